From an optimization exercise on the open Yosys and OpenROAD flow, aimed at small area, a short achievable clock period and few clock cycles per item; shortcuts taken in it are not production practice. RTL that was checked went through simulation tests only; none was proved equivalent to the original. Runs are listed by start time; runs that overlapped did not see each other's results, and the first one shown may already differ from the original design. Some runs may be left out. An edit can pass the tests and still lose a function that they never use. No functional check of the RTL was part of runs 1 to 6 and 21.

===== design/flow/design.v =====
module cva_cost_wta (
    input  wire         clk,
    input  wire         rst,         
    input  wire         in_valid,
    output wire         in_ready,
    input  wire         in_last,
    input  wire [15:0]  in_d,
    input  wire [2:0]   in_c,        
    input  wire [16:0]  in_wq,       
    input  wire [287:0] in_lwin,
    input  wire [287:0] in_rwin,
    output reg          out_valid,
    output reg          out_last,
    output reg  [31:0]  out_cost,
    output reg  [15:0]  out_disp
);
    assign in_ready = 1'b1;
    reg          s1_valid;
    reg          s1_last;
    reg [15:0]   s1_d;
    reg [2:0]    s1_c;
    reg [16:0]   s1_wq;
    reg [287:0]  s1_lwin;
    reg [287:0]  s1_rwin;
    always @(posedge clk) begin
        if (rst) begin
            s1_valid <= 1'b0;
        end else begin
            s1_valid <= in_valid;
        end
        if (in_valid) begin
            s1_last <= in_last;
            s1_d    <= in_d;
            s1_c    <= in_c;
            s1_wq   <= in_wq;
            s1_lwin <= in_lwin;
            s1_rwin <= in_rwin;
        end
    end
    wire [7:0] L [0:35];
    wire [7:0] R [0:35];
    genvar g;
    generate
        for (g = 0; g < 36; g = g + 1) begin : g_unpack
            assign L[g] = s1_lwin[g*8 +: 8];
            assign R[g] = s1_rwin[g*8 +: 8];
        end
    endgenerate
    wire [7:0] sad_term [0:35];
    generate
        for (g = 0; g < 36; g = g + 1) begin : g_sad
            wire chan_en = ((g % 4) < s1_c);
            wire [7:0] diff = (L[g] > R[g]) ? (L[g] - R[g]) : (R[g] - L[g]);
            assign sad_term[g] = chan_en ? diff : 8'd0;
        end
    endgenerate
    wire [9:0] gx_term [0:23];
    wire [9:0] gy_term [0:23];
    generate
        for (g = 0; g < 24; g = g + 1) begin : g_grad
            localparam integer cx = g % 4;
            localparam integer ix = (g / 4) % 2;
            localparam integer jx = g / 8;
            localparam integer px0 = (jx*3 + ix)*4 + cx;
            localparam integer px1 = (jx*3 + ix + 1)*4 + cx;
            localparam integer cy = g % 4;
            localparam integer iy = (g / 4) % 3;
            localparam integer jy = g / 12;
            localparam integer py0 = (jy*3 + iy)*4 + cy;
            localparam integer py1 = ((jy + 1)*3 + iy)*4 + cy;
            wire signed [9:0] gxl = $signed({2'b00, L[px1]}) - $signed({2'b00, L[px0]});
            wire signed [9:0] gxr = $signed({2'b00, R[px1]}) - $signed({2'b00, R[px0]});
            wire signed [9:0] gyl = $signed({2'b00, L[py1]}) - $signed({2'b00, L[py0]});
            wire signed [9:0] gyr = $signed({2'b00, R[py1]}) - $signed({2'b00, R[py0]});
            wire signed [10:0] dx = gxl - gxr;
            wire signed [10:0] dy = gyl - gyr;
            wire [10:0] adx = dx[10] ? -dx : dx;
            wire [10:0] ady = dy[10] ? -dy : dy;
            assign gx_term[g] = (cx < s1_c) ? adx[9:0] : 10'd0;
            assign gy_term[g] = (cy < s1_c) ? ady[9:0] : 10'd0;
        end
    endgenerate
    reg [13:0] sad;
    reg [14:0] grad;
    integer k;
    always @(*) begin
        sad = 14'd0;
        for (k = 0; k < 36; k = k + 1)
            sad = sad + {6'd0, sad_term[k]};
        grad = 15'd0;
        for (k = 0; k < 24; k = k + 1)
            grad = grad + {5'd0, gx_term[k]} + {5'd0, gy_term[k]};
    end
    wire [16:0] w_sad  = 17'd65536 - s1_wq;
    wire [31:0] c_sad  = w_sad * sad;
    wire [31:0] c_grad = s1_wq * grad;
    wire [31:0] cost   = c_sad + c_grad;
    reg          s2_valid;
    reg          s2_last;
    reg [15:0]   s2_d;
    reg [31:0]   s2_cost;
    always @(posedge clk) begin
        if (rst) begin
            s2_valid <= 1'b0;
        end else begin
            s2_valid <= s1_valid;
        end
        if (s1_valid) begin
            s2_last <= s1_last;
            s2_d    <= s1_d;
            s2_cost <= cost;
        end
    end
    reg          in_pixel;     
    reg [15:0]   best_d;
    reg [31:0]   best_cost;
    wire         take    = !in_pixel || (s2_cost < best_cost);
    wire [15:0]  new_d   = take ? s2_d    : best_d;
    wire [31:0]  new_bc  = take ? s2_cost : best_cost;
    always @(posedge clk) begin
        if (rst) begin
            in_pixel  <= 1'b0;
            out_valid <= 1'b0;
            out_last  <= 1'b0;
            out_cost  <= 32'd0;
            out_disp  <= 16'd0;
            best_d    <= 16'd0;
            best_cost <= 32'd0;
        end else begin
            out_valid <= s2_valid;
            if (s2_valid) begin
                in_pixel  <= !s2_last;
                best_d    <= new_d;
                best_cost <= new_bc;
                out_last  <= s2_last;
                out_cost  <= s2_cost;
                out_disp  <= new_d;
            end
        end
    end
endmodule

===== design/flow/run.sh =====
#!/bin/bash
# synth_recipe.tcl (not shown) runs the flow's synth.tcl, then flattens the netlist and writes it again
# the make line also repeats each setting of config.mk as NAME=value (left out here)
make -C /OpenROAD-flow-scripts/flow DESIGN_CONFIG=/design/flow/config.mk WORK_HOME=/design/flow/orfs CLKGATE_MAP_FILE= SYNTH_SCRIPT=/design/flow/synth_recipe.tcl finish

===== design/flow/config.mk =====
export PLATFORM = sky130hd
export DESIGN_NAME = cva_cost_wta
export DESIGN_NICKNAME = cva_cost_wta
export VERILOG_FILES = /design/flow/design.v
export SDC_FILE = /design/flow/constraint.sdc
export NUM_CORES = 4
export LEC_CHECK = 0
export CAP_MARGIN = 20
export CORE_MARGIN = 2
export CORE_UTILIZATION = 40
export SLEW_MARGIN = 20

===== design/flow/constraint.sdc =====
create_clock -name core_clock -period 20.0 [get_ports {clk}]
set_input_delay 4.0000 -clock core_clock [delete_from_list [all_inputs] [get_ports {clk}]]
set_output_delay 4.0000 -clock core_clock [all_outputs]
set_load 0.01 [all_outputs]

==> results of run 1 <==
==> cell type report <==
type,count,area [sq um]
diodes,7,17.5
flip-flops and latches,747,21600
multi-input cells,11571,104000
clock inverters,67,624
well taps,4536,5680
inverters,2699,10100
clock buffers,107,2490
repair buffers,737,7270
fillers,33201,188000
==> worst max-delay path by stage <==
stage / startpoint / endpoint / slack [ns] / depth (start not counted)
3_3_place_gp: s1_rwin[1] / s2_cost[30] / 1.89 / 57
6_report: s1_rwin[153] / s2_cost[30] / 1.46 / 61
5_1_grt: s1_rwin[1] / s2_cost[30] / 0.87 / 57
2_1_floorplan: s1_rwin[145] / s2_cost[30] / 3.81 / 58
4_1_cts: s1_rwin[33] / s2_cost[30] / 1.73 / 57
3_5_place_dp: s1_rwin[1] / s2_cost[30] / 1.75 / 57
==> registers in the layout (all words and copies together) (netlist names), 3 cells and up <==
signal	cells
s1_lwin	288
s1_rwin	288
best_cost	32
out_cost	32
s2_cost	32
s1_wq	17
best_d	16
s1_d	16
s2_d	16
s1_c	3
==> placed cells by master, fill, tap and decap left out, types with 28 or more instances in the layout <==
cell / n
sky130_fd_sc_hd__and2_1: 233
sky130_fd_sc_hd__nand2b_1: 299
sky130_fd_sc_hd__o21a_1: 182
sky130_fd_sc_hd__dfxtp_1: 83
sky130_fd_sc_hd__nor2_1: 798
sky130_fd_sc_hd__o31ai_1: 117
sky130_fd_sc_hd__clkdlybuf4s50_1: 663
sky130_fd_sc_hd__clkbuf_16: 98
sky130_fd_sc_hd__o21bai_1: 234
sky130_fd_sc_hd__fa_1: 1364
sky130_fd_sc_hd__nor4_1: 28
sky130_fd_sc_hd__nand2_1: 1162
sky130_fd_sc_hd__or2_2: 74
sky130_fd_sc_hd__a21oi_1: 800
sky130_fd_sc_hd__a31oi_1: 57
sky130_fd_sc_hd__a211oi_1: 35
sky130_fd_sc_hd__mux2i_1: 237
sky130_fd_sc_hd__o21ai_0: 722
sky130_fd_sc_hd__or3_1: 123
sky130_fd_sc_hd__a21boi_0: 97
sky130_fd_sc_hd__o31a_1: 36
sky130_fd_sc_hd__a21o_1: 180
sky130_fd_sc_hd__o41ai_1: 44
sky130_fd_sc_hd__buf_4: 67
sky130_fd_sc_hd__o211ai_1: 54
sky130_fd_sc_hd__nand4_1: 89
sky130_fd_sc_hd__a211o_1: 47
sky130_fd_sc_hd__nand3_1: 159
sky130_fd_sc_hd__ha_1: 2077
sky130_fd_sc_hd__o22ai_1: 139
sky130_fd_sc_hd__edfxtp_1: 662
sky130_fd_sc_hd__xor2_1: 328
sky130_fd_sc_hd__nor2b_1: 377
sky130_fd_sc_hd__xnor2_1: 978
sky130_fd_sc_hd__inv_1: 2699
sky130_fd_sc_hd__a31o_2: 59
sky130_fd_sc_hd__mux2_2: 69
sky130_fd_sc_hd__nor3_1: 112
==> cells in the mapped netlist (44+ instances only) <==
library cell,count
sky130_fd_sc_hd__a211o_1,47
sky130_fd_sc_hd__a21boi_0,97
sky130_fd_sc_hd__a21o_1,181
sky130_fd_sc_hd__a21oi_1,801
sky130_fd_sc_hd__a31o_2,59
sky130_fd_sc_hd__a31oi_1,59
sky130_fd_sc_hd__and2_1,233
sky130_fd_sc_hd__clkbuf_1,239
sky130_fd_sc_hd__dfxtp_1,85
sky130_fd_sc_hd__edfxtp_1,662
sky130_fd_sc_hd__fa_1,1364
sky130_fd_sc_hd__ha_1,2077
sky130_fd_sc_hd__inv_1,2699
sky130_fd_sc_hd__mux2_2,69
sky130_fd_sc_hd__mux2i_1,237
sky130_fd_sc_hd__nand2_1,1162
sky130_fd_sc_hd__nand2b_1,299
sky130_fd_sc_hd__nand3_1,159
sky130_fd_sc_hd__nand4_1,89
sky130_fd_sc_hd__nor2_1,800
sky130_fd_sc_hd__nor2b_1,378
sky130_fd_sc_hd__nor3_1,112
sky130_fd_sc_hd__o211ai_1,54
sky130_fd_sc_hd__o21a_1,182
sky130_fd_sc_hd__o21ai_0,722
sky130_fd_sc_hd__o21bai_1,234
sky130_fd_sc_hd__o22ai_1,139
sky130_fd_sc_hd__o31ai_1,117
sky130_fd_sc_hd__o41ai_1,44
sky130_fd_sc_hd__or2_2,74
sky130_fd_sc_hd__or3_1,124
sky130_fd_sc_hd__xnor2_1,988
sky130_fd_sc_hd__xor2_1,338
==> stage by stage <==
step	utilization [%]	setup slack, ns
global route	44.7	0.870
finish	44.7	1.46
floorplan	-	3.81
detailed placement	43.8	1.75
global placement	43.8	1.89
CTS	44.7	1.73
==> critical path, delay by kind of cell (launching register included) <==
| kind | cells | cell delay, ns |
|---|---|---|
| fa+ha+maj | 22 | 10.51 |
| flops | 1 | 0.63 |
| simple gates | 9 | 1.55 |
| xor+xnor | 3 | 1.22 |
| buf+inv | 12 | 0.91 |
| compound gates | 15 | 3.42 |
==> layer usage <==
metal,vias to the layer above,track usage (%)
li1,51767,-
met1,54621,44.1
met2,4975,44.6
met3,773,6.64
met4,8,12.1
met5,-,0
==> kinds of logic (layout without fill, tap and decap cells) <==
family | after synthesis | after routing
compound gates | 2961 | 2961
xor+xnor | 1327 | 1327
fa+ha+maj | 3441 | 3441
buf+inv | 2972 | 3610
flops | 747 | 747
mux | 306 | 306
other cells | 1 | 8
simple gates | 3535 | 3535
==> run_summary.xml, run 1 <==
<?xml version="1.0" encoding="UTF-8"?>
<metrics>
  <group name="synth">
    <metric name="syn_avg_cell_area" unit="sq um">8.93</metric>
    <metric name="yosys_warnings" unit="">1</metric>
    <metric name="synth_mux_area_share" unit="%">2.31</metric>
    <metric name="simple_gate_fraction_of_synth_area" unit="%">12.5</metric>
    <metric name="synth-seq-cells" unit="">747</metric>
    <metric name="yosys.area.top_type" unit="">sky130_fd_sc_hd__fa_1</metric>
    <metric name="ys_top_cells_by_area" unit="">sky130_fd_sc_hd__fa_1 (20%), sky130_fd_sc_hd__ha_1 (19%), sky130_fd_sc_hd__edfxtp_1 (15%), sky130_fd_sc_hd__inv_1 (7.4%), sky130_fd_sc_hd__xnor2_1 (6.3%)</metric>
    <metric name="synth-xor-area-share" unit="%">8.51</metric>
    <metric name="dominant_combinational_cell_family_by_area_after_synthesis" unit="">adder cells</metric>
    <metric name="synth_seq_area_share" unit="%">15.8</metric>
    <metric name="synth-edff-count" unit="">662</metric>
    <metric name="synth.distinct_cells" unit="">75</metric>
    <metric name="synth-async-reset-ratio" unit="%">0</metric>
    <metric name="synth-compound-area-share" unit="%">13.7</metric>
    <metric name="post_synthesis_cell_count" unit="">15290</metric>
    <metric name="yosys.area.top_type_share" unit="%">20.0</metric>
    <metric name="postSynthNetCount" unit="">19347</metric>
    <metric name="synth.cell_area" unit="sq um">137000</metric>
    <metric name="yosys_most_used_dff" unit="">sky130_fd_sc_hd__edfxtp_1</metric>
    <metric name="post_synth_fa_ha_maj_area_fraction" unit="%">39.0</metric>
  </group>
  <group name="setup_path">
    <metric name="criticalPathCategory" unit="">reg -&gt; reg</metric>
    <metric name="required" unit="ns">20.58</metric>
    <metric name="cp_max_fo" unit="">17</metric>
    <metric name="cpMaxStageDelayCell" unit="">sky130_fd_sc_hd__xnor2_1</metric>
    <metric name="worstRegToRegCells" unit="">61</metric>
    <metric name="r2r_start" unit="">s1_rwin[153]</metric>
    <metric name="regToRegEndpoint" unit="">s2_cost[30]</metric>
    <metric name="worst-endpoint-arrival" unit="ns">19.11</metric>
    <metric name="path_common_cell" unit="">sky130_fd_sc_hd__fa_1</metric>
    <metric name="startpoint_type" unit="">flip-flop</metric>
    <metric name="cp-end-kind" unit="">flip-flop</metric>
    <metric name="critical_path.max_stage_delay" unit="ns">0.76</metric>
    <metric name="regToRegSetupSlack" unit="ns">1.46</metric>
  </group>
  <group name="route">
    <metric name="drc_errors" unit="">0</metric>
    <metric name="met2RoutedLength" unit="mm">221</metric>
    <metric name="drt_iter0_drc" unit="">12439</metric>
    <metric name="vias_per_cell" unit="">5.48</metric>
    <metric name="met3_wirelength" unit="mm">54.3</metric>
    <metric name="dr.max_layer_used" unit="">met5</metric>
    <metric name="postRouteWirelength" unit="mm">543</metric>
    <metric name="route.vias.total" unit="">112144</metric>
    <metric name="detailedRoute.firstPassIterationCount" unit="">6</metric>
    <metric name="drt-wirelength-per-cell" unit="um">26.5</metric>
    <metric name="drt.antenna.violating_nets" unit="">0</metric>
    <metric name="route.layer.met1.wl" unit="mm">242</metric>
  </group>
  <group name="clock_tree">
    <metric name="cts-resized-gates" unit="">0</metric>
    <metric name="cts-hold-fix-buffers" unit="">0</metric>
    <metric name="post_cts.repair.setup_buffers" unit="">0</metric>
    <metric name="cts_htree_levels" unit="">3</metric>
    <metric name="tritoncts" unit="">done</metric>
    <metric name="clk_pin_slew" unit="ns">0.07</metric>
    <metric name="clkLatencyLatePin" unit="ns">0.86</metric>
    <metric name="cts-root-to-sink-buffers" unit="">4</metric>
    <metric name="cts_inserted_buffers" unit="">97</metric>
    <metric name="cts_sinks" unit="">747</metric>
    <metric name="clock_root_buffer" unit="">sky130_fd_sc_hd__clkbuf_16</metric>
  </group>
  <group name="grt">
    <metric name="vias_in_the_first_global_route" unit="">106916</metric>
    <metric name="grt.overflow.total" unit="">0</metric>
    <metric name="gr-usage-all-layers" unit="%">30.7</metric>
    <metric name="first_pass_grt_wire_length" unit="mm">761</metric>
    <metric name="grt_start_max_net_pins" unit="">141</metric>
    <metric name="antenna_found_initial" unit="">27</metric>
  </group>
  <group name="sta">
    <metric name="clock-skew-final" unit="ns">0.0560</metric>
    <metric name="timing_max_transition_violations_final" unit="">0</metric>
    <metric name="period_minus_slack" unit="ns">18.54</metric>
    <metric name="final_hold_viol_count" unit="">0</metric>
    <metric name="slew_margin_rel" unit="%">11.7</metric>
    <metric name="setup_violations" unit="">0</metric>
    <metric name="max_slew.worst_pin.slew" unit="ns">1.32</metric>
    <metric name="timing.hold.ws" unit="ns">0.410</metric>
    <metric name="grt_setup_unrepaired" unit="">no</metric>
    <metric name="timing.fmax" unit="MHz">53.9</metric>
    <metric name="finalCritPeriodShare" unit="%">92.7</metric>
    <metric name="setup-tns-final" unit="ns">0</metric>
  </group>
  <group name="outcome">
    <metric name="run_status" unit="">no timing/DRC/antenna violations</metric>
  </group>
  <group name="place">
    <metric name="placedInstanceArea" unit="sq um">149000</metric>
    <metric name="io_buffer_count" unit="">665</metric>
    <metric name="finalWeightedCongestion" unit="">1.07</metric>
    <metric name="place.detailed.instances" unit="">20290</metric>
    <metric name="hpwlAfterDp" unit="mm">470</metric>
  </group>
  <group name="finish">
    <metric name="area_delta_synth_final" unit="%">11.2</metric>
    <metric name="number_of_non_filler_instances_in_the_completed_layout" unit="">20471</metric>
    <metric name="stdcell_area" unit="sq um">152000</metric>
    <metric name="layout.nets" unit="">19910</metric>
    <metric name="proportion_of_layout_cells_with_a_drive_suffix_above_1" unit="%">3.28</metric>
  </group>
  <group name="floorplanning">
    <metric name="initial_core_util" unit="%">40.2</metric>
    <metric name="die_x" unit="um">588</metric>
    <metric name="placementRows" unit="">214</metric>
    <metric name="fp.dieArea" unit="sq um">346000</metric>
    <metric name="io_pins" unit="">667</metric>
    <metric name="fp.dieH" unit="um">588</metric>
    <metric name="core-area" unit="sq um">340000</metric>
  </group>
  <group name="min_path">
    <metric name="holdCritPathClass" unit="">reg -&gt; reg</metric>
    <metric name="hp-start" unit="">s1_d[10]</metric>
    <metric name="worst_hold_path.num_cells" unit="">0</metric>
    <metric name="worst_hold_path.endpoint" unit="">s2_d[10]</metric>
  </group>
  <group name="run">
    <metric name="max_cap_viol_count" unit="">0</metric>
  </group>
</metrics>
Power of run 1 is not shown: default switching activity piles up to over one toggle a cycle in this logic, so the estimate is an artifact.
## Run 2: large edit since run 1, in outline
design/flow/design.v: 141 -> 7483 lines; modules unchanged: 0
  cva_cost_wta: edited, 141 -> 7483 lines, shown in part
==> module cva_cost_wta, changes in run 2, first 71 of 7602 lines <==
@@ -1,12 +1,12 @@
 module cva_cost_wta (
     input  wire         clk,
-    input  wire         rst,         
+    input  wire         rst,
     input  wire         in_valid,
     output wire         in_ready,
     input  wire         in_last,
     input  wire [15:0]  in_d,
-    input  wire [2:0]   in_c,        
-    input  wire [16:0]  in_wq,       
+    input  wire [2:0]   in_c,
+    input  wire [16:0]  in_wq,
     input  wire [287:0] in_lwin,
     input  wire [287:0] in_rwin,
     output reg          out_valid,
@@ -15,127 +15,7469 @@
     output reg  [15:0]  out_disp
 );
     assign in_ready = 1'b1;
-    reg          s1_valid;
-    reg          s1_last;
-    reg [15:0]   s1_d;
-    reg [2:0]    s1_c;
-    reg [16:0]   s1_wq;
-    reg [287:0]  s1_lwin;
-    reg [287:0]  s1_rwin;
+    reg [8:0] dr_0_0;
+    reg [8:0] dr_0_1;
+    reg [8:0] dr_0_2;
+    reg [8:0] dr_0_3;
+    reg [8:0] dr_1_0;
+    reg [8:0] dr_1_1;
+    reg [8:0] dr_1_2;
+    reg [8:0] dr_1_3;
+    reg [8:0] dr_2_0;
+    reg [8:0] dr_2_1;
+    reg [8:0] dr_2_2;
+    reg [8:0] dr_2_3;
+    reg [8:0] dr_3_0;
+    reg [8:0] dr_3_1;
+    reg [8:0] dr_3_2;
+    reg [8:0] dr_3_3;
+    reg [8:0] dr_4_0;
+    reg [8:0] dr_4_1;
+    reg [8:0] dr_4_2;
+    reg [8:0] dr_4_3;
+    reg [8:0] dr_5_0;
+    reg [8:0] dr_5_1;
+    reg [8:0] dr_5_2;
+    reg [8:0] dr_5_3;
+    reg [8:0] dr_6_0;
+    reg [8:0] dr_6_1;
+    reg [8:0] dr_6_2;
+    reg [8:0] dr_6_3;
+    reg [8:0] dr_7_0;
+    reg [8:0] dr_7_1;
+    reg [8:0] dr_7_2;
+    reg [8:0] dr_7_3;
+    reg [8:0] dr_8_0;
+    reg [8:0] dr_8_1;
+    reg [8:0] dr_8_2;
+    reg [8:0] dr_8_3;
+    reg [3:0] enA;
+    reg [16:0] wqA;
+    reg [6:1] vP;
+    reg [6:1] lastP;
+    reg [15:0] dP1;
+    reg [15:0] dP2;
+    reg [15:0] dP3;
+    reg [15:0] dP4;
==> run_summary.xml, run 2 <==
<?xml version="1.0" encoding="UTF-8"?>
<metrics>
  <group name="outcome">
    <metric name="run_status" unit="">no timing/DRC/antenna violations</metric>
  </group>
  <group name="sta">
    <metric name="max_slew.worst_pin.slew" unit="ns">1.15</metric>
    <metric name="setup-tns-final" unit="ns">0</metric>
    <metric name="timing_max_transition_violations_final" unit="">0</metric>
    <metric name="period_minus_slack" unit="ns">5.85</metric>
    <metric name="setup_violations" unit="">0</metric>
    <metric name="clock-skew-final" unit="ns">0.0874</metric>
    <metric name="grt_setup_unrepaired" unit="">no</metric>
    <metric name="worst_slack" unit="ns">14.15</metric>
    <metric name="final_hold_viol_count" unit="">0</metric>
    <metric name="timing.fmax" unit="MHz">171</metric>
    <metric name="finalCritPeriodShare" unit="%">29.2</metric>
    <metric name="slew_margin_rel" unit="%">23.1</metric>
  </group>
  <group name="floorplanning">
    <metric name="placementRows" unit="">169</metric>
    <metric name="die_x" unit="um">466</metric>
    <metric name="fp.dieArea" unit="sq um">217000</metric>
    <metric name="io_pins" unit="">667</metric>
    <metric name="initial_core_util" unit="%">40.3</metric>
    <metric name="core-area" unit="sq um">212000</metric>
    <metric name="fp.dieH" unit="um">466</metric>
  </group>
  <group name="synth">
    <metric name="synth-async-reset-ratio" unit="%">0</metric>
    <metric name="synth.distinct_cells" unit="">64</metric>
    <metric name="postSynthNetCount" unit="">11155</metric>
    <metric name="synth.cell_area" unit="sq um">85500</metric>
    <metric name="syn_avg_cell_area" unit="sq um">9.87</metric>
    <metric name="yosys.area.top_type_share" unit="%">26.1</metric>
    <metric name="synth_seq_area_share" unit="%">23.9</metric>
    <metric name="ys_top_cells_by_area" unit="">sky130_fd_sc_hd__fa_1 (26%), sky130_fd_sc_hd__dfxtp_1 (22%), sky130_fd_sc_hd__ha_1 (11%), sky130_fd_sc_hd__xnor2_1 (9.2%), sky130_fd_sc_hd__inv_1 (8.2%)</metric>
    <metric name="post-synth-top-count-cell" unit="">sky130_fd_sc_hd__inv_1</metric>
    <metric name="yosys_most_used_dff" unit="">sky130_fd_sc_hd__dfxtp_1</metric>
    <metric name="synth-edff-count" unit="">48</metric>
    <metric name="yosys_warnings" unit="">1</metric>
    <metric name="post_synthesis_cell_count" unit="">8656</metric>
    <metric name="yosys.area.top_type" unit="">sky130_fd_sc_hd__fa_1</metric>
    <metric name="synth.top_cells.by_count" unit="">sky130_fd_sc_hd__inv_1 (1,864), sky130_fd_sc_hd__fa_1 (1,113), sky130_fd_sc_hd__dfxtp_1 (947)</metric>
    <metric name="synth-seq-cells" unit="">995</metric>
  </group>
  <group name="clock_tree">
    <metric name="cts-resized-gates" unit="">0</metric>
    <metric name="tritoncts" unit="">done</metric>
    <metric name="post_cts.repair.setup_buffers" unit="">0</metric>
    <metric name="clock_root_buffer" unit="">sky130_fd_sc_hd__clkbuf_16</metric>
    <metric name="cts-hold-fix-buffers" unit="">0</metric>
    <metric name="cts-root-to-sink-buffers" unit="">3</metric>
    <metric name="clkLatencyLatePin" unit="ns">0.80</metric>
    <metric name="cts_sinks" unit="">995</metric>
    <metric name="clk_pin_slew" unit="ns">0.07</metric>
    <metric name="cts_inserted_buffers" unit="">110</metric>
    <metric name="cts_htree_levels" unit="">3</metric>
  </group>
  <group name="grt">
    <metric name="gr-usage-all-layers" unit="%">22.8</metric>
    <metric name="first_pass_grt_wire_length" unit="mm">374</metric>
    <metric name="vias_in_the_first_global_route" unit="">62708</metric>
    <metric name="grt_start_max_net_pins" unit="">43</metric>
    <metric name="antenna_found_initial" unit="">8</metric>
    <metric name="grt.overflow.total" unit="">0</metric>
  </group>
  <group name="setup_path">
    <metric name="cp-end-kind" unit="">flip-flop</metric>
    <metric name="cpMaxStageDelayCell" unit="">sky130_fd_sc_hd__a2bb2oi_4</metric>
    <metric name="required" unit="ns">20.38</metric>
    <metric name="startpoint_type" unit="">flip-flop</metric>
    <metric name="cp_max_fo" unit="">42</metric>
    <metric name="regToRegSetupSlack" unit="ns">14.15</metric>
    <metric name="cp_cell_sequence" unit="">ha_1 -&gt; ha_1 -&gt; nand4_1 -&gt; nor2_1 -&gt; nand2_1 -&gt; o31ai_1 -&gt; a2111oi_0 -&gt; nor2_1 -&gt; xor2_1 -&gt; ha_1 -&gt; and3_4 -&gt; a2111oi_4 -&gt; nor2_1 -&gt; a2111o_1 -&gt; a2bb2oi_4 -&gt; and2_2 -&gt; buf_4</metric>
    <metric name="worstRegToRegCells" unit="">17</metric>
    <metric name="critical_path.max_stage_delay" unit="ns">0.64</metric>
    <metric name="r2r_start" unit="">p2474_q6</metric>
    <metric name="worst-endpoint-arrival" unit="ns">6.23</metric>
    <metric name="criticalPathCategory" unit="">reg -&gt; reg</metric>
    <metric name="regToRegEndpoint" unit="">best_d[10]</metric>
  </group>
  <group name="place">
    <metric name="io_buffer_count" unit="">665</metric>
    <metric name="placedInstanceArea" unit="sq um">95500</metric>
    <metric name="hpwlAfterDp" unit="mm">212</metric>
    <metric name="finalWeightedCongestion" unit="">0.939</metric>
    <metric name="placement.setup.worst_slack" unit="ns">13.59</metric>
    <metric name="place.detailed.instances" unit="">12066</metric>
  </group>
  <group name="route">
    <metric name="postRouteWirelength" unit="mm">246</metric>
    <metric name="vias_per_cell" unit="">4.78</metric>
    <metric name="drc_errors" unit="">0</metric>
    <metric name="drt.antenna.violating_nets" unit="">0</metric>
    <metric name="drt_iter0_drc" unit="">3039</metric>
    <metric name="detailedRoute.firstPassIterationCount" unit="">5</metric>
    <metric name="drt-wirelength-per-cell" unit="um">20.0</metric>
    <metric name="route.vias.total" unit="">58715</metric>
  </group>
  <group name="finish">
    <metric name="layout.nets" unit="">11856</metric>
    <metric name="layout.cells.most_common" unit="">sky130_fd_sc_hd__inv_1</metric>
    <metric name="biggestRegsByFlops" unit="">best_cost (32), out_cost (32), wqA (17)</metric>
    <metric name="area_delta_synth_final" unit="%">16.6</metric>
    <metric name="layout_common_cells" unit="">sky130_fd_sc_hd__inv_1 (1,864), sky130_fd_sc_hd__fa_1 (1,113), sky130_fd_sc_hd__dfxtp_1 (947)</metric>
    <metric name="fillers" unit="">20212</metric>
    <metric name="stdcell_area" unit="sq um">99700</metric>
    <metric name="proportion_of_layout_cells_with_a_drive_suffix_above_1" unit="%">3.23</metric>
    <metric name="number_of_non_filler_instances_in_the_completed_layout" unit="">12280</metric>
  </group>
  <group name="min_path">
    <metric name="worst_hold_path.endpoint" unit="">f2342_q4</metric>
    <metric name="hp-start" unit="">f2342_q3</metric>
    <metric name="holdCritPathClass" unit="">reg -&gt; reg</metric>
    <metric name="worst_hold_path.num_cells" unit="">0</metric>
  </group>
  <group name="run">
    <metric name="max_cap_viol_count" unit="">0</metric>
  </group>
</metrics>
-- run 2: cell count changes after synthesis, sizes merged, moves of 201 or more --
| cell | before | now |
|---|---|---|
| inv | 2699 | 1864 |
| ha | 2077 | 770 |
| dfxtp | 85 | 947 |
| fa | 1364 | 1113 |
| mux2i | 237 | 12 |
| nand2 | 1162 | 252 |
| o21bai | 247 | 46 |
| nor2 | 801 | 189 |
| a21oi | 812 | 356 |
| o21ai | 734 | 334 |
| edfxtp | 662 | 48 |
-- run 2: worst max path at each step --
stage,startpoint,cells after the start,endpoint
after detailed placement,in_lwin[40],11,dr_1_1[8]
final,p2474_q6,17,best_d[10]
after global placement,in_lwin[40],11,dr_1_1[8]
after floorplan,in_lwin[0],10,dr_0_0[8]
after global routing,p2474_q6,17,best_d[10]
after CTS,p2474_q6,17,best_d[10]
-- run 2: routing by layer --
layer	wire length [um]	up-vias	track usage [%]
li1	-	28142	-
met1	112000	28836	31.1
met2	115000	1420	37.9
met3	11300	315	2.97
met4	7700	2	6.54
met5	13	-	0
-- run 2: through the flow --
| step | hold slack, ns | util, % |
|---|---|---|
| global route | 0.304 | 46.9 |
| floorplan | 0.310 | - |
| CTS | 0.287 | 46.9 |
| finish | 0.284 | 46.9 |
| global placement | 0.310 | 45.0 |
| detailed placement | 0.312 | 45.0 |
-- run 2: cell type report --
class / count / area [sq um] / area share (%)
flip-flops and latches: 995 / 20400 / 20.5
clock inverters: 71 / 1020 / 1.02
well taps: 2821 / 3530 / 3.54
inverters: 1864 / 7000 / 7.02
clock buffers: 137 / 3080 / 3.09
repair buffers: 712 / 7010 / 7.03
multi-input cells: 5674 / 57600 / 57.8
diodes: 6 / 15.0 / 0.0151
-- run 2: critical path: cells and delay by family, from the launching register on --
family | cells | cell delay (ns)
AOI/OAI and AO/OA | 5 | 1.86
buffers and inverters | 1 | 0.53
adders and majority gates | 3 | 0.73
DFF | 1 | 0.31
xor gates and xnor gates | 1 | 0.39
and+or+nand+nor | 7 | 1.59
-- run 2: kinds of logic (layout without fill, tap and decap cells) --
group,Yosys count,in the layout,synth area share (%)
other,1,7,0.00439
multiplexers,29,29,0.404
flip-flops,995,995,23.9
adder cells (fa/ha/maj),1883,1883,37.3
XOR/XNOR,1223,1223,12.5
AND/OR/NAND/NOR,1415,1415,8.99
AO/OA/AOI/OAI,1123,1123,8.04
buffers and inverters,1987,2784,8.82
Power of run 2 is left out for the same reason.
--- run 3: outline of the changes from run 2 ---
design/flow/design.v: 7483 -> 7056 lines; modules unchanged: 0
  cva_cost_wta: edited, 7483 -> 7046 lines, shown in part
  cva_fa: new, 10 lines
==> module cva_cost_wta, changes in run 3, first 46 of 12705 lines <==
@@ -1,12 +1,12 @@
 module cva_cost_wta (
     input  wire         clk,
-    input  wire         rst,
+    input  wire         rst,         
     input  wire         in_valid,
     output wire         in_ready,
     input  wire         in_last,
     input  wire [15:0]  in_d,
-    input  wire [2:0]   in_c,
-    input  wire [16:0]  in_wq,
+    input  wire [2:0]   in_c,        
+    input  wire [16:0]  in_wq,       
     input  wire [287:0] in_lwin,
     input  wire [287:0] in_rwin,
     output reg          out_valid,
@@ -51,63 +51,61 @@
     reg [8:0] dr_8_1;
     reg [8:0] dr_8_2;
     reg [8:0] dr_8_3;
-    reg [3:0] enA;
+    reg [3:0]  enA;      
     reg [16:0] wqA;
-    reg [6:1] vP;
-    reg [6:1] lastP;
+    reg [5:1] vP;      
+    reg [5:1] lastP;
     reg [15:0] dP1;
     reg [15:0] dP2;
     reg [15:0] dP3;
     reg [15:0] dP4;
     reg [15:0] dP5;
-    reg [15:0] dP6;
     always @(posedge clk) begin
         dr_0_0 <= {1'b0, in_lwin[0 +: 8]} - {1'b0, in_rwin[0 +: 8]};
         dr_0_1 <= {1'b0, in_lwin[8 +: 8]} - {1'b0, in_rwin[8 +: 8]};
         dr_0_2 <= {1'b0, in_lwin[16 +: 8]} - {1'b0, in_rwin[16 +: 8]};
         dr_0_3 <= {1'b0, in_lwin[24 +: 8]} - {1'b0, in_rwin[24 +: 8]};
-        dr_1_0 <= {1'b0, in_lwin[32 +: 8]} - {1'b0, in_rwin[32 +: 8]};
-        dr_1_1 <= {1'b0, in_lwin[40 +: 8]} - {1'b0, in_rwin[40 +: 8]};
-        dr_1_2 <= {1'b0, in_lwin[48 +: 8]} - {1'b0, in_rwin[48 +: 8]};
-        dr_1_3 <= {1'b0, in_lwin[56 +: 8]} - {1'b0, in_rwin[56 +: 8]};
+        dr_1_0 <= {1'b0, in_rwin[32 +: 8]} - {1'b0, in_lwin[32 +: 8]};
+        dr_1_1 <= {1'b0, in_rwin[40 +: 8]} - {1'b0, in_lwin[40 +: 8]};
+        dr_1_2 <= {1'b0, in_rwin[48 +: 8]} - {1'b0, in_lwin[48 +: 8]};
+        dr_1_3 <= {1'b0, in_rwin[56 +: 8]} - {1'b0, in_lwin[56 +: 8]};
==> module cva_fa as of run 3 <==
module cva_fa (
    input  wire a,
    input  wire b,
    input  wire c,
    output wire s,
    output wire co
);
    assign s  = a ^ b ^ c;
    assign co = (a & b) | (a & c) | (b & c);
endmodule
--- a/design/flow/config.mk
+++ b/design/flow/config.mk
@@ -7,5 +7,7 @@
 export LEC_CHECK = 0
 export CAP_MARGIN = 20
 export CORE_MARGIN = 2
-export CORE_UTILIZATION = 40
+export CORE_UTILIZATION = 60
+export PLACE_DENSITY = 0.7
 export SLEW_MARGIN = 20
+export SYNTH_HIERARCHICAL = 1
==> run_summary.xml, run 3 <==
<?xml version="1.0" encoding="UTF-8"?>
<metrics>
  <group name="place">
    <metric name="placement.setup.worst_slack" unit="ns">13.64</metric>
    <metric name="hpwlAfterDp" unit="mm">189</metric>
    <metric name="io_buffer_count" unit="">665</metric>
    <metric name="finalWeightedCongestion" unit="">1.03</metric>
  </group>
  <group name="floorplanning">
    <metric name="fp.dieH" unit="um">372</metric>
    <metric name="fp.dieArea" unit="sq um">139000</metric>
    <metric name="initial_core_util" unit="%">60.3</metric>
    <metric name="placementRows" unit="">135</metric>
    <metric name="io_pins" unit="">667</metric>
    <metric name="core-area" unit="sq um">135000</metric>
    <metric name="die_x" unit="um">372</metric>
  </group>
  <group name="synth">
    <metric name="ys_top_cells_by_area" unit="">sky130_fd_sc_hd__fa_1 (27%), sky130_fd_sc_hd__dfxtp_1 (21%), sky130_fd_sc_hd__ha_1 (14%), sky130_fd_sc_hd__xnor2_1 (7.0%), sky130_fd_sc_hd__xor2_1 (5.6%)</metric>
    <metric name="yosys.area.top_type" unit="">sky130_fd_sc_hd__fa_1</metric>
    <metric name="synth.distinct_cells" unit="">69</metric>
    <metric name="syn_avg_cell_area" unit="sq um">10.9</metric>
    <metric name="yosys_most_used_dff" unit="">sky130_fd_sc_hd__dfxtp_1</metric>
    <metric name="yosys.area.top_type_share" unit="%">26.9</metric>
    <metric name="synth-edff-count" unit="">48</metric>
    <metric name="synth_seq_area_share" unit="%">23.2</metric>
    <metric name="post-synth-top-count-cell" unit="">sky130_fd_sc_hd__fa_1</metric>
    <metric name="synth.cell_area" unit="sq um">81400</metric>
    <metric name="postSynthNetCount" unit="">10156</metric>
    <metric name="yosys_warnings" unit="">7</metric>
    <metric name="synth.top_cells.by_count" unit="">sky130_fd_sc_hd__fa_1 (1,095), sky130_fd_sc_hd__ha_1 (943), sky130_fd_sc_hd__dfxtp_1 (873)</metric>
    <metric name="synth-seq-cells" unit="">921</metric>
    <metric name="synth-async-reset-ratio" unit="%">0</metric>
    <metric name="post_synthesis_cell_count" unit="">7502</metric>
  </group>
  <group name="finish">
    <metric name="layout_common_cells" unit="">sky130_fd_sc_hd__fa_1 (1,095), sky130_fd_sc_hd__ha_1 (943), sky130_fd_sc_hd__dfxtp_1 (873)</metric>
    <metric name="fillers" unit="">10201</metric>
    <metric name="area.sequential" unit="sq um">18900</metric>
    <metric name="multiInputGateArea" unit="sq um">59400</metric>
    <metric name="proportion_of_layout_cells_with_a_drive_suffix_above_1" unit="%">3.95</metric>
    <metric name="area_delta_synth_final" unit="%">14.9</metric>
    <metric name="finalCoreUtilization" unit="%">69.3</metric>
    <metric name="biggestRegsByFlops" unit="">best_cost (32), out_cost (32), wqA (17)</metric>
    <metric name="layout.nets" unit="">10843</metric>
    <metric name="layout.cells.most_common" unit="">sky130_fd_sc_hd__fa_1</metric>
  </group>
  <group name="route">
    <metric name="route.vias.total" unit="">55328</metric>
    <metric name="drt-wirelength-per-cell" unit="um">22.1</metric>
    <metric name="vias_per_cell" unit="">5.50</metric>
    <metric name="postRouteWirelength" unit="mm">222</metric>
    <metric name="drt.antenna.violating_nets" unit="">0</metric>
    <metric name="detailedRoute.firstPassIterationCount" unit="">6</metric>
    <metric name="drt_iter0_drc" unit="">3370</metric>
    <metric name="drc_errors" unit="">0</metric>
  </group>
  <group name="clock_tree">
    <metric name="tritoncts" unit="">done</metric>
    <metric name="cts-resized-gates" unit="">0</metric>
    <metric name="cts_sinks" unit="">921</metric>
    <metric name="cts_htree_levels" unit="">3</metric>
    <metric name="clk_pin_slew" unit="ns">0.06</metric>
    <metric name="clock_root_buffer" unit="">sky130_fd_sc_hd__clkbuf_16</metric>
    <metric name="cts-root-to-sink-buffers" unit="">3</metric>
    <metric name="clkLatencyLatePin" unit="ns">0.77</metric>
    <metric name="cts-hold-fix-buffers" unit="">0</metric>
    <metric name="post_cts.repair.setup_buffers" unit="">0</metric>
    <metric name="cts_inserted_buffers" unit="">96</metric>
  </group>
  <group name="sta">
    <metric name="setup_violations" unit="">0</metric>
    <metric name="period_minus_slack" unit="ns">5.74</metric>
    <metric name="timing_max_transition_violations_final" unit="">0</metric>
    <metric name="worst_slack" unit="ns">14.26</metric>
    <metric name="max_slew.worst_pin.slew" unit="ns">1.03</metric>
    <metric name="final_hold_viol_count" unit="">0</metric>
    <metric name="slew_margin_rel" unit="%">30.9</metric>
    <metric name="grt_setup_unrepaired" unit="">no</metric>
    <metric name="timing.fmax" unit="MHz">174</metric>
    <metric name="setup-tns-final" unit="ns">0</metric>
    <metric name="finalCritPeriodShare" unit="%">28.7</metric>
    <metric name="clock-skew-final" unit="ns">0.0704</metric>
  </group>
  <group name="grt">
    <metric name="antenna_found_initial" unit="">3</metric>
    <metric name="vias_in_the_first_global_route" unit="">59038</metric>
    <metric name="grt.overflow.total" unit="">0</metric>
    <metric name="gr-usage-all-layers" unit="%">32.5</metric>
    <metric name="first_pass_grt_wire_length" unit="mm">340</metric>
    <metric name="grt_start_max_net_pins" unit="">49</metric>
  </group>
  <group name="setup_path">
    <metric name="critical_path.top_delay_family" unit="">buffers and inverters</metric>
    <metric name="cp_max_fo" unit="">1</metric>
    <metric name="worst-endpoint-arrival" unit="ns">1.74</metric>
    <metric name="startpoint_type" unit="">flip-flop</metric>
    <metric name="cp-end-kind" unit="">output pin</metric>
    <metric name="cpMaxStageDelayCell" unit="">sky130_fd_sc_hd__clkdlybuf4s50_1</metric>
    <metric name="criticalPathCategory" unit="">reg -&gt; out</metric>
    <metric name="required" unit="ns">16.00</metric>
    <metric name="path_buf_inv" unit="">1</metric>
    <metric name="critical_path.max_stage_delay" unit="ns">0.57</metric>
    <metric name="cp_cell_sequence" unit="">clkdlybuf4s50_1</metric>
  </group>
  <group name="outcome">
    <metric name="run_status" unit="">no timing/DRC/antenna violations</metric>
  </group>
  <group name="run">
    <metric name="max_cap_viol_count" unit="">0</metric>
  </group>
  <group name="min_path">
    <metric name="holdCritPathClass" unit="">reg -&gt; reg</metric>
  </group>
</metrics>
-- run 3: cell types whose count changed in the layout (fill, tap and decap cells not counted), moves of 157 or more --
cell                      previous run  this run
sky130_fd_sc_hd__inv_1            1864       744
sky130_fd_sc_hd__xnor2_1           894       646
sky130_fd_sc_hd__nor2b_1           357       102
sky130_fd_sc_hd__a21o_1            131       304
sky130_fd_sc_hd__o21ai_0           334       177
sky130_fd_sc_hd__xor2_1            321       516
sky130_fd_sc_hd__and2_1            121       446
sky130_fd_sc_hd__ha_1              770       943
-- run 3: cell type report --
class,count,share of cell area (%)
antenna,1,0.00267
clock buffer,128,2.88
clock inverter,52,0.838
inverter,744,2.98
multi-input combinational,5738,63.4
sequential,921,20.2
tap,1781,2.38
timing repair buffer,688,7.29
-- run 3: per-module statistics from Yosys (local to each module, per instance) --
| module | cells | cell area, sq um | flops+latches |
|---|---|---|---|
| cva_fa | 1 | 20.0 | 0 |
| cva_cost_wta | 6493 | 61200 | 921 |
-- run 3: metrics by stage --
stage                     instances  hold WS, ns  area [sq um]
after detailed placement       9872        0.312         90100
after global routing          10053        0.315         93600
after floorplan                7502        0.310         81400
after global placement         9872        0.309         90100
final                         10053        0.316         93600
after CTS                     10052        0.304         93600
-- run 3: cells by family after synthesis --
logic type,share of synthesized area (%)
other,0.00460
buffers and inverters,3.92
AOI/OAI and AO/OA,10.2
adders and majority gates,41.4
xor gates and xnor gates,12.6
DFF,23.2
muxes,0.512
and+or+nand+nor,8.13
-- run 3: routing by layer --
layer | track usage (%) | routed length, um | part of all wire [%]
met5 | 0 | 13 | 0.0059
met3 | 4.30 | 11700 | 5.3
met4 | 11.1 | 8430 | 3.8
met2 | 54.9 | 107000 | 48
met1 | 43.2 | 95000 | 43
-- run 3: worst paths after layout --
check / from / endpoint / slack, ns / cells past startpoint
min reg2reg: wqA[14] / wqA_14_q2 / 0.32 / 0
min: wqA[14] / wqA_14_q2 / 0.32 / 0
max: out_cost[16] / out_cost[16] / 14.26 / 1
max reg2reg: dr_3_3[1] / s2215_q2 / 14.50 / 14
Power of run 3 is left out for the same reason.
==> inputs of run 4 (changes only) <==
--- a/design/flow/config.mk
+++ b/design/flow/config.mk
@@ -7,7 +7,6 @@
 export LEC_CHECK = 0
 export CAP_MARGIN = 20
 export CORE_MARGIN = 2
-export CORE_UTILIZATION = 60
-export PLACE_DENSITY = 0.7
+export CORE_UTILIZATION = 40
 export SLEW_MARGIN = 20
 export SYNTH_HIERARCHICAL = 1
==> run_summary.xml, run 4 <==
<?xml version="1.0" encoding="UTF-8"?>
<metrics>
  <group name="finish">
    <metric name="fillers" unit="">18711</metric>
    <metric name="layout.nets" unit="">10851</metric>
    <metric name="biggestRegsByFlops" unit="">best_cost (32), out_cost (32), wqA (17)</metric>
    <metric name="area_delta_synth_final" unit="%">16.8</metric>
    <metric name="proportion_of_layout_cells_with_a_drive_suffix_above_1" unit="%">4.22</metric>
    <metric name="layout.cells.most_common" unit="">sky130_fd_sc_hd__fa_1</metric>
    <metric name="layout_common_cells" unit="">sky130_fd_sc_hd__fa_1 (1,095), sky130_fd_sc_hd__ha_1 (943), sky130_fd_sc_hd__dfxtp_1 (873)</metric>
  </group>
  <group name="clock_tree">
    <metric name="cts_inserted_buffers" unit="">103</metric>
    <metric name="cts-root-to-sink-buffers" unit="">3</metric>
    <metric name="clock_root_buffer" unit="">sky130_fd_sc_hd__clkbuf_16</metric>
    <metric name="cts-resized-gates" unit="">0</metric>
    <metric name="cts-hold-fix-buffers" unit="">0</metric>
    <metric name="cts_sinks" unit="">921</metric>
    <metric name="cts_htree_levels" unit="">3</metric>
    <metric name="post_cts.repair.setup_buffers" unit="">0</metric>
    <metric name="clkLatencyLatePin" unit="ns">0.78</metric>
    <metric name="tritoncts" unit="">done</metric>
    <metric name="clk_pin_slew" unit="ns">0.06</metric>
  </group>
  <group name="grt">
    <metric name="grt_start_max_net_pins" unit="">33</metric>
    <metric name="use_met3" unit="%">2.97</metric>
    <metric name="antenna_found_initial" unit="">11</metric>
    <metric name="grt.overflow.total" unit="">0</metric>
    <metric name="gr-usage-all-layers" unit="%">22.9</metric>
    <metric name="grtUsageMet2" unit="%">39.5</metric>
    <metric name="vias_in_the_first_global_route" unit="">59017</metric>
    <metric name="globalRoute.busiestLayer" unit="">met2</metric>
    <metric name="grt.met1_usage" unit="%">29.7</metric>
    <metric name="first_pass_grt_wire_length" unit="mm">356</metric>
  </group>
  <group name="setup_path">
    <metric name="required" unit="ns">20.66</metric>
    <metric name="r2r_start" unit="">dr_3_3[1]</metric>
    <metric name="worst-endpoint-arrival" unit="ns">6.73</metric>
    <metric name="cp-end-kind" unit="">flip-flop</metric>
    <metric name="cp_max_fo" unit="">3</metric>
    <metric name="criticalPathCategory" unit="">in -&gt; reg</metric>
    <metric name="regToRegSetupSlack" unit="ns">14.46</metric>
    <metric name="regToRegEndpoint" unit="">s2215_q2</metric>
    <metric name="worstRegToRegCells" unit="">14</metric>
    <metric name="startpoint_type" unit="">input port</metric>
  </group>
  <group name="sta">
    <metric name="final_hold_viol_count" unit="">0</metric>
    <metric name="period_minus_slack" unit="ns">6.07</metric>
    <metric name="setup_violations" unit="">0</metric>
    <metric name="grt_setup_unrepaired" unit="">no</metric>
    <metric name="timing.hold.ws" unit="ns">0.320</metric>
    <metric name="max_slew.worst_pin.slew" unit="ns">1.07</metric>
    <metric name="setup-tns-final" unit="ns">0</metric>
    <metric name="slew_margin_rel" unit="%">28.6</metric>
    <metric name="timing.fmax" unit="MHz">165</metric>
    <metric name="clock-skew-final" unit="ns">0.0509</metric>
    <metric name="timing_max_transition_violations_final" unit="">0</metric>
    <metric name="finalCritPeriodShare" unit="%">30.3</metric>
  </group>
  <group name="floorplanning">
    <metric name="die_x" unit="um">455</metric>
    <metric name="io_pins" unit="">667</metric>
    <metric name="initial_core_util" unit="%">40.3</metric>
    <metric name="fp.dieH" unit="um">455</metric>
    <metric name="fp.dieArea" unit="sq um">207000</metric>
    <metric name="core-area" unit="sq um">202000</metric>
    <metric name="placementRows" unit="">165</metric>
  </group>
  <group name="synth">
    <metric name="synth-seq-cells" unit="">921</metric>
    <metric name="syn_avg_cell_area" unit="sq um">10.9</metric>
    <metric name="yosys_warnings" unit="">7</metric>
    <metric name="synth-async-reset-ratio" unit="%">0</metric>
    <metric name="yosys.area.top_type_share" unit="%">26.9</metric>
    <metric name="synth.distinct_cells" unit="">69</metric>
    <metric name="ys_top_cells_by_area" unit="">sky130_fd_sc_hd__fa_1 (27%), sky130_fd_sc_hd__dfxtp_1 (21%), sky130_fd_sc_hd__ha_1 (14%), sky130_fd_sc_hd__xnor2_1 (7.0%), sky130_fd_sc_hd__xor2_1 (5.6%)</metric>
    <metric name="synth.top_cells.by_count" unit="">sky130_fd_sc_hd__fa_1 (1,095), sky130_fd_sc_hd__ha_1 (943), sky130_fd_sc_hd__dfxtp_1 (873)</metric>
    <metric name="synth.cell_area" unit="sq um">81400</metric>
    <metric name="yosys.area.top_type" unit="">sky130_fd_sc_hd__fa_1</metric>
    <metric name="synth-edff-count" unit="">48</metric>
    <metric name="yosys_most_used_dff" unit="">sky130_fd_sc_hd__dfxtp_1</metric>
    <metric name="postSynthNetCount" unit="">10156</metric>
    <metric name="post-synth-top-count-cell" unit="">sky130_fd_sc_hd__fa_1</metric>
    <metric name="post_synthesis_cell_count" unit="">7502</metric>
    <metric name="synth_seq_area_share" unit="%">23.2</metric>
  </group>
  <group name="min_path">
    <metric name="hp-start" unit="">dP3[1]</metric>
    <metric name="worst_hold_path.endpoint" unit="">dP4[1]</metric>
    <metric name="holdCritPathClass" unit="">reg -&gt; reg</metric>
    <metric name="worst_hold_path.num_cells" unit="">0</metric>
  </group>
  <group name="place">
    <metric name="hpwlAfterDp" unit="mm">203</metric>
    <metric name="io_buffer_count" unit="">665</metric>
    <metric name="finalWeightedCongestion" unit="">0.944</metric>
  </group>
  <group name="route">
    <metric name="postRouteWirelength" unit="mm">236</metric>
    <metric name="drt_iter0_drc" unit="">2511</metric>
    <metric name="drt.antenna.violating_nets" unit="">0</metric>
    <metric name="route.vias.total" unit="">54501</metric>
    <metric name="vias_per_cell" unit="">4.97</metric>
    <metric name="drt-wirelength-per-cell" unit="um">21.6</metric>
    <metric name="detailedRoute.firstPassIterationCount" unit="">5</metric>
    <metric name="drc_errors" unit="">0</metric>
  </group>
  <group name="outcome">
    <metric name="run_status" unit="">no timing/DRC/antenna violations</metric>
  </group>
  <group name="run">
    <metric name="max_cap_viol_count" unit="">0</metric>
  </group>
</metrics>
[run 4: cell count changes in the layout (fill, tap and decap cells not counted), sizes merged]
cell	previous run	this run
clkinvlp	5	11
bufinv	12	17
clkbuf	128	131
clkinv	30	28
diode	1	3
inv	749	751
buf	23	24
[run 4: worst max-delay path: stages]
cell and delay (ns):
sky130_fd_sc_hd__clkdlybuf4s50_1 0.45, sky130_fd_sc_hd__inv_1 0.04, sky130_fd_sc_hd__ha_1 0.53, sky130_fd_sc_hd__o21ai_1 0.58
sky130_fd_sc_hd__a21boi_0 0.28, sky130_fd_sc_hd__o21ai_0 0.22, sky130_fd_sc_hd__nand2b_1 0.11, sky130_fd_sc_hd__a21o_1 0.18
sky130_fd_sc_hd__a21oi_1 0.17, sky130_fd_sc_hd__xnor2_1 0.14
[run 4: how the worst max path moves through the flow]
| stage | startpoint | endpoint | slack, ns |
|---|---|---|---|
| 3_5_place_dp | in_rwin[257] | dr_8_0[7] | 13.12 |
| 3_3_place_gp | in_rwin[257] | dr_8_0[7] | 12.64 |
| 2_1_floorplan | in_lwin[33] | dr_1_0[7] | 14.55 |
| 4_1_cts | in_rwin[257] | dr_8_0[7] | 13.91 |
| 5_1_grt | in_rwin[257] | dr_8_0[7] | 13.83 |
| 6_report | in_rwin[258] | dr_8_0[7] | 13.93 |
[run 4: cells by family (layout without fill, tap and decap cells)]
logic type	Yosys count	after routing	share of synthesized area, %
fa+ha+maj	2038	2038	41.4
xor+xnor	1167	1167	12.6
mux	34	34	0.512
other cells	1	4	0.00460
flops	921	921	23.2
buf+inv	843	1627	3.92
compound gates	1222	1222	10.2
simple gates	1276	1276	8.13
[run 4: layer usage]
layer  part of all wire, %  vias up
met1                    43    26980
li1                      -    25951
met3                   4.4      332
met2                    49     1232
met4                   3.6        6
met5                 0.016        -
[run 4: area by class of cell]
cell class,count,area (sq um),area share [%]
Multi-Input combinational cell,5738,59400,62.4
Sequential cell,921,18900,19.9
Timing Repair Buffer,689,6840,7.18
Tap cell,2672,3340,3.51
Clock buffer,131,2890,3.03
Inverter,744,2790,2.93
Clock inverter,63,1000,1.06
Antenna cell,3,7.51,0.00789
[run 4: metrics by stage]
stage	cells	instance area, sq um	utilization, %	setup WS (ns)
final	10961	95200	47.0	13.93
after global routing	10960	95200	47.0	13.83
after CTS	10958	95200	47.0	13.91
after detailed placement	10764	91300	45.1	13.12
after global placement	10764	91300	45.1	12.64
after floorplan	7502	81400	-	14.55
[run 4: Yosys stat by module, one instance, submodules excluded]
module / cells / cell area (sq um) / copies in the design
cva_cost_wta: 6493 / 61200 / 1
cva_fa: 1 / 20.0 / 1009
Power of run 4 is left out for the same reason.
==> inputs of run 5 (changes only) <==
--- a/design/flow/design.v
+++ b/design/flow/design.v
@@ -53,13 +53,12 @@
     reg [8:0] dr_8_3;
     reg [3:0]  enA;      
     reg [16:0] wqA;
-    reg [5:1] vP;      
-    reg [5:1] lastP;
+    reg [4:1] vP;      
+    reg [4:1] lastP;
     reg [15:0] dP1;
     reg [15:0] dP2;
     reg [15:0] dP3;
     reg [15:0] dP4;
-    reg [15:0] dP5;
     always @(posedge clk) begin
         dr_0_0 <= {1'b0, in_lwin[0 +: 8]} - {1'b0, in_rwin[0 +: 8]};
         dr_0_1 <= {1'b0, in_lwin[8 +: 8]} - {1'b0, in_rwin[8 +: 8]};
@@ -99,14 +98,14 @@
         dr_8_3 <= {1'b0, in_lwin[280 +: 8]} - {1'b0, in_rwin[280 +: 8]};
         enA <= {(in_c > 3'd3), (in_c > 3'd2), (in_c > 3'd1), (in_c > 3'd0)};
         wqA <= in_wq;
-        vP <= rst ? 5'd0 : {vP[4:1], in_valid};
-        lastP <= {lastP[4:1], in_last};
+        vP <= rst ? 4'd0 : {vP[3:1], in_valid};
+        lastP <= {lastP[3:1], in_last};
         dP1 <= in_d;
         dP2 <= dP1;
         dP3 <= dP2;
         dP4 <= dP3;
-        dP5 <= dP4;
     end
+    reg [31:0] best_cost;   
     wire a1;
     wire a2;
     wire a3;
@@ -3679,7 +3678,6 @@
     wire c3570;
     wire h3571;
     wire h3572;
-    wire [31:0] cs3573;
     reg c520_q2;
     reg s487_q2;
     reg s521_q2;
@@ -3847,40 +3845,10 @@
     reg c2691_q2;
     reg k2689_q2;
     reg h2741_q2;
-    reg k2796_q3;
-    reg s2794_q3;
-    reg s2792_q3;
-    reg s2790_q3;
-    reg s2788_q3;
-    reg s2786_q3;
-    reg s2784_q3;
-    reg s2782_q3;
-    reg s2780_q3;
-    reg s2778_q3;
-    reg s2776_q3;
-    reg s2774_q3;
-    reg s2772_q3;
-    reg s2770_q3;
     reg s2690_q2;
-    reg s2690_q3;
-    reg k2797_q3;
-    reg c2795_q3;
-    reg c2793_q3;
-    reg c2791_q3;
-    reg c2789_q3;
-    reg c2787_q3;
-    reg c2785_q3;
-    reg c2783_q3;
-    reg c2781_q3;
-    reg c2779_q3;
-    reg c2777_q3;
-    reg c2775_q3;
-    reg c2773_q3;
-    reg c2771_q3;
     reg h2769_q2;
-    reg h2769_q3;
     reg h2768_q2;
-    reg h2768_q3;
+    reg x2798_0_q3;
     reg wqA_0_q2;
     reg wqA_0_q3;
     reg wqA_1_q2;
@@ -3915,6 +3883,21 @@
     reg wqA_15_q3;
     reg wqA_16_q2;
     reg wqA_16_q3;
+    reg x2798_1_q3;
+    reg x2798_2_q3;
+    reg x2798_3_q3;
+    reg x2798_4_q3;
+    reg x2798_5_q3;
+    reg x2798_6_q3;
+    reg x2798_7_q3;
+    reg x2798_8_q3;
+    reg x2798_9_q3;
+    reg x2798_10_q3;
+    reg x2798_11_q3;
+    reg x2798_12_q3;
+    reg x2798_13_q3;
+    reg x2798_14_q3;
+    reg x2798_15_q3;
     reg s2459_q2;
     reg s2459_q3;
     reg h2523_q2;
@@ -3946,127 +3929,69 @@
     reg c2544_q3;
     reg s2545_q3;
     reg c2546_q3;
-    reg c3400_q4;
-    reg s3403_q4;
-    reg c3402_q4;
-    reg c3404_q4;
-    reg s3407_q4;
-    reg c3406_q4;
-    reg c3408_q4;
-    reg s3411_q4;
-    reg c3410_q4;
-    reg s3415_q4;
-    reg c3412_q4;
-    reg c3414_q4;
-    reg c3416_q4;
-    reg s3419_q4;
-    reg c3418_q4;
-    reg s3423_q4;
-    reg c3420_q4;
-    reg s3425_q4;
-    reg s3427_q4;
-    reg c3424_q4;
-    reg s3429_q4;
-    reg c3428_q4;
-    reg s3431_q4;
-    reg s3433_q4;
-    reg s3385_q4;
-    reg c3472_q4;
-    reg s3473_q4;
-    reg s3389_q4;
-    reg c3474_q4;
-    reg s3475_q4;
-    reg s3393_q4;
-    reg c3476_q4;
-    reg s3477_q4;
-    reg s3397_q4;
-    reg c3478_q4;
-    reg s3479_q4;
-    reg c3480_q4;
-    reg s3401_q4;
-    reg s3481_q4;
-    reg s3405_q4;
-    reg c3482_q4;
-    reg s3409_q4;
-    reg s3413_q4;
-    reg s3417_q4;
-    reg s3421_q4;
-    reg c3422_q4;
-    reg c3426_q4;
-    reg c3430_q4;
-    reg c3434_q4;
-    reg s3499_q4;
-    reg s3441_q4;
-    reg s3501_q4;
-    reg c3500_q4;
-    reg c3442_q4;
-    reg c3502_q4;
-    reg s3503_q4;
-    reg c3446_q4;
-    reg s3505_q4;
-    reg c3504_q4;
-    reg c3450_q4;
-    reg s3507_q4;
-    reg c3506_q4;
-    reg h3571_q4;
-    reg s3569_q4;
-    reg s3567_q4;
-    reg s3529_q4;
-    reg s3527_q4;
-    reg s3525_q4;
-    reg s3523_q4;
-    reg s3521_q4;
-    reg s3519_q4;
-    reg s3517_q4;
-    reg s3515_q4;
-    reg p2833_q4;
-    reg p2800_q4;
     reg p2799_q4;
-    reg c3570_q4;
-    reg c3568_q4;
-    reg c3530_q4;
-    reg c3528_q4;
-    reg c3526_q4;
-    reg c3524_q4;
-    reg c3522_q4;
-    reg c3520_q4;
-    reg c3518_q4;
-    reg c3516_q4;
-    reg h3514_q4;
-    reg h3513_q4;
+    reg p2800_q4;
+    reg p2833_q4;
+    reg s3515_q4;
+    reg s3517_q4;
+    reg s3519_q4;
+    reg s3521_q4;
+    reg s3523_q4;
+    reg s3525_q4;
+    reg s3527_q4;
+    reg s3529_q4;
+    reg s3531_q4;
+    reg s3533_q4;
+    reg s3535_q4;
+    reg s3537_q4;
+    reg s3539_q4;
+    reg s3541_q4;
+    reg s3543_q4;
+    reg s3545_q4;
+    reg s3547_q4;
+    reg s3549_q4;
+    reg s3551_q4;
+    reg s3553_q4;
+    reg s3555_q4;
+    reg s3557_q4;
+    reg s3559_q4;
+    reg s3561_q4;
+    reg s3563_q4;
+    reg s3565_q4;
+    reg s3567_q4;
+    reg s3569_q4;
+    reg h3571_q4;
     reg p2816_q4;
-    reg cs3573_0_q5;
-    reg cs3573_1_q5;
-    reg cs3573_2_q5;
-    reg cs3573_3_q5;
-    reg cs3573_4_q5;
-    reg cs3573_5_q5;
-    reg cs3573_6_q5;
-    reg cs3573_7_q5;
-    reg cs3573_8_q5;
-    reg cs3573_9_q5;
-    reg cs3573_10_q5;
-    reg cs3573_11_q5;
-    reg cs3573_12_q5;
-    reg cs3573_13_q5;
-    reg cs3573_14_q5;
-    reg cs3573_15_q5;
-    reg cs3573_16_q5;
-    reg cs3573_17_q5;
-    reg cs3573_18_q5;
-    reg cs3573_19_q5;
-    reg cs3573_20_q5;
-    reg cs3573_21_q5;
-    reg cs3573_22_q5;
-    reg cs3573_23_q5;
-    reg cs3573_24_q5;
-    reg cs3573_25_q5;
-    reg cs3573_26_q5;
-    reg cs3573_27_q5;
-    reg cs3573_28_q5;
-    reg cs3573_29_q5;
-    reg cs3573_30_q5;
-    reg cs3573_31_q5;
+    reg h3513_q4;
+    reg h3514_q4;
+    reg c3516_q4;
+    reg c3518_q4;
+    reg c3520_q4;
+    reg c3522_q4;
+    reg c3524_q4;
+    reg c3526_q4;
+    reg c3528_q4;
+    reg c3530_q4;
+    reg c3532_q4;
+    reg c3534_q4;
+    reg c3536_q4;
+    reg c3538_q4;
+    reg c3540_q4;
+    reg c3542_q4;
+    reg c3544_q4;
+    reg c3546_q4;
+    reg c3548_q4;
+    reg c3550_q4;
+    reg c3552_q4;
+    reg c3554_q4;
+    reg c3556_q4;
+    reg c3558_q4;
+    reg c3560_q4;
+    reg c3562_q4;
+    reg c3564_q4;
+    reg c3566_q4;
+    reg c3568_q4;
+    reg c3570_q4;
     assign a1 = dr_0_0[0] ^ dr_0_0[8];
     assign a2 = dr_0_0[1] ^ dr_0_0[8];
     assign a3 = dr_0_0[2] ^ dr_0_0[8];
@@ -6089,285 +6014,285 @@
     cva_fa us2794 (.a(h2766), .b(c2739), .c(c2765), .s(s2794), .co(c2795));
     assign k2796 = ~h2767;
     assign k2797 = h2767;
-    assign x2798 = {1'b1, k2796_q3, s2794_q3, s2792_q3, s2790_q3, s2788_q3, s2786_q3, s2784_q3, s2782_q3, s2780_q3, s2778_q3, s2776_q3, s2774_q3, s2772_q3, s2770_q3, s2690_q3} + {k2797_q3, c2795_q3, c2793_q3, c2791_q3, c2789_q3, c2787_q3, c2785_q3, c2783_q3, c2781_q3, c2779_q3, c2777_q3, c2775_q3, c2773_q3, c2771_q3, h2769_q3, h2768_q3};
-    assign p2799 = x2798[0] & wqA_0_q3;
-    assign p2800 = x2798[0] & wqA_1_q3;
-    assign p2801 = x2798[0] & wqA_2_q3;
-    assign p2802 = x2798[0] & wqA_3_q3;
-    assign p2803 = x2798[0] & wqA_4_q3;
-    assign p2804 = x2798[0] & wqA_5_q3;
-    assign p2805 = x2798[0] & wqA_6_q3;
-    assign p2806 = x2798[0] & wqA_7_q3;
-    assign p2807 = x2798[0] & wqA_8_q3;
-    assign p2808 = x2798[0] & wqA_9_q3;
-    assign p2809 = x2798[0] & wqA_10_q3;
-    assign p2810 = x2798[0] & wqA_11_q3;
-    assign p2811 = x2798[0] & wqA_12_q3;
-    assign p2812 = x2798[0] & wqA_13_q3;
-    assign p2813 = x2798[0] & wqA_14_q3;
-    assign p2814 = x2798[0] & wqA_15_q3;
-    assign p2815 = x2798[0] & wqA_16_q3;
-    assign p2816 = x2798[1] & wqA_0_q3;
-    assign p2817 = x2798[1] & wqA_1_q3;
-    assign p2818 = x2798[1] & wqA_2_q3;
-    assign p2819 = x2798[1] & wqA_3_q3;
-    assign p2820 = x2798[1] & wqA_4_q3;
-    assign p2821 = x2798[1] & wqA_5_q3;
-    assign p2822 = x2798[1] & wqA_6_q3;
-    assign p2823 = x2798[1] & wqA_7_q3;
-    assign p2824 = x2798[1] & wqA_8_q3;
-    assign p2825 = x2798[1] & wqA_9_q3;
-    assign p2826 = x2798[1] & wqA_10_q3;
-    assign p2827 = x2798[1] & wqA_11_q3;
-    assign p2828 = x2798[1] & wqA_12_q3;
-    assign p2829 = x2798[1] & wqA_13_q3;
-    assign p2830 = x2798[1] & wqA_14_q3;
-    assign p2831 = x2798[1] & wqA_15_q3;
-    assign p2832 = x2798[1] & wqA_16_q3;
-    assign p2833 = x2798[2] & wqA_0_q3;
-    assign p2834 = x2798[2] & wqA_1_q3;
-    assign p2835 = x2798[2] & wqA_2_q3;
-    assign p2836 = x2798[2] & wqA_3_q3;
-    assign p2837 = x2798[2] & wqA_4_q3;
-    assign p2838 = x2798[2] & wqA_5_q3;
-    assign p2839 = x2798[2] & wqA_6_q3;
-    assign p2840 = x2798[2] & wqA_7_q3;
-    assign p2841 = x2798[2] & wqA_8_q3;
-    assign p2842 = x2798[2] & wqA_9_q3;
-    assign p2843 = x2798[2] & wqA_10_q3;
-    assign p2844 = x2798[2] & wqA_11_q3;
-    assign p2845 = x2798[2] & wqA_12_q3;
-    assign p2846 = x2798[2] & wqA_13_q3;
-    assign p2847 = x2798[2] & wqA_14_q3;
-    assign p2848 = x2798[2] & wqA_15_q3;
-    assign p2849 = x2798[2] & wqA_16_q3;
-    assign p2850 = x2798[3] & wqA_0_q3;
-    assign p2851 = x2798[3] & wqA_1_q3;
-    assign p2852 = x2798[3] & wqA_2_q3;
-    assign p2853 = x2798[3] & wqA_3_q3;
-    assign p2854 = x2798[3] & wqA_4_q3;
-    assign p2855 = x2798[3] & wqA_5_q3;
-    assign p2856 = x2798[3] & wqA_6_q3;
-    assign p2857 = x2798[3] & wqA_7_q3;
-    assign p2858 = x2798[3] & wqA_8_q3;
-    assign p2859 = x2798[3] & wqA_9_q3;
-    assign p2860 = x2798[3] & wqA_10_q3;
-    assign p2861 = x2798[3] & wqA_11_q3;
-    assign p2862 = x2798[3] & wqA_12_q3;
-    assign p2863 = x2798[3] & wqA_13_q3;
-    assign p2864 = x2798[3] & wqA_14_q3;
-    assign p2865 = x2798[3] & wqA_15_q3;
-    assign p2866 = x2798[3] & wqA_16_q3;
-    assign p2867 = x2798[4] & wqA_0_q3;
-    assign p2868 = x2798[4] & wqA_1_q3;
-    assign p2869 = x2798[4] & wqA_2_q3;
-    assign p2870 = x2798[4] & wqA_3_q3;
-    assign p2871 = x2798[4] & wqA_4_q3;
-    assign p2872 = x2798[4] & wqA_5_q3;
-    assign p2873 = x2798[4] & wqA_6_q3;
-    assign p2874 = x2798[4] & wqA_7_q3;
-    assign p2875 = x2798[4] & wqA_8_q3;
-    assign p2876 = x2798[4] & wqA_9_q3;
-    assign p2877 = x2798[4] & wqA_10_q3;
-    assign p2878 = x2798[4] & wqA_11_q3;
-    assign p2879 = x2798[4] & wqA_12_q3;
-    assign p2880 = x2798[4] & wqA_13_q3;
-    assign p2881 = x2798[4] & wqA_14_q3;
-    assign p2882 = x2798[4] & wqA_15_q3;
-    assign p2883 = x2798[4] & wqA_16_q3;
-    assign p2884 = x2798[5] & wqA_0_q3;
-    assign p2885 = x2798[5] & wqA_1_q3;
-    assign p2886 = x2798[5] & wqA_2_q3;
-    assign p2887 = x2798[5] & wqA_3_q3;
-    assign p2888 = x2798[5] & wqA_4_q3;
-    assign p2889 = x2798[5] & wqA_5_q3;
-    assign p2890 = x2798[5] & wqA_6_q3;
-    assign p2891 = x2798[5] & wqA_7_q3;
-    assign p2892 = x2798[5] & wqA_8_q3;
-    assign p2893 = x2798[5] & wqA_9_q3;
-    assign p2894 = x2798[5] & wqA_10_q3;
-    assign p2895 = x2798[5] & wqA_11_q3;
-    assign p2896 = x2798[5] & wqA_12_q3;
-    assign p2897 = x2798[5] & wqA_13_q3;
-    assign p2898 = x2798[5] & wqA_14_q3;
-    assign p2899 = x2798[5] & wqA_15_q3;
-    assign p2900 = x2798[5] & wqA_16_q3;
-    assign p2901 = x2798[6] & wqA_0_q3;
-    assign p2902 = x2798[6] & wqA_1_q3;
-    assign p2903 = x2798[6] & wqA_2_q3;
-    assign p2904 = x2798[6] & wqA_3_q3;
-    assign p2905 = x2798[6] & wqA_4_q3;
-    assign p2906 = x2798[6] & wqA_5_q3;
-    assign p2907 = x2798[6] & wqA_6_q3;
-    assign p2908 = x2798[6] & wqA_7_q3;
-    assign p2909 = x2798[6] & wqA_8_q3;
-    assign p2910 = x2798[6] & wqA_9_q3;
-    assign p2911 = x2798[6] & wqA_10_q3;
-    assign p2912 = x2798[6] & wqA_11_q3;
-    assign p2913 = x2798[6] & wqA_12_q3;
-    assign p2914 = x2798[6] & wqA_13_q3;
-    assign p2915 = x2798[6] & wqA_14_q3;
-    assign p2916 = x2798[6] & wqA_15_q3;
-    assign p2917 = x2798[6] & wqA_16_q3;
-    assign p2918 = x2798[7] & wqA_0_q3;
-    assign p2919 = x2798[7] & wqA_1_q3;
-    assign p2920 = x2798[7] & wqA_2_q3;
-    assign p2921 = x2798[7] & wqA_3_q3;
-    assign p2922 = x2798[7] & wqA_4_q3;
-    assign p2923 = x2798[7] & wqA_5_q3;
-    assign p2924 = x2798[7] & wqA_6_q3;
-    assign p2925 = x2798[7] & wqA_7_q3;
-    assign p2926 = x2798[7] & wqA_8_q3;
-    assign p2927 = x2798[7] & wqA_9_q3;
-    assign p2928 = x2798[7] & wqA_10_q3;
-    assign p2929 = x2798[7] & wqA_11_q3;
-    assign p2930 = x2798[7] & wqA_12_q3;
-    assign p2931 = x2798[7] & wqA_13_q3;
-    assign p2932 = x2798[7] & wqA_14_q3;
-    assign p2933 = x2798[7] & wqA_15_q3;
-    assign p2934 = x2798[7] & wqA_16_q3;
-    assign p2935 = x2798[8] & wqA_0_q3;
-    assign p2936 = x2798[8] & wqA_1_q3;
-    assign p2937 = x2798[8] & wqA_2_q3;
-    assign p2938 = x2798[8] & wqA_3_q3;
-    assign p2939 = x2798[8] & wqA_4_q3;
-    assign p2940 = x2798[8] & wqA_5_q3;
-    assign p2941 = x2798[8] & wqA_6_q3;
-    assign p2942 = x2798[8] & wqA_7_q3;
-    assign p2943 = x2798[8] & wqA_8_q3;
-    assign p2944 = x2798[8] & wqA_9_q3;
-    assign p2945 = x2798[8] & wqA_10_q3;
-    assign p2946 = x2798[8] & wqA_11_q3;
-    assign p2947 = x2798[8] & wqA_12_q3;
-    assign p2948 = x2798[8] & wqA_13_q3;
-    assign p2949 = x2798[8] & wqA_14_q3;
-    assign p2950 = x2798[8] & wqA_15_q3;
-    assign p2951 = x2798[8] & wqA_16_q3;
-    assign p2952 = x2798[9] & wqA_0_q3;
-    assign p2953 = x2798[9] & wqA_1_q3;
-    assign p2954 = x2798[9] & wqA_2_q3;
-    assign p2955 = x2798[9] & wqA_3_q3;
-    assign p2956 = x2798[9] & wqA_4_q3;
-    assign p2957 = x2798[9] & wqA_5_q3;
-    assign p2958 = x2798[9] & wqA_6_q3;
-    assign p2959 = x2798[9] & wqA_7_q3;
-    assign p2960 = x2798[9] & wqA_8_q3;
-    assign p2961 = x2798[9] & wqA_9_q3;
-    assign p2962 = x2798[9] & wqA_10_q3;
-    assign p2963 = x2798[9] & wqA_11_q3;
-    assign p2964 = x2798[9] & wqA_12_q3;
-    assign p2965 = x2798[9] & wqA_13_q3;
-    assign p2966 = x2798[9] & wqA_14_q3;
-    assign p2967 = x2798[9] & wqA_15_q3;
-    assign p2968 = x2798[9] & wqA_16_q3;
-    assign p2969 = x2798[10] & wqA_0_q3;
-    assign p2970 = x2798[10] & wqA_1_q3;
-    assign p2971 = x2798[10] & wqA_2_q3;
-    assign p2972 = x2798[10] & wqA_3_q3;
-    assign p2973 = x2798[10] & wqA_4_q3;
-    assign p2974 = x2798[10] & wqA_5_q3;
-    assign p2975 = x2798[10] & wqA_6_q3;
-    assign p2976 = x2798[10] & wqA_7_q3;
-    assign p2977 = x2798[10] & wqA_8_q3;
-    assign p2978 = x2798[10] & wqA_9_q3;
-    assign p2979 = x2798[10] & wqA_10_q3;
-    assign p2980 = x2798[10] & wqA_11_q3;
-    assign p2981 = x2798[10] & wqA_12_q3;
-    assign p2982 = x2798[10] & wqA_13_q3;
-    assign p2983 = x2798[10] & wqA_14_q3;
-    assign p2984 = x2798[10] & wqA_15_q3;
-    assign p2985 = x2798[10] & wqA_16_q3;
-    assign p2986 = x2798[11] & wqA_0_q3;
-    assign p2987 = x2798[11] & wqA_1_q3;
-    assign p2988 = x2798[11] & wqA_2_q3;
-    assign p2989 = x2798[11] & wqA_3_q3;
-    assign p2990 = x2798[11] & wqA_4_q3;
-    assign p2991 = x2798[11] & wqA_5_q3;
-    assign p2992 = x2798[11] & wqA_6_q3;
-    assign p2993 = x2798[11] & wqA_7_q3;
-    assign p2994 = x2798[11] & wqA_8_q3;
-    assign p2995 = x2798[11] & wqA_9_q3;
-    assign p2996 = x2798[11] & wqA_10_q3;
-    assign p2997 = x2798[11] & wqA_11_q3;
-    assign p2998 = x2798[11] & wqA_12_q3;
-    assign p2999 = x2798[11] & wqA_13_q3;
-    assign p3000 = x2798[11] & wqA_14_q3;
-    assign p3001 = x2798[11] & wqA_15_q3;
-    assign p3002 = x2798[11] & wqA_16_q3;
-    assign p3003 = x2798[12] & wqA_0_q3;
-    assign p3004 = x2798[12] & wqA_1_q3;
-    assign p3005 = x2798[12] & wqA_2_q3;
-    assign p3006 = x2798[12] & wqA_3_q3;
-    assign p3007 = x2798[12] & wqA_4_q3;
-    assign p3008 = x2798[12] & wqA_5_q3;
-    assign p3009 = x2798[12] & wqA_6_q3;
-    assign p3010 = x2798[12] & wqA_7_q3;
-    assign p3011 = x2798[12] & wqA_8_q3;
-    assign p3012 = x2798[12] & wqA_9_q3;
-    assign p3013 = x2798[12] & wqA_10_q3;
-    assign p3014 = x2798[12] & wqA_11_q3;
-    assign p3015 = x2798[12] & wqA_12_q3;
-    assign p3016 = x2798[12] & wqA_13_q3;
-    assign p3017 = x2798[12] & wqA_14_q3;
-    assign p3018 = x2798[12] & wqA_15_q3;
-    assign p3019 = x2798[12] & wqA_16_q3;
-    assign p3020 = x2798[13] & wqA_0_q3;
-    assign p3021 = x2798[13] & wqA_1_q3;
-    assign p3022 = x2798[13] & wqA_2_q3;
-    assign p3023 = x2798[13] & wqA_3_q3;
-    assign p3024 = x2798[13] & wqA_4_q3;
-    assign p3025 = x2798[13] & wqA_5_q3;
-    assign p3026 = x2798[13] & wqA_6_q3;
-    assign p3027 = x2798[13] & wqA_7_q3;
-    assign p3028 = x2798[13] & wqA_8_q3;
-    assign p3029 = x2798[13] & wqA_9_q3;
-    assign p3030 = x2798[13] & wqA_10_q3;
-    assign p3031 = x2798[13] & wqA_11_q3;
-    assign p3032 = x2798[13] & wqA_12_q3;
-    assign p3033 = x2798[13] & wqA_13_q3;
-    assign p3034 = x2798[13] & wqA_14_q3;
-    assign p3035 = x2798[13] & wqA_15_q3;
-    assign p3036 = x2798[13] & wqA_16_q3;
-    assign p3037 = x2798[14] & wqA_0_q3;
-    assign p3038 = x2798[14] & wqA_1_q3;
-    assign p3039 = x2798[14] & wqA_2_q3;
-    assign p3040 = x2798[14] & wqA_3_q3;
-    assign p3041 = x2798[14] & wqA_4_q3;
-    assign p3042 = x2798[14] & wqA_5_q3;
-    assign p3043 = x2798[14] & wqA_6_q3;
-    assign p3044 = x2798[14] & wqA_7_q3;
-    assign p3045 = x2798[14] & wqA_8_q3;
-    assign p3046 = x2798[14] & wqA_9_q3;
-    assign p3047 = x2798[14] & wqA_10_q3;
-    assign p3048 = x2798[14] & wqA_11_q3;
-    assign p3049 = x2798[14] & wqA_12_q3;
-    assign p3050 = x2798[14] & wqA_13_q3;
-    assign p3051 = x2798[14] & wqA_14_q3;
-    assign p3052 = x2798[14] & wqA_15_q3;
-    assign p3053 = x2798[14] & wqA_16_q3;
-    assign p3054 = x2798[15] & ~wqA_0_q3;
-    assign p3055 = x2798[15] & ~wqA_1_q3;
-    assign p3056 = x2798[15] & ~wqA_2_q3;
-    assign p3057 = x2798[15] & ~wqA_3_q3;
-    assign p3058 = x2798[15] & ~wqA_4_q3;
-    assign p3059 = x2798[15] & ~wqA_5_q3;
-    assign p3060 = x2798[15] & ~wqA_6_q3;
-    assign p3061 = x2798[15] & ~wqA_7_q3;
-    assign p3062 = x2798[15] & ~wqA_8_q3;
-    assign p3063 = x2798[15] & ~wqA_9_q3;
-    assign p3064 = x2798[15] & ~wqA_10_q3;
-    assign p3065 = x2798[15] & ~wqA_11_q3;
-    assign p3066 = x2798[15] & ~wqA_12_q3;
-    assign p3067 = x2798[15] & ~wqA_13_q3;
-    assign p3068 = x2798[15] & ~wqA_14_q3;
-    assign p3069 = x2798[15] & ~wqA_15_q3;
-    assign p3070 = x2798[15] & ~wqA_16_q3;
+    assign x2798 = {1'b1, k2796, s2794, s2792, s2790, s2788, s2786, s2784, s2782, s2780, s2778, s2776, s2774, s2772, s2770, s2690_q2} + {k2797, c2795, c2793, c2791, c2789, c2787, c2785, c2783, c2781, c2779, c2777, c2775, c2773, c2771, h2769_q2, h2768_q2};
+    assign p2799 = x2798_0_q3 & wqA_0_q3;
+    assign p2800 = x2798_0_q3 & wqA_1_q3;
+    assign p2801 = x2798_0_q3 & wqA_2_q3;
+    assign p2802 = x2798_0_q3 & wqA_3_q3;
+    assign p2803 = x2798_0_q3 & wqA_4_q3;
+    assign p2804 = x2798_0_q3 & wqA_5_q3;
+    assign p2805 = x2798_0_q3 & wqA_6_q3;
+    assign p2806 = x2798_0_q3 & wqA_7_q3;
+    assign p2807 = x2798_0_q3 & wqA_8_q3;
+    assign p2808 = x2798_0_q3 & wqA_9_q3;
+    assign p2809 = x2798_0_q3 & wqA_10_q3;
+    assign p2810 = x2798_0_q3 & wqA_11_q3;
+    assign p2811 = x2798_0_q3 & wqA_12_q3;
+    assign p2812 = x2798_0_q3 & wqA_13_q3;
+    assign p2813 = x2798_0_q3 & wqA_14_q3;
+    assign p2814 = x2798_0_q3 & wqA_15_q3;
+    assign p2815 = x2798_0_q3 & wqA_16_q3;
+    assign p2816 = x2798_1_q3 & wqA_0_q3;
+    assign p2817 = x2798_1_q3 & wqA_1_q3;
+    assign p2818 = x2798_1_q3 & wqA_2_q3;
+    assign p2819 = x2798_1_q3 & wqA_3_q3;
+    assign p2820 = x2798_1_q3 & wqA_4_q3;
+    assign p2821 = x2798_1_q3 & wqA_5_q3;
+    assign p2822 = x2798_1_q3 & wqA_6_q3;
+    assign p2823 = x2798_1_q3 & wqA_7_q3;
+    assign p2824 = x2798_1_q3 & wqA_8_q3;
+    assign p2825 = x2798_1_q3 & wqA_9_q3;
+    assign p2826 = x2798_1_q3 & wqA_10_q3;
+    assign p2827 = x2798_1_q3 & wqA_11_q3;
+    assign p2828 = x2798_1_q3 & wqA_12_q3;
+    assign p2829 = x2798_1_q3 & wqA_13_q3;
+    assign p2830 = x2798_1_q3 & wqA_14_q3;
+    assign p2831 = x2798_1_q3 & wqA_15_q3;
+    assign p2832 = x2798_1_q3 & wqA_16_q3;
+    assign p2833 = x2798_2_q3 & wqA_0_q3;
+    assign p2834 = x2798_2_q3 & wqA_1_q3;
+    assign p2835 = x2798_2_q3 & wqA_2_q3;
+    assign p2836 = x2798_2_q3 & wqA_3_q3;
+    assign p2837 = x2798_2_q3 & wqA_4_q3;
+    assign p2838 = x2798_2_q3 & wqA_5_q3;
+    assign p2839 = x2798_2_q3 & wqA_6_q3;
+    assign p2840 = x2798_2_q3 & wqA_7_q3;
+    assign p2841 = x2798_2_q3 & wqA_8_q3;
+    assign p2842 = x2798_2_q3 & wqA_9_q3;
+    assign p2843 = x2798_2_q3 & wqA_10_q3;
+    assign p2844 = x2798_2_q3 & wqA_11_q3;
+    assign p2845 = x2798_2_q3 & wqA_12_q3;
+    assign p2846 = x2798_2_q3 & wqA_13_q3;
+    assign p2847 = x2798_2_q3 & wqA_14_q3;
+    assign p2848 = x2798_2_q3 & wqA_15_q3;
+    assign p2849 = x2798_2_q3 & wqA_16_q3;
+    assign p2850 = x2798_3_q3 & wqA_0_q3;
+    assign p2851 = x2798_3_q3 & wqA_1_q3;
+    assign p2852 = x2798_3_q3 & wqA_2_q3;
+    assign p2853 = x2798_3_q3 & wqA_3_q3;
+    assign p2854 = x2798_3_q3 & wqA_4_q3;
+    assign p2855 = x2798_3_q3 & wqA_5_q3;
+    assign p2856 = x2798_3_q3 & wqA_6_q3;
+    assign p2857 = x2798_3_q3 & wqA_7_q3;
+    assign p2858 = x2798_3_q3 & wqA_8_q3;
+    assign p2859 = x2798_3_q3 & wqA_9_q3;
+    assign p2860 = x2798_3_q3 & wqA_10_q3;
+    assign p2861 = x2798_3_q3 & wqA_11_q3;
+    assign p2862 = x2798_3_q3 & wqA_12_q3;
+    assign p2863 = x2798_3_q3 & wqA_13_q3;
+    assign p2864 = x2798_3_q3 & wqA_14_q3;
+    assign p2865 = x2798_3_q3 & wqA_15_q3;
+    assign p2866 = x2798_3_q3 & wqA_16_q3;
+    assign p2867 = x2798_4_q3 & wqA_0_q3;
+    assign p2868 = x2798_4_q3 & wqA_1_q3;
+    assign p2869 = x2798_4_q3 & wqA_2_q3;
+    assign p2870 = x2798_4_q3 & wqA_3_q3;
+    assign p2871 = x2798_4_q3 & wqA_4_q3;
+    assign p2872 = x2798_4_q3 & wqA_5_q3;
+    assign p2873 = x2798_4_q3 & wqA_6_q3;
+    assign p2874 = x2798_4_q3 & wqA_7_q3;
+    assign p2875 = x2798_4_q3 & wqA_8_q3;
+    assign p2876 = x2798_4_q3 & wqA_9_q3;
+    assign p2877 = x2798_4_q3 & wqA_10_q3;
+    assign p2878 = x2798_4_q3 & wqA_11_q3;
+    assign p2879 = x2798_4_q3 & wqA_12_q3;
+    assign p2880 = x2798_4_q3 & wqA_13_q3;
+    assign p2881 = x2798_4_q3 & wqA_14_q3;
+    assign p2882 = x2798_4_q3 & wqA_15_q3;
+    assign p2883 = x2798_4_q3 & wqA_16_q3;
+    assign p2884 = x2798_5_q3 & wqA_0_q3;
+    assign p2885 = x2798_5_q3 & wqA_1_q3;
+    assign p2886 = x2798_5_q3 & wqA_2_q3;
+    assign p2887 = x2798_5_q3 & wqA_3_q3;
+    assign p2888 = x2798_5_q3 & wqA_4_q3;
+    assign p2889 = x2798_5_q3 & wqA_5_q3;
+    assign p2890 = x2798_5_q3 & wqA_6_q3;
+    assign p2891 = x2798_5_q3 & wqA_7_q3;
+    assign p2892 = x2798_5_q3 & wqA_8_q3;
+    assign p2893 = x2798_5_q3 & wqA_9_q3;
+    assign p2894 = x2798_5_q3 & wqA_10_q3;
+    assign p2895 = x2798_5_q3 & wqA_11_q3;
+    assign p2896 = x2798_5_q3 & wqA_12_q3;
+    assign p2897 = x2798_5_q3 & wqA_13_q3;
+    assign p2898 = x2798_5_q3 & wqA_14_q3;
+    assign p2899 = x2798_5_q3 & wqA_15_q3;
+    assign p2900 = x2798_5_q3 & wqA_16_q3;
+    assign p2901 = x2798_6_q3 & wqA_0_q3;
+    assign p2902 = x2798_6_q3 & wqA_1_q3;
+    assign p2903 = x2798_6_q3 & wqA_2_q3;
+    assign p2904 = x2798_6_q3 & wqA_3_q3;
+    assign p2905 = x2798_6_q3 & wqA_4_q3;
+    assign p2906 = x2798_6_q3 & wqA_5_q3;
+    assign p2907 = x2798_6_q3 & wqA_6_q3;
+    assign p2908 = x2798_6_q3 & wqA_7_q3;
+    assign p2909 = x2798_6_q3 & wqA_8_q3;
+    assign p2910 = x2798_6_q3 & wqA_9_q3;
+    assign p2911 = x2798_6_q3 & wqA_10_q3;
+    assign p2912 = x2798_6_q3 & wqA_11_q3;
+    assign p2913 = x2798_6_q3 & wqA_12_q3;
+    assign p2914 = x2798_6_q3 & wqA_13_q3;
+    assign p2915 = x2798_6_q3 & wqA_14_q3;
+    assign p2916 = x2798_6_q3 & wqA_15_q3;
+    assign p2917 = x2798_6_q3 & wqA_16_q3;
+    assign p2918 = x2798_7_q3 & wqA_0_q3;
+    assign p2919 = x2798_7_q3 & wqA_1_q3;
+    assign p2920 = x2798_7_q3 & wqA_2_q3;
+    assign p2921 = x2798_7_q3 & wqA_3_q3;
+    assign p2922 = x2798_7_q3 & wqA_4_q3;
+    assign p2923 = x2798_7_q3 & wqA_5_q3;
+    assign p2924 = x2798_7_q3 & wqA_6_q3;
+    assign p2925 = x2798_7_q3 & wqA_7_q3;
+    assign p2926 = x2798_7_q3 & wqA_8_q3;
+    assign p2927 = x2798_7_q3 & wqA_9_q3;
+    assign p2928 = x2798_7_q3 & wqA_10_q3;
+    assign p2929 = x2798_7_q3 & wqA_11_q3;
+    assign p2930 = x2798_7_q3 & wqA_12_q3;
+    assign p2931 = x2798_7_q3 & wqA_13_q3;
+    assign p2932 = x2798_7_q3 & wqA_14_q3;
+    assign p2933 = x2798_7_q3 & wqA_15_q3;
+    assign p2934 = x2798_7_q3 & wqA_16_q3;
+    assign p2935 = x2798_8_q3 & wqA_0_q3;
+    assign p2936 = x2798_8_q3 & wqA_1_q3;
+    assign p2937 = x2798_8_q3 & wqA_2_q3;
+    assign p2938 = x2798_8_q3 & wqA_3_q3;
+    assign p2939 = x2798_8_q3 & wqA_4_q3;
+    assign p2940 = x2798_8_q3 & wqA_5_q3;
+    assign p2941 = x2798_8_q3 & wqA_6_q3;
+    assign p2942 = x2798_8_q3 & wqA_7_q3;
+    assign p2943 = x2798_8_q3 & wqA_8_q3;
+    assign p2944 = x2798_8_q3 & wqA_9_q3;
+    assign p2945 = x2798_8_q3 & wqA_10_q3;
+    assign p2946 = x2798_8_q3 & wqA_11_q3;
+    assign p2947 = x2798_8_q3 & wqA_12_q3;
+    assign p2948 = x2798_8_q3 & wqA_13_q3;
+    assign p2949 = x2798_8_q3 & wqA_14_q3;
+    assign p2950 = x2798_8_q3 & wqA_15_q3;
+    assign p2951 = x2798_8_q3 & wqA_16_q3;
+    assign p2952 = x2798_9_q3 & wqA_0_q3;
+    assign p2953 = x2798_9_q3 & wqA_1_q3;
+    assign p2954 = x2798_9_q3 & wqA_2_q3;
+    assign p2955 = x2798_9_q3 & wqA_3_q3;
+    assign p2956 = x2798_9_q3 & wqA_4_q3;
+    assign p2957 = x2798_9_q3 & wqA_5_q3;
+    assign p2958 = x2798_9_q3 & wqA_6_q3;
+    assign p2959 = x2798_9_q3 & wqA_7_q3;
+    assign p2960 = x2798_9_q3 & wqA_8_q3;
+    assign p2961 = x2798_9_q3 & wqA_9_q3;
+    assign p2962 = x2798_9_q3 & wqA_10_q3;
+    assign p2963 = x2798_9_q3 & wqA_11_q3;
+    assign p2964 = x2798_9_q3 & wqA_12_q3;
+    assign p2965 = x2798_9_q3 & wqA_13_q3;
+    assign p2966 = x2798_9_q3 & wqA_14_q3;
+    assign p2967 = x2798_9_q3 & wqA_15_q3;
+    assign p2968 = x2798_9_q3 & wqA_16_q3;
+    assign p2969 = x2798_10_q3 & wqA_0_q3;
+    assign p2970 = x2798_10_q3 & wqA_1_q3;
+    assign p2971 = x2798_10_q3 & wqA_2_q3;
+    assign p2972 = x2798_10_q3 & wqA_3_q3;
+    assign p2973 = x2798_10_q3 & wqA_4_q3;
+    assign p2974 = x2798_10_q3 & wqA_5_q3;
+    assign p2975 = x2798_10_q3 & wqA_6_q3;
+    assign p2976 = x2798_10_q3 & wqA_7_q3;
+    assign p2977 = x2798_10_q3 & wqA_8_q3;
+    assign p2978 = x2798_10_q3 & wqA_9_q3;
+    assign p2979 = x2798_10_q3 & wqA_10_q3;
+    assign p2980 = x2798_10_q3 & wqA_11_q3;
+    assign p2981 = x2798_10_q3 & wqA_12_q3;
+    assign p2982 = x2798_10_q3 & wqA_13_q3;
+    assign p2983 = x2798_10_q3 & wqA_14_q3;
+    assign p2984 = x2798_10_q3 & wqA_15_q3;
+    assign p2985 = x2798_10_q3 & wqA_16_q3;
+    assign p2986 = x2798_11_q3 & wqA_0_q3;
+    assign p2987 = x2798_11_q3 & wqA_1_q3;
+    assign p2988 = x2798_11_q3 & wqA_2_q3;
+    assign p2989 = x2798_11_q3 & wqA_3_q3;
+    assign p2990 = x2798_11_q3 & wqA_4_q3;
+    assign p2991 = x2798_11_q3 & wqA_5_q3;
+    assign p2992 = x2798_11_q3 & wqA_6_q3;
+    assign p2993 = x2798_11_q3 & wqA_7_q3;
+    assign p2994 = x2798_11_q3 & wqA_8_q3;
+    assign p2995 = x2798_11_q3 & wqA_9_q3;
+    assign p2996 = x2798_11_q3 & wqA_10_q3;
+    assign p2997 = x2798_11_q3 & wqA_11_q3;
+    assign p2998 = x2798_11_q3 & wqA_12_q3;
+    assign p2999 = x2798_11_q3 & wqA_13_q3;
+    assign p3000 = x2798_11_q3 & wqA_14_q3;
+    assign p3001 = x2798_11_q3 & wqA_15_q3;
+    assign p3002 = x2798_11_q3 & wqA_16_q3;
+    assign p3003 = x2798_12_q3 & wqA_0_q3;
+    assign p3004 = x2798_12_q3 & wqA_1_q3;
+    assign p3005 = x2798_12_q3 & wqA_2_q3;
+    assign p3006 = x2798_12_q3 & wqA_3_q3;
+    assign p3007 = x2798_12_q3 & wqA_4_q3;
+    assign p3008 = x2798_12_q3 & wqA_5_q3;
+    assign p3009 = x2798_12_q3 & wqA_6_q3;
+    assign p3010 = x2798_12_q3 & wqA_7_q3;
+    assign p3011 = x2798_12_q3 & wqA_8_q3;
+    assign p3012 = x2798_12_q3 & wqA_9_q3;
+    assign p3013 = x2798_12_q3 & wqA_10_q3;
+    assign p3014 = x2798_12_q3 & wqA_11_q3;
+    assign p3015 = x2798_12_q3 & wqA_12_q3;
+    assign p3016 = x2798_12_q3 & wqA_13_q3;
+    assign p3017 = x2798_12_q3 & wqA_14_q3;
+    assign p3018 = x2798_12_q3 & wqA_15_q3;
+    assign p3019 = x2798_12_q3 & wqA_16_q3;
+    assign p3020 = x2798_13_q3 & wqA_0_q3;
+    assign p3021 = x2798_13_q3 & wqA_1_q3;
+    assign p3022 = x2798_13_q3 & wqA_2_q3;
+    assign p3023 = x2798_13_q3 & wqA_3_q3;
+    assign p3024 = x2798_13_q3 & wqA_4_q3;
+    assign p3025 = x2798_13_q3 & wqA_5_q3;
+    assign p3026 = x2798_13_q3 & wqA_6_q3;
+    assign p3027 = x2798_13_q3 & wqA_7_q3;
+    assign p3028 = x2798_13_q3 & wqA_8_q3;
+    assign p3029 = x2798_13_q3 & wqA_9_q3;
+    assign p3030 = x2798_13_q3 & wqA_10_q3;
+    assign p3031 = x2798_13_q3 & wqA_11_q3;
+    assign p3032 = x2798_13_q3 & wqA_12_q3;
+    assign p3033 = x2798_13_q3 & wqA_13_q3;
+    assign p3034 = x2798_13_q3 & wqA_14_q3;
+    assign p3035 = x2798_13_q3 & wqA_15_q3;
+    assign p3036 = x2798_13_q3 & wqA_16_q3;
+    assign p3037 = x2798_14_q3 & wqA_0_q3;
+    assign p3038 = x2798_14_q3 & wqA_1_q3;
+    assign p3039 = x2798_14_q3 & wqA_2_q3;
+    assign p3040 = x2798_14_q3 & wqA_3_q3;
+    assign p3041 = x2798_14_q3 & wqA_4_q3;
+    assign p3042 = x2798_14_q3 & wqA_5_q3;
+    assign p3043 = x2798_14_q3 & wqA_6_q3;
+    assign p3044 = x2798_14_q3 & wqA_7_q3;
+    assign p3045 = x2798_14_q3 & wqA_8_q3;
+    assign p3046 = x2798_14_q3 & wqA_9_q3;
+    assign p3047 = x2798_14_q3 & wqA_10_q3;
+    assign p3048 = x2798_14_q3 & wqA_11_q3;
+    assign p3049 = x2798_14_q3 & wqA_12_q3;
+    assign p3050 = x2798_14_q3 & wqA_13_q3;
+    assign p3051 = x2798_14_q3 & wqA_14_q3;
+    assign p3052 = x2798_14_q3 & wqA_15_q3;
+    assign p3053 = x2798_14_q3 & wqA_16_q3;
+    assign p3054 = x2798_15_q3 & ~wqA_0_q3;
+    assign p3055 = x2798_15_q3 & ~wqA_1_q3;
+    assign p3056 = x2798_15_q3 & ~wqA_2_q3;
+    assign p3057 = x2798_15_q3 & ~wqA_3_q3;
+    assign p3058 = x2798_15_q3 & ~wqA_4_q3;
+    assign p3059 = x2798_15_q3 & ~wqA_5_q3;
+    assign p3060 = x2798_15_q3 & ~wqA_6_q3;
+    assign p3061 = x2798_15_q3 & ~wqA_7_q3;
+    assign p3062 = x2798_15_q3 & ~wqA_8_q3;
+    assign p3063 = x2798_15_q3 & ~wqA_9_q3;
+    assign p3064 = x2798_15_q3 & ~wqA_10_q3;
+    assign p3065 = x2798_15_q3 & ~wqA_11_q3;
+    assign p3066 = x2798_15_q3 & ~wqA_12_q3;
+    assign p3067 = x2798_15_q3 & ~wqA_13_q3;
+    assign p3068 = x2798_15_q3 & ~wqA_14_q3;
+    assign p3069 = x2798_15_q3 & ~wqA_15_q3;
+    assign p3070 = x2798_15_q3 & ~wqA_16_q3;
     assign h3071 = p2812 ^ p2828;
     assign h3072 = p2812 & p2828;
     cva_fa us3073 (.a(p2813), .b(p2829), .c(p2845), .s(s3073), .co(c3074));
     assign h3075 = p2861 ^ p2877;
     assign h3076 = p2861 & p2877;
-    cva_fa us3077 (.a(x2798[15]), .b(p2814), .c(p2830), .s(s3077), .co(c3078));
+    cva_fa us3077 (.a(x2798_15_q3), .b(p2814), .c(p2830), .s(s3077), .co(c3078));
     cva_fa us3079 (.a(p2846), .b(p2862), .c(p2878), .s(s3079), .co(c3080));
     cva_fa us3081 (.a(p2894), .b(p2910), .c(p2926), .s(s3081), .co(c3082));
     cva_fa us3083 (.a(s2459_q3), .b(h2523_q3), .c(p2815), .s(s3083), .co(c3084));
@@ -6582,14 +6507,14 @@
     cva_fa us3477 (.a(c3388), .b(s3391), .c(c3390), .s(s3477), .co(c3478));
     cva_fa us3479 (.a(c3392), .b(s3395), .c(c3394), .s(s3479), .co(c3480));
     cva_fa us3481 (.a(c3396), .b(s3399), .c(c3398), .s(s3481), .co(c3482));
-    cva_fa us3483 (.a(c3400_q4), .b(s3403_q4), .c(c3402_q4), .s(s3483), .co(c3484));
-    cva_fa us3485 (.a(c3404_q4), .b(s3407_q4), .c(c3406_q4), .s(s3485), .co(c3486));
-    cva_fa us3487 (.a(c3408_q4), .b(s3411_q4), .c(c3410_q4), .s(s3487), .co(c3488));
-    cva_fa us3489 (.a(s3415_q4), .b(c3412_q4), .c(c3414_q4), .s(s3489), .co(c3490));
-    cva_fa us3491 (.a(c3416_q4), .b(s3419_q4), .c(c3418_q4), .s(s3491), .co(c3492));
-    cva_fa us3493 (.a(s3423_q4), .b(c3420_q4), .c(s3425_q4), .s(s3493), .co(c3494));
-    cva_fa us3495 (.a(s3427_q4), .b(c3424_q4), .c(s3429_q4), .s(s3495), .co(c3496));
-    cva_fa us3497 (.a(c3428_q4), .b(s3431_q4), .c(s3433_q4), .s(s3497), .co(c3498));
+    cva_fa us3483 (.a(c3400), .b(s3403), .c(c3402), .s(s3483), .co(c3484));
+    cva_fa us3485 (.a(c3404), .b(s3407), .c(c3406), .s(s3485), .co(c3486));
+    cva_fa us3487 (.a(c3408), .b(s3411), .c(c3410), .s(s3487), .co(c3488));
+    cva_fa us3489 (.a(s3415), .b(c3412), .c(c3414), .s(s3489), .co(c3490));
+    cva_fa us3491 (.a(c3416), .b(s3419), .c(c3418), .s(s3491), .co(c3492));
+    cva_fa us3493 (.a(s3423), .b(c3420), .c(s3425), .s(s3493), .co(c3494));
+    cva_fa us3495 (.a(s3427), .b(c3424), .c(s3429), .s(s3495), .co(c3496));
+    cva_fa us3497 (.a(c3428), .b(s3431), .c(s3433), .s(s3497), .co(c3498));
     cva_fa us3499 (.a(s3435), .b(c3432), .c(s3437), .s(s3499), .co(c3500));
     cva_fa us3501 (.a(s3439), .b(c3436), .c(c3438), .s(s3501), .co(c3502));
     cva_fa us3503 (.a(c3440), .b(s3443), .c(s3445), .s(s3503), .co(c3504));
@@ -6608,29 +6533,28 @@
     cva_fa us3525 (.a(s3373), .b(c3466), .c(s3467), .s(s3525), .co(c3526));
     cva_fa us3527 (.a(s3377), .b(c3468), .c(s3469), .s(s3527), .co(c3528));
     cva_fa us3529 (.a(c3470), .b(s3381), .c(s3471), .s(s3529), .co(c3530));
-    cva_fa us3531 (.a(s3385_q4), .b(c3472_q4), .c(s3473_q4), .s(s3531), .co(c3532));
-    cva_fa us3533 (.a(s3389_q4), .b(c3474_q4), .c(s3475_q4), .s(s3533), .co(c3534));
-    cva_fa us3535 (.a(s3393_q4), .b(c3476_q4), .c(s3477_q4), .s(s3535), .co(c3536));
-    cva_fa us3537 (.a(s3397_q4), .b(c3478_q4), .c(s3479_q4), .s(s3537), .co(c3538));
-    cva_fa us3539 (.a(c3480_q4), .b(s3401_q4), .c(s3481_q4), .s(s3539), .co(c3540));
-    cva_fa us3541 (.a(s3405_q4), .b(c3482_q4), .c(s3483), .s(s3541), .co(c3542));
-    cva_fa us3543 (.a(s3409_q4), .b(c3484), .c(s3485), .s(s3543), .co(c3544));
-    cva_fa us3545 (.a(s3413_q4), .b(c3486), .c(s3487), .s(s3545), .co(c3546));
-    cva_fa us3547 (.a(s3417_q4), .b(c3488), .c(s3489), .s(s3547), .co(c3548));
-    cva_fa us3549 (.a(s3421_q4), .b(c3490), .c(s3491), .s(s3549), .co(c3550));
-    cva_fa us3551 (.a(c3422_q4), .b(c3492), .c(s3493), .s(s3551), .co(c3552));
-    cva_fa us3553 (.a(c3426_q4), .b(c3494), .c(s3495), .s(s3553), .co(c3554));
-    cva_fa us3555 (.a(c3430_q4), .b(c3496), .c(s3497), .s(s3555), .co(c3556));
-    cva_fa us3557 (.a(c3434_q4), .b(s3499_q4), .c(c3498), .s(s3557), .co(c3558));
-    cva_fa us3559 (.a(s3441_q4), .b(s3501_q4), .c(c3500_q4), .s(s3559), .co(c3560));
-    cva_fa us3561 (.a(c3442_q4), .b(c3502_q4), .c(s3503_q4), .s(s3561), .co(c3562));
-    cva_fa us3563 (.a(c3446_q4), .b(s3505_q4), .c(c3504_q4), .s(s3563), .co(c3564));
-    cva_fa us3565 (.a(c3450_q4), .b(s3507_q4), .c(c3506_q4), .s(s3565), .co(c3566));
+    cva_fa us3531 (.a(s3385), .b(c3472), .c(s3473), .s(s3531), .co(c3532));
+    cva_fa us3533 (.a(s3389), .b(c3474), .c(s3475), .s(s3533), .co(c3534));
+    cva_fa us3535 (.a(s3393), .b(c3476), .c(s3477), .s(s3535), .co(c3536));
+    cva_fa us3537 (.a(s3397), .b(c3478), .c(s3479), .s(s3537), .co(c3538));
+    cva_fa us3539 (.a(c3480), .b(s3401), .c(s3481), .s(s3539), .co(c3540));
+    cva_fa us3541 (.a(s3405), .b(c3482), .c(s3483), .s(s3541), .co(c3542));
+    cva_fa us3543 (.a(s3409), .b(c3484), .c(s3485), .s(s3543), .co(c3544));
+    cva_fa us3545 (.a(s3413), .b(c3486), .c(s3487), .s(s3545), .co(c3546));
+    cva_fa us3547 (.a(s3417), .b(c3488), .c(s3489), .s(s3547), .co(c3548));
+    cva_fa us3549 (.a(s3421), .b(c3490), .c(s3491), .s(s3549), .co(c3550));
+    cva_fa us3551 (.a(c3422), .b(c3492), .c(s3493), .s(s3551), .co(c3552));
+    cva_fa us3553 (.a(c3426), .b(s3495), .c(c3494), .s(s3553), .co(c3554));
+    cva_fa us3555 (.a(c3430), .b(s3497), .c(c3496), .s(s3555), .co(c3556));
+    cva_fa us3557 (.a(c3434), .b(s3499), .c(c3498), .s(s3557), .co(c3558));
+    cva_fa us3559 (.a(s3441), .b(s3501), .c(c3500), .s(s3559), .co(c3560));
+    cva_fa us3561 (.a(c3442), .b(c3502), .c(s3503), .s(s3561), .co(c3562));
+    cva_fa us3563 (.a(c3446), .b(s3505), .c(c3504), .s(s3563), .co(c3564));
+    cva_fa us3565 (.a(c3450), .b(s3507), .c(c3506), .s(s3565), .co(c3566));
     cva_fa us3567 (.a(c3454), .b(s3509), .c(c3508), .s(s3567), .co(c3568));
     cva_fa us3569 (.a(h3511), .b(c3456), .c(c3510), .s(s3569), .co(c3570));
     assign h3571 = p3070 ^ h3512;
     assign h3572 = p3070 & h3512;
-    assign cs3573 = {h3571_q4, s3569_q4, s3567_q4, s3565, s3563, s3561, s3559, s3557, s3555, s3553, s3551, s3549, s3547, s3545, s3543, s3541, s3539, s3537, s3535, s3533, s3531, s3529_q4, s3527_q4, s3525_q4, s3523_q4, s3521_q4, s3519_q4, s3517_q4, s3515_q4, p2833_q4, p2800_q4, p2799_q4} + {c3570_q4, c3568_q4, c3566, c3564, c3562, c3560, c3558, c3556, c3554, c3552, c3550, c3548, c3546, c3544, c3542, c3540, c3538, c3536, c3534, c3532, c3530_q4, c3528_q4, c3526_q4, c3524_q4, c3522_q4, c3520_q4, c3518_q4, c3516_q4, h3514_q4, h3513_q4, p2816_q4, 1'b0};
     always @(posedge clk) begin
         c520_q2 <= c520;
         s487_q2 <= s487;
@@ -6799,40 +6723,10 @@
         c2691_q2 <= c2691;
         k2689_q2 <= k2689;
         h2741_q2 <= h2741;
-        k2796_q3 <= k2796;
-        s2794_q3 <= s2794;
-        s2792_q3 <= s2792;
-        s2790_q3 <= s2790;
-        s2788_q3 <= s2788;
-        s2786_q3 <= s2786;
-        s2784_q3 <= s2784;
-        s2782_q3 <= s2782;
-        s2780_q3 <= s2780;
-        s2778_q3 <= s2778;
-        s2776_q3 <= s2776;
-        s2774_q3 <= s2774;
-        s2772_q3 <= s2772;
-        s2770_q3 <= s2770;
         s2690_q2 <= s2690;
-        s2690_q3 <= s2690_q2;
-        k2797_q3 <= k2797;
-        c2795_q3 <= c2795;
-        c2793_q3 <= c2793;
-        c2791_q3 <= c2791;
-        c2789_q3 <= c2789;
-        c2787_q3 <= c2787;
-        c2785_q3 <= c2785;
-        c2783_q3 <= c2783;
-        c2781_q3 <= c2781;
-        c2779_q3 <= c2779;
-        c2777_q3 <= c2777;
-        c2775_q3 <= c2775;
-        c2773_q3 <= c2773;
-        c2771_q3 <= c2771;
         h2769_q2 <= h2769;
-        h2769_q3 <= h2769_q2;
         h2768_q2 <= h2768;
-        h2768_q3 <= h2768_q2;
+        x2798_0_q3 <= x2798[0];
         wqA_0_q2 <= wqA[0];
         wqA_0_q3 <= wqA_0_q2;
         wqA_1_q2 <= wqA[1];
@@ -6867,6 +6761,21 @@
         wqA_15_q3 <= wqA_15_q2;
         wqA_16_q2 <= wqA[16];
         wqA_16_q3 <= wqA_16_q2;
+        x2798_1_q3 <= x2798[1];
+        x2798_2_q3 <= x2798[2];
+        x2798_3_q3 <= x2798[3];
+        x2798_4_q3 <= x2798[4];
+        x2798_5_q3 <= x2798[5];
+        x2798_6_q3 <= x2798[6];
+        x2798_7_q3 <= x2798[7];
+        x2798_8_q3 <= x2798[8];
+        x2798_9_q3 <= x2798[9];
+        x2798_10_q3 <= x2798[10];
+        x2798_11_q3 <= x2798[11];
+        x2798_12_q3 <= x2798[12];
+        x2798_13_q3 <= x2798[13];
+        x2798_14_q3 <= x2798[14];
+        x2798_15_q3 <= x2798[15];
         s2459_q2 <= s2459;
         s2459_q3 <= s2459_q2;
         h2523_q2 <= h2523;
@@ -6898,136 +6807,174 @@
         c2544_q3 <= c2544;
         s2545_q3 <= s2545;
         c2546_q3 <= c2546;
-        c3400_q4 <= c3400;
-        s3403_q4 <= s3403;
-        c3402_q4 <= c3402;
-        c3404_q4 <= c3404;
-        s3407_q4 <= s3407;
-        c3406_q4 <= c3406;
-        c3408_q4 <= c3408;
-        s3411_q4 <= s3411;
-        c3410_q4 <= c3410;
-        s3415_q4 <= s3415;
-        c3412_q4 <= c3412;
-        c3414_q4 <= c3414;
-        c3416_q4 <= c3416;
-        s3419_q4 <= s3419;
-        c3418_q4 <= c3418;
-        s3423_q4 <= s3423;
-        c3420_q4 <= c3420;
-        s3425_q4 <= s3425;
-        s3427_q4 <= s3427;
-        c3424_q4 <= c3424;
-        s3429_q4 <= s3429;
-        c3428_q4 <= c3428;
-        s3431_q4 <= s3431;
-        s3433_q4 <= s3433;
-        s3385_q4 <= s3385;
-        c3472_q4 <= c3472;
-        s3473_q4 <= s3473;
-        s3389_q4 <= s3389;
-        c3474_q4 <= c3474;
-        s3475_q4 <= s3475;
-        s3393_q4 <= s3393;
-        c3476_q4 <= c3476;
-        s3477_q4 <= s3477;
-        s3397_q4 <= s3397;
-        c3478_q4 <= c3478;
-        s3479_q4 <= s3479;
-        c3480_q4 <= c3480;
-        s3401_q4 <= s3401;
-        s3481_q4 <= s3481;
-        s3405_q4 <= s3405;
-        c3482_q4 <= c3482;
-        s3409_q4 <= s3409;
-        s3413_q4 <= s3413;
-        s3417_q4 <= s3417;
-        s3421_q4 <= s3421;
-        c3422_q4 <= c3422;
-        c3426_q4 <= c3426;
-        c3430_q4 <= c3430;
-        c3434_q4 <= c3434;
-        s3499_q4 <= s3499;
-        s3441_q4 <= s3441;
-        s3501_q4 <= s3501;
-        c3500_q4 <= c3500;
-        c3442_q4 <= c3442;
-        c3502_q4 <= c3502;
-        s3503_q4 <= s3503;
-        c3446_q4 <= c3446;
-        s3505_q4 <= s3505;
-        c3504_q4 <= c3504;
-        c3450_q4 <= c3450;
-        s3507_q4 <= s3507;
-        c3506_q4 <= c3506;
-        h3571_q4 <= h3571;
-        s3569_q4 <= s3569;
-        s3567_q4 <= s3567;
-        s3529_q4 <= s3529;
-        s3527_q4 <= s3527;
-        s3525_q4 <= s3525;
-        s3523_q4 <= s3523;
-        s3521_q4 <= s3521;
-        s3519_q4 <= s3519;
-        s3517_q4 <= s3517;
-        s3515_q4 <= s3515;
-        p2833_q4 <= p2833;
-        p2800_q4 <= p2800;
         p2799_q4 <= p2799;
-        c3570_q4 <= c3570;
-        c3568_q4 <= c3568;
-        c3530_q4 <= c3530;
-        c3528_q4 <= c3528;
-        c3526_q4 <= c3526;
-        c3524_q4 <= c3524;
-        c3522_q4 <= c3522;
-        c3520_q4 <= c3520;
-        c3518_q4 <= c3518;
-        c3516_q4 <= c3516;
-        h3514_q4 <= h3514;
-        h3513_q4 <= h3513;
+        p2800_q4 <= p2800;
+        p2833_q4 <= p2833;
+        s3515_q4 <= s3515;
+        s3517_q4 <= s3517;
+        s3519_q4 <= s3519;
+        s3521_q4 <= s3521;
+        s3523_q4 <= s3523;
+        s3525_q4 <= s3525;
+        s3527_q4 <= s3527;
+        s3529_q4 <= s3529;
+        s3531_q4 <= s3531;
+        s3533_q4 <= s3533;
+        s3535_q4 <= s3535;
+        s3537_q4 <= s3537;
+        s3539_q4 <= s3539;
+        s3541_q4 <= s3541;
+        s3543_q4 <= s3543;
+        s3545_q4 <= s3545;
+        s3547_q4 <= s3547;
+        s3549_q4 <= s3549;
+        s3551_q4 <= s3551;
+        s3553_q4 <= s3553;
+        s3555_q4 <= s3555;
+        s3557_q4 <= s3557;
+        s3559_q4 <= s3559;
+        s3561_q4 <= s3561;
+        s3563_q4 <= s3563;
+        s3565_q4 <= s3565;
+        s3567_q4 <= s3567;
+        s3569_q4 <= s3569;
+        h3571_q4 <= h3571;
         p2816_q4 <= p2816;
-        cs3573_0_q5 <= cs3573[0];
-        cs3573_1_q5 <= cs3573[1];
-        cs3573_2_q5 <= cs3573[2];
-        cs3573_3_q5 <= cs3573[3];
-        cs3573_4_q5 <= cs3573[4];
-        cs3573_5_q5 <= cs3573[5];
-        cs3573_6_q5 <= cs3573[6];
-        cs3573_7_q5 <= cs3573[7];
-        cs3573_8_q5 <= cs3573[8];
-        cs3573_9_q5 <= cs3573[9];
-        cs3573_10_q5 <= cs3573[10];
-        cs3573_11_q5 <= cs3573[11];
-        cs3573_12_q5 <= cs3573[12];
-        cs3573_13_q5 <= cs3573[13];
-        cs3573_14_q5 <= cs3573[14];
-        cs3573_15_q5 <= cs3573[15];
-        cs3573_16_q5 <= cs3573[16];
-        cs3573_17_q5 <= cs3573[17];
-        cs3573_18_q5 <= cs3573[18];
-        cs3573_19_q5 <= cs3573[19];
-        cs3573_20_q5 <= cs3573[20];
-        cs3573_21_q5 <= cs3573[21];
-        cs3573_22_q5 <= cs3573[22];
-        cs3573_23_q5 <= cs3573[23];
-        cs3573_24_q5 <= cs3573[24];
-        cs3573_25_q5 <= cs3573[25];
-        cs3573_26_q5 <= cs3573[26];
-        cs3573_27_q5 <= cs3573[27];
-        cs3573_28_q5 <= cs3573[28];
-        cs3573_29_q5 <= cs3573[29];
-        cs3573_30_q5 <= cs3573[30];
-        cs3573_31_q5 <= cs3573[31];
+        h3513_q4 <= h3513;
+        h3514_q4 <= h3514;
+        c3516_q4 <= c3516;
+        c3518_q4 <= c3518;
+        c3520_q4 <= c3520;
+        c3522_q4 <= c3522;
+        c3524_q4 <= c3524;
+        c3526_q4 <= c3526;
+        c3528_q4 <= c3528;
+        c3530_q4 <= c3530;
+        c3532_q4 <= c3532;
+        c3534_q4 <= c3534;
+        c3536_q4 <= c3536;
+        c3538_q4 <= c3538;
+        c3540_q4 <= c3540;
+        c3542_q4 <= c3542;
+        c3544_q4 <= c3544;
+        c3546_q4 <= c3546;
+        c3548_q4 <= c3548;
+        c3550_q4 <= c3550;
+        c3552_q4 <= c3552;
+        c3554_q4 <= c3554;
+        c3556_q4 <= c3556;
+        c3558_q4 <= c3558;
+        c3560_q4 <= c3560;
+        c3562_q4 <= c3562;
+        c3564_q4 <= c3564;
+        c3566_q4 <= c3566;
+        c3568_q4 <= c3568;
+        c3570_q4 <= c3570;
     end
-    wire [31:0] cost  = {cs3573_31_q5, cs3573_30_q5, cs3573_29_q5, cs3573_28_q5, cs3573_27_q5, cs3573_26_q5, cs3573_25_q5, cs3573_24_q5, cs3573_23_q5, cs3573_22_q5, cs3573_21_q5, cs3573_20_q5, cs3573_19_q5, cs3573_18_q5, cs3573_17_q5, cs3573_16_q5, cs3573_15_q5, cs3573_14_q5, cs3573_13_q5, cs3573_12_q5, cs3573_11_q5, cs3573_10_q5, cs3573_9_q5, cs3573_8_q5, cs3573_7_q5, cs3573_6_q5, cs3573_5_q5, cs3573_4_q5, cs3573_3_q5, cs3573_2_q5, cs3573_1_q5, cs3573_0_q5};
-    wire        vE    = vP[5];
-    wire        lastE = lastP[5];
-    wire [15:0] dE    = dP5;
+    wire cmp_s0;
+    wire cmp_c0;
+    wire cmp_s1;
+    wire cmp_c1;
+    wire cmp_s2;
+    wire cmp_c2;
+    wire cmp_s3;
+    wire cmp_c3;
+    wire cmp_s4;
+    wire cmp_c4;
+    wire cmp_s5;
+    wire cmp_c5;
+    wire cmp_s6;
+    wire cmp_c6;
+    wire cmp_s7;
+    wire cmp_c7;
+    wire cmp_s8;
+    wire cmp_c8;
+    wire cmp_s9;
+    wire cmp_c9;
+    wire cmp_s10;
+    wire cmp_c10;
+    wire cmp_s11;
+    wire cmp_c11;
+    wire cmp_s12;
+    wire cmp_c12;
+    wire cmp_s13;
+    wire cmp_c13;
+    wire cmp_s14;
+    wire cmp_c14;
+    wire cmp_s15;
+    wire cmp_c15;
+    wire cmp_s16;
+    wire cmp_c16;
+    wire cmp_s17;
+    wire cmp_c17;
+    wire cmp_s18;
+    wire cmp_c18;
+    wire cmp_s19;
+    wire cmp_c19;
+    wire cmp_s20;
+    wire cmp_c20;
+    wire cmp_s21;
+    wire cmp_c21;
+    wire cmp_s22;
+    wire cmp_c22;
+    wire cmp_s23;
+    wire cmp_c23;
+    wire cmp_s24;
+    wire cmp_c24;
+    wire cmp_s25;
+    wire cmp_c25;
+    wire cmp_s26;
+    wire cmp_c26;
+    wire cmp_s27;
+    wire cmp_c27;
+    wire cmp_s28;
+    wire cmp_c28;
+    wire cmp_s29;
+    wire cmp_c29;
+    wire cmp_s30;
+    wire cmp_c30;
+    wire cmp_s31;
+    wire cmp_c31;
+    cva_fa ucmp0 (.a(p2799_q4), .b(1'b0), .c(~best_cost[0]), .s(cmp_s0), .co(cmp_c0));
+    cva_fa ucmp1 (.a(p2800_q4), .b(p2816_q4), .c(~best_cost[1]), .s(cmp_s1), .co(cmp_c1));
+    cva_fa ucmp2 (.a(p2833_q4), .b(h3513_q4), .c(~best_cost[2]), .s(cmp_s2), .co(cmp_c2));
+    cva_fa ucmp3 (.a(s3515_q4), .b(h3514_q4), .c(~best_cost[3]), .s(cmp_s3), .co(cmp_c3));
+    cva_fa ucmp4 (.a(s3517_q4), .b(c3516_q4), .c(~best_cost[4]), .s(cmp_s4), .co(cmp_c4));
+    cva_fa ucmp5 (.a(s3519_q4), .b(c3518_q4), .c(~best_cost[5]), .s(cmp_s5), .co(cmp_c5));
+    cva_fa ucmp6 (.a(s3521_q4), .b(c3520_q4), .c(~best_cost[6]), .s(cmp_s6), .co(cmp_c6));
+    cva_fa ucmp7 (.a(s3523_q4), .b(c3522_q4), .c(~best_cost[7]), .s(cmp_s7), .co(cmp_c7));
+    cva_fa ucmp8 (.a(s3525_q4), .b(c3524_q4), .c(~best_cost[8]), .s(cmp_s8), .co(cmp_c8));
+    cva_fa ucmp9 (.a(s3527_q4), .b(c3526_q4), .c(~best_cost[9]), .s(cmp_s9), .co(cmp_c9));
+    cva_fa ucmp10 (.a(s3529_q4), .b(c3528_q4), .c(~best_cost[10]), .s(cmp_s10), .co(cmp_c10));
+    cva_fa ucmp11 (.a(s3531_q4), .b(c3530_q4), .c(~best_cost[11]), .s(cmp_s11), .co(cmp_c11));
+    cva_fa ucmp12 (.a(s3533_q4), .b(c3532_q4), .c(~best_cost[12]), .s(cmp_s12), .co(cmp_c12));
+    cva_fa ucmp13 (.a(s3535_q4), .b(c3534_q4), .c(~best_cost[13]), .s(cmp_s13), .co(cmp_c13));
+    cva_fa ucmp14 (.a(s3537_q4), .b(c3536_q4), .c(~best_cost[14]), .s(cmp_s14), .co(cmp_c14));
+    cva_fa ucmp15 (.a(s3539_q4), .b(c3538_q4), .c(~best_cost[15]), .s(cmp_s15), .co(cmp_c15));
+    cva_fa ucmp16 (.a(s3541_q4), .b(c3540_q4), .c(~best_cost[16]), .s(cmp_s16), .co(cmp_c16));
+    cva_fa ucmp17 (.a(s3543_q4), .b(c3542_q4), .c(~best_cost[17]), .s(cmp_s17), .co(cmp_c17));
+    cva_fa ucmp18 (.a(s3545_q4), .b(c3544_q4), .c(~best_cost[18]), .s(cmp_s18), .co(cmp_c18));
+    cva_fa ucmp19 (.a(s3547_q4), .b(c3546_q4), .c(~best_cost[19]), .s(cmp_s19), .co(cmp_c19));
+    cva_fa ucmp20 (.a(s3549_q4), .b(c3548_q4), .c(~best_cost[20]), .s(cmp_s20), .co(cmp_c20));
+    cva_fa ucmp21 (.a(s3551_q4), .b(c3550_q4), .c(~best_cost[21]), .s(cmp_s21), .co(cmp_c21));
+    cva_fa ucmp22 (.a(s3553_q4), .b(c3552_q4), .c(~best_cost[22]), .s(cmp_s22), .co(cmp_c22));
+    cva_fa ucmp23 (.a(s3555_q4), .b(c3554_q4), .c(~best_cost[23]), .s(cmp_s23), .co(cmp_c23));
+    cva_fa ucmp24 (.a(s3557_q4), .b(c3556_q4), .c(~best_cost[24]), .s(cmp_s24), .co(cmp_c24));
+    cva_fa ucmp25 (.a(s3559_q4), .b(c3558_q4), .c(~best_cost[25]), .s(cmp_s25), .co(cmp_c25));
+    cva_fa ucmp26 (.a(s3561_q4), .b(c3560_q4), .c(~best_cost[26]), .s(cmp_s26), .co(cmp_c26));
+    cva_fa ucmp27 (.a(s3563_q4), .b(c3562_q4), .c(~best_cost[27]), .s(cmp_s27), .co(cmp_c27));
+    cva_fa ucmp28 (.a(s3565_q4), .b(c3564_q4), .c(~best_cost[28]), .s(cmp_s28), .co(cmp_c28));
+    cva_fa ucmp29 (.a(s3567_q4), .b(c3566_q4), .c(~best_cost[29]), .s(cmp_s29), .co(cmp_c29));
+    cva_fa ucmp30 (.a(s3569_q4), .b(c3568_q4), .c(~best_cost[30]), .s(cmp_s30), .co(cmp_c30));
+    cva_fa ucmp31 (.a(h3571_q4), .b(c3570_q4), .c(~best_cost[31]), .s(cmp_s31), .co(cmp_c31));
+    wire [31:0] cost  = {h3571_q4, s3569_q4, s3567_q4, s3565_q4, s3563_q4, s3561_q4, s3559_q4, s3557_q4, s3555_q4, s3553_q4, s3551_q4, s3549_q4, s3547_q4, s3545_q4, s3543_q4, s3541_q4, s3539_q4, s3537_q4, s3535_q4, s3533_q4, s3531_q4, s3529_q4, s3527_q4, s3525_q4, s3523_q4, s3521_q4, s3519_q4, s3517_q4, s3515_q4, p2833_q4, p2800_q4, p2799_q4} + {c3570_q4, c3568_q4, c3566_q4, c3564_q4, c3562_q4, c3560_q4, c3558_q4, c3556_q4, c3554_q4, c3552_q4, c3550_q4, c3548_q4, c3546_q4, c3544_q4, c3542_q4, c3540_q4, c3538_q4, c3536_q4, c3534_q4, c3532_q4, c3530_q4, c3528_q4, c3526_q4, c3524_q4, c3522_q4, c3520_q4, c3518_q4, c3516_q4, h3514_q4, h3513_q4, p2816_q4, 1'b0};
+    wire [31:0] diff  = {cmp_s31, cmp_s30, cmp_s29, cmp_s28, cmp_s27, cmp_s26, cmp_s25, cmp_s24, cmp_s23, cmp_s22, cmp_s21, cmp_s20, cmp_s19, cmp_s18, cmp_s17, cmp_s16, cmp_s15, cmp_s14, cmp_s13, cmp_s12, cmp_s11, cmp_s10, cmp_s9, cmp_s8, cmp_s7, cmp_s6, cmp_s5, cmp_s4, cmp_s3, cmp_s2, cmp_s1, cmp_s0} + {cmp_c30, cmp_c29, cmp_c28, cmp_c27, cmp_c26, cmp_c25, cmp_c24, cmp_c23, cmp_c22, cmp_c21, cmp_c20, cmp_c19, cmp_c18, cmp_c17, cmp_c16, cmp_c15, cmp_c14, cmp_c13, cmp_c12, cmp_c11, cmp_c10, cmp_c9, cmp_c8, cmp_c7, cmp_c6, cmp_c5, cmp_c4, cmp_c3, cmp_c2, cmp_c1, cmp_c0, 1'b1};    
+    wire        vE    = vP[4];
+    wire        lastE = lastP[4];
+    wire [15:0] dE    = dP4;
     reg         in_pixel;     
-    reg [31:0]  best_cost;
     reg [15:0]  best_d;
-    wire        take  = !in_pixel || (cost < best_cost);
+    wire        take  = !in_pixel || diff[31];
     wire [15:0] new_d = take ? dE : best_d;
     always @(posedge clk) begin
         out_valid <= rst ? 1'b0 : vE;
==> design/flow/flow/run.sh (new file) <==
#!/bin/bash
# Layout flow: the standard flow (standard.sh, all steps), with the
# input and output port buffers made of sky130_fd_sc_hd__buf_2 cells.
# Each ORFS step writes its own log under orfs/logs/; the driver's own
# output goes to flow_run.log.
set -o pipefail
export BUFFER_PORTS_ARGS="-buffer_cell sky130_fd_sc_hd__buf_2"
bash standard.sh > flow_run.log 2>&1
==> design/flow/standard.sh (new file) <==
#!/bin/bash
# synth_recipe.tcl (not shown) runs the flow's synth.tcl, then flattens the netlist and writes it again
# the make line also repeats each setting of config.mk as NAME=value (left out here)
make -C /OpenROAD-flow-scripts/flow DESIGN_CONFIG=/design/flow/config.mk WORK_HOME=/design/flow/orfs CLKGATE_MAP_FILE= SYNTH_SCRIPT=/design/flow/synth_recipe.tcl "${@:-finish}"
--- a/design/flow/config.mk
+++ b/design/flow/config.mk
@@ -7,6 +7,7 @@
 export LEC_CHECK = 0
 export CAP_MARGIN = 20
 export CORE_MARGIN = 2
-export CORE_UTILIZATION = 40
+export CORE_UTILIZATION = 60
+export PLACE_DENSITY = 0.7
 export SLEW_MARGIN = 20
 export SYNTH_HIERARCHICAL = 1
removed: design/flow/run.sh
==> run_summary.xml, run 5 <==
<?xml version="1.0" encoding="UTF-8"?>
<metrics>
  <group name="finish">
    <metric name="layout_common_cells" unit="">sky130_fd_sc_hd__fa_1 (1,127), sky130_fd_sc_hd__ha_1 (942), sky130_fd_sc_hd__dfxtp_1 (782)</metric>
    <metric name="area_delta_synth_final" unit="%">10.3</metric>
    <metric name="biggestRegsByFlops" unit="">best_cost (32), out_cost (32), wqA (17)</metric>
    <metric name="stdcell_area" unit="sq um">90700</metric>
    <metric name="layout.cells.most_common" unit="">sky130_fd_sc_hd__fa_1</metric>
    <metric name="proportion_of_layout_cells_with_a_drive_suffix_above_1" unit="%">10.9</metric>
    <metric name="layout.nets" unit="">11185</metric>
  </group>
  <group name="synth">
    <metric name="synth-async-reset-ratio" unit="%">0</metric>
    <metric name="postSynthNetCount" unit="">10523</metric>
    <metric name="yosys_most_used_dff" unit="">sky130_fd_sc_hd__dfxtp_1</metric>
    <metric name="synth-edff-count" unit="">48</metric>
    <metric name="synth_seq_area_share" unit="%">20.8</metric>
    <metric name="synth.distinct_cells" unit="">64</metric>
    <metric name="syn_avg_cell_area" unit="sq um">10.5</metric>
    <metric name="post-synth-top-count-cell" unit="">sky130_fd_sc_hd__fa_1</metric>
    <metric name="yosys.area.top_type_share" unit="%">27.4</metric>
    <metric name="synth-seq-cells" unit="">830</metric>
    <metric name="yosys.area.top_type" unit="">sky130_fd_sc_hd__fa_1</metric>
    <metric name="ys_top_cells_by_area" unit="">sky130_fd_sc_hd__fa_1 (27%), sky130_fd_sc_hd__dfxtp_1 (19%), sky130_fd_sc_hd__ha_1 (14%), sky130_fd_sc_hd__xnor2_1 (6.5%), sky130_fd_sc_hd__xor2_1 (5.5%)</metric>
    <metric name="synth.top_cells.by_count" unit="">sky130_fd_sc_hd__fa_1 (1,127), sky130_fd_sc_hd__ha_1 (942), sky130_fd_sc_hd__dfxtp_1 (782)</metric>
    <metric name="synth.cell_area" unit="sq um">82300</metric>
    <metric name="yosys_warnings" unit="">7</metric>
    <metric name="post_synthesis_cell_count" unit="">7838</metric>
  </group>
  <group name="grt">
    <metric name="grt_start_max_net_pins" unit="">28</metric>
    <metric name="antenna_found_initial" unit="">10</metric>
    <metric name="grt.overflow.total" unit="">0</metric>
    <metric name="first_pass_grt_wire_length" unit="mm">356</metric>
    <metric name="vias_in_the_first_global_route" unit="">61496</metric>
    <metric name="gr-usage-all-layers" unit="%">33.4</metric>
  </group>
  <group name="clock_tree">
    <metric name="clock_root_buffer" unit="">sky130_fd_sc_hd__clkbuf_16</metric>
    <metric name="post_cts.repair.setup_buffers" unit="">0</metric>
    <metric name="tritoncts" unit="">done</metric>
    <metric name="cts-root-to-sink-buffers" unit="">3</metric>
    <metric name="cts_htree_levels" unit="">3</metric>
    <metric name="cts-resized-gates" unit="">0</metric>
    <metric name="cts_sinks" unit="">830</metric>
    <metric name="clkLatencyLatePin" unit="ns">0.74</metric>
    <metric name="cts_inserted_buffers" unit="">92</metric>
    <metric name="cts-hold-fix-buffers" unit="">0</metric>
    <metric name="clk_pin_slew" unit="ns">0.06</metric>
  </group>
  <group name="min_path">
    <metric name="holdCritPathClass" unit="">reg -&gt; reg</metric>
  </group>
  <group name="floorplanning">
    <metric name="fp.dieArea" unit="sq um">140000</metric>
    <metric name="fp.dieH" unit="um">374</metric>
    <metric name="die_x" unit="um">374</metric>
    <metric name="placementRows" unit="">135</metric>
    <metric name="initial_core_util" unit="%">60.6</metric>
    <metric name="core-area" unit="sq um">136000</metric>
    <metric name="io_pins" unit="">667</metric>
  </group>
  <group name="setup_path">
    <metric name="cpMaxStageDelayCell" unit="">sky130_fd_sc_hd__dfxtp_1</metric>
    <metric name="cp_max_fo" unit="">9</metric>
    <metric name="cp-end-kind" unit="">flip-flop</metric>
    <metric name="criticalPathCategory" unit="">reg -&gt; reg</metric>
    <metric name="critical_path.max_stage_delay" unit="ns">0.79</metric>
    <metric name="path_common_cell" unit="">sky130_fd_sc_hd__fa_1</metric>
    <metric name="cp_cell_sequence" unit="">ha_1 -&gt; a21o_1 -&gt; a211oi_1 -&gt; o21ai_0 -&gt; and2_1 -&gt; nand2_1 -&gt; a31oi_2 -&gt; xnor2_1 -&gt; fa_1 -&gt; fa_1 -&gt; fa_1 -&gt; fa_1</metric>
    <metric name="startpoint_type" unit="">flip-flop</metric>
    <metric name="worst-endpoint-arrival" unit="ns">6.18</metric>
    <metric name="required" unit="ns">20.57</metric>
  </group>
  <group name="route">
    <metric name="drc_errors" unit="">0</metric>
    <metric name="drt.antenna.violating_nets" unit="">0</metric>
    <metric name="postRouteWirelength" unit="mm">232</metric>
    <metric name="detailedRoute.firstPassIterationCount" unit="">6</metric>
    <metric name="drt-wirelength-per-cell" unit="um">22.4</metric>
    <metric name="route.vias.total" unit="">59105</metric>
    <metric name="vias_per_cell" unit="">5.70</metric>
    <metric name="drt_iter0_drc" unit="">4313</metric>
  </group>
  <group name="sta">
    <metric name="final_hold_viol_count" unit="">0</metric>
    <metric name="slew_margin_rel" unit="%">26.9</metric>
    <metric name="worst_slack" unit="ns">14.39</metric>
    <metric name="clock-skew-final" unit="ns">0.0387</metric>
    <metric name="timing.fmax" unit="MHz">178</metric>
    <metric name="grt_setup_unrepaired" unit="">no</metric>
    <metric name="max_slew.worst_pin.slew" unit="ns">1.10</metric>
    <metric name="period_minus_slack" unit="ns">5.61</metric>
    <metric name="setup_violations" unit="">0</metric>
    <metric name="finalCritPeriodShare" unit="%">28.0</metric>
    <metric name="timing_max_transition_violations_final" unit="">0</metric>
    <metric name="setup-tns-final" unit="ns">0</metric>
  </group>
  <group name="run">
    <metric name="max_cap_viol_count" unit="">0</metric>
  </group>
  <group name="place">
    <metric name="hpwlAfterDp" unit="mm">198</metric>
    <metric name="placement.setup.worst_slack" unit="ns">14.16</metric>
    <metric name="finalWeightedCongestion" unit="">0.990</metric>
    <metric name="io_buffer_count" unit="">665</metric>
    <metric name="placedInstanceArea" unit="sq um">87400</metric>
  </group>
  <group name="outcome">
    <metric name="run_status" unit="">no timing/DRC/antenna violations</metric>
  </group>
</metrics>
-- run 5: area by class of cell --
cell class | count | area (sq um)
Antenna cell | 2 | 5.00
Clock buffer | 123 | 2610
Clock inverter | 50 | 683
Fill cell | 10812 | 45100
Inverter | 670 | 2510
Multi-Input combinational cell | 6235 | 62200
Sequential cell | 830 | 17100
Tap cell | 1781 | 2230
Timing Repair Buffer | 671 | 3370
-- run 5: modules after synthesis (local to each module, per instance) --
module | cells inside | cell area (sq um) | copies in the design | flip-flops and latches
cva_fa | 1 | 20.0 | 1041 | 0
cva_cost_wta | 6797 | 61400 | 1 | 830
-- run 5: per-stage QoR --
step,instances,utilization (%),hold WS [ns]
2_1_floorplan,7838,-,0.310
3_3_place_gp,10187,64.4,0.310
3_5_place_dp,10187,64.4,0.312
4_1_cts,10360,66.8,0.318
5_1_grt,10360,66.8,0.328
6_report,10362,66.8,0.320
-- run 5: cells by family after synthesis --
logic type | synth area share [%]
flip-flops | 20.8
AND/OR/NAND/NOR | 10.3
other | 0.00913
adder cells (fa/ha/maj) | 41.8
multiplexers | 0.362
buffers and inverters | 3.55
XOR/XNOR | 12.0
AO/OA/AOI/OAI | 11.2
-- run 5: worst paths after layout --
check,start,to,depth (start not counted),slack [ns]
worst max register to register,dr_4_2[1],s1647_q2,12,14.39
worst max-delay path,dr_4_2[1],s1647_q2,12,14.39
worst min-delay path,wqA[7],wqA_7_q2,0,0.32
worst min register to register,wqA[7],wqA_7_q2,0,0.32
-- run 5: worst max-delay path: cells and delay by family, from the launching register on --
| kind | cells | cell delay [ns] |
|---|---|---|
| AND/OR/NAND/NOR | 2 | 0.36 |
| XOR/XNOR | 1 | 0.46 |
| adder cells (fa/ha/maj) | 5 | 2.37 |
| flip-flops | 1 | 0.79 |
| AO/OA/AOI/OAI | 4 | 1.46 |
-- run 5: routing by layer --
metal,track usage (%),wire [um],vias to the layer above
met2,56.6,111000,1976
met1,44.0,96900,29168
met3,4.49,14600,426
met4,11.4,9410,10
met5,0,66,-
li1,-,-,27525
Power of run 5 is left out for the same reason.
==> inputs of run 6 (changes only) <==
--- a/design/flow/config.mk
+++ b/design/flow/config.mk
@@ -8,6 +8,8 @@
 export CAP_MARGIN = 20
 export CORE_MARGIN = 2
 export CORE_UTILIZATION = 60
+export CTS_BUF_LIST = sky130_fd_sc_hd__clkbuf_8
+export CTS_CLUSTER_SIZE = 30
 export PLACE_DENSITY = 0.7
 export SLEW_MARGIN = 20
 export SYNTH_HIERARCHICAL = 1
==> run_summary.xml, run 6 <==
<?xml version="1.0" encoding="UTF-8"?>
<metrics>
  <group name="sta">
    <metric name="setup_violations" unit="">0</metric>
    <metric name="finalCritPeriodShare" unit="%">28.0</metric>
    <metric name="period_minus_slack" unit="ns">5.61</metric>
    <metric name="max_slew.worst_pin.slew" unit="ns">1.11</metric>
    <metric name="slew_margin_rel" unit="%">26.2</metric>
    <metric name="timing.fmax" unit="MHz">178</metric>
    <metric name="timing_max_transition_violations_final" unit="">0</metric>
    <metric name="grt_setup_unrepaired" unit="">no</metric>
    <metric name="clock-skew-final" unit="ns">0.0649</metric>
    <metric name="final_hold_viol_count" unit="">0</metric>
    <metric name="worst_slack" unit="ns">14.39</metric>
    <metric name="setup-tns-final" unit="ns">0</metric>
  </group>
  <group name="synth">
    <metric name="synth_seq_area_share" unit="%">20.8</metric>
    <metric name="synth-seq-cells" unit="">830</metric>
    <metric name="synth.cell_area" unit="sq um">82300</metric>
    <metric name="synth.top_cells.by_count" unit="">sky130_fd_sc_hd__fa_1 (1,127), sky130_fd_sc_hd__ha_1 (942), sky130_fd_sc_hd__dfxtp_1 (782)</metric>
    <metric name="syn_avg_cell_area" unit="sq um">10.5</metric>
    <metric name="synth-edff-count" unit="">48</metric>
    <metric name="postSynthNetCount" unit="">10523</metric>
    <metric name="yosys_most_used_dff" unit="">sky130_fd_sc_hd__dfxtp_1</metric>
    <metric name="yosys.area.top_type_share" unit="%">27.4</metric>
    <metric name="yosys_warnings" unit="">7</metric>
    <metric name="post_synthesis_cell_count" unit="">7838</metric>
    <metric name="yosys.area.top_type" unit="">sky130_fd_sc_hd__fa_1</metric>
    <metric name="post-synth-top-count-cell" unit="">sky130_fd_sc_hd__fa_1</metric>
    <metric name="synth.distinct_cells" unit="">64</metric>
    <metric name="synth-async-reset-ratio" unit="%">0</metric>
    <metric name="ys_top_cells_by_area" unit="">sky130_fd_sc_hd__fa_1 (27%), sky130_fd_sc_hd__dfxtp_1 (19%), sky130_fd_sc_hd__ha_1 (14%), sky130_fd_sc_hd__xnor2_1 (6.5%), sky130_fd_sc_hd__xor2_1 (5.5%)</metric>
  </group>
  <group name="floorplanning">
    <metric name="core-area" unit="sq um">136000</metric>
    <metric name="die_x" unit="um">374</metric>
    <metric name="fp.dieArea" unit="sq um">140000</metric>
    <metric name="placementRows" unit="">135</metric>
    <metric name="fp.dieH" unit="um">374</metric>
    <metric name="io_pins" unit="">667</metric>
    <metric name="initial_core_util" unit="%">60.6</metric>
  </group>
  <group name="setup_path">
    <metric name="cp-end-kind" unit="">flip-flop</metric>
    <metric name="cpMaxStageDelayCell" unit="">sky130_fd_sc_hd__dfxtp_1</metric>
    <metric name="critical_path.top_delay_family" unit="">adder cells</metric>
    <metric name="critical_path.max_stage_delay" unit="ns">0.79</metric>
    <metric name="worst_setup_path_startpoint" unit="">dr_4_2[1]</metric>
    <metric name="r2r_start" unit="">dr_4_2[1]</metric>
    <metric name="path_common_cell" unit="">sky130_fd_sc_hd__fa_1</metric>
    <metric name="startpoint_type" unit="">flip-flop</metric>
    <metric name="worst-endpoint-arrival" unit="ns">6.33</metric>
    <metric name="required" unit="ns">20.72</metric>
    <metric name="criticalPathCategory" unit="">reg -&gt; reg</metric>
    <metric name="cp_max_fo" unit="">9</metric>
    <metric name="path_buf_inv" unit="">0</metric>
    <metric name="cp_cell_sequence" unit="">ha_1 -&gt; a21o_1 -&gt; a211oi_1 -&gt; o21ai_0 -&gt; and2_1 -&gt; nand2_1 -&gt; a31oi_2 -&gt; xnor2_1 -&gt; fa_1 -&gt; fa_1 -&gt; fa_1 -&gt; fa_1</metric>
  </group>
  <group name="route">
    <metric name="drt.antenna.violating_nets" unit="">0</metric>
    <metric name="detailedRoute.firstPassIterationCount" unit="">6</metric>
    <metric name="route.vias.total" unit="">59377</metric>
    <metric name="met3_wirelength" unit="mm">14.9</metric>
    <metric name="postRouteWirelength" unit="mm">232</metric>
    <metric name="route.layer.met1.wl" unit="mm">97.0</metric>
    <metric name="drc_errors" unit="">0</metric>
    <metric name="dr.max_layer_used" unit="">met5</metric>
    <metric name="vias_per_cell" unit="">5.69</metric>
    <metric name="drt_iter0_drc" unit="">4266</metric>
    <metric name="drt-wirelength-per-cell" unit="um">22.2</metric>
    <metric name="met2RoutedLength" unit="mm">111</metric>
  </group>
  <group name="place">
    <metric name="finalWeightedCongestion" unit="">0.990</metric>
    <metric name="hpwlAfterDp" unit="mm">198</metric>
    <metric name="placement.setup.worst_slack" unit="ns">14.16</metric>
    <metric name="io_buffer_count" unit="">665</metric>
  </group>
  <group name="grt">
    <metric name="grt_start_max_net_pins" unit="">28</metric>
    <metric name="vias_in_the_first_global_route" unit="">61816</metric>
    <metric name="grt.overflow.total" unit="">0</metric>
    <metric name="first_pass_grt_wire_length" unit="mm">355</metric>
    <metric name="gr-usage-all-layers" unit="%">33.4</metric>
    <metric name="antenna_found_initial" unit="">10</metric>
  </group>
  <group name="clock_tree">
    <metric name="cts_htree_levels" unit="">4</metric>
    <metric name="clock_root_buffer" unit="">sky130_fd_sc_hd__clkbuf_8</metric>
    <metric name="cts-resized-gates" unit="">0</metric>
    <metric name="clkLatencyLatePin" unit="ns">0.91</metric>
    <metric name="cts-root-to-sink-buffers" unit="">3</metric>
    <metric name="cts_sinks" unit="">830</metric>
    <metric name="post_cts.repair.setup_buffers" unit="">0</metric>
    <metric name="cts_inserted_buffers" unit="">140</metric>
    <metric name="tritoncts" unit="">done</metric>
    <metric name="clk_pin_slew" unit="ns">0.07</metric>
    <metric name="cts-hold-fix-buffers" unit="">0</metric>
  </group>
  <group name="finish">
    <metric name="biggestRegsByFlops" unit="">best_cost (32), out_cost (32), wqA (17)</metric>
    <metric name="layout_common_cells" unit="">sky130_fd_sc_hd__fa_1 (1,127), sky130_fd_sc_hd__ha_1 (942), sky130_fd_sc_hd__dfxtp_1 (782)</metric>
    <metric name="layout.cells.most_common" unit="">sky130_fd_sc_hd__fa_1</metric>
    <metric name="layout.nets" unit="">11233</metric>
    <metric name="area_delta_synth_final" unit="%">9.88</metric>
    <metric name="proportion_of_layout_cells_with_a_drive_suffix_above_1" unit="%">11.4</metric>
  </group>
  <group name="min_path">
    <metric name="holdCritPathClass" unit="">reg -&gt; reg</metric>
    <metric name="hp-start" unit="">dP2[0]</metric>
  </group>
  <group name="run">
    <metric name="max_cap_viol_count" unit="">0</metric>
  </group>
  <group name="outcome">
    <metric name="run_status" unit="">no timing/DRC/antenna violations</metric>
  </group>
</metrics>
run 6: cell counts after synthesis:
Identical to the previous run, type by type.
run 6: logic make-up after synthesis:
| logic type | count (synthesis) | synth area share, % |
|---|---|---|
| and+or+nand+nor | 1578 | 10.3 |
| muxes | 24 | 0.362 |
| xor gates and xnor gates | 1126 | 12.0 |
| buffers and inverters | 773 | 3.55 |
| DFF | 830 | 20.8 |
| AOI/OAI and AO/OA | 1436 | 11.2 |
| adders and majority gates | 2069 | 41.8 |
| other | 2 | 0.00913 |
run 6: cell type report:
| cell class | instances | area, sq um |
|---|---|---|
| clock inverter | 81 | 608 |
| antenna | 4 | 10.0 |
| clock buffer | 168 | 2310 |
| tap | 1781 | 2230 |
| multi-input combinational | 6235 | 62200 |
| timing repair buffer | 671 | 3370 |
| fill | 10911 | 45400 |
| sequential | 830 | 17100 |
| inverter | 670 | 2510 |
run 6: per-layer routing:
layer  GRT usage, %  up-vias
li1               -    27619
met1           44.0    29316
met2           56.1     2002
met3           4.68      430
met4           12.2       10
met5              0        -
run 6: metrics by stage:
step                      cells  area (sq um)  util [%]  hold WS (ns)
after floorplan            7838         82300         -         0.310
after global placement    10187         87400      64.4         0.310
after detailed placement  10187         87400      64.4         0.312
after CTS                 10436         90400      66.5         0.271
after global routing      10437         90400      66.5         0.292
final                     10440         90400      66.6         0.275
run 6: final timing paths:
check | end | cells past startpoint | slack [ns]
worst max-delay path | s1647_q2 | 12 | 14.39
worst min register to register | dP3[0] | 0 | 0.28
worst max register to register | s1647_q2 | 12 | 14.39
worst min-delay path | dP3[0] | 0 | 0.28
run 6: per-module statistics from Yosys, one instance, submodules excluded:
module / area, sq um / flip-flops and latches / times used
cva_cost_wta: 61400 / 830 / 1
cva_fa: 20.0 / 0 / 1041
Power of run 6 is left out for the same reason.
==> inputs of run 7 (changes only) <==
--- a/design/flow/design.v
+++ b/design/flow/design.v
@@ -6871,110 +6871,13 @@
         c3568_q4 <= c3568;
         c3570_q4 <= c3570;
     end
-    wire cmp_s0;
-    wire cmp_c0;
-    wire cmp_s1;
-    wire cmp_c1;
-    wire cmp_s2;
-    wire cmp_c2;
-    wire cmp_s3;
-    wire cmp_c3;
-    wire cmp_s4;
-    wire cmp_c4;
-    wire cmp_s5;
-    wire cmp_c5;
-    wire cmp_s6;
-    wire cmp_c6;
-    wire cmp_s7;
-    wire cmp_c7;
-    wire cmp_s8;
-    wire cmp_c8;
-    wire cmp_s9;
-    wire cmp_c9;
-    wire cmp_s10;
-    wire cmp_c10;
-    wire cmp_s11;
-    wire cmp_c11;
-    wire cmp_s12;
-    wire cmp_c12;
-    wire cmp_s13;
-    wire cmp_c13;
-    wire cmp_s14;
-    wire cmp_c14;
-    wire cmp_s15;
-    wire cmp_c15;
-    wire cmp_s16;
-    wire cmp_c16;
-    wire cmp_s17;
-    wire cmp_c17;
-    wire cmp_s18;
-    wire cmp_c18;
-    wire cmp_s19;
-    wire cmp_c19;
-    wire cmp_s20;
-    wire cmp_c20;
-    wire cmp_s21;
-    wire cmp_c21;
-    wire cmp_s22;
-    wire cmp_c22;
-    wire cmp_s23;
-    wire cmp_c23;
-    wire cmp_s24;
-    wire cmp_c24;
-    wire cmp_s25;
-    wire cmp_c25;
-    wire cmp_s26;
-    wire cmp_c26;
-    wire cmp_s27;
-    wire cmp_c27;
-    wire cmp_s28;
-    wire cmp_c28;
-    wire cmp_s29;
-    wire cmp_c29;
-    wire cmp_s30;
-    wire cmp_c30;
-    wire cmp_s31;
-    wire cmp_c31;
-    cva_fa ucmp0 (.a(p2799_q4), .b(1'b0), .c(~best_cost[0]), .s(cmp_s0), .co(cmp_c0));
-    cva_fa ucmp1 (.a(p2800_q4), .b(p2816_q4), .c(~best_cost[1]), .s(cmp_s1), .co(cmp_c1));
-    cva_fa ucmp2 (.a(p2833_q4), .b(h3513_q4), .c(~best_cost[2]), .s(cmp_s2), .co(cmp_c2));
-    cva_fa ucmp3 (.a(s3515_q4), .b(h3514_q4), .c(~best_cost[3]), .s(cmp_s3), .co(cmp_c3));
-    cva_fa ucmp4 (.a(s3517_q4), .b(c3516_q4), .c(~best_cost[4]), .s(cmp_s4), .co(cmp_c4));
-    cva_fa ucmp5 (.a(s3519_q4), .b(c3518_q4), .c(~best_cost[5]), .s(cmp_s5), .co(cmp_c5));
-    cva_fa ucmp6 (.a(s3521_q4), .b(c3520_q4), .c(~best_cost[6]), .s(cmp_s6), .co(cmp_c6));
-    cva_fa ucmp7 (.a(s3523_q4), .b(c3522_q4), .c(~best_cost[7]), .s(cmp_s7), .co(cmp_c7));
-    cva_fa ucmp8 (.a(s3525_q4), .b(c3524_q4), .c(~best_cost[8]), .s(cmp_s8), .co(cmp_c8));
-    cva_fa ucmp9 (.a(s3527_q4), .b(c3526_q4), .c(~best_cost[9]), .s(cmp_s9), .co(cmp_c9));
-    cva_fa ucmp10 (.a(s3529_q4), .b(c3528_q4), .c(~best_cost[10]), .s(cmp_s10), .co(cmp_c10));
-    cva_fa ucmp11 (.a(s3531_q4), .b(c3530_q4), .c(~best_cost[11]), .s(cmp_s11), .co(cmp_c11));
-    cva_fa ucmp12 (.a(s3533_q4), .b(c3532_q4), .c(~best_cost[12]), .s(cmp_s12), .co(cmp_c12));
-    cva_fa ucmp13 (.a(s3535_q4), .b(c3534_q4), .c(~best_cost[13]), .s(cmp_s13), .co(cmp_c13));
-    cva_fa ucmp14 (.a(s3537_q4), .b(c3536_q4), .c(~best_cost[14]), .s(cmp_s14), .co(cmp_c14));
-    cva_fa ucmp15 (.a(s3539_q4), .b(c3538_q4), .c(~best_cost[15]), .s(cmp_s15), .co(cmp_c15));
-    cva_fa ucmp16 (.a(s3541_q4), .b(c3540_q4), .c(~best_cost[16]), .s(cmp_s16), .co(cmp_c16));
-    cva_fa ucmp17 (.a(s3543_q4), .b(c3542_q4), .c(~best_cost[17]), .s(cmp_s17), .co(cmp_c17));
-    cva_fa ucmp18 (.a(s3545_q4), .b(c3544_q4), .c(~best_cost[18]), .s(cmp_s18), .co(cmp_c18));
-    cva_fa ucmp19 (.a(s3547_q4), .b(c3546_q4), .c(~best_cost[19]), .s(cmp_s19), .co(cmp_c19));
-    cva_fa ucmp20 (.a(s3549_q4), .b(c3548_q4), .c(~best_cost[20]), .s(cmp_s20), .co(cmp_c20));
-    cva_fa ucmp21 (.a(s3551_q4), .b(c3550_q4), .c(~best_cost[21]), .s(cmp_s21), .co(cmp_c21));
-    cva_fa ucmp22 (.a(s3553_q4), .b(c3552_q4), .c(~best_cost[22]), .s(cmp_s22), .co(cmp_c22));
-    cva_fa ucmp23 (.a(s3555_q4), .b(c3554_q4), .c(~best_cost[23]), .s(cmp_s23), .co(cmp_c23));
-    cva_fa ucmp24 (.a(s3557_q4), .b(c3556_q4), .c(~best_cost[24]), .s(cmp_s24), .co(cmp_c24));
-    cva_fa ucmp25 (.a(s3559_q4), .b(c3558_q4), .c(~best_cost[25]), .s(cmp_s25), .co(cmp_c25));
-    cva_fa ucmp26 (.a(s3561_q4), .b(c3560_q4), .c(~best_cost[26]), .s(cmp_s26), .co(cmp_c26));
-    cva_fa ucmp27 (.a(s3563_q4), .b(c3562_q4), .c(~best_cost[27]), .s(cmp_s27), .co(cmp_c27));
-    cva_fa ucmp28 (.a(s3565_q4), .b(c3564_q4), .c(~best_cost[28]), .s(cmp_s28), .co(cmp_c28));
-    cva_fa ucmp29 (.a(s3567_q4), .b(c3566_q4), .c(~best_cost[29]), .s(cmp_s29), .co(cmp_c29));
-    cva_fa ucmp30 (.a(s3569_q4), .b(c3568_q4), .c(~best_cost[30]), .s(cmp_s30), .co(cmp_c30));
-    cva_fa ucmp31 (.a(h3571_q4), .b(c3570_q4), .c(~best_cost[31]), .s(cmp_s31), .co(cmp_c31));
     wire [31:0] cost  = {h3571_q4, s3569_q4, s3567_q4, s3565_q4, s3563_q4, s3561_q4, s3559_q4, s3557_q4, s3555_q4, s3553_q4, s3551_q4, s3549_q4, s3547_q4, s3545_q4, s3543_q4, s3541_q4, s3539_q4, s3537_q4, s3535_q4, s3533_q4, s3531_q4, s3529_q4, s3527_q4, s3525_q4, s3523_q4, s3521_q4, s3519_q4, s3517_q4, s3515_q4, p2833_q4, p2800_q4, p2799_q4} + {c3570_q4, c3568_q4, c3566_q4, c3564_q4, c3562_q4, c3560_q4, c3558_q4, c3556_q4, c3554_q4, c3552_q4, c3550_q4, c3548_q4, c3546_q4, c3544_q4, c3542_q4, c3540_q4, c3538_q4, c3536_q4, c3534_q4, c3532_q4, c3530_q4, c3528_q4, c3526_q4, c3524_q4, c3522_q4, c3520_q4, c3518_q4, c3516_q4, h3514_q4, h3513_q4, p2816_q4, 1'b0};
-    wire [31:0] diff  = {cmp_s31, cmp_s30, cmp_s29, cmp_s28, cmp_s27, cmp_s26, cmp_s25, cmp_s24, cmp_s23, cmp_s22, cmp_s21, cmp_s20, cmp_s19, cmp_s18, cmp_s17, cmp_s16, cmp_s15, cmp_s14, cmp_s13, cmp_s12, cmp_s11, cmp_s10, cmp_s9, cmp_s8, cmp_s7, cmp_s6, cmp_s5, cmp_s4, cmp_s3, cmp_s2, cmp_s1, cmp_s0} + {cmp_c30, cmp_c29, cmp_c28, cmp_c27, cmp_c26, cmp_c25, cmp_c24, cmp_c23, cmp_c22, cmp_c21, cmp_c20, cmp_c19, cmp_c18, cmp_c17, cmp_c16, cmp_c15, cmp_c14, cmp_c13, cmp_c12, cmp_c11, cmp_c10, cmp_c9, cmp_c8, cmp_c7, cmp_c6, cmp_c5, cmp_c4, cmp_c3, cmp_c2, cmp_c1, cmp_c0, 1'b1};    
     wire        vE    = vP[4];
     wire        lastE = lastP[4];
     wire [15:0] dE    = dP4;
     reg         in_pixel;     
     reg [15:0]  best_d;
-    wire        take  = !in_pixel || diff[31];
+    wire        take  = !in_pixel || (cost < best_cost);
     wire [15:0] new_d = take ? dE : best_d;
     always @(posedge clk) begin
         out_valid <= rst ? 1'b0 : vE;
--- a/design/flow/config.mk
+++ b/design/flow/config.mk
@@ -8,8 +8,6 @@
 export CAP_MARGIN = 20
 export CORE_MARGIN = 2
 export CORE_UTILIZATION = 60
-export CTS_BUF_LIST = sky130_fd_sc_hd__clkbuf_8
-export CTS_CLUSTER_SIZE = 30
 export PLACE_DENSITY = 0.7
-export SLEW_MARGIN = 20
+export SLEW_MARGIN = 80
 export SYNTH_HIERARCHICAL = 1
==> run_summary.xml, run 7 <==
<?xml version="1.0" encoding="UTF-8"?>
<metrics>
  <group name="outcome">
    <metric name="run_status" unit="">no timing/DRC/antenna violations</metric>
  </group>
  <group name="synth">
    <metric name="synth_mux_area_share" unit="%">0.296</metric>
    <metric name="synth.cell_area" unit="sq um">79500</metric>
    <metric name="ys_top_cells_by_area" unit="">sky130_fd_sc_hd__fa_1 (28%), sky130_fd_sc_hd__dfxtp_1 (20%), sky130_fd_sc_hd__ha_1 (15%), sky130_fd_sc_hd__xnor2_1 (7.4%), sky130_fd_sc_hd__xor2_1 (5.6%)</metric>
    <metric name="yosys.area.top_type_share" unit="%">27.6</metric>
    <metric name="dominant_combinational_cell_family_by_area_after_synthesis" unit="">adder cells</metric>
    <metric name="post_synthesis_cell_count" unit="">7331</metric>
    <metric name="synth.distinct_cells" unit="">69</metric>
    <metric name="synth-compound-area-share" unit="%">10.1</metric>
    <metric name="post-synth-top-count-cell" unit="">sky130_fd_sc_hd__fa_1</metric>
    <metric name="syn_avg_cell_area" unit="sq um">10.8</metric>
    <metric name="synth.top_cells.by_count" unit="">sky130_fd_sc_hd__fa_1 (1,095), sky130_fd_sc_hd__ha_1 (943), sky130_fd_sc_hd__dfxtp_1 (782)</metric>
    <metric name="yosys.area.top_type" unit="">sky130_fd_sc_hd__fa_1</metric>
    <metric name="post_synth_fa_ha_maj_area_fraction" unit="%">42.4</metric>
    <metric name="synth-edff-count" unit="">48</metric>
    <metric name="yosys_warnings" unit="">7</metric>
    <metric name="simple_gate_fraction_of_synth_area" unit="%">9.03</metric>
    <metric name="synth-xor-area-share" unit="%">12.9</metric>
    <metric name="synth_seq_area_share" unit="%">21.5</metric>
    <metric name="postSynthNetCount" unit="">9985</metric>
    <metric name="synth-async-reset-ratio" unit="%">0</metric>
    <metric name="yosys_most_used_dff" unit="">sky130_fd_sc_hd__dfxtp_1</metric>
    <metric name="synth-seq-cells" unit="">830</metric>
  </group>
  <group name="clock_tree">
    <metric name="clkLatencyLatePin" unit="ns">0.74</metric>
    <metric name="post_cts.repair.setup_buffers" unit="">0</metric>
    <metric name="clk_pin_slew" unit="ns">0.07</metric>
    <metric name="cts-resized-gates" unit="">0</metric>
    <metric name="cts-hold-fix-buffers" unit="">0</metric>
    <metric name="tritoncts" unit="">done</metric>
    <metric name="cts-root-to-sink-buffers" unit="">3</metric>
    <metric name="cts_htree_levels" unit="">3</metric>
    <metric name="cts_inserted_buffers" unit="">88</metric>
    <metric name="cts_sinks" unit="">830</metric>
    <metric name="clock_root_buffer" unit="">sky130_fd_sc_hd__clkbuf_16</metric>
  </group>
  <group name="sta">
    <metric name="clock-skew-final" unit="ns">0.0411</metric>
    <metric name="timing_max_transition_violations_final" unit="">0</metric>
    <metric name="grt_setup_unrepaired" unit="">no</metric>
    <metric name="period_minus_slack" unit="ns">7.10</metric>
    <metric name="final_hold_viol_count" unit="">0</metric>
    <metric name="setup_violations" unit="">0</metric>
    <metric name="timing.fmax" unit="MHz">141</metric>
    <metric name="finalCritPeriodShare" unit="%">35.5</metric>
    <metric name="setup-tns-final" unit="ns">0</metric>
  </group>
  <group name="finish">
    <metric name="biggestRegsByFlops" unit="">best_cost (32), out_cost (32), wqA (17)</metric>
    <metric name="layout_common_cells" unit="">sky130_fd_sc_hd__fa_1 (1,088), sky130_fd_sc_hd__ha_1 (912), sky130_fd_sc_hd__buf_2 (763)</metric>
    <metric name="fillers" unit="">9879</metric>
    <metric name="area_delta_synth_final" unit="%">17.0</metric>
    <metric name="proportion_of_layout_cells_with_a_drive_suffix_above_1" unit="%">20.7</metric>
    <metric name="layout.cells.most_common" unit="">sky130_fd_sc_hd__fa_1</metric>
    <metric name="layout.nets" unit="">10836</metric>
  </group>
  <group name="setup_path">
    <metric name="criticalPathCategory" unit="">reg -&gt; reg</metric>
    <metric name="worstRegToRegCells" unit="">29</metric>
    <metric name="required" unit="ns">20.61</metric>
    <metric name="regToRegSetupSlack" unit="ns">12.90</metric>
    <metric name="regToRegEndpoint" unit="">out_disp[0]</metric>
    <metric name="worst_setup_path_startpoint" unit="">p2800_q4</metric>
    <metric name="critPathCapture" unit="">out_disp[0]</metric>
    <metric name="path_buf_inv" unit="">12</metric>
    <metric name="cp_num_cells" unit="">29</metric>
    <metric name="cp_max_fo" unit="">4</metric>
    <metric name="cp-end-kind" unit="">flip-flop</metric>
    <metric name="startpoint_type" unit="">flip-flop</metric>
    <metric name="worst-endpoint-arrival" unit="ns">7.71</metric>
    <metric name="r2r_start" unit="">p2800_q4</metric>
    <metric name="critical_path.top_delay_family" unit="">buffers and inverters</metric>
    <metric name="cpMaxStageDelayCell" unit="">sky130_fd_sc_hd__clkdlybuf4s50_1</metric>
    <metric name="critical_path.max_stage_delay" unit="ns">0.47</metric>
  </group>
  <group name="route">
    <metric name="drt_iter0_drc" unit="">3428</metric>
    <metric name="detailedRoute.firstPassIterationCount" unit="">6</metric>
    <metric name="postRouteWirelength" unit="mm">223</metric>
    <metric name="vias_per_cell" unit="">5.55</metric>
    <metric name="drc_errors" unit="">0</metric>
    <metric name="route.vias.total" unit="">55598</metric>
    <metric name="drt-wirelength-per-cell" unit="um">22.3</metric>
    <metric name="drt.antenna.violating_nets" unit="">0</metric>
  </group>
  <group name="min_path">
    <metric name="holdCritPathClass" unit="">reg -&gt; reg</metric>
  </group>
  <group name="run">
    <metric name="max_cap_viol_count" unit="">0</metric>
  </group>
  <group name="floorplanning">
    <metric name="fp.dieArea" unit="sq um">135000</metric>
    <metric name="die_x" unit="um">368</metric>
    <metric name="initial_core_util" unit="%">60.5</metric>
    <metric name="placementRows" unit="">133</metric>
    <metric name="fp.dieH" unit="um">368</metric>
    <metric name="io_pins" unit="">667</metric>
    <metric name="core-area" unit="sq um">131000</metric>
  </group>
  <group name="grt">
    <metric name="grt_start_max_net_pins" unit="">27</metric>
    <metric name="first_pass_grt_wire_length" unit="mm">342</metric>
    <metric name="antenna_found_initial" unit="">6</metric>
    <metric name="gr-usage-all-layers" unit="%">33.3</metric>
    <metric name="vias_in_the_first_global_route" unit="">59860</metric>
    <metric name="grt.overflow.total" unit="">0</metric>
  </group>
  <group name="place">
    <metric name="hpwlAfterDp" unit="mm">191</metric>
    <metric name="io_buffer_count" unit="">665</metric>
    <metric name="finalWeightedCongestion" unit="">0.977</metric>
  </group>
</metrics>
## run 7: changes by cell type after synthesis, moves of 41 or more
cell / previous run / this run
sky130_fd_sc_hd__a21oi_2: 5 / 46
sky130_fd_sc_hd__nor2b_1: 157 / 220
sky130_fd_sc_hd__and2_1: 482 / 438
sky130_fd_sc_hd__xnor2_1: 612 / 670
sky130_fd_sc_hd__o21bai_1: 93 / 25
sky130_fd_sc_hd__o21a_1: 25 / 86
sky130_fd_sc_hd__nand2_1: 288 / 129
sky130_fd_sc_hd__nand3_1: 131 / 16
sky130_fd_sc_hd__a31oi_2: 42 / 0
sky130_fd_sc_hd__a21oi_1: 358 / 276
sky130_fd_sc_hd__o21ai_0: 378 / 221
## run 7: worst min-delay path by stage
stage,start,endpoint,slack (ns),cells past startpoint
floorplan,c2526_q2,c2526_q3,0.31,0
global placement,dP3[9],dP4[9],0.31,0
detailed placement,wqA_11_q2,wqA_11_q3,0.31,0
CTS,dP3[13],dP4[13],0.32,0
global route,dP2[2],dP3[2],0.33,0
finish,dP3[13],dP4[13],0.32,0
## run 7: worst register-to-register path: cells and delay by family, from the launching register on
kind / cells / cell delay (ns)
AO/OA/AOI/OAI: 8 / 1.93
adder cells (fa/ha/maj): 3 / 0.77
flip-flops: 1 / 0.30
buffers and inverters: 12 / 2.68
AND/OR/NAND/NOR: 5 / 1.03
multiplexers: 1 / 0.31
## run 7: per-layer routing
metal	part of all wire, %	track usage [%]	wire length [um]	vias up
met5	0.019	0	42	-
met4	3.9	11.2	8630	6
met3	5.2	4.33	11600	403
met2	48	56.2	107000	1603
met1	43	44.3	95700	27728
li1	-	-	-	25858
## run 7: area by class of cell
class	count	area (sq um)	area share [%]
Antenna cell	1	2.50	0.00269
Clock inverter	48	581	0.624
Sequential cell	830	17600	19.0
Clock buffer	116	2530	2.72
Tap cell	1755	2200	2.36
Inverter	672	2520	2.71
Multi-Input combinational cell	5729	62800	67.6
Timing Repair Buffer	861	4710	5.06
## run 7: stage by stage
stage | std cells | util [%] | worst slack (ns) | hold slack, ns | area [sq um]
2_1_floorplan | 7331 | - | 14.32 | 0.310 | 79500
3_3_place_gp | 9656 | 64.4 | 13.58 | 0.310 | 84700
3_5_place_dp | 9824 | 67.3 | 13.31 | 0.312 | 88500
4_1_cts | 9988 | 69.7 | 13.24 | 0.321 | 91600
5_1_grt | 10011 | 70.7 | 12.62 | 0.328 | 93000
6_report | 10012 | 70.7 | 12.90 | 0.320 | 93000
## run 7: cell families after synthesis
family                     Yosys count
muxes                               18
other                                1
xor gates and xnor gates          1174
DFF                                830
adders and majority gates         2038
buffers and inverters              772
AOI/OAI and AO/OA                 1212
and+or+nand+nor                   1286
## run 7: per-module statistics from Yosys, one instance, submodules excluded
| module | area [sq um] | cells inside | times used | flip-flops and latches |
|---|---|---|---|---|
| cva_fa | 20.0 | 1 | 1009 | 0 |
| cva_cost_wta | 59300 | 6322 | 1 | 830 |
Testbench counts for the RTL of run 7, summed over its fixed seeds: cycles 86,022, items 85,982.
Power of run 7 is left out for the same reason.
==> inputs of run 8 (changes only) <==
--- a/design/flow/config.mk
+++ b/design/flow/config.mk
@@ -5,9 +5,9 @@
 export SDC_FILE = /design/flow/constraint.sdc
 export NUM_CORES = 4
 export LEC_CHECK = 0
-export CAP_MARGIN = 20
+export CAP_MARGIN = 50
 export CORE_MARGIN = 2
 export CORE_UTILIZATION = 60
 export PLACE_DENSITY = 0.7
-export SLEW_MARGIN = 80
+export SLEW_MARGIN = 60
 export SYNTH_HIERARCHICAL = 1
==> run_summary.xml, run 8 <==
<?xml version="1.0" encoding="UTF-8"?>
<metrics>
  <group name="clock_tree">
    <metric name="clkLatencyLatePin" unit="ns">0.70</metric>
    <metric name="cts-resized-gates" unit="">0</metric>
    <metric name="post_cts.repair.setup_buffers" unit="">0</metric>
    <metric name="cts-hold-fix-buffers" unit="">0</metric>
    <metric name="clk_pin_slew" unit="ns">0.06</metric>
    <metric name="cts_sinks" unit="">830</metric>
    <metric name="cts_inserted_buffers" unit="">90</metric>
    <metric name="tritoncts" unit="">done</metric>
    <metric name="cts-root-to-sink-buffers" unit="">3</metric>
    <metric name="cts_htree_levels" unit="">3</metric>
    <metric name="clock_root_buffer" unit="">sky130_fd_sc_hd__clkbuf_16</metric>
  </group>
  <group name="sta">
    <metric name="grt_setup_unrepaired" unit="">no</metric>
    <metric name="timing.fmax" unit="MHz">175</metric>
    <metric name="setup_violations" unit="">0</metric>
    <metric name="finalCritPeriodShare" unit="%">28.6</metric>
    <metric name="max_slew.worst_pin.slew" unit="ns">0.616</metric>
    <metric name="final_hold_viol_count" unit="">0</metric>
    <metric name="timing_max_transition_violations_final" unit="">0</metric>
    <metric name="period_minus_slack" unit="ns">5.71</metric>
    <metric name="clock-skew-final" unit="ns">0.0249</metric>
    <metric name="setup-tns-final" unit="ns">0</metric>
    <metric name="slew_margin_rel" unit="%">58.7</metric>
  </group>
  <group name="synth">
    <metric name="synth-seq-cells" unit="">830</metric>
    <metric name="synth.top_cells.by_count" unit="">sky130_fd_sc_hd__fa_1 (1,095), sky130_fd_sc_hd__ha_1 (943), sky130_fd_sc_hd__dfxtp_1 (782)</metric>
    <metric name="synth.cell_area" unit="sq um">79500</metric>
    <metric name="synth.distinct_cells" unit="">69</metric>
    <metric name="synth-async-reset-ratio" unit="%">0</metric>
    <metric name="synth_seq_area_share" unit="%">21.5</metric>
    <metric name="syn_avg_cell_area" unit="sq um">10.8</metric>
    <metric name="yosys_warnings" unit="">7</metric>
    <metric name="synth-edff-count" unit="">48</metric>
    <metric name="post_synthesis_cell_count" unit="">7331</metric>
    <metric name="yosys.area.top_type_share" unit="%">27.6</metric>
    <metric name="postSynthNetCount" unit="">9985</metric>
    <metric name="yosys.area.top_type" unit="">sky130_fd_sc_hd__fa_1</metric>
    <metric name="post-synth-top-count-cell" unit="">sky130_fd_sc_hd__fa_1</metric>
    <metric name="yosys_most_used_dff" unit="">sky130_fd_sc_hd__dfxtp_1</metric>
    <metric name="ys_top_cells_by_area" unit="">sky130_fd_sc_hd__fa_1 (28%), sky130_fd_sc_hd__dfxtp_1 (20%), sky130_fd_sc_hd__ha_1 (15%), sky130_fd_sc_hd__xnor2_1 (7.4%), sky130_fd_sc_hd__xor2_1 (5.6%)</metric>
  </group>
  <group name="finish">
    <metric name="area_delta_synth_final" unit="%">11.5</metric>
    <metric name="layout.nets" unit="">10652</metric>
    <metric name="layout.cells.most_common" unit="">sky130_fd_sc_hd__fa_1</metric>
    <metric name="stdcell_area" unit="sq um">88600</metric>
    <metric name="proportion_of_layout_cells_with_a_drive_suffix_above_1" unit="%">13.1</metric>
    <metric name="finalCoreUtilization" unit="%">67.4</metric>
    <metric name="layout_common_cells" unit="">sky130_fd_sc_hd__fa_1 (1,095), sky130_fd_sc_hd__ha_1 (942), sky130_fd_sc_hd__dfxtp_1 (704)</metric>
    <metric name="biggestRegsByFlops" unit="">best_cost (32), out_cost (32), wqA (17)</metric>
    <metric name="insertedDiodeCount" unit="">0</metric>
  </group>
  <group name="setup_path">
    <metric name="criticalPathCategory" unit="">reg -&gt; reg</metric>
    <metric name="startpoint_type" unit="">flip-flop</metric>
    <metric name="cp_max_fo" unit="">4</metric>
    <metric name="required" unit="ns">20.53</metric>
    <metric name="cp-end-kind" unit="">flip-flop</metric>
    <metric name="worst-endpoint-arrival" unit="ns">6.24</metric>
  </group>
  <group name="route">
    <metric name="detailedRoute.firstPassIterationCount" unit="">5</metric>
    <metric name="drt-wirelength-per-cell" unit="um">22.2</metric>
    <metric name="drc_errors" unit="">0</metric>
    <metric name="drt.antenna.violating_nets" unit="">0</metric>
    <metric name="vias_per_cell" unit="">5.55</metric>
    <metric name="drt_iter0_drc" unit="">3169</metric>
    <metric name="route.vias.total" unit="">54590</metric>
    <metric name="postRouteWirelength" unit="mm">218</metric>
  </group>
  <group name="grt">
    <metric name="gr-usage-all-layers" unit="%">32.5</metric>
    <metric name="antenna_found_initial" unit="">2</metric>
    <metric name="grt_start_max_net_pins" unit="">27</metric>
    <metric name="grt.overflow.total" unit="">0</metric>
    <metric name="first_pass_grt_wire_length" unit="mm">335</metric>
    <metric name="vias_in_the_first_global_route" unit="">58453</metric>
  </group>
  <group name="place">
    <metric name="hpwlAfterDp" unit="mm">187</metric>
    <metric name="finalWeightedCongestion" unit="">0.977</metric>
    <metric name="io_buffer_count" unit="">665</metric>
    <metric name="placedInstanceArea" unit="sq um">85200</metric>
  </group>
  <group name="min_path">
    <metric name="holdCritPathClass" unit="">reg -&gt; reg</metric>
  </group>
  <group name="run">
    <metric name="max_cap_viol_count" unit="">0</metric>
  </group>
  <group name="floorplanning">
    <metric name="io_pins" unit="">667</metric>
    <metric name="die_x" unit="um">368</metric>
    <metric name="initial_core_util" unit="%">60.5</metric>
    <metric name="fp.dieArea" unit="sq um">135000</metric>
    <metric name="placementRows" unit="">133</metric>
    <metric name="fp.dieH" unit="um">368</metric>
    <metric name="core-area" unit="sq um">131000</metric>
  </group>
  <group name="outcome">
    <metric name="run_status" unit="">no timing/DRC/antenna violations</metric>
  </group>
</metrics>
[run 8: worst paths after layout]
check / start / endpoint / slack, ns / cells past startpoint
min: c2526_q2 / c2526_q3 / 0.32 / 0
min reg2reg: c2526_q2 / c2526_q3 / 0.32 / 0
max: c520_q2 / x2798_15_q3 / 14.29 / 16
max reg2reg: c520_q2 / x2798_15_q3 / 14.29 / 16
[run 8: layer usage]
metal / track usage, % / up-vias / routed length [um]
met2: 54.4 / 1601 / 104000
met4: 11.2 / 2 / 7730
met1: 43.7 / 27124 / 93600
met3: 4.19 / 338 / 12600
li1: - / 25525 / -
met5: 0 / - / 13
[run 8: cell type report]
| cell class | instances | area [sq um] |
|---|---|---|
| well taps | 1755 | 2200 |
| clock inverters | 46 | 581 |
| flip-flops and latches | 830 | 17200 |
| multi-input cells | 5729 | 60200 |
| fillers | 10345 | 42800 |
| inverters | 672 | 2520 |
| clock buffers | 121 | 2530 |
| repair buffers | 675 | 3420 |
[run 8: cells by family after synthesis]
logic type	Yosys count	share of synthesized area, %
and+or+nand+nor	1286	9.03
adders and majority gates	2038	42.4
buffers and inverters	772	3.66
AOI/OAI and AO/OA	1212	10.1
muxes	18	0.296
other	1	0.00472
xor gates and xnor gates	1174	12.9
DFF	830	21.5
[run 8: metrics by stage]
stage,hold WS [ns],setup slack (ns),cells
2_1_floorplan,0.310,14.32,7331
3_3_place_gp,0.310,13.58,9656
3_5_place_dp,0.312,14.08,9661
4_1_cts,0.325,14.30,9828
5_1_grt,0.329,14.11,9828
6_report,0.319,14.29,9828
[run 8: critical path, cell delays in order (launching register included)]
cell and delay (ns):
sky130_fd_sc_hd__dfxtp_1 0.32, sky130_fd_sc_hd__fa_1 0.44, sky130_fd_sc_hd__and2_1 0.24, sky130_fd_sc_hd__fa_1 0.54, sky130_fd_sc_hd__fa_1 0.43, sky130_fd_sc_hd__fa_1 0.38
sky130_fd_sc_hd__fa_1 0.51, sky130_fd_sc_hd__fa_1 0.42, sky130_fd_sc_hd__ha_1 0.34, sky130_fd_sc_hd__o21a_1 0.20, sky130_fd_sc_hd__o21ai_0 0.23, sky130_fd_sc_hd__o32ai_1 0.17
sky130_fd_sc_hd__o41a_1 0.37, sky130_fd_sc_hd__a221o_1 0.34, sky130_fd_sc_hd__a21o_1 0.19, sky130_fd_sc_hd__a21oi_1 0.17, sky130_fd_sc_hd__xnor2_1 0.26
[run 8: Yosys stat by module (local to each module, per instance)]
| module | flip-flops and latches | cell area (sq um) | copies in the design |
|---|---|---|---|
| cva_cost_wta | 830 | 59300 | 1 |
| cva_fa | 0 | 20.0 | 1009 |
Power of run 8 is left out for the same reason.
==> inputs of run 9 (changes only) <==
==> design/flow/flow/run.sh (replaced) <==
#!/bin/bash
# Layout flow: the standard flow (standard.sh, all steps), with the
# input and output port buffers made of sky130_fd_sc_hd__buf_2 cells and
# the resizer's setup repair aiming for 15.2 ns of slack (a 4.8 ns path
# target; the clock and the constraints are the design's own).
# Each ORFS step writes its own log under orfs/logs/; the driver's own
# output goes to flow_run.log.
set -o pipefail
export BUFFER_PORTS_ARGS="-buffer_cell sky130_fd_sc_hd__buf_2"
export SETUP_SLACK_MARGIN=15.2
bash standard.sh > flow_run.log 2>&1
==> run_summary.xml, run 9 <==
<?xml version="1.0" encoding="UTF-8"?>
<metrics>
  <group name="setup_path">
    <metric name="cp-end-kind" unit="">flip-flop</metric>
    <metric name="cp_cell_sequence" unit="">fa_1 -&gt; and2_1 -&gt; fa_1 -&gt; fa_1 -&gt; fa_1 -&gt; fa_1 -&gt; fa_1 -&gt; ha_4 -&gt; a21oi_1 -&gt; o32ai_2 -&gt; o41a_1 -&gt; a221o_1 -&gt; a21o_1 -&gt; a21oi_2 -&gt; xnor2_2</metric>
    <metric name="critical_path.max_stage_delay" unit="ns">0.58</metric>
    <metric name="cpMaxStageDelayCell" unit="">sky130_fd_sc_hd__fa_1</metric>
    <metric name="cp_max_fo" unit="">5</metric>
    <metric name="required" unit="ns">20.57</metric>
    <metric name="startpoint_type" unit="">flip-flop</metric>
    <metric name="worstRegToRegCells" unit="">15</metric>
    <metric name="path_common_cell" unit="">sky130_fd_sc_hd__fa_1</metric>
    <metric name="worst-endpoint-arrival" unit="ns">5.93</metric>
    <metric name="criticalPathCategory" unit="">reg -&gt; reg</metric>
  </group>
  <group name="floorplanning">
    <metric name="placementRows" unit="">133</metric>
    <metric name="fp.dieH" unit="um">368</metric>
    <metric name="initial_core_util" unit="%">60.5</metric>
    <metric name="fp.dieArea" unit="sq um">135000</metric>
    <metric name="die_x" unit="um">368</metric>
    <metric name="core-area" unit="sq um">131000</metric>
    <metric name="io_pins" unit="">667</metric>
  </group>
  <group name="route">
    <metric name="drc_errors" unit="">0</metric>
    <metric name="vias_per_cell" unit="">5.58</metric>
    <metric name="route.vias.total" unit="">57237</metric>
    <metric name="drt.antenna.violating_nets" unit="">0</metric>
    <metric name="detailedRoute.firstPassIterationCount" unit="">5</metric>
    <metric name="drt-wirelength-per-cell" unit="um">22.4</metric>
    <metric name="postRouteWirelength" unit="mm">230</metric>
    <metric name="drt_iter0_drc" unit="">3855</metric>
  </group>
  <group name="synth">
    <metric name="synth.top_cells.by_count" unit="">sky130_fd_sc_hd__fa_1 (1,095), sky130_fd_sc_hd__ha_1 (943), sky130_fd_sc_hd__dfxtp_1 (782)</metric>
    <metric name="yosys_warnings" unit="">7</metric>
    <metric name="ys_top_cells_by_area" unit="">sky130_fd_sc_hd__fa_1 (28%), sky130_fd_sc_hd__dfxtp_1 (20%), sky130_fd_sc_hd__ha_1 (15%), sky130_fd_sc_hd__xnor2_1 (7.4%), sky130_fd_sc_hd__xor2_1 (5.6%)</metric>
    <metric name="syn_avg_cell_area" unit="sq um">10.8</metric>
    <metric name="synth-edff-count" unit="">48</metric>
    <metric name="synth_seq_area_share" unit="%">21.5</metric>
    <metric name="synth.cell_area" unit="sq um">79500</metric>
    <metric name="synth-async-reset-ratio" unit="%">0</metric>
    <metric name="synth-seq-cells" unit="">830</metric>
    <metric name="yosys.area.top_type" unit="">sky130_fd_sc_hd__fa_1</metric>
    <metric name="synth.distinct_cells" unit="">69</metric>
    <metric name="yosys.area.top_type_share" unit="%">27.6</metric>
    <metric name="yosys_most_used_dff" unit="">sky130_fd_sc_hd__dfxtp_1</metric>
    <metric name="postSynthNetCount" unit="">9985</metric>
    <metric name="post-synth-top-count-cell" unit="">sky130_fd_sc_hd__fa_1</metric>
    <metric name="post_synthesis_cell_count" unit="">7331</metric>
  </group>
  <group name="place">
    <metric name="hpwlAfterDp" unit="mm">186</metric>
    <metric name="place.detailed.instances" unit="">9660</metric>
    <metric name="io_buffer_count" unit="">665</metric>
    <metric name="placedInstanceArea" unit="sq um">87500</metric>
    <metric name="finalWeightedCongestion" unit="">1.01</metric>
  </group>
  <group name="min_path">
    <metric name="worst_hold_path.num_cells" unit="">0</metric>
    <metric name="holdCritPathClass" unit="">reg -&gt; reg</metric>
  </group>
  <group name="sta">
    <metric name="max_slew.worst_pin.slew" unit="ns">0.599</metric>
    <metric name="period_minus_slack" unit="ns">5.35</metric>
    <metric name="timing.fmax" unit="MHz">187</metric>
    <metric name="final_hold_viol_count" unit="">0</metric>
    <metric name="clock-skew-final" unit="ns">0.0510</metric>
    <metric name="timing_max_transition_violations_final" unit="">0</metric>
    <metric name="grt_setup_unrepaired" unit="">yes</metric>
    <metric name="setup_violations" unit="">0</metric>
    <metric name="setup-tns-final" unit="ns">0</metric>
    <metric name="finalCritPeriodShare" unit="%">26.8</metric>
    <metric name="slew_margin_rel" unit="%">60.0</metric>
  </group>
  <group name="clock_tree">
    <metric name="cts-hold-fix-buffers" unit="">0</metric>
    <metric name="clk_pin_slew" unit="ns">0.07</metric>
    <metric name="cts-root-to-sink-buffers" unit="">3</metric>
    <metric name="cts_htree_levels" unit="">3</metric>
    <metric name="tritoncts" unit="">done</metric>
    <metric name="cts_sinks" unit="">830</metric>
    <metric name="cts_inserted_buffers" unit="">92</metric>
    <metric name="clock_root_buffer" unit="">sky130_fd_sc_hd__clkbuf_16</metric>
    <metric name="clkLatencyLatePin" unit="ns">0.71</metric>
  </group>
  <group name="grt">
    <metric name="vias_in_the_first_global_route" unit="">59797</metric>
    <metric name="grt.overflow.total" unit="">0</metric>
    <metric name="antenna_found_initial" unit="">5</metric>
    <metric name="gr-usage-all-layers" unit="%">32.8</metric>
    <metric name="grt_start_max_net_pins" unit="">27</metric>
    <metric name="first_pass_grt_wire_length" unit="mm">340</metric>
  </group>
  <group name="finish">
    <metric name="stdcell_area" unit="sq um">98000</metric>
    <metric name="biggestRegsByFlops" unit="">best_cost (32), out_cost (32), wqA (17)</metric>
    <metric name="layout.nets" unit="">11068</metric>
    <metric name="layout.cells.most_common" unit="">sky130_fd_sc_hd__fa_1</metric>
    <metric name="proportion_of_layout_cells_with_a_drive_suffix_above_1" unit="%">25.6</metric>
    <metric name="layout_common_cells" unit="">sky130_fd_sc_hd__fa_1 (1,039), sky130_fd_sc_hd__ha_1 (819), sky130_fd_sc_hd__xnor2_1 (619)</metric>
    <metric name="multiInputGateArea" unit="sq um">64200</metric>
    <metric name="area_delta_synth_final" unit="%">23.3</metric>
    <metric name="fillers" unit="">9202</metric>
    <metric name="area.sequential" unit="sq um">17500</metric>
    <metric name="number_of_non_filler_instances_in_the_completed_layout" unit="">10251</metric>
  </group>
  <group name="run">
    <metric name="max_cap_viol_count" unit="">0</metric>
  </group>
  <group name="outcome">
    <metric name="run_status" unit="">no timing/DRC/antenna violations</metric>
  </group>
</metrics>
[run 9: cell types whose count changed in the layout (fill, tap and decap cells not counted), sizes merged, moves of 2 or more]
cell,previous run,this run
buf,673,1077
a21oi,322,332
clkinvlp,6,11
clkbuf,121,125
inv,680,676
clkinv,23,26
diode,0,3
clkdlybuf4s50,2,0
[run 9: path summary, 6_finish.rpt]
path / start / to / slack, ns
hold / removal: dP1[11] / dP2[11] / 0.32
setup reg to reg: c496_q2 / x2798_15_q3 / 14.65
hold reg to reg: dP1[11] / dP2[11] / 0.32
setup / recovery: c496_q2 / x2798_15_q3 / 14.65
[run 9: Yosys stat by module (local to each module, per instance)]
module	flip-flops and latches	times used	area, sq um
cva_cost_wta	830	1	59300
cva_fa	0	1009	20.0
[run 9: logic make-up after synthesis]
logic type / synth area share, %
flip-flops: 21.5
adder cells (fa/ha/maj): 42.4
other: 0.00472
XOR/XNOR: 12.9
multiplexers: 0.296
AND/OR/NAND/NOR: 9.03
AO/OA/AOI/OAI: 10.1
buffers and inverters: 3.66
[run 9: cell type report]
cell class	instances	area share (%)
well taps	1755	2.24
flip-flops and latches	830	17.8
diodes	3	0.00766
inverters	672	3.34
multi-input cells	5740	65.5
clock buffers	124	2.63
clock inverters	49	0.601
repair buffers	1078	7.83
[run 9: metal layers]
layer	vias to the layer above	global-route usage (%)	share of wire, %
met5	-	0	0.023
met4	8	11.4	3.9
met3	453	4.57	6.1
met2	1874	55.4	49
met1	28502	43.4	41
li1	26400	-	-
[run 9: worst max-delay path, delay by kind of cell, from the launching register on]
kind / cells / cell delay (ns)
fa+ha+maj: 7 / 3.07
compound gates: 6 / 1.43
flops: 1 / 0.32
simple gates: 1 / 0.23
xor+xnor: 1 / 0.19
[run 9: timing repair]
item                                    CTS  global route
pin swaps                                98           485
endpoints found under the setup margin  292           313
gates cloned                              4            10
gates resized for setup                 347           631
setup buffers                            97           304
[run 9: per-stage QoR]
step	hold WS, ns	setup WS, ns	util (%)
detailed placement	0.312	14.26	66.6
global placement	0.310	14.29	66.2
global route	0.326	14.52	74.5
finish	0.322	14.65	74.5
CTS	0.324	14.72	70.7
floorplan	0.310	14.69	-
Power of run 9 is left out for the same reason.
==> inputs of run 10 (changes only) <==
==> design/flow/flow/run.sh (replaced) <==
#!/bin/bash
# Layout flow: the standard flow (standard.sh, all steps), with the
# input and output port buffers made of sky130_fd_sc_hd__buf_2 cells and
# the resizer's setup repair aiming for 14.7 ns of slack (a 5.3 ns path
# target; the clock and the constraints are the design's own).
# Each ORFS step writes its own log under orfs/logs/; the driver's own
# output goes to flow_run.log.
set -o pipefail
export BUFFER_PORTS_ARGS="-buffer_cell sky130_fd_sc_hd__buf_2"
export SETUP_SLACK_MARGIN=14.7
bash standard.sh > flow_run.log 2>&1
==> run_summary.xml, run 10 <==
<?xml version="1.0" encoding="UTF-8"?>
<metrics>
  <group name="synth">
    <metric name="synth_seq_area_share" unit="%">21.5</metric>
    <metric name="synth-seq-cells" unit="">830</metric>
    <metric name="post_synthesis_cell_count" unit="">7331</metric>
    <metric name="ys_top_cells_by_area" unit="">sky130_fd_sc_hd__fa_1 (28%), sky130_fd_sc_hd__dfxtp_1 (20%), sky130_fd_sc_hd__ha_1 (15%), sky130_fd_sc_hd__xnor2_1 (7.4%), sky130_fd_sc_hd__xor2_1 (5.6%)</metric>
    <metric name="synth.top_cells.by_count" unit="">sky130_fd_sc_hd__fa_1 (1,095), sky130_fd_sc_hd__ha_1 (943), sky130_fd_sc_hd__dfxtp_1 (782)</metric>
    <metric name="synth.cell_area" unit="sq um">79500</metric>
    <metric name="postSynthNetCount" unit="">9985</metric>
    <metric name="yosys.area.top_type_share" unit="%">27.6</metric>
    <metric name="yosys_most_used_dff" unit="">sky130_fd_sc_hd__dfxtp_1</metric>
    <metric name="yosys_warnings" unit="">7</metric>
    <metric name="synth-edff-count" unit="">48</metric>
    <metric name="syn_avg_cell_area" unit="sq um">10.8</metric>
    <metric name="synth.distinct_cells" unit="">69</metric>
    <metric name="yosys.area.top_type" unit="">sky130_fd_sc_hd__fa_1</metric>
    <metric name="synth-async-reset-ratio" unit="%">0</metric>
    <metric name="post-synth-top-count-cell" unit="">sky130_fd_sc_hd__fa_1</metric>
  </group>
  <group name="finish">
    <metric name="layout_common_cells" unit="">sky130_fd_sc_hd__fa_1 (1,059), sky130_fd_sc_hd__ha_1 (869), sky130_fd_sc_hd__dfxtp_1 (686)</metric>
    <metric name="layout.nets" unit="">10666</metric>
    <metric name="area_delta_synth_final" unit="%">13.8</metric>
    <metric name="proportion_of_layout_cells_with_a_drive_suffix_above_1" unit="%">16.5</metric>
    <metric name="stdcell_area" unit="sq um">90400</metric>
    <metric name="layout.cells.most_common" unit="">sky130_fd_sc_hd__fa_1</metric>
    <metric name="finalCoreUtilization" unit="%">68.8</metric>
    <metric name="biggestRegsByFlops" unit="">best_cost (32), out_cost (32), wqA (17)</metric>
  </group>
  <group name="floorplanning">
    <metric name="placementRows" unit="">133</metric>
    <metric name="fp.dieArea" unit="sq um">135000</metric>
    <metric name="die_x" unit="um">368</metric>
    <metric name="initial_core_util" unit="%">60.5</metric>
    <metric name="io_pins" unit="">667</metric>
    <metric name="fp.dieH" unit="um">368</metric>
    <metric name="core-area" unit="sq um">131000</metric>
  </group>
  <group name="setup_path">
    <metric name="criticalPathCategory" unit="">reg -&gt; reg</metric>
    <metric name="cp_cell_sequence" unit="">fa_1 -&gt; and2_2 -&gt; fa_1 -&gt; fa_1 -&gt; fa_1 -&gt; fa_1 -&gt; fa_1 -&gt; ha_4 -&gt; o21a_1 -&gt; o21ai_2 -&gt; o32ai_1 -&gt; o41a_1 -&gt; a221o_1 -&gt; a21o_1 -&gt; a21oi_2 -&gt; xnor2_2</metric>
    <metric name="required" unit="ns">20.60</metric>
    <metric name="cpMaxStageDelayCell" unit="">sky130_fd_sc_hd__fa_1</metric>
    <metric name="worst-endpoint-arrival" unit="ns">6.05</metric>
    <metric name="cp-end-kind" unit="">flip-flop</metric>
    <metric name="path_common_cell" unit="">sky130_fd_sc_hd__fa_1</metric>
    <metric name="startpoint_type" unit="">flip-flop</metric>
    <metric name="critical_path.max_stage_delay" unit="ns">0.56</metric>
    <metric name="cp_max_fo" unit="">4</metric>
  </group>
  <group name="grt">
    <metric name="grt_start_max_net_pins" unit="">27</metric>
    <metric name="first_pass_grt_wire_length" unit="mm">338</metric>
    <metric name="globalRoute.busiestLayer" unit="">met2</metric>
    <metric name="gr-usage-all-layers" unit="%">32.8</metric>
    <metric name="vias_in_the_first_global_route" unit="">58646</metric>
    <metric name="grt.met1_usage" unit="%">43.9</metric>
    <metric name="use_met3" unit="%">5.28</metric>
    <metric name="grtUsageMet2" unit="%">54.8</metric>
    <metric name="antenna_found_initial" unit="">6</metric>
    <metric name="grt.overflow.total" unit="">0</metric>
  </group>
  <group name="sta">
    <metric name="period_minus_slack" unit="ns">5.46</metric>
    <metric name="worst_slack" unit="ns">14.54</metric>
    <metric name="timing_max_transition_violations_final" unit="">0</metric>
    <metric name="final_hold_viol_count" unit="">0</metric>
    <metric name="clock-skew-final" unit="ns">0.0534</metric>
    <metric name="grt_setup_unrepaired" unit="">yes</metric>
    <metric name="max_slew.worst_pin.slew" unit="ns">0.613</metric>
    <metric name="slew_margin_rel" unit="%">59.1</metric>
    <metric name="setup_violations" unit="">0</metric>
    <metric name="timing.fmax" unit="MHz">183</metric>
    <metric name="setup-tns-final" unit="ns">0</metric>
    <metric name="finalCritPeriodShare" unit="%">27.3</metric>
  </group>
  <group name="clock_tree">
    <metric name="clk_pin_slew" unit="ns">0.07</metric>
    <metric name="tritoncts" unit="">done</metric>
    <metric name="clock_root_buffer" unit="">sky130_fd_sc_hd__clkbuf_16</metric>
    <metric name="cts_inserted_buffers" unit="">92</metric>
    <metric name="clkLatencyLatePin" unit="ns">0.75</metric>
    <metric name="cts-root-to-sink-buffers" unit="">3</metric>
    <metric name="cts-hold-fix-buffers" unit="">0</metric>
    <metric name="cts_sinks" unit="">830</metric>
    <metric name="cts_htree_levels" unit="">3</metric>
  </group>
  <group name="route">
    <metric name="route.vias.total" unit="">55005</metric>
    <metric name="drc_errors" unit="">0</metric>
    <metric name="drt-wirelength-per-cell" unit="um">22.3</metric>
    <metric name="vias_per_cell" unit="">5.59</metric>
    <metric name="drt_iter0_drc" unit="">3493</metric>
    <metric name="drt.antenna.violating_nets" unit="">0</metric>
    <metric name="postRouteWirelength" unit="mm">219</metric>
    <metric name="detailedRoute.firstPassIterationCount" unit="">8</metric>
  </group>
  <group name="run">
    <metric name="max_cap_viol_count" unit="">0</metric>
  </group>
  <group name="place">
    <metric name="placement.setup.worst_slack" unit="ns">14.33</metric>
    <metric name="hpwlAfterDp" unit="mm">187</metric>
    <metric name="io_buffer_count" unit="">665</metric>
    <metric name="finalWeightedCongestion" unit="">1.01</metric>
    <metric name="placedInstanceArea" unit="sq um">86700</metric>
  </group>
  <group name="min_path">
    <metric name="holdCritPathClass" unit="">reg -&gt; reg</metric>
  </group>
  <group name="outcome">
    <metric name="run_status" unit="">no timing/DRC/antenna violations</metric>
  </group>
</metrics>
## run 10: cell counts after synthesis
No cell type changed its count.
## run 10: layout make-up
type,instances,area (sq um)
tap,1755,2200
multi-input combinational,5730,61400
antenna,2,5.00
clock buffer,125,2590
inverter,672,2770
sequential,830,17200
timing repair buffer,686,3520
clock inverter,46,681
fill,10163,41000
## run 10: final timing paths
kind	from	endpoint	slack (ns)	cells after the start
max	c520_q2	x2798_15_q3	14.54	16
min	wqA_5_q2	wqA_5_q3	0.30	0
max reg2reg	c520_q2	x2798_15_q3	14.54	16
min reg2reg	wqA_5_q2	wqA_5_q3	0.30	0
## run 10: kinds of logic after synthesis
group | after synthesis | share of synthesized area (%)
AOI/OAI and AO/OA | 1212 | 10.1
xor gates and xnor gates | 1174 | 12.9
adders and majority gates | 2038 | 42.4
buffers and inverters | 772 | 3.66
DFF | 830 | 21.5
muxes | 18 | 0.296
other | 1 | 0.00472
and+or+nand+nor | 1286 | 9.03
## run 10: repair_timing
| item | CTS | global route |
|---|---|---|
| pin swaps | 2 | 1 |
| gates resized for setup | 19 | 33 |
| setup buffers | 2 | 6 |
| gates cloned | 1 | 0 |
| setup endpoints to repair | 47 | 87 |
## run 10: per-module statistics from Yosys, one instance, submodules excluded
module,flops+latches,cells,cell area [sq um]
cva_cost_wta,830,6322,59300
cva_fa,0,1,20.0
## run 10: metal layers
metal  share of wire, %  vias to the layer above
met5              0.021                        -
met4                3.5                        8
met3                6.6                      367
met2                 48                     1777
met1                 42                    27255
li1                   -                    25598
## run 10: per-stage QoR
stage	hold WS (ns)	std cells
after CTS	0.288	9838
after detailed placement	0.312	9664
after floorplan	0.310	7331
final	0.297	9846
after global routing	0.302	9844
after global placement	0.310	9661
## run 10: worst max-delay path: cells and delay by family, from the launching register on
kind	cells	cell delay, ns
adder cells (fa/ha/maj)	7	3.07
AO/OA/AOI/OAI	7	1.53
XOR/XNOR	1	0.17
AND/OR/NAND/NOR	1	0.26
flip-flops	1	0.32
Power of run 10 is left out for the same reason.
==> inputs of run 11 (changes only) <==
==> design/flow/flow/run.sh (replaced) <==
#!/bin/bash
# Layout flow: the standard flow (standard.sh, all steps), with the
# input and output port buffers made of sky130_fd_sc_hd__buf_2 cells and
# the resizer's setup repair aiming for 14.3 ns of slack (a 5.7 ns path
# target; the clock and the constraints are the design's own).
# Each ORFS step writes its own log under orfs/logs/; the driver's own
# output goes to flow_run.log.
set -o pipefail
export BUFFER_PORTS_ARGS="-buffer_cell sky130_fd_sc_hd__buf_2"
export SETUP_SLACK_MARGIN=14.3
bash standard.sh > flow_run.log 2>&1
==> run_summary.xml, run 11 <==
<?xml version="1.0" encoding="UTF-8"?>
<metrics>
  <group name="synth">
    <metric name="synth-async-reset-ratio" unit="%">0</metric>
    <metric name="synth.top_cells.by_count" unit="">sky130_fd_sc_hd__fa_1 (1,095), sky130_fd_sc_hd__ha_1 (943), sky130_fd_sc_hd__dfxtp_1 (782)</metric>
    <metric name="yosys.area.top_type" unit="">sky130_fd_sc_hd__fa_1</metric>
    <metric name="post_synthesis_cell_count" unit="">7331</metric>
    <metric name="post-synth-top-count-cell" unit="">sky130_fd_sc_hd__fa_1</metric>
    <metric name="yosys.area.top_type_share" unit="%">27.6</metric>
    <metric name="synth_seq_area_share" unit="%">21.5</metric>
    <metric name="synth-edff-count" unit="">48</metric>
    <metric name="synth.distinct_cells" unit="">69</metric>
    <metric name="yosys_most_used_dff" unit="">sky130_fd_sc_hd__dfxtp_1</metric>
    <metric name="synth-seq-cells" unit="">830</metric>
    <metric name="synth.cell_area" unit="sq um">79500</metric>
    <metric name="syn_avg_cell_area" unit="sq um">10.8</metric>
    <metric name="yosys_warnings" unit="">7</metric>
    <metric name="ys_top_cells_by_area" unit="">sky130_fd_sc_hd__fa_1 (28%), sky130_fd_sc_hd__dfxtp_1 (20%), sky130_fd_sc_hd__ha_1 (15%), sky130_fd_sc_hd__xnor2_1 (7.4%), sky130_fd_sc_hd__xor2_1 (5.6%)</metric>
    <metric name="postSynthNetCount" unit="">9985</metric>
  </group>
  <group name="sta">
    <metric name="timing.fmax" unit="MHz">179</metric>
    <metric name="slew_margin_rel" unit="%">59.5</metric>
    <metric name="final_hold_viol_count" unit="">0</metric>
    <metric name="max_slew.worst_pin.slew" unit="ns">0.603</metric>
    <metric name="setup-tns-final" unit="ns">0</metric>
    <metric name="period_minus_slack" unit="ns">5.58</metric>
    <metric name="grt_setup_unrepaired" unit="">yes</metric>
    <metric name="clock-skew-final" unit="ns">0.0243</metric>
    <metric name="setup_violations" unit="">0</metric>
    <metric name="finalCritPeriodShare" unit="%">27.9</metric>
    <metric name="timing_max_transition_violations_final" unit="">0</metric>
  </group>
  <group name="grt">
    <metric name="first_pass_grt_wire_length" unit="mm">335</metric>
    <metric name="grt.overflow.total" unit="">0</metric>
    <metric name="grt_start_max_net_pins" unit="">27</metric>
    <metric name="vias_in_the_first_global_route" unit="">58453</metric>
    <metric name="antenna_found_initial" unit="">2</metric>
    <metric name="gr-usage-all-layers" unit="%">32.5</metric>
  </group>
  <group name="floorplanning">
    <metric name="initial_core_util" unit="%">60.5</metric>
    <metric name="io_pins" unit="">667</metric>
    <metric name="die_x" unit="um">368</metric>
    <metric name="fp.dieArea" unit="sq um">135000</metric>
    <metric name="placementRows" unit="">133</metric>
    <metric name="core-area" unit="sq um">131000</metric>
    <metric name="fp.dieH" unit="um">368</metric>
  </group>
  <group name="min_path">
    <metric name="hp-start" unit="">c2526_q2</metric>
    <metric name="holdCritPathClass" unit="">reg -&gt; reg</metric>
    <metric name="worst_hold_path.endpoint" unit="">c2526_q3</metric>
    <metric name="worst_hold_path.num_cells" unit="">0</metric>
  </group>
  <group name="finish">
    <metric name="biggestRegsByFlops" unit="">best_cost (32), out_cost (32), wqA (17)</metric>
    <metric name="layout.cells.most_common" unit="">sky130_fd_sc_hd__fa_1</metric>
    <metric name="multiInputGateArea" unit="sq um">60200</metric>
    <metric name="area_delta_synth_final" unit="%">11.5</metric>
    <metric name="area.sequential" unit="sq um">17200</metric>
    <metric name="proportion_of_layout_cells_with_a_drive_suffix_above_1" unit="%">13.2</metric>
    <metric name="layout_common_cells" unit="">sky130_fd_sc_hd__fa_1 (1,095), sky130_fd_sc_hd__ha_1 (942), sky130_fd_sc_hd__dfxtp_1 (703)</metric>
    <metric name="layout.nets" unit="">10652</metric>
    <metric name="insertedDiodeCount" unit="">0</metric>
    <metric name="fillers" unit="">10341</metric>
  </group>
  <group name="setup_path">
    <metric name="cp_max_fo" unit="">4</metric>
    <metric name="cp-end-kind" unit="">flip-flop</metric>
    <metric name="r2r_start" unit="">c520_q2</metric>
    <metric name="worstRegToRegCells" unit="">16</metric>
    <metric name="regToRegEndpoint" unit="">x2798_15_q3</metric>
    <metric name="required" unit="ns">20.57</metric>
    <metric name="regToRegSetupSlack" unit="ns">14.42</metric>
    <metric name="critical_path.top_delay_family" unit="">adder cells</metric>
    <metric name="worst-endpoint-arrival" unit="ns">6.15</metric>
    <metric name="cp_cell_sequence" unit="">fa_1 -&gt; and2_1 -&gt; fa_1 -&gt; fa_1 -&gt; fa_1 -&gt; fa_1 -&gt; fa_1 -&gt; ha_1 -&gt; o21a_1 -&gt; o21ai_1 -&gt; o32ai_1 -&gt; o41a_1 -&gt; a221o_1 -&gt; a21o_1 -&gt; a21oi_1 -&gt; xnor2_2</metric>
    <metric name="path_buf_inv" unit="">0</metric>
    <metric name="criticalPathCategory" unit="">reg -&gt; reg</metric>
    <metric name="critical_path.max_stage_delay" unit="ns">0.54</metric>
    <metric name="startpoint_type" unit="">flip-flop</metric>
    <metric name="path_common_cell" unit="">sky130_fd_sc_hd__fa_1</metric>
    <metric name="cpMaxStageDelayCell" unit="">sky130_fd_sc_hd__fa_1</metric>
  </group>
  <group name="route">
    <metric name="drt.antenna.violating_nets" unit="">0</metric>
    <metric name="drt-wirelength-per-cell" unit="um">22.2</metric>
    <metric name="postRouteWirelength" unit="mm">218</metric>
    <metric name="drt_iter0_drc" unit="">3175</metric>
    <metric name="detailedRoute.firstPassIterationCount" unit="">7</metric>
    <metric name="route.vias.total" unit="">54630</metric>
    <metric name="vias_per_cell" unit="">5.56</metric>
    <metric name="drc_errors" unit="">0</metric>
  </group>
  <group name="clock_tree">
    <metric name="cts-root-to-sink-buffers" unit="">3</metric>
    <metric name="cts_sinks" unit="">830</metric>
    <metric name="tritoncts" unit="">done</metric>
    <metric name="cts_inserted_buffers" unit="">90</metric>
    <metric name="clkLatencyLatePin" unit="ns">0.70</metric>
    <metric name="clock_root_buffer" unit="">sky130_fd_sc_hd__clkbuf_16</metric>
    <metric name="post_cts.repair.setup_buffers" unit="">0</metric>
    <metric name="cts-hold-fix-buffers" unit="">0</metric>
    <metric name="clk_pin_slew" unit="ns">0.06</metric>
    <metric name="cts_htree_levels" unit="">3</metric>
  </group>
  <group name="place">
    <metric name="io_buffer_count" unit="">665</metric>
    <metric name="hpwlAfterDp" unit="mm">187</metric>
    <metric name="finalWeightedCongestion" unit="">0.977</metric>
  </group>
  <group name="outcome">
    <metric name="run_status" unit="">no timing/DRC/antenna violations</metric>
  </group>
  <group name="run">
    <metric name="max_cap_viol_count" unit="">0</metric>
  </group>
</metrics>
==> run 11: cell counts after synthesis <==
No cell type changed its count.
==> run 11: logic make-up (layout without fill, tap and decap cells) <==
logic type                 count (synthesis)  in the layout  share of synthesized area, %
buffers and inverters                    772           1514                          3.66
adders and majority gates               2038           2038                          42.4
AOI/OAI and AO/OA                       1212           1212                          10.1
xor gates and xnor gates                1174           1174                          12.9
and+or+nand+nor                         1286           1286                          9.03
other                                      1              1                       0.00472
muxes                                     18             18                         0.296
DFF                                      830            830                          21.5
==> run 11: worst reg2reg max path: stages (launching register included) <==
cell                      delay, ns
sky130_fd_sc_hd__dfxtp_1       0.32
sky130_fd_sc_hd__fa_1          0.44
sky130_fd_sc_hd__and2_1        0.24
sky130_fd_sc_hd__fa_1          0.54
sky130_fd_sc_hd__fa_1          0.44
sky130_fd_sc_hd__fa_1          0.38
sky130_fd_sc_hd__fa_1          0.51
sky130_fd_sc_hd__fa_1          0.42
sky130_fd_sc_hd__ha_1          0.34
sky130_fd_sc_hd__o21a_1        0.20
sky130_fd_sc_hd__o21ai_1       0.17
sky130_fd_sc_hd__o32ai_1       0.15
sky130_fd_sc_hd__o41a_1        0.37
sky130_fd_sc_hd__a221o_1       0.34
sky130_fd_sc_hd__a21o_1        0.19
sky130_fd_sc_hd__a21oi_1       0.23
sky130_fd_sc_hd__xnor2_2       0.19
==> run 11: final cells by class <==
| class | instances | area share, % |
|---|---|---|
| timing repair buffer | 675 | 3.86 |
| clock inverter | 46 | 0.655 |
| tap | 1755 | 2.48 |
| sequential | 830 | 19.4 |
| multi-input combinational | 5729 | 67.9 |
| clock buffer | 121 | 2.86 |
| inverter | 672 | 2.85 |
==> run 11: stage by stage <==
stage	hold slack (ns)	utilization, %	instances	setup WS (ns)	cell area (sq um)
finish	0.319	67.4	9828	14.42	88600
global route	0.329	67.4	9828	14.26	88600
CTS	0.325	67.2	9828	14.34	88400
detailed placement	0.312	64.8	9661	14.08	85200
global placement	0.310	64.4	9656	13.58	84700
floorplan	0.310	-	7331	14.32	79500
==> run 11: timing repair <==
action | CTS | global route
gates resized for setup | 1 | 3
endpoints found under the setup margin | 1 | 4
pin swaps | 0 | 0
==> run 11: worst max-delay path by stage <==
stage	from	endpoint	slack, ns	cells past startpoint
floorplan	p2800_q4	best_cost[0]	14.32	19
global placement	p2800_q4	best_cost[0]	13.58	18
detailed placement	in_lwin[57]	dr_1_3[7]	14.08	11
CTS	c520_q2	x2798_15_q3	14.34	16
global route	c2506_q2	x2798_15_q3	14.26	16
finish	c520_q2	x2798_15_q3	14.42	16
==> run 11: layer usage <==
| layer | part of all wire, % | up-vias | track usage, % |
|---|---|---|---|
| li1 | - | 25525 | - |
| met1 | 43 | 27134 | 43.7 |
| met2 | 48 | 1623 | 54.4 |
| met3 | 5.7 | 346 | 4.19 |
| met4 | 3.6 | 2 | 11.2 |
| met5 | 0.0060 | - | 0 |
==> run 11: modules after synthesis (local to each module, per instance) <==
module,flops+latches,cells inside
cva_cost_wta,830,6322
cva_fa,0,1
Power of run 11 is left out for the same reason.
==> inputs of run 12 (changes only) <==
==> design/flow/flow/run.sh (replaced) <==
#!/bin/bash
# Layout flow: the standard flow (standard.sh, all steps), with the
# input and output port buffers made of sky130_fd_sc_hd__buf_2 cells and
# the resizer's setup repair aiming for 14.5 ns of slack (a 5.5 ns path
# target; the clock and the constraints are the design's own).
# Each ORFS step writes its own log under orfs/logs/; the driver's own
# output goes to flow_run.log.
set -o pipefail
export BUFFER_PORTS_ARGS="-buffer_cell sky130_fd_sc_hd__buf_2"
export SETUP_SLACK_MARGIN=14.5
bash standard.sh > flow_run.log 2>&1
==> run_summary.xml, run 12 <==
<?xml version="1.0" encoding="UTF-8"?>
<metrics>
  <group name="synth">
    <metric name="yosys_most_used_dff" unit="">sky130_fd_sc_hd__dfxtp_1</metric>
    <metric name="post_synthesis_cell_count" unit="">7331</metric>
    <metric name="synth.top_cells.by_count" unit="">sky130_fd_sc_hd__fa_1 (1,095), sky130_fd_sc_hd__ha_1 (943), sky130_fd_sc_hd__dfxtp_1 (782)</metric>
    <metric name="synth.distinct_cells" unit="">69</metric>
    <metric name="synth-async-reset-ratio" unit="%">0</metric>
    <metric name="synth_seq_area_share" unit="%">21.5</metric>
    <metric name="synth-edff-count" unit="">48</metric>
    <metric name="synth-seq-cells" unit="">830</metric>
    <metric name="synth.cell_area" unit="sq um">79500</metric>
    <metric name="syn_avg_cell_area" unit="sq um">10.8</metric>
    <metric name="post-synth-top-count-cell" unit="">sky130_fd_sc_hd__fa_1</metric>
    <metric name="yosys_warnings" unit="">7</metric>
    <metric name="postSynthNetCount" unit="">9985</metric>
    <metric name="yosys.area.top_type_share" unit="%">27.6</metric>
    <metric name="ys_top_cells_by_area" unit="">sky130_fd_sc_hd__fa_1 (28%), sky130_fd_sc_hd__dfxtp_1 (20%), sky130_fd_sc_hd__ha_1 (15%), sky130_fd_sc_hd__xnor2_1 (7.4%), sky130_fd_sc_hd__xor2_1 (5.6%)</metric>
    <metric name="yosys.area.top_type" unit="">sky130_fd_sc_hd__fa_1</metric>
  </group>
  <group name="sta">
    <metric name="setup-tns-final" unit="ns">0</metric>
    <metric name="slew_margin_rel" unit="%">58.8</metric>
    <metric name="timing_max_transition_violations_final" unit="">0</metric>
    <metric name="grt_setup_unrepaired" unit="">yes</metric>
    <metric name="setup_violations" unit="">0</metric>
    <metric name="max_slew.worst_pin.slew" unit="ns">0.617</metric>
    <metric name="period_minus_slack" unit="ns">5.49</metric>
    <metric name="worst_slack" unit="ns">14.51</metric>
    <metric name="finalCritPeriodShare" unit="%">27.4</metric>
    <metric name="timing.fmax" unit="MHz">182</metric>
    <metric name="clock-skew-final" unit="ns">0.0177</metric>
    <metric name="final_hold_viol_count" unit="">0</metric>
  </group>
  <group name="floorplanning">
    <metric name="placementRows" unit="">133</metric>
    <metric name="fp.dieArea" unit="sq um">135000</metric>
    <metric name="io_pins" unit="">667</metric>
    <metric name="fp.dieH" unit="um">368</metric>
    <metric name="die_x" unit="um">368</metric>
    <metric name="initial_core_util" unit="%">60.5</metric>
    <metric name="core-area" unit="sq um">131000</metric>
  </group>
  <group name="clock_tree">
    <metric name="clkLatencyLatePin" unit="ns">0.68</metric>
    <metric name="cts_htree_levels" unit="">3</metric>
    <metric name="cts_sinks" unit="">830</metric>
    <metric name="clock_root_buffer" unit="">sky130_fd_sc_hd__clkbuf_16</metric>
    <metric name="tritoncts" unit="">done</metric>
    <metric name="cts-root-to-sink-buffers" unit="">3</metric>
    <metric name="cts_inserted_buffers" unit="">90</metric>
    <metric name="clk_pin_slew" unit="ns">0.06</metric>
  </group>
  <group name="setup_path">
    <metric name="path_buf_inv" unit="">1</metric>
    <metric name="regToRegSetupSlack" unit="ns">14.51</metric>
    <metric name="cpMaxStageDelayCell" unit="">sky130_fd_sc_hd__fa_1</metric>
    <metric name="worst-endpoint-arrival" unit="ns">6.01</metric>
    <metric name="criticalPathCategory" unit="">reg -&gt; reg</metric>
    <metric name="cp-end-kind" unit="">flip-flop</metric>
    <metric name="critical_path.max_stage_delay" unit="ns">0.57</metric>
    <metric name="critical_path.top_delay_family" unit="">adder cells</metric>
    <metric name="cp_max_fo" unit="">4</metric>
    <metric name="worstRegToRegCells" unit="">15</metric>
    <metric name="r2r_start" unit="">c520_q2</metric>
    <metric name="required" unit="ns">20.52</metric>
    <metric name="cp_cell_sequence" unit="">fa_1 -&gt; and2_4 -&gt; fa_2 -&gt; fa_1 -&gt; fa_2 -&gt; fa_1 -&gt; fa_1 -&gt; ha_4 -&gt; o21a_1 -&gt; o21ai_2 -&gt; o32ai_1 -&gt; o41a_1 -&gt; a221o_1 -&gt; buf_4 -&gt; xor2_1</metric>
    <metric name="worst_setup_path_startpoint" unit="">c520_q2</metric>
    <metric name="path_common_cell" unit="">sky130_fd_sc_hd__fa_1</metric>
    <metric name="cp_num_cells" unit="">15</metric>
    <metric name="startpoint_type" unit="">flip-flop</metric>
  </group>
  <group name="route">
    <metric name="vias_per_cell" unit="">5.57</metric>
    <metric name="detailedRoute.firstPassIterationCount" unit="">5</metric>
    <metric name="drt.antenna.violating_nets" unit="">0</metric>
    <metric name="drt-wirelength-per-cell" unit="um">22.3</metric>
    <metric name="route.vias.total" unit="">54788</metric>
    <metric name="drc_errors" unit="">0</metric>
    <metric name="drt_iter0_drc" unit="">3657</metric>
    <metric name="postRouteWirelength" unit="mm">219</metric>
  </group>
  <group name="min_path">
    <metric name="holdCritPathClass" unit="">reg -&gt; reg</metric>
    <metric name="worst_hold_path.num_cells" unit="">0</metric>
    <metric name="hp-start" unit="">wqA[4]</metric>
  </group>
  <group name="finish">
    <metric name="proportion_of_layout_cells_with_a_drive_suffix_above_1" unit="%">13.5</metric>
    <metric name="layout.cells.most_common" unit="">sky130_fd_sc_hd__fa_1</metric>
    <metric name="biggestRegsByFlops" unit="">best_cost (32), out_cost (32), wqA (17)</metric>
    <metric name="layout.nets" unit="">10664</metric>
    <metric name="area_delta_synth_final" unit="%">11.7</metric>
    <metric name="layout_common_cells" unit="">sky130_fd_sc_hd__fa_1 (1,090), sky130_fd_sc_hd__ha_1 (940), sky130_fd_sc_hd__dfxtp_1 (704)</metric>
  </group>
  <group name="grt">
    <metric name="gr-usage-all-layers" unit="%">32.6</metric>
    <metric name="antenna_found_initial" unit="">4</metric>
    <metric name="first_pass_grt_wire_length" unit="mm">335</metric>
    <metric name="grt.overflow.total" unit="">0</metric>
    <metric name="vias_in_the_first_global_route" unit="">58378</metric>
    <metric name="grt_start_max_net_pins" unit="">27</metric>
  </group>
  <group name="place">
    <metric name="io_buffer_count" unit="">665</metric>
    <metric name="finalWeightedCongestion" unit="">1.00</metric>
    <metric name="placement.setup.worst_slack" unit="ns">14.06</metric>
    <metric name="hpwlAfterDp" unit="mm">187</metric>
  </group>
  <group name="run">
    <metric name="max_cap_viol_count" unit="">0</metric>
  </group>
  <group name="outcome">
    <metric name="run_status" unit="">no timing/DRC/antenna violations</metric>
  </group>
</metrics>
-- run 12: final timing paths --
kind,endpoint
max reg2reg,x2798_13_q3
min reg2reg,wqA_4_q2
min,wqA_4_q2
max,x2798_13_q3
-- run 12: kinds of logic after synthesis --
kind of cell,synth area share [%]
muxes,0.296
xor gates and xnor gates,12.9
other,0.00472
buffers and inverters,3.66
adders and majority gates,42.4
DFF,21.5
AOI/OAI and AO/OA,10.1
and+or+nand+nor,9.03
-- run 12: metal layers --
layer / part of all wire, % / global-route usage (%) / wire length, um
met1: 42 / 43.2 / 93000
met2: 48 / 55.2 / 106000
met3: 5.9 / 4.33 / 13000
met4: 3.5 / 10.7 / 7790
met5: 0.0041 / 0 / 9
-- run 12: cell type report --
cell class,count,area (sq um)
repair buffers,686,3510
diodes,1,2.50
clock inverters,34,419
clock buffers,128,2660
well taps,1755,2200
inverters,672,2520
fillers,10332,42700
multi-input cells,5730,60300
flip-flops and latches,830,17200
-- run 12: per-module statistics from Yosys (local to each module, per instance) --
| module | area [sq um] | flops+latches | copies in the design | cells inside |
|---|---|---|---|---|
| cva_fa | 20.0 | 0 | 1009 | 1 |
| cva_cost_wta | 59300 | 830 | 1 | 6322 |
-- run 12: worst reg2reg max path: cells and delay by family, from the launching register on --
kind	cells	cell delay [ns]
xor+xnor	1	0.38
fa+ha+maj	7	3.05
buf+inv	1	0.15
simple gates	1	0.20
flops	1	0.32
compound gates	5	1.25
-- run 12: what timing repair did --
action                                  CTS  global route
endpoints found under the setup margin    3            59
resized for setup                         4            16
pin swaps                                 0            13
setup buffers                             0             7
hold buffers                              0             0
gates cloned                              0             1
-- run 12: metrics by stage --
stage	cell area (sq um)	hold WS, ns	cells	util (%)
3_3_place_gp	84700	0.310	9662	64.4
5_1_grt	88800	0.330	9835	67.5
3_5_place_dp	85300	0.312	9665	64.9
2_1_floorplan	79500	0.310	7331	-
4_1_cts	88400	0.322	9827	67.2
6_report	88800	0.324	9836	67.5
Power of run 12 is left out for the same reason.
==> inputs of run 13 (changes only) <==
--- a/design/flow/design.v
+++ b/design/flow/design.v
@@ -12,7 +12,7 @@
     output reg          out_valid,
     output reg          out_last,
     output reg  [31:0]  out_cost,
-    output reg  [15:0]  out_disp
+    output wire [15:0]  out_disp
 );
     assign in_ready = 1'b1;
     reg [8:0] dr_0_0;
@@ -6876,14 +6876,13 @@
     wire        lastE = lastP[4];
     wire [15:0] dE    = dP4;
     reg         in_pixel;     
-    reg [15:0]  best_d;
+    reg [15:0]  best_d;       
     wire        take  = !in_pixel || (cost < best_cost);
-    wire [15:0] new_d = take ? dE : best_d;
+    assign out_disp = best_d;
     always @(posedge clk) begin
         out_valid <= rst ? 1'b0 : vE;
         out_last  <= lastE;
         out_cost  <= cost;
-        out_disp  <= new_d;
         if (rst)
             in_pixel <= 1'b0;
         else if (vE)
==> run_summary.xml, run 13 <==
<?xml version="1.0" encoding="UTF-8"?>
<metrics>
  <group name="min_path">
    <metric name="holdCritPathClass" unit="">reg -&gt; reg</metric>
  </group>
  <group name="finish">
    <metric name="multiInputGateArea" unit="sq um">60900</metric>
    <metric name="layout_common_cells" unit="">sky130_fd_sc_hd__fa_1 (1,095), sky130_fd_sc_hd__ha_1 (943), sky130_fd_sc_hd__dfxtp_1 (691)</metric>
    <metric name="proportion_of_layout_cells_with_a_drive_suffix_above_1" unit="%">13.2</metric>
    <metric name="layout.nets" unit="">10778</metric>
    <metric name="area_delta_synth_final" unit="%">10.7</metric>
    <metric name="fillers" unit="">10563</metric>
    <metric name="number_of_non_filler_instances_in_the_completed_layout" unit="">9964</metric>
    <metric name="biggestRegsByFlops" unit="">best_cost (32), out_cost (32), wqA (17)</metric>
    <metric name="area.sequential" unit="sq um">16900</metric>
    <metric name="layout.cells.most_common" unit="">sky130_fd_sc_hd__fa_1</metric>
  </group>
  <group name="setup_path">
    <metric name="critical_path.max_stage_delay" unit="ns">0.67</metric>
    <metric name="cp_cell_sequence" unit="">ha_1 -&gt; a21o_1 -&gt; a21oi_1 -&gt; o21bai_1 -&gt; a21oi_1 -&gt; a211oi_2 -&gt; a2111oi_2 -&gt; a21oi_2 -&gt; buf_4 -&gt; inv_1 -&gt; fa_1 -&gt; ha_1 -&gt; ha_1 -&gt; ha_1 -&gt; and2_1 -&gt; fa_1 -&gt; ha_1</metric>
    <metric name="cpMaxStageDelayCell" unit="">sky130_fd_sc_hd__dfxtp_1</metric>
    <metric name="path_common_cell" unit="">sky130_fd_sc_hd__ha_1</metric>
    <metric name="cp-end-kind" unit="">flip-flop</metric>
    <metric name="criticalPathCategory" unit="">reg -&gt; reg</metric>
    <metric name="startpoint_type" unit="">flip-flop</metric>
    <metric name="worst-endpoint-arrival" unit="ns">5.95</metric>
    <metric name="cp_max_fo" unit="">9</metric>
    <metric name="required" unit="ns">20.59</metric>
  </group>
  <group name="clock_tree">
    <metric name="cts-hold-fix-buffers" unit="">0</metric>
    <metric name="cts_sinks" unit="">814</metric>
    <metric name="clk_pin_slew" unit="ns">0.07</metric>
    <metric name="clkLatencyLatePin" unit="ns">0.72</metric>
    <metric name="cts-resized-gates" unit="">0</metric>
    <metric name="cts-root-to-sink-buffers" unit="">3</metric>
    <metric name="post_cts.repair.setup_buffers" unit="">0</metric>
    <metric name="cts_inserted_buffers" unit="">86</metric>
    <metric name="clock_root_buffer" unit="">sky130_fd_sc_hd__clkbuf_16</metric>
    <metric name="cts_htree_levels" unit="">3</metric>
    <metric name="tritoncts" unit="">done</metric>
  </group>
  <group name="synth">
    <metric name="yosys_most_used_dff" unit="">sky130_fd_sc_hd__dfxtp_1</metric>
    <metric name="synth_seq_area_share" unit="%">20.9</metric>
    <metric name="yosys_warnings" unit="">7</metric>
    <metric name="post_synthesis_cell_count" unit="">7490</metric>
    <metric name="syn_avg_cell_area" unit="sq um">10.7</metric>
    <metric name="synth.top_cells.by_count" unit="">sky130_fd_sc_hd__fa_1 (1,095), sky130_fd_sc_hd__ha_1 (943), sky130_fd_sc_hd__dfxtp_1 (766)</metric>
    <metric name="postSynthNetCount" unit="">10144</metric>
    <metric name="post-synth-top-count-cell" unit="">sky130_fd_sc_hd__fa_1</metric>
    <metric name="synth.distinct_cells" unit="">74</metric>
    <metric name="synth-edff-count" unit="">48</metric>
    <metric name="synth-seq-cells" unit="">814</metric>
    <metric name="synth-async-reset-ratio" unit="%">0</metric>
    <metric name="synth.cell_area" unit="sq um">80400</metric>
    <metric name="yosys.area.top_type_share" unit="%">27.3</metric>
    <metric name="ys_top_cells_by_area" unit="">sky130_fd_sc_hd__fa_1 (27%), sky130_fd_sc_hd__dfxtp_1 (19%), sky130_fd_sc_hd__ha_1 (15%), sky130_fd_sc_hd__xnor2_1 (6.6%), sky130_fd_sc_hd__xor2_1 (6.0%)</metric>
    <metric name="yosys.area.top_type" unit="">sky130_fd_sc_hd__fa_1</metric>
  </group>
  <group name="floorplanning">
    <metric name="die_x" unit="um">370</metric>
    <metric name="initial_core_util" unit="%">60.3</metric>
    <metric name="fp.dieArea" unit="sq um">137000</metric>
    <metric name="placementRows" unit="">134</metric>
    <metric name="core-area" unit="sq um">133000</metric>
    <metric name="io_pins" unit="">667</metric>
    <metric name="fp.dieH" unit="um">370</metric>
  </group>
  <group name="place">
    <metric name="finalWeightedCongestion" unit="">1.01</metric>
    <metric name="hpwlAfterDp" unit="mm">188</metric>
    <metric name="place.detailed.instances" unit="">9804</metric>
    <metric name="io_buffer_count" unit="">665</metric>
  </group>
  <group name="sta">
    <metric name="grt_setup_unrepaired" unit="">no</metric>
    <metric name="setup_violations" unit="">0</metric>
    <metric name="timing.hold.ws" unit="ns">0.310</metric>
    <metric name="final_hold_viol_count" unit="">0</metric>
    <metric name="setup-tns-final" unit="ns">0</metric>
    <metric name="clock-skew-final" unit="ns">0.0448</metric>
    <metric name="timing_max_transition_violations_final" unit="">0</metric>
    <metric name="finalCritPeriodShare" unit="%">26.8</metric>
    <metric name="slew_margin_rel" unit="%">58.4</metric>
    <metric name="timing.fmax" unit="MHz">187</metric>
    <metric name="max_slew.worst_pin.slew" unit="ns">0.624</metric>
    <metric name="period_minus_slack" unit="ns">5.36</metric>
  </group>
  <group name="route">
    <metric name="drt.antenna.violating_nets" unit="">0</metric>
    <metric name="drc_errors" unit="">0</metric>
    <metric name="drt-wirelength-per-cell" unit="um">21.8</metric>
    <metric name="vias_per_cell" unit="">5.57</metric>
    <metric name="postRouteWirelength" unit="mm">217</metric>
    <metric name="detailedRoute.firstPassIterationCount" unit="">7</metric>
    <metric name="route.vias.total" unit="">55512</metric>
    <metric name="drt_iter0_drc" unit="">3554</metric>
  </group>
  <group name="outcome">
    <metric name="run_status" unit="">no timing/DRC/antenna violations</metric>
  </group>
  <group name="grt">
    <metric name="vias_in_the_first_global_route" unit="">58577</metric>
    <metric name="gr-usage-all-layers" unit="%">32.1</metric>
    <metric name="first_pass_grt_wire_length" unit="mm">333</metric>
    <metric name="grt_start_max_net_pins" unit="">49</metric>
    <metric name="grt.overflow.total" unit="">0</metric>
    <metric name="antenna_found_initial" unit="">10</metric>
  </group>
  <group name="run">
    <metric name="max_cap_viol_count" unit="">0</metric>
  </group>
</metrics>
[run 13: kinds of logic (layout without fill, tap and decap cells)]
kind of cell / after synthesis / count (layout) / share of synthesized area [%]
compound gates: 1267 / 1267 / 11.2
xor+xnor: 1156 / 1156 / 12.6
fa+ha+maj: 2038 / 2038 / 41.9
buf+inv: 796 / 1500 / 3.74
flops: 814 / 814 / 20.9
mux: 4 / 4 / 0.0513
other cells: 1 / 3 / 0.00466
simple gates: 1414 / 1414 / 9.59
[run 13: cell type report]
cell class                      instances  share of cell area (%)
Antenna cell                            2                 0.00562
Clock buffer                          113                    2.71
Clock inverter                         45                   0.787
Inverter                              664                    2.80
Multi-Input combinational cell       5880                    68.4
Sequential cell                       814                    18.9
Tap cell                             1768                    2.48
Timing Repair Buffer                  678                    3.84
[run 13: worst paths after layout]
check                  from  depth (start not counted)  slack, ns  endpoint
setup / recovery  dr_5_0[1]                         17      14.64  h2768_q2
hold / removal     wqA_9_q2                          0       0.31  wqA_9_q3
setup reg to reg  dr_5_0[1]                         17      14.64  h2768_q2
hold reg to reg    wqA_9_q2                          0       0.31  wqA_9_q3
[run 13: critical path: cells and delay by family (launching register included)]
kind / cells / cell delay (ns)
AO/OA/AOI/OAI: 7 / 1.52
adder cells (fa/ha/maj): 7 / 2.47
buffers and inverters: 2 / 0.34
flip-flops: 1 / 0.67
AND/OR/NAND/NOR: 1 / 0.23
[run 13: through the flow]
| step | utilization (%) | cell area [sq um] | setup slack, ns |
|---|---|---|---|
| after floorplan | - | 80400 | 14.55 |
| after global placement | 64.2 | 85500 | 14.07 |
| after detailed placement | 64.4 | 85900 | 14.05 |
| after CTS | 66.8 | 89000 | 14.59 |
| after global routing | 66.8 | 89100 | 14.49 |
| final | 66.8 | 89100 | 14.64 |
[run 13: routing by layer]
metal,vias up,wire length (um),global-route usage [%]
li1,26069,-,-
met1,27416,92300,42.5
met2,1651,106000,54.7
met3,374,11400,3.89
met4,2,7920,10.5
met5,-,13,0
[run 13: Yosys stat by module (local to each module, per instance)]
module	cells	times used	cell area, sq um	flops+latches
cva_cost_wta	6481	1	60200	814
cva_fa	1	1009	20.0	0
Testbench counts for the RTL of run 13, summed over its fixed seeds: cycles 86,022, items 85,982.
Power of run 13 is left out for the same reason.
==> inputs of run 14 (changes only) <==
--- a/design/flow/config.mk
+++ b/design/flow/config.mk
@@ -7,7 +7,7 @@
 export LEC_CHECK = 0
 export CAP_MARGIN = 50
 export CORE_MARGIN = 2
-export CORE_UTILIZATION = 60
-export PLACE_DENSITY = 0.7
+export CORE_UTILIZATION = 65
+export PLACE_DENSITY = 0.8
 export SLEW_MARGIN = 60
 export SYNTH_HIERARCHICAL = 1
==> run_summary.xml, run 14 <==
<?xml version="1.0" encoding="UTF-8"?>
<metrics>
  <group name="clock_tree">
    <metric name="tritoncts" unit="">done</metric>
    <metric name="clock_root_buffer" unit="">sky130_fd_sc_hd__clkbuf_16</metric>
    <metric name="post_cts.repair.setup_buffers" unit="">0</metric>
    <metric name="cts-root-to-sink-buffers" unit="">3</metric>
    <metric name="cts_htree_levels" unit="">3</metric>
    <metric name="clkLatencyLatePin" unit="ns">0.69</metric>
    <metric name="cts_inserted_buffers" unit="">85</metric>
    <metric name="cts-hold-fix-buffers" unit="">0</metric>
    <metric name="cts_sinks" unit="">814</metric>
    <metric name="clk_pin_slew" unit="ns">0.07</metric>
    <metric name="cts-resized-gates" unit="">0</metric>
  </group>
  <group name="grt">
    <metric name="grt.overflow.total" unit="">0</metric>
    <metric name="gr-usage-all-layers" unit="%">34.9</metric>
    <metric name="grt_start_max_net_pins" unit="">49</metric>
    <metric name="grt.met1_usage" unit="%">44.1</metric>
    <metric name="vias_in_the_first_global_route" unit="">60195</metric>
    <metric name="globalRoute.busiestLayer" unit="">met2</metric>
    <metric name="antenna_found_initial" unit="">10</metric>
    <metric name="use_met3" unit="%">5.07</metric>
    <metric name="grtUsageMet2" unit="%">59.7</metric>
    <metric name="first_pass_grt_wire_length" unit="mm">336</metric>
  </group>
  <group name="finish">
    <metric name="multiInputGateArea" unit="sq um">60900</metric>
    <metric name="layout.nets" unit="">10778</metric>
    <metric name="layout_common_cells" unit="">sky130_fd_sc_hd__fa_1 (1,095), sky130_fd_sc_hd__ha_1 (943), sky130_fd_sc_hd__dfxtp_1 (694)</metric>
    <metric name="area_delta_synth_final" unit="%">10.3</metric>
    <metric name="proportion_of_layout_cells_with_a_drive_suffix_above_1" unit="%">13.1</metric>
    <metric name="area.sequential" unit="sq um">16900</metric>
    <metric name="layout.cells.most_common" unit="">sky130_fd_sc_hd__fa_1</metric>
    <metric name="fillers" unit="">8954</metric>
    <metric name="biggestRegsByFlops" unit="">best_cost (32), out_cost (32), wqA (17)</metric>
  </group>
  <group name="synth">
    <metric name="synth_seq_area_share" unit="%">20.9</metric>
    <metric name="syn_avg_cell_area" unit="sq um">10.7</metric>
    <metric name="yosys_most_used_dff" unit="">sky130_fd_sc_hd__dfxtp_1</metric>
    <metric name="ys_top_cells_by_area" unit="">sky130_fd_sc_hd__fa_1 (27%), sky130_fd_sc_hd__dfxtp_1 (19%), sky130_fd_sc_hd__ha_1 (15%), sky130_fd_sc_hd__xnor2_1 (6.6%), sky130_fd_sc_hd__xor2_1 (6.0%)</metric>
    <metric name="postSynthNetCount" unit="">10144</metric>
    <metric name="synth-async-reset-ratio" unit="%">0</metric>
    <metric name="synth.cell_area" unit="sq um">80400</metric>
    <metric name="synth-seq-cells" unit="">814</metric>
    <metric name="post_synthesis_cell_count" unit="">7490</metric>
    <metric name="yosys_warnings" unit="">7</metric>
    <metric name="post-synth-top-count-cell" unit="">sky130_fd_sc_hd__fa_1</metric>
    <metric name="synth-edff-count" unit="">48</metric>
    <metric name="yosys.area.top_type" unit="">sky130_fd_sc_hd__fa_1</metric>
    <metric name="synth.distinct_cells" unit="">74</metric>
    <metric name="yosys.area.top_type_share" unit="%">27.3</metric>
    <metric name="synth.top_cells.by_count" unit="">sky130_fd_sc_hd__fa_1 (1,095), sky130_fd_sc_hd__ha_1 (943), sky130_fd_sc_hd__dfxtp_1 (766)</metric>
  </group>
  <group name="sta">
    <metric name="grt_setup_unrepaired" unit="">no</metric>
    <metric name="worst_slack" unit="ns">14.61</metric>
    <metric name="period_minus_slack" unit="ns">5.40</metric>
    <metric name="setup_violations" unit="">0</metric>
    <metric name="timing_max_transition_violations_final" unit="">0</metric>
    <metric name="clock-skew-final" unit="ns">0.0195</metric>
    <metric name="final_hold_viol_count" unit="">0</metric>
    <metric name="max_slew.worst_pin.slew" unit="ns">0.621</metric>
    <metric name="timing.fmax" unit="MHz">185</metric>
    <metric name="slew_margin_rel" unit="%">58.2</metric>
    <metric name="setup-tns-final" unit="ns">0</metric>
    <metric name="finalCritPeriodShare" unit="%">27.0</metric>
  </group>
  <group name="setup_path">
    <metric name="cp_max_fo" unit="">5</metric>
    <metric name="r2r_start" unit="">c2470_q2</metric>
    <metric name="cp-end-kind" unit="">flip-flop</metric>
    <metric name="startpoint_type" unit="">flip-flop</metric>
    <metric name="worst-endpoint-arrival" unit="ns">5.91</metric>
    <metric name="required" unit="ns">20.52</metric>
    <metric name="criticalPathCategory" unit="">reg -&gt; reg</metric>
    <metric name="worst_setup_path_startpoint" unit="">c2470_q2</metric>
  </group>
  <group name="run">
    <metric name="max_cap_viol_count" unit="">0</metric>
  </group>
  <group name="floorplanning">
    <metric name="fp.dieArea" unit="sq um">127000</metric>
    <metric name="io_pins" unit="">667</metric>
    <metric name="fp.dieH" unit="um">356</metric>
    <metric name="core-area" unit="sq um">123000</metric>
    <metric name="die_x" unit="um">356</metric>
    <metric name="placementRows" unit="">129</metric>
    <metric name="initial_core_util" unit="%">65.2</metric>
  </group>
  <group name="place">
    <metric name="placement.setup.worst_slack" unit="ns">14.07</metric>
    <metric name="hpwlAfterDp" unit="mm">185</metric>
    <metric name="finalWeightedCongestion" unit="">1.05</metric>
    <metric name="io_buffer_count" unit="">665</metric>
  </group>
  <group name="min_path">
    <metric name="hp-start" unit="">wqA[12]</metric>
    <metric name="holdCritPathClass" unit="">reg -&gt; reg</metric>
  </group>
  <group name="route">
    <metric name="drt.antenna.violating_nets" unit="">0</metric>
    <metric name="drt-wirelength-per-cell" unit="um">22.3</metric>
    <metric name="drc_errors" unit="">0</metric>
    <metric name="drt_iter0_drc" unit="">4224</metric>
    <metric name="route.vias.total" unit="">56512</metric>
    <metric name="detailedRoute.firstPassIterationCount" unit="">6</metric>
    <metric name="vias_per_cell" unit="">5.75</metric>
    <metric name="postRouteWirelength" unit="mm">219</metric>
  </group>
  <group name="outcome">
    <metric name="run_status" unit="">no timing/DRC/antenna violations</metric>
  </group>
</metrics>
## run 14: cell type report
| class | instances | area share (%) |
|---|---|---|
| diodes | 1 | 0.00282 |
| clock buffers | 111 | 2.67 |
| clock inverters | 45 | 0.621 |
| inverters | 664 | 2.81 |
| multi-input cells | 5880 | 68.7 |
| flip-flops and latches | 814 | 19.0 |
| well taps | 1637 | 2.31 |
| repair buffers | 679 | 3.87 |
## run 14: layer usage
layer | up-vias | share of wire, %
li1 | 26074 | -
met1 | 27829 | 40
met2 | 2084 | 48
met3 | 521 | 6.5
met4 | 4 | 4.8
met5 | - | 0.013
## run 14: per-stage QoR
step	util (%)	instance area [sq um]	hold WS [ns]	instances
3_3_place_gp	69.2	85400	0.309	9670
6_report	71.9	88700	0.317	9831
3_5_place_dp	69.5	85700	0.312	9674
5_1_grt	71.9	88700	0.325	9830
4_1_cts	71.9	88600	0.317	9830
2_1_floorplan	-	80400	0.310	7490
## run 14: kinds of logic after synthesis
family	after synthesis	synth area share [%]
adder cells (fa/ha/maj)	2038	41.9
AO/OA/AOI/OAI	1267	11.2
XOR/XNOR	1156	12.6
buffers and inverters	796	3.74
other	1	0.00466
AND/OR/NAND/NOR	1414	9.59
flip-flops	814	20.9
multiplexers	4	0.0513
## run 14: worst max-delay path, cell delays in order, from the launching register on
cell and delay, ns:
sky130_fd_sc_hd__dfxtp_1 0.32, sky130_fd_sc_hd__fa_1 0.49, sky130_fd_sc_hd__fa_1 0.61, sky130_fd_sc_hd__inv_1 0.09, sky130_fd_sc_hd__fa_1 0.49, sky130_fd_sc_hd__fa_1 0.40
sky130_fd_sc_hd__fa_1 0.52, sky130_fd_sc_hd__fa_1 0.41, sky130_fd_sc_hd__ha_1 0.23, sky130_fd_sc_hd__or3_1 0.37, sky130_fd_sc_hd__o211ai_1 0.31, sky130_fd_sc_hd__o21ai_0 0.26
sky130_fd_sc_hd__nand3_1 0.16, sky130_fd_sc_hd__o21ai_0 0.11, sky130_fd_sc_hd__xnor2_1 0.44
## run 14: modules after synthesis (local to each module, per instance)
module / cell area [sq um] / times used
cva_fa: 20.0 / 1009
cva_cost_wta: 60200 / 1
## run 14: path summary, 6_finish.rpt
check / endpoint / slack [ns] / depth (start not counted)
max: x2798_15_q3 / 14.61 / 14
min: wqA_12_q2 / 0.32 / 0
max reg2reg: x2798_15_q3 / 14.61 / 14
min reg2reg: wqA_12_q2 / 0.32 / 0
Power of run 14 is left out for the same reason.
==> inputs of run 15 (changes only) <==
--- a/design/flow/config.mk
+++ b/design/flow/config.mk
@@ -7,7 +7,9 @@
 export LEC_CHECK = 0
 export CAP_MARGIN = 50
 export CORE_MARGIN = 2
-export CORE_UTILIZATION = 65
-export PLACE_DENSITY = 0.8
+export CORE_UTILIZATION = 60
+export CTS_BUF_LIST = sky130_fd_sc_hd__clkbuf_8
+export CTS_CLUSTER_SIZE = 20
+export PLACE_DENSITY = 0.7
 export SLEW_MARGIN = 60
 export SYNTH_HIERARCHICAL = 1
==> run_summary.xml, run 15 <==
<?xml version="1.0" encoding="UTF-8"?>
<metrics>
  <group name="route">
    <metric name="drt.antenna.violating_nets" unit="">0</metric>
    <metric name="drt_iter0_drc" unit="">3459</metric>
    <metric name="postRouteWirelength" unit="mm">217</metric>
    <metric name="route.vias.total" unit="">55797</metric>
    <metric name="detailedRoute.firstPassIterationCount" unit="">6</metric>
    <metric name="vias_per_cell" unit="">5.55</metric>
    <metric name="drt-wirelength-per-cell" unit="um">21.6</metric>
    <metric name="drc_errors" unit="">0</metric>
  </group>
  <group name="synth">
    <metric name="synth-edff-count" unit="">48</metric>
    <metric name="synth.top_cells.by_count" unit="">sky130_fd_sc_hd__fa_1 (1,095), sky130_fd_sc_hd__ha_1 (943), sky130_fd_sc_hd__dfxtp_1 (766)</metric>
    <metric name="synth.cell_area" unit="sq um">80400</metric>
    <metric name="postSynthNetCount" unit="">10144</metric>
    <metric name="synth_seq_area_share" unit="%">20.9</metric>
    <metric name="post-synth-top-count-cell" unit="">sky130_fd_sc_hd__fa_1</metric>
    <metric name="yosys.area.top_type" unit="">sky130_fd_sc_hd__fa_1</metric>
    <metric name="yosys.area.top_type_share" unit="%">27.3</metric>
    <metric name="synth-seq-cells" unit="">814</metric>
    <metric name="synth-async-reset-ratio" unit="%">0</metric>
    <metric name="synth.distinct_cells" unit="">74</metric>
    <metric name="syn_avg_cell_area" unit="sq um">10.7</metric>
    <metric name="yosys_most_used_dff" unit="">sky130_fd_sc_hd__dfxtp_1</metric>
    <metric name="post_synthesis_cell_count" unit="">7490</metric>
    <metric name="ys_top_cells_by_area" unit="">sky130_fd_sc_hd__fa_1 (27%), sky130_fd_sc_hd__dfxtp_1 (19%), sky130_fd_sc_hd__ha_1 (15%), sky130_fd_sc_hd__xnor2_1 (6.6%), sky130_fd_sc_hd__xor2_1 (6.0%)</metric>
    <metric name="yosys_warnings" unit="">7</metric>
  </group>
  <group name="setup_path">
    <metric name="cp_cell_sequence" unit="">buf_2</metric>
    <metric name="criticalPathCategory" unit="">reg -&gt; out</metric>
    <metric name="startpoint_type" unit="">flip-flop</metric>
    <metric name="path_buf_inv" unit="">1</metric>
    <metric name="cp-end-kind" unit="">output pin</metric>
    <metric name="worst-endpoint-arrival" unit="ns">1.41</metric>
    <metric name="cpMaxStageDelayCell" unit="">sky130_fd_sc_hd__edfxtp_1</metric>
    <metric name="critPathCapture" unit="">out_disp[14]</metric>
    <metric name="r2r_start" unit="">dr_5_0[1]</metric>
    <metric name="critical_path.max_stage_delay" unit="ns">0.39</metric>
    <metric name="regToRegSetupSlack" unit="ns">14.67</metric>
    <metric name="worstRegToRegCells" unit="">17</metric>
    <metric name="critical_path.top_delay_family" unit="">flip-flops</metric>
    <metric name="cp_num_cells" unit="">1</metric>
    <metric name="worst_setup_path_startpoint" unit="">best_d[14]</metric>
    <metric name="required" unit="ns">16.00</metric>
    <metric name="cp_max_fo" unit="">1</metric>
    <metric name="regToRegEndpoint" unit="">h2768_q2</metric>
  </group>
  <group name="finish">
    <metric name="proportion_of_layout_cells_with_a_drive_suffix_above_1" unit="%">13.9</metric>
    <metric name="layout_common_cells" unit="">sky130_fd_sc_hd__fa_1 (1,095), sky130_fd_sc_hd__ha_1 (943), sky130_fd_sc_hd__inv_1 (699)</metric>
    <metric name="layout.cells.most_common" unit="">sky130_fd_sc_hd__fa_1</metric>
    <metric name="biggestRegsByFlops" unit="">best_cost (32), out_cost (32), wqA (17)</metric>
    <metric name="area_delta_synth_final" unit="%">10.6</metric>
    <metric name="layout.nets" unit="">10832</metric>
  </group>
  <group name="sta">
    <metric name="clock-skew-final" unit="ns">0.0622</metric>
    <metric name="timing_max_transition_violations_final" unit="">0</metric>
    <metric name="max_slew.worst_pin.slew" unit="ns">0.612</metric>
    <metric name="finalCritPeriodShare" unit="%">27.1</metric>
    <metric name="setup-tns-final" unit="ns">0</metric>
    <metric name="grt_setup_unrepaired" unit="">yes</metric>
    <metric name="slew_margin_rel" unit="%">58.9</metric>
    <metric name="period_minus_slack" unit="ns">5.41</metric>
    <metric name="timing.fmax" unit="MHz">185</metric>
    <metric name="setup_violations" unit="">0</metric>
    <metric name="final_hold_viol_count" unit="">0</metric>
  </group>
  <group name="floorplanning">
    <metric name="fp.dieArea" unit="sq um">137000</metric>
    <metric name="die_x" unit="um">370</metric>
    <metric name="initial_core_util" unit="%">60.3</metric>
    <metric name="core-area" unit="sq um">133000</metric>
    <metric name="placementRows" unit="">134</metric>
    <metric name="io_pins" unit="">667</metric>
    <metric name="fp.dieH" unit="um">370</metric>
  </group>
  <group name="clock_tree">
    <metric name="cts-root-to-sink-buffers" unit="">3</metric>
    <metric name="clk_pin_slew" unit="ns">0.06</metric>
    <metric name="cts-hold-fix-buffers" unit="">0</metric>
    <metric name="cts_sinks" unit="">814</metric>
    <metric name="tritoncts" unit="">done</metric>
    <metric name="post_cts.repair.setup_buffers" unit="">0</metric>
    <metric name="clkLatencyLatePin" unit="ns">0.90</metric>
    <metric name="cts_inserted_buffers" unit="">140</metric>
    <metric name="clock_root_buffer" unit="">sky130_fd_sc_hd__clkbuf_8</metric>
    <metric name="cts_htree_levels" unit="">4</metric>
  </group>
  <group name="min_path">
    <metric name="holdCritPathClass" unit="">reg -&gt; reg</metric>
  </group>
  <group name="run">
    <metric name="max_cap_viol_count" unit="">0</metric>
  </group>
  <group name="place">
    <metric name="finalWeightedCongestion" unit="">1.01</metric>
    <metric name="io_buffer_count" unit="">665</metric>
    <metric name="hpwlAfterDp" unit="mm">188</metric>
  </group>
  <group name="grt">
    <metric name="first_pass_grt_wire_length" unit="mm">334</metric>
    <metric name="grt_start_max_net_pins" unit="">49</metric>
    <metric name="grt.overflow.total" unit="">0</metric>
    <metric name="vias_in_the_first_global_route" unit="">58869</metric>
    <metric name="antenna_found_initial" unit="">11</metric>
    <metric name="gr-usage-all-layers" unit="%">32.2</metric>
  </group>
  <group name="outcome">
    <metric name="run_status" unit="">no timing/DRC/antenna violations</metric>
  </group>
</metrics>
==> run 15: cell counts after synthesis <==
Identical to the previous run, type by type.
==> run 15: area by class of cell <==
class	count	area (sq um)
diodes	7	17.5
well taps	1768	2210
clock inverters	85	717
fillers	10609	44400
repair buffers	678	3420
flip-flops and latches	814	16900
multi-input cells	5880	61000
inverters	664	2490
clock buffers	164	2260
==> run 15: what timing repair did <==
item,4_1_cts,5_1_grt
endpoints found under the hold margin,0,0
setup endpoints to repair,1,2
cloned,0,0
resized for setup,0,1
==> run 15: per-layer routing <==
layer | vias up | wire [um] | global-route usage [%]
met2 | 1685 | 106000 | 54.7
met3 | 394 | 12200 | 4.51
met1 | 27509 | 91900 | 42.3
li1 | 26207 | - | -
met5 | - | 16 | 0
met4 | 2 | 7760 | 11.1
==> run 15: how the worst min path moves through the flow <==
| stage | slack (ns) | startpoint | cells past startpoint | end |
|---|---|---|---|---|
| 3_3_place_gp | 0.31 | wqA_4_q2 | 0 | wqA_4_q3 |
| 4_1_cts | 0.30 | wqA_6_q2 | 0 | wqA_6_q3 |
| 5_1_grt | 0.30 | wqA_6_q2 | 0 | wqA_6_q3 |
| 3_5_place_dp | 0.31 | c2528_q2 | 0 | c2528_q3 |
| 2_1_floorplan | 0.31 | c2526_q2 | 0 | c2526_q3 |
| 6_report | 0.31 | wqA_6_q2 | 0 | wqA_6_q3 |
==> run 15: per-module statistics from Yosys, one instance, submodules excluded <==
module	area [sq um]	cells inside
cva_fa	20.0	1
cva_cost_wta	60200	6481
==> run 15: logic make-up after synthesis <==
family,after synthesis,synth area share (%)
muxes,4,0.0513
and+or+nand+nor,1414,9.59
AOI/OAI and AO/OA,1267,11.2
buffers and inverters,796,3.74
DFF,814,20.9
other,1,0.00466
adders and majority gates,2038,41.9
xor gates and xnor gates,1156,12.6
==> run 15: per-stage QoR <==
step	util (%)	cells	hold WS [ns]	worst slack, ns	instance area, sq um
finish	66.7	10060	0.309	14.59	88900
global route	66.7	10057	0.302	14.49	88900
CTS	66.6	10053	0.296	14.50	88800
detailed placement	64.4	9804	0.312	14.05	85900
global placement	64.2	9800	0.311	14.07	85500
floorplan	-	7490	0.310	14.55	80400
Power of run 15 is left out for the same reason.
==> inputs of run 16 (changes only) <==
==> design/flow/flow/run.sh (replaced) <==
#!/bin/bash
# Layout flow: the standard flow (standard.sh, all steps), with the
# input and output port buffers made of sky130_fd_sc_hd__buf_1 cells and
# the resizer's setup repair aiming for 14.6 ns of slack (a 5.4 ns path
# target; the clock and the constraints are the design's own).
# Each ORFS step writes its own log under orfs/logs/; the driver's own
# output goes to flow_run.log.
set -o pipefail
export BUFFER_PORTS_ARGS="-buffer_cell sky130_fd_sc_hd__buf_1"
export SETUP_SLACK_MARGIN=14.6
bash standard.sh > flow_run.log 2>&1
--- a/design/flow/config.mk
+++ b/design/flow/config.mk
@@ -7,9 +7,9 @@
 export LEC_CHECK = 0
 export CAP_MARGIN = 50
 export CORE_MARGIN = 2
-export CORE_UTILIZATION = 60
+export CORE_UTILIZATION = 65
 export CTS_BUF_LIST = sky130_fd_sc_hd__clkbuf_8
 export CTS_CLUSTER_SIZE = 20
-export PLACE_DENSITY = 0.7
+export PLACE_DENSITY = 0.8
 export SLEW_MARGIN = 60
 export SYNTH_HIERARCHICAL = 1
==> run_summary.xml, run 16 <==
<?xml version="1.0" encoding="UTF-8"?>
<metrics>
  <group name="synth">
    <metric name="yosys.area.top_type" unit="">sky130_fd_sc_hd__fa_1</metric>
    <metric name="synth.distinct_cells" unit="">74</metric>
    <metric name="yosys_most_used_dff" unit="">sky130_fd_sc_hd__dfxtp_1</metric>
    <metric name="postSynthNetCount" unit="">10144</metric>
    <metric name="synth.cell_area" unit="sq um">80400</metric>
    <metric name="simple_gate_fraction_of_synth_area" unit="%">9.59</metric>
    <metric name="synth.top_cells.by_count" unit="">sky130_fd_sc_hd__fa_1 (1,095), sky130_fd_sc_hd__ha_1 (943), sky130_fd_sc_hd__dfxtp_1 (766)</metric>
    <metric name="post-synth-top-count-cell" unit="">sky130_fd_sc_hd__fa_1</metric>
    <metric name="syn_avg_cell_area" unit="sq um">10.7</metric>
    <metric name="synth-async-reset-ratio" unit="%">0</metric>
    <metric name="dominant_combinational_cell_family_by_area_after_synthesis" unit="">adder cells</metric>
    <metric name="synth-xor-area-share" unit="%">12.6</metric>
    <metric name="yosys_warnings" unit="">7</metric>
    <metric name="synth-seq-cells" unit="">814</metric>
    <metric name="yosys.area.top_type_share" unit="%">27.3</metric>
    <metric name="post_synth_fa_ha_maj_area_fraction" unit="%">41.9</metric>
    <metric name="post_synthesis_cell_count" unit="">7490</metric>
    <metric name="ys_top_cells_by_area" unit="">sky130_fd_sc_hd__fa_1 (27%), sky130_fd_sc_hd__dfxtp_1 (19%), sky130_fd_sc_hd__ha_1 (15%), sky130_fd_sc_hd__xnor2_1 (6.6%), sky130_fd_sc_hd__xor2_1 (6.0%)</metric>
    <metric name="synth-edff-count" unit="">48</metric>
    <metric name="synth_seq_area_share" unit="%">20.9</metric>
    <metric name="synth-compound-area-share" unit="%">11.2</metric>
    <metric name="synth_mux_area_share" unit="%">0.0513</metric>
  </group>
  <group name="route">
    <metric name="vias_per_cell" unit="">5.71</metric>
    <metric name="drt-wirelength-per-cell" unit="um">22.0</metric>
    <metric name="postRouteWirelength" unit="mm">218</metric>
    <metric name="drc_errors" unit="">0</metric>
    <metric name="drt_iter0_drc" unit="">3987</metric>
    <metric name="detailedRoute.firstPassIterationCount" unit="">6</metric>
    <metric name="drt.antenna.violating_nets" unit="">0</metric>
    <metric name="route.vias.total" unit="">56687</metric>
  </group>
  <group name="place">
    <metric name="hpwlAfterDp" unit="mm">186</metric>
    <metric name="place.detailed.instances" unit="">9672</metric>
    <metric name="finalWeightedCongestion" unit="">1.01</metric>
    <metric name="placement.setup.worst_slack" unit="ns">14.17</metric>
    <metric name="io_buffer_count" unit="">665</metric>
  </group>
  <group name="finish">
    <metric name="layout.cells.most_common" unit="">sky130_fd_sc_hd__fa_1</metric>
    <metric name="biggestRegsByFlops" unit="">best_cost (32), out_cost (32), wqA (17)</metric>
    <metric name="layout.nets" unit="">10835</metric>
    <metric name="area_delta_synth_final" unit="%">9.62</metric>
    <metric name="number_of_non_filler_instances_in_the_completed_layout" unit="">9927</metric>
    <metric name="layout_common_cells" unit="">sky130_fd_sc_hd__fa_1 (1,094), sky130_fd_sc_hd__ha_1 (942), sky130_fd_sc_hd__inv_1 (692)</metric>
    <metric name="proportion_of_layout_cells_with_a_drive_suffix_above_1" unit="%">6.66</metric>
    <metric name="fillers" unit="">9039</metric>
    <metric name="area.sequential" unit="sq um">16900</metric>
    <metric name="multiInputGateArea" unit="sq um">61000</metric>
  </group>
  <group name="sta">
    <metric name="final_hold_viol_count" unit="">0</metric>
    <metric name="setup-tns-final" unit="ns">0</metric>
    <metric name="finalCritPeriodShare" unit="%">27.1</metric>
    <metric name="grt_setup_unrepaired" unit="">yes</metric>
    <metric name="clock-skew-final" unit="ns">0.0587</metric>
    <metric name="period_minus_slack" unit="ns">5.42</metric>
    <metric name="slew_margin_rel" unit="%">59.1</metric>
    <metric name="timing_max_transition_violations_final" unit="">0</metric>
    <metric name="timing.fmax" unit="MHz">185</metric>
    <metric name="setup_violations" unit="">0</metric>
    <metric name="worst_slack" unit="ns">14.58</metric>
    <metric name="max_slew.worst_pin.slew" unit="ns">0.607</metric>
  </group>
  <group name="min_path">
    <metric name="hp-start" unit="">dP3[9]</metric>
    <metric name="worst_hold_path.num_cells" unit="">0</metric>
    <metric name="worst_hold_path.endpoint" unit="">dP4[9]</metric>
    <metric name="holdCritPathClass" unit="">reg -&gt; reg</metric>
  </group>
  <group name="setup_path">
    <metric name="critical_path.top_delay_family" unit="">flip-flops</metric>
    <metric name="worst-endpoint-arrival" unit="ns">1.42</metric>
    <metric name="startpoint_type" unit="">flip-flop</metric>
    <metric name="criticalPathCategory" unit="">reg -&gt; out</metric>
    <metric name="cpMaxStageDelayCell" unit="">sky130_fd_sc_hd__edfxtp_1</metric>
    <metric name="regToRegEndpoint" unit="">x2798_15_q3</metric>
    <metric name="critical_path.max_stage_delay" unit="ns">0.37</metric>
    <metric name="cp_cell_sequence" unit="">clkbuf_2</metric>
    <metric name="cp_max_fo" unit="">1</metric>
    <metric name="regToRegSetupSlack" unit="ns">14.75</metric>
    <metric name="r2r_start" unit="">s491_q2</metric>
    <metric name="required" unit="ns">16.00</metric>
    <metric name="cp-end-kind" unit="">output pin</metric>
    <metric name="worstRegToRegCells" unit="">14</metric>
    <metric name="path_buf_inv" unit="">1</metric>
  </group>
  <group name="clock_tree">
    <metric name="clk_pin_slew" unit="ns">0.07</metric>
    <metric name="cts_sinks" unit="">814</metric>
    <metric name="clock_root_buffer" unit="">sky130_fd_sc_hd__clkbuf_8</metric>
    <metric name="cts_htree_levels" unit="">4</metric>
    <metric name="cts-root-to-sink-buffers" unit="">3</metric>
    <metric name="clkLatencyLatePin" unit="ns">0.92</metric>
    <metric name="tritoncts" unit="">done</metric>
    <metric name="cts_inserted_buffers" unit="">137</metric>
  </group>
  <group name="grt">
    <metric name="grt.overflow.total" unit="">0</metric>
    <metric name="grt_start_max_net_pins" unit="">49</metric>
    <metric name="gr-usage-all-layers" unit="%">35.0</metric>
    <metric name="vias_in_the_first_global_route" unit="">60183</metric>
    <metric name="antenna_found_initial" unit="">6</metric>
    <metric name="first_pass_grt_wire_length" unit="mm">336</metric>
  </group>
  <group name="outcome">
    <metric name="run_status" unit="">no timing/DRC/antenna violations</metric>
  </group>
  <group name="floorplanning">
    <metric name="io_pins" unit="">667</metric>
    <metric name="initial_core_util" unit="%">65.2</metric>
    <metric name="core-area" unit="sq um">123000</metric>
    <metric name="fp.dieH" unit="um">356</metric>
    <metric name="fp.dieArea" unit="sq um">127000</metric>
    <metric name="die_x" unit="um">356</metric>
    <metric name="placementRows" unit="">129</metric>
  </group>
  <group name="run">
    <metric name="max_cap_viol_count" unit="">0</metric>
  </group>
</metrics>
run 16: cell types whose count changed in the layout (fill, tap and decap cells not counted), sizes merged:
cell           previous run  this run
clkdlybuf4s15             0         2
buf                     678       667
clkinv                   29        26
inv                     710       706
clkinvlp                  2         5
clkbuf                  164       180
diode                     7         2
run 16: how the worst max path moves through the flow:
stage	to	slack (ns)	startpoint	cells past startpoint
after floorplan	dr_0_0[8]	14.60	in_lwin[0]	10
after global placement	dr_1_3[7]	14.28	in_lwin[57]	11
after detailed placement	dr_0_0[7]	14.17	in_rwin[1]	11
after CTS	out_disp[4]	14.50	best_d[4]	1
after global routing	out_disp[14]	14.51	best_d[14]	1
final	out_disp[4]	14.58	best_d[4]	1
run 16: layout make-up:
type                            count  share of cell area (%)
Antenna cell                        2                 0.00568
Timing Repair Buffer              684                    3.11
Sequential cell                   814                    19.1
Inverter                          664                    2.83
Multi-Input combinational cell   5880                    69.2
Clock inverter                     81                   0.839
Tap cell                         1637                    2.32
Clock buffer                      165                    2.58
run 16: logic make-up (layout without fill, tap and decap cells):
kind of cell / count (synthesis) / after routing
fa+ha+maj: 2038 / 2038
mux: 4 / 4
xor+xnor: 1156 / 1156
flops: 814 / 814
other cells: 1 / 3
simple gates: 1414 / 1414
buf+inv: 796 / 1594
compound gates: 1267 / 1267
run 16: repair_timing:
item | in CTS | in global routing
gates resized for setup | 38 | 31
hold buffers | 0 | 0
setup endpoints to repair | 48 | 28
cloned | 0 | 0
setup buffers | 0 | 7
pin swaps | 0 | 2
run 16: Yosys stat by module, one instance, submodules excluded:
| module | flip-flops and latches | times used |
|---|---|---|
| cva_cost_wta | 814 | 1 |
| cva_fa | 0 | 1009 |
run 16: stage by stage:
stage               utilization (%)  hold WS [ns]  area [sq um]
floorplan                         -         0.310         80400
global placement               68.5         0.310         84500
detailed placement             68.8         0.312         84800
CTS                            71.3         0.296         87900
global route                   71.5         0.305         88200
finish                         71.5         0.302         88200
run 16: layer usage:
| layer | GRT usage [%] | routed length (um) |
|---|---|---|
| met1 | 44.8 | 88600 |
| met2 | 58.6 | 105000 |
| met3 | 5.76 | 14100 |
| met4 | 15.7 | 10800 |
| met5 | 0 | 27 |
Power of run 16 is left out for the same reason.
==> inputs of run 17 (changes only) <==
==> design/flow/flow/run.sh (replaced) <==
#!/bin/bash
# Layout flow: the standard flow (standard.sh, all steps), with the
# input and output port buffers made of sky130_fd_sc_hd__buf_2 cells and
# the resizer's setup repair aiming for 14.6 ns of slack (a 5.4 ns path
# target; the clock and the constraints are the design's own).
# Each ORFS step writes its own log under orfs/logs/; the driver's own
# output goes to flow_run.log.
set -o pipefail
export BUFFER_PORTS_ARGS="-buffer_cell sky130_fd_sc_hd__buf_2"
export SETUP_SLACK_MARGIN=14.6
bash standard.sh > flow_run.log 2>&1
==> run_summary.xml, run 17 <==
<?xml version="1.0" encoding="UTF-8"?>
<metrics>
  <group name="clock_tree">
    <metric name="tritoncts" unit="">done</metric>
    <metric name="cts_inserted_buffers" unit="">136</metric>
    <metric name="cts_htree_levels" unit="">4</metric>
    <metric name="clock_root_buffer" unit="">sky130_fd_sc_hd__clkbuf_8</metric>
    <metric name="clk_pin_slew" unit="ns">0.07</metric>
    <metric name="clkLatencyLatePin" unit="ns">0.90</metric>
    <metric name="cts-hold-fix-buffers" unit="">0</metric>
    <metric name="cts-root-to-sink-buffers" unit="">3</metric>
    <metric name="cts_sinks" unit="">814</metric>
  </group>
  <group name="synth">
    <metric name="synth.distinct_cells" unit="">74</metric>
    <metric name="synth-async-reset-ratio" unit="%">0</metric>
    <metric name="yosys_most_used_dff" unit="">sky130_fd_sc_hd__dfxtp_1</metric>
    <metric name="synth.cell_area" unit="sq um">80400</metric>
    <metric name="yosys.area.top_type_share" unit="%">27.3</metric>
    <metric name="ys_top_cells_by_area" unit="">sky130_fd_sc_hd__fa_1 (27%), sky130_fd_sc_hd__dfxtp_1 (19%), sky130_fd_sc_hd__ha_1 (15%), sky130_fd_sc_hd__xnor2_1 (6.6%), sky130_fd_sc_hd__xor2_1 (6.0%)</metric>
    <metric name="synth.top_cells.by_count" unit="">sky130_fd_sc_hd__fa_1 (1,095), sky130_fd_sc_hd__ha_1 (943), sky130_fd_sc_hd__dfxtp_1 (766)</metric>
    <metric name="post_synthesis_cell_count" unit="">7490</metric>
    <metric name="yosys_warnings" unit="">7</metric>
    <metric name="postSynthNetCount" unit="">10144</metric>
    <metric name="yosys.area.top_type" unit="">sky130_fd_sc_hd__fa_1</metric>
    <metric name="post-synth-top-count-cell" unit="">sky130_fd_sc_hd__fa_1</metric>
    <metric name="synth-edff-count" unit="">48</metric>
    <metric name="syn_avg_cell_area" unit="sq um">10.7</metric>
    <metric name="synth-seq-cells" unit="">814</metric>
    <metric name="synth_seq_area_share" unit="%">20.9</metric>
  </group>
  <group name="sta">
    <metric name="clock-skew-final" unit="ns">0.0515</metric>
    <metric name="timing.fmax" unit="MHz">186</metric>
    <metric name="slew_margin_rel" unit="%">54.8</metric>
    <metric name="setup-tns-final" unit="ns">0</metric>
    <metric name="max_slew.worst_pin.slew" unit="ns">0.670</metric>
    <metric name="grt_setup_unrepaired" unit="">yes</metric>
    <metric name="final_hold_viol_count" unit="">0</metric>
    <metric name="finalCritPeriodShare" unit="%">26.9</metric>
    <metric name="period_minus_slack" unit="ns">5.39</metric>
    <metric name="timing_max_transition_violations_final" unit="">0</metric>
    <metric name="setup_violations" unit="">0</metric>
  </group>
  <group name="floorplanning">
    <metric name="core-area" unit="sq um">123000</metric>
    <metric name="initial_core_util" unit="%">65.2</metric>
    <metric name="fp.dieArea" unit="sq um">127000</metric>
    <metric name="placementRows" unit="">129</metric>
    <metric name="die_x" unit="um">356</metric>
    <metric name="io_pins" unit="">667</metric>
    <metric name="fp.dieH" unit="um">356</metric>
  </group>
  <group name="setup_path">
    <metric name="criticalPathCategory" unit="">reg -&gt; out</metric>
    <metric name="startpoint_type" unit="">flip-flop</metric>
    <metric name="cpMaxStageDelayCell" unit="">sky130_fd_sc_hd__edfxtp_1</metric>
    <metric name="path_buf_inv" unit="">1</metric>
    <metric name="cp_cell_sequence" unit="">buf_2</metric>
    <metric name="critical_path.top_delay_family" unit="">flip-flops</metric>
    <metric name="worst-endpoint-arrival" unit="ns">1.39</metric>
    <metric name="critical_path.max_stage_delay" unit="ns">0.36</metric>
    <metric name="cp-end-kind" unit="">output pin</metric>
    <metric name="required" unit="ns">16.00</metric>
    <metric name="cp_max_fo" unit="">1</metric>
  </group>
  <group name="place">
    <metric name="hpwlAfterDp" unit="mm">186</metric>
    <metric name="place.detailed.instances" unit="">9672</metric>
    <metric name="finalWeightedCongestion" unit="">1.00</metric>
    <metric name="io_buffer_count" unit="">665</metric>
  </group>
  <group name="grt">
    <metric name="gr-usage-all-layers" unit="%">35.0</metric>
    <metric name="first_pass_grt_wire_length" unit="mm">336</metric>
    <metric name="antenna_found_initial" unit="">17</metric>
    <metric name="grt.overflow.total" unit="">0</metric>
    <metric name="grt_start_max_net_pins" unit="">49</metric>
    <metric name="vias_in_the_first_global_route" unit="">60414</metric>
  </group>
  <group name="route">
    <metric name="drt.antenna.violating_nets" unit="">0</metric>
    <metric name="postRouteWirelength" unit="mm">218</metric>
    <metric name="detailedRoute.firstPassIterationCount" unit="">6</metric>
    <metric name="drt_iter0_drc" unit="">4091</metric>
    <metric name="vias_per_cell" unit="">5.71</metric>
    <metric name="drc_errors" unit="">0</metric>
    <metric name="drt-wirelength-per-cell" unit="um">22.0</metric>
    <metric name="route.vias.total" unit="">56696</metric>
  </group>
  <group name="min_path">
    <metric name="holdCritPathClass" unit="">reg -&gt; reg</metric>
  </group>
  <group name="finish">
    <metric name="biggestRegsByFlops" unit="">best_cost (32), out_cost (32), wqA (17)</metric>
    <metric name="layout_common_cells" unit="">sky130_fd_sc_hd__fa_1 (1,095), sky130_fd_sc_hd__ha_1 (943), sky130_fd_sc_hd__inv_1 (701)</metric>
    <metric name="layout.nets" unit="">10834</metric>
    <metric name="area_delta_synth_final" unit="%">10.3</metric>
    <metric name="number_of_non_filler_instances_in_the_completed_layout" unit="">9928</metric>
    <metric name="proportion_of_layout_cells_with_a_drive_suffix_above_1" unit="%">13.9</metric>
    <metric name="layout.cells.most_common" unit="">sky130_fd_sc_hd__fa_1</metric>
  </group>
  <group name="outcome">
    <metric name="run_status" unit="">no timing/DRC/antenna violations</metric>
  </group>
  <group name="run">
    <metric name="max_cap_viol_count" unit="">0</metric>
  </group>
</metrics>
==> run 17: cell counts after synthesis <==
Identical to the previous run, type by type.
==> run 17: routing by layer <==
layer / global-route usage (%) / part of all wire, % / vias up
li1: - / - / 26216
met1: 44.4 / 40 / 27966
met2: 58.8 / 48 / 2008
met3: 5.92 / 6.5 / 502
met4: 15.8 / 5.0 / 4
met5: 0 / 0.014 / -
==> run 17: per-stage QoR <==
stage | instance area (sq um) | hold slack (ns) | setup slack (ns) | utilization [%]
after floorplan | 80400 | 0.310 | 14.60 | -
after global placement | 85400 | 0.310 | 14.29 | 69.2
after detailed placement | 85700 | 0.312 | 14.20 | 69.5
after CTS | 88600 | 0.321 | 14.53 | 71.8
after global routing | 88700 | 0.322 | 14.53 | 71.9
final | 88700 | 0.321 | 14.61 | 71.9
==> run 17: layout make-up <==
cell class	count	area (sq um)
tap	1637	2050
fill	8992	34600
clock inverter	88	723
timing repair buffer	684	3490
antenna	6	15.0
multi-input combinational	5880	60900
clock buffer	155	2130
inverter	664	2490
sequential	814	16900
==> run 17: cells by family (layout without fill, tap and decap cells) <==
family / count (synthesis) / in the layout / share of synthesized area (%)
AND/OR/NAND/NOR: 1414 / 1414 / 9.59
XOR/XNOR: 1156 / 1156 / 12.6
other: 1 / 7 / 0.00466
multiplexers: 4 / 4 / 0.0513
flip-flops: 814 / 814 / 20.9
AO/OA/AOI/OAI: 1267 / 1267 / 11.2
adder cells (fa/ha/maj): 2038 / 2038 / 41.9
buffers and inverters: 796 / 1591 / 3.74
==> run 17: per-module statistics from Yosys (local to each module, per instance) <==
module | cells | copies in the design
cva_fa | 1 | 1009
cva_cost_wta | 6481 | 1
==> run 17: path summary, 6_finish.rpt <==
check,to,slack [ns],startpoint,depth (start not counted)
max,out_disp[2],14.61,best_d[2],1
max reg2reg,x2798_14_q3,14.74,c2478_q2,14
min reg2reg,wqA_15_q2,0.32,wqA[15],0
min,wqA_15_q2,0.32,wqA[15],0
==> run 17: what timing repair did <==
item / in CTS / in global routing
pin swaps: 0 / 2
resized for setup: 8 / 4
endpoints found under the setup margin: 20 / 21
setup buffers: 0 / 7
Power of run 17 is left out for the same reason.
==> inputs of run 18 (changes only) <==
--- a/design/flow/config.mk
+++ b/design/flow/config.mk
@@ -8,8 +8,8 @@
 export CAP_MARGIN = 50
 export CORE_MARGIN = 2
 export CORE_UTILIZATION = 65
-export CTS_BUF_LIST = sky130_fd_sc_hd__clkbuf_8
-export CTS_CLUSTER_SIZE = 20
+export CTS_BUF_LIST = sky130_fd_sc_hd__clkbuf_16
+export CTS_CLUSTER_SIZE = 40
 export PLACE_DENSITY = 0.8
 export SLEW_MARGIN = 60
 export SYNTH_HIERARCHICAL = 1
==> run_summary.xml, run 18 <==
<?xml version="1.0" encoding="UTF-8"?>
<metrics>
  <group name="grt">
    <metric name="vias_in_the_first_global_route" unit="">60199</metric>
    <metric name="grt_start_max_net_pins" unit="">49</metric>
    <metric name="grt.overflow.total" unit="">0</metric>
    <metric name="first_pass_grt_wire_length" unit="mm">337</metric>
    <metric name="gr-usage-all-layers" unit="%">35.0</metric>
    <metric name="antenna_found_initial" unit="">16</metric>
  </group>
  <group name="synth">
    <metric name="synth-async-reset-ratio" unit="%">0</metric>
    <metric name="synth.top_cells.by_count" unit="">sky130_fd_sc_hd__fa_1 (1,095), sky130_fd_sc_hd__ha_1 (943), sky130_fd_sc_hd__dfxtp_1 (766)</metric>
    <metric name="postSynthNetCount" unit="">10144</metric>
    <metric name="synth.distinct_cells" unit="">74</metric>
    <metric name="post-synth-top-count-cell" unit="">sky130_fd_sc_hd__fa_1</metric>
    <metric name="synth-seq-cells" unit="">814</metric>
    <metric name="synth-edff-count" unit="">48</metric>
    <metric name="synth_seq_area_share" unit="%">20.9</metric>
    <metric name="yosys.area.top_type_share" unit="%">27.3</metric>
    <metric name="yosys_most_used_dff" unit="">sky130_fd_sc_hd__dfxtp_1</metric>
    <metric name="synth.cell_area" unit="sq um">80400</metric>
    <metric name="yosys.area.top_type" unit="">sky130_fd_sc_hd__fa_1</metric>
    <metric name="syn_avg_cell_area" unit="sq um">10.7</metric>
    <metric name="ys_top_cells_by_area" unit="">sky130_fd_sc_hd__fa_1 (27%), sky130_fd_sc_hd__dfxtp_1 (19%), sky130_fd_sc_hd__ha_1 (15%), sky130_fd_sc_hd__xnor2_1 (6.6%), sky130_fd_sc_hd__xor2_1 (6.0%)</metric>
    <metric name="yosys_warnings" unit="">7</metric>
    <metric name="post_synthesis_cell_count" unit="">7490</metric>
  </group>
  <group name="sta">
    <metric name="max_slew.worst_pin.slew" unit="ns">0.643</metric>
    <metric name="timing.fmax" unit="MHz">189</metric>
    <metric name="setup-tns-final" unit="ns">0</metric>
    <metric name="clock-skew-final" unit="ns">0.0324</metric>
    <metric name="finalCritPeriodShare" unit="%">26.4</metric>
    <metric name="grt_setup_unrepaired" unit="">yes</metric>
    <metric name="slew_margin_rel" unit="%">56.7</metric>
    <metric name="final_hold_viol_count" unit="">0</metric>
    <metric name="setup_violations" unit="">0</metric>
    <metric name="period_minus_slack" unit="ns">5.28</metric>
    <metric name="timing_max_transition_violations_final" unit="">0</metric>
  </group>
  <group name="outcome">
    <metric name="run_status" unit="">no timing/DRC/antenna violations</metric>
  </group>
  <group name="min_path">
    <metric name="holdCritPathClass" unit="">reg -&gt; reg</metric>
  </group>
  <group name="clock_tree">
    <metric name="clock_root_buffer" unit="">sky130_fd_sc_hd__clkbuf_16</metric>
    <metric name="clkLatencyLatePin" unit="ns">0.69</metric>
    <metric name="tritoncts" unit="">done</metric>
    <metric name="cts_inserted_buffers" unit="">87</metric>
    <metric name="clk_pin_slew" unit="ns">0.07</metric>
    <metric name="cts_htree_levels" unit="">3</metric>
    <metric name="cts_sinks" unit="">814</metric>
    <metric name="cts-root-to-sink-buffers" unit="">3</metric>
  </group>
  <group name="place">
    <metric name="finalWeightedCongestion" unit="">1.00</metric>
    <metric name="io_buffer_count" unit="">665</metric>
    <metric name="hpwlAfterDp" unit="mm">186</metric>
  </group>
  <group name="finish">
    <metric name="proportion_of_layout_cells_with_a_drive_suffix_above_1" unit="%">13.3</metric>
    <metric name="layout_common_cells" unit="">sky130_fd_sc_hd__fa_1 (1,095), sky130_fd_sc_hd__ha_1 (943), sky130_fd_sc_hd__dfxtp_1 (692)</metric>
    <metric name="biggestRegsByFlops" unit="">best_cost (32), out_cost (32), wqA (17)</metric>
    <metric name="area_delta_synth_final" unit="%">10.4</metric>
    <metric name="multiInputGateArea" unit="sq um">60900</metric>
    <metric name="layout.nets" unit="">10785</metric>
    <metric name="fillers" unit="">8983</metric>
    <metric name="area.sequential" unit="sq um">16900</metric>
    <metric name="layout.cells.most_common" unit="">sky130_fd_sc_hd__fa_1</metric>
  </group>
  <group name="setup_path">
    <metric name="cp-end-kind" unit="">flip-flop</metric>
    <metric name="criticalPathCategory" unit="">reg -&gt; reg</metric>
    <metric name="startpoint_type" unit="">flip-flop</metric>
    <metric name="worst-endpoint-arrival" unit="ns">5.85</metric>
    <metric name="required" unit="ns">20.57</metric>
    <metric name="cp_max_fo" unit="">9</metric>
  </group>
  <group name="floorplanning">
    <metric name="initial_core_util" unit="%">65.2</metric>
    <metric name="core-area" unit="sq um">123000</metric>
    <metric name="fp.dieH" unit="um">356</metric>
    <metric name="placementRows" unit="">129</metric>
    <metric name="die_x" unit="um">356</metric>
    <metric name="fp.dieArea" unit="sq um">127000</metric>
    <metric name="io_pins" unit="">667</metric>
  </group>
  <group name="route">
    <metric name="drt_iter0_drc" unit="">4213</metric>
    <metric name="drc_errors" unit="">0</metric>
    <metric name="drt-wirelength-per-cell" unit="um">22.2</metric>
    <metric name="route.vias.total" unit="">56540</metric>
    <metric name="detailedRoute.firstPassIterationCount" unit="">7</metric>
    <metric name="vias_per_cell" unit="">5.74</metric>
    <metric name="drt.antenna.violating_nets" unit="">0</metric>
    <metric name="postRouteWirelength" unit="mm">219</metric>
  </group>
  <group name="run">
    <metric name="max_cap_viol_count" unit="">0</metric>
  </group>
</metrics>
run 18: cell count changes in the layout (fill, tap and decap cells not counted), moves of 7 or more:
cell / delta
sky130_fd_sc_hd__clkinv_4: +12
sky130_fd_sc_hd__clkinv_1: +7
sky130_fd_sc_hd__clkbuf_16: +88
sky130_fd_sc_hd__clkinv_2: -20
sky130_fd_sc_hd__clkinvlp_4: +7
sky130_fd_sc_hd__inv_1: -27
sky130_fd_sc_hd__clkbuf_8: -155
run 18: kinds of logic (layout without fill, tap and decap cells):
family | Yosys count | after routing | synth area share, %
AO/OA/AOI/OAI | 1267 | 1267 | 11.2
adder cells (fa/ha/maj) | 2038 | 2038 | 41.9
AND/OR/NAND/NOR | 1414 | 1414 | 9.59
other | 1 | 4 | 0.00466
multiplexers | 4 | 4 | 0.0513
buffers and inverters | 796 | 1510 | 3.74
XOR/XNOR | 1156 | 1156 | 12.6
flip-flops | 814 | 814 | 20.9
run 18: layout make-up:
class                           count  share of cell area [%]
Antenna cell                        3                 0.00846
Inverter                          664                    2.81
Sequential cell                   814                    19.0
Multi-Input combinational cell   5880                    68.6
Tap cell                         1637                    2.31
Clock buffer                       88                    2.48
Clock inverter                     74                   0.858
Timing Repair Buffer              684                    3.90
run 18: metal layers:
metal / wire length (um) / vias to the layer above / track usage [%]
met2: 105000 / 1955 / 59.0
met4: 11200 / 10 / 16.1
met5: 70 / - / 0
met3: 14000 / 510 / 5.21
met1: 88400 / 27964 / 44.5
li1: - / 26101 / -
run 18: what timing repair did:
| action | CTS | global route |
|---|---|---|
| setup buffers | 0 | 7 |
| hold buffers | 0 | 0 |
| endpoints found under the setup margin | 0 | 4 |
| gates resized for setup | 0 | 3 |
run 18: critical path, stage by stage, from the launching register on:
cell and delay (ns):
sky130_fd_sc_hd__dfxtp_1 0.65, sky130_fd_sc_hd__ha_1 0.33, sky130_fd_sc_hd__a21o_1 0.17, sky130_fd_sc_hd__a21oi_2 0.19
sky130_fd_sc_hd__nor2b_1 0.08, sky130_fd_sc_hd__o21a_1 0.22, sky130_fd_sc_hd__o31a_1 0.38, sky130_fd_sc_hd__a2111oi_4 0.43
sky130_fd_sc_hd__a21oi_4 0.15, sky130_fd_sc_hd__inv_1 0.11, sky130_fd_sc_hd__fa_1 0.43, sky130_fd_sc_hd__ha_1 0.31
sky130_fd_sc_hd__ha_1 0.31, sky130_fd_sc_hd__ha_1 0.28, sky130_fd_sc_hd__and2_1 0.27, sky130_fd_sc_hd__fa_1 0.52
sky130_fd_sc_hd__ha_1 0.32
run 18: per-stage QoR:
stage	hold slack, ns	worst slack, ns	instances	utilization (%)	instance area [sq um]
global route	0.312	14.58	9843	72.0	88800
global placement	0.310	14.29	9668	69.2	85400
detailed placement	0.312	14.20	9672	69.5	85700
CTS	0.320	14.68	9834	71.9	88600
finish	0.316	14.72	9844	72.0	88800
floorplan	0.310	14.60	7490	-	80400
run 18: path summary, 6_finish.rpt:
| path | cells after the start | startpoint | to | slack [ns] |
|---|---|---|---|---|
| worst max-delay path | 16 | dr_7_0[1] | h2768_q2 | 14.72 |
| worst min register to register | 0 | wqA_12_q2 | wqA_12_q3 | 0.32 |
| worst max register to register | 16 | dr_7_0[1] | h2768_q2 | 14.72 |
| worst min-delay path | 0 | wqA_12_q2 | wqA_12_q3 | 0.32 |
run 18: Yosys stat by module (local to each module, per instance):
module,area [sq um],copies in the design,cells inside
cva_cost_wta,60200,1,6481
cva_fa,20.0,1009,1
Power of run 18 is left out for the same reason.
==> inputs of run 19 (changes only) <==
==> design/flow/config.mk (replaced) <==
export PLATFORM = sky130hd
export DESIGN_NAME = cva_cost_wta
export DESIGN_NICKNAME = cva_cost_wta
export VERILOG_FILES = /design/flow/design.v
export SDC_FILE = /design/flow/constraint.sdc
export NUM_CORES = 4
export LEC_CHECK = 0
export CAP_MARGIN = 50
export CORE_MARGIN = 2
export CORE_UTILIZATION = 70
export CTS_BUF_LIST = sky130_fd_sc_hd__clkbuf_8
export CTS_CLUSTER_SIZE = 20
export PLACE_DENSITY = 0.85
export SLEW_MARGIN = 60
export SYNTH_HIERARCHICAL = 1
==> run_summary.xml, run 19 <==
<?xml version="1.0" encoding="UTF-8"?>
<metrics>
  <group name="clock_tree">
    <metric name="clock_root_buffer" unit="">sky130_fd_sc_hd__clkbuf_8</metric>
    <metric name="tritoncts" unit="">done</metric>
    <metric name="post_cts.repair.setup_buffers" unit="">0</metric>
    <metric name="cts_htree_levels" unit="">4</metric>
    <metric name="cts_inserted_buffers" unit="">140</metric>
    <metric name="clkLatencyLatePin" unit="ns">0.85</metric>
    <metric name="clk_pin_slew" unit="ns">0.06</metric>
    <metric name="cts_sinks" unit="">814</metric>
    <metric name="cts-root-to-sink-buffers" unit="">3</metric>
    <metric name="cts-hold-fix-buffers" unit="">0</metric>
  </group>
  <group name="synth">
    <metric name="synth_seq_area_share" unit="%">20.9</metric>
    <metric name="synth.distinct_cells" unit="">74</metric>
    <metric name="yosys_most_used_dff" unit="">sky130_fd_sc_hd__dfxtp_1</metric>
    <metric name="syn_avg_cell_area" unit="sq um">10.7</metric>
    <metric name="yosys.area.top_type" unit="">sky130_fd_sc_hd__fa_1</metric>
    <metric name="post-synth-top-count-cell" unit="">sky130_fd_sc_hd__fa_1</metric>
    <metric name="synth.cell_area" unit="sq um">80400</metric>
    <metric name="synth.top_cells.by_count" unit="">sky130_fd_sc_hd__fa_1 (1,095), sky130_fd_sc_hd__ha_1 (943), sky130_fd_sc_hd__dfxtp_1 (766)</metric>
    <metric name="yosys.area.top_type_share" unit="%">27.3</metric>
    <metric name="yosys_warnings" unit="">7</metric>
    <metric name="ys_top_cells_by_area" unit="">sky130_fd_sc_hd__fa_1 (27%), sky130_fd_sc_hd__dfxtp_1 (19%), sky130_fd_sc_hd__ha_1 (15%), sky130_fd_sc_hd__xnor2_1 (6.6%), sky130_fd_sc_hd__xor2_1 (6.0%)</metric>
    <metric name="synth-edff-count" unit="">48</metric>
    <metric name="postSynthNetCount" unit="">10144</metric>
    <metric name="post_synthesis_cell_count" unit="">7490</metric>
    <metric name="synth-seq-cells" unit="">814</metric>
    <metric name="synth-async-reset-ratio" unit="%">0</metric>
  </group>
  <group name="sta">
    <metric name="period_minus_slack" unit="ns">5.39</metric>
    <metric name="clock-skew-final" unit="ns">0.0559</metric>
    <metric name="timing.fmax" unit="MHz">186</metric>
    <metric name="setup_violations" unit="">0</metric>
    <metric name="slew_margin_rel" unit="%">58.5</metric>
    <metric name="setup-tns-final" unit="ns">0</metric>
    <metric name="max_slew.worst_pin.slew" unit="ns">0.616</metric>
    <metric name="finalCritPeriodShare" unit="%">26.9</metric>
    <metric name="final_hold_viol_count" unit="">0</metric>
    <metric name="grt_setup_unrepaired" unit="">yes</metric>
    <metric name="timing_max_transition_violations_final" unit="">0</metric>
  </group>
  <group name="finish">
    <metric name="biggestRegsByFlops" unit="">best_cost (32), out_cost (32), wqA (17)</metric>
    <metric name="area_delta_synth_final" unit="%">10.4</metric>
    <metric name="layout_common_cells" unit="">sky130_fd_sc_hd__fa_1 (1,095), sky130_fd_sc_hd__ha_1 (942), sky130_fd_sc_hd__inv_1 (705)</metric>
    <metric name="layout.nets" unit="">10832</metric>
    <metric name="proportion_of_layout_cells_with_a_drive_suffix_above_1" unit="%">13.9</metric>
    <metric name="layout.cells.most_common" unit="">sky130_fd_sc_hd__fa_1</metric>
    <metric name="fillers" unit="">7556</metric>
  </group>
  <group name="floorplanning">
    <metric name="placementRows" unit="">124</metric>
    <metric name="fp.dieArea" unit="sq um">118000</metric>
    <metric name="die_x" unit="um">343</metric>
    <metric name="core-area" unit="sq um">114000</metric>
    <metric name="io_pins" unit="">667</metric>
    <metric name="initial_core_util" unit="%">70.4</metric>
    <metric name="fp.dieH" unit="um">343</metric>
  </group>
  <group name="min_path">
    <metric name="worst_hold_path.num_cells" unit="">0</metric>
    <metric name="worst_hold_path.endpoint" unit="">wqA_9_q3</metric>
    <metric name="holdCritPathClass" unit="">reg -&gt; reg</metric>
    <metric name="hp-start" unit="">wqA_9_q2</metric>
  </group>
  <group name="place">
    <metric name="finalWeightedCongestion" unit="">1.02</metric>
    <metric name="hpwlAfterDp" unit="mm">188</metric>
    <metric name="io_buffer_count" unit="">665</metric>
  </group>
  <group name="route">
    <metric name="postRouteWirelength" unit="mm">224</metric>
    <metric name="route.vias.total" unit="">57918</metric>
    <metric name="drt_iter0_drc" unit="">4264</metric>
    <metric name="vias_per_cell" unit="">5.90</metric>
    <metric name="detailedRoute.firstPassIterationCount" unit="">5</metric>
    <metric name="drc_errors" unit="">0</metric>
    <metric name="drt-wirelength-per-cell" unit="um">22.8</metric>
    <metric name="drt.antenna.violating_nets" unit="">0</metric>
  </group>
  <group name="setup_path">
    <metric name="regToRegEndpoint" unit="">x2798_14_q3</metric>
    <metric name="startpoint_type" unit="">flip-flop</metric>
    <metric name="critical_path.top_delay_family" unit="">adder cells</metric>
    <metric name="regToRegSetupSlack" unit="ns">14.61</metric>
    <metric name="criticalPathCategory" unit="">reg -&gt; reg</metric>
    <metric name="critical_path.max_stage_delay" unit="ns">0.61</metric>
    <metric name="r2r_start" unit="">c2478_q2</metric>
    <metric name="cp_cell_sequence" unit="">fa_1 -&gt; fa_1 -&gt; inv_1 -&gt; fa_1 -&gt; fa_1 -&gt; fa_1 -&gt; fa_1 -&gt; ha_1 -&gt; a21o_1 -&gt; a21o_1 -&gt; a21o_1 -&gt; a31oi_1 -&gt; o21ai_1 -&gt; o311ai_2</metric>
    <metric name="worstRegToRegCells" unit="">14</metric>
    <metric name="cpMaxStageDelayCell" unit="">sky130_fd_sc_hd__fa_1</metric>
    <metric name="worst-endpoint-arrival" unit="ns">6.04</metric>
    <metric name="required" unit="ns">20.65</metric>
    <metric name="path_common_cell" unit="">sky130_fd_sc_hd__fa_1</metric>
    <metric name="cp_max_fo" unit="">4</metric>
    <metric name="path_buf_inv" unit="">1</metric>
    <metric name="cp-end-kind" unit="">flip-flop</metric>
  </group>
  <group name="grt">
    <metric name="grt_start_max_net_pins" unit="">49</metric>
    <metric name="first_pass_grt_wire_length" unit="mm">343</metric>
    <metric name="vias_in_the_first_global_route" unit="">61700</metric>
    <metric name="gr-usage-all-layers" unit="%">38.5</metric>
    <metric name="antenna_found_initial" unit="">19</metric>
    <metric name="grt.overflow.total" unit="">0</metric>
  </group>
  <group name="outcome">
    <metric name="run_status" unit="">no timing/DRC/antenna violations</metric>
  </group>
  <group name="run">
    <metric name="max_cap_viol_count" unit="">0</metric>
  </group>
</metrics>
==> run 19: cell counts after synthesis <==
Identical to the previous run, type by type.
==> run 19: cell families (layout without fill, tap and decap cells) <==
kind of cell | after synthesis | in the layout | share of synthesized area, %
buffers and inverters | 796 | 1597 | 3.74
adder cells (fa/ha/maj) | 2038 | 2038 | 41.9
AND/OR/NAND/NOR | 1414 | 1414 | 9.59
AO/OA/AOI/OAI | 1267 | 1267 | 11.2
multiplexers | 4 | 4 | 0.0513
other | 1 | 12 | 0.00466
XOR/XNOR | 1156 | 1156 | 12.6
flip-flops | 814 | 814 | 20.9
==> run 19: timing repair <==
| item | 4_1_cts | 5_1_grt |
|---|---|---|
| gates cloned | 0 | 0 |
| setup endpoints to repair | 7 | 11 |
| pin swaps | 0 | 1 |
| resized for setup | 2 | 8 |
==> run 19: worst max-delay path by stage <==
stage,startpoint,cells past startpoint,endpoint
2_1_floorplan,in_lwin[0],10,dr_0_0[8]
5_1_grt,c2478_q2,14,x2798_14_q3
3_5_place_dp,in_rwin[56],11,dr_1_3[8]
3_3_place_gp,in_rwin[265],11,dr_8_1[7]
4_1_cts,best_d[12],1,out_disp[12]
6_report,c2478_q2,14,x2798_14_q3
==> run 19: per-stage QoR <==
step / worst slack [ns] / util, % / hold slack (ns) / area, sq um / std cells
2_1_floorplan: 14.60 / - / 0.310 / 80400 / 7490
3_3_place_gp: 14.25 / 74.6 / 0.310 / 85200 / 9544
3_5_place_dp: 14.12 / 74.9 / 0.312 / 85500 / 9548
4_1_cts: 14.57 / 77.6 / 0.311 / 88600 / 9803
5_1_grt: 14.47 / 77.7 / 0.319 / 88800 / 9814
6_report: 14.61 / 77.7 / 0.315 / 88800 / 9814
==> run 19: layout make-up <==
type,count,area (sq um),area share [%]
inverter,664,2490,2.81
clock buffer,168,2310,2.60
antenna,11,27.5,0.0310
multi-input combinational,5880,61000,68.7
timing repair buffer,678,3430,3.86
tap,1512,1890,2.13
clock inverter,87,788,0.888
sequential,814,16900,19.0
==> run 19: Yosys stat by module, one instance, submodules excluded <==
module | flip-flops and latches | cells | cell area, sq um
cva_fa | 0 | 1 | 20.0
cva_cost_wta | 814 | 6481 | 60200
==> run 19: worst reg2reg max path, cell delays in order, from the launching register on <==
cell,delay (ns)
sky130_fd_sc_hd__dfxtp_1,0.32
sky130_fd_sc_hd__fa_1,0.50
sky130_fd_sc_hd__fa_1,0.61
sky130_fd_sc_hd__inv_1,0.09
sky130_fd_sc_hd__fa_1,0.48
sky130_fd_sc_hd__fa_1,0.41
sky130_fd_sc_hd__fa_1,0.52
sky130_fd_sc_hd__fa_1,0.42
sky130_fd_sc_hd__ha_1,0.35
sky130_fd_sc_hd__a21o_1,0.19
sky130_fd_sc_hd__a21o_1,0.18
sky130_fd_sc_hd__a21o_1,0.19
sky130_fd_sc_hd__a31oi_1,0.27
sky130_fd_sc_hd__o21ai_1,0.20
sky130_fd_sc_hd__o311ai_2,0.45
==> run 19: layer usage <==
metal / global-route usage (%) / up-vias / wire (um)
met5: 0 / - / 54
met4: 17.6 / 8 / 11100
met3: 7.05 / 635 / 16800
met2: 65.1 / 2396 / 108000
met1: 48.1 / 28665 / 87300
li1: - / 26214 / -
Power of run 19 is left out for the same reason.
==> inputs of run 20 (changes only) <==
==> design/flow/config.mk (replaced) <==
export PLATFORM = sky130hd
export DESIGN_NAME = cva_cost_wta
export DESIGN_NICKNAME = cva_cost_wta
export VERILOG_FILES = /design/flow/design.v
export SDC_FILE = /design/flow/constraint.sdc
export NUM_CORES = 4
export LEC_CHECK = 0
export CAP_MARGIN = 20
export CORE_MARGIN = 2
export CORE_UTILIZATION = 65
export CTS_BUF_LIST = sky130_fd_sc_hd__clkbuf_8
export CTS_CLUSTER_SIZE = 20
export PLACE_DENSITY = 0.8
export SLEW_MARGIN = 20
export SYNTH_HIERARCHICAL = 1
==> run_summary.xml, run 20 <==
<?xml version="1.0" encoding="UTF-8"?>
<metrics>
  <group name="min_path">
    <metric name="worst_hold_path.num_cells" unit="">0</metric>
    <metric name="hp-start" unit="">wqA_9_q2</metric>
    <metric name="holdCritPathClass" unit="">reg -&gt; reg</metric>
    <metric name="worst_hold_path.endpoint" unit="">wqA_9_q3</metric>
  </group>
  <group name="run">
    <metric name="max_cap_viol_count" unit="">0</metric>
  </group>
  <group name="synth">
    <metric name="synth_seq_area_share" unit="%">20.9</metric>
    <metric name="synth-xor-area-share" unit="%">12.6</metric>
    <metric name="syn_avg_cell_area" unit="sq um">10.7</metric>
    <metric name="yosys_warnings" unit="">7</metric>
    <metric name="synth-edff-count" unit="">48</metric>
    <metric name="ys_top_cells_by_area" unit="">sky130_fd_sc_hd__fa_1 (27%), sky130_fd_sc_hd__dfxtp_1 (19%), sky130_fd_sc_hd__ha_1 (15%), sky130_fd_sc_hd__xnor2_1 (6.6%), sky130_fd_sc_hd__xor2_1 (6.0%)</metric>
    <metric name="synth-compound-area-share" unit="%">11.2</metric>
    <metric name="synth-seq-cells" unit="">814</metric>
    <metric name="synth.cell_area" unit="sq um">80400</metric>
    <metric name="yosys.area.top_type_share" unit="%">27.3</metric>
    <metric name="post_synth_fa_ha_maj_area_fraction" unit="%">41.9</metric>
    <metric name="post_synthesis_cell_count" unit="">7490</metric>
    <metric name="simple_gate_fraction_of_synth_area" unit="%">9.59</metric>
    <metric name="postSynthNetCount" unit="">10144</metric>
    <metric name="synth-async-reset-ratio" unit="%">0</metric>
    <metric name="dominant_combinational_cell_family_by_area_after_synthesis" unit="">adder cells</metric>
    <metric name="synth.top_cells.by_count" unit="">sky130_fd_sc_hd__fa_1 (1,095), sky130_fd_sc_hd__ha_1 (943), sky130_fd_sc_hd__dfxtp_1 (766)</metric>
    <metric name="synth.distinct_cells" unit="">74</metric>
    <metric name="post-synth-top-count-cell" unit="">sky130_fd_sc_hd__fa_1</metric>
    <metric name="synth_mux_area_share" unit="%">0.0513</metric>
    <metric name="yosys_most_used_dff" unit="">sky130_fd_sc_hd__dfxtp_1</metric>
    <metric name="yosys.area.top_type" unit="">sky130_fd_sc_hd__fa_1</metric>
  </group>
  <group name="setup_path">
    <metric name="worstRegToRegCells" unit="">10</metric>
    <metric name="required" unit="ns">16.00</metric>
    <metric name="regToRegEndpoint" unit="">s2515_q2</metric>
    <metric name="startpoint_type" unit="">flip-flop</metric>
    <metric name="critical_path.top_delay_family" unit="">flip-flops</metric>
    <metric name="r2r_start" unit="">dr_1_3[8]</metric>
    <metric name="regToRegSetupSlack" unit="ns">14.72</metric>
    <metric name="cp_max_fo" unit="">1</metric>
    <metric name="cp-end-kind" unit="">output pin</metric>
    <metric name="critical_path.max_stage_delay" unit="ns">0.39</metric>
    <metric name="criticalPathCategory" unit="">reg -&gt; out</metric>
    <metric name="cpMaxStageDelayCell" unit="">sky130_fd_sc_hd__edfxtp_1</metric>
    <metric name="cp_cell_sequence" unit="">buf_2</metric>
    <metric name="worst-endpoint-arrival" unit="ns">1.44</metric>
    <metric name="path_buf_inv" unit="">1</metric>
  </group>
  <group name="sta">
    <metric name="slew_margin_rel" unit="%">24.6</metric>
    <metric name="setup_violations" unit="">0</metric>
    <metric name="max_slew.worst_pin.slew" unit="ns">1.13</metric>
    <metric name="grt_setup_unrepaired" unit="">yes</metric>
    <metric name="timing.fmax" unit="MHz">184</metric>
    <metric name="clock-skew-final" unit="ns">0.0582</metric>
    <metric name="period_minus_slack" unit="ns">5.44</metric>
    <metric name="final_hold_viol_count" unit="">0</metric>
    <metric name="finalCritPeriodShare" unit="%">27.2</metric>
    <metric name="setup-tns-final" unit="ns">0</metric>
    <metric name="timing_max_transition_violations_final" unit="">0</metric>
  </group>
  <group name="finish">
    <metric name="proportion_of_layout_cells_with_a_drive_suffix_above_1" unit="%">13.1</metric>
    <metric name="area_delta_synth_final" unit="%">10.1</metric>
    <metric name="stdcell_area" unit="sq um">88500</metric>
    <metric name="layout.nets" unit="">10827</metric>
    <metric name="biggestRegsByFlops" unit="">best_cost (32), out_cost (32), wqA (17)</metric>
    <metric name="layout.cells.most_common" unit="">sky130_fd_sc_hd__fa_1</metric>
    <metric name="fillers" unit="">9015</metric>
    <metric name="layout_common_cells" unit="">sky130_fd_sc_hd__fa_1 (1,095), sky130_fd_sc_hd__ha_1 (943), sky130_fd_sc_hd__dfxtp_1 (756)</metric>
  </group>
  <group name="route">
    <metric name="postRouteWirelength" unit="mm">219</metric>
    <metric name="drt_iter0_drc" unit="">3996</metric>
    <metric name="route.vias.total" unit="">56704</metric>
    <metric name="drt-wirelength-per-cell" unit="um">22.1</metric>
    <metric name="drc_errors" unit="">0</metric>
    <metric name="vias_per_cell" unit="">5.71</metric>
    <metric name="drt.antenna.violating_nets" unit="">0</metric>
    <metric name="detailedRoute.firstPassIterationCount" unit="">6</metric>
  </group>
  <group name="clock_tree">
    <metric name="tritoncts" unit="">done</metric>
    <metric name="cts_inserted_buffers" unit="">139</metric>
    <metric name="clock_root_buffer" unit="">sky130_fd_sc_hd__clkbuf_8</metric>
    <metric name="cts_sinks" unit="">814</metric>
    <metric name="clkLatencyLatePin" unit="ns">0.91</metric>
    <metric name="cts-root-to-sink-buffers" unit="">3</metric>
    <metric name="cts-hold-fix-buffers" unit="">0</metric>
    <metric name="post_cts.repair.setup_buffers" unit="">0</metric>
    <metric name="cts_htree_levels" unit="">4</metric>
    <metric name="clk_pin_slew" unit="ns">0.07</metric>
  </group>
  <group name="floorplanning">
    <metric name="fp.dieH" unit="um">356</metric>
    <metric name="placementRows" unit="">129</metric>
    <metric name="die_x" unit="um">356</metric>
    <metric name="initial_core_util" unit="%">65.2</metric>
    <metric name="fp.dieArea" unit="sq um">127000</metric>
    <metric name="io_pins" unit="">667</metric>
    <metric name="core-area" unit="sq um">123000</metric>
  </group>
  <group name="place">
    <metric name="io_buffer_count" unit="">665</metric>
    <metric name="hpwlAfterDp" unit="mm">186</metric>
    <metric name="finalWeightedCongestion" unit="">1.00</metric>
    <metric name="placedInstanceArea" unit="sq um">85400</metric>
  </group>
  <group name="grt">
    <metric name="grt_start_max_net_pins" unit="">49</metric>
    <metric name="gr-usage-all-layers" unit="%">35.1</metric>
    <metric name="grt.overflow.total" unit="">0</metric>
    <metric name="vias_in_the_first_global_route" unit="">60274</metric>
    <metric name="antenna_found_initial" unit="">15</metric>
    <metric name="first_pass_grt_wire_length" unit="mm">336</metric>
  </group>
  <group name="outcome">
    <metric name="run_status" unit="">no timing/DRC/antenna violations</metric>
  </group>
</metrics>
## run 20: cell counts after synthesis
No cell type changed its count.
## run 20: cells by family after synthesis
logic type / after synthesis
flops: 814
xor+xnor: 1156
fa+ha+maj: 2038
simple gates: 1414
other cells: 1
mux: 4
buf+inv: 796
compound gates: 1267
## run 20: area by class of cell
class | instances | area (sq um) | share of cell area [%]
Antenna cell | 4 | 10.0 | 0.0113
Tap cell | 1637 | 2050 | 2.31
Sequential cell | 814 | 16800 | 19.0
Timing Repair Buffer | 674 | 3410 | 3.86
Inverter | 664 | 2490 | 2.82
Clock buffer | 168 | 2310 | 2.61
Clock inverter | 84 | 744 | 0.841
Multi-Input combinational cell | 5880 | 60700 | 68.6
## run 20: metrics by stage
| stage | instances | hold slack [ns] | worst slack, ns | utilization [%] |
|---|---|---|---|---|
| floorplan | 7490 | 0.310 | 14.60 | - |
| global placement | 9668 | 0.310 | 14.29 | 69.2 |
| detailed placement | 9668 | 0.312 | 14.24 | 69.2 |
| CTS | 9920 | 0.298 | 14.48 | 71.7 |
| global route | 9924 | 0.318 | 14.50 | 71.8 |
| finish | 9925 | 0.306 | 14.56 | 71.8 |
## run 20: how the worst max path moves through the flow
stage                      start      endpoint  slack (ns)  depth (start not counted)
floorplan             in_lwin[0]     dr_0_0[8]       14.60                         10
global placement      in_lwin[0]     dr_0_0[8]       14.29                         11
detailed placement  in_rwin[209]     dr_6_2[7]       14.24                         11
CTS                   best_d[15]  out_disp[15]       14.48                          1
global route             c496_q2   x2798_14_q3       14.50                         14
finish                best_d[15]  out_disp[15]       14.56                          1
## run 20: timing repair
item / in CTS / in global routing
pin swaps: 0 / 1
resized for setup: 7 / 16
endpoints found under the setup margin: 23 / 30
## run 20: layer usage
metal  global-route usage [%]  share of wire, %  wire length, um
met2                     59.2                48           106000
met4                     15.1               4.8            10400
met1                     44.8                41            88700
met3                     5.48               6.4            14000
met5                        0             0.020               43
## run 20: modules after synthesis, one instance, submodules excluded
module | cells | cell area (sq um) | flip-flops and latches
cva_cost_wta | 6481 | 60200 | 814
cva_fa | 1 | 20.0 | 0
Power of run 20 is left out for the same reason.
==> inputs of run 21 (changes only) <==
--- a/design/flow/design.v
+++ b/design/flow/design.v
@@ -105,7 +105,7 @@
         dP3 <= dP2;
         dP4 <= dP3;
     end
-    reg [31:0] best_cost;   
+    reg [30:0] best_cost;   
     wire a1;
     wire a2;
     wire a3;
@@ -3175,509 +3175,506 @@
     wire p3067;
     wire p3068;
     wire p3069;
-    wire p3070;
+    wire h3070;
     wire h3071;
-    wire h3072;
-    wire s3073;
-    wire c3074;
+    wire s3072;
+    wire c3073;
+    wire h3074;
     wire h3075;
-    wire h3076;
-    wire s3077;
-    wire c3078;
-    wire s3079;
-    wire c3080;
-    wire s3081;
-    wire c3082;
-    wire s3083;
-    wire c3084;
-    wire s3085;
-    wire c3086;
-    wire s3087;
-    wire c3088;
-    wire s3089;
-    wire c3090;
-    wire s3091;
-    wire c3092;
-    wire s3093;
-    wire c3094;
-    wire s3095;
-    wire c3096;
-    wire s3097;
-    wire c3098;
-    wire s3099;
-    wire c3100;
-    wire s3101;
-    wire c3102;
-    wire s3103;
-    wire c3104;
+    wire s3076;
+    wire c3077;
+    wire s3078;
+    wire c3079;
+    wire s3080;
+    wire c3081;
+    wire s3082;
+    wire c3083;
+    wire s3084;
+    wire c3085;
+    wire s3086;
+    wire c3087;
+    wire s3088;
+    wire c3089;
+    wire s3090;
+    wire c3091;
+    wire s3092;
+    wire c3093;
+    wire s3094;
+    wire c3095;
+    wire s3096;
+    wire c3097;
+    wire s3098;
+    wire c3099;
+    wire s3100;
+    wire c3101;
+    wire s3102;
+    wire c3103;
+    wire h3104;
     wire h3105;
-    wire h3106;
-    wire s3107;
-    wire c3108;
-    wire s3109;
-    wire c3110;
-    wire s3111;
-    wire c3112;
-    wire s3113;
-    wire c3114;
-    wire s3115;
-    wire c3116;
-    wire s3117;
-    wire c3118;
+    wire s3106;
+    wire c3107;
+    wire s3108;
+    wire c3109;
+    wire s3110;
+    wire c3111;
+    wire s3112;
+    wire c3113;
+    wire s3114;
+    wire c3115;
+    wire s3116;
+    wire c3117;
+    wire h3118;
     wire h3119;
-    wire h3120;
-    wire s3121;
-    wire c3122;
+    wire s3120;
+    wire c3121;
+    wire h3122;
     wire h3123;
-    wire h3124;
-    wire s3125;
-    wire c3126;
-    wire s3127;
-    wire c3128;
+    wire s3124;
+    wire c3125;
+    wire s3126;
+    wire c3127;
+    wire h3128;
     wire h3129;
-    wire h3130;
-    wire s3131;
-    wire c3132;
-    wire s3133;
-    wire c3134;
-    wire s3135;
-    wire c3136;
+    wire s3130;
+    wire c3131;
+    wire s3132;
+    wire c3133;
+    wire s3134;
+    wire c3135;
+    wire h3136;
     wire h3137;
-    wire h3138;
-    wire s3139;
-    wire c3140;
-    wire s3141;
-    wire c3142;
-    wire s3143;
-    wire c3144;
-    wire s3145;
-    wire c3146;
-    wire s3147;
-    wire c3148;
-    wire s3149;
-    wire c3150;
-    wire s3151;
-    wire c3152;
-    wire s3153;
-    wire c3154;
-    wire s3155;
-    wire c3156;
-    wire s3157;
-    wire c3158;
-    wire s3159;
-    wire c3160;
-    wire s3161;
-    wire c3162;
-    wire s3163;
-    wire c3164;
-    wire s3165;
-    wire c3166;
-    wire s3167;
-    wire c3168;
-    wire s3169;
-    wire c3170;
-    wire s3171;
-    wire c3172;
-    wire s3173;
-    wire c3174;
-    wire s3175;
-    wire c3176;
-    wire s3177;
-    wire c3178;
-    wire s3179;
-    wire c3180;
-    wire s3181;
-    wire c3182;
-    wire s3183;
-    wire c3184;
-    wire s3185;
-    wire c3186;
-    wire s3187;
-    wire c3188;
-    wire s3189;
-    wire c3190;
-    wire s3191;
-    wire c3192;
-    wire s3193;
-    wire c3194;
-    wire s3195;
-    wire c3196;
-    wire s3197;
-    wire c3198;
-    wire s3199;
-    wire c3200;
-    wire s3201;
-    wire c3202;
-    wire s3203;
-    wire c3204;
-    wire s3205;
-    wire c3206;
-    wire s3207;
-    wire c3208;
-    wire s3209;
-    wire c3210;
-    wire s3211;
-    wire c3212;
-    wire s3213;
-    wire c3214;
-    wire s3215;
-    wire c3216;
-    wire s3217;
-    wire c3218;
-    wire s3219;
-    wire c3220;
-    wire s3221;
-    wire c3222;
-    wire s3223;
-    wire c3224;
-    wire s3225;
-    wire c3226;
-    wire s3227;
-    wire c3228;
-    wire s3229;
-    wire c3230;
+    wire s3138;
+    wire c3139;
+    wire s3140;
+    wire c3141;
+    wire s3142;
+    wire c3143;
+    wire s3144;
+    wire c3145;
+    wire s3146;
+    wire c3147;
+    wire s3148;
+    wire c3149;
+    wire s3150;
+    wire c3151;
+    wire s3152;
+    wire c3153;
+    wire s3154;
+    wire c3155;
+    wire s3156;
+    wire c3157;
+    wire s3158;
+    wire c3159;
+    wire s3160;
+    wire c3161;
+    wire s3162;
+    wire c3163;
+    wire s3164;
+    wire c3165;
+    wire s3166;
+    wire c3167;
+    wire s3168;
+    wire c3169;
+    wire s3170;
+    wire c3171;
+    wire s3172;
+    wire c3173;
+    wire s3174;
+    wire c3175;
+    wire s3176;
+    wire c3177;
+    wire s3178;
+    wire c3179;
+    wire s3180;
+    wire c3181;
+    wire s3182;
+    wire c3183;
+    wire s3184;
+    wire c3185;
+    wire s3186;
+    wire c3187;
+    wire s3188;
+    wire c3189;
+    wire s3190;
+    wire c3191;
+    wire s3192;
+    wire c3193;
+    wire s3194;
+    wire c3195;
+    wire s3196;
+    wire c3197;
+    wire s3198;
+    wire c3199;
+    wire s3200;
+    wire c3201;
+    wire s3202;
+    wire c3203;
+    wire s3204;
+    wire c3205;
+    wire s3206;
+    wire c3207;
+    wire s3208;
+    wire c3209;
+    wire s3210;
+    wire c3211;
+    wire s3212;
+    wire c3213;
+    wire s3214;
+    wire c3215;
+    wire s3216;
+    wire c3217;
+    wire s3218;
+    wire c3219;
+    wire s3220;
+    wire c3221;
+    wire s3222;
+    wire c3223;
+    wire s3224;
+    wire c3225;
+    wire s3226;
+    wire c3227;
+    wire s3228;
+    wire c3229;
+    wire h3230;
     wire h3231;
-    wire h3232;
-    wire s3233;
-    wire c3234;
+    wire s3232;
+    wire c3233;
+    wire h3234;
     wire h3235;
-    wire h3236;
-    wire s3237;
-    wire c3238;
-    wire s3239;
-    wire c3240;
+    wire s3236;
+    wire c3237;
+    wire s3238;
+    wire c3239;
+    wire h3240;
     wire h3241;
-    wire h3242;
-    wire s3243;
-    wire c3244;
-    wire s3245;
-    wire c3246;
-    wire s3247;
-    wire c3248;
-    wire s3249;
-    wire c3250;
-    wire s3251;
-    wire c3252;
-    wire s3253;
-    wire c3254;
-    wire s3255;
-    wire c3256;
-    wire s3257;
-    wire c3258;
-    wire s3259;
-    wire c3260;
-    wire s3261;
-    wire c3262;
-    wire s3263;
-    wire c3264;
-    wire s3265;
-    wire c3266;
-    wire s3267;
-    wire c3268;
-    wire s3269;
-    wire c3270;
-    wire s3271;
-    wire c3272;
-    wire s3273;
-    wire c3274;
-    wire s3275;
-    wire c3276;
-    wire s3277;
-    wire c3278;
-    wire s3279;
-    wire c3280;
-    wire s3281;
-    wire c3282;
-    wire s3283;
-    wire c3284;
-    wire s3285;
-    wire c3286;
-    wire s3287;
-    wire c3288;
-    wire s3289;
-    wire c3290;
-    wire s3291;
-    wire c3292;
-    wire s3293;
-    wire c3294;
-    wire s3295;
-    wire c3296;
-    wire s3297;
-    wire c3298;
-    wire s3299;
-    wire c3300;
-    wire s3301;
-    wire c3302;
-    wire s3303;
-    wire c3304;
-    wire s3305;
-    wire c3306;
-    wire s3307;
-    wire c3308;
-    wire s3309;
-    wire c3310;
-    wire s3311;
-    wire c3312;
-    wire s3313;
-    wire c3314;
-    wire s3315;
-    wire c3316;
-    wire s3317;
-    wire c3318;
-    wire s3319;
-    wire c3320;
-    wire s3321;
-    wire c3322;
-    wire s3323;
-    wire c3324;
-    wire s3325;
-    wire c3326;
-    wire s3327;
-    wire c3328;
-    wire s3329;
-    wire c3330;
-    wire s3331;
-    wire c3332;
-    wire s3333;
-    wire c3334;
-    wire s3335;
-    wire c3336;
-    wire s3337;
-    wire c3338;
-    wire s3339;
-    wire c3340;
-    wire s3341;
-    wire c3342;
-    wire s3343;
-    wire c3344;
-    wire s3345;
-    wire c3346;
-    wire s3347;
-    wire c3348;
-    wire s3349;
-    wire c3350;
-    wire s3351;
-    wire c3352;
-    wire s3353;
-    wire c3354;
+    wire s3242;
+    wire c3243;
+    wire s3244;
+    wire c3245;
+    wire s3246;
+    wire c3247;
+    wire s3248;
+    wire c3249;
+    wire s3250;
+    wire c3251;
+    wire s3252;
+    wire c3253;
+    wire s3254;
+    wire c3255;
+    wire s3256;
+    wire c3257;
+    wire s3258;
+    wire c3259;
+    wire s3260;
+    wire c3261;
+    wire s3262;
+    wire c3263;
+    wire s3264;
+    wire c3265;
+    wire s3266;
+    wire c3267;
+    wire s3268;
+    wire c3269;
+    wire s3270;
+    wire c3271;
+    wire s3272;
+    wire c3273;
+    wire s3274;
+    wire c3275;
+    wire s3276;
+    wire c3277;
+    wire s3278;
+    wire c3279;
+    wire s3280;
+    wire c3281;
+    wire s3282;
+    wire c3283;
+    wire s3284;
+    wire c3285;
+    wire s3286;
+    wire c3287;
+    wire s3288;
+    wire c3289;
+    wire s3290;
+    wire c3291;
+    wire s3292;
+    wire c3293;
+    wire s3294;
+    wire c3295;
+    wire s3296;
+    wire c3297;
+    wire s3298;
+    wire c3299;
+    wire s3300;
+    wire c3301;
+    wire s3302;
+    wire c3303;
+    wire s3304;
+    wire c3305;
+    wire s3306;
+    wire c3307;
+    wire s3308;
+    wire c3309;
+    wire s3310;
+    wire c3311;
+    wire s3312;
+    wire c3313;
+    wire s3314;
+    wire c3315;
+    wire s3316;
+    wire c3317;
+    wire s3318;
+    wire c3319;
+    wire s3320;
+    wire c3321;
+    wire s3322;
+    wire c3323;
+    wire s3324;
+    wire c3325;
+    wire s3326;
+    wire c3327;
+    wire s3328;
+    wire c3329;
+    wire s3330;
+    wire c3331;
+    wire s3332;
+    wire c3333;
+    wire s3334;
+    wire c3335;
+    wire s3336;
+    wire c3337;
+    wire s3338;
+    wire c3339;
+    wire s3340;
+    wire c3341;
+    wire s3342;
+    wire c3343;
+    wire s3344;
+    wire c3345;
+    wire s3346;
+    wire c3347;
+    wire s3348;
+    wire c3349;
+    wire s3350;
+    wire c3351;
+    wire s3352;
+    wire c3353;
+    wire h3354;
     wire h3355;
     wire h3356;
     wire h3357;
-    wire h3358;
-    wire s3359;
-    wire c3360;
+    wire s3358;
+    wire c3359;
+    wire h3360;
     wire h3361;
-    wire h3362;
-    wire s3363;
-    wire c3364;
-    wire s3365;
-    wire c3366;
-    wire s3367;
-    wire c3368;
-    wire s3369;
-    wire c3370;
-    wire s3371;
-    wire c3372;
-    wire s3373;
-    wire c3374;
-    wire s3375;
-    wire c3376;
-    wire s3377;
-    wire c3378;
-    wire s3379;
-    wire c3380;
-    wire s3381;
-    wire c3382;
-    wire s3383;
-    wire c3384;
-    wire s3385;
-    wire c3386;
-    wire s3387;
-    wire c3388;
-    wire s3389;
-    wire c3390;
-    wire s3391;
-    wire c3392;
-    wire s3393;
-    wire c3394;
-    wire s3395;
-    wire c3396;
-    wire s3397;
-    wire c3398;
-    wire s3399;
-    wire c3400;
-    wire s3401;
-    wire c3402;
-    wire s3403;
-    wire c3404;
-    wire s3405;
-    wire c3406;
-    wire s3407;
-    wire c3408;
-    wire s3409;
-    wire c3410;
-    wire s3411;
-    wire c3412;
-    wire s3413;
-    wire c3414;
-    wire s3415;
-    wire c3416;
-    wire s3417;
-    wire c3418;
-    wire s3419;
-    wire c3420;
-    wire s3421;
-    wire c3422;
-    wire s3423;
-    wire c3424;
-    wire s3425;
-    wire c3426;
-    wire s3427;
-    wire c3428;
-    wire s3429;
-    wire c3430;
-    wire s3431;
-    wire c3432;
-    wire s3433;
-    wire c3434;
-    wire s3435;
-    wire c3436;
-    wire s3437;
-    wire c3438;
-    wire s3439;
-    wire c3440;
-    wire s3441;
-    wire c3442;
-    wire s3443;
-    wire c3444;
-    wire s3445;
-    wire c3446;
-    wire s3447;
-    wire c3448;
-    wire s3449;
-    wire c3450;
-    wire s3451;
-    wire c3452;
-    wire s3453;
-    wire c3454;
-    wire s3455;
-    wire c3456;
+    wire s3362;
+    wire c3363;
+    wire s3364;
+    wire c3365;
+    wire s3366;
+    wire c3367;
+    wire s3368;
+    wire c3369;
+    wire s3370;
+    wire c3371;
+    wire s3372;
+    wire c3373;
+    wire s3374;
+    wire c3375;
+    wire s3376;
+    wire c3377;
+    wire s3378;
+    wire c3379;
+    wire s3380;
+    wire c3381;
+    wire s3382;
+    wire c3383;
+    wire s3384;
+    wire c3385;
+    wire s3386;
+    wire c3387;
+    wire s3388;
+    wire c3389;
+    wire s3390;
+    wire c3391;
+    wire s3392;
+    wire c3393;
+    wire s3394;
+    wire c3395;
+    wire s3396;
+    wire c3397;
+    wire s3398;
+    wire c3399;
+    wire s3400;
+    wire c3401;
+    wire s3402;
+    wire c3403;
+    wire s3404;
+    wire c3405;
+    wire s3406;
+    wire c3407;
+    wire s3408;
+    wire c3409;
+    wire s3410;
+    wire c3411;
+    wire s3412;
+    wire c3413;
+    wire s3414;
+    wire c3415;
+    wire s3416;
+    wire c3417;
+    wire s3418;
+    wire c3419;
+    wire s3420;
+    wire c3421;
+    wire s3422;
+    wire c3423;
+    wire s3424;
+    wire c3425;
+    wire s3426;
+    wire c3427;
+    wire s3428;
+    wire c3429;
+    wire s3430;
+    wire c3431;
+    wire s3432;
+    wire c3433;
+    wire s3434;
+    wire c3435;
+    wire s3436;
+    wire c3437;
+    wire s3438;
+    wire c3439;
+    wire s3440;
+    wire c3441;
+    wire s3442;
+    wire c3443;
+    wire s3444;
+    wire c3445;
+    wire s3446;
+    wire c3447;
+    wire s3448;
+    wire c3449;
+    wire s3450;
+    wire c3451;
+    wire s3452;
+    wire c3453;
+    wire s3454;
+    wire c3455;
+    wire h3456;
     wire h3457;
-    wire h3458;
-    wire s3459;
-    wire c3460;
-    wire s3461;
-    wire c3462;
-    wire s3463;
-    wire c3464;
-    wire s3465;
-    wire c3466;
-    wire s3467;
-    wire c3468;
-    wire s3469;
-    wire c3470;
-    wire s3471;
-    wire c3472;
-    wire s3473;
-    wire c3474;
-    wire s3475;
-    wire c3476;
-    wire s3477;
-    wire c3478;
-    wire s3479;
-    wire c3480;
-    wire s3481;
-    wire c3482;
-    wire s3483;
-    wire c3484;
-    wire s3485;
-    wire c3486;
-    wire s3487;
-    wire c3488;
-    wire s3489;
-    wire c3490;
-    wire s3491;
-    wire c3492;
-    wire s3493;
-    wire c3494;
-    wire s3495;
-    wire c3496;
-    wire s3497;
-    wire c3498;
-    wire s3499;
-    wire c3500;
-    wire s3501;
-    wire c3502;
-    wire s3503;
-    wire c3504;
-    wire s3505;
-    wire c3506;
-    wire s3507;
-    wire c3508;
-    wire s3509;
-    wire c3510;
+    wire s3458;
+    wire c3459;
+    wire s3460;
+    wire c3461;
+    wire s3462;
+    wire c3463;
+    wire s3464;
+    wire c3465;
+    wire s3466;
+    wire c3467;
+    wire s3468;
+    wire c3469;
+    wire s3470;
+    wire c3471;
+    wire s3472;
+    wire c3473;
+    wire s3474;
+    wire c3475;
+    wire s3476;
+    wire c3477;
+    wire s3478;
+    wire c3479;
+    wire s3480;
+    wire c3481;
+    wire s3482;
+    wire c3483;
+    wire s3484;
+    wire c3485;
+    wire s3486;
+    wire c3487;
+    wire s3488;
+    wire c3489;
+    wire s3490;
+    wire c3491;
+    wire s3492;
+    wire c3493;
+    wire s3494;
+    wire c3495;
+    wire s3496;
+    wire c3497;
+    wire s3498;
+    wire c3499;
+    wire s3500;
+    wire c3501;
+    wire s3502;
+    wire c3503;
+    wire s3504;
+    wire c3505;
+    wire s3506;
+    wire c3507;
+    wire s3508;
+    wire c3509;
+    wire h3510;
     wire h3511;
     wire h3512;
     wire h3513;
-    wire h3514;
-    wire s3515;
-    wire c3516;
-    wire s3517;
-    wire c3518;
-    wire s3519;
-    wire c3520;
-    wire s3521;
-    wire c3522;
-    wire s3523;
-    wire c3524;
-    wire s3525;
-    wire c3526;
-    wire s3527;
-    wire c3528;
-    wire s3529;
-    wire c3530;
-    wire s3531;
-    wire c3532;
-    wire s3533;
-    wire c3534;
-    wire s3535;
-    wire c3536;
-    wire s3537;
-    wire c3538;
-    wire s3539;
-    wire c3540;
-    wire s3541;
-    wire c3542;
-    wire s3543;
-    wire c3544;
-    wire s3545;
-    wire c3546;
-    wire s3547;
-    wire c3548;
-    wire s3549;
-    wire c3550;
-    wire s3551;
-    wire c3552;
-    wire s3553;
-    wire c3554;
-    wire s3555;
-    wire c3556;
-    wire s3557;
-    wire c3558;
-    wire s3559;
-    wire c3560;
-    wire s3561;
-    wire c3562;
-    wire s3563;
-    wire c3564;
-    wire s3565;
-    wire c3566;
-    wire s3567;
-    wire c3568;
-    wire s3569;
-    wire c3570;
-    wire h3571;
-    wire h3572;
+    wire s3514;
+    wire c3515;
+    wire s3516;
+    wire c3517;
+    wire s3518;
+    wire c3519;
+    wire s3520;
+    wire c3521;
+    wire s3522;
+    wire c3523;
+    wire s3524;
+    wire c3525;
+    wire s3526;
+    wire c3527;
+    wire s3528;
+    wire c3529;
+    wire s3530;
+    wire c3531;
+    wire s3532;
+    wire c3533;
+    wire s3534;
+    wire c3535;
+    wire s3536;
+    wire c3537;
+    wire s3538;
+    wire c3539;
+    wire s3540;
+    wire c3541;
+    wire s3542;
+    wire c3543;
+    wire s3544;
+    wire c3545;
+    wire s3546;
+    wire c3547;
+    wire s3548;
+    wire c3549;
+    wire s3550;
+    wire c3551;
+    wire s3552;
+    wire c3553;
+    wire s3554;
+    wire c3555;
+    wire s3556;
+    wire c3557;
+    wire s3558;
+    wire c3559;
+    wire s3560;
+    wire c3561;
+    wire s3562;
+    wire c3563;
+    wire s3564;
+    wire c3565;
+    wire s3566;
+    wire c3567;
+    wire s3568;
+    wire c3569;
     reg c520_q2;
     reg s487_q2;
     reg s521_q2;
@@ -3932,66 +3929,64 @@
     reg p2799_q4;
     reg p2800_q4;
     reg p2833_q4;
-    reg s3515_q4;
-    reg s3517_q4;
-    reg s3519_q4;
-    reg s3521_q4;
-    reg s3523_q4;
-    reg s3525_q4;
-    reg s3527_q4;
-    reg s3529_q4;
-    reg s3531_q4;
-    reg s3533_q4;
-    reg s3535_q4;
-    reg s3537_q4;
-    reg s3539_q4;
-    reg s3541_q4;
-    reg s3543_q4;
-    reg s3545_q4;
-    reg s3547_q4;
-    reg s3549_q4;
-    reg s3551_q4;
-    reg s3553_q4;
-    reg s3555_q4;
-    reg s3557_q4;
-    reg s3559_q4;
-    reg s3561_q4;
-    reg s3563_q4;
-    reg s3565_q4;
-    reg s3567_q4;
-    reg s3569_q4;
-    reg h3571_q4;
+    reg s3514_q4;
+    reg s3516_q4;
+    reg s3518_q4;
+    reg s3520_q4;
+    reg s3522_q4;
+    reg s3524_q4;
+    reg s3526_q4;
+    reg s3528_q4;
+    reg s3530_q4;
+    reg s3532_q4;
+    reg s3534_q4;
+    reg s3536_q4;
+    reg s3538_q4;
+    reg s3540_q4;
+    reg s3542_q4;
+    reg s3544_q4;
+    reg s3546_q4;
+    reg s3548_q4;
+    reg s3550_q4;
+    reg s3552_q4;
+    reg s3554_q4;
+    reg s3556_q4;
+    reg s3558_q4;
+    reg s3560_q4;
+    reg s3562_q4;
+    reg s3564_q4;
+    reg s3566_q4;
+    reg s3568_q4;
     reg p2816_q4;
+    reg h3512_q4;
     reg h3513_q4;
-    reg h3514_q4;
-    reg c3516_q4;
-    reg c3518_q4;
-    reg c3520_q4;
-    reg c3522_q4;
-    reg c3524_q4;
-    reg c3526_q4;
-    reg c3528_q4;
-    reg c3530_q4;
-    reg c3532_q4;
-    reg c3534_q4;
-    reg c3536_q4;
-    reg c3538_q4;
-    reg c3540_q4;
-    reg c3542_q4;
-    reg c3544_q4;
-    reg c3546_q4;
-    reg c3548_q4;
-    reg c3550_q4;
-    reg c3552_q4;
-    reg c3554_q4;
-    reg c3556_q4;
-    reg c3558_q4;
-    reg c3560_q4;
-    reg c3562_q4;
-    reg c3564_q4;
-    reg c3566_q4;
-    reg c3568_q4;
-    reg c3570_q4;
+    reg c3515_q4;
+    reg c3517_q4;
+    reg c3519_q4;
+    reg c3521_q4;
+    reg c3523_q4;
+    reg c3525_q4;
+    reg c3527_q4;
+    reg c3529_q4;
+    reg c3531_q4;
+    reg c3533_q4;
+    reg c3535_q4;
+    reg c3537_q4;
+    reg c3539_q4;
+    reg c3541_q4;
+    reg c3543_q4;
+    reg c3545_q4;
+    reg c3547_q4;
+    reg c3549_q4;
+    reg c3551_q4;
+    reg c3553_q4;
+    reg c3555_q4;
+    reg c3557_q4;
+    reg c3559_q4;
+    reg c3561_q4;
+    reg c3563_q4;
+    reg c3565_q4;
+    reg c3567_q4;
     assign a1 = dr_0_0[0] ^ dr_0_0[8];
     assign a2 = dr_0_0[1] ^ dr_0_0[8];
     assign a3 = dr_0_0[2] ^ dr_0_0[8];
@@ -6286,275 +6281,272 @@
     assign p3067 = x2798_15_q3 & ~wqA_13_q3;
     assign p3068 = x2798_15_q3 & ~wqA_14_q3;
     assign p3069 = x2798_15_q3 & ~wqA_15_q3;
-    assign p3070 = x2798_15_q3 & ~wqA_16_q3;
-    assign h3071 = p2812 ^ p2828;
-    assign h3072 = p2812 & p2828;
-    cva_fa us3073 (.a(p2813), .b(p2829), .c(p2845), .s(s3073), .co(c3074));
-    assign h3075 = p2861 ^ p2877;
-    assign h3076 = p2861 & p2877;
-    cva_fa us3077 (.a(x2798_15_q3), .b(p2814), .c(p2830), .s(s3077), .co(c3078));
-    cva_fa us3079 (.a(p2846), .b(p2862), .c(p2878), .s(s3079), .co(c3080));
-    cva_fa us3081 (.a(p2894), .b(p2910), .c(p2926), .s(s3081), .co(c3082));
-    cva_fa us3083 (.a(s2459_q3), .b(h2523_q3), .c(p2815), .s(s3083), .co(c3084));
-    cva_fa us3085 (.a(p2831), .b(p2847), .c(p2863), .s(s3085), .co(c3086));
-    cva_fa us3087 (.a(p2879), .b(p2895), .c(p2911), .s(s3087), .co(c3088));
-    cva_fa us3089 (.a(p2927), .b(p2943), .c(p2959), .s(s3089), .co(c3090));
-    cva_fa us3091 (.a(h2524_q3), .b(s2525_q3), .c(p2832), .s(s3091), .co(c3092));
-    cva_fa us3093 (.a(p2848), .b(p2864), .c(p2880), .s(s3093), .co(c3094));
-    cva_fa us3095 (.a(p2896), .b(p2912), .c(p2928), .s(s3095), .co(c3096));
-    cva_fa us3097 (.a(p2944), .b(p2960), .c(p2976), .s(s3097), .co(c3098));
-    cva_fa us3099 (.a(c2526_q3), .b(s2527_q3), .c(p2849), .s(s3099), .co(c3100));
-    cva_fa us3101 (.a(p2865), .b(p2881), .c(p2897), .s(s3101), .co(c3102));
-    cva_fa us3103 (.a(p2913), .b(p2929), .c(p2945), .s(s3103), .co(c3104));
-    assign h3105 = p2961 ^ p2977;
-    assign h3106 = p2961 & p2977;
-    cva_fa us3107 (.a(c2528_q3), .b(s2529_q3), .c(p2866), .s(s3107), .co(c3108));
-    cva_fa us3109 (.a(p2882), .b(p2898), .c(p2914), .s(s3109), .co(c3110));
-    cva_fa us3111 (.a(p2930), .b(p2946), .c(p2962), .s(s3111), .co(c3112));
-    cva_fa us3113 (.a(c2530_q3), .b(s2531_q3), .c(p2883), .s(s3113), .co(c3114));
-    cva_fa us3115 (.a(p2899), .b(p2915), .c(p2931), .s(s3115), .co(c3116));
-    cva_fa us3117 (.a(c2532_q3), .b(s2533_q3), .c(p2900), .s(s3117), .co(c3118));
-    assign h3119 = p2808 ^ p2824;
-    assign h3120 = p2808 & p2824;
-    cva_fa us3121 (.a(p2809), .b(p2825), .c(p2841), .s(s3121), .co(c3122));
-    assign h3123 = p2857 ^ p2873;
-    assign h3124 = p2857 & p2873;
-    cva_fa us3125 (.a(p2810), .b(p2826), .c(p2842), .s(s3125), .co(c3126));
-    cva_fa us3127 (.a(p2858), .b(p2874), .c(p2890), .s(s3127), .co(c3128));
-    assign h3129 = p2906 ^ p2922;
-    assign h3130 = p2906 & p2922;
-    cva_fa us3131 (.a(p2811), .b(p2827), .c(p2843), .s(s3131), .co(c3132));
-    cva_fa us3133 (.a(p2859), .b(p2875), .c(p2891), .s(s3133), .co(c3134));
-    cva_fa us3135 (.a(p2907), .b(p2923), .c(p2939), .s(s3135), .co(c3136));
-    assign h3137 = p2955 ^ p2971;
-    assign h3138 = p2955 & p2971;
-    cva_fa us3139 (.a(p2844), .b(p2860), .c(p2876), .s(s3139), .co(c3140));
-    cva_fa us3141 (.a(p2892), .b(p2908), .c(p2924), .s(s3141), .co(c3142));
-    cva_fa us3143 (.a(p2940), .b(p2956), .c(p2972), .s(s3143), .co(c3144));
-    cva_fa us3145 (.a(p2988), .b(p3004), .c(p3020), .s(s3145), .co(c3146));
-    cva_fa us3147 (.a(p2893), .b(p2909), .c(p2925), .s(s3147), .co(c3148));
-    cva_fa us3149 (.a(p2941), .b(p2957), .c(p2973), .s(s3149), .co(c3150));
-    cva_fa us3151 (.a(p2989), .b(p3005), .c(p3021), .s(s3151), .co(c3152));
-    cva_fa us3153 (.a(p3037), .b(h3075), .c(h3072), .s(s3153), .co(c3154));
-    cva_fa us3155 (.a(p2942), .b(p2958), .c(p2974), .s(s3155), .co(c3156));
-    cva_fa us3157 (.a(p2990), .b(p3006), .c(p3022), .s(s3157), .co(c3158));
-    cva_fa us3159 (.a(p3038), .b(p3054), .c(h3076), .s(s3159), .co(c3160));
-    cva_fa us3161 (.a(c3074), .b(s3077), .c(s3079), .s(s3161), .co(c3162));
-    cva_fa us3163 (.a(p2975), .b(p2991), .c(p3007), .s(s3163), .co(c3164));
-    cva_fa us3165 (.a(p3023), .b(p3039), .c(p3055), .s(s3165), .co(c3166));
-    cva_fa us3167 (.a(c3078), .b(c3080), .c(c3082), .s(s3167), .co(c3168));
-    cva_fa us3169 (.a(s3083), .b(s3085), .c(s3087), .s(s3169), .co(c3170));
-    cva_fa us3171 (.a(p2992), .b(p3008), .c(p3024), .s(s3171), .co(c3172));
-    cva_fa us3173 (.a(p3040), .b(p3056), .c(c3084), .s(s3173), .co(c3174));
-    cva_fa us3175 (.a(c3086), .b(c3088), .c(c3090), .s(s3175), .co(c3176));
-    cva_fa us3177 (.a(s3091), .b(s3093), .c(s3095), .s(s3177), .co(c3178));
-    cva_fa us3179 (.a(p2993), .b(p3009), .c(p3025), .s(s3179), .co(c3180));
-    cva_fa us3181 (.a(p3041), .b(p3057), .c(h3105), .s(s3181), .co(c3182));
-    cva_fa us3183 (.a(c3092), .b(c3094), .c(c3096), .s(s3183), .co(c3184));
-    cva_fa us3185 (.a(c3098), .b(s3099), .c(s3101), .s(s3185), .co(c3186));
-    cva_fa us3187 (.a(p2978), .b(p2994), .c(p3010), .s(s3187), .co(c3188));
-    cva_fa us3189 (.a(p3026), .b(p3042), .c(p3058), .s(s3189), .co(c3190));
-    cva_fa us3191 (.a(h3106), .b(c3100), .c(c3102), .s(s3191), .co(c3192));
-    cva_fa us3193 (.a(c3104), .b(s3107), .c(s3109), .s(s3193), .co(c3194));
-    cva_fa us3195 (.a(p2947), .b(p2963), .c(p2979), .s(s3195), .co(c3196));
-    cva_fa us3197 (.a(p2995), .b(p3011), .c(p3027), .s(s3197), .co(c3198));
-    cva_fa us3199 (.a(p3043), .b(p3059), .c(c3108), .s(s3199), .co(c3200));
-    cva_fa us3201 (.a(c3110), .b(c3112), .c(s3113), .s(s3201), .co(c3202));
-    cva_fa us3203 (.a(p2916), .b(p2932), .c(p2948), .s(s3203), .co(c3204));
-    cva_fa us3205 (.a(p2964), .b(p2980), .c(p2996), .s(s3205), .co(c3206));
-    cva_fa us3207 (.a(p3012), .b(p3028), .c(p3044), .s(s3207), .co(c3208));
-    cva_fa us3209 (.a(p3060), .b(c3114), .c(c3116), .s(s3209), .co(c3210));
-    cva_fa us3211 (.a(c2534_q3), .b(s2535_q3), .c(p2917), .s(s3211), .co(c3212));
-    cva_fa us3213 (.a(p2933), .b(p2949), .c(p2965), .s(s3213), .co(c3214));
-    cva_fa us3215 (.a(p2981), .b(p2997), .c(p3013), .s(s3215), .co(c3216));
-    cva_fa us3217 (.a(p3029), .b(p3045), .c(p3061), .s(s3217), .co(c3218));
-    cva_fa us3219 (.a(s2537_q3), .b(c2536_q3), .c(p2934), .s(s3219), .co(c3220));
-    cva_fa us3221 (.a(p2950), .b(p2966), .c(p2982), .s(s3221), .co(c3222));
-    cva_fa us3223 (.a(p2998), .b(p3014), .c(p3030), .s(s3223), .co(c3224));
-    cva_fa us3225 (.a(s2539_q3), .b(c2538_q3), .c(p2951), .s(s3225), .co(c3226));
-    cva_fa us3227 (.a(p2967), .b(p2983), .c(p2999), .s(s3227), .co(c3228));
-    cva_fa us3229 (.a(c2540_q3), .b(s2541_q3), .c(p2968), .s(s3229), .co(c3230));
-    assign h3231 = p2805 ^ p2821;
-    assign h3232 = p2805 & p2821;
-    cva_fa us3233 (.a(p2806), .b(p2822), .c(p2838), .s(s3233), .co(c3234));
-    assign h3235 = p2854 ^ p2870;
-    assign h3236 = p2854 & p2870;
-    cva_fa us3237 (.a(p2807), .b(p2823), .c(p2839), .s(s3237), .co(c3238));
-    cva_fa us3239 (.a(p2855), .b(p2871), .c(p2887), .s(s3239), .co(c3240));
-    assign h3241 = p2903 ^ p2919;
-    assign h3242 = p2903 & p2919;
-    cva_fa us3243 (.a(p2840), .b(p2856), .c(p2872), .s(s3243), .co(c3244));
-    cva_fa us3245 (.a(p2888), .b(p2904), .c(p2920), .s(s3245), .co(c3246));
-    cva_fa us3247 (.a(p2936), .b(p2952), .c(h3119), .s(s3247), .co(c3248));
-    cva_fa us3249 (.a(p2889), .b(p2905), .c(p2921), .s(s3249), .co(c3250));
-    cva_fa us3251 (.a(p2937), .b(p2953), .c(p2969), .s(s3251), .co(c3252));
-    cva_fa us3253 (.a(h3123), .b(h3120), .c(s3121), .s(s3253), .co(c3254));
-    cva_fa us3255 (.a(p2938), .b(p2954), .c(p2970), .s(s3255), .co(c3256));
-    cva_fa us3257 (.a(p2986), .b(h3129), .c(h3124), .s(s3257), .co(c3258));
-    cva_fa us3259 (.a(c3122), .b(s3125), .c(s3127), .s(s3259), .co(c3260));
-    cva_fa us3261 (.a(p2987), .b(p3003), .c(h3137), .s(s3261), .co(c3262));
-    cva_fa us3263 (.a(h3130), .b(c3126), .c(c3128), .s(s3263), .co(c3264));
-    cva_fa us3265 (.a(s3131), .b(s3133), .c(s3135), .s(s3265), .co(c3266));
-    cva_fa us3267 (.a(h3071), .b(h3138), .c(c3132), .s(s3267), .co(c3268));
-    cva_fa us3269 (.a(c3134), .b(c3136), .c(s3139), .s(s3269), .co(c3270));
-    cva_fa us3271 (.a(s3141), .b(s3143), .c(s3145), .s(s3271), .co(c3272));
-    cva_fa us3273 (.a(c3140), .b(c3142), .c(c3144), .s(s3273), .co(c3274));
-    cva_fa us3275 (.a(c3146), .b(s3073), .c(s3147), .s(s3275), .co(c3276));
-    cva_fa us3277 (.a(s3149), .b(s3151), .c(s3153), .s(s3277), .co(c3278));
-    cva_fa us3279 (.a(c3148), .b(c3150), .c(c3152), .s(s3279), .co(c3280));
-    cva_fa us3281 (.a(s3081), .b(s3155), .c(s3157), .s(s3281), .co(c3282));
-    cva_fa us3283 (.a(c3154), .b(s3159), .c(s3161), .s(s3283), .co(c3284));
-    cva_fa us3285 (.a(c3156), .b(c3158), .c(s3089), .s(s3285), .co(c3286));
-    cva_fa us3287 (.a(s3163), .b(s3165), .c(c3160), .s(s3287), .co(c3288));
-    cva_fa us3289 (.a(s3167), .b(c3162), .c(s3169), .s(s3289), .co(c3290));
-    cva_fa us3291 (.a(c3164), .b(c3166), .c(s3097), .s(s3291), .co(c3292));
-    cva_fa us3293 (.a(s3171), .b(c3168), .c(s3173), .s(s3293), .co(c3294));
-    cva_fa us3295 (.a(s3175), .b(c3170), .c(s3177), .s(s3295), .co(c3296));
-    cva_fa us3297 (.a(c3172), .b(s3103), .c(s3179), .s(s3297), .co(c3298));
-    cva_fa us3299 (.a(s3181), .b(c3174), .c(c3176), .s(s3299), .co(c3300));
-    cva_fa us3301 (.a(s3183), .b(c3178), .c(s3185), .s(s3301), .co(c3302));
-    cva_fa us3303 (.a(c3180), .b(s3111), .c(s3187), .s(s3303), .co(c3304));
-    cva_fa us3305 (.a(s3189), .b(c3182), .c(c3184), .s(s3305), .co(c3306));
-    cva_fa us3307 (.a(s3191), .b(c3186), .c(s3193), .s(s3307), .co(c3308));
-    cva_fa us3309 (.a(c3188), .b(c3190), .c(s3115), .s(s3309), .co(c3310));
-    cva_fa us3311 (.a(s3195), .b(s3197), .c(c3192), .s(s3311), .co(c3312));
-    cva_fa us3313 (.a(s3199), .b(c3194), .c(s3201), .s(s3313), .co(c3314));
-    cva_fa us3315 (.a(c3196), .b(c3198), .c(s3117), .s(s3315), .co(c3316));
-    cva_fa us3317 (.a(s3203), .b(s3205), .c(s3207), .s(s3317), .co(c3318));
-    cva_fa us3319 (.a(c3200), .b(s3209), .c(c3202), .s(s3319), .co(c3320));
-    cva_fa us3321 (.a(c3118), .b(c3204), .c(c3206), .s(s3321), .co(c3322));
-    cva_fa us3323 (.a(c3208), .b(s3211), .c(s3213), .s(s3323), .co(c3324));
-    cva_fa us3325 (.a(s3215), .b(s3217), .c(c3210), .s(s3325), .co(c3326));
-    cva_fa us3327 (.a(p3046), .b(p3062), .c(c3212), .s(s3327), .co(c3328));
-    cva_fa us3329 (.a(c3214), .b(c3216), .c(c3218), .s(s3329), .co(c3330));
-    cva_fa us3331 (.a(s3219), .b(s3221), .c(s3223), .s(s3331), .co(c3332));
-    cva_fa us3333 (.a(p3015), .b(p3031), .c(p3047), .s(s3333), .co(c3334));
-    cva_fa us3335 (.a(p3063), .b(c3220), .c(c3222), .s(s3335), .co(c3336));
-    cva_fa us3337 (.a(c3224), .b(s3225), .c(s3227), .s(s3337), .co(c3338));
-    cva_fa us3339 (.a(p2984), .b(p3000), .c(p3016), .s(s3339), .co(c3340));
-    cva_fa us3341 (.a(p3032), .b(p3048), .c(p3064), .s(s3341), .co(c3342));
-    cva_fa us3343 (.a(c3226), .b(c3228), .c(s3229), .s(s3343), .co(c3344));
-    cva_fa us3345 (.a(c2542_q3), .b(s2543_q3), .c(p2985), .s(s3345), .co(c3346));
-    cva_fa us3347 (.a(p3001), .b(p3017), .c(p3033), .s(s3347), .co(c3348));
-    cva_fa us3349 (.a(p3049), .b(p3065), .c(c3230), .s(s3349), .co(c3350));
-    cva_fa us3351 (.a(c2544_q3), .b(s2545_q3), .c(p3002), .s(s3351), .co(c3352));
-    cva_fa us3353 (.a(p3018), .b(p3034), .c(p3050), .s(s3353), .co(c3354));
-    assign h3355 = c2546_q3 ^ p3019;
-    assign h3356 = c2546_q3 & p3019;
-    assign h3357 = p2803 ^ p2819;
-    assign h3358 = p2803 & p2819;
-    cva_fa us3359 (.a(p2804), .b(p2820), .c(p2836), .s(s3359), .co(c3360));
-    assign h3361 = p2852 ^ p2868;
-    assign h3362 = p2852 & p2868;
-    cva_fa us3363 (.a(p2837), .b(p2853), .c(p2869), .s(s3363), .co(c3364));
-    cva_fa us3365 (.a(p2885), .b(p2901), .c(h3231), .s(s3365), .co(c3366));
-    cva_fa us3367 (.a(p2886), .b(p2902), .c(p2918), .s(s3367), .co(c3368));
-    cva_fa us3369 (.a(h3235), .b(h3232), .c(s3233), .s(s3369), .co(c3370));
-    cva_fa us3371 (.a(p2935), .b(h3241), .c(h3236), .s(s3371), .co(c3372));
-    cva_fa us3373 (.a(c3234), .b(s3237), .c(s3239), .s(s3373), .co(c3374));
-    cva_fa us3375 (.a(h3242), .b(c3238), .c(c3240), .s(s3375), .co(c3376));
-    cva_fa us3377 (.a(s3243), .b(s3245), .c(s3247), .s(s3377), .co(c3378));
-    cva_fa us3379 (.a(c3244), .b(c3246), .c(s3249), .s(s3379), .co(c3380));
-    cva_fa us3381 (.a(s3251), .b(c3248), .c(s3253), .s(s3381), .co(c3382));
-    cva_fa us3383 (.a(c3250), .b(c3252), .c(s3255), .s(s3383), .co(c3384));
-    cva_fa us3385 (.a(s3257), .b(c3254), .c(s3259), .s(s3385), .co(c3386));
-    cva_fa us3387 (.a(c3256), .b(c3258), .c(s3261), .s(s3387), .co(c3388));
-    cva_fa us3389 (.a(s3263), .b(c3260), .c(s3265), .s(s3389), .co(c3390));
-    cva_fa us3391 (.a(c3262), .b(c3264), .c(s3267), .s(s3391), .co(c3392));
-    cva_fa us3393 (.a(c3266), .b(s3269), .c(s3271), .s(s3393), .co(c3394));
-    cva_fa us3395 (.a(c3268), .b(s3273), .c(c3270), .s(s3395), .co(c3396));
-    cva_fa us3397 (.a(c3272), .b(s3275), .c(s3277), .s(s3397), .co(c3398));
-    cva_fa us3399 (.a(c3274), .b(s3279), .c(c3276), .s(s3399), .co(c3400));
-    cva_fa us3401 (.a(s3281), .b(c3278), .c(s3283), .s(s3401), .co(c3402));
-    cva_fa us3403 (.a(c3280), .b(c3282), .c(s3285), .s(s3403), .co(c3404));
-    cva_fa us3405 (.a(s3287), .b(c3284), .c(s3289), .s(s3405), .co(c3406));
-    cva_fa us3407 (.a(c3286), .b(s3291), .c(c3288), .s(s3407), .co(c3408));
-    cva_fa us3409 (.a(s3293), .b(c3290), .c(s3295), .s(s3409), .co(c3410));
-    cva_fa us3411 (.a(c3292), .b(s3297), .c(s3299), .s(s3411), .co(c3412));
-    cva_fa us3413 (.a(c3294), .b(c3296), .c(s3301), .s(s3413), .co(c3414));
-    cva_fa us3415 (.a(c3298), .b(s3303), .c(c3300), .s(s3415), .co(c3416));
-    cva_fa us3417 (.a(s3305), .b(c3302), .c(s3307), .s(s3417), .co(c3418));
-    cva_fa us3419 (.a(c3304), .b(s3309), .c(c3306), .s(s3419), .co(c3420));
-    cva_fa us3421 (.a(s3311), .b(c3308), .c(s3313), .s(s3421), .co(c3422));
-    cva_fa us3423 (.a(c3310), .b(s3315), .c(s3317), .s(s3423), .co(c3424));
-    cva_fa us3425 (.a(c3312), .b(s3319), .c(c3314), .s(s3425), .co(c3426));
-    cva_fa us3427 (.a(s3321), .b(c3316), .c(c3318), .s(s3427), .co(c3428));
-    cva_fa us3429 (.a(s3323), .b(s3325), .c(c3320), .s(s3429), .co(c3430));
-    cva_fa us3431 (.a(c3322), .b(s3327), .c(s3329), .s(s3431), .co(c3432));
-    cva_fa us3433 (.a(c3324), .b(s3331), .c(c3326), .s(s3433), .co(c3434));
-    cva_fa us3435 (.a(s3333), .b(c3328), .c(c3330), .s(s3435), .co(c3436));
-    cva_fa us3437 (.a(s3335), .b(c3332), .c(s3337), .s(s3437), .co(c3438));
-    cva_fa us3439 (.a(c3334), .b(s3339), .c(s3341), .s(s3439), .co(c3440));
-    cva_fa us3441 (.a(c3336), .b(c3338), .c(s3343), .s(s3441), .co(c3442));
-    cva_fa us3443 (.a(c3340), .b(c3342), .c(s3345), .s(s3443), .co(c3444));
-    cva_fa us3445 (.a(s3347), .b(s3349), .c(c3344), .s(s3445), .co(c3446));
-    cva_fa us3447 (.a(p3066), .b(c3346), .c(c3348), .s(s3447), .co(c3448));
-    cva_fa us3449 (.a(s3351), .b(s3353), .c(c3350), .s(s3449), .co(c3450));
-    cva_fa us3451 (.a(p3035), .b(p3051), .c(p3067), .s(s3451), .co(c3452));
-    cva_fa us3453 (.a(h3355), .b(c3352), .c(c3354), .s(s3453), .co(c3454));
-    cva_fa us3455 (.a(p3036), .b(p3052), .c(p3068), .s(s3455), .co(c3456));
-    assign h3457 = p2802 ^ p2818;
-    assign h3458 = p2802 & p2818;
-    cva_fa us3459 (.a(p2835), .b(p2851), .c(p2867), .s(s3459), .co(c3460));
-    cva_fa us3461 (.a(p2884), .b(h3361), .c(h3358), .s(s3461), .co(c3462));
-    cva_fa us3463 (.a(h3362), .b(c3360), .c(s3363), .s(s3463), .co(c3464));
-    cva_fa us3465 (.a(c3364), .b(s3367), .c(c3366), .s(s3465), .co(c3466));
-    cva_fa us3467 (.a(c3368), .b(s3371), .c(c3370), .s(s3467), .co(c3468));
-    cva_fa us3469 (.a(c3372), .b(s3375), .c(c3374), .s(s3469), .co(c3470));
-    cva_fa us3471 (.a(c3376), .b(s3379), .c(c3378), .s(s3471), .co(c3472));
-    cva_fa us3473 (.a(c3380), .b(s3383), .c(c3382), .s(s3473), .co(c3474));
-    cva_fa us3475 (.a(c3384), .b(s3387), .c(c3386), .s(s3475), .co(c3476));
-    cva_fa us3477 (.a(c3388), .b(s3391), .c(c3390), .s(s3477), .co(c3478));
-    cva_fa us3479 (.a(c3392), .b(s3395), .c(c3394), .s(s3479), .co(c3480));
-    cva_fa us3481 (.a(c3396), .b(s3399), .c(c3398), .s(s3481), .co(c3482));
-    cva_fa us3483 (.a(c3400), .b(s3403), .c(c3402), .s(s3483), .co(c3484));
-    cva_fa us3485 (.a(c3404), .b(s3407), .c(c3406), .s(s3485), .co(c3486));
-    cva_fa us3487 (.a(c3408), .b(s3411), .c(c3410), .s(s3487), .co(c3488));
-    cva_fa us3489 (.a(s3415), .b(c3412), .c(c3414), .s(s3489), .co(c3490));
-    cva_fa us3491 (.a(c3416), .b(s3419), .c(c3418), .s(s3491), .co(c3492));
-    cva_fa us3493 (.a(s3423), .b(c3420), .c(s3425), .s(s3493), .co(c3494));
-    cva_fa us3495 (.a(s3427), .b(c3424), .c(s3429), .s(s3495), .co(c3496));
-    cva_fa us3497 (.a(c3428), .b(s3431), .c(s3433), .s(s3497), .co(c3498));
-    cva_fa us3499 (.a(s3435), .b(c3432), .c(s3437), .s(s3499), .co(c3500));
-    cva_fa us3501 (.a(s3439), .b(c3436), .c(c3438), .s(s3501), .co(c3502));
-    cva_fa us3503 (.a(c3440), .b(s3443), .c(s3445), .s(s3503), .co(c3504));
-    cva_fa us3505 (.a(s3447), .b(c3444), .c(s3449), .s(s3505), .co(c3506));
-    cva_fa us3507 (.a(s3451), .b(c3448), .c(s3453), .s(s3507), .co(c3508));
-    cva_fa us3509 (.a(h3356), .b(c3452), .c(s3455), .s(s3509), .co(c3510));
-    assign h3511 = p3053 ^ p3069;
-    assign h3512 = p3053 & p3069;
-    assign h3513 = p2801 ^ p2817;
-    assign h3514 = p2801 & p2817;
-    cva_fa us3515 (.a(p2834), .b(p2850), .c(h3457), .s(s3515), .co(c3516));
-    cva_fa us3517 (.a(h3357), .b(h3458), .c(s3459), .s(s3517), .co(c3518));
-    cva_fa us3519 (.a(c3460), .b(s3359), .c(s3461), .s(s3519), .co(c3520));
-    cva_fa us3521 (.a(c3462), .b(s3365), .c(s3463), .s(s3521), .co(c3522));
-    cva_fa us3523 (.a(c3464), .b(s3369), .c(s3465), .s(s3523), .co(c3524));
-    cva_fa us3525 (.a(s3373), .b(c3466), .c(s3467), .s(s3525), .co(c3526));
-    cva_fa us3527 (.a(s3377), .b(c3468), .c(s3469), .s(s3527), .co(c3528));
-    cva_fa us3529 (.a(c3470), .b(s3381), .c(s3471), .s(s3529), .co(c3530));
-    cva_fa us3531 (.a(s3385), .b(c3472), .c(s3473), .s(s3531), .co(c3532));
-    cva_fa us3533 (.a(s3389), .b(c3474), .c(s3475), .s(s3533), .co(c3534));
-    cva_fa us3535 (.a(s3393), .b(c3476), .c(s3477), .s(s3535), .co(c3536));
-    cva_fa us3537 (.a(s3397), .b(c3478), .c(s3479), .s(s3537), .co(c3538));
-    cva_fa us3539 (.a(c3480), .b(s3401), .c(s3481), .s(s3539), .co(c3540));
-    cva_fa us3541 (.a(s3405), .b(c3482), .c(s3483), .s(s3541), .co(c3542));
-    cva_fa us3543 (.a(s3409), .b(c3484), .c(s3485), .s(s3543), .co(c3544));
-    cva_fa us3545 (.a(s3413), .b(c3486), .c(s3487), .s(s3545), .co(c3546));
-    cva_fa us3547 (.a(s3417), .b(c3488), .c(s3489), .s(s3547), .co(c3548));
-    cva_fa us3549 (.a(s3421), .b(c3490), .c(s3491), .s(s3549), .co(c3550));
-    cva_fa us3551 (.a(c3422), .b(c3492), .c(s3493), .s(s3551), .co(c3552));
-    cva_fa us3553 (.a(c3426), .b(s3495), .c(c3494), .s(s3553), .co(c3554));
-    cva_fa us3555 (.a(c3430), .b(s3497), .c(c3496), .s(s3555), .co(c3556));
-    cva_fa us3557 (.a(c3434), .b(s3499), .c(c3498), .s(s3557), .co(c3558));
-    cva_fa us3559 (.a(s3441), .b(s3501), .c(c3500), .s(s3559), .co(c3560));
-    cva_fa us3561 (.a(c3442), .b(c3502), .c(s3503), .s(s3561), .co(c3562));
-    cva_fa us3563 (.a(c3446), .b(s3505), .c(c3504), .s(s3563), .co(c3564));
-    cva_fa us3565 (.a(c3450), .b(s3507), .c(c3506), .s(s3565), .co(c3566));
-    cva_fa us3567 (.a(c3454), .b(s3509), .c(c3508), .s(s3567), .co(c3568));
-    cva_fa us3569 (.a(h3511), .b(c3456), .c(c3510), .s(s3569), .co(c3570));
-    assign h3571 = p3070 ^ h3512;
-    assign h3572 = p3070 & h3512;
+    assign h3070 = p2812 ^ p2828;
+    assign h3071 = p2812 & p2828;
+    cva_fa us3072 (.a(p2813), .b(p2829), .c(p2845), .s(s3072), .co(c3073));
+    assign h3074 = p2861 ^ p2877;
+    assign h3075 = p2861 & p2877;
+    cva_fa us3076 (.a(x2798_15_q3), .b(p2814), .c(p2830), .s(s3076), .co(c3077));
+    cva_fa us3078 (.a(p2846), .b(p2862), .c(p2878), .s(s3078), .co(c3079));
+    cva_fa us3080 (.a(p2894), .b(p2910), .c(p2926), .s(s3080), .co(c3081));
+    cva_fa us3082 (.a(s2459_q3), .b(h2523_q3), .c(p2815), .s(s3082), .co(c3083));
+    cva_fa us3084 (.a(p2831), .b(p2847), .c(p2863), .s(s3084), .co(c3085));
+    cva_fa us3086 (.a(p2879), .b(p2895), .c(p2911), .s(s3086), .co(c3087));
+    cva_fa us3088 (.a(p2927), .b(p2943), .c(p2959), .s(s3088), .co(c3089));
+    cva_fa us3090 (.a(h2524_q3), .b(s2525_q3), .c(p2832), .s(s3090), .co(c3091));
+    cva_fa us3092 (.a(p2848), .b(p2864), .c(p2880), .s(s3092), .co(c3093));
+    cva_fa us3094 (.a(p2896), .b(p2912), .c(p2928), .s(s3094), .co(c3095));
+    cva_fa us3096 (.a(p2944), .b(p2960), .c(p2976), .s(s3096), .co(c3097));
+    cva_fa us3098 (.a(c2526_q3), .b(s2527_q3), .c(p2849), .s(s3098), .co(c3099));
+    cva_fa us3100 (.a(p2865), .b(p2881), .c(p2897), .s(s3100), .co(c3101));
+    cva_fa us3102 (.a(p2913), .b(p2929), .c(p2945), .s(s3102), .co(c3103));
+    assign h3104 = p2961 ^ p2977;
+    assign h3105 = p2961 & p2977;
+    cva_fa us3106 (.a(c2528_q3), .b(s2529_q3), .c(p2866), .s(s3106), .co(c3107));
+    cva_fa us3108 (.a(p2882), .b(p2898), .c(p2914), .s(s3108), .co(c3109));
+    cva_fa us3110 (.a(p2930), .b(p2946), .c(p2962), .s(s3110), .co(c3111));
+    cva_fa us3112 (.a(c2530_q3), .b(s2531_q3), .c(p2883), .s(s3112), .co(c3113));
+    cva_fa us3114 (.a(p2899), .b(p2915), .c(p2931), .s(s3114), .co(c3115));
+    cva_fa us3116 (.a(c2532_q3), .b(s2533_q3), .c(p2900), .s(s3116), .co(c3117));
+    assign h3118 = p2808 ^ p2824;
+    assign h3119 = p2808 & p2824;
+    cva_fa us3120 (.a(p2809), .b(p2825), .c(p2841), .s(s3120), .co(c3121));
+    assign h3122 = p2857 ^ p2873;
+    assign h3123 = p2857 & p2873;
+    cva_fa us3124 (.a(p2810), .b(p2826), .c(p2842), .s(s3124), .co(c3125));
+    cva_fa us3126 (.a(p2858), .b(p2874), .c(p2890), .s(s3126), .co(c3127));
+    assign h3128 = p2906 ^ p2922;
+    assign h3129 = p2906 & p2922;
+    cva_fa us3130 (.a(p2811), .b(p2827), .c(p2843), .s(s3130), .co(c3131));
+    cva_fa us3132 (.a(p2859), .b(p2875), .c(p2891), .s(s3132), .co(c3133));
+    cva_fa us3134 (.a(p2907), .b(p2923), .c(p2939), .s(s3134), .co(c3135));
+    assign h3136 = p2955 ^ p2971;
+    assign h3137 = p2955 & p2971;
+    cva_fa us3138 (.a(p2844), .b(p2860), .c(p2876), .s(s3138), .co(c3139));
+    cva_fa us3140 (.a(p2892), .b(p2908), .c(p2924), .s(s3140), .co(c3141));
+    cva_fa us3142 (.a(p2940), .b(p2956), .c(p2972), .s(s3142), .co(c3143));
+    cva_fa us3144 (.a(p2988), .b(p3004), .c(p3020), .s(s3144), .co(c3145));
+    cva_fa us3146 (.a(p2893), .b(p2909), .c(p2925), .s(s3146), .co(c3147));
+    cva_fa us3148 (.a(p2941), .b(p2957), .c(p2973), .s(s3148), .co(c3149));
+    cva_fa us3150 (.a(p2989), .b(p3005), .c(p3021), .s(s3150), .co(c3151));
+    cva_fa us3152 (.a(p3037), .b(h3074), .c(h3071), .s(s3152), .co(c3153));
+    cva_fa us3154 (.a(p2942), .b(p2958), .c(p2974), .s(s3154), .co(c3155));
+    cva_fa us3156 (.a(p2990), .b(p3006), .c(p3022), .s(s3156), .co(c3157));
+    cva_fa us3158 (.a(p3038), .b(p3054), .c(h3075), .s(s3158), .co(c3159));
+    cva_fa us3160 (.a(c3073), .b(s3076), .c(s3078), .s(s3160), .co(c3161));
+    cva_fa us3162 (.a(p2975), .b(p2991), .c(p3007), .s(s3162), .co(c3163));
+    cva_fa us3164 (.a(p3023), .b(p3039), .c(p3055), .s(s3164), .co(c3165));
+    cva_fa us3166 (.a(c3077), .b(c3079), .c(c3081), .s(s3166), .co(c3167));
+    cva_fa us3168 (.a(s3082), .b(s3084), .c(s3086), .s(s3168), .co(c3169));
+    cva_fa us3170 (.a(p2992), .b(p3008), .c(p3024), .s(s3170), .co(c3171));
+    cva_fa us3172 (.a(p3040), .b(p3056), .c(c3083), .s(s3172), .co(c3173));
+    cva_fa us3174 (.a(c3085), .b(c3087), .c(c3089), .s(s3174), .co(c3175));
+    cva_fa us3176 (.a(s3090), .b(s3092), .c(s3094), .s(s3176), .co(c3177));
+    cva_fa us3178 (.a(p2993), .b(p3009), .c(p3025), .s(s3178), .co(c3179));
+    cva_fa us3180 (.a(p3041), .b(p3057), .c(h3104), .s(s3180), .co(c3181));
+    cva_fa us3182 (.a(c3091), .b(c3093), .c(c3095), .s(s3182), .co(c3183));
+    cva_fa us3184 (.a(c3097), .b(s3098), .c(s3100), .s(s3184), .co(c3185));
+    cva_fa us3186 (.a(p2978), .b(p2994), .c(p3010), .s(s3186), .co(c3187));
+    cva_fa us3188 (.a(p3026), .b(p3042), .c(p3058), .s(s3188), .co(c3189));
+    cva_fa us3190 (.a(h3105), .b(c3099), .c(c3101), .s(s3190), .co(c3191));
+    cva_fa us3192 (.a(c3103), .b(s3106), .c(s3108), .s(s3192), .co(c3193));
+    cva_fa us3194 (.a(p2947), .b(p2963), .c(p2979), .s(s3194), .co(c3195));
+    cva_fa us3196 (.a(p2995), .b(p3011), .c(p3027), .s(s3196), .co(c3197));
+    cva_fa us3198 (.a(p3043), .b(p3059), .c(c3107), .s(s3198), .co(c3199));
+    cva_fa us3200 (.a(c3109), .b(c3111), .c(s3112), .s(s3200), .co(c3201));
+    cva_fa us3202 (.a(p2916), .b(p2932), .c(p2948), .s(s3202), .co(c3203));
+    cva_fa us3204 (.a(p2964), .b(p2980), .c(p2996), .s(s3204), .co(c3205));
+    cva_fa us3206 (.a(p3012), .b(p3028), .c(p3044), .s(s3206), .co(c3207));
+    cva_fa us3208 (.a(p3060), .b(c3113), .c(c3115), .s(s3208), .co(c3209));
+    cva_fa us3210 (.a(c2534_q3), .b(s2535_q3), .c(p2917), .s(s3210), .co(c3211));
+    cva_fa us3212 (.a(p2933), .b(p2949), .c(p2965), .s(s3212), .co(c3213));
+    cva_fa us3214 (.a(p2981), .b(p2997), .c(p3013), .s(s3214), .co(c3215));
+    cva_fa us3216 (.a(p3029), .b(p3045), .c(p3061), .s(s3216), .co(c3217));
+    cva_fa us3218 (.a(s2537_q3), .b(c2536_q3), .c(p2934), .s(s3218), .co(c3219));
+    cva_fa us3220 (.a(p2950), .b(p2966), .c(p2982), .s(s3220), .co(c3221));
+    cva_fa us3222 (.a(p2998), .b(p3014), .c(p3030), .s(s3222), .co(c3223));
+    cva_fa us3224 (.a(s2539_q3), .b(c2538_q3), .c(p2951), .s(s3224), .co(c3225));
+    cva_fa us3226 (.a(p2967), .b(p2983), .c(p2999), .s(s3226), .co(c3227));
+    cva_fa us3228 (.a(c2540_q3), .b(s2541_q3), .c(p2968), .s(s3228), .co(c3229));
+    assign h3230 = p2805 ^ p2821;
+    assign h3231 = p2805 & p2821;
+    cva_fa us3232 (.a(p2806), .b(p2822), .c(p2838), .s(s3232), .co(c3233));
+    assign h3234 = p2854 ^ p2870;
+    assign h3235 = p2854 & p2870;
+    cva_fa us3236 (.a(p2807), .b(p2823), .c(p2839), .s(s3236), .co(c3237));
+    cva_fa us3238 (.a(p2855), .b(p2871), .c(p2887), .s(s3238), .co(c3239));
+    assign h3240 = p2903 ^ p2919;
+    assign h3241 = p2903 & p2919;
+    cva_fa us3242 (.a(p2840), .b(p2856), .c(p2872), .s(s3242), .co(c3243));
+    cva_fa us3244 (.a(p2888), .b(p2904), .c(p2920), .s(s3244), .co(c3245));
+    cva_fa us3246 (.a(p2936), .b(p2952), .c(h3118), .s(s3246), .co(c3247));
+    cva_fa us3248 (.a(p2889), .b(p2905), .c(p2921), .s(s3248), .co(c3249));
+    cva_fa us3250 (.a(p2937), .b(p2953), .c(p2969), .s(s3250), .co(c3251));
+    cva_fa us3252 (.a(h3122), .b(h3119), .c(s3120), .s(s3252), .co(c3253));
+    cva_fa us3254 (.a(p2938), .b(p2954), .c(p2970), .s(s3254), .co(c3255));
+    cva_fa us3256 (.a(p2986), .b(h3128), .c(h3123), .s(s3256), .co(c3257));
+    cva_fa us3258 (.a(c3121), .b(s3124), .c(s3126), .s(s3258), .co(c3259));
+    cva_fa us3260 (.a(p2987), .b(p3003), .c(h3136), .s(s3260), .co(c3261));
+    cva_fa us3262 (.a(h3129), .b(c3125), .c(c3127), .s(s3262), .co(c3263));
+    cva_fa us3264 (.a(s3130), .b(s3132), .c(s3134), .s(s3264), .co(c3265));
+    cva_fa us3266 (.a(h3070), .b(h3137), .c(c3131), .s(s3266), .co(c3267));
+    cva_fa us3268 (.a(c3133), .b(c3135), .c(s3138), .s(s3268), .co(c3269));
+    cva_fa us3270 (.a(s3140), .b(s3142), .c(s3144), .s(s3270), .co(c3271));
+    cva_fa us3272 (.a(c3139), .b(c3141), .c(c3143), .s(s3272), .co(c3273));
+    cva_fa us3274 (.a(c3145), .b(s3072), .c(s3146), .s(s3274), .co(c3275));
+    cva_fa us3276 (.a(s3148), .b(s3150), .c(s3152), .s(s3276), .co(c3277));
+    cva_fa us3278 (.a(c3147), .b(c3149), .c(c3151), .s(s3278), .co(c3279));
+    cva_fa us3280 (.a(s3080), .b(s3154), .c(s3156), .s(s3280), .co(c3281));
+    cva_fa us3282 (.a(c3153), .b(s3158), .c(s3160), .s(s3282), .co(c3283));
+    cva_fa us3284 (.a(c3155), .b(c3157), .c(s3088), .s(s3284), .co(c3285));
+    cva_fa us3286 (.a(s3162), .b(s3164), .c(c3159), .s(s3286), .co(c3287));
+    cva_fa us3288 (.a(s3166), .b(c3161), .c(s3168), .s(s3288), .co(c3289));
+    cva_fa us3290 (.a(c3163), .b(c3165), .c(s3096), .s(s3290), .co(c3291));
+    cva_fa us3292 (.a(s3170), .b(c3167), .c(s3172), .s(s3292), .co(c3293));
+    cva_fa us3294 (.a(s3174), .b(c3169), .c(s3176), .s(s3294), .co(c3295));
+    cva_fa us3296 (.a(c3171), .b(s3102), .c(s3178), .s(s3296), .co(c3297));
+    cva_fa us3298 (.a(s3180), .b(c3173), .c(c3175), .s(s3298), .co(c3299));
+    cva_fa us3300 (.a(s3182), .b(c3177), .c(s3184), .s(s3300), .co(c3301));
+    cva_fa us3302 (.a(c3179), .b(s3110), .c(s3186), .s(s3302), .co(c3303));
+    cva_fa us3304 (.a(s3188), .b(c3181), .c(c3183), .s(s3304), .co(c3305));
+    cva_fa us3306 (.a(s3190), .b(c3185), .c(s3192), .s(s3306), .co(c3307));
+    cva_fa us3308 (.a(c3187), .b(c3189), .c(s3114), .s(s3308), .co(c3309));
+    cva_fa us3310 (.a(s3194), .b(s3196), .c(c3191), .s(s3310), .co(c3311));
+    cva_fa us3312 (.a(s3198), .b(c3193), .c(s3200), .s(s3312), .co(c3313));
+    cva_fa us3314 (.a(c3195), .b(c3197), .c(s3116), .s(s3314), .co(c3315));
+    cva_fa us3316 (.a(s3202), .b(s3204), .c(s3206), .s(s3316), .co(c3317));
+    cva_fa us3318 (.a(c3199), .b(s3208), .c(c3201), .s(s3318), .co(c3319));
+    cva_fa us3320 (.a(c3117), .b(c3203), .c(c3205), .s(s3320), .co(c3321));
+    cva_fa us3322 (.a(c3207), .b(s3210), .c(s3212), .s(s3322), .co(c3323));
+    cva_fa us3324 (.a(s3214), .b(s3216), .c(c3209), .s(s3324), .co(c3325));
+    cva_fa us3326 (.a(p3046), .b(p3062), .c(c3211), .s(s3326), .co(c3327));
+    cva_fa us3328 (.a(c3213), .b(c3215), .c(c3217), .s(s3328), .co(c3329));
+    cva_fa us3330 (.a(s3218), .b(s3220), .c(s3222), .s(s3330), .co(c3331));
+    cva_fa us3332 (.a(p3015), .b(p3031), .c(p3047), .s(s3332), .co(c3333));
+    cva_fa us3334 (.a(p3063), .b(c3219), .c(c3221), .s(s3334), .co(c3335));
+    cva_fa us3336 (.a(c3223), .b(s3224), .c(s3226), .s(s3336), .co(c3337));
+    cva_fa us3338 (.a(p2984), .b(p3000), .c(p3016), .s(s3338), .co(c3339));
+    cva_fa us3340 (.a(p3032), .b(p3048), .c(p3064), .s(s3340), .co(c3341));
+    cva_fa us3342 (.a(c3225), .b(c3227), .c(s3228), .s(s3342), .co(c3343));
+    cva_fa us3344 (.a(c2542_q3), .b(s2543_q3), .c(p2985), .s(s3344), .co(c3345));
+    cva_fa us3346 (.a(p3001), .b(p3017), .c(p3033), .s(s3346), .co(c3347));
+    cva_fa us3348 (.a(p3049), .b(p3065), .c(c3229), .s(s3348), .co(c3349));
+    cva_fa us3350 (.a(c2544_q3), .b(s2545_q3), .c(p3002), .s(s3350), .co(c3351));
+    cva_fa us3352 (.a(p3018), .b(p3034), .c(p3050), .s(s3352), .co(c3353));
+    assign h3354 = c2546_q3 ^ p3019;
+    assign h3355 = c2546_q3 & p3019;
+    assign h3356 = p2803 ^ p2819;
+    assign h3357 = p2803 & p2819;
+    cva_fa us3358 (.a(p2804), .b(p2820), .c(p2836), .s(s3358), .co(c3359));
+    assign h3360 = p2852 ^ p2868;
+    assign h3361 = p2852 & p2868;
+    cva_fa us3362 (.a(p2837), .b(p2853), .c(p2869), .s(s3362), .co(c3363));
+    cva_fa us3364 (.a(p2885), .b(p2901), .c(h3230), .s(s3364), .co(c3365));
+    cva_fa us3366 (.a(p2886), .b(p2902), .c(p2918), .s(s3366), .co(c3367));
+    cva_fa us3368 (.a(h3234), .b(h3231), .c(s3232), .s(s3368), .co(c3369));
+    cva_fa us3370 (.a(p2935), .b(h3240), .c(h3235), .s(s3370), .co(c3371));
+    cva_fa us3372 (.a(c3233), .b(s3236), .c(s3238), .s(s3372), .co(c3373));
+    cva_fa us3374 (.a(h3241), .b(c3237), .c(c3239), .s(s3374), .co(c3375));
+    cva_fa us3376 (.a(s3242), .b(s3244), .c(s3246), .s(s3376), .co(c3377));
+    cva_fa us3378 (.a(c3243), .b(c3245), .c(s3248), .s(s3378), .co(c3379));
+    cva_fa us3380 (.a(s3250), .b(c3247), .c(s3252), .s(s3380), .co(c3381));
+    cva_fa us3382 (.a(c3249), .b(c3251), .c(s3254), .s(s3382), .co(c3383));
+    cva_fa us3384 (.a(s3256), .b(c3253), .c(s3258), .s(s3384), .co(c3385));
+    cva_fa us3386 (.a(c3255), .b(c3257), .c(s3260), .s(s3386), .co(c3387));
+    cva_fa us3388 (.a(s3262), .b(c3259), .c(s3264), .s(s3388), .co(c3389));
+    cva_fa us3390 (.a(c3261), .b(c3263), .c(s3266), .s(s3390), .co(c3391));
+    cva_fa us3392 (.a(c3265), .b(s3268), .c(s3270), .s(s3392), .co(c3393));
+    cva_fa us3394 (.a(c3267), .b(s3272), .c(c3269), .s(s3394), .co(c3395));
+    cva_fa us3396 (.a(c3271), .b(s3274), .c(s3276), .s(s3396), .co(c3397));
+    cva_fa us3398 (.a(c3273), .b(s3278), .c(c3275), .s(s3398), .co(c3399));
+    cva_fa us3400 (.a(s3280), .b(c3277), .c(s3282), .s(s3400), .co(c3401));
+    cva_fa us3402 (.a(c3279), .b(c3281), .c(s3284), .s(s3402), .co(c3403));
+    cva_fa us3404 (.a(s3286), .b(c3283), .c(s3288), .s(s3404), .co(c3405));
+    cva_fa us3406 (.a(c3285), .b(s3290), .c(c3287), .s(s3406), .co(c3407));
+    cva_fa us3408 (.a(s3292), .b(c3289), .c(s3294), .s(s3408), .co(c3409));
+    cva_fa us3410 (.a(c3291), .b(s3296), .c(s3298), .s(s3410), .co(c3411));
+    cva_fa us3412 (.a(c3293), .b(c3295), .c(s3300), .s(s3412), .co(c3413));
+    cva_fa us3414 (.a(c3297), .b(s3302), .c(c3299), .s(s3414), .co(c3415));
+    cva_fa us3416 (.a(s3304), .b(c3301), .c(s3306), .s(s3416), .co(c3417));
+    cva_fa us3418 (.a(c3303), .b(s3308), .c(c3305), .s(s3418), .co(c3419));
+    cva_fa us3420 (.a(s3310), .b(c3307), .c(s3312), .s(s3420), .co(c3421));
+    cva_fa us3422 (.a(c3309), .b(s3314), .c(s3316), .s(s3422), .co(c3423));
+    cva_fa us3424 (.a(c3311), .b(s3318), .c(c3313), .s(s3424), .co(c3425));
+    cva_fa us3426 (.a(s3320), .b(c3315), .c(c3317), .s(s3426), .co(c3427));
+    cva_fa us3428 (.a(s3322), .b(s3324), .c(c3319), .s(s3428), .co(c3429));
+    cva_fa us3430 (.a(c3321), .b(s3326), .c(s3328), .s(s3430), .co(c3431));
+    cva_fa us3432 (.a(c3323), .b(s3330), .c(c3325), .s(s3432), .co(c3433));
+    cva_fa us3434 (.a(s3332), .b(c3327), .c(c3329), .s(s3434), .co(c3435));
+    cva_fa us3436 (.a(s3334), .b(c3331), .c(s3336), .s(s3436), .co(c3437));
+    cva_fa us3438 (.a(c3333), .b(s3338), .c(s3340), .s(s3438), .co(c3439));
+    cva_fa us3440 (.a(c3335), .b(c3337), .c(s3342), .s(s3440), .co(c3441));
+    cva_fa us3442 (.a(c3339), .b(c3341), .c(s3344), .s(s3442), .co(c3443));
+    cva_fa us3444 (.a(s3346), .b(s3348), .c(c3343), .s(s3444), .co(c3445));
+    cva_fa us3446 (.a(p3066), .b(c3345), .c(c3347), .s(s3446), .co(c3447));
+    cva_fa us3448 (.a(s3350), .b(s3352), .c(c3349), .s(s3448), .co(c3449));
+    cva_fa us3450 (.a(p3035), .b(p3051), .c(p3067), .s(s3450), .co(c3451));
+    cva_fa us3452 (.a(h3354), .b(c3351), .c(c3353), .s(s3452), .co(c3453));
+    cva_fa us3454 (.a(p3036), .b(p3052), .c(p3068), .s(s3454), .co(c3455));
+    assign h3456 = p2802 ^ p2818;
+    assign h3457 = p2802 & p2818;
+    cva_fa us3458 (.a(p2835), .b(p2851), .c(p2867), .s(s3458), .co(c3459));
+    cva_fa us3460 (.a(p2884), .b(h3360), .c(h3357), .s(s3460), .co(c3461));
+    cva_fa us3462 (.a(h3361), .b(c3359), .c(s3362), .s(s3462), .co(c3463));
+    cva_fa us3464 (.a(c3363), .b(s3366), .c(c3365), .s(s3464), .co(c3465));
+    cva_fa us3466 (.a(c3367), .b(s3370), .c(c3369), .s(s3466), .co(c3467));
+    cva_fa us3468 (.a(c3371), .b(s3374), .c(c3373), .s(s3468), .co(c3469));
+    cva_fa us3470 (.a(c3375), .b(s3378), .c(c3377), .s(s3470), .co(c3471));
+    cva_fa us3472 (.a(c3379), .b(s3382), .c(c3381), .s(s3472), .co(c3473));
+    cva_fa us3474 (.a(c3383), .b(s3386), .c(c3385), .s(s3474), .co(c3475));
+    cva_fa us3476 (.a(c3387), .b(s3390), .c(c3389), .s(s3476), .co(c3477));
+    cva_fa us3478 (.a(c3391), .b(s3394), .c(c3393), .s(s3478), .co(c3479));
+    cva_fa us3480 (.a(c3395), .b(s3398), .c(c3397), .s(s3480), .co(c3481));
+    cva_fa us3482 (.a(c3399), .b(s3402), .c(c3401), .s(s3482), .co(c3483));
+    cva_fa us3484 (.a(c3403), .b(s3406), .c(c3405), .s(s3484), .co(c3485));
+    cva_fa us3486 (.a(c3407), .b(s3410), .c(c3409), .s(s3486), .co(c3487));
+    cva_fa us3488 (.a(s3414), .b(c3411), .c(c3413), .s(s3488), .co(c3489));
+    cva_fa us3490 (.a(c3415), .b(s3418), .c(c3417), .s(s3490), .co(c3491));
+    cva_fa us3492 (.a(s3422), .b(c3419), .c(s3424), .s(s3492), .co(c3493));
+    cva_fa us3494 (.a(s3426), .b(c3423), .c(s3428), .s(s3494), .co(c3495));
+    cva_fa us3496 (.a(c3427), .b(s3430), .c(s3432), .s(s3496), .co(c3497));
+    cva_fa us3498 (.a(s3434), .b(c3431), .c(s3436), .s(s3498), .co(c3499));
+    cva_fa us3500 (.a(s3438), .b(c3435), .c(c3437), .s(s3500), .co(c3501));
+    cva_fa us3502 (.a(c3439), .b(s3442), .c(s3444), .s(s3502), .co(c3503));
+    cva_fa us3504 (.a(s3446), .b(c3443), .c(s3448), .s(s3504), .co(c3505));
+    cva_fa us3506 (.a(s3450), .b(c3447), .c(s3452), .s(s3506), .co(c3507));
+    cva_fa us3508 (.a(h3355), .b(c3451), .c(s3454), .s(s3508), .co(c3509));
+    assign h3510 = p3053 ^ p3069;
+    assign h3511 = p3053 & p3069;
+    assign h3512 = p2801 ^ p2817;
+    assign h3513 = p2801 & p2817;
+    cva_fa us3514 (.a(p2834), .b(p2850), .c(h3456), .s(s3514), .co(c3515));
+    cva_fa us3516 (.a(h3356), .b(h3457), .c(s3458), .s(s3516), .co(c3517));
+    cva_fa us3518 (.a(c3459), .b(s3358), .c(s3460), .s(s3518), .co(c3519));
+    cva_fa us3520 (.a(c3461), .b(s3364), .c(s3462), .s(s3520), .co(c3521));
+    cva_fa us3522 (.a(c3463), .b(s3368), .c(s3464), .s(s3522), .co(c3523));
+    cva_fa us3524 (.a(s3372), .b(c3465), .c(s3466), .s(s3524), .co(c3525));
+    cva_fa us3526 (.a(s3376), .b(c3467), .c(s3468), .s(s3526), .co(c3527));
+    cva_fa us3528 (.a(c3469), .b(s3380), .c(s3470), .s(s3528), .co(c3529));
+    cva_fa us3530 (.a(s3384), .b(c3471), .c(s3472), .s(s3530), .co(c3531));
+    cva_fa us3532 (.a(s3388), .b(c3473), .c(s3474), .s(s3532), .co(c3533));
+    cva_fa us3534 (.a(s3392), .b(c3475), .c(s3476), .s(s3534), .co(c3535));
+    cva_fa us3536 (.a(s3396), .b(c3477), .c(s3478), .s(s3536), .co(c3537));
+    cva_fa us3538 (.a(c3479), .b(s3400), .c(s3480), .s(s3538), .co(c3539));
+    cva_fa us3540 (.a(s3404), .b(c3481), .c(s3482), .s(s3540), .co(c3541));
+    cva_fa us3542 (.a(s3408), .b(c3483), .c(s3484), .s(s3542), .co(c3543));
+    cva_fa us3544 (.a(s3412), .b(c3485), .c(s3486), .s(s3544), .co(c3545));
+    cva_fa us3546 (.a(s3416), .b(c3487), .c(s3488), .s(s3546), .co(c3547));
+    cva_fa us3548 (.a(s3420), .b(c3489), .c(s3490), .s(s3548), .co(c3549));
+    cva_fa us3550 (.a(c3421), .b(c3491), .c(s3492), .s(s3550), .co(c3551));
+    cva_fa us3552 (.a(c3425), .b(s3494), .c(c3493), .s(s3552), .co(c3553));
+    cva_fa us3554 (.a(c3429), .b(s3496), .c(c3495), .s(s3554), .co(c3555));
+    cva_fa us3556 (.a(c3433), .b(s3498), .c(c3497), .s(s3556), .co(c3557));
+    cva_fa us3558 (.a(s3440), .b(s3500), .c(c3499), .s(s3558), .co(c3559));
+    cva_fa us3560 (.a(c3441), .b(c3501), .c(s3502), .s(s3560), .co(c3561));
+    cva_fa us3562 (.a(c3445), .b(s3504), .c(c3503), .s(s3562), .co(c3563));
+    cva_fa us3564 (.a(c3449), .b(s3506), .c(c3505), .s(s3564), .co(c3565));
+    cva_fa us3566 (.a(c3453), .b(s3508), .c(c3507), .s(s3566), .co(c3567));
+    cva_fa us3568 (.a(h3510), .b(c3455), .c(c3509), .s(s3568), .co(c3569));
     always @(posedge clk) begin
         c520_q2 <= c520;
         s487_q2 <= s487;
@@ -6810,68 +6802,66 @@
         p2799_q4 <= p2799;
         p2800_q4 <= p2800;
         p2833_q4 <= p2833;
-        s3515_q4 <= s3515;
-        s3517_q4 <= s3517;
-        s3519_q4 <= s3519;
-        s3521_q4 <= s3521;
-        s3523_q4 <= s3523;
-        s3525_q4 <= s3525;
-        s3527_q4 <= s3527;
-        s3529_q4 <= s3529;
-        s3531_q4 <= s3531;
-        s3533_q4 <= s3533;
-        s3535_q4 <= s3535;
-        s3537_q4 <= s3537;
-        s3539_q4 <= s3539;
-        s3541_q4 <= s3541;
-        s3543_q4 <= s3543;
-        s3545_q4 <= s3545;
-        s3547_q4 <= s3547;
-        s3549_q4 <= s3549;
-        s3551_q4 <= s3551;
-        s3553_q4 <= s3553;
-        s3555_q4 <= s3555;
-        s3557_q4 <= s3557;
-        s3559_q4 <= s3559;
-        s3561_q4 <= s3561;
-        s3563_q4 <= s3563;
-        s3565_q4 <= s3565;
-        s3567_q4 <= s3567;
-        s3569_q4 <= s3569;
-        h3571_q4 <= h3571;
+        s3514_q4 <= s3514;
+        s3516_q4 <= s3516;
+        s3518_q4 <= s3518;
+        s3520_q4 <= s3520;
+        s3522_q4 <= s3522;
+        s3524_q4 <= s3524;
+        s3526_q4 <= s3526;
+        s3528_q4 <= s3528;
+        s3530_q4 <= s3530;
+        s3532_q4 <= s3532;
+        s3534_q4 <= s3534;
+        s3536_q4 <= s3536;
+        s3538_q4 <= s3538;
+        s3540_q4 <= s3540;
+        s3542_q4 <= s3542;
+        s3544_q4 <= s3544;
+        s3546_q4 <= s3546;
+        s3548_q4 <= s3548;
+        s3550_q4 <= s3550;
+        s3552_q4 <= s3552;
+        s3554_q4 <= s3554;
+        s3556_q4 <= s3556;
+        s3558_q4 <= s3558;
+        s3560_q4 <= s3560;
+        s3562_q4 <= s3562;
+        s3564_q4 <= s3564;
+        s3566_q4 <= s3566;
+        s3568_q4 <= s3568;
         p2816_q4 <= p2816;
+        h3512_q4 <= h3512;
         h3513_q4 <= h3513;
-        h3514_q4 <= h3514;
-        c3516_q4 <= c3516;
-        c3518_q4 <= c3518;
-        c3520_q4 <= c3520;
-        c3522_q4 <= c3522;
-        c3524_q4 <= c3524;
-        c3526_q4 <= c3526;
-        c3528_q4 <= c3528;
-        c3530_q4 <= c3530;
-        c3532_q4 <= c3532;
-        c3534_q4 <= c3534;
-        c3536_q4 <= c3536;
-        c3538_q4 <= c3538;
-        c3540_q4 <= c3540;
-        c3542_q4 <= c3542;
-        c3544_q4 <= c3544;
-        c3546_q4 <= c3546;
-        c3548_q4 <= c3548;
-        c3550_q4 <= c3550;
-        c3552_q4 <= c3552;
-        c3554_q4 <= c3554;
-        c3556_q4 <= c3556;
-        c3558_q4 <= c3558;
-        c3560_q4 <= c3560;
-        c3562_q4 <= c3562;
-        c3564_q4 <= c3564;
-        c3566_q4 <= c3566;
-        c3568_q4 <= c3568;
-        c3570_q4 <= c3570;
+        c3515_q4 <= c3515;
+        c3517_q4 <= c3517;
+        c3519_q4 <= c3519;
+        c3521_q4 <= c3521;
+        c3523_q4 <= c3523;
+        c3525_q4 <= c3525;
+        c3527_q4 <= c3527;
+        c3529_q4 <= c3529;
+        c3531_q4 <= c3531;
+        c3533_q4 <= c3533;
+        c3535_q4 <= c3535;
+        c3537_q4 <= c3537;
+        c3539_q4 <= c3539;
+        c3541_q4 <= c3541;
+        c3543_q4 <= c3543;
+        c3545_q4 <= c3545;
+        c3547_q4 <= c3547;
+        c3549_q4 <= c3549;
+        c3551_q4 <= c3551;
+        c3553_q4 <= c3553;
+        c3555_q4 <= c3555;
+        c3557_q4 <= c3557;
+        c3559_q4 <= c3559;
+        c3561_q4 <= c3561;
+        c3563_q4 <= c3563;
+        c3565_q4 <= c3565;
+        c3567_q4 <= c3567;
     end
-    wire [31:0] cost  = {h3571_q4, s3569_q4, s3567_q4, s3565_q4, s3563_q4, s3561_q4, s3559_q4, s3557_q4, s3555_q4, s3553_q4, s3551_q4, s3549_q4, s3547_q4, s3545_q4, s3543_q4, s3541_q4, s3539_q4, s3537_q4, s3535_q4, s3533_q4, s3531_q4, s3529_q4, s3527_q4, s3525_q4, s3523_q4, s3521_q4, s3519_q4, s3517_q4, s3515_q4, p2833_q4, p2800_q4, p2799_q4} + {c3570_q4, c3568_q4, c3566_q4, c3564_q4, c3562_q4, c3560_q4, c3558_q4, c3556_q4, c3554_q4, c3552_q4, c3550_q4, c3548_q4, c3546_q4, c3544_q4, c3542_q4, c3540_q4, c3538_q4, c3536_q4, c3534_q4, c3532_q4, c3530_q4, c3528_q4, c3526_q4, c3524_q4, c3522_q4, c3520_q4, c3518_q4, c3516_q4, h3514_q4, h3513_q4, p2816_q4, 1'b0};
+    wire [30:0] cost  = {s3568_q4, s3566_q4, s3564_q4, s3562_q4, s3560_q4, s3558_q4, s3556_q4, s3554_q4, s3552_q4, s3550_q4, s3548_q4, s3546_q4, s3544_q4, s3542_q4, s3540_q4, s3538_q4, s3536_q4, s3534_q4, s3532_q4, s3530_q4, s3528_q4, s3526_q4, s3524_q4, s3522_q4, s3520_q4, s3518_q4, s3516_q4, s3514_q4, p2833_q4, p2800_q4, p2799_q4} + {c3567_q4, c3565_q4, c3563_q4, c3561_q4, c3559_q4, c3557_q4, c3555_q4, c3553_q4, c3551_q4, c3549_q4, c3547_q4, c3545_q4, c3543_q4, c3541_q4, c3539_q4, c3537_q4, c3535_q4, c3533_q4, c3531_q4, c3529_q4, c3527_q4, c3525_q4, c3523_q4, c3521_q4, c3519_q4, c3517_q4, c3515_q4, h3513_q4, h3512_q4, p2816_q4, 1'b0};
     wire        vE    = vP[4];
     wire        lastE = lastP[4];
     wire [15:0] dE    = dP4;
@@ -6882,7 +6872,7 @@
     always @(posedge clk) begin
         out_valid <= rst ? 1'b0 : vE;
         out_last  <= lastE;
-        out_cost  <= cost;
+        out_cost  <= {1'd0, cost};
         if (rst)
             in_pixel <= 1'b0;
         else if (vE)
--- a/design/flow/config.mk
+++ b/design/flow/config.mk
@@ -5,11 +5,11 @@
 export SDC_FILE = /design/flow/constraint.sdc
 export NUM_CORES = 4
 export LEC_CHECK = 0
-export CAP_MARGIN = 20
+export CAP_MARGIN = 50
 export CORE_MARGIN = 2
 export CORE_UTILIZATION = 65
 export CTS_BUF_LIST = sky130_fd_sc_hd__clkbuf_8
 export CTS_CLUSTER_SIZE = 20
 export PLACE_DENSITY = 0.8
-export SLEW_MARGIN = 20
+export SLEW_MARGIN = 60
 export SYNTH_HIERARCHICAL = 1
==> run_summary.xml, run 21 <==
<?xml version="1.0" encoding="UTF-8"?>
<metrics>
  <group name="outcome">
    <metric name="run_status" unit="">no timing/DRC/antenna violations</metric>
  </group>
  <group name="min_path">
    <metric name="holdCritPathClass" unit="">reg -&gt; reg</metric>
    <metric name="worst_hold_path.num_cells" unit="">0</metric>
    <metric name="hp-start" unit="">wqA_6_q2</metric>
    <metric name="worst_hold_path.endpoint" unit="">wqA_6_q3</metric>
  </group>
  <group name="floorplanning">
    <metric name="core-area" unit="sq um">124000</metric>
    <metric name="die_x" unit="um">357</metric>
    <metric name="fp.dieH" unit="um">357</metric>
    <metric name="io_pins" unit="">667</metric>
    <metric name="fp.dieArea" unit="sq um">128000</metric>
    <metric name="initial_core_util" unit="%">65.6</metric>
    <metric name="placementRows" unit="">129</metric>
  </group>
  <group name="synth">
    <metric name="synth.top_cells.by_count" unit="">sky130_fd_sc_hd__fa_1 (1,095), sky130_fd_sc_hd__ha_1 (940), sky130_fd_sc_hd__dfxtp_1 (763)</metric>
    <metric name="synth-xor-area-share" unit="%">12.5</metric>
    <metric name="synth.cell_area" unit="sq um">81200</metric>
    <metric name="post-synth-top-count-cell" unit="">sky130_fd_sc_hd__fa_1</metric>
    <metric name="synth-async-reset-ratio" unit="%">0</metric>
    <metric name="yosys_warnings" unit="">7</metric>
    <metric name="yosys.area.top_type" unit="">sky130_fd_sc_hd__fa_1</metric>
    <metric name="yosys.area.top_type_share" unit="%">27.0</metric>
    <metric name="synth-seq-cells" unit="">810</metric>
    <metric name="synth-compound-area-share" unit="%">11.4</metric>
    <metric name="post_synthesis_cell_count" unit="">7707</metric>
    <metric name="post_synth_fa_ha_maj_area_fraction" unit="%">41.5</metric>
    <metric name="synth_seq_area_share" unit="%">20.5</metric>
    <metric name="ys_top_cells_by_area" unit="">sky130_fd_sc_hd__fa_1 (27%), sky130_fd_sc_hd__dfxtp_1 (19%), sky130_fd_sc_hd__ha_1 (14%), sky130_fd_sc_hd__xnor2_1 (7.1%), sky130_fd_sc_hd__xor2_1 (5.4%)</metric>
    <metric name="dominant_combinational_cell_family_by_area_after_synthesis" unit="">adder cells</metric>
    <metric name="postSynthNetCount" unit="">10358</metric>
    <metric name="synth-edff-count" unit="">47</metric>
    <metric name="simple_gate_fraction_of_synth_area" unit="%">9.28</metric>
    <metric name="yosys_most_used_dff" unit="">sky130_fd_sc_hd__dfxtp_1</metric>
    <metric name="syn_avg_cell_area" unit="sq um">10.5</metric>
    <metric name="synth_mux_area_share" unit="%">0.852</metric>
    <metric name="synth.distinct_cells" unit="">77</metric>
  </group>
  <group name="setup_path">
    <metric name="required" unit="ns">16.00</metric>
    <metric name="critical_path.top_delay_family" unit="">flip-flops</metric>
    <metric name="critical_path.max_stage_delay" unit="ns">0.40</metric>
    <metric name="cp_max_fo" unit="">1</metric>
    <metric name="regToRegEndpoint" unit="">x2798_13_q3</metric>
    <metric name="startpoint_type" unit="">flip-flop</metric>
    <metric name="cp-end-kind" unit="">output pin</metric>
    <metric name="r2r_start" unit="">c2506_q2</metric>
    <metric name="cp_cell_sequence" unit="">buf_2</metric>
    <metric name="criticalPathCategory" unit="">reg -&gt; out</metric>
    <metric name="regToRegSetupSlack" unit="ns">14.73</metric>
    <metric name="path_buf_inv" unit="">1</metric>
    <metric name="cpMaxStageDelayCell" unit="">sky130_fd_sc_hd__edfxtp_1</metric>
    <metric name="worstRegToRegCells" unit="">15</metric>
    <metric name="worst-endpoint-arrival" unit="ns">1.44</metric>
  </group>
  <group name="sta">
    <metric name="timing.fmax" unit="MHz">184</metric>
    <metric name="grt_setup_unrepaired" unit="">yes</metric>
    <metric name="max_slew.worst_pin.slew" unit="ns">0.608</metric>
    <metric name="slew_margin_rel" unit="%">59.4</metric>
    <metric name="timing_max_transition_violations_final" unit="">0</metric>
    <metric name="period_minus_slack" unit="ns">5.44</metric>
    <metric name="finalCritPeriodShare" unit="%">27.2</metric>
    <metric name="clock-skew-final" unit="ns">0.0363</metric>
    <metric name="setup_violations" unit="">0</metric>
    <metric name="setup-tns-final" unit="ns">0</metric>
    <metric name="final_hold_viol_count" unit="">0</metric>
  </group>
  <group name="clock_tree">
    <metric name="clk_pin_slew" unit="ns">0.06</metric>
    <metric name="tritoncts" unit="">done</metric>
    <metric name="cts_inserted_buffers" unit="">136</metric>
    <metric name="cts-root-to-sink-buffers" unit="">3</metric>
    <metric name="clkLatencyLatePin" unit="ns">0.89</metric>
    <metric name="cts_htree_levels" unit="">4</metric>
    <metric name="cts-hold-fix-buffers" unit="">0</metric>
    <metric name="cts_sinks" unit="">810</metric>
    <metric name="clock_root_buffer" unit="">sky130_fd_sc_hd__clkbuf_8</metric>
  </group>
  <group name="route">
    <metric name="route.vias.total" unit="">59100</metric>
    <metric name="detailedRoute.firstPassIterationCount" unit="">7</metric>
    <metric name="drt_iter0_drc" unit="">4367</metric>
    <metric name="postRouteWirelength" unit="mm">229</metric>
    <metric name="drc_errors" unit="">0</metric>
    <metric name="drt-wirelength-per-cell" unit="um">22.5</metric>
    <metric name="vias_per_cell" unit="">5.81</metric>
    <metric name="drt.antenna.violating_nets" unit="">0</metric>
  </group>
  <group name="grt">
    <metric name="grt_start_max_net_pins" unit="">29</metric>
    <metric name="first_pass_grt_wire_length" unit="mm">349</metric>
    <metric name="antenna_found_initial" unit="">4</metric>
    <metric name="gr-usage-all-layers" unit="%">36.1</metric>
    <metric name="grt.overflow.total" unit="">0</metric>
    <metric name="vias_in_the_first_global_route" unit="">61802</metric>
  </group>
  <group name="finish">
    <metric name="layout.nets" unit="">11076</metric>
    <metric name="biggestRegsByFlops" unit="">best_cost (31), out_cost (31), wqA (17)</metric>
    <metric name="area_delta_synth_final" unit="%">10.6</metric>
    <metric name="proportion_of_layout_cells_with_a_drive_suffix_above_1" unit="%">13.7</metric>
    <metric name="layout_common_cells" unit="">sky130_fd_sc_hd__fa_1 (1,059), sky130_fd_sc_hd__ha_1 (939), sky130_fd_sc_hd__inv_1 (764)</metric>
    <metric name="layout.cells.most_common" unit="">sky130_fd_sc_hd__fa_1</metric>
    <metric name="area.sequential" unit="sq um">16800</metric>
    <metric name="multiInputGateArea" unit="sq um">61800</metric>
    <metric name="fillers" unit="">8975</metric>
  </group>
  <group name="place">
    <metric name="hpwlAfterDp" unit="mm">193</metric>
    <metric name="finalWeightedCongestion" unit="">1.01</metric>
    <metric name="io_buffer_count" unit="">664</metric>
  </group>
  <group name="run">
    <metric name="max_cap_viol_count" unit="">0</metric>
  </group>
</metrics>
[run 21: per-stage QoR]
stage / hold WS [ns] / utilization [%] / instance area, sq um / setup slack (ns) / cells
global route: 0.310 / 72.6 / 89900 / 14.47 / 10168
CTS: 0.305 / 72.4 / 89600 / 14.49 / 10156
finish: 0.317 / 72.6 / 89900 / 14.56 / 10169
floorplan: 0.310 / - / 81300 / 14.63 / 7707
global placement: 0.310 / 69.8 / 86400 / 14.25 / 9913
detailed placement: 0.312 / 70.0 / 86700 / 14.20 / 9914
[run 21: Yosys stat by module (local to each module, per instance)]
module / times used / flops+latches
cva_fa: 1009 / 0
cva_cost_wta: 1 / 810
[run 21: final cells by class]
cell class              count  share of cell area (%)
inverters                 728                    3.04
diodes                      3                 0.00835
clock buffers             164                    2.51
multi-input cells        6060                    68.8
well taps                1637                    2.28
repair buffers            689                    4.01
clock inverters            78                   0.710
flip-flops and latches    810                    18.7
[run 21: how the worst max path moves through the flow]
stage,end,from,cells after the start
detailed placement,dr_2_3[8],in_lwin[88],11
floorplan,dr_1_0[7],in_lwin[33],9
finish,out_disp[8],best_d[8],1
CTS,out_disp[8],best_d[8],1
global route,out_disp[10],best_d[10],1
global placement,dr_2_3[8],in_lwin[88],11
[run 21: timing repair]
item | CTS | global route
endpoints found under the setup margin | 24 | 51
gates cloned | 0 | 0
pin swaps | 0 | 2
setup buffers | 0 | 9
gates resized for setup | 12 | 20
[run 21: cells by family (layout without fill, tap and decap cells)]
group / Yosys count / count (layout)
AOI/OAI and AO/OA: 1406 / 1406
other: 2 / 5
adders and majority gates: 2035 / 2035
muxes: 59 / 59
xor gates and xnor gates: 1158 / 1158
buffers and inverters: 837 / 1659
DFF: 810 / 810
and+or+nand+nor: 1400 / 1400
[run 21: routing by layer]
layer / share of wire, % / wire length [um] / GRT usage [%]
met4: 5.0 / 11400 / 16.3
met3: 6.8 / 15600 / 6.25
met5: 0.0057 / 13 / 0
met2: 48 / 110000 / 60.5
met1: 40 / 92300 / 45.9
Power of run 21 is left out for the same reason.

[separate check: timing with driven ports]
No port has a modelled driver above. Below, the same layouts with a new extraction and two added sets of constraints.
Step 1: set_driving_cell puts a clkbuf_16 on clk and a buf_2 on each other input, an assumption about the parent block.
Step 2 also shifts input and output timing later by t, the mid clock arrival at the registers, as if the neighbouring blocks saw the same clock.
a / b / c = no drivers / after step 1 / after step 2; a / b = the first two.
run | shift t [ns] | setup slack, ns | cell pins on the clock port's net
run 1 | 0.954 | 1.461 / 1.461 / 1.461 | 1
run 2 | 0.854 | 14.150 / 14.150 / 13.514 | 1
run 3 | 0.815 | 14.260 / 14.179 / 13.542 | 1
run 4 | 0.839 | 13.932 / 13.991 / 13.152 | 1
run 5 | 0.806 | 14.395 / 14.395 / 14.112 | 1
run 6 | 0.966 | 14.394 / 14.394 / 14.126 | 1
run 7 | 0.804 | 12.902 / 12.902 / 12.902 | 1
run 8 | 0.767 | 14.287 / 14.287 / 14.011 | 1
run 9 | 0.766 | 14.648 / 14.648 / 14.377 | 1
run 10 | 0.806 | 14.542 / 14.542 / 14.307 | 1
run 11 | 0.766 | 14.424 / 14.424 / 14.012 | 1
run 12 | 0.760 | 14.511 / 14.511 / 14.051 | 1
run 13 | 0.784 | 14.642 / 14.642 / 14.067 | 1
run 14 | 0.769 | 14.605 / 14.605 / 13.987 | 1
run 15 | 0.953 | 14.589 / 14.507 / 14.077 | 1
run 16 | 0.966 | 14.583 / 14.505 / 14.129 | 1
run 17 | 0.952 | 14.614 / 14.536 / 14.167 | 1
run 18 | 0.758 | 14.717 / 14.693 / 14.137 | 1
run 19 | 0.900 | 14.610 / 14.542 / 14.132 | 1
run 20 | 0.968 | 14.557 / 14.475 / 14.183 | 1
run 21 | 0.956 | 14.557 / 14.474 / 14.168 | 1
After both steps setup and hold are still met in every run listed. For run 4, which loses most, drivers alone change the setup slack by +0.059 ns; drivers and shift together by -0.780 ns.
